Source: an optimization exercise on an open RTL-to-GDS flow (aim: small area, a short achievable clock period and few clock cycles). Production flows keep margins and buffers that such runs may drop.
RTL that was checked went through simulation tests only; none was proved equivalent to the original.
Runs are listed by start time; runs that overlapped did not see each other's results, and the first one shown may already differ from the original design.
Some runs may be left out. An edit can pass the tests and still lose a function that they never use.
The RTL of runs 4 to 8, 10 to 12, 16, 17 and 19 to 21 was laid out without a check of its function.

`flow/design.v`:
```
module xcc_fifo128 (
    input  wire        clk,
    input  wire        rst,
    input  wire        p_cmd_valid,
    input  wire [15:0] p_cmd,
    input  wire [31:0] p_mdata,
    output reg         p_rsp_valid,
    output reg  [15:0] p_rsp,
    input  wire        c_cmd_valid,
    input  wire [15:0] c_cmd,
    output reg         c_rsp_valid,
    output reg  [15:0] c_rsp
);
    localparam [2:0] ST_OK      = 3'd0;
    localparam [2:0] ST_FULL    = 3'd1;
    localparam [2:0] ST_EMPTY   = 3'd2;
    localparam [2:0] ST_ILLEGAL = 3'd7;
    localparam [3:0] C_RESERVED_OPCODE  = 4'd1;
    localparam [3:0] C_RESERVED_BITS    = 4'd2;
    localparam [3:0] C_ARG_RANGE        = 4'd3;
    localparam [3:0] C_NO_GRANT         = 4'd4;
    localparam [3:0] C_GRANT_OPEN       = 4'd5;
    localparam [3:0] C_GRANT_OVERRUN    = 4'd6;
    localparam [3:0] C_GRANT_INCOMPLETE = 4'd7;
    localparam [3:0] C_NO_VIEW          = 4'd8;
    localparam [3:0] C_VIEW_OPEN        = 4'd9;
    localparam [4:0] FRAME_LAST = 5'd29;
    function [7:0] bin2gray(input [7:0] b);
        bin2gray = b ^ (b >> 1);
    endfunction
    function [7:0] gray2bin(input [7:0] g);
        integer i;
        begin
            gray2bin[7] = g[7];
            for (i = 6; i >= 0; i = i - 1)
                gray2bin[i] = gray2bin[i+1] ^ g[i];
        end
    endfunction
    reg  [7:0] mem [0:127];
    reg        mem_we;
    reg  [6:0] mem_waddr;
    reg  [7:0] mem_wdata;
    always @(posedge clk) begin
        if (mem_we)
            mem[mem_waddr] <= mem_wdata;
    end
    reg  [7:0]  p_wbin;
    reg  [7:0]  p_wgray;
    reg  [7:0]  p_rq0, p_rq1;
    reg         p_gopen;
    reg  [7:0]  p_glen;
    reg  [7:0]  p_gcnt;
    reg         p_err;
    reg  [3:0]  p_ecause;
    reg  [15:0] p_ecmd;
    reg  [15:0] m_code;
    reg  [31:0] m_rot0, m_rot1, m_rot2;
    reg  [31:0] m_trans0, m_trans1, m_trans2;
    reg         p_emit_busy;
    reg  [4:0]  p_emit_cnt;
    reg  [7:0]  p_emit_free;
    reg  [7:0]  c_rbin;
    reg  [7:0]  c_rgray;
    reg  [7:0]  c_wq0, c_wq1;
    reg         c_vopen;
    reg  [7:0]  c_vlen;
    reg         c_err;
    reg  [3:0]  c_ecause;
    reg  [15:0] c_ecmd;
    wire [7:0] p_seen_r = gray2bin(p_rq1);
    wire [7:0] p_used   = p_wbin - p_seen_r;
    wire [7:0] p_free   = 8'd128 - p_used;
    wire [7:0] c_seen_w = gray2bin(c_wq1);
    wire [7:0] c_avail  = c_seen_w - c_rbin;
    reg [7:0] frame_byte;
    always @(*) begin
        case (p_emit_cnt)
            5'd0:  frame_byte = 8'hAA;
            5'd1:  frame_byte = 8'hAA;
            5'd2:  frame_byte = m_code[7:0];
            5'd3:  frame_byte = m_code[15:8];
            5'd4:  frame_byte = m_rot0[7:0];
            5'd5:  frame_byte = m_rot0[15:8];
            5'd6:  frame_byte = m_rot0[23:16];
            5'd7:  frame_byte = m_rot0[31:24];
            5'd8:  frame_byte = m_rot1[7:0];
            5'd9:  frame_byte = m_rot1[15:8];
            5'd10: frame_byte = m_rot1[23:16];
            5'd11: frame_byte = m_rot1[31:24];
            5'd12: frame_byte = m_rot2[7:0];
            5'd13: frame_byte = m_rot2[15:8];
            5'd14: frame_byte = m_rot2[23:16];
            5'd15: frame_byte = m_rot2[31:24];
            5'd16: frame_byte = m_trans0[7:0];
            5'd17: frame_byte = m_trans0[15:8];
            5'd18: frame_byte = m_trans0[23:16];
            5'd19: frame_byte = m_trans0[31:24];
            5'd20: frame_byte = m_trans1[7:0];
            5'd21: frame_byte = m_trans1[15:8];
            5'd22: frame_byte = m_trans1[23:16];
            5'd23: frame_byte = m_trans1[31:24];
            5'd24: frame_byte = m_trans2[7:0];
            5'd25: frame_byte = m_trans2[15:8];
            5'd26: frame_byte = m_trans2[23:16];
            5'd27: frame_byte = m_trans2[31:24];
            5'd28: frame_byte = 8'h55;
            default: frame_byte = 8'h55;
        endcase
    end
    wire [3:0] p_op  = p_cmd[15:12];
    wire [3:0] p_rsv = p_cmd[11:8];
    wire [7:0] p_arg = p_cmd[7:0];
    reg        p_illegal;
    reg  [3:0] p_cause;
    always @(*) begin
        p_illegal = 1'b1;
        p_cause   = C_RESERVED_OPCODE;
        case (p_op)
            4'h1: begin  
                if (p_rsv != 4'd0)                      p_cause = C_RESERVED_BITS;
                else if (p_gopen)                       p_cause = C_GRANT_OPEN;
                else if (p_arg == 8'd0 || p_arg > 8'd128) p_cause = C_ARG_RANGE;
                else                                    p_illegal = 1'b0;
            end
            4'h2: begin  
                if (p_rsv != 4'd0)                      p_cause = C_RESERVED_BITS;
                else if (!p_gopen)                      p_cause = C_NO_GRANT;
                else if (p_gcnt == p_glen)              p_cause = C_GRANT_OVERRUN;
                else                                    p_illegal = 1'b0;
            end
            4'h3: begin  
                if (p_cmd[11:0] != 12'd0)               p_cause = C_RESERVED_BITS;
                else if (!p_gopen)                      p_cause = C_NO_GRANT;
                else if (p_gcnt != p_glen)              p_cause = C_GRANT_INCOMPLETE;
                else                                    p_illegal = 1'b0;
            end
            4'h4: begin  
                if (p_cmd[11:0] != 12'd0)               p_cause = C_RESERVED_BITS;
                else if (!p_gopen)                      p_cause = C_NO_GRANT;
                else                                    p_illegal = 1'b0;
            end
            4'h8: begin  
                if (p_rsv != 4'd0)                      p_cause = C_RESERVED_BITS;
                else if (p_arg > 8'd6)                  p_cause = C_ARG_RANGE;
                else if (p_arg == 8'd0 && p_mdata[31:16] != 16'd0) p_cause = C_ARG_RANGE;
                else                                    p_illegal = 1'b0;
            end
            4'h9: begin  
                if (p_cmd[11:0] != 12'd0)               p_cause = C_RESERVED_BITS;
                else if (p_gopen)                       p_cause = C_GRANT_OPEN;
                else                                    p_illegal = 1'b0;
            end
            4'hF: begin  
                if (p_rsv != 4'd0)                      p_cause = C_RESERVED_BITS;
                else if (p_arg > 8'd5)                  p_cause = C_ARG_RANGE;
                else                                    p_illegal = 1'b0;
            end
            default: ;
        endcase
    end
    reg [7:0] p_status_data;
    always @(*) begin
        case (p_arg[2:0])
            3'd0:    p_status_data = {p_err, 2'b00, p_gopen, p_ecause};
            3'd1:    p_status_data = p_ecmd[7:0];
            3'd2:    p_status_data = p_ecmd[15:8];
            3'd3:    p_status_data = p_free;
            3'd4:    p_status_data = p_glen;
            default: p_status_data = p_gcnt;
        endcase
    end
    always @(*) begin
        mem_we    = 1'b0;
        mem_waddr = 7'd0;
        mem_wdata = 8'd0;
        if (p_emit_busy) begin
            mem_we    = 1'b1;
            mem_waddr = p_wbin[6:0] + {2'b00, p_emit_cnt};
            mem_wdata = frame_byte;
        end else if (p_cmd_valid && !p_illegal && p_op == 4'h2) begin
            mem_we    = 1'b1;
            mem_waddr = p_wbin[6:0] + p_gcnt[6:0];
            mem_wdata = p_arg;
        end
    end
    always @(posedge clk) begin
        if (rst) begin
            p_wbin      <= 8'd0;
            p_wgray     <= 8'd0;
            p_rq0       <= 8'd0;
            p_rq1       <= 8'd0;
            p_gopen     <= 1'b0;
            p_glen      <= 8'd0;
            p_gcnt      <= 8'd0;
            p_err       <= 1'b0;
            p_ecause    <= 4'd0;
            p_ecmd      <= 16'd0;
            m_code      <= 16'd0;
            m_rot0      <= 32'd0;
            m_rot1      <= 32'd0;
            m_rot2      <= 32'd0;
            m_trans0    <= 32'd0;
            m_trans1    <= 32'd0;
            m_trans2    <= 32'd0;
            p_emit_busy <= 1'b0;
            p_emit_cnt  <= 5'd0;
            p_emit_free <= 8'd0;
            p_rsp_valid <= 1'b0;
            p_rsp       <= 16'd0;
        end else begin
            if (gray2bin(p_wgray) != p_wbin)
                p_wgray <= bin2gray(gray2bin(p_wgray) + 8'd1);
            p_rq0 <= c_rgray;
            p_rq1 <= p_rq0;
            p_rsp_valid <= 1'b0;
            if (p_emit_busy) begin
                if (p_emit_cnt == FRAME_LAST) begin
                    p_emit_busy <= 1'b0;
                    p_emit_cnt  <= 5'd0;
                    p_wbin      <= p_wbin + 8'd30;
                    m_code      <= 16'd0;
                    m_rot0      <= 32'd0;
                    m_rot1      <= 32'd0;
                    m_rot2      <= 32'd0;
                    m_trans0    <= 32'd0;
                    m_trans1    <= 32'd0;
                    m_trans2    <= 32'd0;
                    p_rsp_valid <= 1'b1;
                    p_rsp       <= {p_emit_free, 5'b00000, ST_OK};
                end else begin
                    p_emit_cnt  <= p_emit_cnt + 5'd1;
                end
            end else if (p_cmd_valid) begin
                if (p_illegal) begin
                    if (!p_err) begin
                        p_err    <= 1'b1;
                        p_ecause <= p_cause;
                        p_ecmd   <= p_cmd;
                    end
                    p_rsp_valid <= 1'b1;
                    p_rsp       <= {4'd0, p_cause, 5'b00000, ST_ILLEGAL};
                end else begin
                    case (p_op)
                        4'h1: begin  
                            p_rsp_valid <= 1'b1;
                            if (p_arg > p_free) begin
                                p_rsp <= {p_free, 5'b00000, ST_FULL};
                            end else begin
                                p_gopen <= 1'b1;
                                p_glen  <= p_arg;
                                p_gcnt  <= 8'd0;
                                p_rsp   <= {p_free, 5'b00000, ST_OK};
                            end
                        end
                        4'h2: begin  
                            p_gcnt      <= p_gcnt + 8'd1;
                            p_rsp_valid <= 1'b1;
                            p_rsp       <= {p_glen - p_gcnt - 8'd1, 5'b00000, ST_OK};
                        end
                        4'h3: begin  
                            p_wbin      <= p_wbin + p_glen;
                            p_gopen     <= 1'b0;
                            p_glen      <= 8'd0;
                            p_gcnt      <= 8'd0;
                            p_rsp_valid <= 1'b1;
                            p_rsp       <= {p_glen, 5'b00000, ST_OK};
                        end
                        4'h4: begin  
                            p_gopen     <= 1'b0;
                            p_glen      <= 8'd0;
                            p_gcnt      <= 8'd0;
                            p_rsp_valid <= 1'b1;
                            p_rsp       <= {p_gcnt, 5'b00000, ST_OK};
                        end
                        4'h8: begin  
                            case (p_arg[2:0])
                                3'd0: m_code   <= p_mdata[15:0];
                                3'd1: m_rot0   <= p_mdata;
                                3'd2: m_rot1   <= p_mdata;
                                3'd3: m_rot2   <= p_mdata;
                                3'd4: m_trans0 <= p_mdata;
                                3'd5: m_trans1 <= p_mdata;
                                default: m_trans2 <= p_mdata;
                            endcase
                            p_rsp_valid <= 1'b1;
                            p_rsp       <= {p_arg, 5'b00000, ST_OK};
                        end
                        4'h9: begin  
                            if (p_free < 8'd30) begin
                                m_code      <= 16'd0;
                                m_rot0      <= 32'd0;
                                m_rot1      <= 32'd0;
                                m_rot2      <= 32'd0;
                                m_trans0    <= 32'd0;
                                m_trans1    <= 32'd0;
                                m_trans2    <= 32'd0;
                                p_rsp_valid <= 1'b1;
                                p_rsp       <= {p_free, 5'b00000, ST_FULL};
                            end else begin
                                p_emit_busy <= 1'b1;
                                p_emit_cnt  <= 5'd0;
                                p_emit_free <= p_free;
                            end
                        end
                        default: begin  
                            p_rsp_valid <= 1'b1;
                            p_rsp       <= {p_status_data, 5'b00000, ST_OK};
                        end
                    endcase
                end
            end
        end
    end
    wire [3:0] c_op  = c_cmd[15:12];
    wire [3:0] c_rsv = c_cmd[11:8];
    wire [7:0] c_arg = c_cmd[7:0];
    reg        c_illegal;
    reg  [3:0] c_cause;
    always @(*) begin
        c_illegal = 1'b1;
        c_cause   = C_RESERVED_OPCODE;
        case (c_op)
            4'h1: begin  
                if (c_cmd[11:0] != 12'd0)               c_cause = C_RESERVED_BITS;
                else if (c_vopen)                       c_cause = C_VIEW_OPEN;
                else                                    c_illegal = 1'b0;
            end
            4'h2: begin  
                if (c_rsv != 4'd0)                      c_cause = C_RESERVED_BITS;
                else if (!c_vopen)                      c_cause = C_NO_VIEW;
                else if (c_arg >= c_vlen)               c_cause = C_ARG_RANGE;
                else                                    c_illegal = 1'b0;
            end
            4'h3: begin  
                if (c_rsv != 4'd0)                      c_cause = C_RESERVED_BITS;
                else if (!c_vopen)                      c_cause = C_NO_VIEW;
                else if (c_arg > c_vlen)                c_cause = C_ARG_RANGE;
                else                                    c_illegal = 1'b0;
            end
            4'hF: begin  
                if (c_rsv != 4'd0)                      c_cause = C_RESERVED_BITS;
                else if (c_arg > 8'd4)                  c_cause = C_ARG_RANGE;
                else                                    c_illegal = 1'b0;
            end
            default: ;
        endcase
    end
    reg [7:0] c_status_data;
    always @(*) begin
        case (c_arg[2:0])
            3'd0:    c_status_data = {c_err, 2'b00, c_vopen, c_ecause};
            3'd1:    c_status_data = c_ecmd[7:0];
            3'd2:    c_status_data = c_ecmd[15:8];
            3'd3:    c_status_data = c_avail;
            default: c_status_data = c_vlen;
        endcase
    end
    wire [6:0] c_peek_idx  = c_rbin[6:0] + c_arg[6:0];
    wire [7:0] c_peek_data = mem[c_peek_idx];
    always @(posedge clk) begin
        if (rst) begin
            c_rbin      <= 8'd0;
            c_rgray     <= 8'd0;
            c_wq0       <= 8'd0;
            c_wq1       <= 8'd0;
            c_vopen     <= 1'b0;
            c_vlen      <= 8'd0;
            c_err       <= 1'b0;
            c_ecause    <= 4'd0;
            c_ecmd      <= 16'd0;
            c_rsp_valid <= 1'b0;
            c_rsp       <= 16'd0;
        end else begin
            if (gray2bin(c_rgray) != c_rbin)
                c_rgray <= bin2gray(gray2bin(c_rgray) + 8'd1);
            c_wq0 <= p_wgray;
            c_wq1 <= c_wq0;
            c_rsp_valid <= 1'b0;
            if (c_cmd_valid) begin
                c_rsp_valid <= 1'b1;
                if (c_illegal) begin
                    if (!c_err) begin
                        c_err    <= 1'b1;
                        c_ecause <= c_cause;
                        c_ecmd   <= c_cmd;
                    end
                    c_rsp <= {4'd0, c_cause, 5'b00000, ST_ILLEGAL};
                end else begin
                    case (c_op)
                        4'h1: begin  
                            if (c_avail == 8'd0) begin
                                c_rsp <= {8'd0, 5'b00000, ST_EMPTY};
                            end else begin
                                c_vopen <= 1'b1;
                                c_vlen  <= c_avail;
                                c_rsp   <= {c_avail, 5'b00000, ST_OK};
                            end
                        end
                        4'h2: begin  
                            c_rsp <= {c_peek_data, 5'b00000, ST_OK};
                        end
                        4'h3: begin  
                            c_rbin  <= c_rbin + c_arg;
                            c_vopen <= 1'b0;
                            c_vlen  <= 8'd0;
                            c_rsp   <= {c_arg, 5'b00000, ST_OK};
                        end
                        default: begin  
                            c_rsp <= {c_status_data, 5'b00000, ST_OK};
                        end
                    endcase
                end
            end
        end
    end
endmodule
```
`flow/config.mk`:
```
export PLATFORM = sky130hd
export DESIGN_NAME = xcc_fifo128
export DESIGN_NICKNAME = xcc_fifo128
export VERILOG_FILES = /design/flow/design.v
export SDC_FILE = /design/flow/constraint.sdc
export NUM_CORES = 4
export LEC_CHECK = 0
export CAP_MARGIN = 20
export CORE_MARGIN = 2
export CORE_UTILIZATION = 40
export SLEW_MARGIN = 20
```
`flow/run.sh`:
```
#!/bin/bash
# synth_recipe.tcl (not shown) runs the flow's synth.tcl, then flattens the netlist and writes it again
# the make line also repeats each setting of config.mk as NAME=value (left out here)
make -C /OpenROAD-flow-scripts/flow DESIGN_CONFIG=/design/flow/config.mk WORK_HOME=/design/flow/orfs CLKGATE_MAP_FILE= SYNTH_SCRIPT=/design/flow/synth_recipe.tcl finish
```
`flow/constraint.sdc`:
```
create_clock -name core_clock -period 7.0 [get_ports {clk}]
set_input_delay 1.4000 -clock core_clock [delete_from_list [all_inputs] [get_ports {clk}]]
set_output_delay 1.4000 -clock core_clock [all_outputs]
set_load 0.01 [all_outputs]
```
==> results of run 1 <==
area by class of cell:
class	count	area (um^2)
Sequential cell	1398	38200
Inverter	97	364
Multi-Input combinational cell	2333	20300
Tap cell	1930	2410
Clock buffer	203	4040
Timing Repair Buffer	245	2370
Fill cell	12800	79700
Clock inverter	64	753
cell usage after synthesis, drive strengths merged (15+ instances only):
| cell | n | area [um^2] |
|---|---|---|
| a211oi | 86 | 656 |
| a21oi | 130 | 651 |
| a221oi | 32 | 280 |
| a22o | 22 | 193 |
| a22oi | 50 | 375 |
| a31oi | 21 | 144 |
| buf | 107 | 679 |
| clkbuf | 149 | 559 |
| dfxtp | 374 | 7490 |
| edfxtp | 1024 | 30700 |
| ha | 85 | 1060 |
| inv | 95 | 357 |
| mux2 | 30 | 338 |
| mux2i | 160 | 1600 |
| mux4 | 262 | 5900 |
| nand2 | 181 | 687 |
| nand2b | 26 | 163 |
| nand3 | 38 | 190 |
| nand4 | 31 | 194 |
| nor2 | 381 | 1430 |
| nor2b | 76 | 475 |
| nor3 | 56 | 313 |
| nor3b | 15 | 113 |
| nor4 | 22 | 153 |
| o211ai | 15 | 113 |
| o21a | 16 | 120 |
| o21ai | 83 | 498 |
| o2bb2ai | 215 | 1880 |
| or3 | 17 | 106 |
| xnor2 | 57 | 499 |
| xor2 | 29 | 254 |
registers in the layout, indices dropped and copies added (netlist names), 10 cells and up, named ones only:
| register | count |
|---|---|
| c_ecmd | 16 |
| c_rsp | 10 |
| m_code | 16 |
| m_rot0 | 32 |
| m_rot1 | 32 |
| m_rot2 | 32 |
| m_trans0 | 32 |
| m_trans1 | 32 |
| m_trans2 | 32 |
| mem | 1024 |
| p_ecmd | 16 |
| p_rsp | 10 |
stage by stage:
stage	utilization	hold slack [ps]	setup WS [ps]	TNS (ps)	instance area (um^2)
floorplan	-	414	-2490	-1264640	59900
global placement	0.429	426	1220	0	63500
detailed placement	0.429	423	1190	0	63600
CTS	0.461	436	1170	0	68400
global route	0.462	453	817	0	68400
finish	0.462	433	1220	0	68400
kinds of logic after synthesis:
| family | synth area share |
|---|---|
| and+or+nand+nor | 0.0702 |
| buffers and inverters | 0.0268 |
| adders and majority gates | 0.0201 |
| AOI/OAI and AO/OA | 0.101 |
| xor gates and xnor gates | 0.0130 |
| DFF | 0.638 |
| other | 0.0000626 |
| muxes | 0.131 |
layer usage:
layer | up-vias | wire [um] | global-route usage
met5 | - | 0 | 0
li1 | 16300 | - | -
met4 | 0 | 4900 | 0.0675
met3 | 308 | 13000 | 0.0414
met1 | 18800 | 71800 | 0.302
met2 | 1503 | 74000 | 0.326
worst reg2reg max path, stage by stage, from the launching register on:
cell and delay [ps]:
dfxtp_1 350, xor2_1 230, xnor2_1 190, xor2_1 240, xor2_1 240, xnor2_1 210, xor2_1 260, xnor2_1 100
ha_1 180, inv_1 50, ha_1 160, inv_1 60, fa_1 470, nor2b_1 200, o211ai_1 140, a21oi_1 180
xnor2_1 250, inv_1 140, ha_1 340, nand2_1 80, nor2_1 80, nor4b_1 490, o311a_1 510, nand2_4 200
mux2_1 360
worst min path at each step:
stage / start / to / slack [ps] / depth (start not counted)
floorplan: c_wq0[0] / c_wq1[0] / 410 / 1
global route: p_rq0[0] / p_rq1[0] / 450 / 1
global placement: c_wq0[3] / c_wq1[3] / 430 / 1
CTS: p_rq0[0] / p_rq1[0] / 440 / 1
finish: p_rq0[0] / p_rq1[0] / 430 / 1
detailed placement: p_rq0[0] / p_rq1[0] / 420 / 1
==> summary.txt, run 1 <==
----------------------------------------------------
[Status]
  Result of the run ... timing/DRC/antenna clean

[Route]
  Final Routed Wirelength ... 164 mm
  Number of violations reported at the end of detailed-routing iteration 0 ... 3,962
  DRT Pass-1 Iters ... 8
  Routed length per instance ... about 26 um
  Routed via count divided by cell count ... 5.88
  Number of antenna-violating nets in the routed design ... 0
  Residual DRC count ... 0
  Overall via count from detail_route ... ~37k

[Global routing]
  Total track usage ... 0.212
  Overflow left after global routing ... 0
  Initial antenna violation count ... 2
  Maximum number of pins on one net before global-route repair ... 129
  Via count of the first global-routing pass ... 36.0k
  Global-route wire length before repair ... approximately 240 mm

[Layout]
  Leading cell type in the layout, fill and taps excluded ... edfxtp_1
  Antenna Diode Count ... 0
  Share of layout cells above drive strength 1 ... 0.163
  Area grow syn2layout ... 14.3%
  Most used cells in the layout excluding fill and tap cells ... edfxtp_1 (1,024), nor2_1 (378), dfxtp_1 (373)
  Number of nets in the final layout ... 4,382
  Number of cells in the finished layout apart from fillers ... 6,270

[Placement]
  Inst Count DP ... 6,001
  Estimated wirelength of the detail-placed design ... 106 mm
  Total of buffers placed on input and output ports ... slightly above 90
  Routability Congestion ... 0.892

[Clock network]
  Inserted Clock Buffers ... 147
  Count of H-tree levels built during CTS ... 4
  Buffer levels on the longest clock path ... 3
  Clock insertion delay at the later pin of the skew report ... 790 ps
  Total number of clock tree sinks ... approximately 1.4k
  Cell at the root of the clock tree ... clkbuf_16
  Post-CTS resize count ... 0
  Count of buffers added by post-CTS timing repair for setup ... 0
  CTS tree ... done
  Clock transition at the registers of the reported paths ... 60 ps
  Hold Buf Count CTS ... 0

[Job]
  Max-Cap Viols ... 0

[Worst setup path]
  Worst path cell trace ... xor2_1 > xnor2_1 > xor2_1 > xor2_1 > xnor2_1 > xor2_1 > xnor2_1 > ha_1 > inv_1 > ha_1 > inv_1 > fa_1 > nor2b_1 > o211ai_1 > a21oi_1 > xnor2_1 > inv_1 > ha_1 > nand2_1 > nor2_1 > nor4b_1 > o311a_1 > nand2_4 > mux2_1
  Worst-path cell with the longest stage delay ... o311a_1
  Cell family with most CP delay ... XOR/XNOR gates
  Data arrival time of the critical path ... roughly 6500 ps
  Buf/Inv on CP ... 3
  Class of the most critical setup path ... reg2reg
  Crit start category ... register
  Cell count of the worst reg-to-reg path ... 24
  CP Data Required Time ... 7670 ps
  Delay of the slowest cell on the worst path ... around 500 ps
  Reg-to-reg endpoint ... p_gopen
  Capturing element type of the critical path ... register
  First element of the critical path ... p_rq1[7]
  Crit path depth ... 24
  Worst Setup EP ... p_gopen
  Register-to-register setup slack ... 1220 ps
  Top fanout value on the critical path ... 9
  Worst R2R Start ... p_rq1[7]

[Synth]
  Cell variety after synth ... 95
  Mapped Avg Cell Area ... 14.7 um^2
  Post-Syn Instances ... about 4.1k
  Async set or reset register ratio after synthesis ... 0
  Flip-flop cell with the highest count after synthesis ... edfxtp_1
  Yosys warning total ... 1
  Post-synthesis register bit count ... approximately 1.4k
  Cell area after technology mapping ... 0.0599 mm^2
  Count of flip-flops with a built-in enable after synthesis ... 1,024
  Register area share after synthesis ... 0.638

[Timing]
  Share of the clock period used by the worst path ... 0.826
  Worst slew pin tran ... 1200 ps
  Final critical path time including I/O delays and setup ... roughly 5800 ps
  Setup skew after layout ... 52.1 ps
  Headroom to the max-slew limit ... 0.195
  Unrepaired setup endpoints after global routing ... false
  Max Freq ... 173 MHz
  Final number of hold-violating endpoints ... 0
  Total count of max-transition violations in the final report ... 0
  Setup-violating endpoint count in the final report ... 0

[Floorplan]
  Number of rows in the core area ... 141
  Height of the die ... between 300 and 400 um
  Area of the core ... 0.148 mm^2
  I/O pins ... 102
  Area enclosed by the die boundary ... 0.153 mm^2
  Width of the chip ... 391 um
  Initial Util ... 0.404

[Min path]
  Min-delay worst type ... reg2reg

----------------------------------------------------
Testbench counts, summed over its fixed seeds: cycles 15,390.
Power of run 1 is not shown: the default activity estimate is doubtful for this run.
==> run 2: changes to the inputs <==
--- a/flow/design.v
+++ b/flow/design.v
@@ -27,24 +27,11 @@
     localparam [4:0] FRAME_LAST = 5'd29;
-    function [7:0] bin2gray(input [7:0] b);
-        bin2gray = b ^ (b >> 1);
-    endfunction
-    function [7:0] gray2bin(input [7:0] g);
-        integer i;
-        begin
-            gray2bin[7] = g[7];
-            for (i = 6; i >= 0; i = i - 1)
-                gray2bin[i] = gray2bin[i+1] ^ g[i];
-        end
-    endfunction
     reg  [7:0] mem [0:127];
-    reg        mem_we;
-    reg  [6:0] mem_waddr;
-    reg  [7:0] mem_wdata;
+    reg        w_en;             
+    reg  [6:0] w_addr;
+    reg  [7:0] w_data;
     always @(posedge clk) begin
-        if (mem_we)
-            mem[mem_waddr] <= mem_wdata;
+        if (w_en)
+            mem[w_addr] <= w_data;
     end
     reg  [7:0]  p_wbin;
-    reg  [7:0]  p_wgray;
-    reg  [7:0]  p_rq0, p_rq1;
     reg         p_gopen;
@@ -58,8 +45,7 @@
     reg  [31:0] m_trans0, m_trans1, m_trans2;
-    reg         p_emit_busy;
-    reg  [4:0]  p_emit_cnt;
-    reg  [7:0]  p_emit_free;
+    reg         e_busy;
+    reg  [4:0]  e_cnt;
+    reg  [4:0]  e_rem;           
+    reg  [7:0]  e_free;
     reg  [7:0]  c_rbin;
-    reg  [7:0]  c_rgray;
-    reg  [7:0]  c_wq0, c_wq1;
     reg         c_vopen;
@@ -69,10 +55,13 @@
     reg  [15:0] c_ecmd;
-    wire [7:0] p_seen_r = gray2bin(p_rq1);
-    wire [7:0] p_used   = p_wbin - p_seen_r;
-    wire [7:0] p_free   = 8'd128 - p_used;
-    wire [7:0] c_seen_w = gray2bin(c_wq1);
-    wire [7:0] c_avail  = c_seen_w - c_rbin;
-    reg [7:0] frame_byte;
-    always @(*) begin
-        case (p_emit_cnt)
+    reg  [6:0]  r_pa;
+    reg  [6:0]  r_pidx;
+    reg         r_pvalid;
+    reg         r_wait;          
+    wire [7:0] used   = p_wbin - c_rbin;
+    wire [7:0] p_free = 8'd128 - used;
+    wire       p_room = (used <= 8'd98);      
+    wire [7:0] c_avail = used;
+    wire [7:0] c_avail_e = used + 8'd30;
+    function [7:0] frame_byte(input [4:0] k);
+        case (k)
             5'd0:  frame_byte = 8'hAA;
@@ -105,6 +94,5 @@
             5'd27: frame_byte = m_trans2[31:24];
-            5'd28: frame_byte = 8'h55;
             default: frame_byte = 8'h55;
         endcase
-    end
+    endfunction
     wire [3:0] p_op  = p_cmd[15:12];
@@ -160,2 +148,4 @@
     end
+    wire p_take  = p_cmd_valid && !e_busy;
+    wire e_start = p_take && p_cmd == 16'h9000 && !p_gopen && p_room;
     reg [7:0] p_status_data;
@@ -171,16 +161,2 @@
     end
-    always @(*) begin
-        mem_we    = 1'b0;
-        mem_waddr = 7'd0;
-        mem_wdata = 8'd0;
-        if (p_emit_busy) begin
-            mem_we    = 1'b1;
-            mem_waddr = p_wbin[6:0] + {2'b00, p_emit_cnt};
-            mem_wdata = frame_byte;
-        end else if (p_cmd_valid && !p_illegal && p_op == 4'h2) begin
-            mem_we    = 1'b1;
-            mem_waddr = p_wbin[6:0] + p_gcnt[6:0];
-            mem_wdata = p_arg;
-        end
-    end
     always @(posedge clk) begin
@@ -188,5 +164,2 @@
             p_wbin      <= 8'd0;
-            p_wgray     <= 8'd0;
-            p_rq0       <= 8'd0;
-            p_rq1       <= 8'd0;
             p_gopen     <= 1'b0;
@@ -204,18 +177,11 @@
             m_trans2    <= 32'd0;
-            p_emit_busy <= 1'b0;
-            p_emit_cnt  <= 5'd0;
-            p_emit_free <= 8'd0;
+            e_busy      <= 1'b0;
+            w_en        <= 1'b0;
             p_rsp_valid <= 1'b0;
-            p_rsp       <= 16'd0;
         end else begin
-            if (gray2bin(p_wgray) != p_wbin)
-                p_wgray <= bin2gray(gray2bin(p_wgray) + 8'd1);
-            p_rq0 <= c_rgray;
-            p_rq1 <= p_rq0;
             p_rsp_valid <= 1'b0;
-            if (p_emit_busy) begin
-                if (p_emit_cnt == FRAME_LAST) begin
-                    p_emit_busy <= 1'b0;
-                    p_emit_cnt  <= 5'd0;
-                    p_wbin      <= p_wbin + 8'd30;
+            w_en        <= 1'b0;
+            if (e_busy) begin
+                if (e_cnt == FRAME_LAST) begin
+                    e_busy      <= 1'b0;
                     m_code      <= 16'd0;
@@ -228,5 +194,9 @@
                     p_rsp_valid <= 1'b1;
-                    p_rsp       <= {p_emit_free, 5'b00000, ST_OK};
+                    p_rsp       <= {e_free, 5'b00000, ST_OK};
                 end else begin
-                    p_emit_cnt  <= p_emit_cnt + 5'd1;
+                    w_en   <= 1'b1;
+                    w_addr <= w_addr + 7'd1;
+                    w_data <= frame_byte(e_cnt + 5'd1);
+                    e_cnt  <= e_cnt + 5'd1;
+                    e_rem  <= e_rem - 5'd1;
                 end
@@ -255,2 +225,5 @@
                         4'h2: begin  
+                            w_en        <= 1'b1;
+                            w_addr      <= p_wbin[6:0] + p_gcnt[6:0];
+                            w_data      <= p_arg;
                             p_gcnt      <= p_gcnt + 8'd1;
@@ -288,3 +261,3 @@
                         4'h9: begin  
-                            if (p_free < 8'd30) begin
+                            if (!p_room) begin
                                 m_code      <= 16'd0;
@@ -299,5 +272,10 @@
                             end else begin
-                                p_emit_busy <= 1'b1;
-                                p_emit_cnt  <= 5'd0;
-                                p_emit_free <= p_free;
+                                p_wbin  <= p_wbin + 8'd30;
+                                e_busy  <= 1'b1;
+                                e_cnt   <= 5'd0;
+                                e_rem   <= FRAME_LAST;
+                                e_free  <= p_free;
+                                w_en    <= 1'b1;
+                                w_addr  <= p_wbin[6:0];
+                                w_data  <= 8'hAA;
                             end
@@ -357,4 +335,8 @@
     end
-    wire [6:0] c_peek_idx  = c_rbin[6:0] + c_arg[6:0];
-    wire [7:0] c_peek_data = mem[c_peek_idx];
+    wire [7:0] r_mem   = mem[r_pa];
+    wire       r_fwd   = w_en && (w_addr == r_pa);
+    wire [7:0] r_data  = r_fwd ? w_data : r_mem;
+    wire [6:0] r_dist  = r_pa - w_addr - 7'd1;
+    wire       r_ahead = e_busy && (r_dist < {2'b00, e_rem});
+    wire       r_hit   = r_pvalid && (c_arg[6:0] == r_pidx) && !r_ahead;
     always @(posedge clk) begin
@@ -362,5 +344,2 @@
             c_rbin      <= 8'd0;
-            c_rgray     <= 8'd0;
-            c_wq0       <= 8'd0;
-            c_wq1       <= 8'd0;
             c_vopen     <= 1'b0;
@@ -370,12 +349,16 @@
             c_ecmd      <= 16'd0;
+            r_pvalid    <= 1'b0;
+            r_wait      <= 1'b0;
             c_rsp_valid <= 1'b0;
-            c_rsp       <= 16'd0;
         end else begin
-            if (gray2bin(c_rgray) != c_rbin)
-                c_rgray <= bin2gray(gray2bin(c_rgray) + 8'd1);
-            c_wq0 <= p_wgray;
-            c_wq1 <= c_wq0;
             c_rsp_valid <= 1'b0;
-            if (c_cmd_valid) begin
-                c_rsp_valid <= 1'b1;
+            if (r_wait) begin
+                if (!r_ahead) begin
+                    r_wait      <= 1'b0;
+                    r_pa        <= r_pa + 7'd1;
+                    r_pidx      <= r_pidx + 7'd1;
+                    c_rsp_valid <= 1'b1;
+                    c_rsp       <= {r_data, 5'b00000, ST_OK};
+                end
+            end else if (c_cmd_valid) begin
                 if (c_illegal) begin
@@ -386,2 +369,3 @@
                     end
+                    c_rsp_valid <= 1'b1;
                     c_rsp <= {4'd0, c_cause, 5'b00000, ST_ILLEGAL};
@@ -390,3 +374,11 @@
                         4'h1: begin  
-                            if (c_avail == 8'd0) begin
+                            c_rsp_valid <= 1'b1;
+                            r_pa        <= c_rbin[6:0];
+                            r_pidx      <= 7'd0;
+                            r_pvalid    <= 1'b1;
+                            if (e_start) begin
+                                c_vopen <= 1'b1;
+                                c_vlen  <= c_avail_e;
+                                c_rsp   <= {c_avail_e, 5'b00000, ST_OK};
+                            end else if (c_avail == 8'd0) begin
                                 c_rsp <= {8'd0, 5'b00000, ST_EMPTY};
@@ -399,12 +391,25 @@
                         4'h2: begin  
-                            c_rsp <= {c_peek_data, 5'b00000, ST_OK};
+                            if (r_hit) begin
+                                r_pa        <= r_pa + 7'd1;
+                                r_pidx      <= r_pidx + 7'd1;
+                                c_rsp_valid <= 1'b1;
+                                c_rsp       <= {r_data, 5'b00000, ST_OK};
+                            end else begin
+                                r_pa     <= c_rbin[6:0] + c_arg[6:0];
+                                r_pidx   <= c_arg[6:0];
+                                r_pvalid <= 1'b1;
+                                r_wait   <= 1'b1;
+                            end
                         end
                         4'h3: begin  
-                            c_rbin  <= c_rbin + c_arg;
-                            c_vopen <= 1'b0;
-                            c_vlen  <= 8'd0;
-                            c_rsp   <= {c_arg, 5'b00000, ST_OK};
+                            c_rbin      <= c_rbin + c_arg;
+                            c_vopen     <= 1'b0;
+                            c_vlen      <= 8'd0;
+                            r_pvalid    <= 1'b0;
+                            c_rsp_valid <= 1'b1;
+                            c_rsp       <= {c_arg, 5'b00000, ST_OK};
                         end
                         default: begin  
-                            c_rsp <= {c_status_data, 5'b00000, ST_OK};
+                            c_rsp_valid <= 1'b1;
+                            c_rsp       <= {c_status_data, 5'b00000, ST_OK};
                         end
==> run 2 against run 1 <==
Count of clock-buffer cells in the layout fell by 14. Register-to-register slack improved by 300 ps. Global-route usage fell by 0.63 points. Design area fell by 1.0%. Final cell count fell by 0.86%. Hold slack improved by 22 ps. Non-clock buffer count fell by 64. Area after synthesis rose by 0.24%. Sequential share of layout area rose by 1.5 points. Sequential cell count fell by 4. Critical path type unchanged. Largest cell class unchanged. Highest routed layer unchanged.
==> summary.txt, run 2 <==
----------------------------------------------------
[Route]
  Routed via count divided by cell count ... 5.81 (-1.3%)
  DRT Pass-1 Iters ... 8 (unchanged)
  Met2 wire length ... 73.6 mm (-0.64%)
  Number of antenna-violating nets in the routed design ... 0 (unchanged)
  Residual DRC count ... 0 (unchanged)
  Number of violations reported at the end of detailed-routing iteration 0 ... 4,105 (+3.6%)
  Detailed route wirelength on metal3 ... 11.1 mm (-15%)
  Wl on met1 ... 69.0 mm (-3.9%)
  Final Routed Wirelength ... 158 mm (-3.4%)
  Overall via count from detail_route ... 36.1k (-2.2%)
  Routed length per instance ... 25.4 um (-2.6%)
  Top Layer Used ... met4

[Clock network]
  Buffer levels on the longest clock path ... 3 (unchanged)
  Count of buffers added by post-CTS timing repair for setup ... 0 (unchanged)
  CTS tree ... done
  Post-CTS resize count ... 0 (unchanged)
  Clock insertion delay at the later pin of the skew report ... 790 ps (about the same)
  Clock transition at the registers of the reported paths ... 60 ps (about the same)
  Hold Buf Count CTS ... 0 (unchanged)
  Count of H-tree levels built during CTS ... 4 (unchanged)
  Inserted Clock Buffers ... 145 (-1.4%)
  Total number of clock tree sinks ... 1,394 (-0.29%)
  Cell at the root of the clock tree ... clkbuf_16

[Worst setup path]
  Capturing element type of the critical path ... register
  Reg-to-reg endpoint ... p_gopen
  Register-to-register setup slack ... 1520 ps (+300 ps)
  Top fanout value on the critical path ... 8 (-1)
  CP Data Required Time ... 7650 ps (-20 ps)
  First element of the critical path ... p_wbin[1]
  Worst R2R Start ... p_wbin[1]
  Cell count of the worst reg-to-reg path ... 20 (-17%)
  Crit start category ... register
  Worst Setup EP ... p_gopen
  Class of the most critical setup path ... reg2reg
  Data arrival time of the critical path ... 6130 ps (-320 ps)

[Layout]
  Flip-flop count of the largest register after layout ... 1,024 (unchanged)
  Share of layout cells above drive strength 1 ... 0.163 (-0.000269)
  Number of nets in the final layout ... 4,228 (-3.5%)
  Most flop-heavy register ... mem
  Area grow syn2layout ... 12.8%
  Leading cell type in the layout, fill and taps excluded ... edfxtp_1
  Most used cells in the layout excluding fill and tap cells ... edfxtp_1 (1,091), mux4_2 (342), dfxtp_1 (297)
  Antenna Diode Count ... 0 (unchanged)

[Floorplan]
  Height of the die ... 391 um (+0.12%)
  Area enclosed by the die boundary ... 0.153 mm^2 (+0.24%)
  I/O pins ... 102 (unchanged)
  Width of the chip ... 391 um (+0.12%)
  Initial Util ... 0.402 (-0.00237)
  Number of rows in the core area ... 142 (+0.71%)
  Area of the core ... 0.149 mm^2 (+0.83%)

[Synth]
  Commonest cells post-synth ... edfxtp_1 (1,091), mux4_2 (342), dfxtp_1 (303)
  Top-area cell type share of the netlist area ... 0.546 (+0.0323)
  Post-Syn Instances ... 4,005 (-1.7%)
  Count leader, synth ... edfxtp_1
  Count of flip-flops with a built-in enable after synthesis ... 1,091 (+6.5%)
  Yosys warning total ... 1 (unchanged)
  Cell variety after synth ... 81 (-15%)
  Cell types with the largest area share after synthesis ... edfxtp_1 (55%), mux4_2 (13%), dfxtp_1 (10%), nand3b_1 (2.5%), nor2_1 (1.7%)
  Cell area after technology mapping ... 0.0600 mm^2 (+0.24%)
  Flip-flop cell with the highest count after synthesis ... edfxtp_1
  Post-synthesis register bit count ... 1,394 (-0.29%)
  Async set or reset register ratio after synthesis ... 0 (unchanged)
  Cell type with the highest aggregate area in the netlist ... edfxtp_1
  Register area share after synthesis ... 0.647 (+0.00832)
  Mapped Avg Cell Area ... 15.0 um^2 (+2.0%)

[Timing]
  Final number of hold-violating endpoints ... 0 (unchanged)
  Unrepaired setup endpoints after global routing ... false
  Setup skew after layout ... 55.8 ps (+3.69 ps)
  Worst slew pin tran ... 1150 ps (-49.2 ps)
  Setup-violating endpoint count in the final report ... 0 (unchanged)
  Final critical path time including I/O delays and setup ... 5480 ps (-301 ps)
  Headroom to the max-slew limit ... 0.224 (+0.0292)
  Share of the clock period used by the worst path ... 0.783 (-0.0430)
  Total count of max-transition violations in the final report ... 0 (unchanged)
  Final worst slack ... 1520 ps (+301 ps)
  Max Freq ... 182 MHz (+5.5%)
  Fin Setup TNS ... 0 ps (unchanged)

[Global routing]
  Maximum number of pins on one net before global-route repair ... 168 (+30%)
  Initial antenna violation count ... 3 (+1)
  Overflow left after global routing ... 0 (unchanged)
  Global-route wire length before repair ... 235 mm (-3.0%)
  Via count of the first global-routing pass ... 35.1k (-2.4%)
  Total track usage ... 0.206 (-0.00631)

[Placement]
  Post-Place Worst Slack ... 1310 ps (+121 ps)
  Total of buffers placed on input and output ports ... 91 (unchanged)
  Estimated wirelength of the detail-placed design ... 101 mm (-4.3%)
  Routability Congestion ... 0.917 (+2.8%)

[Status]
  Result of the run ... timing/DRC/antenna clean

[Min path]
  Min-delay worst type ... reg2reg

[Job]
  Max-Cap Viols ... 0 (unchanged)

----------------------------------------------------
## run 2: changes by cell type in the layout (fill, tap and decap cells not counted), moves of 35 or more
| cell | previous run | this run |
|---|---|---|
| mux4_2 | 262 | 342 |
| nor2_1 | 378 | 272 |
| dfxtp_1 | 373 | 297 |
| buf_4 | 132 | 81 |
| mux2i_1 | 160 | 45 |
| nor2b_1 | 76 | 23 |
| nand3_1 | 38 | 73 |
| a211oi_1 | 80 | 17 |
| edfxtp_1 | 1024 | 1091 |
| nand2_1 | 179 | 225 |
| o21ai_0 | 73 | 129 |
| o21ai_1 | 2 | 165 |
| nand3b_1 | 1 | 200 |
| o2bb2ai_1 | 215 | 0 |
## run 2: worst max-delay path, stage by stage, from the launching register on
cell and delay [ps]:
dfxtp_1 510, inv_1 230, fa_1 500, xnor2_1 520
inv_1 230, ha_1 260, and2_1 190, xnor2_1 150
buf_4 140, inv_1 50, ha_1 290, nand4_1 90
mux2i_1 150, a21oi_1 90, a32o_1 220, nor4_1 280
a41oi_1 160, o31a_1 440, nor3_1 290, buf_4 220
mux2_1 320
## run 2: kinds of logic (layout without fill, tap and decap cells)
family,after synthesis,in the layout,synth area share
AOI/OAI and AO/OA,715,715,0.0748
xor gates and xnor gates,70,70,0.0102
adders and majority gates,79,79,0.0172
buffers and inverters,346,532,0.0269
DFF,1394,1394,0.647
muxes,399,399,0.138
other,1,10,0.0000625
and+or+nand+nor,1001,1001,0.0860
## run 2: worst min-delay path by stage
stage | from | endpoint | slack [ps] | cells past startpoint
5_1_grt | c_ecmd[15] | c_ecmd[15] | 470 | 2
6_report | c_ecmd[11] | c_ecmd[11] | 460 | 2
4_1_cts | c_ecmd[11] | c_ecmd[11] | 460 | 2
2_1_floorplan | c_ecmd[11] | c_ecmd[11] | 430 | 2
3_5_place_dp | c_ecmd[11] | c_ecmd[11] | 450 | 2
3_3_place_gp | c_ecmd[7] | c_ecmd[7] | 440 | 2
## run 2: area by class of cell
cell class | count | area, um^2
Clock buffer | 189 | 3910
Clock inverter | 77 | 771
Fill cell | 13100 | 81700
Inverter | 85 | 319
Multi-Input combinational cell | 2274 | 19700
Sequential cell | 1394 | 38800
Tap cell | 2016 | 2520
Timing Repair Buffer | 181 | 1700
## run 2: per-layer routing
metal,up-vias,track usage
met5,-,0
met4,0,0.0644
met2,1463,0.320
met1,18500,0.295
li1,15900,-
met3,250,0.0346
## run 2: per-stage QoR
| stage | std cells | hold WS [ps] | util | instance area (um^2) |
|---|---|---|---|---|
| after detailed placement | 5950 | 448 | 0.422 | 63100 |
| after global routing | 6216 | 472 | 0.453 | 67700 |
| final | 6216 | 455 | 0.453 | 67700 |
| after CTS | 6216 | 456 | 0.453 | 67700 |
| after floorplan | 4014 | 433 | - | 60100 |
| after global placement | 5950 | 442 | 0.422 | 63100 |
Testbench counts for the RTL of run 2, summed over its fixed seeds: cycles 6,942.
Power of run 2 is not shown: the default activity estimate is doubtful for this run.
==> run 3: changes to the inputs <==
--- a/flow/config.mk
+++ b/flow/config.mk
@@ -10,2 +10,3 @@
 export CORE_UTILIZATION = 40
+export SETUP_SLACK_MARGIN = 3.5
 export SLEW_MARGIN = 20
==> run 3 against run 2 <==
Count of clock-buffer cells in the layout decreased by 4. Area after synthesis unchanged. Synthesized cell count unchanged. Register-to-register slack improved by 1200 ps. Sequential cell count unchanged. Core utilization increased by 2.8 points. Via count increased by 5.8%. First-iteration DRC count increased by 27%. Sequential share of layout area decreased by 3.3 points. Largest cell class unchanged. Highest routed layer unchanged.
==> summary.txt, run 3 <==
----------------------------------------------------
[Layout]
  Most used cells in the layout excluding fill and tap cells ... edfxtp_1 (1,091), mux4_2 (342), dfxtp_1 (290)
  Area grow syn2layout ... 19.8%
  Final Instance Area ... 0.0719 mm^2 (+6.2%)
  Antenna Diode Count ... 0 (unchanged)
  Number of nets in the final layout ... 4,394 (+3.9%)
  Leading cell type in the layout, fill and taps excluded ... edfxtp_1
  Share of layout cells above drive strength 1 ... 0.239 (+0.0756)
  Flip-flop count of the largest register after layout ... 1,024 (unchanged)
  Most flop-heavy register ... mem

[Synth]
  Cell variety after synth ... 81 (unchanged)
  Top-area cell type share of the netlist area ... 0.546 (unchanged)
  Post-Syn Instances ... 4,005 (unchanged)
  Mapped Avg Cell Area ... 15.0 um^2 (unchanged)
  Post-synthesis register bit count ... 1,394 (unchanged)
  Async set or reset register ratio after synthesis ... 0 (unchanged)
  Count leader, synth ... edfxtp_1
  Cell types with the largest area share after synthesis ... edfxtp_1 (55%), mux4_2 (13%), dfxtp_1 (10%), nand3b_1 (2.5%), nor2_1 (1.7%)
  Count of flip-flops with a built-in enable after synthesis ... 1,091 (unchanged)
  Cell area after technology mapping ... 0.0600 mm^2 (unchanged)
  Flip-flop cell with the highest count after synthesis ... edfxtp_1
  Yosys warning total ... 1 (unchanged)
  Cell type with the highest aggregate area in the netlist ... edfxtp_1
  Register area share after synthesis ... 0.647 (unchanged)
  Commonest cells post-synth ... edfxtp_1 (1,091), mux4_2 (342), dfxtp_1 (303)

[Route]
  Final Routed Wirelength ... 176 mm (+11%)
  Residual DRC count ... 0 (unchanged)
  DRT Pass-1 Iters ... 9 (+1)
  Number of violations reported at the end of detailed-routing iteration 0 ... 5,206 (+27%)
  Routed length per instance ... 27.5 um (+8.2%)
  Overall via count from detail_route ... 38.2k (+5.8%)
  Number of antenna-violating nets in the routed design ... 0 (unchanged)
  Routed via count divided by cell count ... 5.98 (+2.9%)

[Timing]
  Headroom to the max-slew limit ... 0.247 (+0.0228)
  Final number of hold-violating endpoints ... 0 (unchanged)
  Max Freq ... 234 MHz (+28%)
  Setup-violating endpoint count in the final report ... 0 (unchanged)
  Worst slew pin tran ... 1130 ps (-28.5 ps)
  Setup skew after layout ... 52.0 ps (-3.86 ps)
  Final critical path time including I/O delays and setup ... 4280 ps (-1200 ps)
  Fin Setup TNS ... 0 ps (unchanged)
  Total count of max-transition violations in the final report ... 0 (unchanged)
  Unrepaired setup endpoints after global routing ... true
  Share of the clock period used by the worst path ... 0.612 (-0.171)

[Global routing]
  Overflow left after global routing ... 0 (unchanged)
  Total track usage ... 0.221 (+0.0151)
  Via count of the first global-routing pass ... 36.7k (+4.4%)
  Global-route wire length before repair ... 250 mm (+6.6%)
  Maximum number of pins on one net before global-route repair ... 100 (-40%)
  Initial antenna violation count ... 1 (-2)

[Clock network]
  Clock insertion delay at the later pin of the skew report ... 790 ps (about the same)
  CTS tree ... done
  Buffer levels on the longest clock path ... 3 (unchanged)
  Cell at the root of the clock tree ... clkbuf_16
  Clock transition at the registers of the reported paths ... 60 ps (about the same)
  Hold Buf Count CTS ... 0 (unchanged)
  Total number of clock tree sinks ... 1,394 (unchanged)
  Inserted Clock Buffers ... 146 (+0.69%)
  Count of H-tree levels built during CTS ... 4 (unchanged)

[Placement]
  Estimated wirelength of the detail-placed design ... 101 mm (-0.35%)
  Total of buffers placed on input and output ports ... 91 (unchanged)
  Post-placement cell area ... 0.0633 mm^2 (+0.45%)
  Routability Congestion ... 0.899 (-2.0%)

[Floorplan]
  Width of the chip ... 391 um (unchanged)
  Area enclosed by the die boundary ... 0.153 mm^2 (unchanged)
  Initial Util ... 0.402 (unchanged)
  Number of rows in the core area ... 142 (unchanged)
  Area of the core ... 0.149 mm^2 (unchanged)
  I/O pins ... 102 (unchanged)
  Height of the die ... 391 um (unchanged)

[Worst setup path]
  Crit start category ... register
  Top fanout value on the critical path ... 6 (-2)
  Capturing element type of the critical path ... register
  Class of the most critical setup path ... reg2reg
  CP Data Required Time ... 7680 ps (+30 ps)
  Register-to-register setup slack ... 2720 ps (+1200 ps)
  Data arrival time of the critical path ... 4960 ps (-1170 ps)

[Min path]
  Min-delay worst type ... reg2reg

[Status]
  Result of the run ... timing/DRC/antenna clean

[Job]
  Max-Cap Viols ... 0 (unchanged)

----------------------------------------------------
==> run 3: changes by cell type in the layout (fill, tap and decap cells not counted), moves of 15 or more <==
cell             change
o21ai_0             -60
clkdlybuf4s50_1     -37
nor2_1              -15
o21ai_1             +36
nand3_1             -17
o21ai_2             +24
nand3_2             +16
buf_12              +21
buf_6               +26
buf_4               +59
clkbuf_16           +20
dlygate4sd2_1       +25
buf_16              +26
==> run 3: timing repair <==
item                                    CTS  global route
gates cloned                             31            23
pin swaps                                44            50
endpoints found under the setup margin  402           379
gates resized for setup                 231           133
setup buffers                            96            21
==> run 3: worst max-delay path, stage by stage (launching register included) <==
cell and delay (ps):
dfxtp_2 350, inv_4 50, ha_4 160, fa_2 400
xnor2_4 230, inv_4 60, ha_4 150, and2_4 150
xnor2_4 210, inv_2 80, ha_4 270, nand4_1 80
mux2i_1 190, a21oi_2 90, a32o_2 260, nor4_4 270
a41oi_2 150, o31a_1 360, nor3_2 170, buf_4 170
mux2_4 300
==> run 3: final timing paths <==
kind | start | end | depth (start not counted)
worst min-delay path | c_ecmd[1] | c_ecmd[1] | 2
worst max register to register | p_wbin[0] | p_gopen | 20
worst max-delay path | p_wbin[0] | p_gopen | 20
worst min register to register | c_ecmd[1] | c_ecmd[1] | 2
==> run 3: cell families after synthesis <==
kind of cell | share of synthesized area
simple gates | 0.0860
xor+xnor | 0.0102
flops | 0.647
compound gates | 0.0748
mux | 0.138
buf+inv | 0.0269
other cells | 0.0000625
fa+ha+maj | 0.0172
==> run 3: layout make-up <==
| cell class | count | area (um^2) |
|---|---|---|
| Clock buffer | 185 | 3950 |
| Clock inverter | 86 | 1100 |
| Fill cell | 12600 | 77500 |
| Inverter | 85 | 350 |
| Multi-Input combinational cell | 2284 | 21100 |
| Sequential cell | 1394 | 38900 |
| Tap cell | 2016 | 2520 |
| Timing Repair Buffer | 335 | 4040 |
| Timing Repair inverter | 1 | 11.3 |
==> run 3: per-layer routing <==
layer | wire, um | GRT usage | vias up
met3 | 16200 | 0.0425 | 465
met5 | 0 | 0 | -
met2 | 80700 | 0.345 | 1958
li1 | - | - | 16300
met4 | 6590 | 0.0706 | 0
met1 | 72300 | 0.311 | 19500
==> run 3: per-stage QoR <==
step / setup slack (ps) / instances / hold slack [ps] / util
global placement: 1410 / 5941 / 442 / 0.424
floorplan: 2940 / 4014 / 433 / -
finish: 2720 / 6386 / 454 / 0.481
detailed placement: 1370 / 5942 / 448 / 0.424
CTS: 2740 / 6340 / 456 / 0.473
global route: 2650 / 6386 / 484 / 0.481
Power of run 3 is not shown: the default activity estimate is doubtful for this run.
==> run 4: changes to the inputs <==
--- a/flow/design.v
+++ b/flow/design.v
@@ -42,2 +42,4 @@
     reg  [15:0] p_ecmd;
+    reg  [7:0]  p_fr;            
+    reg  [7:0]  p_rel;           
     reg  [15:0] m_code;
@@ -46,5 +48,3 @@
     reg         e_busy;
-    reg  [4:0]  e_cnt;
     reg  [4:0]  e_rem;           
-    reg  [7:0]  e_free;
     reg  [7:0]  c_rbin;
@@ -59,37 +59,39 @@
     reg         r_wait;          
-    wire [7:0] used   = p_wbin - c_rbin;
-    wire [7:0] p_free = 8'd128 - used;
-    wire       p_room = (used <= 8'd98);      
+    wire [7:0] p_free   = p_fr;
+    wire       p_room   = (p_fr >= 8'd30);
+    wire [7:0] p_fr_rel = p_fr + p_rel;
+    wire [7:0] used    = p_wbin - c_rbin;
     wire [7:0] c_avail = used;
     wire [7:0] c_avail_e = used + 8'd30;
-    function [7:0] frame_byte(input [4:0] k);
-        case (k)
-            5'd0:  frame_byte = 8'hAA;
-            5'd1:  frame_byte = 8'hAA;
-            5'd2:  frame_byte = m_code[7:0];
-            5'd3:  frame_byte = m_code[15:8];
-            5'd4:  frame_byte = m_rot0[7:0];
-            5'd5:  frame_byte = m_rot0[15:8];
-            5'd6:  frame_byte = m_rot0[23:16];
-            5'd7:  frame_byte = m_rot0[31:24];
-            5'd8:  frame_byte = m_rot1[7:0];
-            5'd9:  frame_byte = m_rot1[15:8];
-            5'd10: frame_byte = m_rot1[23:16];
-            5'd11: frame_byte = m_rot1[31:24];
-            5'd12: frame_byte = m_rot2[7:0];
-            5'd13: frame_byte = m_rot2[15:8];
-            5'd14: frame_byte = m_rot2[23:16];
-            5'd15: frame_byte = m_rot2[31:24];
-            5'd16: frame_byte = m_trans0[7:0];
-            5'd17: frame_byte = m_trans0[15:8];
-            5'd18: frame_byte = m_trans0[23:16];
-            5'd19: frame_byte = m_trans0[31:24];
-            5'd20: frame_byte = m_trans1[7:0];
-            5'd21: frame_byte = m_trans1[15:8];
-            5'd22: frame_byte = m_trans1[23:16];
-            5'd23: frame_byte = m_trans1[31:24];
-            5'd24: frame_byte = m_trans2[7:0];
-            5'd25: frame_byte = m_trans2[15:8];
-            5'd26: frame_byte = m_trans2[23:16];
-            5'd27: frame_byte = m_trans2[31:24];
+    wire [7:0] e_free_now = (p_fr > 8'd98) ? 8'd128 : p_fr + 8'd30;
+    function [7:0] frame_byte(input [4:0] r);
+        case (r)
+            5'd29:  frame_byte = 8'hAA;
+            5'd28:  frame_byte = 8'hAA;
+            5'd27:  frame_byte = m_code[7:0];
+            5'd26:  frame_byte = m_code[15:8];
+            5'd25:  frame_byte = m_rot0[7:0];
+            5'd24:  frame_byte = m_rot0[15:8];
+            5'd23:  frame_byte = m_rot0[23:16];
+            5'd22:  frame_byte = m_rot0[31:24];
+            5'd21:  frame_byte = m_rot1[7:0];
+            5'd20:  frame_byte = m_rot1[15:8];
+            5'd19: frame_byte = m_rot1[23:16];
+            5'd18: frame_byte = m_rot1[31:24];
+            5'd17: frame_byte = m_rot2[7:0];
+            5'd16: frame_byte = m_rot2[15:8];
+            5'd15: frame_byte = m_rot2[23:16];
+            5'd14: frame_byte = m_rot2[31:24];
+            5'd13: frame_byte = m_trans0[7:0];
+            5'd12: frame_byte = m_trans0[15:8];
+            5'd11: frame_byte = m_trans0[23:16];
+            5'd10: frame_byte = m_trans0[31:24];
+            5'd9: frame_byte = m_trans1[7:0];
+            5'd8: frame_byte = m_trans1[15:8];
+            5'd7: frame_byte = m_trans1[23:16];
+            5'd6: frame_byte = m_trans1[31:24];
+            5'd5: frame_byte = m_trans2[7:0];
+            5'd4: frame_byte = m_trans2[15:8];
+            5'd3: frame_byte = m_trans2[23:16];
+            5'd2: frame_byte = m_trans2[31:24];
             default: frame_byte = 8'h55;
@@ -170,2 +172,3 @@
             p_ecmd      <= 16'd0;
+            p_fr        <= 8'd128;
             m_code      <= 16'd0;
@@ -183,4 +186,5 @@
             w_en        <= 1'b0;
+            p_fr        <= p_fr_rel;
             if (e_busy) begin
-                if (e_cnt == FRAME_LAST) begin
+                if (e_rem == 5'd0) begin
                     e_busy      <= 1'b0;
@@ -194,3 +198,3 @@
                     p_rsp_valid <= 1'b1;
-                    p_rsp       <= {e_free, 5'b00000, ST_OK};
+                    p_rsp       <= {e_free_now, 5'b00000, ST_OK};
                 end else begin
@@ -198,4 +202,3 @@
                     w_addr <= w_addr + 7'd1;
-                    w_data <= frame_byte(e_cnt + 5'd1);
-                    e_cnt  <= e_cnt + 5'd1;
+                    w_data <= frame_byte(e_rem - 5'd1);
                     e_rem  <= e_rem - 5'd1;
@@ -226,3 +229,3 @@
                             w_en        <= 1'b1;
-                            w_addr      <= p_wbin[6:0] + p_gcnt[6:0];
+                            w_addr      <= (p_gcnt == 8'd0) ? p_wbin[6:0] : w_addr + 7'd1;
                             w_data      <= p_arg;
@@ -234,2 +237,3 @@
                             p_wbin      <= p_wbin + p_glen;
+                            p_fr        <= p_fr_rel - p_glen;
                             p_gopen     <= 1'b0;
@@ -273,6 +277,5 @@
                                 p_wbin  <= p_wbin + 8'd30;
+                                p_fr    <= p_fr_rel - 8'd30;
                                 e_busy  <= 1'b1;
-                                e_cnt   <= 5'd0;
                                 e_rem   <= FRAME_LAST;
-                                e_free  <= p_free;
                                 w_en    <= 1'b1;
@@ -335,3 +338,9 @@
     end
-    wire [7:0] r_mem   = mem[r_pa];
+    reg  [7:0] r_mem;
+    integer ri;
+    always @(*) begin
+        r_mem = 8'd0;
+        for (ri = 0; ri < 128; ri = ri + 1)
+            r_mem = r_mem | (mem[ri] & {8{r_pa == ri[6:0]}});
+    end
     wire       r_fwd   = w_en && (w_addr == r_pa);
@@ -351,2 +360,3 @@
             r_wait      <= 1'b0;
+            p_rel       <= 8'd0;
             c_rsp_valid <= 1'b0;
@@ -354,2 +364,3 @@
             c_rsp_valid <= 1'b0;
+            p_rel       <= 8'd0;
             if (r_wait) begin
@@ -405,2 +416,3 @@
                             c_rbin      <= c_rbin + c_arg;
+                            p_rel       <= c_arg;
                             c_vopen     <= 1'b0;
==> run 4 against run 3 <==
Still clean. Die area fell by 3.5%. First-iteration DRC count rose by 51%. Maximum frequency rose by 7.3%. Non-clock buffer count rose by 195. Design area fell by 0.15%. Final cell count rose by 9.0%. Count of clock-buffer cells in the layout rose by 11. Via count rose by 23%. Critical path type unchanged.
==> summary.txt, run 4 <==
----------------------------------------------------
[Synth]
  Top-area cell type share of the netlist area ... 0.559 (+0.0131)
  Cell types with the largest area share after synthesis ... edfxtp_1 (56%), dfxtp_1 (11%), a22oi_1 (7.2%), a22o_1 (3.4%), nor2_1 (3.0%)
  Commonest cells post-synth ... edfxtp_1 (1,078), a22oi_1 (556), nor2_1 (456)
  Mapped Avg Cell Area ... 13.0 um^2 (-13%)
  Cell variety after synth ... 94 (+16%)
  Count of flip-flops with a built-in enable after synthesis ... 1,078 (-1.2%)
  Post-Syn Instances ... 4,457 (+11%)
  Yosys warning total ... 1 (unchanged)
  Register area share after synthesis ... 0.667 (+0.0198)
  Count leader, synth ... edfxtp_1
  Flip-flop cell with the highest count after synthesis ... edfxtp_1
  Cell type with the highest aggregate area in the netlist ... edfxtp_1
  Post-synthesis register bit count ... 1,390 (-0.29%)
  Async set or reset register ratio after synthesis ... 0 (unchanged)
  Cell area after technology mapping ... 0.0579 mm^2 (-3.5%)

[Timing]
  Max Freq ... 251 MHz (+7.3%)
  Headroom to the max-slew limit ... 0.142 (-0.105)
  Final critical path time including I/O delays and setup ... 3990 ps (-291 ps)
  Setup-violating endpoint count in the final report ... 0 (unchanged)
  Fin Setup TNS ... 0 ps (unchanged)
  Share of the clock period used by the worst path ... 0.570 (-0.0415)
  Final number of hold-violating endpoints ... 0 (unchanged)
  Setup skew after layout ... 31.4 ps (-20.6 ps)
  Unrepaired setup endpoints after global routing ... true
  Worst slew pin tran ... 1290 ps (+161 ps)
  Total count of max-transition violations in the final report ... 0 (unchanged)

[Global routing]
  Via count of the first global-routing pass ... 42.6k (+16%)
  Initial antenna violation count ... 20 (+19)
  Maximum number of pins on one net before global-route repair ... 87 (-13%)
  Overflow left after global routing ... 0 (unchanged)
  Global-route wire length before repair ... 374 mm (+49%)
  Total track usage ... 0.374 (+0.153)

[Floorplan]
  Width of the chip ... 385 um (-1.7%)
  Initial Util ... 0.403 (+0.00149)
  Height of the die ... 385 um (-1.7%)
  Area enclosed by the die boundary ... 0.148 mm^2 (-3.5%)
  I/O pins ... 102 (unchanged)
  Area of the core ... 0.144 mm^2 (-3.9%)
  Number of rows in the core area ... 139 (-2.1%)

[Clock network]
  Inserted Clock Buffers ... 151 (+3.4%)
  Clock transition at the registers of the reported paths ... 70 ps (about the same)
  Buffer levels on the longest clock path ... 3 (unchanged)
  Total number of clock tree sinks ... 1,390 (-0.29%)
  Cell at the root of the clock tree ... clkbuf_16
  CTS tree ... done
  Count of H-tree levels built during CTS ... 4 (unchanged)
  Clock insertion delay at the later pin of the skew report ... 820 ps (+30 ps)
  Hold Buf Count CTS ... 0 (unchanged)

[Layout]
  Fillcell total ... 12.6k (+0.17%)
  Flip-flop count of the largest register after layout ... 1,024 (unchanged)
  Final Instance Area ... 0.0718 mm^2 (-0.15%)
  Layout Utilization ... 0.500 (+0.0186)
  Leading cell type in the layout, fill and taps excluded ... edfxtp_1
  Share of layout cells above drive strength 1 ... 0.233 (-0.00605)
  Most used cells in the layout excluding fill and tap cells ... edfxtp_1 (1,078), a22oi_1 (488), buf_4 (364)
  Sequential cell area ... 0.0386 mm^2 (-0.57%)
  Multi-input logic area ... 0.0208 mm^2 (-1.5%)
  Most flop-heavy register ... mem
  Area grow syn2layout ... 23.9%
  Number of nets in the final layout ... 5,094 (+16%)

[Worst setup path]
  First element of the critical path ... r_pa[0]
  Worst R2R Start ... r_pa[0]
  Class of the most critical setup path ... reg2reg
  Capturing element type of the critical path ... register
  Top fanout value on the critical path ... 8 (+2)
  CP Data Required Time ... 7500 ps (-180 ps)
  Crit start category ... register
  Data arrival time of the critical path ... 4490 ps (-470 ps)

[Min path]
  Min-delay worst type ... reg2reg
  Start point of the worst min-delay path ... c_vlen[6]

[Placement]
  Post-placement cell area ... 0.0631 mm^2 (-0.35%)
  Estimated wirelength of the detail-placed design ... 191 mm (+89%)
  Total of buffers placed on input and output ports ... 91 (unchanged)
  Routability Congestion ... 1.08 (+20%)

[Route]
  DRT Pass-1 Iters ... 27 (+18)
  Final Routed Wirelength ... 281 mm (+60%)
  Routed length per instance ... 40.4 um (+47%)
  Overall via count from detail_route ... 46.8k (+23%)
  Number of violations reported at the end of detailed-routing iteration 0 ... 7,881 (+51%)
  Number of antenna-violating nets in the routed design ... 0 (unchanged)
  Routed via count divided by cell count ... 6.73 (+13%)
  Residual DRC count ... 0 (unchanged)

[Status]
  Result of the run ... timing/DRC/antenna clean

[Job]
  Max-Cap Viols ... 0 (unchanged)

----------------------------------------------------
==> run 4: area by class of cell <==
cell class	count	area share
Antenna cell	7	0.000244
Clock buffer	196	0.0569
Clock inverter	75	0.0107
Inverter	94	0.00533
Multi-Input combinational cell	2766	0.289
Sequential cell	1390	0.538
Tap cell	1903	0.0332
Timing Repair Buffer	530	0.0664
==> run 4: kinds of logic (layout without fill, tap and decap cells) <==
kind of cell / after synthesis / after routing / synth area share
muxes: 49 / 49 / 0.00918
xor gates and xnor gates: 85 / 85 / 0.0129
AOI/OAI and AO/OA: 1207 / 1207 / 0.156
other: 1 / 17 / 0.0000647
DFF: 1390 / 1390 / 0.667
buffers and inverters: 312 / 895 / 0.0226
and+or+nand+nor: 1319 / 1321 / 0.112
adders and majority gates: 94 / 94 / 0.0212
==> run 4: worst paths after layout <==
check | end | slack (ps) | cells after the start
hold reg to reg | c_vlen[6] | 450 | 2
setup reg to reg | c_rsp[9] | 3010 | 12
setup / recovery | c_rsp[9] | 3010 | 12
hold / removal | c_vlen[6] | 450 | 2
==> run 4: stage by stage <==
stage / setup WS, ps / hold slack, ps / instances
2_1_floorplan: 3040 / 432 / 4466
6_report: 3010 / 453 / 6961
5_1_grt: 3150 / 471 / 6954
3_5_place_dp: 1270 / 445 / 6516
4_1_cts: 3270 / 453 / 6894
3_3_place_gp: 1310 / 440 / 6515
==> run 4: critical path, stage by stage, from the launching register on <==
cell	delay [ps]
edfxtp_1	490
buf_6	180
ha_4	230
buf_8	170
nand4_1	250
nor2_1	90
buf_4	200
a22oi_2	580
nand2_1	360
nor4_1	320
nand3_1	180
nor3_4	400
o32ai_1	210
==> run 4: repair_timing <==
action	4_1_cts	5_1_grt
gates cloned	5	3
setup endpoints to repair	406	361
pin swaps	66	88
setup buffers	102	56
gates resized for setup	367	203
==> run 4: layer usage <==
metal | up-vias | part of all wire | routed length [um] | GRT usage
li1 | 18500 | - | - | -
met1 | 23600 | 0.37 | 104000 | 0.491
met2 | 3793 | 0.42 | 117000 | 0.537
met3 | 869 | 0.14 | 38600 | 0.125
met4 | 22 | 0.075 | 21000 | 0.222
met5 | - | 0.00052 | 147 | 0
Power of run 4 is not shown: the default activity estimate is doubtful for this run.
==> run 5: changes to the inputs <==
==> flow/design.v (replaced) <==
module xcc_fifo128 (
    input  wire        clk,
    input  wire        rst,
    input  wire        p_cmd_valid,
    input  wire [15:0] p_cmd,
    input  wire [31:0] p_mdata,
    output reg         p_rsp_valid,
    output reg  [15:0] p_rsp,
    input  wire        c_cmd_valid,
    input  wire [15:0] c_cmd,
    output reg         c_rsp_valid,
    output reg  [15:0] c_rsp
);
    localparam [2:0] ST_OK      = 3'd0;
    localparam [2:0] ST_FULL    = 3'd1;
    localparam [2:0] ST_EMPTY   = 3'd2;
    localparam [2:0] ST_ILLEGAL = 3'd7;
    localparam [3:0] C_RESERVED_OPCODE  = 4'd1;
    localparam [3:0] C_RESERVED_BITS    = 4'd2;
    localparam [3:0] C_ARG_RANGE        = 4'd3;
    localparam [3:0] C_NO_GRANT         = 4'd4;
    localparam [3:0] C_GRANT_OPEN       = 4'd5;
    localparam [3:0] C_GRANT_OVERRUN    = 4'd6;
    localparam [3:0] C_GRANT_INCOMPLETE = 4'd7;
    localparam [3:0] C_NO_VIEW          = 4'd8;
    localparam [3:0] C_VIEW_OPEN        = 4'd9;
    localparam [4:0] FRAME_LAST = 5'd29;
    reg  [7:0] mem [0:127];
    reg        w_en;             
    reg  [6:0] w_addr;
    reg  [7:0] w_data;
    always @(posedge clk) begin
        if (w_en)
            mem[w_addr] <= w_data;
    end
    reg  [7:0]  p_wbin;
    reg         p_gopen;
    reg  [7:0]  p_glen;
    reg  [7:0]  p_gcnt;
    reg         p_err;
    reg  [3:0]  p_ecause;
    reg  [15:0] p_ecmd;
    reg  [7:0]  p_fr;            
    reg  [7:0]  p_rel;           
    reg  [15:0] m_code;
    reg  [31:0] m_rot0, m_rot1, m_rot2;
    reg  [31:0] m_trans0, m_trans1, m_trans2;
    reg  [6:0]  m_vld;           
    reg         e_busy;
    reg  [4:0]  e_rem;           
    reg  [7:0]  c_rbin;
    reg         c_vopen;
    reg  [7:0]  c_vlen;
    reg         c_err;
    reg  [3:0]  c_ecause;
    reg  [15:0] c_ecmd;
    reg  [6:0]  r_pa;
    reg  [6:0]  r_pidx;
    reg         r_pvalid;
    reg         r_wait;          
    wire       p_room    = (p_fr >= 8'd30);
    wire [7:0] p_fr_rel  = p_fr + p_rel;
    wire [7:0] c_avail   = p_wbin - c_rbin;
    wire [7:0] c_avail_e = c_avail + 8'd30;
    wire [7:0] e_free_now = (p_fr > 8'd98) ? 8'd128 : p_fr + 8'd30;
    reg [7:0] fb_raw;
    reg       fb_vld;
    always @(*) begin
        fb_vld = 1'b1;
        case (e_rem - 5'd1)
            5'd29: fb_raw = 8'hAA;
            5'd28: fb_raw = 8'hAA;
            5'd27: begin fb_raw = m_code[7:0];     fb_vld = m_vld[0]; end
            5'd26: begin fb_raw = m_code[15:8];    fb_vld = m_vld[0]; end
            5'd25: begin fb_raw = m_rot0[7:0];     fb_vld = m_vld[1]; end
            5'd24: begin fb_raw = m_rot0[15:8];    fb_vld = m_vld[1]; end
            5'd23: begin fb_raw = m_rot0[23:16];   fb_vld = m_vld[1]; end
            5'd22: begin fb_raw = m_rot0[31:24];   fb_vld = m_vld[1]; end
            5'd21: begin fb_raw = m_rot1[7:0];     fb_vld = m_vld[2]; end
            5'd20: begin fb_raw = m_rot1[15:8];    fb_vld = m_vld[2]; end
            5'd19: begin fb_raw = m_rot1[23:16];   fb_vld = m_vld[2]; end
            5'd18: begin fb_raw = m_rot1[31:24];   fb_vld = m_vld[2]; end
            5'd17: begin fb_raw = m_rot2[7:0];     fb_vld = m_vld[3]; end
            5'd16: begin fb_raw = m_rot2[15:8];    fb_vld = m_vld[3]; end
            5'd15: begin fb_raw = m_rot2[23:16];   fb_vld = m_vld[3]; end
            5'd14: begin fb_raw = m_rot2[31:24];   fb_vld = m_vld[3]; end
            5'd13: begin fb_raw = m_trans0[7:0];   fb_vld = m_vld[4]; end
            5'd12: begin fb_raw = m_trans0[15:8];  fb_vld = m_vld[4]; end
            5'd11: begin fb_raw = m_trans0[23:16]; fb_vld = m_vld[4]; end
            5'd10: begin fb_raw = m_trans0[31:24]; fb_vld = m_vld[4]; end
            5'd9:  begin fb_raw = m_trans1[7:0];   fb_vld = m_vld[5]; end
            5'd8:  begin fb_raw = m_trans1[15:8];  fb_vld = m_vld[5]; end
            5'd7:  begin fb_raw = m_trans1[23:16]; fb_vld = m_vld[5]; end
            5'd6:  begin fb_raw = m_trans1[31:24]; fb_vld = m_vld[5]; end
            5'd5:  begin fb_raw = m_trans2[7:0];   fb_vld = m_vld[6]; end
            5'd4:  begin fb_raw = m_trans2[15:8];  fb_vld = m_vld[6]; end
            5'd3:  begin fb_raw = m_trans2[23:16]; fb_vld = m_vld[6]; end
            5'd2:  begin fb_raw = m_trans2[31:24]; fb_vld = m_vld[6]; end
            default: fb_raw = 8'h55;
        endcase
    end
    wire [7:0] frame_next = fb_raw & {8{fb_vld}};
    wire [3:0] p_op  = p_cmd[15:12];
    wire [3:0] p_rsv = p_cmd[11:8];
    wire [7:0] p_arg = p_cmd[7:0];
    reg        p_illegal;
    reg  [3:0] p_cause;
    always @(*) begin
        p_illegal = 1'b1;
        p_cause   = C_RESERVED_OPCODE;
        case (p_op)
            4'h1: begin  
                if (p_rsv != 4'd0)                      p_cause = C_RESERVED_BITS;
                else if (p_gopen)                       p_cause = C_GRANT_OPEN;
                else if (p_arg == 8'd0 || p_arg > 8'd128) p_cause = C_ARG_RANGE;
                else                                    p_illegal = 1'b0;
            end
            4'h2: begin  
                if (p_rsv != 4'd0)                      p_cause = C_RESERVED_BITS;
                else if (!p_gopen)                      p_cause = C_NO_GRANT;
                else if (p_gcnt == p_glen)              p_cause = C_GRANT_OVERRUN;
                else                                    p_illegal = 1'b0;
            end
            4'h3: begin  
                if (p_cmd[11:0] != 12'd0)               p_cause = C_RESERVED_BITS;
                else if (!p_gopen)                      p_cause = C_NO_GRANT;
                else if (p_gcnt != p_glen)              p_cause = C_GRANT_INCOMPLETE;
                else                                    p_illegal = 1'b0;
            end
            4'h4: begin  
                if (p_cmd[11:0] != 12'd0)               p_cause = C_RESERVED_BITS;
                else if (!p_gopen)                      p_cause = C_NO_GRANT;
                else                                    p_illegal = 1'b0;
            end
            4'h8: begin  
                if (p_rsv != 4'd0)                      p_cause = C_RESERVED_BITS;
                else if (p_arg > 8'd6)                  p_cause = C_ARG_RANGE;
                else if (p_arg == 8'd0 && p_mdata[31:16] != 16'd0) p_cause = C_ARG_RANGE;
                else                                    p_illegal = 1'b0;
            end
            4'h9: begin  
                if (p_cmd[11:0] != 12'd0)               p_cause = C_RESERVED_BITS;
                else if (p_gopen)                       p_cause = C_GRANT_OPEN;
                else                                    p_illegal = 1'b0;
            end
            4'hF: begin  
                if (p_rsv != 4'd0)                      p_cause = C_RESERVED_BITS;
                else if (p_arg > 8'd5)                  p_cause = C_ARG_RANGE;
                else                                    p_illegal = 1'b0;
            end
            default: ;
        endcase
    end
    wire p_take  = p_cmd_valid && !e_busy;
    wire p_ok    = p_take && !p_illegal;
    wire p_full  = p_arg > p_fr;                   
    wire p_grant = p_ok && p_op == 4'h1 && !p_full;
    wire p_put   = p_ok && p_op == 4'h2;
    wire p_cmt   = p_ok && p_op == 4'h3;
    wire p_cncl  = p_ok && p_op == 4'h4;
    wire p_ld    = p_ok && p_op == 4'h8;
    wire p_emit  = p_ok && p_op == 4'h9;
    wire e_start = p_take && p_cmd == 16'h9000 && !p_gopen && p_room;
    wire e_last  = e_busy && e_rem == 5'd0;
    reg [7:0] p_status_data;
    always @(*) begin
        case (p_arg[2:0])
            3'd0:    p_status_data = {p_err, 2'b00, p_gopen, p_ecause & {4{p_err}}};
            3'd1:    p_status_data = p_ecmd[7:0] & {8{p_err}};
            3'd2:    p_status_data = p_ecmd[15:8] & {8{p_err}};
            3'd3:    p_status_data = p_fr;
            3'd4:    p_status_data = p_glen;
            default: p_status_data = p_gcnt;
        endcase
    end
    reg [7:0] p_rdata;
    reg [2:0] p_rst;
    always @(*) begin
        p_rst = ST_OK;
        case (p_op)
            4'h1:    begin p_rdata = p_fr; if (p_full) p_rst = ST_FULL; end
            4'h2:    p_rdata = p_glen - p_gcnt - 8'd1;
            4'h3:    p_rdata = p_glen;
            4'h4:    p_rdata = p_gcnt;
            4'h8:    p_rdata = p_arg;
            4'h9:    begin p_rdata = p_fr; p_rst = ST_FULL; end
            default: p_rdata = p_status_data;
        endcase
        if (p_illegal) begin
            p_rdata = {4'd0, p_cause};
            p_rst   = ST_ILLEGAL;
        end
        if (e_busy) begin
            p_rdata = e_free_now;
            p_rst   = ST_OK;
        end
    end
    always @(posedge clk) begin
        p_rsp <= {p_rdata, 5'b00000, p_rst};
    end
    always @(posedge clk) begin
        if (p_ld) begin
            case (p_arg[2:0])
                3'd0: m_code   <= p_mdata[15:0];
                3'd1: m_rot0   <= p_mdata;
                3'd2: m_rot1   <= p_mdata;
                3'd3: m_rot2   <= p_mdata;
                3'd4: m_trans0 <= p_mdata;
                3'd5: m_trans1 <= p_mdata;
                default: m_trans2 <= p_mdata;
            endcase
        end
    end
    always @(posedge clk) begin
        if (p_take && p_illegal && !p_err) begin
            p_ecause <= p_cause;
            p_ecmd   <= p_cmd;
        end
    end
    always @(posedge clk) begin
        if (rst) begin
            p_wbin      <= 8'd0;
            p_gopen     <= 1'b0;
            p_glen      <= 8'd0;
            p_gcnt      <= 8'd0;
            p_err       <= 1'b0;
            p_fr        <= 8'd128;
            m_vld       <= 7'd0;
            e_busy      <= 1'b0;
            w_en        <= 1'b0;
            p_rsp_valid <= 1'b0;
        end else begin
            p_rsp_valid <= e_busy ? e_last : (p_cmd_valid && !e_start);
            w_en        <= e_start || p_put || (e_busy && !e_last);
            p_fr        <= p_fr_rel;
            if (p_take && p_illegal)
                p_err <= 1'b1;
            if (p_ld)
                m_vld[p_arg[2:0]] <= 1'b1;
            if (p_grant) begin
                p_gopen <= 1'b1;
                p_glen  <= p_arg;
                p_gcnt  <= 8'd0;
            end
            if (p_put)
                p_gcnt  <= p_gcnt + 8'd1;
            if (p_cmt || p_cncl) begin
                p_gopen <= 1'b0;
                p_glen  <= 8'd0;
                p_gcnt  <= 8'd0;
            end
            if (p_cmt) begin
                p_wbin  <= p_wbin + p_glen;
                p_fr    <= p_fr_rel - p_glen;
            end
            if (p_emit && !p_room)
                m_vld   <= 7'd0;
            if (e_start) begin
                p_wbin  <= p_wbin + 8'd30;
                p_fr    <= p_fr_rel - 8'd30;
                e_busy  <= 1'b1;
                e_rem   <= FRAME_LAST;
            end
            if (e_busy) begin
                e_rem   <= e_rem - 5'd1;
                if (e_last) begin
                    e_busy <= 1'b0;
                    m_vld  <= 7'd0;
                end
            end
        end
    end
    always @(posedge clk) begin
        if (e_busy) begin
            w_addr <= w_addr + 7'd1;
            w_data <= frame_next;
        end else if (e_start) begin
            w_addr <= p_wbin[6:0];
            w_data <= 8'hAA;
        end else if (p_put) begin
            w_addr <= (p_gcnt == 8'd0) ? p_wbin[6:0] : w_addr + 7'd1;
            w_data <= p_arg;
        end
    end
    wire [3:0] c_op  = c_cmd[15:12];
    wire [3:0] c_rsv = c_cmd[11:8];
    wire [7:0] c_arg = c_cmd[7:0];
    reg        c_illegal;
    reg  [3:0] c_cause;
    always @(*) begin
        c_illegal = 1'b1;
        c_cause   = C_RESERVED_OPCODE;
        case (c_op)
            4'h1: begin  
                if (c_cmd[11:0] != 12'd0)               c_cause = C_RESERVED_BITS;
                else if (c_vopen)                       c_cause = C_VIEW_OPEN;
                else                                    c_illegal = 1'b0;
            end
            4'h2: begin  
                if (c_rsv != 4'd0)                      c_cause = C_RESERVED_BITS;
                else if (!c_vopen)                      c_cause = C_NO_VIEW;
                else if (c_arg >= c_vlen)               c_cause = C_ARG_RANGE;
                else                                    c_illegal = 1'b0;
            end
            4'h3: begin  
                if (c_rsv != 4'd0)                      c_cause = C_RESERVED_BITS;
                else if (!c_vopen)                      c_cause = C_NO_VIEW;
                else if (c_arg > c_vlen)                c_cause = C_ARG_RANGE;
                else                                    c_illegal = 1'b0;
            end
            4'hF: begin  
                if (c_rsv != 4'd0)                      c_cause = C_RESERVED_BITS;
                else if (c_arg > 8'd4)                  c_cause = C_ARG_RANGE;
                else                                    c_illegal = 1'b0;
            end
            default: ;
        endcase
    end
    reg [7:0] c_status_data;
    always @(*) begin
        case (c_arg[2:0])
            3'd0:    c_status_data = {c_err, 2'b00, c_vopen, c_ecause & {4{c_err}}};
            3'd1:    c_status_data = c_ecmd[7:0] & {8{c_err}};
            3'd2:    c_status_data = c_ecmd[15:8] & {8{c_err}};
            3'd3:    c_status_data = c_avail;
            default: c_status_data = c_vlen;
        endcase
    end
    reg  [7:0] r_mem;
    integer ri;
    always @(*) begin
        r_mem = 8'd0;
        for (ri = 0; ri < 128; ri = ri + 1)
            r_mem = r_mem | (mem[ri] & {8{r_pa == ri[6:0]}});
    end
    wire       r_fwd   = w_en && (w_addr == r_pa);
    wire [7:0] r_data  = r_fwd ? w_data : r_mem;
    wire [6:0] r_dist  = r_pa - w_addr - 7'd1;
    wire       r_ahead = e_busy && (r_dist < {2'b00, e_rem});
    wire       r_hit   = r_pvalid && (c_arg[6:0] == r_pidx) && !r_ahead;
    wire c_take = c_cmd_valid && !r_wait;
    wire c_ok   = c_take && !c_illegal;
    wire c_try  = c_ok && c_op == 4'h1;
    wire c_peek = c_ok && c_op == 4'h2;
    wire c_rel  = c_ok && c_op == 4'h3;
    wire c_open = c_try && (e_start || c_avail != 8'd0);
    wire [7:0] c_tavail = e_start ? c_avail_e : c_avail;
    reg [7:0] c_rdata;
    reg [2:0] c_rst;
    always @(*) begin
        c_rst = ST_OK;
        case (c_op)
            4'h1:    begin c_rdata = c_tavail; if (!e_start && c_avail == 8'd0) c_rst = ST_EMPTY; end
            4'h2:    c_rdata = r_data;
            4'h3:    c_rdata = c_arg;
            default: c_rdata = c_status_data;
        endcase
        if (c_illegal) begin
            c_rdata = {4'd0, c_cause};
            c_rst   = ST_ILLEGAL;
        end
        if (r_wait) begin
            c_rdata = r_data;
            c_rst   = ST_OK;
        end
    end
    always @(posedge clk) begin
        c_rsp <= {c_rdata, 5'b00000, c_rst};
    end
    always @(posedge clk) begin
        if (c_take && c_illegal && !c_err) begin
            c_ecause <= c_cause;
            c_ecmd   <= c_cmd;
        end
    end
    always @(posedge clk) begin
        if ((r_wait && !r_ahead) || (c_peek && r_hit)) begin
            r_pa   <= r_pa + 7'd1;
            r_pidx <= r_pidx + 7'd1;
        end else if (c_peek) begin
            r_pa   <= c_rbin[6:0] + c_arg[6:0];
            r_pidx <= c_arg[6:0];
        end else if (c_try) begin
            r_pa   <= c_rbin[6:0];
            r_pidx <= 7'd0;
        end
    end
    always @(posedge clk) begin
        if (rst) begin
            c_rbin      <= 8'd0;
            c_vopen     <= 1'b0;
            c_vlen      <= 8'd0;
            c_err       <= 1'b0;
            r_pvalid    <= 1'b0;
            r_wait      <= 1'b0;
            p_rel       <= 8'd0;
            c_rsp_valid <= 1'b0;
        end else begin
            c_rsp_valid <= r_wait ? !r_ahead : (c_cmd_valid && !(c_peek && !r_hit));
            p_rel       <= c_rel ? c_arg : 8'd0;
            if (c_take && c_illegal)
                c_err <= 1'b1;
            if (c_try)
                r_pvalid <= 1'b1;
            if (c_open) begin
                c_vopen <= 1'b1;
                c_vlen  <= c_tavail;
            end
            if (c_peek && !r_hit)
                r_wait  <= 1'b1;
            if (r_wait && !r_ahead)
                r_wait  <= 1'b0;
            if (c_rel) begin
                c_rbin   <= c_rbin + c_arg;
                c_vopen  <= 1'b0;
                c_vlen   <= 8'd0;
                r_pvalid <= 1'b0;
            end
        end
    end
endmodule
--- a/flow/config.mk
+++ b/flow/config.mk
@@ -10,3 +10,3 @@
 export CORE_UTILIZATION = 40
-export SETUP_SLACK_MARGIN = 3.5
+export SETUP_SLACK_MARGIN = 4.3
 export SLEW_MARGIN = 20
==> run 5 against run 4 <==
Still clean. Non-clock buffer count increased by 194. First-iteration DRC count grew 9.3%. Setup slack better by 4.7 ps. Synthesized cell count fell by 8.2%. Core utilization increased by 2.6 points. Final cell count is 1.7% lower. Sequential share of layout area grew 0.091 points. Die area up 0.51%. Via count fell by 1.5%. Maximum frequency up 0.12%. Area after synthesis rose by 0.52%. Critical endpoint is now c_rsp[13].
==> summary.txt, run 5 <==
----------------------------------------------------
[Route]
  Routed length per instance ... 41.8 um (+3.5%)
  Residual DRC count ... 0 (unchanged)
  DRT Pass-1 Iters ... 8 (-70%)
  Final Routed Wirelength ... 286 mm (+1.7%)
  Number of violations reported at the end of detailed-routing iteration 0 ... 8,615 (+9.3%)
  Number of antenna-violating nets in the routed design ... 0 (unchanged)
  Overall via count from detail_route ... 46.1k (-1.5%)
  Routed via count divided by cell count ... 6.74 (+0.21%)

[Layout]
  Number of cells in the finished layout apart from fillers ... 6,842 (-1.7%)
  Most flop-heavy register ... mem
  Leading cell type in the layout, fill and taps excluded ... edfxtp_1
  Flip-flop count of the largest register after layout ... 1,024 (unchanged)
  Number of nets in the final layout ... 4,967 (-2.5%)
  Share of layout cells above drive strength 1 ... 0.328 (+0.0955)
  Most used cells in the layout excluding fill and tap cells ... edfxtp_1 (1,304), buf_4 (432), a22oi_1 (282)
  Fillcell total ... 12.0k (-5.3%)
  Multi-input logic area ... 0.0204 mm^2 (-1.9%)
  Sequential cell area ... 0.0411 mm^2 (+6.4%)
  Area grow syn2layout ... 31.0%

[Synth]
  Register area share after synthesis ... 0.704 (+0.0378)
  Cell type with the highest aggregate area in the netlist ... edfxtp_1
  Mapped Avg Cell Area ... 14.2 um^2 (+9.5%)
  Count leader, synth ... edfxtp_1
  Count of flip-flops with a built-in enable after synthesis ... 1,304 (+21%)
  Cell variety after synth ... 89 (-5.3%)
  Commonest cells post-synth ... edfxtp_1 (1,304), nor2_1 (367), a22oi_1 (320)
  Post-Syn Instances ... 4,092 (-8.2%)
  Flip-flop cell with the highest count after synthesis ... edfxtp_1
  Cell types with the largest area share after synthesis ... edfxtp_1 (67%), a22oi_1 (4.1%), dfxtp_1 (3.2%), nor2_1 (2.4%), ha_1 (2.0%)
  Top-area cell type share of the netlist area ... 0.672 (+0.114)
  Async set or reset register ratio after synthesis ... 0 (unchanged)
  Cell area after technology mapping ... 0.0582 mm^2 (+0.52%)
  Yosys warning total ... 1 (unchanged)
  Post-synthesis register bit count ... 1,397 (+0.50%)

[Job]
  Max-Cap Viols ... 0 (unchanged)

[Clock network]
  CTS tree ... done
  Cell at the root of the clock tree ... clkbuf_16
  Count of H-tree levels built during CTS ... 4 (unchanged)
  Clock insertion delay at the later pin of the skew report ... 840 ps (+20 ps)
  Inserted Clock Buffers ... 150 (-0.66%)
  Total number of clock tree sinks ... 1,397 (+0.50%)
  Clock transition at the registers of the reported paths ... 60 ps (about the same)
  Buffer levels on the longest clock path ... 3 (unchanged)
  Hold Buf Count CTS ... 0 (unchanged)

[Timing]
  Setup skew after layout ... 41.3 ps (+9.94 ps)
  Fin Setup TNS ... 0 ps (unchanged)
  Unrepaired setup endpoints after global routing ... true
  Setup-violating endpoint count in the final report ... 0 (unchanged)
  Total count of max-transition violations in the final report ... 0 (unchanged)
  Max Freq ... 251 MHz (+0.12%)
  Final critical path time including I/O delays and setup ... 3990 ps (-4.69 ps)
  Headroom to the max-slew limit ... 0.174 (+0.0326)
  Worst slew pin tran ... 1230 ps (-52.1 ps)
  Share of the clock period used by the worst path ... 0.569 (-0.000670)
  Final number of hold-violating endpoints ... 0 (unchanged)

[Worst setup path]
  Class of the most critical setup path ... reg2reg
  Buf/Inv on CP ... 6 (+3)
  Reg-to-reg endpoint ... c_rsp[13]
  Capturing element type of the critical path ... register
  Worst-path cell with the longest stage delay ... nand4_1
  Worst R2R Start ... r_pa[1]
  Delay of the slowest cell on the worst path ... 500 ps (-80 ps)
  CP Data Required Time ... 7710 ps (+210 ps)
  Cell count of the worst reg-to-reg path ... 15 (+3)
  Crit path depth ... 15 (+3)
  Crit start category ... register
  Worst path cell trace ... buf_4 > buf_6 > ha_4 > buf_12 > buf_16 > nor4bb_2 > buf_4 > nand3_1 > nand4_1 > nor4_2 > nand4_1 > nor4_4 > buf_6 > o32ai_2 > a32o_1
  Cell family with most CP delay ... simple AND/OR/NAND/NOR gates
  Top fanout value on the critical path ... 6 (-2)
  Register-to-register setup slack ... 3010 ps (about the same)
  Data arrival time of the critical path ... 4700 ps (+210 ps)

[Floorplan]
  Area of the core ... 0.145 mm^2 (+0.96%)
  Number of rows in the core area ... 140 (+0.72%)
  Width of the chip ... 386 um (+0.25%)
  Height of the die ... 386 um (+0.25%)
  Area enclosed by the die boundary ... 0.149 mm^2 (+0.51%)
  I/O pins ... 102 (unchanged)
  Initial Util ... 0.401 (-0.00179)

[Status]
  Result of the run ... timing/DRC/antenna clean

[Placement]
  Routability Congestion ... 1.09 (+0.42%)
  Estimated wirelength of the detail-placed design ... 186 mm (-2.7%)
  Inst Count DP ... 6,178 (-5.2%)
  Total of buffers placed on input and output ports ... 91 (unchanged)

[Global routing]
  Maximum number of pins on one net before global-route repair ... 130 (+49%)
  Initial antenna violation count ... 19 (-5.0%)
  Total track usage ... 0.379 (+0.00531)
  Overflow left after global routing ... 0 (unchanged)
  Via count of the first global-routing pass ... 42.4k (-0.47%)
  Global-route wire length before repair ... 378 mm (+0.90%)

[Min path]
  Start point of the worst min-delay path ... r_pvalid
  Min-delay worst type ... reg2reg
  Cell depth of the worst hold path ... 2 (unchanged)
  Worst Hold Endpoint ... r_pvalid

----------------------------------------------------
run 5: cell count changes in the layout (fill, tap and decap cells not counted), sizes merged, moves of 82 or more:
cell and delta:
dfxtp -219, edfxtp +226, nor2 -89, nand3 +82, a22o -174, a32oi +101, a22oi -236, buf +239
run 5: worst max-delay path by stage:
| stage | start | endpoint | slack, ps |
|---|---|---|---|
| finish | r_pa[1] | c_rsp[13] | 3010 |
| global route | r_pa[0] | c_rsp[13] | 3110 |
| CTS | r_pa[1] | c_rsp[15] | 3230 |
| detailed placement | p_cmd[1] | c_rsp[13] | 1430 |
| global placement | p_cmd[1] | c_rsp[13] | 1490 |
| floorplan | p_cmd[15] | m_rot0[0] | 2810 |
run 5: cells by family after synthesis:
group                    share of synthesized area
XOR/XNOR                                    0.0119
buffers and inverters                       0.0210
flip-flops                                   0.704
other                                    0.0000644
adder cells (fa/ha/maj)                     0.0228
multiplexers                               0.00933
AO/OA/AOI/OAI                                0.120
AND/OR/NAND/NOR                              0.110
run 5: layout make-up:
| type | count | area share |
|---|---|---|
| Antenna cell | 13 | 0.000427 |
| Sequential cell | 1397 | 0.539 |
| Tap cell | 1917 | 0.0314 |
| Inverter | 89 | 0.00479 |
| Clock buffer | 187 | 0.0517 |
| Timing Repair Buffer | 724 | 0.0948 |
| Multi-Input combinational cell | 2435 | 0.267 |
| Clock inverter | 80 | 0.0108 |
run 5: routing by layer:
layer	GRT usage	part of all wire	vias up
met2	0.530	0.41	4105
met3	0.155	0.15	963
li1	-	-	17800
met4	0.235	0.079	14
met5	0	0.00080	-
met1	0.489	0.36	23200
run 5: metrics by stage:
| stage | utilization | setup WS (ps) | hold WS [ps] | cell area, um^2 |
|---|---|---|---|---|
| after global placement | 0.438 | 1490 | 465 | 63600 |
| final | 0.526 | 3010 | 470 | 76300 |
| after detailed placement | 0.439 | 1430 | 459 | 63600 |
| after CTS | 0.515 | 3230 | 470 | 74600 |
| after global routing | 0.526 | 3110 | 486 | 76200 |
| after floorplan | - | 2810 | 433 | 58900 |
run 5: tightest hold or removal path: cells and delay by family, from the launching register on:
kind                   cells  cell delay (ps)
AO/OA/AOI/OAI              1               50
buffers and inverters      1               60
flip-flops                 1              310
run 5: timing repair:
action / 4_1_cts / 5_1_grt
endpoints found under the setup margin: 1026 / 682
resized for setup: 1065 / 224
pin swaps: 240 / 145
gates cloned: 28 / 5
setup buffers: 271 / 80
Power of run 5 is not shown: the default activity estimate is doubtful for this run.
==> run 6: changes to the inputs <==
--- a/flow/design.v
+++ b/flow/design.v
@@ -60,2 +60,3 @@
     reg         r_wait;          
+    reg         r_ready;         
     wire       p_room    = (p_fr >= 8'd30);
@@ -105,60 +106,47 @@
     wire [7:0] p_arg = p_cmd[7:0];
-    reg        p_illegal;
+    wire p_rz  = (p_rsv == 4'd0);
+    wire p_az  = (p_arg == 8'd0);
+    wire p_nz  = p_rz && p_az;                     
+    wire p_mhz = (p_mdata[31:16] == 16'd0);
+    wire p_gfull = (p_gcnt == p_glen);
+    wire p_is_g = (p_op == 4'h1);
+    wire p_is_p = (p_op == 4'h2);
+    wire p_is_c = (p_op == 4'h3);
+    wire p_is_x = (p_op == 4'h4);
+    wire p_is_l = (p_op == 4'h8);
+    wire p_is_e = (p_op == 4'h9);
+    wire p_is_s = (p_op == 4'hF);
+    wire p_ok_g = p_is_g && p_rz && !p_gopen && !p_az && (p_arg <= 8'd128);
+    wire p_ok_p = p_is_p && p_rz && p_gopen && !p_gfull;
+    wire p_ok_c = p_is_c && p_nz && p_gopen && p_gfull;
+    wire p_ok_x = p_is_x && p_nz && p_gopen;
+    wire p_ok_l = p_is_l && p_rz && (p_arg <= 8'd6) && (!p_az || p_mhz);
+    wire p_ok_e = p_is_e && p_nz && !p_gopen;
+    wire p_ok_s = p_is_s && p_rz && (p_arg <= 8'd5);
+    wire p_illegal = !(p_ok_g || p_ok_p || p_ok_c || p_ok_x || p_ok_l || p_ok_e || p_ok_s);
     reg  [3:0] p_cause;
     always @(*) begin
-        p_illegal = 1'b1;
-        p_cause   = C_RESERVED_OPCODE;
-        case (p_op)
-            4'h1: begin  
-                if (p_rsv != 4'd0)                      p_cause = C_RESERVED_BITS;
-                else if (p_gopen)                       p_cause = C_GRANT_OPEN;
-                else if (p_arg == 8'd0 || p_arg > 8'd128) p_cause = C_ARG_RANGE;
-                else                                    p_illegal = 1'b0;
-            end
-            4'h2: begin  
-                if (p_rsv != 4'd0)                      p_cause = C_RESERVED_BITS;
-                else if (!p_gopen)                      p_cause = C_NO_GRANT;
-                else if (p_gcnt == p_glen)              p_cause = C_GRANT_OVERRUN;
-                else                                    p_illegal = 1'b0;
-            end
-            4'h3: begin  
-                if (p_cmd[11:0] != 12'd0)               p_cause = C_RESERVED_BITS;
-                else if (!p_gopen)                      p_cause = C_NO_GRANT;
-                else if (p_gcnt != p_glen)              p_cause = C_GRANT_INCOMPLETE;
-                else                                    p_illegal = 1'b0;
-            end
-            4'h4: begin  
-                if (p_cmd[11:0] != 12'd0)               p_cause = C_RESERVED_BITS;
-                else if (!p_gopen)                      p_cause = C_NO_GRANT;
-                else                                    p_illegal = 1'b0;
-            end
-            4'h8: begin  
-                if (p_rsv != 4'd0)                      p_cause = C_RESERVED_BITS;
-                else if (p_arg > 8'd6)                  p_cause = C_ARG_RANGE;
-                else if (p_arg == 8'd0 && p_mdata[31:16] != 16'd0) p_cause = C_ARG_RANGE;
-                else                                    p_illegal = 1'b0;
-            end
-            4'h9: begin  
-                if (p_cmd[11:0] != 12'd0)               p_cause = C_RESERVED_BITS;
-                else if (p_gopen)                       p_cause = C_GRANT_OPEN;
-                else                                    p_illegal = 1'b0;
-            end
-            4'hF: begin  
-                if (p_rsv != 4'd0)                      p_cause = C_RESERVED_BITS;
-                else if (p_arg > 8'd5)                  p_cause = C_ARG_RANGE;
-                else                                    p_illegal = 1'b0;
-            end
-            default: ;
-        endcase
+        p_cause = C_RESERVED_OPCODE;
+        if (p_is_g || p_is_p || p_is_l || p_is_s) begin
+            if (!p_rz)                          p_cause = C_RESERVED_BITS;
+            else if (p_is_g && p_gopen)         p_cause = C_GRANT_OPEN;
+            else if (p_is_p && !p_gopen)        p_cause = C_NO_GRANT;
+            else if (p_is_p)                    p_cause = C_GRANT_OVERRUN;
+            else                                p_cause = C_ARG_RANGE;
+        end else if (p_is_c || p_is_x || p_is_e) begin
+            if (!p_nz)                          p_cause = C_RESERVED_BITS;
+            else if (p_is_e)                    p_cause = C_GRANT_OPEN;
+            else if (!p_gopen)                  p_cause = C_NO_GRANT;
+            else                                p_cause = C_GRANT_INCOMPLETE;
+        end
     end
     wire p_take  = p_cmd_valid && !e_busy;
-    wire p_ok    = p_take && !p_illegal;
     wire p_full  = p_arg > p_fr;                   
-    wire p_grant = p_ok && p_op == 4'h1 && !p_full;
-    wire p_put   = p_ok && p_op == 4'h2;
-    wire p_cmt   = p_ok && p_op == 4'h3;
-    wire p_cncl  = p_ok && p_op == 4'h4;
-    wire p_ld    = p_ok && p_op == 4'h8;
-    wire p_emit  = p_ok && p_op == 4'h9;
-    wire e_start = p_take && p_cmd == 16'h9000 && !p_gopen && p_room;
+    wire p_grant = p_take && p_ok_g && !p_full;
+    wire p_put   = p_take && p_ok_p;
+    wire p_cmt   = p_take && p_ok_c;
+    wire p_cncl  = p_take && p_ok_x;
+    wire p_ld    = p_take && p_ok_l;
+    wire p_emit  = p_take && p_ok_e;
+    wire e_start = p_emit && p_room;
     wire e_last  = e_busy && e_rem == 5'd0;
@@ -287,32 +275,24 @@
     wire [7:0] c_arg = c_cmd[7:0];
-    reg        c_illegal;
+    wire c_rz  = (c_rsv == 4'd0);
+    wire c_nz  = (c_cmd[11:0] == 12'd0);           
+    wire c_is_t = (c_op == 4'h1);
+    wire c_is_p = (c_op == 4'h2);
+    wire c_is_r = (c_op == 4'h3);
+    wire c_is_s = (c_op == 4'hF);
+    wire c_ok_t = c_is_t && c_nz && !c_vopen;
+    wire c_ok_p = c_is_p && c_rz && c_vopen && (c_arg < c_vlen);
+    wire c_ok_r = c_is_r && c_rz && c_vopen && (c_arg <= c_vlen);
+    wire c_ok_s = c_is_s && c_rz && (c_arg <= 8'd4);
+    wire c_illegal = !(c_ok_t || c_ok_p || c_ok_r || c_ok_s);
     reg  [3:0] c_cause;
     always @(*) begin
-        c_illegal = 1'b1;
-        c_cause   = C_RESERVED_OPCODE;
-        case (c_op)
-            4'h1: begin  
-                if (c_cmd[11:0] != 12'd0)               c_cause = C_RESERVED_BITS;
-                else if (c_vopen)                       c_cause = C_VIEW_OPEN;
-                else                                    c_illegal = 1'b0;
-            end
-            4'h2: begin  
-                if (c_rsv != 4'd0)                      c_cause = C_RESERVED_BITS;
-                else if (!c_vopen)                      c_cause = C_NO_VIEW;
-                else if (c_arg >= c_vlen)               c_cause = C_ARG_RANGE;
-                else                                    c_illegal = 1'b0;
-            end
-            4'h3: begin  
-                if (c_rsv != 4'd0)                      c_cause = C_RESERVED_BITS;
-                else if (!c_vopen)                      c_cause = C_NO_VIEW;
-                else if (c_arg > c_vlen)                c_cause = C_ARG_RANGE;
-                else                                    c_illegal = 1'b0;
-            end
-            4'hF: begin  
-                if (c_rsv != 4'd0)                      c_cause = C_RESERVED_BITS;
-                else if (c_arg > 8'd4)                  c_cause = C_ARG_RANGE;
-                else                                    c_illegal = 1'b0;
-            end
-            default: ;
-        endcase
+        c_cause = C_RESERVED_OPCODE;
+        if (c_is_t) begin
+            if (!c_nz)                          c_cause = C_RESERVED_BITS;
+            else                                c_cause = C_VIEW_OPEN;
+        end else if (c_is_p || c_is_r || c_is_s) begin
+            if (!c_rz)                          c_cause = C_RESERVED_BITS;
+            else if (!c_is_s && !c_vopen)       c_cause = C_NO_VIEW;
+            else                                c_cause = C_ARG_RANGE;
+        end
     end
@@ -339,8 +319,10 @@
     wire       r_ahead = e_busy && (r_dist < {2'b00, e_rem});
-    wire       r_hit   = r_pvalid && (c_arg[6:0] == r_pidx) && !r_ahead;
+    wire [6:0] r_bdist = c_rbin[6:0] - w_addr - 7'd1;
+    wire       r_bahead = e_busy && (r_bdist < {2'b00, e_rem});
+    wire       r_hit   = r_pvalid && (c_arg[6:0] == r_pidx);
+    wire       r_done  = r_wait && r_ready;
     wire c_take = c_cmd_valid && !r_wait;
-    wire c_ok   = c_take && !c_illegal;
-    wire c_try  = c_ok && c_op == 4'h1;
-    wire c_peek = c_ok && c_op == 4'h2;
-    wire c_rel  = c_ok && c_op == 4'h3;
+    wire c_try  = c_take && c_ok_t;
+    wire c_peek = c_take && c_ok_p;
+    wire c_rel  = c_take && c_ok_r;
     wire c_open = c_try && (e_start || c_avail != 8'd0);
@@ -376,3 +358,3 @@
     always @(posedge clk) begin
-        if ((r_wait && !r_ahead) || (c_peek && r_hit)) begin
+        if (r_done || (c_peek && r_hit)) begin
             r_pa   <= r_pa + 7'd1;
@@ -395,2 +377,3 @@
             r_wait      <= 1'b0;
+            r_ready     <= 1'b0;
             p_rel       <= 8'd0;
@@ -398,3 +381,4 @@
         end else begin
-            c_rsp_valid <= r_wait ? !r_ahead : (c_cmd_valid && !(c_peek && !r_hit));
+            c_rsp_valid <= r_wait ? r_ready : (c_cmd_valid && !(c_peek && !r_hit));
+            r_ready     <= r_wait && !r_ready && !r_ahead;
             p_rel       <= c_rel ? c_arg : 8'd0;
@@ -403,3 +387,3 @@
             if (c_try)
-                r_pvalid <= 1'b1;
+                r_pvalid <= !r_bahead;
             if (c_open) begin
@@ -410,4 +394,6 @@
                 r_wait  <= 1'b1;
-            if (r_wait && !r_ahead)
-                r_wait  <= 1'b0;
+            if (r_done) begin
+                r_wait   <= 1'b0;
+                r_pvalid <= 1'b1;
+            end
             if (c_rel) begin
==> run 6 against run 5 <==
Setup slack lost 3.0 ps. Count of clock-buffer cells in the layout shrank 9. Area after synthesis increased by 1.6%. Via count increased by 5.4%. Design area increased by 2.5%. Routed wire length up 4.7%. Final cell count is 3.0% higher. Core utilization increased by 0.47 points. Highest routed layer unchanged.
==> summary.txt, run 6 <==
----------------------------------------------------
[Synth]
  Count leader, synth ... edfxtp_1
  Main combinational cell family by area after synthesis ... simple AND/OR/NAND/NOR gates
  Post-Syn Instances ... 4,288 (+4.8%)
  Commonest cells post-synth ... edfxtp_1 (1,304), nor2_1 (335), nand3_1 (334)
  Synthesized-area fraction occupied by and/or/nand/nor cells ... 0.127 (+0.0168)
  Mux share of post-synthesis cell area ... 0.00905 (-0.000276)
  Yosys warning total ... 1 (unchanged)
  Flip-flop cell with the highest count after synthesis ... edfxtp_1
  Cell types with the largest area share after synthesis ... edfxtp_1 (66%), dfxtp_1 (3.2%), nand3_1 (2.8%), a32oi_1 (2.2%), ha_1 (2.2%)
  Cell type with the highest aggregate area in the netlist ... edfxtp_1
  Post-synthesis register bit count ... 1,398 (+0.072%)
  Cell area after technology mapping ... 0.0592 mm^2 (+1.6%)
  Mapped Avg Cell Area ... 13.8 um^2 (-3.0%)
  Cell variety after synth ... 86 (-3.4%)
  Top-area cell type share of the netlist area ... 0.662 (-0.0108)
  Async set or reset register ratio after synthesis ... 0 (unchanged)
  Register area share after synthesis ... 0.694 (-0.0110)
  Compound-cell area share of the yosys netlist ... 0.108 (-0.0126)
  Arithmetic-cell share of the synthesized area counting full adders, half adders and majority gates ... 0.0249 (+0.00204)
  Parity-gate share of the synthesized area counting xor and xnor cells ... 0.0124 (+0.000550)
  Count of flip-flops with a built-in enable after synthesis ... 1,304 (unchanged)

[Clock network]
  Buffer levels on the longest clock path ... 3 (unchanged)
  Cell at the root of the clock tree ... clkbuf_16
  Inserted Clock Buffers ... 153 (+2.0%)
  Count of H-tree levels built during CTS ... 4 (unchanged)
  CTS tree ... done
  Clock transition at the registers of the reported paths ... 60 ps (about the same)
  Total number of clock tree sinks ... 1,398 (+0.072%)
  Clock insertion delay at the later pin of the skew report ... 840 ps (about the same)
  Hold Buf Count CTS ... 0 (unchanged)

[Floorplan]
  I/O pins ... 102 (unchanged)
  Height of the die ... 389 um (+0.80%)
  Area of the core ... 0.147 mm^2 (+1.6%)
  Area enclosed by the die boundary ... 0.151 mm^2 (+1.6%)
  Width of the chip ... 389 um (+0.80%)
  Initial Util ... 0.402 (about the same)
  Number of rows in the core area ... 141 (+0.71%)

[Timing]
  Max Freq ... 251 MHz (about the same)
  Headroom to the max-slew limit ... 0.140 (-0.0344)
  Setup-violating endpoint count in the final report ... 0 (unchanged)
  Total count of max-transition violations in the final report ... 0 (unchanged)
  Final worst slack ... 3010 ps (-3.04 ps)
  Worst slew pin tran ... 1290 ps (+51.4 ps)
  Fin Setup TNS ... 0 ps (unchanged)
  Final number of hold-violating endpoints ... 0 (unchanged)
  Unrepaired setup endpoints after global routing ... true
  Share of the clock period used by the worst path ... 0.570 (about the same)
  Setup skew after layout ... 60.0 ps (+18.7 ps)
  Final critical path time including I/O delays and setup ... 3990 ps (+3.04 ps)

[Min path]
  Start point of the worst min-delay path ... m_vld[5]
  Cell depth of the worst hold path ... 2 (unchanged)
  Worst Hold Endpoint ... m_vld[5]
  Min-delay worst type ... reg2reg

[Placement]
  Post-Place Worst Slack ... 1800 ps (+370 ps)
  Total of buffers placed on input and output ports ... 91 (unchanged)
  Estimated wirelength of the detail-placed design ... 184 mm (-0.82%)
  Routability Congestion ... 1.11 (+2.4%)

[Worst setup path]
  CP Data Required Time ... 7690 ps (-20 ps)
  Worst R2R Start ... r_pa[1]
  Delay of the slowest cell on the worst path ... 760 ps (+260 ps)
  Cell count of the worst reg-to-reg path ... 12 (-3)
  Top fanout value on the critical path ... 10 (+4)
  Worst path cell trace ... inv_2 > ha_4 > nand2b_1 > buf_6 > nor2_1 > buf_4 > a32oi_1 > nand4_1 > nor3_1 > nand3_1 > nor4_4 > o32ai_2
  Data arrival time of the critical path ... 4680 ps (-20 ps)
  Worst-path cell with the longest stage delay ... nor4_4
  Register-to-register setup slack ... 3010 ps (about the same)
  Crit start category ... register
  Reg-to-reg endpoint ... c_rsp[9]
  Class of the most critical setup path ... reg2reg
  Capturing element type of the critical path ... register

[Route]
  Number of antenna-violating nets in the routed design ... 0 (unchanged)
  Final Routed Wirelength ... 300 mm (+4.7%)
  Overall via count from detail_route ... 48.6k (+5.4%)
  Routed length per instance ... 42.5 um (+1.6%)
  Routed via count divided by cell count ... 6.90 (+2.3%)
  Number of violations reported at the end of detailed-routing iteration 0 ... 8,834 (+2.5%)
  DRT Pass-1 Iters ... 9 (+1)
  Residual DRC count ... 0 (unchanged)

[Layout]
  Share of layout cells above drive strength 1 ... 0.320 (-0.00819)
  Most flop-heavy register ... mem
  Flip-flop count of the largest register after layout ... 1,024 (unchanged)
  Area grow syn2layout ... 32.1%
  Leading cell type in the layout, fill and taps excluded ... edfxtp_1
  Number of nets in the final layout ... 5,148 (+3.6%)
  Most used cells in the layout excluding fill and tap cells ... edfxtp_1 (1,304), buf_4 (446), nand3_1 (304)

[Global routing]
  Total track usage ... 0.381 (+0.00189)
  Initial antenna violation count ... 22 (+3)
  Global-route wire length before repair ... 389 mm (+3.0%)
  Via count of the first global-routing pass ... 43.8k (+3.1%)
  Overflow left after global routing ... 0 (unchanged)
  Maximum number of pins on one net before global-route repair ... 130 (unchanged)

[Status]
  Result of the run ... timing/DRC/antenna clean

[Job]
  Max-Cap Viols ... 0 (unchanged)

----------------------------------------------------
==> run 6: cell types whose count changed after synthesis, moves of 32 or more <==
cell / before / now
nand3_1: 162 / 334
a22oi_1: 320 / 155
nand2_1: 227 / 149
and3_1: 85 / 162
clkbuf_1: 125 / 200
nand4_1: 77 / 125
a32oi_1: 105 / 149
nor2_1: 367 / 335
==> run 6: timing repair <==
item / 4_1_cts / 5_1_grt
endpoints found under the setup margin: 1045 / 766
gates resized for setup: 897 / 346
gates cloned: 26 / 14
pin swaps: 163 / 179
setup buffers: 297 / 139
==> run 6: area by class of cell <==
cell class | instances | area, um^2
timing repair buffer | 767 | 8070
clock buffer | 178 | 3950
fill | 12100 | 69200
clock inverter | 103 | 1300
sequential | 1398 | 41100
inverter | 105 | 455
multi-input combinational | 2543 | 20800
tap | 1930 | 2410
antenna | 21 | 52.6
==> run 6: worst max-delay path, delay by kind of cell (launching register included) <==
| family | cells | cell delay (ps) |
|---|---|---|
| AOI/OAI and AO/OA | 2 | 460 |
| adders and majority gates | 1 | 200 |
| and+or+nand+nor | 6 | 2110 |
| buffers and inverters | 3 | 530 |
| DFF | 1 | 500 |
==> run 6: layer usage <==
layer  wire length, um  up-vias  track usage  share of wire
met3             46900     1142        0.152           0.16
met4             25600       12        0.256          0.085
met2            122000     4681        0.527           0.41
met5               143        -            0        0.00048
li1                  -    18500            -              -
met1            106000    24200        0.491           0.35
==> run 6: through the flow <==
step	hold WS, ps	util	instance area [um^2]	instances
finish	493	0.531	78100	7045
global route	518	0.530	78100	7026
CTS	494	0.510	75100	6871
detailed placement	478	0.436	64300	6267
global placement	462	0.436	64200	6265
floorplan	430	-	60000	4297
==> run 6: cells by family (layout without fill, tap and decap cells) <==
group,Yosys count,after routing
AND/OR/NAND/NOR,1434,1443
flip-flops,1398,1398
AO/OA/AOI/OAI,838,841
buffers and inverters,368,1153
adder cells (fa/ha/maj),113,113
XOR/XNOR,84,84
multiplexers,52,52
other,1,31
==> run 6: worst max-delay path by stage <==
stage | depth (start not counted) | slack [ps] | start | end
floorplan | 8 | 3370 | p_cmd[9] | m_rot0[0]
global placement | 10 | 1930 | p_cmd[0] | c_vlen[2]
detailed placement | 10 | 1800 | r_pa[4] | c_rsp[8]
CTS | 11 | 3180 | r_pa[1] | c_rsp[12]
global route | 12 | 3120 | r_pa[5] | c_rsp[9]
finish | 12 | 3010 | r_pa[1] | c_rsp[9]
Power of run 6 is not shown: the default activity estimate is doubtful for this run.
==> run 7: changes to the inputs <==
--- a/flow/design.v
+++ b/flow/design.v
@@ -308,9 +308,21 @@
     end
-    reg  [7:0] r_mem;
-    integer ri;
-    always @(*) begin
-        r_mem = 8'd0;
-        for (ri = 0; ri < 128; ri = ri + 1)
-            r_mem = r_mem | (mem[ri] & {8{r_pa == ri[6:0]}});
-    end
+    wire [7:0] r_l1 [0:31];
+    wire [7:0] r_l2 [0:7];
+    wire [7:0] r_l3 [0:1];
+    genvar gi;
+    generate
+        for (gi = 0; gi < 32; gi = gi + 1) begin : g_l1
+            xcc_fifo128_mux4 u_m (.a(mem[4*gi]), .b(mem[4*gi+1]), .c(mem[4*gi+2]),
+                                  .d(mem[4*gi+3]), .s(r_pa[1:0]), .y(r_l1[gi]));
+        end
+        for (gi = 0; gi < 8; gi = gi + 1) begin : g_l2
+            xcc_fifo128_mux4 u_m (.a(r_l1[4*gi]), .b(r_l1[4*gi+1]), .c(r_l1[4*gi+2]),
+                                  .d(r_l1[4*gi+3]), .s(r_pa[3:2]), .y(r_l2[gi]));
+        end
+        for (gi = 0; gi < 2; gi = gi + 1) begin : g_l3
+            xcc_fifo128_mux4 u_m (.a(r_l2[4*gi]), .b(r_l2[4*gi+1]), .c(r_l2[4*gi+2]),
+                                  .d(r_l2[4*gi+3]), .s(r_pa[5:4]), .y(r_l3[gi]));
+        end
+    endgenerate
+    wire [7:0] r_mem = r_pa[6] ? r_l3[1] : r_l3[0];
     wire       r_fwd   = w_en && (w_addr == r_pa);
@@ -407 +419,11 @@
 endmodule
+module xcc_fifo128_mux4 (
+    input  wire [7:0] a,
+    input  wire [7:0] b,
+    input  wire [7:0] c,
+    input  wire [7:0] d,
+    input  wire [1:0] s,
+    output wire [7:0] y
+);
+    assign y = s[1] ? (s[0] ? d : c) : (s[0] ? b : a);
+endmodule
--- a/flow/config.mk
+++ b/flow/config.mk
@@ -10,3 +10,4 @@
 export CORE_UTILIZATION = 40
-export SETUP_SLACK_MARGIN = 4.3
+export SETUP_SLACK_MARGIN = 4.0
 export SLEW_MARGIN = 20
+export TNS_END_PERCENT = 5
==> run 7 against run 6 <==
Still clean on timing, DRC and antenna. Routed wire length shrank 44%. Design area down 8.1%. Final cell count is 15% lower. Global-route usage fell by 17 points. Setup slack better by 740 ps. Count of clock-buffer cells in the layout increased by 13. Highest routed layer unchanged.
==> summary.txt, run 7 <==
----------------------------------------------------
[Timing]
  Setup skew after layout ... 51.0 ps (-9.05 ps)
  Share of the clock period used by the worst path ... 0.464 (-0.106)
  Worst slew pin tran ... 1250 ps (-37.5 ps)
  Total count of max-transition violations in the final report ... 0 (unchanged)
  Setup-violating endpoint count in the final report ... 0 (unchanged)
  Unrepaired setup endpoints after global routing ... true
  Max Freq ... 308 MHz (+23%)
  Headroom to the max-slew limit ... 0.165 (+0.0251)
  Fin Setup TNS ... 0 ps (unchanged)
  Final critical path time including I/O delays and setup ... 3250 ps (-743 ps)
  Final number of hold-violating endpoints ... 0 (unchanged)

[Global routing]
  Maximum number of pins on one net before global-route repair ... 91 (-30%)
  Global-route wire length before repair ... 242 mm (-38%)
  Initial antenna violation count ... 2 (-91%)
  Overflow left after global routing ... 0 (unchanged)
  Total track usage ... 0.216 (-0.165)
  Via count of the first global-routing pass ... 34.7k (-21%)

[Worst setup path]
  Crit start category ... input pin
  Reg-to-reg endpoint ... mem[114][2]
  Worst R2R Start ... w_addr[4]
  Register-to-register setup slack ... 3780 ps (+770 ps)
  Data arrival time of the critical path ... 3660 ps (-1020 ps)
  CP Data Required Time ... 7420 ps (-270 ps)
  Capturing element type of the critical path ... register
  Top fanout value on the critical path ... 16 (+6)
  Class of the most critical setup path ... in2reg
  Worst path cell trace ... buf_12 > or4_4 > buf_4 > nor3_4 > o311ai_4 > a21oi_4 > buf_12 > buf_4 > and3_2
  Worst Setup EP ... m_rot2[13]
  Cell count of the worst reg-to-reg path ... 4 (-8)
  First element of the critical path ... p_cmd[4]
  Worst-path cell with the longest stage delay ... and3_2
  Delay of the slowest cell on the worst path ... 600 ps (-160 ps)

[Clock network]
  CTS tree ... done
  Clock insertion delay at the later pin of the skew report ... 780 ps (-60 ps)
  Total number of clock tree sinks ... 1,398 (unchanged)
  Buffer levels on the longest clock path ... 3 (unchanged)
  Cell at the root of the clock tree ... clkbuf_16
  Hold Buf Count CTS ... 0 (unchanged)
  Clock transition at the registers of the reported paths ... 60 ps (about the same)
  Inserted Clock Buffers ... 146 (-4.6%)
  Count of H-tree levels built during CTS ... 4 (unchanged)

[Synth]
  Post-Syn Instances ... 3,620 (-16%)
  Post-synthesis register bit count ... 1,398 (unchanged)
  Count of flip-flops with a built-in enable after synthesis ... 1,304 (unchanged)
  Top-area cell type share of the netlist area ... 0.656 (-0.00595)
  Cell area after technology mapping ... 0.0597 mm^2 (+0.91%)
  Flip-flop cell with the highest count after synthesis ... edfxtp_1
  Commonest cells post-synth ... edfxtp_1 (1,304), nor2_1 (301), mux4_2 (299)
  Yosys warning total ... 1 (unchanged)
  Count leader, synth ... edfxtp_1
  Cell types with the largest area share after synthesis ... edfxtp_1 (66%), mux4_2 (11%), dfxtp_1 (3.2%), ha_1 (2.1%), nor2_1 (1.9%)
  Async set or reset register ratio after synthesis ... 0 (unchanged)
  Cell variety after synth ... 86 (unchanged)
  Mapped Avg Cell Area ... 16.5 um^2 (+20%)
  Register area share after synthesis ... 0.687 (-0.00623)
  Cell type with the highest aggregate area in the netlist ... edfxtp_1

[Route]
  DRT Pass-1 Iters ... 7 (-2)
  Number of antenna-violating nets in the routed design ... 0 (unchanged)
  Final Routed Wirelength ... 167 mm (-44%)
  Routed length per instance ... 27.8 um (-35%)
  Number of violations reported at the end of detailed-routing iteration 0 ... 3,924 (-56%)
  Overall via count from detail_route ... 35.5k (-27%)
  Routed via count divided by cell count ... 5.91 (-14%)
  Residual DRC count ... 0 (unchanged)

[Job]
  Max-Cap Viols ... 0 (unchanged)

[Floorplan]
  Height of the die ... 390 um (+0.45%)
  Number of rows in the core area ... 141 (unchanged)
  Initial Util ... 0.403 (+0.00171)
  Area enclosed by the die boundary ... 0.152 mm^2 (+0.90%)
  Area of the core ... 0.148 mm^2 (+0.48%)
  I/O pins ... 102 (unchanged)
  Width of the chip ... 390 um (+0.45%)

[Layout]
  Flip-flop count of the largest register after layout ... 1,024 (unchanged)
  Number of nets in the final layout ... 4,137 (-20%)
  Most flop-heavy register ... mem
  Final Instance Area ... 0.0718 mm^2 (-8.1%)
  Multi-input logic area ... 0.0190 mm^2 (-8.7%)
  Area grow syn2layout ... 20.2%
  Share of layout cells above drive strength 1 ... 0.269 (-0.0514)
  Most used cells in the layout excluding fill and tap cells ... edfxtp_1 (1,304), mux4_2 (299), nor2_1 (273)
  Fillcell total ... 12.1k (+0.46%)
  Leading cell type in the layout, fill and taps excluded ... edfxtp_1
  Sequential cell area ... 0.0411 mm^2 (-0.14%)

[Placement]
  Estimated wirelength of the detail-placed design ... 97.1 mm (-47%)
  Post-placement cell area ... 0.0628 mm^2 (-2.3%)
  Total of buffers placed on input and output ports ... 91 (unchanged)
  Routability Congestion ... 0.888 (-20%)

[Min path]
  Min-delay worst type ... reg2reg
  Cell depth of the worst hold path ... 2 (unchanged)
  Start point of the worst min-delay path ... p_wbin[0]

[Status]
  Result of the run ... timing/DRC/antenna clean

----------------------------------------------------
-- run 7: cell count changes after synthesis, sizes merged, moves of 85 or more --
cell	delta
a22oi	-99
a32oi	-131
and3	-133
clkbuf	-85
mux4	+298
nand3	-241
nand4	-88
-- run 7: cell type report --
cell class              count  share of cell area
clock inverters            77             0.00944
diodes                      1           0.0000349
inverters                 101             0.00547
well taps                1930              0.0336
multi-input cells        1937               0.264
flip-flops and latches   1398               0.572
clock buffers             191              0.0555
repair buffers            376              0.0598
-- run 7: worst min path at each step --
stage / endpoint / slack, ps
after floorplan: m_vld[0] / 440
after detailed placement: m_vld[4] / 470
after global placement: m_vld[2] / 460
after CTS: p_wbin[0] / 490
after global routing: m_vld[6] / 510
final: p_wbin[0] / 490
-- run 7: cell families after synthesis --
family                     count (synthesis)  share of synthesized area
xor gates and xnor gates                  85                     0.0125
muxes                                    388                      0.128
buffers and inverters                    301                     0.0224
adders and majority gates                109                     0.0238
DFF                                     1398                      0.687
other                                      1                  0.0000628
AOI/OAI and AO/OA                        535                     0.0617
and+or+nand+nor                          803                     0.0644
-- run 7: critical path, delay by kind of cell --
kind                   cells  cell delay, ps
AO/OA/AOI/OAI              2             300
buffers and inverters      4             550
AND/OR/NAND/NOR            3            1400
-- run 7: repair_timing --
item,4_1_cts,5_1_grt
gates cloned,30,6
pin swaps,72,60
endpoints found under the setup margin,522,927
resized for setup,407,167
setup buffers,123,62
-- run 7: metrics by stage --
step | hold WS [ps] | instances | utilization | setup slack (ps)
6_report | 490 | 6011 | 0.485 | 3750
5_1_grt | 509 | 6011 | 0.485 | 3720
4_1_cts | 486 | 5942 | 0.476 | 3730
3_3_place_gp | 458 | 5521 | 0.424 | 1920
2_1_floorplan | 437 | 3629 | - | 3210
3_5_place_dp | 470 | 5521 | 0.424 | 1740
-- run 7: layer usage --
layer	global-route usage	up-vias	part of all wire
li1	-	15200	-
met1	0.302	18400	0.42
met2	0.348	1622	0.48
met3	0.0383	285	0.078
met4	0.0616	2	0.028
met5	0	-	0.000078
Power of run 7 is not shown: the default activity estimate is doubtful for this run.
==> run 8: changes to the inputs <==
--- a/flow/design.v
+++ b/flow/design.v
@@ -63,2 +63,5 @@
     wire [7:0] p_fr_rel  = p_fr + p_rel;
+    wire [7:0] p_wadd    = p_gopen ? p_glen : 8'd30;
+    wire [7:0] p_wbin_add = p_wbin + p_wadd;
+    wire [7:0] p_fr_sub  = p_fr_rel - p_wadd;
     wire [7:0] c_avail   = p_wbin - c_rbin;
@@ -240,4 +243,4 @@
             if (p_cmt) begin
-                p_wbin  <= p_wbin + p_glen;
-                p_fr    <= p_fr_rel - p_glen;
+                p_wbin  <= p_wbin_add;
+                p_fr    <= p_fr_sub;
             end
@@ -246,4 +249,4 @@
             if (e_start) begin
-                p_wbin  <= p_wbin + 8'd30;
-                p_fr    <= p_fr_rel - 8'd30;
+                p_wbin  <= p_wbin_add;
+                p_fr    <= p_fr_sub;
                 e_busy  <= 1'b1;
@@ -308,29 +311,21 @@
     end
-    wire [7:0] r_l1 [0:31];
-    wire [7:0] r_l2 [0:7];
-    wire [7:0] r_l3 [0:1];
+    wire [127:0] r_sel = 128'd1 << r_pa;
+    wire [7:0]   r_grp [0:15];
     genvar gi;
     generate
-        for (gi = 0; gi < 32; gi = gi + 1) begin : g_l1
-            xcc_fifo128_mux4 u_m (.a(mem[4*gi]), .b(mem[4*gi+1]), .c(mem[4*gi+2]),
-                                  .d(mem[4*gi+3]), .s(r_pa[1:0]), .y(r_l1[gi]));
-        end
-        for (gi = 0; gi < 8; gi = gi + 1) begin : g_l2
-            xcc_fifo128_mux4 u_m (.a(r_l1[4*gi]), .b(r_l1[4*gi+1]), .c(r_l1[4*gi+2]),
-                                  .d(r_l1[4*gi+3]), .s(r_pa[3:2]), .y(r_l2[gi]));
-        end
-        for (gi = 0; gi < 2; gi = gi + 1) begin : g_l3
-            xcc_fifo128_mux4 u_m (.a(r_l2[4*gi]), .b(r_l2[4*gi+1]), .c(r_l2[4*gi+2]),
-                                  .d(r_l2[4*gi+3]), .s(r_pa[5:4]), .y(r_l3[gi]));
+        for (gi = 0; gi < 16; gi = gi + 1) begin : g_grp
+            xcc_fifo128_ao8 u_ao (
+                .d0(mem[8*gi]),   .d1(mem[8*gi+1]), .d2(mem[8*gi+2]), .d3(mem[8*gi+3]),
+                .d4(mem[8*gi+4]), .d5(mem[8*gi+5]), .d6(mem[8*gi+6]), .d7(mem[8*gi+7]),
+                .s(r_sel[8*gi +: 8]), .y(r_grp[gi]));
         end
     endgenerate
-    wire [7:0] r_mem = r_pa[6] ? r_l3[1] : r_l3[0];
+    wire [7:0] r_mem = r_grp[0]  | r_grp[1]  | r_grp[2]  | r_grp[3]  |
+                       r_grp[4]  | r_grp[5]  | r_grp[6]  | r_grp[7]  |
+                       r_grp[8]  | r_grp[9]  | r_grp[10] | r_grp[11] |
+                       r_grp[12] | r_grp[13] | r_grp[14] | r_grp[15];
     wire       r_fwd   = w_en && (w_addr == r_pa);
-    wire [7:0] r_data  = r_fwd ? w_data : r_mem;
-    wire [6:0] r_dist  = r_pa - w_addr - 7'd1;
-    wire       r_ahead = e_busy && (r_dist < {2'b00, e_rem});
-    wire [6:0] r_bdist = c_rbin[6:0] - w_addr - 7'd1;
-    wire       r_bahead = e_busy && (r_bdist < {2'b00, e_rem});
     wire       r_hit   = r_pvalid && (c_arg[6:0] == r_pidx);
     wire       r_done  = r_wait && r_ready;
+    wire [7:0] c_rbin_arg = c_rbin + c_arg;
     wire c_take = c_cmd_valid && !r_wait;
@@ -341,2 +336,3 @@
     wire [7:0] c_tavail = e_start ? c_avail_e : c_avail;
+    wire c_mem = (r_wait || (c_is_p && !c_illegal)) && !r_fwd;
     reg [7:0] c_rdata;
@@ -347,3 +343,3 @@
             4'h1:    begin c_rdata = c_tavail; if (!e_start && c_avail == 8'd0) c_rst = ST_EMPTY; end
-            4'h2:    c_rdata = r_data;
+            4'h2:    c_rdata = w_data;
             4'h3:    c_rdata = c_arg;
@@ -356,3 +352,3 @@
         if (r_wait) begin
-            c_rdata = r_data;
+            c_rdata = w_data;
             c_rst   = ST_OK;
@@ -361,3 +357,3 @@
     always @(posedge clk) begin
-        c_rsp <= {c_rdata, 5'b00000, c_rst};
+        c_rsp <= {c_mem ? r_mem : c_rdata, 5'b00000, c_rst};
     end
@@ -374,3 +370,3 @@
         end else if (c_peek) begin
-            r_pa   <= c_rbin[6:0] + c_arg[6:0];
+            r_pa   <= c_rbin_arg[6:0];
             r_pidx <= c_arg[6:0];
@@ -394,3 +390,3 @@
             c_rsp_valid <= r_wait ? r_ready : (c_cmd_valid && !(c_peek && !r_hit));
-            r_ready     <= r_wait && !r_ready && !r_ahead;
+            r_ready     <= r_wait && !r_ready && !e_busy;
             p_rel       <= c_rel ? c_arg : 8'd0;
@@ -399,3 +395,3 @@
             if (c_try)
-                r_pvalid <= !r_bahead;
+                r_pvalid <= !e_busy;
             if (c_open) begin
@@ -411,3 +407,3 @@
             if (c_rel) begin
-                c_rbin   <= c_rbin + c_arg;
+                c_rbin   <= c_rbin_arg;
                 c_vopen  <= 1'b0;
@@ -419,11 +415,9 @@
 endmodule
-module xcc_fifo128_mux4 (
-    input  wire [7:0] a,
-    input  wire [7:0] b,
-    input  wire [7:0] c,
-    input  wire [7:0] d,
-    input  wire [1:0] s,
+module xcc_fifo128_ao8 (
+    input  wire [7:0] d0, d1, d2, d3, d4, d5, d6, d7,
+    input  wire [7:0] s,
     output wire [7:0] y
 );
-    assign y = s[1] ? (s[0] ? d : c) : (s[0] ? b : a);
+    assign y = (d0 & {8{s[0]}}) | (d1 & {8{s[1]}}) | (d2 & {8{s[2]}}) | (d3 & {8{s[3]}}) |
+               (d4 & {8{s[4]}}) | (d5 & {8{s[5]}}) | (d6 & {8{s[6]}}) | (d7 & {8{s[7]}});
 endmodule
==> flow/flow/run.sh (new file) <==
#!/bin/bash
# The standard layout (standard.sh, standard synthesis included),
# with the port buffers that buffer_ports inserts made buf_4 cells instead
# of the weakest buffer it picks by default. Every port still gets its own
# buffer. make's full output goes to standard_flow.log here; ORFS's own
# per-step logs are under orfs/logs.
set -euo pipefail
export BUFFER_PORTS_ARGS="-buffer_cell sky130_fd_sc_hd__buf_4"
bash standard.sh "BUFFER_PORTS_ARGS=-buffer_cell sky130_fd_sc_hd__buf_4" finish > standard_flow.log 2>&1
==> flow/standard.sh (new file) <==
#!/bin/bash
# synth_recipe.tcl (not shown) runs the flow's synth.tcl, then flattens the netlist and writes it again
# the make line also repeats each setting of config.mk as NAME=value (left out here)
make -C /OpenROAD-flow-scripts/flow DESIGN_CONFIG=/design/flow/config.mk WORK_HOME=/design/flow/orfs CLKGATE_MAP_FILE= SYNTH_SCRIPT=/design/flow/synth_recipe.tcl "${@:-finish}"
--- a/flow/config.mk
+++ b/flow/config.mk
@@ -12,2 +12,4 @@
 export SLEW_MARGIN = 20
+export SYNTH_HIERARCHICAL = 1
+export SYNTH_MINIMUM_KEEP_SIZE = 0
 export TNS_END_PERCENT = 5
removed: flow/run.sh
==> run 8 against run 7 <==
Count of clock-buffer cells in the layout is 11 lower. Area after synthesis fell by 4.2%. First-iteration DRC count grew 28%. Sequential cell count is the same. Largest cell class unchanged. Die area decreased by 4.2%. Sequential share of layout area rose by 3.4 points. Final cell count rose by 3.1%. Setup slack better by 22 ps.
==> summary.txt, run 8 <==
----------------------------------------------------
[Timing]
  Share of the clock period used by the worst path ... 0.461 (-0.00315)
  Worst slew pin tran ... 1070 ps (-174 ps)
  Final critical path time including I/O delays and setup ... 3220 ps (-22.1 ps)
  Max Freq ... 310 MHz (+0.68%)
  Setup skew after layout ... 68.5 ps (+17.5 ps)
  Final number of hold-violating endpoints ... 0 (unchanged)
  Unrepaired setup endpoints after global routing ... true
  Setup-violating endpoint count in the final report ... 0 (unchanged)
  Headroom to the max-slew limit ... 0.279 (+0.113)
  Total count of max-transition violations in the final report ... 0 (unchanged)
  Fin Setup TNS ... 0 ps (unchanged)

[Synth]
  Count of flip-flops with a built-in enable after synthesis ... 1,304 (unchanged)
  Register area share after synthesis ... 0.717 (+0.0302)
  Post-synthesis register bit count ... 1,398 (unchanged)
  Flip-flop cell with the highest count after synthesis ... edfxtp_1
  Count leader, synth ... edfxtp_1
  Cell area after technology mapping ... 0.0572 mm^2 (-4.2%)
  Cell type with the highest aggregate area in the netlist ... edfxtp_1
  Post-Syn Instances ... 4,018 (+11%)
  Cell types with the largest area share after synthesis ... edfxtp_1 (68%), a22oi_1 (7.3%), dfxtp_1 (3.3%), nor2_1 (2.6%), ha_1 (1.8%)
  Cell variety after synth ... 83 (-3.5%)
  Commonest cells post-synth ... edfxtp_1 (1,304), a22oi_1 (555), nor2_1 (393)
  Mapped Avg Cell Area ... 14.2 um^2 (-14%)
  Top-area cell type share of the netlist area ... 0.685 (+0.0288)
  Yosys warning total ... 7 (+6)
  Async set or reset register ratio after synthesis ... 0 (unchanged)

[Placement]
  Routability Congestion ... 0.890 (+0.21%)
  Total of buffers placed on input and output ports ... 91 (unchanged)
  Estimated wirelength of the detail-placed design ... 104 mm (+7.0%)

[Clock network]
  Inserted Clock Buffers ... 143 (-2.1%)
  Count of H-tree levels built during CTS ... 4 (unchanged)
  Total number of clock tree sinks ... 1,398 (unchanged)
  Buffer levels on the longest clock path ... 3 (unchanged)
  CTS tree ... done
  Clock transition at the registers of the reported paths ... 60 ps (about the same)
  Hold Buf Count CTS ... 0 (unchanged)
  Clock insertion delay at the later pin of the skew report ... 800 ps (+20 ps)
  Cell at the root of the clock tree ... clkbuf_16

[Worst setup path]
  Cell count of the worst reg-to-reg path ... 12 (+8)
  Reg-to-reg endpoint ... c_rsp[15]
  Worst R2R Start ... r_pa[0]
  Data arrival time of the critical path ... 3890 ps (+230 ps)
  CP Data Required Time ... 7660 ps (+240 ps)
  Capturing element type of the critical path ... register
  Top fanout value on the critical path ... 4 (-12)
  Class of the most critical setup path ... in2reg
  Register-to-register setup slack ... 3780 ps (about the same)
  Crit start category ... input pin

[Layout]
  Flip-flop count of the largest register after layout ... 1,024 (unchanged)
  Number of nets in the final layout ... 4,364 (+5.5%)
  Sequential cell area ... 0.0411 mm^2 (about the same)
  Most used cells in the layout excluding fill and tap cells ... edfxtp_1 (1,304), a22oi_1 (516), nor2_1 (313)
  Most flop-heavy register ... mem
  Fillcell total ... 12.0k (-0.84%)
  Antenna Diode Count ... 0 (-1)
  Multi-input logic area ... 0.0167 mm^2 (-12%)
  Leading cell type in the layout, fill and taps excluded ... edfxtp_1
  Area grow syn2layout ... 18.5%
  Share of layout cells above drive strength 1 ... 0.184 (-0.0848)

[Floorplan]
  Number of rows in the core area ... 138 (-2.1%)
  I/O pins ... 102 (unchanged)
  Area of the core ... 0.142 mm^2 (-4.2%)
  Area enclosed by the die boundary ... 0.146 mm^2 (-4.2%)
  Initial Util ... 0.404 (about the same)
  Width of the chip ... 382 um (-2.1%)
  Height of the die ... 382 um (-2.1%)

[Route]
  Final Routed Wirelength ... 167 mm (-0.16%)
  Routed via count divided by cell count ... 6.02 (+1.9%)
  Routed length per instance ... 26.9 um (-3.2%)
  Overall via count from detail_route ... 37.3k (+5.1%)
  Number of antenna-violating nets in the routed design ... 0 (unchanged)
  DRT Pass-1 Iters ... 7 (unchanged)
  Residual DRC count ... 0 (unchanged)
  Number of violations reported at the end of detailed-routing iteration 0 ... 5,027 (+28%)

[Global routing]
  Initial antenna violation count ... 1 (-1)
  Via count of the first global-routing pass ... 36.2k (+4.3%)
  Global-route wire length before repair ... 244 mm (+1.2%)
  Total track usage ... 0.225 (+0.00845)
  Overflow left after global routing ... 0 (unchanged)
  Maximum number of pins on one net before global-route repair ... 131 (+44%)

[Min path]
  Min-delay worst type ... reg2reg
  Start point of the worst min-delay path ... m_vld[4]
  Cell depth of the worst hold path ... 2 (unchanged)
  Worst Hold Endpoint ... m_vld[4]

[Job]
  Max-Cap Viols ... 0 (unchanged)

[Status]
  Result of the run ... timing/DRC/antenna clean

----------------------------------------------------
[run 8: cell types whose count changed in the layout (fill, tap and decap cells not counted), moves of 19 or more]
cell,delta
a22oi_1,+464
a22oi_2,+35
buf_16,-23
buf_4,+39
clkdlybuf4s50_1,-43
ha_1,-21
inv_1,-23
mux2i_1,-20
mux4_2,-299
nand3_1,-24
nand4_1,+125
nor2_1,+40
nor2_2,+42
o21ai_0,+19
[run 8: worst max-delay path by stage]
stage	start	end	cells after the start
2_1_floorplan	p_cmd[9]	p_wbin[7]	9
3_5_place_dp	e_rem[0]	w_data[1]	10
6_report	p_cmd[5]	p_wbin[7]	9
3_3_place_gp	e_rem[0]	w_data[1]	11
4_1_cts	c_cmd[9]	r_pa[1]	6
5_1_grt	p_cmd[4]	p_fr[7]	12
[run 8: critical path, stage by stage]
cell and delay (ps):
buf_12 100, or4_4 570, nor4_4 310, buf_4 190, nand3_4 100, o21ba_4 270
or3_1 340, o311a_1 300, mux2_4 290
[run 8: through the flow]
stage | hold slack (ps) | util | instance area (um^2) | setup slack, ps | cells
finish | 476 | 0.478 | 67800 | 3780 | 6199
floorplan | 429 | - | 57300 | 3140 | 4027
CTS | 479 | 0.474 | 67200 | 3750 | 6170
global placement | 466 | 0.422 | 59800 | 1870 | 5804
global route | 503 | 0.478 | 67800 | 3720 | 6199
detailed placement | 470 | 0.422 | 59800 | 2170 | 5804
[run 8: cell families after synthesis]
| family | count (synthesis) | synth area share |
|---|---|---|
| simple gates | 1030 | 0.0876 |
| compound gates | 1009 | 0.127 |
| fa+ha+maj | 90 | 0.0205 |
| flops | 1398 | 0.717 |
| xor+xnor | 79 | 0.0121 |
| mux | 67 | 0.0121 |
| buf+inv | 344 | 0.0235 |
| other cells | 1 | 0.0000656 |
[run 8: cell type report]
cell class | instances | area share
Multi-Input combinational cell | 2290 | 0.246
Sequential cell | 1398 | 0.606
Inverter | 78 | 0.00454
Clock inverter | 68 | 0.00958
Clock buffer | 180 | 0.0566
Tap cell | 1890 | 0.0349
Timing Repair Buffer | 295 | 0.0424
[run 8: what timing repair did]
action | in CTS | in global routing
setup buffers | 110 | 29
gates resized for setup | 371 | 75
endpoints found under the setup margin | 357 | 358
gates cloned | 8 | 0
pin swaps | 123 | 39
endpoints found under the hold margin | 0 | 0
[run 8: routing by layer]
metal  vias up  track usage  share of wire
li1      16300            -              -
met1     18800        0.314           0.42
met2      1866        0.349           0.46
met3       347       0.0415          0.085
met4         2       0.0862          0.038
met5         -            0       0.000048
[run 8: modules after synthesis (local to each module, per instance)]
module | cells | area, um^2 | copies in the design
xcc_fifo128_ao8 | 48 | 320 | 16
xcc_fifo128 | 3250 | 52100 | 1
Power of run 8 is not shown: the default activity estimate is doubtful for this run.
==> run 9: changes to the inputs <==
--- a/flow/design.v
+++ b/flow/design.v
@@ -311,17 +311,21 @@
     end
-    wire [127:0] r_sel = 128'd1 << r_pa;
-    wire [7:0]   r_grp [0:15];
+    wire [7:0] r_l1 [0:31];
+    wire [7:0] r_l2 [0:7];
+    wire [7:0] r_l3 [0:1];
     genvar gi;
     generate
-        for (gi = 0; gi < 16; gi = gi + 1) begin : g_grp
-            xcc_fifo128_ao8 u_ao (
-                .d0(mem[8*gi]),   .d1(mem[8*gi+1]), .d2(mem[8*gi+2]), .d3(mem[8*gi+3]),
-                .d4(mem[8*gi+4]), .d5(mem[8*gi+5]), .d6(mem[8*gi+6]), .d7(mem[8*gi+7]),
-                .s(r_sel[8*gi +: 8]), .y(r_grp[gi]));
+        for (gi = 0; gi < 32; gi = gi + 1) begin : g_l1
+            xcc_fifo128_mux4 u_m (.a(mem[4*gi]), .b(mem[4*gi+1]), .c(mem[4*gi+2]),
+                                  .d(mem[4*gi+3]), .s(r_pa[1:0]), .y(r_l1[gi]));
+        end
+        for (gi = 0; gi < 8; gi = gi + 1) begin : g_l2
+            xcc_fifo128_mux4 u_m (.a(r_l1[4*gi]), .b(r_l1[4*gi+1]), .c(r_l1[4*gi+2]),
+                                  .d(r_l1[4*gi+3]), .s(r_pa[3:2]), .y(r_l2[gi]));
+        end
+        for (gi = 0; gi < 2; gi = gi + 1) begin : g_l3
+            xcc_fifo128_mux4 u_m (.a(r_l2[4*gi]), .b(r_l2[4*gi+1]), .c(r_l2[4*gi+2]),
+                                  .d(r_l2[4*gi+3]), .s(r_pa[5:4]), .y(r_l3[gi]));
         end
     endgenerate
-    wire [7:0] r_mem = r_grp[0]  | r_grp[1]  | r_grp[2]  | r_grp[3]  |
-                       r_grp[4]  | r_grp[5]  | r_grp[6]  | r_grp[7]  |
-                       r_grp[8]  | r_grp[9]  | r_grp[10] | r_grp[11] |
-                       r_grp[12] | r_grp[13] | r_grp[14] | r_grp[15];
+    wire [7:0] r_mem = r_pa[6] ? r_l3[1] : r_l3[0];
     wire       r_fwd   = w_en && (w_addr == r_pa);
@@ -415,9 +419,11 @@
 endmodule
-module xcc_fifo128_ao8 (
-    input  wire [7:0] d0, d1, d2, d3, d4, d5, d6, d7,
-    input  wire [7:0] s,
+module xcc_fifo128_mux4 (
+    input  wire [7:0] a,
+    input  wire [7:0] b,
+    input  wire [7:0] c,
+    input  wire [7:0] d,
+    input  wire [1:0] s,
     output wire [7:0] y
 );
-    assign y = (d0 & {8{s[0]}}) | (d1 & {8{s[1]}}) | (d2 & {8{s[2]}}) | (d3 & {8{s[3]}}) |
-               (d4 & {8{s[4]}}) | (d5 & {8{s[5]}}) | (d6 & {8{s[6]}}) | (d7 & {8{s[7]}});
+    assign y = s[1] ? (s[0] ? d : c) : (s[0] ? b : a);
 endmodule
--- a/flow/config.mk
+++ b/flow/config.mk
@@ -12,4 +12,2 @@
 export SLEW_MARGIN = 20
-export SYNTH_HIERARCHICAL = 1
-export SYNTH_MINIMUM_KEEP_SIZE = 0
 export TNS_END_PERCENT = 5
==> run 9 against run 8 <==
Hold slack improved by 30 ps. Area after synthesis increased by 2.7%. Design area is 1.3% higher.
==> summary.txt, run 9 <==
----------------------------------------------------
[Status]
  Result of the run ... timing/DRC/antenna clean

[Global routing]
  Met1 Track Usage GR ... 0.292 (-0.0221)
  Met2 demand-to-capacity share in global routing ... 0.333 (-0.0160)
  Maximum number of pins on one net before global-route repair ... 87 (-34%)
  Global route hottest layer ... met2
  Overflow left after global routing ... 0 (unchanged)
  Initial antenna violation count ... 3 (+2)
  Met3 track demand over resource in global routing ... 0.0377 (-0.00371)
  Total track usage ... 0.208 (-0.0164)
  Global-route wire length before repair ... 230 mm (-6.0%)
  Via count of the first global-routing pass ... 32.4k (-10%)

[Floorplan]
  Height of the die ... 387 um (+1.3%)
  I/O pins ... 102 (unchanged)
  Number of rows in the core area ... 140 (+1.4%)
  Area of the core ... 0.146 mm^2 (+2.8%)
  Initial Util ... 0.403 (-0.000464)
  Area enclosed by the die boundary ... 0.150 mm^2 (+2.7%)
  Width of the chip ... 387 um (+1.3%)

[Timing]
  Setup-violating endpoint count in the final report ... 0 (unchanged)
  Total count of max-transition violations in the final report ... 0 (unchanged)
  Headroom to the max-slew limit ... 0.209 (-0.0694)
  Max Freq ... 311 MHz (+0.39%)
  Setup skew after layout ... 44.5 ps (-24.0 ps)
  Final critical path time including I/O delays and setup ... 3210 ps (-12.5 ps)
  Final number of hold-violating endpoints ... 0 (unchanged)
  Worst slew pin tran ... 1190 ps (+112 ps)
  Final worst slack ... 3790 ps (+12.5 ps)
  Fin Setup TNS ... 0 ps (unchanged)
  Share of the clock period used by the worst path ... 0.459 (-0.00178)
  Unrepaired setup endpoints after global routing ... true

[Worst setup path]
  Cell family with most CP delay ... compound AO/OA/AOI/OAI gates
  Most used cell, CP ... buf_12
  CP Data Required Time ... 7640 ps (-20 ps)
  Delay of the slowest cell on the worst path ... 510 ps (-60 ps)
  Worst-path cell with the longest stage delay ... mux4_2
  Data arrival time of the critical path ... 3850 ps (-40 ps)
  Crit start category ... register
  Buf/Inv on CP ... 4 (+2)
  Worst path cell trace ... buf_4 > buf_12 > buf_12 > buf_12 > mux4_2 > a22o_1 > a221oi_4 > o22ai_1 > a221o_1 > a221oi_2 > o31ai_1
  Capturing element type of the critical path ... register
  Top fanout value on the critical path ... 17 (+13)
  Class of the most critical setup path ... reg2reg

[Clock network]
  Total number of clock tree sinks ... 1,398 (unchanged)
  Clock insertion delay at the later pin of the skew report ... 780 ps (-20 ps)
  Cell at the root of the clock tree ... clkbuf_16
  Inserted Clock Buffers ... 144 (+0.70%)
  Clock transition at the registers of the reported paths ... 60 ps (about the same)
  Count of H-tree levels built during CTS ... 4 (unchanged)
  Buffer levels on the longest clock path ... 3 (unchanged)
  Hold Buf Count CTS ... 0 (unchanged)
  CTS tree ... done

[Synth]
  Async set or reset register ratio after synthesis ... 0 (unchanged)
  Register area share after synthesis ... 0.699 (-0.0188)
  Cell area after technology mapping ... 0.0587 mm^2 (+2.7%)
  Compound-cell area share of the yosys netlist ... 0.0605 (-0.0663)
  Arithmetic-cell share of the synthesized area counting full adders, half adders and majority gates ... 0.0189 (-0.00160)
  Post-Syn Instances ... 3,398 (-15%)
  Main combinational cell family by area after synthesis ... multiplexers
  Parity-gate share of the synthesized area counting xor and xnor cells ... 0.0118 (-0.000317)
  Post-synthesis register bit count ... 1,398 (unchanged)
  Flip-flop cell with the highest count after synthesis ... edfxtp_1
  Yosys warning total ... 1 (-6)
  Synthesized-area fraction occupied by and/or/nand/nor cells ... 0.0567 (-0.0309)
  Commonest cells post-synth ... edfxtp_1 (1,304), mux4_2 (317), nor2_1 (246)
  Top-area cell type share of the netlist area ... 0.667 (-0.0179)
  Cell types with the largest area share after synthesis ... edfxtp_1 (67%), mux4_2 (12%), dfxtp_1 (3.2%), ha_1 (1.7%), nor2_1 (1.6%)
  Count of flip-flops with a built-in enable after synthesis ... 1,304 (unchanged)
  Cell type with the highest aggregate area in the netlist ... edfxtp_1
  Mapped Avg Cell Area ... 17.3 um^2 (+21%)
  Count leader, synth ... edfxtp_1
  Cell variety after synth ... 86 (+3.6%)
  Mux share of post-synthesis cell area ... 0.133 (+0.121)

[Route]
  Final Routed Wirelength ... 158 mm (-5.0%)
  Number of antenna-violating nets in the routed design ... 0 (unchanged)
  Number of violations reported at the end of detailed-routing iteration 0 ... 3,926 (-22%)
  Routed length per instance ... 28.0 um (+4.2%)
  Overall via count from detail_route ... 33.3k (-11%)
  DRT Pass-1 Iters ... 6 (-1)
  Residual DRC count ... 0 (unchanged)
  Routed via count divided by cell count ... 5.88 (-2.3%)

[Layout]
  Most flop-heavy register ... mem
  Most used cells in the layout excluding fill and tap cells ... edfxtp_1 (1,304), mux4_2 (317), nor2_1 (227)
  Share of layout cells above drive strength 1 ... 0.258 (+0.0742)
  Flip-flop count of the largest register after layout ... 1,024 (unchanged)
  Multi-input logic area ... 0.0175 mm^2 (+4.9%)
  Sequential cell area ... 0.0411 mm^2 (about the same)
  Number of nets in the final layout ... 3,782 (-13%)
  Leading cell type in the layout, fill and taps excluded ... edfxtp_1
  Fillcell total ... 12.2k (+1.7%)
  Area grow syn2layout ... 16.9%

[Placement]
  Routability Congestion ... 0.884 (-0.71%)
  Total of buffers placed on input and output ports ... 91 (unchanged)
  Post-Place Worst Slack ... 2400 ps (+238 ps)
  Estimated wirelength of the detail-placed design ... 93.7 mm (-9.8%)

[Min path]
  Min-delay worst type ... reg2reg

[Job]
  Max-Cap Viols ... 0 (unchanged)

----------------------------------------------------
[run 9: cell count changes after synthesis, sizes merged, moves of 17 or more]
cell / change
buf: -17
and3: +19
nor4: -35
clkbuf: -51
mux4: +317
nor2: -147
nand2: -29
o21ai: -43
a22o: +18
a22oi: -505
nand4: -134
[run 9: final cells by class]
type                    count  share of cell area
flip-flops and latches   1398               0.598
diodes                      2           0.0000729
well taps                1917              0.0349
inverters                  77             0.00448
multi-input cells        1738               0.255
clock inverters            59             0.00826
clock buffers             194              0.0570
repair buffers            270              0.0420
[run 9: path summary, 6_finish.rpt]
kind	endpoint	from	slack [ps]	cells after the start
setup reg to reg	c_rsp[15]	r_pa[0]	3790	11
hold / removal	c_rbin[7]	c_rbin[7]	510	2
setup / recovery	c_rsp[15]	r_pa[0]	3790	11
hold reg to reg	c_rbin[7]	c_rbin[7]	510	2
[run 9: layer usage]
layer | share of wire | vias up | wire length (um)
met5 | 0 | - | 0
met4 | 0.028 | 0 | 4360
met3 | 0.078 | 263 | 12400
met2 | 0.48 | 1480 | 75700
met1 | 0.42 | 17300 | 65900
li1 | - | 14200 | -
[run 9: logic make-up (layout without fill, tap and decap cells)]
| kind of cell | count (synthesis) | count (layout) |
|---|---|---|
| flops | 1398 | 1398 |
| simple gates | 694 | 697 |
| compound gates | 483 | 484 |
| mux | 383 | 383 |
| buf+inv | 275 | 600 |
| fa+ha+maj | 85 | 85 |
| xor+xnor | 79 | 79 |
| other cells | 1 | 12 |
[run 9: tightest hold or removal path: stages (launching register included)]
cell	delay (ps)
dfxtp_1	320
o21ai_0	80
a21oi_1	60
[run 9: metrics by stage]
stage / cells / cell area, um^2 / hold WS [ps] / util
after floorplan: 3407 / 58900 / 431 / -
after global placement: 5271 / 61500 / 462 / 0.422
after detailed placement: 5271 / 61500 / 471 / 0.422
after CTS: 5601 / 67800 / 484 / 0.465
after global routing: 5654 / 68600 / 528 / 0.471
final: 5655 / 68600 / 506 / 0.471
[run 9: what timing repair did]
item	4_1_cts	5_1_grt
setup buffers	57	46
pin swaps	31	25
setup endpoints to repair	462	802
gates cloned	20	5
resized for setup	168	99
Testbench counts for the RTL of run 9, summed over its fixed seeds: cycles 6,942.
Power of run 9 is not shown: the default activity estimate is doubtful for this run.
==> run 10: changes to the inputs <==
--- a/flow/design.v
+++ b/flow/design.v
@@ -61,2 +61,4 @@
     reg         r_ready;         
+    reg  [6:0]  r_ca;
+    reg  [7:0]  r_pd;
     wire       p_room    = (p_fr >= 8'd30);
@@ -205,3 +207,3 @@
     always @(posedge clk) begin
-        if (p_take && p_illegal && !p_err) begin
+        if (!p_err) begin
             p_ecause <= p_cause;
@@ -267,8 +269,5 @@
             w_data <= frame_next;
-        end else if (e_start) begin
-            w_addr <= p_wbin[6:0];
-            w_data <= 8'hAA;
-        end else if (p_put) begin
-            w_addr <= (p_gcnt == 8'd0) ? p_wbin[6:0] : w_addr + 7'd1;
-            w_data <= p_arg;
+        end else begin
+            w_addr <= p_is_e ? p_wbin[6:0] : p_wbin[6:0] + p_gcnt[6:0];
+            w_data <= p_is_e ? 8'hAA : p_arg;
         end
@@ -311,22 +310,21 @@
     end
-    wire [7:0] r_l1 [0:31];
-    wire [7:0] r_l2 [0:7];
-    wire [7:0] r_l3 [0:1];
+    wire [127:0] r_sel = 128'd1 << r_pa;
+    wire [7:0]   r_grp [0:15];
     genvar gi;
     generate
-        for (gi = 0; gi < 32; gi = gi + 1) begin : g_l1
-            xcc_fifo128_mux4 u_m (.a(mem[4*gi]), .b(mem[4*gi+1]), .c(mem[4*gi+2]),
-                                  .d(mem[4*gi+3]), .s(r_pa[1:0]), .y(r_l1[gi]));
-        end
-        for (gi = 0; gi < 8; gi = gi + 1) begin : g_l2
-            xcc_fifo128_mux4 u_m (.a(r_l1[4*gi]), .b(r_l1[4*gi+1]), .c(r_l1[4*gi+2]),
-                                  .d(r_l1[4*gi+3]), .s(r_pa[3:2]), .y(r_l2[gi]));
-        end
-        for (gi = 0; gi < 2; gi = gi + 1) begin : g_l3
-            xcc_fifo128_mux4 u_m (.a(r_l2[4*gi]), .b(r_l2[4*gi+1]), .c(r_l2[4*gi+2]),
-                                  .d(r_l2[4*gi+3]), .s(r_pa[5:4]), .y(r_l3[gi]));
+        for (gi = 0; gi < 16; gi = gi + 1) begin : g_grp
+            xcc_fifo128_ao8 u_ao (
+                .d0(mem[8*gi]),   .d1(mem[8*gi+1]), .d2(mem[8*gi+2]), .d3(mem[8*gi+3]),
+                .d4(mem[8*gi+4]), .d5(mem[8*gi+5]), .d6(mem[8*gi+6]), .d7(mem[8*gi+7]),
+                .s(r_sel[8*gi +: 8]), .y(r_grp[gi]));
         end
     endgenerate
-    wire [7:0] r_mem = r_pa[6] ? r_l3[1] : r_l3[0];
-    wire       r_fwd   = w_en && (w_addr == r_pa);
+    wire [7:0] r_mem = r_grp[0]  | r_grp[1]  | r_grp[2]  | r_grp[3]  |
+                       r_grp[4]  | r_grp[5]  | r_grp[6]  | r_grp[7]  |
+                       r_grp[8]  | r_grp[9]  | r_grp[10] | r_grp[11] |
+                       r_grp[12] | r_grp[13] | r_grp[14] | r_grp[15];
+    wire       r_fwd_a = w_en && (w_addr == r_pa);
+    wire       r_fwd_c = w_en && (w_addr == r_ca);
+    wire [7:0] r_next  = r_fwd_a ? w_data : r_mem;
+    wire [7:0] r_data  = r_fwd_c ? w_data : r_pd;
     wire       r_hit   = r_pvalid && (c_arg[6:0] == r_pidx);
@@ -340,3 +338,2 @@
     wire [7:0] c_tavail = e_start ? c_avail_e : c_avail;
-    wire c_mem = (r_wait || (c_is_p && !c_illegal)) && !r_fwd;
     reg [7:0] c_rdata;
@@ -347,3 +344,3 @@
             4'h1:    begin c_rdata = c_tavail; if (!e_start && c_avail == 8'd0) c_rst = ST_EMPTY; end
-            4'h2:    c_rdata = w_data;
+            4'h2:    c_rdata = r_data;
             4'h3:    c_rdata = c_arg;
@@ -356,3 +353,3 @@
         if (r_wait) begin
-            c_rdata = w_data;
+            c_rdata = r_data;
             c_rst   = ST_OK;
@@ -361,6 +358,6 @@
     always @(posedge clk) begin
-        c_rsp <= {c_mem ? r_mem : c_rdata, 5'b00000, c_rst};
+        c_rsp <= {c_rdata, 5'b00000, c_rst};
     end
     always @(posedge clk) begin
-        if (c_take && c_illegal && !c_err) begin
+        if (!c_err) begin
             c_ecause <= c_cause;
@@ -369,13 +366,22 @@
     end
+    wire r_adv = (c_peek && r_hit) || r_done || (r_wait && !r_ready && !e_busy) || c_open;
     always @(posedge clk) begin
-        if (r_done || (c_peek && r_hit)) begin
-            r_pa   <= r_pa + 7'd1;
+        if (r_adv) begin
+            r_pd <= r_next;
+            r_ca <= r_pa;
+        end else if (r_fwd_c) begin
+            r_pd <= w_data;
+        end
+        if (rst)
+            r_pa <= 7'd0;
+        else if (r_adv)
+            r_pa <= r_pa + 7'd1;
+        else if (c_peek || c_rel)
+            r_pa <= c_rbin_arg[6:0];
+        if ((c_peek && r_hit) || r_done)
             r_pidx <= r_pidx + 7'd1;
-        end else if (c_peek) begin
-            r_pa   <= c_rbin_arg[6:0];
+        else if (c_peek)
             r_pidx <= c_arg[6:0];
-        end else if (c_try) begin
-            r_pa   <= c_rbin[6:0];
+        else if (c_try)
             r_pidx <= 7'd0;
-        end
     end
@@ -394,3 +400,4 @@
             c_rsp_valid <= r_wait ? r_ready : (c_cmd_valid && !(c_peek && !r_hit));
-            r_ready     <= r_wait && !r_ready && !e_busy;
+            if (r_wait && !r_ready && !e_busy)
+                r_ready <= 1'b1;
             p_rel       <= c_rel ? c_arg : 8'd0;
@@ -408,2 +415,3 @@
                 r_wait   <= 1'b0;
+                r_ready  <= 1'b0;
                 r_pvalid <= 1'b1;
@@ -419,11 +427,9 @@
 endmodule
-module xcc_fifo128_mux4 (
-    input  wire [7:0] a,
-    input  wire [7:0] b,
-    input  wire [7:0] c,
-    input  wire [7:0] d,
-    input  wire [1:0] s,
+module xcc_fifo128_ao8 (
+    input  wire [7:0] d0, d1, d2, d3, d4, d5, d6, d7,
+    input  wire [7:0] s,
     output wire [7:0] y
 );
-    assign y = s[1] ? (s[0] ? d : c) : (s[0] ? b : a);
+    assign y = (d0 & {8{s[0]}}) | (d1 & {8{s[1]}}) | (d2 & {8{s[2]}}) | (d3 & {8{s[3]}}) |
+               (d4 & {8{s[4]}}) | (d5 & {8{s[5]}}) | (d6 & {8{s[6]}}) | (d7 & {8{s[7]}});
 endmodule
--- a/flow/config.mk
+++ b/flow/config.mk
@@ -10,4 +10,6 @@
 export CORE_UTILIZATION = 40
-export SETUP_SLACK_MARGIN = 4.0
+export SETUP_SLACK_MARGIN = 4.3
 export SLEW_MARGIN = 20
+export SYNTH_HIERARCHICAL = 1
+export SYNTH_MINIMUM_KEEP_SIZE = 0
 export TNS_END_PERCENT = 5
==> run 10 against run 9 <==
Sequential cell count grew 15. Die area shrank 1.7%. Setup slack lost 1.6 ps.
==> summary.txt, run 10 <==
----------------------------------------------------
[Worst setup path]
  Cell count of the worst reg-to-reg path ... 9 (-2)
  Most used cell, CP ... buf_6
  Data arrival time of the critical path ... 3910 ps (+60 ps)
  Cell family with most CP delay ... simple AND/OR/NAND/NOR gates
  Class of the most critical setup path ... in2reg
  Delay of the slowest cell on the worst path ... 570 ps (+60 ps)
  CP Data Required Time ... 7690 ps (+50 ps)
  Crit start category ... input pin
  Buf/Inv on CP ... 3 (-1)
  Reg-to-reg endpoint ... w_data[4]
  Worst R2R Start ... e_rem[1]
  Worst path cell trace ... buf_6 > or4_4 > nor4_4 > buf_4 > and4_4 > a2111oi_4 > a31oi_4 > nor2_4 > buf_6 > or3_1 > a31oi_1
  Worst-path cell with the longest stage delay ... or4_4
  Register-to-register setup slack ... 3890 ps (+100 ps)
  Crit path depth ... 11 (unchanged)
  Capturing element type of the critical path ... register
  Top fanout value on the critical path ... 6 (-11)

[Synth]
  Mapped Avg Cell Area ... 14.1 um^2 (-18%)
  Cell variety after synth ... 81 (-5.8%)
  Count leader, synth ... edfxtp_1
  Register area share after synthesis ... 0.713 (+0.0148)
  Compound-cell area share of the yosys netlist ... 0.127 (+0.0660)
  Cell type with the highest aggregate area in the netlist ... edfxtp_1
  Arithmetic-cell share of the synthesized area counting full adders, half adders and majority gates ... 0.0219 (+0.00306)
  Synthesized-area fraction occupied by and/or/nand/nor cells ... 0.0902 (+0.0335)
  Yosys warning total ... 7 (+6)
  Top-area cell type share of the netlist area ... 0.670 (+0.00386)
  Count of flip-flops with a built-in enable after synthesis ... 1,289 (-1.2%)
  Cell types with the largest area share after synthesis ... edfxtp_1 (67%), a22oi_1 (7.3%), dfxtp_1 (4.3%), nor2_1 (2.7%), ha_1 (2.0%)
  Commonest cells post-synth ... edfxtp_1 (1,289), a22oi_1 (559), nor2_1 (414)
  Cell area after technology mapping ... 0.0577 mm^2 (-1.7%)
  Async set or reset register ratio after synthesis ... 0 (unchanged)
  Flip-flop cell with the highest count after synthesis ... edfxtp_1
  Parity-gate share of the synthesized area counting xor and xnor cells ... 0.0123 (+0.000509)
  Post-synthesis register bit count ... 1,413 (+1.1%)
  Post-Syn Instances ... 4,095 (+21%)
  Mux share of post-synthesis cell area ... 0.0114 (-0.122)
  Main combinational cell family by area after synthesis ... compound AO/OA/AOI/OAI gates

[Route]
  Number of violations reported at the end of detailed-routing iteration 0 ... 4,666 (+19%)
  DRT Pass-1 Iters ... 5 (-1)
  Routed length per instance ... 26.9 um (-3.9%)
  Overall via count from detail_route ... 37.8k (+14%)
  Final Routed Wirelength ... 169 mm (+6.8%)
  Number of antenna-violating nets in the routed design ... 0 (unchanged)
  Routed via count divided by cell count ... 6.02 (+2.3%)
  Residual DRC count ... 0 (unchanged)

[Status]
  Result of the run ... timing/DRC/antenna clean

[Placement]
  Total of buffers placed on input and output ports ... 91 (unchanged)
  Routability Congestion ... 0.899 (+1.7%)
  Estimated wirelength of the detail-placed design ... 107 mm (+14%)

[Clock network]
  Buffer levels on the longest clock path ... 3 (unchanged)
  Cell at the root of the clock tree ... clkbuf_16
  Clock insertion delay at the later pin of the skew report ... 780 ps (about the same)
  Count of H-tree levels built during CTS ... 4 (unchanged)
  Total number of clock tree sinks ... 1,413 (+1.1%)
  CTS tree ... done
  Clock transition at the registers of the reported paths ... 60 ps (about the same)
  Inserted Clock Buffers ... 149 (+3.5%)

[Floorplan]
  Area enclosed by the die boundary ... 0.147 mm^2 (-1.7%)
  Height of the die ... 384 um (-0.85%)
  Width of the chip ... 384 um (-0.85%)
  I/O pins ... 102 (unchanged)
  Initial Util ... 0.402 (-0.000693)
  Area of the core ... 0.143 mm^2 (-1.6%)
  Number of rows in the core area ... 139 (-0.71%)

[Layout]
  Area grow syn2layout ... 17.9%
  Fillcell total ... 12.3k (+0.92%)
  Most flop-heavy register ... mem
  Number of nets in the final layout ... 4,430 (+17%)
  Most used cells in the layout excluding fill and tap cells ... edfxtp_1 (1,289), a22oi_1 (546), nor2_1 (350)
  Share of layout cells above drive strength 1 ... 0.180 (-0.0781)
  Antenna Diode Count ... 0 (-2)
  Flip-flop count of the largest register after layout ... 1,024 (unchanged)
  Leading cell type in the layout, fill and taps excluded ... edfxtp_1

[Min path]
  Min-delay worst type ... reg2reg
  Start point of the worst min-delay path ... m_vld[2]
  Worst Hold Endpoint ... m_vld[2]
  Cell depth of the worst hold path ... 2 (unchanged)

[Timing]
  Final number of hold-violating endpoints ... 0 (unchanged)
  Fin Setup TNS ... 0 ps (unchanged)
  Total count of max-transition violations in the final report ... 0 (unchanged)
  Unrepaired setup endpoints after global routing ... true
  Share of the clock period used by the worst path ... 0.459 (about the same)
  Max Freq ... 311 MHz (about the same)
  Headroom to the max-slew limit ... 0.257 (+0.0481)
  Setup skew after layout ... 55.5 ps (+11.0 ps)
  Worst slew pin tran ... 1110 ps (-74.5 ps)
  Setup-violating endpoint count in the final report ... 0 (unchanged)
  Final critical path time including I/O delays and setup ... 3210 ps (+1.64 ps)

[Global routing]
  Via count of the first global-routing pass ... 35.8k (+10%)
  Initial antenna violation count ... 3 (unchanged)
  Overflow left after global routing ... 0 (unchanged)
  Global-route wire length before repair ... 245 mm (+6.6%)
  Maximum number of pins on one net before global-route repair ... 87 (unchanged)
  Total track usage ... 0.224 (+0.0161)

[Job]
  Max-Cap Viols ... 0 (unchanged)

----------------------------------------------------
==> run 10: cell count changes after synthesis, sizes merged, moves of 31 or more <==
cell / delta
a22oi: +509
mux4: -317
nor2: +169
nand4: +136
clkbuf: +60
nand2: +44
a21oi: +31
==> run 10: how the worst max path moves through the flow <==
stage                end      start  slack, ps
6_report         r_pa[3]  p_cmd[10]       3790
5_1_grt        c_rsp[15]  p_cmd[10]       3740
4_1_cts          r_pa[5]  p_cmd[10]       3870
3_5_place_dp     r_pd[7]   p_cmd[4]       2200
3_3_place_gp     r_pd[7]   p_cmd[4]       2250
2_1_floorplan    r_ca[0]   p_cmd[4]       3200
==> run 10: worst reg2reg max path, cell delays in order (launching register included) <==
cell	delay (ps)
edfxtp_1	500
buf_4	180
buf_4	130
or3b_4	440
a31o_2	310
and2_2	340
a32o_1	300
a311o_1	320
a2111oi_2	320
a32oi_1	150
==> run 10: area by class of cell <==
class	instances	area, um^2	area share
timing repair inverter	1	6.26	0.0000919
multi-input combinational	2338	16700	0.245
sequential	1413	41200	0.606
timing repair buffer	272	2540	0.0373
inverter	90	365	0.00537
clock buffer	180	3890	0.0571
tap	1903	2380	0.0350
clock inverter	92	938	0.0138
==> run 10: Yosys stat by module, one instance, submodules excluded <==
| module | area [um^2] | cells inside |
|---|---|---|
| xcc_fifo128 | 52600 | 3327 |
| xcc_fifo128_ao8 | 320 | 48 |
==> run 10: cell families after synthesis <==
| kind of cell | after synthesis |
|---|---|
| mux | 64 |
| flops | 1413 |
| buf+inv | 357 |
| simple gates | 1076 |
| other cells | 1 |
| fa+ha+maj | 97 |
| xor+xnor | 81 |
| compound gates | 1006 |
==> run 10: what timing repair did <==
action                     4_1_cts  5_1_grt
gates resized for setup        311       75
cloned                           3        5
setup endpoints to repair      691      793
setup buffers                   98       28
pin swaps                       91       28
hold buffers                     0        0
==> run 10: metal layers <==
layer,track usage,share of wire,wire [um]
met5,0,0.00038,65
met4,0.0675,0.028,4810
met2,0.344,0.46,77200
met1,0.326,0.43,72300
met3,0.0386,0.088,14800
==> run 10: metrics by stage <==
stage	instances	instance area, um^2	setup slack [ps]	hold WS [ps]	util
after global routing	6289	68000	3740	505	0.474
final	6289	68000	3790	481	0.474
after global placement	5881	60200	2250	465	0.420
after CTS	6256	67400	3870	469	0.470
after floorplan	4104	57800	3200	406	-
after detailed placement	5883	60300	2200	453	0.420
Power of run 10 is not shown: the default activity estimate is doubtful for this run.
==> run 11: changes to the inputs <==
--- a/flow/design.v
+++ b/flow/design.v
@@ -75,31 +75,30 @@
         fb_vld = 1'b1;
-        case (e_rem - 5'd1)
+        case (e_rem)
             5'd29: fb_raw = 8'hAA;
-            5'd28: fb_raw = 8'hAA;
-            5'd27: begin fb_raw = m_code[7:0];     fb_vld = m_vld[0]; end
-            5'd26: begin fb_raw = m_code[15:8];    fb_vld = m_vld[0]; end
-            5'd25: begin fb_raw = m_rot0[7:0];     fb_vld = m_vld[1]; end
-            5'd24: begin fb_raw = m_rot0[15:8];    fb_vld = m_vld[1]; end
-            5'd23: begin fb_raw = m_rot0[23:16];   fb_vld = m_vld[1]; end
-            5'd22: begin fb_raw = m_rot0[31:24];   fb_vld = m_vld[1]; end
-            5'd21: begin fb_raw = m_rot1[7:0];     fb_vld = m_vld[2]; end
-            5'd20: begin fb_raw = m_rot1[15:8];    fb_vld = m_vld[2]; end
-            5'd19: begin fb_raw = m_rot1[23:16];   fb_vld = m_vld[2]; end
-            5'd18: begin fb_raw = m_rot1[31:24];   fb_vld = m_vld[2]; end
-            5'd17: begin fb_raw = m_rot2[7:0];     fb_vld = m_vld[3]; end
-            5'd16: begin fb_raw = m_rot2[15:8];    fb_vld = m_vld[3]; end
-            5'd15: begin fb_raw = m_rot2[23:16];   fb_vld = m_vld[3]; end
-            5'd14: begin fb_raw = m_rot2[31:24];   fb_vld = m_vld[3]; end
-            5'd13: begin fb_raw = m_trans0[7:0];   fb_vld = m_vld[4]; end
-            5'd12: begin fb_raw = m_trans0[15:8];  fb_vld = m_vld[4]; end
-            5'd11: begin fb_raw = m_trans0[23:16]; fb_vld = m_vld[4]; end
-            5'd10: begin fb_raw = m_trans0[31:24]; fb_vld = m_vld[4]; end
-            5'd9:  begin fb_raw = m_trans1[7:0];   fb_vld = m_vld[5]; end
-            5'd8:  begin fb_raw = m_trans1[15:8];  fb_vld = m_vld[5]; end
-            5'd7:  begin fb_raw = m_trans1[23:16]; fb_vld = m_vld[5]; end
-            5'd6:  begin fb_raw = m_trans1[31:24]; fb_vld = m_vld[5]; end
-            5'd5:  begin fb_raw = m_trans2[7:0];   fb_vld = m_vld[6]; end
-            5'd4:  begin fb_raw = m_trans2[15:8];  fb_vld = m_vld[6]; end
-            5'd3:  begin fb_raw = m_trans2[23:16]; fb_vld = m_vld[6]; end
-            5'd2:  begin fb_raw = m_trans2[31:24]; fb_vld = m_vld[6]; end
+            5'd28: begin fb_raw = m_code[7:0];     fb_vld = m_vld[0]; end
+            5'd27: begin fb_raw = m_code[15:8];    fb_vld = m_vld[0]; end
+            5'd26: begin fb_raw = m_rot0[7:0];     fb_vld = m_vld[1]; end
+            5'd25: begin fb_raw = m_rot0[15:8];    fb_vld = m_vld[1]; end
+            5'd24: begin fb_raw = m_rot0[23:16];   fb_vld = m_vld[1]; end
+            5'd23: begin fb_raw = m_rot0[31:24];   fb_vld = m_vld[1]; end
+            5'd22: begin fb_raw = m_rot1[7:0];     fb_vld = m_vld[2]; end
+            5'd21: begin fb_raw = m_rot1[15:8];    fb_vld = m_vld[2]; end
+            5'd20: begin fb_raw = m_rot1[23:16];   fb_vld = m_vld[2]; end
+            5'd19: begin fb_raw = m_rot1[31:24];   fb_vld = m_vld[2]; end
+            5'd18: begin fb_raw = m_rot2[7:0];     fb_vld = m_vld[3]; end
+            5'd17: begin fb_raw = m_rot2[15:8];    fb_vld = m_vld[3]; end
+            5'd16: begin fb_raw = m_rot2[23:16];   fb_vld = m_vld[3]; end
+            5'd15: begin fb_raw = m_rot2[31:24];   fb_vld = m_vld[3]; end
+            5'd14: begin fb_raw = m_trans0[7:0];   fb_vld = m_vld[4]; end
+            5'd13: begin fb_raw = m_trans0[15:8];  fb_vld = m_vld[4]; end
+            5'd12: begin fb_raw = m_trans0[23:16]; fb_vld = m_vld[4]; end
+            5'd11: begin fb_raw = m_trans0[31:24]; fb_vld = m_vld[4]; end
+            5'd10: begin fb_raw = m_trans1[7:0];   fb_vld = m_vld[5]; end
+            5'd9:  begin fb_raw = m_trans1[15:8];  fb_vld = m_vld[5]; end
+            5'd8:  begin fb_raw = m_trans1[23:16]; fb_vld = m_vld[5]; end
+            5'd7:  begin fb_raw = m_trans1[31:24]; fb_vld = m_vld[5]; end
+            5'd6:  begin fb_raw = m_trans2[7:0];   fb_vld = m_vld[6]; end
+            5'd5:  begin fb_raw = m_trans2[15:8];  fb_vld = m_vld[6]; end
+            5'd4:  begin fb_raw = m_trans2[23:16]; fb_vld = m_vld[6]; end
+            5'd3:  begin fb_raw = m_trans2[31:24]; fb_vld = m_vld[6]; end
             default: fb_raw = 8'h55;
--- a/flow/config.mk
+++ b/flow/config.mk
@@ -10,2 +10,3 @@
 export CORE_UTILIZATION = 40
+export CTS_BUF_LIST = sky130_fd_sc_hd__clkbuf_8
 export SETUP_SLACK_MARGIN = 4.3
==> run 11 against run 10 <==
Via count rose by 0.67%. Routed wire length rose by 1.8%. Sequential cell count unchanged. Register-to-register slack hardly changed. Count of clock-buffer cells in the layout rose by 49. Die area shrank 0.77%. Setup slack better by 27 ps. Critical path depth did not move. Highest routed layer is now met4. First-iteration DRC count increased by 1.1%. Hold slack got worse by 20 ps. Non-clock buffer count down 9. Critical path type unchanged.
==> summary.txt, run 11 <==
----------------------------------------------------
[Floorplan]
  Initial Util ... 0.404 (+0.00123)
  Height of the die ... 382 um (-0.39%)
  Area of the core ... 0.142 mm^2 (-1.1%)
  Width of the chip ... 382 um (-0.39%)
  I/O pins ... 102 (unchanged)
  Number of rows in the core area ... 138 (-0.72%)
  Area enclosed by the die boundary ... 0.146 mm^2 (-0.77%)

[Worst setup path]
  CP Data Required Time ... 7860 ps (+170 ps)
  Crit start category ... input pin
  First element of the critical path ... p_cmd[6]
  Register-to-register setup slack ... 3880 ps (about the same)
  Reg-to-reg endpoint ... r_pd[5]
  Top fanout value on the critical path ... 6 (unchanged)
  Worst R2R Start ... r_pa[3]
  Data arrival time of the critical path ... 4050 ps (+140 ps)
  Class of the most critical setup path ... in2reg
  Capturing element type of the critical path ... register
  Cell count of the worst reg-to-reg path ... 11 (+2)

[Layout]
  Leading cell type in the layout, fill and taps excluded ... edfxtp_1
  Share of layout cells above drive strength 1 ... 0.217 (+0.0370)
  Flip-flop count of the largest register after layout ... 1,024 (unchanged)
  Area grow syn2layout ... 18.5%
  Number of cells in the finished layout apart from fillers ... 6,375 (+1.4%)
  Most used cells in the layout excluding fill and tap cells ... edfxtp_1 (1,289), a22oi_1 (516), nor2_1 (312)
  Most flop-heavy register ... mem
  Number of nets in the final layout ... 4,456 (+0.59%)
  Fillcell total ... 12.3k (-0.71%)

[Synth]
  Commonest cells post-synth ... edfxtp_1 (1,289), a22oi_1 (567), nor2_1 (425)
  Cell variety after synth ... 85 (+4.9%)
  Post-Syn Instances ... 4,029 (-1.6%)
  Count leader, synth ... edfxtp_1
  Flip-flop cell with the highest count after synthesis ... edfxtp_1
  Cell type with the highest aggregate area in the netlist ... edfxtp_1
  Async set or reset register ratio after synthesis ... 0 (unchanged)
  Post-synthesis register bit count ... 1,413 (unchanged)
  Cell area after technology mapping ... 0.0573 mm^2 (-0.78%)
  Count of flip-flops with a built-in enable after synthesis ... 1,289 (unchanged)
  Yosys warning total ... 7 (unchanged)
  Register area share after synthesis ... 0.719 (+0.00559)
  Cell types with the largest area share after synthesis ... edfxtp_1 (68%), a22oi_1 (7.4%), dfxtp_1 (4.3%), nor2_1 (2.8%), ha_1 (2.0%)
  Mapped Avg Cell Area ... 14.2 um^2 (+0.85%)
  Top-area cell type share of the netlist area ... 0.676 (+0.00526)

[Global routing]
  Total track usage ... 0.228 (+0.00377)
  Global-route wire length before repair ... 248 mm (+1.1%)
  Via count of the first global-routing pass ... 36.8k (+2.8%)
  Overflow left after global routing ... 0 (unchanged)
  Initial antenna violation count ... 3 (unchanged)
  Maximum number of pins on one net before global-route repair ... 77 (-11%)

[Clock network]
  Buffer levels on the longest clock path ... 3 (unchanged)
  Cell at the root of the clock tree ... clkbuf_8
  Total number of clock tree sinks ... 1,413 (unchanged)
  Count of H-tree levels built during CTS ... 4 (unchanged)
  Clock insertion delay at the later pin of the skew report ... 980 ps (+200 ps)
  Inserted Clock Buffers ... 222 (+49%)
  CTS tree ... done
  Clock transition at the registers of the reported paths ... 70 ps (about the same)

[Route]
  Residual DRC count ... 0 (unchanged)
  Number of antenna-violating nets in the routed design ... 0 (unchanged)
  Number of violations reported at the end of detailed-routing iteration 0 ... 4,716 (+1.1%)
  Overall via count from detail_route ... 38.1k (+0.67%)
  DRT Pass-1 Iters ... 6 (+1)
  Routed length per instance ... 27.0 um (+0.44%)
  Routed via count divided by cell count ... 5.97 (-0.69%)
  Final Routed Wirelength ... 172 mm (+1.8%)

[Timing]
  Worst slew pin tran ... 986 ps (-125 ps)
  Headroom to the max-slew limit ... 0.340 (+0.0827)
  Share of the clock period used by the worst path ... 0.455 (-0.00381)
  Unrepaired setup endpoints after global routing ... true
  Max Freq ... 314 MHz (+0.84%)
  Fin Setup TNS ... 0 ps (unchanged)
  Setup skew after layout ... 98.5 ps (+43.0 ps)
  Total count of max-transition violations in the final report ... 0 (unchanged)
  Final worst slack ... 3810 ps (+26.7 ps)
  Final number of hold-violating endpoints ... 0 (unchanged)
  Setup-violating endpoint count in the final report ... 0 (unchanged)
  Final critical path time including I/O delays and setup ... 3190 ps (-26.7 ps)

[Status]
  Result of the run ... timing/DRC/antenna clean

[Min path]
  Cell depth of the worst hold path ... 2 (unchanged)
  Start point of the worst min-delay path ... c_vlen[7]
  Min-delay worst type ... reg2reg
  Worst Hold Endpoint ... c_vlen[7]

[Placement]
  Inst Count DP ... 5,825 (-0.99%)
  Total of buffers placed on input and output ports ... 91 (unchanged)
  Routability Congestion ... 0.915 (+1.7%)
  Estimated wirelength of the detail-placed design ... 108 mm (+1.3%)
  Post-Place Worst Slack ... 2280 ps (+83.3 ps)

[Job]
  Max-Cap Viols ... 0 (unchanged)

----------------------------------------------------
==> run 11: changes by cell type in the layout (fill, tap and decap cells not counted), sizes merged, moves of 8 or more <==
cell	delta
a22oi	+8
nand3	-25
clkbuf	+47
a221oi	+16
nor2	+12
inv	+84
o21ai	+12
clkinv	+14
a32oi	-9
==> run 11: layout make-up <==
class                   instances  area [um^2]  share of cell area
diodes                          3         7.51            0.000111
clock buffers                 229         3150              0.0464
clock inverters               186         1240              0.0183
inverters                      93          387             0.00569
multi-input cells            2297        17000               0.250
flip-flops and latches       1413        41300               0.608
well taps                    1890         2360              0.0348
repair buffers                263         2470              0.0364
repair inverters                1         8.76            0.000129
==> run 11: worst max-delay path by stage <==
stage	cells past startpoint	endpoint	slack (ps)
finish	11	r_pd[3]	3810
global route	14	r_pa[0]	3790
CTS	11	r_pd[3]	3920
detailed placement	12	r_pd[3]	2280
global placement	12	r_pd[6]	2380
floorplan	10	r_pd[6]	3250
==> run 11: layer usage <==
layer  part of all wire  vias up  GRT usage
met5                  0        -          0
met4              0.031        0     0.0739
met3              0.087      362     0.0455
met2               0.47     2000      0.363
met1               0.41    19200      0.314
li1                   -    16500          -
==> run 11: modules after synthesis (local to each module, per instance) <==
module / cell area (um^2) / times used / cells inside
xcc_fifo128: 52200 / 1 / 3261
xcc_fifo128_ao8: 320 / 16 / 48
==> run 11: metrics by stage <==
step | util | area [um^2] | hold slack [ps]
finish | 0.478 | 67900 | 460
global route | 0.478 | 67900 | 498
CTS | 0.471 | 66900 | 464
detailed placement | 0.422 | 59900 | 456
global placement | 0.422 | 59900 | 442
floorplan | - | 57400 | 406
==> run 11: what timing repair did <==
| item | 4_1_cts | 5_1_grt |
|---|---|---|
| gates resized for setup | 415 | 126 |
| hold buffers | 0 | 0 |
| endpoints found under the hold margin | 0 | 0 |
| endpoints found under the setup margin | 552 | 1086 |
| setup buffers | 65 | 55 |
| pin swaps | 119 | 50 |
| cloned | 7 | 5 |
==> run 11: logic make-up after synthesis <==
family,Yosys count,share of synthesized area
AOI/OAI and AO/OA,1008,0.127
xor gates and xnor gates,79,0.0121
adders and majority gates,97,0.0221
buffers and inverters,336,0.0230
DFF,1413,0.719
muxes,54,0.00968
other,1,0.0000655
and+or+nand+nor,1041,0.0874
==> run 11: worst max-delay path: stages <==
cell     delay (ps)
buf_12          110
or4_4           580
nor4_4          260
buf_4           190
nand4_4         180
and2_4          210
a31o_4          240
and2_4          210
buf_12          150
or3_1           380
o221a_2         140
Power of run 11 is not shown: the default activity estimate is doubtful for this run.
==> run 12: changes to the inputs <==
--- a/flow/config.mk
+++ b/flow/config.mk
@@ -10,4 +10,3 @@
 export CORE_UTILIZATION = 40
-export CTS_BUF_LIST = sky130_fd_sc_hd__clkbuf_8
-export SETUP_SLACK_MARGIN = 4.3
+export SETUP_SLACK_MARGIN = 3.8
 export SLEW_MARGIN = 20
==> run 12 against run 11 <==
Count of clock-buffer cells in the layout is 57 lower. Core utilization fell by 1.4 points. Die area unchanged. Still clean. Critical path depth unchanged. Clock skew is 27 ps lower. Setup slack got worse by 230 ps. Via count is 3.5% lower. Final cell count fell by 4.0%.
==> summary.txt, run 12 <==
----------------------------------------------------
[Min path]
  Start point of the worst min-delay path ... c_vlen[7]
  Cell depth of the worst hold path ... 2 (unchanged)
  Min-delay worst type ... reg2reg
  Worst Hold Endpoint ... c_vlen[7]

[Synth]
  Commonest cells post-synth ... edfxtp_1 (1,289), a22oi_1 (567), nor2_1 (425)
  Yosys warning total ... 7 (unchanged)
  Post-Syn Instances ... 4,029 (unchanged)
  Register area share after synthesis ... 0.719 (unchanged)
  Cell area after technology mapping ... 0.0573 mm^2 (unchanged)
  Count of flip-flops with a built-in enable after synthesis ... 1,289 (unchanged)
  Cell types with the largest area share after synthesis ... edfxtp_1 (68%), a22oi_1 (7.4%), dfxtp_1 (4.3%), nor2_1 (2.8%), ha_1 (2.0%)
  Flip-flop cell with the highest count after synthesis ... edfxtp_1
  Cell type with the highest aggregate area in the netlist ... edfxtp_1
  Async set or reset register ratio after synthesis ... 0 (unchanged)
  Mapped Avg Cell Area ... 14.2 um^2 (unchanged)
  Top-area cell type share of the netlist area ... 0.676 (unchanged)
  Count leader, synth ... edfxtp_1
  Cell variety after synth ... 85 (unchanged)
  Post-synthesis register bit count ... 1,413 (unchanged)

[Layout]
  Number of nets in the final layout ... 4,272 (-4.1%)
  Most flop-heavy register ... mem
  Share of layout cells above drive strength 1 ... 0.131 (-0.0858)
  Fillcell total ... 12.3k (+0.61%)
  Number of cells in the finished layout apart from fillers ... 6,117 (-4.0%)
  Area grow syn2layout ... 15.0%
  Most used cells in the layout excluding fill and tap cells ... edfxtp_1 (1,289), a22oi_1 (554), nor2_1 (409)
  Leading cell type in the layout, fill and taps excluded ... edfxtp_1
  Antenna Diode Count ... 0 (-3)
  Flip-flop count of the largest register after layout ... 1,024 (unchanged)

[Route]
  Number of violations reported at the end of detailed-routing iteration 0 ... 4,791 (+1.6%)
  Number of antenna-violating nets in the routed design ... 0 (unchanged)
  Final Routed Wirelength ... 167 mm (-3.2%)
  Routed length per instance ... 27.3 um (+0.90%)
  DRT Pass-1 Iters ... 6 (unchanged)
  Overall via count from detail_route ... 36.8k (-3.5%)
  Routed via count divided by cell count ... 6.01 (+0.60%)
  Residual DRC count ... 0 (unchanged)

[Timing]
  Fin Setup TNS ... 0 ps (unchanged)
  Final critical path time including I/O delays and setup ... 3420 ps (+231 ps)
  Setup-violating endpoint count in the final report ... 0 (unchanged)
  Share of the clock period used by the worst path ... 0.488 (+0.0329)
  Total count of max-transition violations in the final report ... 0 (unchanged)
  Final number of hold-violating endpoints ... 0 (unchanged)
  Setup skew after layout ... 71.2 ps (-27.3 ps)
  Unrepaired setup endpoints after global routing ... true
  Worst slew pin tran ... 1090 ps (+99.5 ps)
  Max Freq ... 293 MHz (-6.7%)
  Headroom to the max-slew limit ... 0.273 (-0.0666)
  Final worst slack ... 3580 ps (-231 ps)

[Floorplan]
  Area enclosed by the die boundary ... 0.146 mm^2 (unchanged)
  Area of the core ... 0.142 mm^2 (unchanged)
  Number of rows in the core area ... 138 (unchanged)
  Height of the die ... 382 um (unchanged)
  Initial Util ... 0.404 (unchanged)
  I/O pins ... 102 (unchanged)
  Width of the chip ... 382 um (unchanged)

[Clock network]
  Count of H-tree levels built during CTS ... 4 (unchanged)
  CTS tree ... done
  Buffer levels on the longest clock path ... 3 (unchanged)
  Clock transition at the registers of the reported paths ... 60 ps (about the same)
  Inserted Clock Buffers ... 147 (-34%)
  Total number of clock tree sinks ... 1,413 (unchanged)
  Clock insertion delay at the later pin of the skew report ... 780 ps (-200 ps)
  Cell at the root of the clock tree ... clkbuf_16

[Worst setup path]
  Cell count of the worst reg-to-reg path ... 11 (unchanged)
  Worst R2R Start ... r_pa[0]
  Worst-path cell with the longest stage delay ... nor4_4
  Crit start category ... register
  Reg-to-reg endpoint ... r_pd[3]
  Data arrival time of the critical path ... 4080 ps (+30 ps)
  Worst path cell trace ... inv_1 > ha_1 > nand2_1 > buf_4 > nor2_1 > a22oi_1 > nand4_1 > nor4_4 > nand4_1 > or3_1 > o221a_2
  Capturing element type of the critical path ... register
  Most used cell, CP ... nand4_1
  Delay of the slowest cell on the worst path ... 460 ps (-120 ps)
  CP Data Required Time ... 7670 ps (-190 ps)
  Register-to-register setup slack ... 3580 ps (-300 ps)
  Class of the most critical setup path ... reg2reg
  Top fanout value on the critical path ... 8 (+2)
  First element of the critical path ... r_pa[0]
  Buf/Inv on CP ... 2 (-1)
  Cell family with most CP delay ... simple AND/OR/NAND/NOR gates

[Global routing]
  Maximum number of pins on one net before global-route repair ... 77 (unchanged)
  Via count of the first global-routing pass ... 35.5k (-3.5%)
  Initial antenna violation count ... 0 (-3)
  Overflow left after global routing ... 0 (unchanged)
  Global-route wire length before repair ... 242 mm (-2.3%)
  Total track usage ... 0.223 (-0.00498)

[Placement]
  Inst Count DP ... 5,825 (unchanged)
  Post-Place Worst Slack ... 2280 ps (unchanged)
  Routability Congestion ... 0.915 (unchanged)
  Total of buffers placed on input and output ports ... 91 (unchanged)
  Estimated wirelength of the detail-placed design ... 108 mm (unchanged)

[Status]
  Result of the run ... timing/DRC/antenna clean

[Job]
  Max-Cap Viols ... 0 (unchanged)

----------------------------------------------------
## run 12: cell count changes in the layout (fill, tap and decap cells not counted), moves of 21 or more
cell and change:
a22oi_1 +38, buf_4 -66, a22oi_2 -38, inv_1 -72, clkbuf_1 +21, clkbuf_16 +147, nor2_2 -80, nor2_1 +97
clkbuf_8 -226
## run 12: final cells by class
class                           count  area, um^2  share of cell area
Multi-Input combinational cell   2291       15700               0.238
Tap cell                         1890        2360              0.0359
Timing Repair Buffer              161        1360              0.0206
Inverter                           93         362             0.00549
Clock buffer                      172        3820              0.0581
Clock inverter                     97        1040              0.0158
Sequential cell                  1413       41200               0.626
## run 12: how the worst max path moves through the flow
| stage | to | slack (ps) | depth (start not counted) |
|---|---|---|---|
| after global placement | r_pd[6] | 2380 | 12 |
| after global routing | r_pd[5] | 3590 | 11 |
| final | r_pd[3] | 3580 | 11 |
| after detailed placement | r_pd[3] | 2280 | 12 |
| after floorplan | r_pd[6] | 3250 | 10 |
| after CTS | m_rot1[13] | 3560 | 6 |
## run 12: logic make-up after synthesis
kind of cell,synth area share
xor+xnor,0.0121
other cells,0.0000655
fa+ha+maj,0.0221
flops,0.719
compound gates,0.127
mux,0.00968
simple gates,0.0874
buf+inv,0.0230
## run 12: what timing repair did
| action | in CTS | in global routing |
|---|---|---|
| endpoints found under the hold margin | 0 | 0 |
| hold buffers | 0 | 0 |
| setup endpoints to repair | 287 | 289 |
| setup buffers | 20 | 0 |
| pin swaps | 35 | 13 |
| gates resized for setup | 147 | 28 |
| cloned | 3 | 0 |
## run 12: worst reg2reg max path: stages, from the launching register on
cell and delay (ps):
dfxtp_2 420, inv_1 90, ha_1 300, nand2_1 120
buf_4 230, nor2_1 220, a22oi_1 240, nand4_1 360
nor4_4 460, nand4_1 290, or3_1 450, o221a_2 140
## run 12: per-layer routing
layer,GRT usage,wire [um],vias up
met5,0,0,-
met4,0.0680,4900,0
met3,0.0389,14300,301
met2,0.356,78500,1860
met1,0.312,69100,18600
li1,-,-,16100
## run 12: per-stage QoR
step                area, um^2  hold WS [ps]   util
floorplan                57400           406      -
global placement         59900           442  0.422
detailed placement       59900           456  0.422
CTS                      65800           463  0.463
global route             65900           496  0.464
finish                   65900           461  0.464
## run 12: per-module statistics from Yosys (local to each module, per instance)
| module | times used | cells |
|---|---|---|
| xcc_fifo128 | 1 | 3261 |
| xcc_fifo128_ao8 | 16 | 48 |
Power of run 12 is not shown: the default activity estimate is doubtful for this run.
==> run 13: changes to the inputs <==
--- a/flow/design.v
+++ b/flow/design.v
@@ -61,4 +61,2 @@
     reg         r_ready;         
-    reg  [6:0]  r_ca;
-    reg  [7:0]  r_pd;
     wire       p_room    = (p_fr >= 8'd30);
@@ -324,6 +322,3 @@
                        r_grp[12] | r_grp[13] | r_grp[14] | r_grp[15];
-    wire       r_fwd_a = w_en && (w_addr == r_pa);
-    wire       r_fwd_c = w_en && (w_addr == r_ca);
-    wire [7:0] r_next  = r_fwd_a ? w_data : r_mem;
-    wire [7:0] r_data  = r_fwd_c ? w_data : r_pd;
+    wire       r_fwd   = w_en && (w_addr == r_pa);
     wire       r_hit   = r_pvalid && (c_arg[6:0] == r_pidx);
@@ -337,2 +332,3 @@
     wire [7:0] c_tavail = e_start ? c_avail_e : c_avail;
+    wire c_mem = (r_wait || (c_is_p && !c_illegal)) && !r_fwd;
     reg [7:0] c_rdata;
@@ -343,3 +339,3 @@
             4'h1:    begin c_rdata = c_tavail; if (!e_start && c_avail == 8'd0) c_rst = ST_EMPTY; end
-            4'h2:    c_rdata = r_data;
+            4'h2:    c_rdata = w_data;
             4'h3:    c_rdata = c_arg;
@@ -352,3 +348,3 @@
         if (r_wait) begin
-            c_rdata = r_data;
+            c_rdata = w_data;
             c_rst   = ST_OK;
@@ -357,3 +353,3 @@
     always @(posedge clk) begin
-        c_rsp <= {c_rdata, 5'b00000, c_rst};
+        c_rsp <= {c_mem ? r_mem : c_rdata, 5'b00000, c_rst};
     end
@@ -365,22 +361,13 @@
     end
-    wire r_adv = (c_peek && r_hit) || r_done || (r_wait && !r_ready && !e_busy) || c_open;
     always @(posedge clk) begin
-        if (r_adv) begin
-            r_pd <= r_next;
-            r_ca <= r_pa;
-        end else if (r_fwd_c) begin
-            r_pd <= w_data;
-        end
-        if (rst)
-            r_pa <= 7'd0;
-        else if (r_adv)
-            r_pa <= r_pa + 7'd1;
-        else if (c_peek || c_rel)
-            r_pa <= c_rbin_arg[6:0];
-        if ((c_peek && r_hit) || r_done)
+        if (r_done || (c_peek && r_hit)) begin
+            r_pa   <= r_pa + 7'd1;
             r_pidx <= r_pidx + 7'd1;
-        else if (c_peek)
+        end else if (c_peek) begin
+            r_pa   <= c_rbin_arg[6:0];
             r_pidx <= c_arg[6:0];
-        else if (c_try)
+        end else if (c_try) begin
+            r_pa   <= c_rbin[6:0];
             r_pidx <= 7'd0;
+        end
     end
@@ -399,4 +386,3 @@
             c_rsp_valid <= r_wait ? r_ready : (c_cmd_valid && !(c_peek && !r_hit));
-            if (r_wait && !r_ready && !e_busy)
-                r_ready <= 1'b1;
+            r_ready     <= r_wait && !r_ready && !e_busy;
             p_rel       <= c_rel ? c_arg : 8'd0;
@@ -414,3 +400,2 @@
                 r_wait   <= 1'b0;
-                r_ready  <= 1'b0;
                 r_pvalid <= 1'b1;
--- a/flow/config.mk
+++ b/flow/config.mk
@@ -10,3 +10,4 @@
 export CORE_UTILIZATION = 40
-export SETUP_SLACK_MARGIN = 3.8
+export CTS_BUF_LIST = sky130_fd_sc_hd__clkbuf_8
+export SETUP_SLACK_MARGIN = 4.7
 export SLEW_MARGIN = 20
==> run 13 against run 12 <==
Still clean. Non-clock buffer count rose by 176. Via count rose by 1.9%. Setup slack gained 230 ps. First-iteration DRC count fell by 2.5%. Sequential share of layout area is 2.6 points lower. Sequential cell count shrank 15. Design area up 3.6%. Clock skew down 21 ps. Count of clock-buffer cells in the layout grew 46. Global-route usage up 0.18 points. Maximum frequency rose by 7.1%. Critical path type unchanged.
==> summary.txt, run 13 <==
----------------------------------------------------
[Status]
  Result of the run ... timing/DRC/antenna clean

[Layout]
  Area grow syn2layout ... 19.9%
  Flip-flop count of the largest register after layout ... 1,024 (unchanged)
  Number of cells in the finished layout apart from fillers ... 6,323 (+3.4%)
  Final Instance Area ... 0.0682 mm^2 (+3.6%)
  Share of layout cells above drive strength 1 ... 0.243 (+0.112)
  Most used cells in the layout excluding fill and tap cells ... edfxtp_1 (1,289), a22oi_1 (513), nor2_1 (261)
  Leading cell type in the layout, fill and taps excluded ... edfxtp_1
  Number of nets in the final layout ... 4,414 (+3.3%)
  Fillcell total ... 11.9k (-3.1%)
  Most flop-heavy register ... mem

[Timing]
  Unrepaired setup endpoints after global routing ... true
  Fin Setup TNS ... 0 ps (unchanged)
  Headroom to the max-slew limit ... 0.297 (+0.0235)
  Worst slew pin tran ... 1050 ps (-31.2 ps)
  Total count of max-transition violations in the final report ... 0 (unchanged)
  Setup-violating endpoint count in the final report ... 0 (unchanged)
  Share of the clock period used by the worst path ... 0.456 (-0.0324)
  Max Freq ... 313 MHz (+7.1%)
  Setup skew after layout ... 50.5 ps (-20.7 ps)
  Final number of hold-violating endpoints ... 0 (unchanged)
  Final critical path time including I/O delays and setup ... 3190 ps (-227 ps)

[Global routing]
  Global-route wire length before repair ... 243 mm (+0.66%)
  Maximum number of pins on one net before global-route repair ... 94 (+22%)
  Total track usage ... 0.225 (+0.00176)
  Via count of the first global-routing pass ... 36.2k (+1.9%)
  Initial antenna violation count ... 9 (+9)
  Overflow left after global routing ... 0 (unchanged)

[Placement]
  Post-placement cell area ... 0.0596 mm^2 (-0.46%)
  Routability Congestion ... 0.902 (-1.4%)
  Total of buffers placed on input and output ports ... 91 (unchanged)
  Inst Count DP ... 5,730 (-1.6%)
  Estimated wirelength of the detail-placed design ... 102 mm (-5.6%)

[Synth]
  Compound-cell area share of the yosys netlist ... 0.125 (-0.00140)
  Commonest cells post-synth ... edfxtp_1 (1,289), a22oi_1 (569), nor2_1 (379)
  Yosys warning total ... 7 (unchanged)
  Post-synthesis register bit count ... 1,398 (-1.1%)
  Mapped Avg Cell Area ... 14.4 um^2 (+1.4%)
  Cell variety after synth ... 92 (+8.2%)
  Top-area cell type share of the netlist area ... 0.680 (+0.00437)
  Async set or reset register ratio after synthesis ... 0 (unchanged)
  Cell types with the largest area share after synthesis ... edfxtp_1 (68%), a22oi_1 (7.5%), dfxtp_1 (3.8%), nor2_1 (2.5%), ha_1 (2.0%)
  Arithmetic-cell share of the synthesized area counting full adders, half adders and majority gates ... 0.0220 (-0.0000770)
  Count leader, synth ... edfxtp_1
  Synthesized-area fraction occupied by and/or/nand/nor cells ... 0.0898 (+0.00248)
  Register area share after synthesis ... 0.718 (about the same)
  Count of flip-flops with a built-in enable after synthesis ... 1,289 (unchanged)
  Post-Syn Instances ... 3,949 (-2.0%)
  Flip-flop cell with the highest count after synthesis ... edfxtp_1
  Mux share of post-synthesis cell area ... 0.00980 (+0.000128)
  Main combinational cell family by area after synthesis ... compound AO/OA/AOI/OAI gates
  Cell area after technology mapping ... 0.0569 mm^2 (-0.64%)
  Parity-gate share of the synthesized area counting xor and xnor cells ... 0.0103 (-0.00177)
  Cell type with the highest aggregate area in the netlist ... edfxtp_1

[Route]
  Routed length per instance ... 26.5 um (-2.8%)
  Residual DRC count ... 0 (unchanged)
  Routed via count divided by cell count ... 5.93 (-1.4%)
  Number of antenna-violating nets in the routed design ... 0 (unchanged)
  Top Layer Used ... met5
  Wl on met1 ... 67.8 mm (-1.9%)
  Detailed route wirelength on metal3 ... 15.5 mm (+8.1%)
  Overall via count from detail_route ... 37.5k (+1.9%)
  Number of violations reported at the end of detailed-routing iteration 0 ... 4,670 (-2.5%)
  Met2 wire length ... 78.6 mm (+0.11%)
  DRT Pass-1 Iters ... 8 (+2)
  Final Routed Wirelength ... 168 mm (+0.50%)

[Clock network]
  Cell at the root of the clock tree ... clkbuf_8
  Total number of clock tree sinks ... 1,398 (-1.1%)
  Buffer levels on the longest clock path ... 3 (unchanged)
  Count of H-tree levels built during CTS ... 4 (unchanged)
  CTS tree ... done
  Inserted Clock Buffers ... 210 (+43%)
  Hold Buf Count CTS ... 0 (unchanged)
  Clock insertion delay at the later pin of the skew report ... 960 ps (+180 ps)
  Clock transition at the registers of the reported paths ... 60 ps (about the same)

[Min path]
  Worst Hold Endpoint ... m_vld[5]
  Start point of the worst min-delay path ... m_vld[5]
  Min-delay worst type ... reg2reg
  Cell depth of the worst hold path ... 2 (unchanged)

[Job]
  Max-Cap Viols ... 0 (unchanged)

[Floorplan]
  Height of the die ... 381 um (-0.32%)
  I/O pins ... 102 (unchanged)
  Number of rows in the core area ... 138 (unchanged)
  Area of the core ... 0.141 mm^2 (-0.36%)
  Initial Util ... 0.402 (-0.00112)
  Area enclosed by the die boundary ... 0.145 mm^2 (-0.64%)
  Width of the chip ... 381 um (-0.32%)

[Worst setup path]
  Reg-to-reg endpoint ... c_rsp[15]
  Crit start category ... register
  Register-to-register setup slack ... 3810 ps (+230 ps)
  Class of the most critical setup path ... reg2reg
  Data arrival time of the critical path ... 4030 ps (-50 ps)
  Capturing element type of the critical path ... register
  CP Data Required Time ... 7840 ps (+170 ps)
  Worst R2R Start ... r_pa[0]
  Top fanout value on the critical path ... 8 (unchanged)
  Cell count of the worst reg-to-reg path ... 13 (+2)

----------------------------------------------------
==> run 13: cell types whose count changed after synthesis, sizes merged, moves of 9 or more <==
cell | previous run | this run
nor2 | 425 | 380
a21oi | 119 | 84
nand2 | 174 | 143
clkbuf | 153 | 168
dfxtp | 124 | 109
xnor2 | 62 | 47
nand3 | 51 | 62
o211ai | 5 | 16
o22ai | 23 | 12
a22o | 21 | 31
nor4bb | 1 | 11
and2 | 12 | 21
==> run 13: worst max path at each step <==
stage	cells after the start	end	slack [ps]	start
after floorplan	8	p_rsp[9]	3620	p_cmd[6]
after global placement	12	c_rsp[15]	2600	r_pa[0]
after detailed placement	12	c_rsp[15]	2630	r_pa[0]
after CTS	13	c_rsp[15]	3970	r_pa[0]
after global routing	14	c_rsp[15]	3810	r_pa[0]
final	13	c_rsp[15]	3810	r_pa[0]
==> run 13: metrics by stage <==
step,utilization,hold slack (ps),setup slack (ps)
after floorplan,-,436,3620
after global placement,0.421,455,2600
after detailed placement,0.421,468,2630
after CTS,0.478,480,3970
after global routing,0.482,510,3810
final,0.482,474,3810
==> run 13: area by class of cell <==
class                      count  area (um^2)  share of cell area
antenna                        8         20.0            0.000293
clock buffer                 218         3000              0.0440
clock inverter               169          898              0.0132
inverter                      87          338             0.00495
multi-input combinational   2216        17400               0.255
sequential                  1398        41000               0.600
tap                         1890         2360              0.0347
timing repair buffer         337         3270              0.0479
==> run 13: cells by family after synthesis <==
group	after synthesis
flops	1398
simple gates	1007
compound gates	976
buf+inv	349
fa+ha+maj	96
xor+xnor	67
mux	55
other cells	1
==> run 13: worst max-delay path: stages, from the launching register on <==
cell	delay [ps]
edfxtp_1	480
buf_4	190
ha_4	190
nand2_2	100
buf_12	170
nor2_2	120
a22oi_2	200
nand4_1	280
nor4_4	460
nand4_1	350
nand2_2	190
o21ai_1	70
nor3_1	180
nor3_1	60
==> run 13: modules after synthesis (local to each module, per instance) <==
| module | cells | flops+latches |
|---|---|---|
| xcc_fifo128 | 3181 | 1398 |
| xcc_fifo128_ao8 | 48 | 0 |
==> run 13: timing repair <==
action	4_1_cts	5_1_grt
cloned	7	2
gates resized for setup	564	81
setup endpoints to repair	1296	1486
setup buffers	162	27
pin swaps	181	67
==> run 13: metal layers <==
| layer | up-vias | global-route usage |
|---|---|---|
| li1 | 16300 | - |
| met2 | 1945 | 0.353 |
| met5 | - | 0 |
| met3 | 347 | 0.0464 |
| met1 | 18800 | 0.309 |
| met4 | 6 | 0.0824 |
Testbench counts for the RTL of run 13, summed over its fixed seeds: cycles 6,942.
Power of run 13 is not shown: the default activity estimate is doubtful for this run.
==> run 14: changes to the inputs <==
--- a/flow/config.mk
+++ b/flow/config.mk
@@ -11,3 +11,3 @@
 export CTS_BUF_LIST = sky130_fd_sc_hd__clkbuf_8
-export SETUP_SLACK_MARGIN = 4.7
+export SETUP_SLACK_MARGIN = 4.3
 export SLEW_MARGIN = 20
==> run 14 against run 13 <==
Still clean on timing, DRC and antenna. Routed wire length down 1.2%. Clock skew up 12 ps. Register-to-register slack better by 150 ps. Critical path depth down 1. Highest routed layer unchanged.
==> summary.txt, run 14 <==
----------------------------------------------------
[Timing]
  Setup skew after layout ... 62.2 ps (+11.7 ps)
  Share of the clock period used by the worst path ... 0.435 (-0.0208)
  Worst hold margin ... 468 ps (-6.94 ps)
  Setup-violating endpoint count in the final report ... 0 (unchanged)
  Fin Setup TNS ... 0 ps (unchanged)
  Final critical path time including I/O delays and setup ... 3050 ps (-145 ps)
  Total count of max-transition violations in the final report ... 0 (unchanged)
  Unrepaired setup endpoints after global routing ... true
  Headroom to the max-slew limit ... 0.309 (+0.0126)
  Max Freq ... 328 MHz (+4.8%)
  Worst slew pin tran ... 1040 ps (-18.9 ps)
  Final number of hold-violating endpoints ... 0 (unchanged)

[Synth]
  Top-area cell type share of the netlist area ... 0.680 (unchanged)
  Yosys warning total ... 7 (unchanged)
  Register area share after synthesis ... 0.718 (unchanged)
  Post-synthesis register bit count ... 1,398 (unchanged)
  Mapped Avg Cell Area ... 14.4 um^2 (unchanged)
  Commonest cells post-synth ... edfxtp_1 (1,289), a22oi_1 (569), nor2_1 (379)
  Count of flip-flops with a built-in enable after synthesis ... 1,289 (unchanged)
  Cell type with the highest aggregate area in the netlist ... edfxtp_1
  Count leader, synth ... edfxtp_1
  Post-Syn Instances ... 3,949 (unchanged)
  Cell variety after synth ... 92 (unchanged)
  Cell area after technology mapping ... 0.0569 mm^2 (unchanged)
  Async set or reset register ratio after synthesis ... 0 (unchanged)
  Flip-flop cell with the highest count after synthesis ... edfxtp_1
  Cell types with the largest area share after synthesis ... edfxtp_1 (68%), a22oi_1 (7.5%), dfxtp_1 (3.8%), nor2_1 (2.5%), ha_1 (2.0%)

[Global routing]
  Overflow left after global routing ... 0 (unchanged)
  Total track usage ... 0.223 (-0.00199)
  Via count of the first global-routing pass ... 36.0k (-0.41%)
  Initial antenna violation count ... 5 (-4)
  Global-route wire length before repair ... 242 mm (-0.63%)
  Maximum number of pins on one net before global-route repair ... 83 (-12%)

[Route]
  Number of violations reported at the end of detailed-routing iteration 0 ... 4,603 (-1.4%)
  Number of antenna-violating nets in the routed design ... 0 (unchanged)
  Final Routed Wirelength ... 166 mm (-1.2%)
  Residual DRC count ... 0 (unchanged)
  Overall via count from detail_route ... 37.0k (-1.1%)
  Routed via count divided by cell count ... 5.95 (+0.48%)
  DRT Pass-1 Iters ... 6 (-2)
  Routed length per instance ... 26.6 um (+0.39%)

[Worst setup path]
  Class of the most critical setup path ... reg2reg
  Worst R2R Start ... r_pa[0]
  Data arrival time of the critical path ... 3870 ps (-160 ps)
  First element of the critical path ... r_pa[0]
  Worst-path cell with the longest stage delay ... edfxtp_1
  CP Data Required Time ... 7820 ps (-20 ps)
  Most used cell, CP ... nand4_1
  Top fanout value on the critical path ... 8 (unchanged)
  Crit start category ... register
  Delay of the slowest cell on the worst path ... 470 ps (about the same)
  Capturing element type of the critical path ... register
  Worst path cell trace ... buf_6 > ha_4 > nand2_8 > nor2_1 > a22oi_1 > nand4_1 > nor4_4 > nand4_1 > nand2_1 > o21ai_0 > a31oi_1 > nor3_1

[Floorplan]
  Number of rows in the core area ... 138 (unchanged)
  Height of the die ... 381 um (unchanged)
  I/O pins ... 102 (unchanged)
  Area of the core ... 0.141 mm^2 (unchanged)
  Area enclosed by the die boundary ... 0.145 mm^2 (unchanged)
  Width of the chip ... 381 um (unchanged)
  Initial Util ... 0.402 (unchanged)

[Clock network]
  Clock insertion delay at the later pin of the skew report ... 940 ps (-20 ps)
  Cell at the root of the clock tree ... clkbuf_8
  Clock transition at the registers of the reported paths ... 70 ps (about the same)
  Hold Buf Count CTS ... 0 (unchanged)
  Inserted Clock Buffers ... 211 (+0.48%)
  CTS tree ... done
  Buffer levels on the longest clock path ... 3 (unchanged)
  Total number of clock tree sinks ... 1,398 (unchanged)
  Count of H-tree levels built during CTS ... 4 (unchanged)

[Placement]
  Post-placement cell area ... 0.0595 mm^2 (about the same)
  Total of buffers placed on input and output ports ... 91 (unchanged)
  Routability Congestion ... 0.912 (+1.1%)
  Estimated wirelength of the detail-placed design ... 103 mm (+0.64%)

[Min path]
  Min-delay worst type ... reg2reg
  Start point of the worst min-delay path ... m_vld[2]

[Layout]
  Leading cell type in the layout, fill and taps excluded ... edfxtp_1
  Flip-flop count of the largest register after layout ... 1,024 (unchanged)
  Most used cells in the layout excluding fill and tap cells ... edfxtp_1 (1,289), a22oi_1 (520), nor2_1 (275)
  Area grow syn2layout ... 16.9%
  Share of layout cells above drive strength 1 ... 0.210 (-0.0330)
  Final Instance Area ... 0.0665 mm^2 (-2.5%)
  Most flop-heavy register ... mem
  Number of nets in the final layout ... 4,330 (-1.9%)

[Status]
  Result of the run ... timing/DRC/antenna clean

[Job]
  Max-Cap Viols ... 0 (unchanged)

----------------------------------------------------
-- run 14: cell counts after synthesis --
Identical to the previous run, type by type.
-- run 14: cells by family (layout without fill, tap and decap cells) --
| logic type | after synthesis | after routing | share of synthesized area |
|---|---|---|---|
| buffers and inverters | 349 | 715 | 0.0243 |
| flip-flops | 1398 | 1398 | 0.718 |
| AO/OA/AOI/OAI | 976 | 977 | 0.125 |
| AND/OR/NAND/NOR | 1007 | 1011 | 0.0898 |
| adder cells (fa/ha/maj) | 96 | 96 | 0.0220 |
| multiplexers | 55 | 55 | 0.00980 |
| other | 1 | 13 | 0.0000659 |
| XOR/XNOR | 67 | 67 | 0.0103 |
-- run 14: layout make-up --
| cell class | count | area [um^2] |
|---|---|---|
| fillers | 12200 | 74900 |
| flip-flops and latches | 1398 | 40900 |
| well taps | 1890 | 2360 |
| multi-input cells | 2216 | 16800 |
| diodes | 3 | 7.51 |
| repair buffers | 252 | 2220 |
| clock buffers | 213 | 2930 |
| clock inverters | 163 | 885 |
| inverters | 87 | 338 |
-- run 14: metal layers --
layer / wire length [um] / global-route usage / vias up
li1: - / - / 16100
met1: 68200 / 0.306 / 18700
met2: 77200 / 0.350 / 1891
met3: 14300 / 0.0460 / 364
met4: 5990 / 0.0812 / 2
met5: 12 / 0 / -
-- run 14: path summary, 6_finish.rpt --
kind	end	depth (start not counted)	slack [ps]
setup reg to reg	c_rsp[15]	12	3950
setup / recovery	c_rsp[15]	12	3950
hold / removal	m_vld[2]	2	470
hold reg to reg	m_vld[2]	2	470
-- run 14: per-stage QoR --
stage | cells | util | setup slack (ps)
5_1_grt | 6222 | 0.470 | 3980
4_1_cts | 6191 | 0.466 | 4030
3_5_place_dp | 5729 | 0.421 | 2800
6_report | 6222 | 0.470 | 3950
3_3_place_gp | 5728 | 0.421 | 2680
2_1_floorplan | 3958 | - | 3620
-- run 14: Yosys stat by module, one instance, submodules excluded --
module	times used	cells inside	area, um^2	flops+latches
xcc_fifo128	1	3181	51800	1398
xcc_fifo128_ao8	16	48	320	0
-- run 14: timing repair --
| item | in CTS | in global routing |
|---|---|---|
| pin swaps | 104 | 32 |
| setup buffers | 81 | 28 |
| resized for setup | 357 | 94 |
| gates cloned | 5 | 0 |
| endpoints found under the setup margin | 770 | 1099 |
-- run 14: worst max-delay path: cells and delay by family, from the launching register on --
family / cells / cell delay, ps
flip-flops: 1 / 470
buffers and inverters: 1 / 170
AND/OR/NAND/NOR: 7 / 1520
adder cells (fa/ha/maj): 1 / 220
AO/OA/AOI/OAI: 3 / 550
Power of run 14 is not shown: the default activity estimate is doubtful for this run.
==> run 15: changes to the inputs <==
--- a/flow/config.mk
+++ b/flow/config.mk
@@ -9,3 +9,3 @@
 export CORE_MARGIN = 2
-export CORE_UTILIZATION = 40
+export CORE_UTILIZATION = 55
 export CTS_BUF_LIST = sky130_fd_sc_hd__clkbuf_8
==> run 15 against run 14 <==
Still clean on timing, DRC and antenna. Die area is 27% lower. Register-to-register slack worse by 20 ps. Hold slack better by 14 ps. Setup slack worse by 22 ps. Core utilization is 17 points higher.
==> summary.txt, run 15 <==
----------------------------------------------------
[Worst setup path]
  Capturing element type of the critical path ... register
  Data arrival time of the critical path ... 3830 ps (-40 ps)
  Class of the most critical setup path ... reg2reg
  CP Data Required Time ... 7760 ps (-60 ps)
  Register-to-register setup slack ... 3930 ps (-20 ps)
  Top fanout value on the critical path ... 8 (unchanged)
  Worst R2R Start ... r_pa[1]
  Cell count of the worst reg-to-reg path ... 12 (unchanged)
  Reg-to-reg endpoint ... c_rsp[15]
  Crit start category ... register

[Synth]
  Cell type with the highest aggregate area in the netlist ... edfxtp_1
  Mapped Avg Cell Area ... 14.4 um^2 (unchanged)
  Register area share after synthesis ... 0.718 (unchanged)
  Yosys warning total ... 7 (unchanged)
  Cell area after technology mapping ... 0.0569 mm^2 (unchanged)
  Flip-flop cell with the highest count after synthesis ... edfxtp_1
  Commonest cells post-synth ... edfxtp_1 (1,289), a22oi_1 (569), nor2_1 (379)
  Post-synthesis register bit count ... 1,398 (unchanged)
  Count leader, synth ... edfxtp_1
  Async set or reset register ratio after synthesis ... 0 (unchanged)
  Top-area cell type share of the netlist area ... 0.680 (unchanged)
  Cell types with the largest area share after synthesis ... edfxtp_1 (68%), a22oi_1 (7.5%), dfxtp_1 (3.8%), nor2_1 (2.5%), ha_1 (2.0%)
  Cell variety after synth ... 92 (unchanged)
  Post-Syn Instances ... 3,949 (unchanged)
  Count of flip-flops with a built-in enable after synthesis ... 1,289 (unchanged)

[Timing]
  Unrepaired setup endpoints after global routing ... true
  Headroom to the max-slew limit ... 0.209 (-0.100)
  Max Freq ... 326 MHz (-0.71%)
  Setup-violating endpoint count in the final report ... 0 (unchanged)
  Share of the clock period used by the worst path ... 0.438 (+0.00309)
  Worst slew pin tran ... 1190 ps (+150 ps)
  Final number of hold-violating endpoints ... 0 (unchanged)
  Setup skew after layout ... 61.3 ps (-0.889 ps)
  Total count of max-transition violations in the final report ... 0 (unchanged)
  Fin Setup TNS ... 0 ps (unchanged)
  Final critical path time including I/O delays and setup ... 3070 ps (+21.7 ps)

[Placement]
  Inst Count DP ... 5,227 (-8.8%)
  Routability Congestion ... 0.921 (+0.98%)
  Estimated wirelength of the detail-placed design ... 108 mm (+4.9%)
  Total of buffers placed on input and output ports ... 91 (unchanged)

[Layout]
  Area grow syn2layout ... 15.9%
  Fillcell total ... 7,634 (-37%)
  Share of layout cells above drive strength 1 ... 0.205 (-0.00516)
  Most flop-heavy register ... mem
  Number of cells in the finished layout apart from fillers ... 5,738 (-7.8%)
  Most used cells in the layout excluding fill and tap cells ... edfxtp_1 (1,289), a22oi_1 (532), nor2_1 (271)
  Flip-flop count of the largest register after layout ... 1,024 (unchanged)
  Leading cell type in the layout, fill and taps excluded ... edfxtp_1
  Number of nets in the final layout ... 4,324 (-0.14%)
  Layout Utilization ... 0.640 (+0.170)

[Floorplan]
  Height of the die ... 326 um (-15%)
  Number of rows in the core area ... 118 (-14%)
  I/O pins ... 102 (unchanged)
  Area of the core ... 0.103 mm^2 (-27%)
  Width of the chip ... 326 um (-15%)
  Initial Util ... 0.552 (+0.150)
  Area enclosed by the die boundary ... 0.106 mm^2 (-27%)

[Global routing]
  Maximum number of pins on one net before global-route repair ... 78 (-6.0%)
  Global-route wire length before repair ... 245 mm (+1.2%)
  Initial antenna violation count ... 3 (-2)
  Total track usage ... 0.316 (+0.0935)
  Overflow left after global routing ... 0 (unchanged)
  Via count of the first global-routing pass ... 36.5k (+1.3%)

[Clock network]
  Clock transition at the registers of the reported paths ... 70 ps (about the same)
  Total number of clock tree sinks ... 1,398 (unchanged)
  Clock insertion delay at the later pin of the skew report ... 910 ps (-30 ps)
  Count of H-tree levels built during CTS ... 4 (unchanged)
  Cell at the root of the clock tree ... clkbuf_8
  Inserted Clock Buffers ... 218 (+3.3%)
  CTS tree ... done
  Buffer levels on the longest clock path ... 3 (unchanged)

[Min path]
  Min-delay worst type ... reg2reg
  Worst Hold Endpoint ... m_vld[6]
  Start point of the worst min-delay path ... m_vld[6]
  Cell depth of the worst hold path ... 2 (unchanged)

[Route]
  DRT Pass-1 Iters ... 9 (+3)
  Number of antenna-violating nets in the routed design ... 0 (unchanged)
  Routed length per instance ... 29.5 um (+11%)
  Detailed route wirelength on metal3 ... 13.7 mm (-4.2%)
  Overall via count from detail_route ... 37.2k (+0.46%)
  Routed via count divided by cell count ... 6.49 (+8.9%)
  Met2 wire length ... 83.1 mm (+7.7%)
  Number of violations reported at the end of detailed-routing iteration 0 ... 4,911 (+6.7%)
  Final Routed Wirelength ... 169 mm (+2.3%)
  Residual DRC count ... 0 (unchanged)
  Top Layer Used ... met5
  Wl on met1 ... 65.1 mm (-4.5%)

[Job]
  Max-Cap Viols ... 0 (unchanged)

[Status]
  Result of the run ... timing/DRC/antenna clean

----------------------------------------------------
run 15: cell counts after synthesis:
No cell type changed its count.
run 15: how the worst max path moves through the flow:
stage	from	to	slack [ps]	cells past startpoint
finish	r_pa[1]	c_rsp[15]	3930	12
floorplan	p_cmd[6]	p_rsp[9]	3620	8
global route	r_pa[1]	c_rsp[15]	3880	12
CTS	r_pa[1]	c_rsp[15]	4060	13
detailed placement	r_pa[0]	c_rsp[15]	2610	12
global placement	r_pa[0]	c_rsp[15]	2230	12
run 15: cell families (layout without fill, tap and decap cells):
logic type / count (synthesis) / count (layout) / share of synthesized area
buffers and inverters: 349 / 741 / 0.0243
adders and majority gates: 96 / 96 / 0.0220
DFF: 1398 / 1398 / 0.718
AOI/OAI and AO/OA: 976 / 977 / 0.125
muxes: 55 / 55 / 0.00980
other: 1 / 13 / 0.0000659
and+or+nand+nor: 1007 / 1011 / 0.0898
xor gates and xnor gates: 67 / 67 / 0.0103
run 15: worst max-delay path, stage by stage (launching register included):
cell and delay [ps]:
edfxtp_1 500, ha_4 240, ha_4 200, nand2b_4 150, nor2_1 170, a22oi_2 250
nand4_1 270, nor4_4 510, nand4_1 180, nand2_2 120, o21ai_1 80, nor3_1 200
nor3_1 80
run 15: modules after synthesis, one instance, submodules excluded:
module | cells inside | area (um^2) | flops+latches
xcc_fifo128 | 3181 | 51800 | 1398
xcc_fifo128_ao8 | 48 | 320 | 0
run 15: routing by layer:
| metal | vias to the layer above | global-route usage |
|---|---|---|
| met4 | 2 | 0.135 |
| met1 | 18700 | 0.412 |
| met5 | - | 0 |
| met3 | 410 | 0.0555 |
| li1 | 16200 | - |
| met2 | 1969 | 0.527 |
run 15: timing repair:
item                       4_1_cts  5_1_grt
cloned                           5        0
hold buffers                     0        0
setup buffers                   63       25
pin swaps                       90       42
resized for setup              359       54
setup endpoints to repair     1215     1156
run 15: cell type report:
cell class                 count  area (um^2)  area share
multi-input combinational   2216        16600       0.251
clock inverter               191         1210      0.0184
inverter                      87          342     0.00518
antenna                        3         7.51    0.000114
timing repair buffer         239         2080      0.0316
sequential                  1398        40900       0.620
tap                         1380         1730      0.0262
clock buffer                 224         3080      0.0467
run 15: metrics by stage:
| stage | instance area, um^2 | hold WS (ps) | setup slack [ps] |
|---|---|---|---|
| floorplan | 57000 | 436 | 3620 |
| global placement | 58900 | 450 | 2230 |
| detailed placement | 59100 | 470 | 2610 |
| CTS | 65500 | 484 | 4060 |
| global route | 66000 | 510 | 3880 |
| finish | 66000 | 481 | 3930 |
Power of run 15 is not shown: the default activity estimate is doubtful for this run.
==> run 16: changes to the inputs <==
--- a/flow/design.v
+++ b/flow/design.v
@@ -318,6 +318,6 @@
     endgenerate
-    wire [7:0] r_mem = r_grp[0]  | r_grp[1]  | r_grp[2]  | r_grp[3]  |
-                       r_grp[4]  | r_grp[5]  | r_grp[6]  | r_grp[7]  |
-                       r_grp[8]  | r_grp[9]  | r_grp[10] | r_grp[11] |
-                       r_grp[12] | r_grp[13] | r_grp[14] | r_grp[15];
+    wire [127:0] r_grps = {r_grp[15], r_grp[14], r_grp[13], r_grp[12],
+                           r_grp[11], r_grp[10], r_grp[9],  r_grp[8],
+                           r_grp[7],  r_grp[6],  r_grp[5],  r_grp[4],
+                           r_grp[3],  r_grp[2],  r_grp[1],  r_grp[0]};
     wire       r_fwd   = w_en && (w_addr == r_pa);
@@ -352,4 +352,6 @@
     end
+    wire [7:0] c_byte;
+    xcc_fifo128_rsel u_rsel (.g(r_grps), .sel(c_mem), .alt(c_rdata), .y(c_byte));
     always @(posedge clk) begin
-        c_rsp <= {c_mem ? r_mem : c_rdata, 5'b00000, c_rst};
+        c_rsp <= {c_byte, 5'b00000, c_rst};
     end
@@ -419 +421,13 @@
 endmodule
+module xcc_fifo128_rsel (
+    input  wire [127:0] g,
+    input  wire         sel,
+    input  wire [7:0]   alt,
+    output wire [7:0]   y
+);
+    wire [7:0] o = g[7:0]     | g[15:8]    | g[23:16]   | g[31:24]   |
+                   g[39:32]   | g[47:40]   | g[55:48]   | g[63:56]   |
+                   g[71:64]   | g[79:72]   | g[87:80]   | g[95:88]   |
+                   g[103:96]  | g[111:104] | g[119:112] | g[127:120];
+    assign y = sel ? o : alt;
+endmodule
--- a/flow/config.mk
+++ b/flow/config.mk
@@ -9,3 +9,3 @@
 export CORE_MARGIN = 2
-export CORE_UTILIZATION = 55
+export CORE_UTILIZATION = 40
 export CTS_BUF_LIST = sky130_fd_sc_hd__clkbuf_8
==> run 16 against run 15 <==
Still clean on timing, DRC and antenna. Sequential share of layout area down 0.067 points. Area after synthesis is 0.92% lower. Non-clock buffer count is 34 higher. Critical endpoint is now c_rsp[14].
==> summary.txt, run 16 <==
----------------------------------------------------
[Status]
  Result of the run ... timing/DRC/antenna clean

[Route]
  Number of violations reported at the end of detailed-routing iteration 0 ... 3,905 (-20%)
  Final Routed Wirelength ... 164 mm (-2.9%)
  Number of antenna-violating nets in the routed design ... 0 (unchanged)
  DRT Pass-1 Iters ... 8 (-1)
  Overall via count from detail_route ... 36.1k (-3.0%)
  Routed length per instance ... 26.6 um (-9.8%)
  Residual DRC count ... 0 (unchanged)
  Routed via count divided by cell count ... 5.85 (-9.9%)

[Timing]
  Fin Setup TNS ... 0 ps (unchanged)
  Headroom to the max-slew limit ... 0.325 (+0.115)
  Setup skew after layout ... 33.4 ps (-28.0 ps)
  Final number of hold-violating endpoints ... 0 (unchanged)
  Setup-violating endpoint count in the final report ... 0 (unchanged)
  Worst slew pin tran ... 1010 ps (-173 ps)
  Share of the clock period used by the worst path ... 0.448 (+0.00934)
  Max Freq ... 319 MHz (-2.1%)
  Total count of max-transition violations in the final report ... 0 (unchanged)
  Final worst slack ... 3870 ps (-65.4 ps)
  Unrepaired setup endpoints after global routing ... true
  Final critical path time including I/O delays and setup ... 3130 ps (+65.4 ps)

[Clock network]
  Inserted Clock Buffers ... 212 (-2.8%)
  Buffer levels on the longest clock path ... 3 (unchanged)
  Clock insertion delay at the later pin of the skew report ... 920 ps (about the same)
  Clock transition at the registers of the reported paths ... 60 ps (about the same)
  Total number of clock tree sinks ... 1,398 (unchanged)
  Count of H-tree levels built during CTS ... 4 (unchanged)
  Cell at the root of the clock tree ... clkbuf_8
  CTS tree ... done

[Placement]
  Post-placement cell area ... 0.0590 mm^2 (about the same)
  Routability Congestion ... 0.902 (-2.0%)
  Post-Place Worst Slack ... 2100 ps (-512 ps)
  Estimated wirelength of the detail-placed design ... 100 mm (-6.9%)
  Total of buffers placed on input and output ports ... 91 (unchanged)

[Worst setup path]
  Cell family with most CP delay ... simple AND/OR/NAND/NOR gates
  Worst path cell trace ... buf_6 > or4_4 > nor4_4 > buf_6 > nand4_4 > buf_4 > nor3b_2 > xnor2_1 > a2111oi_2 > a211o_1 > nor2_1 > a21oi_1
  Buf/Inv on CP ... 3 (+3)
  Data arrival time of the critical path ... 3980 ps (+150 ps)
  Capturing element type of the critical path ... register
  Crit start category ... input pin
  Reg-to-reg endpoint ... c_rsp[11]
  Register-to-register setup slack ... 4000 ps (+70 ps)
  Worst-path cell with the longest stage delay ... or4_4
  Most used cell, CP ... buf_6
  Worst R2R Start ... r_pa[0]
  CP Data Required Time ... 7840 ps (+80 ps)
  Top fanout value on the critical path ... 5 (-3)
  Class of the most critical setup path ... in2reg
  Delay of the slowest cell on the worst path ... 580 ps (+70 ps)
  Cell count of the worst reg-to-reg path ... 10 (-2)

[Layout]
  Share of layout cells above drive strength 1 ... 0.207 (+0.00151)
  Final Instance Area ... 0.0661 mm^2 (+0.16%)
  Area grow syn2layout ... 17.2%
  Most flop-heavy register ... mem
  Most used cells in the layout excluding fill and tap cells ... edfxtp_1 (1,289), a22oi_1 (561), nor2_1 (329)
  Leading cell type in the layout, fill and taps excluded ... edfxtp_1
  Fillcell total ... 12.0k (+57%)
  Number of nets in the final layout ... 4,295 (-0.67%)
  Flip-flop count of the largest register after layout ... 1,024 (unchanged)

[Global routing]
  Initial antenna violation count ... 4 (+1)
  Overflow left after global routing ... 0 (unchanged)
  Global-route wire length before repair ... 238 mm (-3.0%)
  Via count of the first global-routing pass ... 35.6k (-2.4%)
  Total track usage ... 0.225 (-0.0910)
  Maximum number of pins on one net before global-route repair ... 93 (+19%)

[Synth]
  Post-Syn Instances ... 3,859 (-2.3%)
  Register area share after synthesis ... 0.725 (+0.00666)
  Cell types with the largest area share after synthesis ... edfxtp_1 (69%), a22oi_1 (7.7%), dfxtp_1 (3.9%), nor2_1 (2.6%), ha_1 (2.0%)
  Yosys warning total ... 7 (unchanged)
  Commonest cells post-synth ... edfxtp_1 (1,289), a22oi_1 (579), nor2_1 (389)
  Cell variety after synth ... 82 (-11%)
  Cell area after technology mapping ... 0.0564 mm^2 (-0.92%)
  Mapped Avg Cell Area ... 14.6 um^2 (+1.4%)
  Cell type with the highest aggregate area in the netlist ... edfxtp_1
  Top-area cell type share of the netlist area ... 0.686 (+0.00631)
  Count of flip-flops with a built-in enable after synthesis ... 1,289 (unchanged)
  Async set or reset register ratio after synthesis ... 0 (unchanged)
  Count leader, synth ... edfxtp_1
  Post-synthesis register bit count ... 1,398 (unchanged)
  Flip-flop cell with the highest count after synthesis ... edfxtp_1

[Job]
  Max-Cap Viols ... 0 (unchanged)

[Floorplan]
  Area of the core ... 0.140 mm^2 (+36%)
  Height of the die ... 379 um (+17%)
  Area enclosed by the die boundary ... 0.144 mm^2 (+36%)
  Initial Util ... 0.404 (-0.149)
  Width of the chip ... 379 um (+17%)
  I/O pins ... 102 (unchanged)
  Number of rows in the core area ... 137 (+16%)

[Min path]
  Start point of the worst min-delay path ... m_vld[1]
  Worst Hold Endpoint ... m_vld[1]
  Min-delay worst type ... reg2reg
  Cell depth of the worst hold path ... 2 (unchanged)

----------------------------------------------------
[run 16: worst max-delay path by stage]
stage	start	endpoint	slack (ps)	depth (start not counted)
CTS	c_rsp[9]	c_rsp[9]	4010	1
global route	p_cmd_valid	c_rsp[11]	3850	10
detailed placement	p_cmd[1]	c_rsp[10]	2100	11
floorplan	p_cmd[9]	m_trans2[0]	2940	5
finish	p_cmd[10]	c_rsp[14]	3870	12
global placement	p_cmd[1]	c_rsp[10]	2250	11
[run 16: final cells by class]
class,count,area (um^2),share of cell area
Sequential cell,1398,41000,0.620
Multi-Input combinational cell,2174,16200,0.245
Clock buffer,219,3010,0.0456
Timing Repair Buffer,273,2460,0.0372
Tap cell,1876,2350,0.0355
Clock inverter,163,821,0.0124
Inverter,72,289,0.00437
Antenna cell,2,5.00,0.0000757
[run 16: per-module statistics from Yosys (local to each module, per instance)]
module | copies in the design | area [um^2]
xcc_fifo128_ao8 | 16 | 320
xcc_fifo128 | 1 | 50800
xcc_fifo128_rsel | 1 | 420
[run 16: worst min-delay path: cells and delay by family (launching register included)]
kind / cells / cell delay, ps
compound gates: 1 / 40
simple gates: 1 / 70
flops: 1 / 330
[run 16: logic make-up after synthesis]
| kind of cell | Yosys count | share of synthesized area |
|---|---|---|
| compound gates | 937 | 0.122 |
| xor+xnor | 84 | 0.0130 |
| fa+ha+maj | 97 | 0.0224 |
| buf+inv | 303 | 0.0215 |
| flops | 1398 | 0.725 |
| mux | 61 | 0.0111 |
| other cells | 1 | 0.0000665 |
| simple gates | 978 | 0.0849 |
[run 16: metrics by stage]
step / utilization / instances / hold WS [ps]
after floorplan: - / 3868 / 429
after global placement: 0.422 / 5659 / 454
after detailed placement: 0.423 / 5660 / 460
after CTS: 0.465 / 6131 / 479
after global routing: 0.473 / 6177 / 507
final: 0.473 / 6177 / 481
[run 16: per-layer routing]
layer / vias up / part of all wire / global-route usage / routed length [um]
met5: - / 0 / 0 / 0
met4: 0 / 0.041 / 0.0970 / 6770
met3: 367 / 0.085 / 0.0507 / 13900
met2: 1655 / 0.47 / 0.358 / 77500
met1: 18200 / 0.40 / 0.297 / 66100
li1: 15900 / - / - / -
[run 16: repair_timing]
item                       in CTS  in global routing
hold buffers                    0                  0
setup buffers                  81                 41
pin swaps                      79                 54
setup endpoints to repair     844               1132
resized for setup             297                150
cloned                          8                  3
Power of run 16 is not shown: the default activity estimate is doubtful for this run.
==> run 17: changes to the inputs <==
--- a/flow/config.mk
+++ b/flow/config.mk
@@ -9,3 +9,3 @@
 export CORE_MARGIN = 2
-export CORE_UTILIZATION = 40
+export CORE_UTILIZATION = 55
 export CTS_BUF_LIST = sky130_fd_sc_hd__clkbuf_8
==> run 17 against run 16 <==
Count of clock-buffer cells in the layout shrank 1. Final cell count shrank 8.7%. Core utilization grew 16 points. Synthesized cell count is the same. Critical path depth shrank 1. Maximum frequency shrank 0.29%. Sequential share of layout area grew 1.2 points. Hold slack lost 9.8 ps. Via count is essentially flat. Area after synthesis is the same. Die area shrank 27%. Setup slack lost 9.1 ps. Critical path type unchanged.
==> summary.txt, run 17 <==
----------------------------------------------------
[Status]
  Result of the run ... timing/DRC/antenna clean

[Global routing]
  Initial antenna violation count ... 2 (-2)
  Maximum number of pins on one net before global-route repair ... 88 (-5.4%)
  Total track usage ... 0.310 (+0.0841)
  Overflow left after global routing ... 0 (unchanged)
  Global-route wire length before repair ... 235 mm (-1.1%)
  Via count of the first global-routing pass ... 35.8k (+0.53%)

[Route]
  Final Routed Wirelength ... 163 mm (-0.85%)
  DRT Pass-1 Iters ... 6 (-2)
  Routed length per instance ... 28.9 um (+8.6%)
  Residual DRC count ... 0 (unchanged)
  Number of antenna-violating nets in the routed design ... 0 (unchanged)
  Overall via count from detail_route ... 36.1k (+0.011%)
  Routed via count divided by cell count ... 6.41 (+9.6%)
  Number of violations reported at the end of detailed-routing iteration 0 ... 4,623 (+18%)

[Timing]
  Share of the clock period used by the worst path ... 0.449 (+0.00130)
  Worst hold margin ... 471 ps (-9.84 ps)
  Fin Setup TNS ... 0 ps (unchanged)
  Setup-violating endpoint count in the final report ... 0 (unchanged)
  Total count of max-transition violations in the final report ... 0 (unchanged)
  Worst slew pin tran ... 1110 ps (+96.6 ps)
  Final critical path time including I/O delays and setup ... 3140 ps (+9.11 ps)
  Final worst slack ... 3860 ps (-9.11 ps)
  Unrepaired setup endpoints after global routing ... true
  Final number of hold-violating endpoints ... 0 (unchanged)
  Headroom to the max-slew limit ... 0.260 (-0.0644)
  Max Freq ... 318 MHz (-0.29%)
  Setup skew after layout ... 39.3 ps (+5.97 ps)

[Floorplan]
  Number of rows in the core area ... 117 (-15%)
  Initial Util ... 0.554 (+0.151)
  Width of the chip ... 324 um (-15%)
  Area enclosed by the die boundary ... 0.105 mm^2 (-27%)
  Area of the core ... 0.102 mm^2 (-27%)
  I/O pins ... 102 (unchanged)
  Height of the die ... 324 um (-15%)

[Synth]
  Cell types with the largest area share after synthesis ... edfxtp_1 (69%), a22oi_1 (7.7%), dfxtp_1 (3.9%), nor2_1 (2.6%), ha_1 (2.0%)
  Yosys warning total ... 7 (unchanged)
  Register area share after synthesis ... 0.725 (unchanged)
  Commonest cells post-synth ... edfxtp_1 (1,289), a22oi_1 (579), nor2_1 (389)
  Mapped Avg Cell Area ... 14.6 um^2 (unchanged)
  Cell type with the highest aggregate area in the netlist ... edfxtp_1
  Async set or reset register ratio after synthesis ... 0 (unchanged)
  Flip-flop cell with the highest count after synthesis ... edfxtp_1
  Post-Syn Instances ... 3,859 (unchanged)
  Cell variety after synth ... 82 (unchanged)
  Post-synthesis register bit count ... 1,398 (unchanged)
  Count leader, synth ... edfxtp_1
  Top-area cell type share of the netlist area ... 0.686 (unchanged)
  Count of flip-flops with a built-in enable after synthesis ... 1,289 (unchanged)
  Cell area after technology mapping ... 0.0564 mm^2 (unchanged)

[Worst setup path]
  Class of the most critical setup path ... in2reg
  Cell count of the worst reg-to-reg path ... 10 (unchanged)
  First element of the critical path ... p_cmd[4]
  Worst Setup EP ... c_rsp[13]
  CP Data Required Time ... 7780 ps (-60 ps)
  Crit start category ... input pin
  Data arrival time of the critical path ... 3920 ps (-60 ps)
  Top fanout value on the critical path ... 8 (+3)
  Reg-to-reg endpoint ... c_rsp[14]
  Capturing element type of the critical path ... register
  Worst R2R Start ... r_pa[0]
  Register-to-register setup slack ... 3980 ps (-20 ps)

[Clock network]
  Buffer levels on the longest clock path ... 3 (unchanged)
  Total number of clock tree sinks ... 1,398 (unchanged)
  Clock transition at the registers of the reported paths ... 60 ps (about the same)
  Cell at the root of the clock tree ... clkbuf_8
  Hold Buf Count CTS ... 0 (unchanged)
  CTS tree ... done
  Inserted Clock Buffers ... 214 (+0.94%)
  Count of H-tree levels built during CTS ... 4 (unchanged)
  Clock insertion delay at the later pin of the skew report ... 920 ps (about the same)

[Layout]
  Number of nets in the final layout ... 4,254 (-0.95%)
  Most flop-heavy register ... mem
  Share of layout cells above drive strength 1 ... 0.193 (-0.0135)
  Most used cells in the layout excluding fill and tap cells ... edfxtp_1 (1,289), a22oi_1 (542), nor2_1 (338)
  Number of cells in the finished layout apart from fillers ... 5,639 (-8.7%)
  Flip-flop count of the largest register after layout ... 1,024 (unchanged)
  Area grow syn2layout ... 14.9%
  Leading cell type in the layout, fill and taps excluded ... edfxtp_1

[Placement]
  Total of buffers placed on input and output ports ... 91 (unchanged)
  Post-Place Worst Slack ... 2210 ps (+114 ps)
  Routability Congestion ... 0.939 (+4.0%)
  Estimated wirelength of the detail-placed design ... 105 mm (+4.2%)
  Inst Count DP ... 5,155 (-8.9%)

[Min path]
  Min-delay worst type ... reg2reg
  Start point of the worst min-delay path ... m_vld[4]

[Job]
  Max-Cap Viols ... 0 (unchanged)

----------------------------------------------------
run 17: cell count changes in the layout (fill, tap and decap cells not counted), moves of 12 or more:
| cell | previous run | this run |
|---|---|---|
| buf_4 | 227 | 202 |
| a22oi_1 | 561 | 542 |
| a22oi_2 | 18 | 37 |
| a21oi_1 | 61 | 77 |
| a21oi_2 | 20 | 6 |
| nand2_1 | 103 | 115 |
run 17: area by class of cell:
class                   count  area, um^2
well taps                1368        1710
clock inverters           176         891
inverters                  72         278
flip-flops and latches   1398       41000
repair buffers            236        2000
diodes                      3        7.51
clock buffers             218        3000
fillers                  7563       36900
multi-input cells        2168       16000
run 17: logic make-up (layout without fill, tap and decap cells):
kind of cell | count (synthesis) | after routing | share of synthesized area
buffers and inverters | 303 | 702 | 0.0215
flip-flops | 1398 | 1398 | 0.725
other | 1 | 13 | 0.0000665
multiplexers | 61 | 61 | 0.0111
adder cells (fa/ha/maj) | 97 | 97 | 0.0224
AND/OR/NAND/NOR | 978 | 978 | 0.0849
AO/OA/AOI/OAI | 937 | 938 | 0.122
XOR/XNOR | 84 | 84 | 0.0130
run 17: worst min-delay path by stage:
| stage | endpoint | depth (start not counted) |
|---|---|---|
| finish | m_vld[4] | 2 |
| global route | m_vld[5] | 2 |
| CTS | m_vld[4] | 2 |
| detailed placement | m_vld[4] | 2 |
| global placement | m_vld[2] | 2 |
| floorplan | m_vld[2] | 2 |
run 17: metal layers:
metal | part of all wire | vias to the layer above | global-route usage
met5 | 0.000080 | - | 0
met3 | 0.080 | 364 | 0.0548
met2 | 0.48 | 1717 | 0.504
met4 | 0.041 | 2 | 0.125
li1 | - | 15800 | -
met1 | 0.40 | 18200 | 0.416
run 17: critical path: stages:
cell and delay, ps:
buf_8 100, or4_4 570, nor4_4 400, nand4_4 150, buf_12 190, a31oi_4 190, xnor2_2 160, a221oi_2 100
o21bai_1 200, a22o_1 230, o22a_1 200
run 17: what timing repair did:
action | CTS | global route
setup endpoints to repair | 1064 | 1287
cloned | 1 | 0
pin swaps | 103 | 22
setup buffers | 68 | 18
gates resized for setup | 332 | 54
run 17: stage by stage:
step	utilization	instance area, um^2
5_1_grt	0.637	64800
3_5_place_dp	0.574	58400
4_1_cts	0.634	64500
3_3_place_gp	0.574	58400
6_report	0.637	64800
2_1_floorplan	-	56500
run 17: modules after synthesis (local to each module, per instance):
module	cells inside	copies in the design
xcc_fifo128	3033	1
xcc_fifo128_rsel	58	1
xcc_fifo128_ao8	48	16
Power of run 17 is not shown: the default activity estimate is doubtful for this run.
==> run 18: changes to the inputs <==
--- a/flow/design.v
+++ b/flow/design.v
@@ -318,6 +318,6 @@
     endgenerate
-    wire [127:0] r_grps = {r_grp[15], r_grp[14], r_grp[13], r_grp[12],
-                           r_grp[11], r_grp[10], r_grp[9],  r_grp[8],
-                           r_grp[7],  r_grp[6],  r_grp[5],  r_grp[4],
-                           r_grp[3],  r_grp[2],  r_grp[1],  r_grp[0]};
+    wire [7:0] r_mem = r_grp[0]  | r_grp[1]  | r_grp[2]  | r_grp[3]  |
+                       r_grp[4]  | r_grp[5]  | r_grp[6]  | r_grp[7]  |
+                       r_grp[8]  | r_grp[9]  | r_grp[10] | r_grp[11] |
+                       r_grp[12] | r_grp[13] | r_grp[14] | r_grp[15];
     wire       r_fwd   = w_en && (w_addr == r_pa);
@@ -352,6 +352,4 @@
     end
-    wire [7:0] c_byte;
-    xcc_fifo128_rsel u_rsel (.g(r_grps), .sel(c_mem), .alt(c_rdata), .y(c_byte));
     always @(posedge clk) begin
-        c_rsp <= {c_byte, 5'b00000, c_rst};
+        c_rsp <= {c_mem ? r_mem : c_rdata, 5'b00000, c_rst};
     end
@@ -421,13 +419 @@
 endmodule
-module xcc_fifo128_rsel (
-    input  wire [127:0] g,
-    input  wire         sel,
-    input  wire [7:0]   alt,
-    output wire [7:0]   y
-);
-    wire [7:0] o = g[7:0]     | g[15:8]    | g[23:16]   | g[31:24]   |
-                   g[39:32]   | g[47:40]   | g[55:48]   | g[63:56]   |
-                   g[71:64]   | g[79:72]   | g[87:80]   | g[95:88]   |
-                   g[103:96]  | g[111:104] | g[119:112] | g[127:120];
-    assign y = sel ? o : alt;
-endmodule
--- a/flow/config.mk
+++ b/flow/config.mk
@@ -7,3 +7,3 @@
 export LEC_CHECK = 0
-export CAP_MARGIN = 20
+export CAP_MARGIN = 5
 export CORE_MARGIN = 2
@@ -12,3 +12,3 @@
 export SETUP_SLACK_MARGIN = 4.3
-export SLEW_MARGIN = 20
+export SLEW_MARGIN = 5
 export SYNTH_HIERARCHICAL = 1
==> run 18 against run 17 <==
Die area increased by 0.92%. Area after synthesis up 0.93%. Count of clock-buffer cells in the layout grew 1. Critical endpoint is now c_rsp[15]. Highest routed layer is now met4.
==> summary.txt, run 18 <==
----------------------------------------------------
[Status]
  Result of the run ... timing/DRC/antenna clean

[Route]
  Met2 wire length ... 82.3 mm (+5.5%)
  Routed length per instance ... 29.5 um (+2.0%)
  Number of antenna-violating nets in the routed design ... 0 (unchanged)
  Final Routed Wirelength ... 169 mm (+3.4%)
  Detailed route wirelength on metal3 ... 13.1 mm (+0.88%)
  Residual DRC count ... 0 (unchanged)
  Overall via count from detail_route ... 37.1k (+2.6%)
  DRT Pass-1 Iters ... 7 (+1)
  Wl on met1 ... 65.8 mm (+1.0%)
  Number of violations reported at the end of detailed-routing iteration 0 ... 4,419 (-4.4%)
  Routed via count divided by cell count ... 6.48 (+1.2%)
  Top Layer Used ... met4

[Timing]
  Unrepaired setup endpoints after global routing ... true
  Setup skew after layout ... 50.4 ps (+11.1 ps)
  Setup-violating endpoint count in the final report ... 0 (unchanged)
  Fin Setup TNS ... 0 ps (unchanged)
  Final critical path time including I/O delays and setup ... 3140 ps (-6.20 ps)
  Share of the clock period used by the worst path ... 0.448 (-0.000886)
  Total count of max-transition violations in the final report ... 0 (unchanged)
  Worst hold margin ... 476 ps (+4.25 ps)
  Worst slew pin tran ... 1190 ps (+82.7 ps)
  Final number of hold-violating endpoints ... 0 (unchanged)
  Max Freq ... 319 MHz (+0.20%)
  Headroom to the max-slew limit ... 0.202 (-0.0580)

[Worst setup path]
  Top fanout value on the critical path ... 9 (+1)
  Worst path cell trace ... or3b_4 > buf_12 > buf_4 > nor2_4 > a22oi_1 > nand4_1 > nor4_4 > nand4_1 > nand2_2 > o21ai_1 > nor3_1 > nor3_1
  Delay of the slowest cell on the worst path ... 550 ps (-20 ps)
  CP Data Required Time ... 7780 ps (about the same)
  Capturing element type of the critical path ... register
  Data arrival time of the critical path ... 3910 ps (about the same)
  Worst-path cell with the longest stage delay ... edfxtp_1
  Class of the most critical setup path ... reg2reg
  Crit start category ... register
  Cell count of the worst reg-to-reg path ... 12 (+2)

[Global routing]
  Global-route wire length before repair ... 245 mm (+4.2%)
  Via count of the first global-routing pass ... 36.5k (+2.0%)
  Maximum number of pins on one net before global-route repair ... 78 (-11%)
  Overflow left after global routing ... 0 (unchanged)
  Total track usage ... 0.315 (+0.00577)
  Initial antenna violation count ... 3 (+1)

[Clock network]
  Clock transition at the registers of the reported paths ... 70 ps (about the same)
  CTS tree ... done
  Count of H-tree levels built during CTS ... 4 (unchanged)
  Buffer levels on the longest clock path ... 3 (unchanged)
  Total number of clock tree sinks ... 1,398 (unchanged)
  Cell at the root of the clock tree ... clkbuf_8
  Clock insertion delay at the later pin of the skew report ... 930 ps (about the same)
  Inserted Clock Buffers ... 215 (+0.47%)

[Layout]
  Leading cell type in the layout, fill and taps excluded ... edfxtp_1
  Most flop-heavy register ... mem
  Number of nets in the final layout ... 4,321 (+1.6%)
  Most used cells in the layout excluding fill and tap cells ... edfxtp_1 (1,289), a22oi_1 (529), nor2_1 (285)
  Flip-flop count of the largest register after layout ... 1,024 (unchanged)
  Final Instance Area ... 0.0658 mm^2 (+1.6%)
  Area grow syn2layout ... 15.6%
  Share of layout cells above drive strength 1 ... 0.199 (+0.00606)
  Fillcell total ... 7,640 (+1.0%)
  Layout Utilization ... 0.639 (+0.00167)

[Synth]
  Top-area cell type share of the netlist area ... 0.680 (-0.00631)
  Flip-flop cell with the highest count after synthesis ... edfxtp_1
  Yosys warning total ... 7 (unchanged)
  Mapped Avg Cell Area ... 14.4 um^2 (-1.4%)
  Cell area after technology mapping ... 0.0569 mm^2 (+0.93%)
  Count leader, synth ... edfxtp_1
  Count of flip-flops with a built-in enable after synthesis ... 1,289 (unchanged)
  Async set or reset register ratio after synthesis ... 0 (unchanged)
  Post-Syn Instances ... 3,949 (+2.3%)
  Cell variety after synth ... 92 (+12%)
  Cell type with the highest aggregate area in the netlist ... edfxtp_1
  Post-synthesis register bit count ... 1,398 (unchanged)
  Commonest cells post-synth ... edfxtp_1 (1,289), a22oi_1 (569), nor2_1 (379)
  Cell types with the largest area share after synthesis ... edfxtp_1 (68%), a22oi_1 (7.5%), dfxtp_1 (3.8%), nor2_1 (2.5%), ha_1 (2.0%)
  Register area share after synthesis ... 0.718 (-0.00666)

[Min path]
  Min-delay worst type ... reg2reg
  Cell depth of the worst hold path ... 2 (unchanged)

[Placement]
  Estimated wirelength of the detail-placed design ... 108 mm (+3.2%)
  Post-placement cell area ... 0.0590 mm^2 (+0.97%)
  Routability Congestion ... 0.921 (-1.9%)
  Total of buffers placed on input and output ports ... 91 (unchanged)

[Floorplan]
  Area of the core ... 0.103 mm^2 (+1.3%)
  Width of the chip ... 326 um (+0.46%)
  Initial Util ... 0.552 (-0.00198)
  Number of rows in the core area ... 118 (+0.85%)
  Height of the die ... 326 um (+0.46%)
  I/O pins ... 102 (unchanged)
  Area enclosed by the die boundary ... 0.106 mm^2 (+0.92%)

[Job]
  Max-Cap Viols ... 0 (unchanged)

----------------------------------------------------
-- run 18: cells by family (layout without fill, tap and decap cells) --
logic type,Yosys count,count (layout),share of synthesized area
fa+ha+maj,96,96,0.0220
xor+xnor,67,67,0.0103
compound gates,976,978,0.125
mux,55,55,0.00980
other cells,1,11,0.0000659
flops,1398,1398,0.718
buf+inv,349,723,0.0243
simple gates,1007,1007,0.0898
-- run 18: routing by layer --
| layer | vias up | GRT usage |
|---|---|---|
| met4 | 0 | 0.136 |
| met1 | 18600 | 0.413 |
| met5 | - | 0 |
| met3 | 388 | 0.0533 |
| met2 | 1969 | 0.523 |
| li1 | 16100 | - |
-- run 18: layout make-up --
cell class                 count  area [um^2]  share of cell area
multi-input combinational   2213        16500               0.251
clock inverter               175         1130              0.0172
timing repair buffer         242         2120              0.0322
clock buffer                 219         3010              0.0458
tap                         1380         1730              0.0262
antenna                        1         2.50           0.0000380
inverter                      87          338             0.00513
sequential                  1398        40900               0.622
-- run 18: path summary, 6_finish.rpt --
path / start / endpoint / slack, ps
setup / recovery: r_pa[4] / c_rsp[15] / 3860
hold reg to reg: m_vld[6] / m_vld[6] / 480
setup reg to reg: r_pa[4] / c_rsp[15] / 3860
hold / removal: m_vld[6] / m_vld[6] / 480
-- run 18: what timing repair did --
item | CTS | global route
cloned | 2 | 0
setup buffers | 82 | 13
pin swaps | 109 | 12
gates resized for setup | 355 | 42
hold buffers | 0 | 0
setup endpoints to repair | 1197 | 1313
-- run 18: worst max-delay path: cells and delay by family, from the launching register on --
family	cells	cell delay, ps
flops	1	550
buf+inv	2	280
compound gates	2	280
simple gates	8	1870
-- run 18: stage by stage --
step | cells | worst slack, ps
after global routing | 5715 | 3860
after CTS | 5701 | 3960
final | 5715 | 3860
after detailed placement | 5223 | 2640
after global placement | 5219 | 2230
after floorplan | 3958 | 3620
-- run 18: Yosys stat by module, one instance, submodules excluded --
module | cells inside | times used
xcc_fifo128 | 3181 | 1
xcc_fifo128_ao8 | 48 | 16
Testbench counts for the RTL of run 18, summed over its fixed seeds: cycles 6,942.
Power of run 18 is not shown: the default activity estimate is doubtful for this run.
==> run 19: changes to the inputs <==
--- a/flow/design.v
+++ b/flow/design.v
@@ -318,6 +318,6 @@
     endgenerate
-    wire [7:0] r_mem = r_grp[0]  | r_grp[1]  | r_grp[2]  | r_grp[3]  |
-                       r_grp[4]  | r_grp[5]  | r_grp[6]  | r_grp[7]  |
-                       r_grp[8]  | r_grp[9]  | r_grp[10] | r_grp[11] |
-                       r_grp[12] | r_grp[13] | r_grp[14] | r_grp[15];
+    wire [127:0] r_grps = {r_grp[15], r_grp[14], r_grp[13], r_grp[12],
+                           r_grp[11], r_grp[10], r_grp[9],  r_grp[8],
+                           r_grp[7],  r_grp[6],  r_grp[5],  r_grp[4],
+                           r_grp[3],  r_grp[2],  r_grp[1],  r_grp[0]};
     wire       r_fwd   = w_en && (w_addr == r_pa);
@@ -352,4 +352,6 @@
     end
+    wire [7:0] c_byte;
+    xcc_fifo128_rsel u_rsel (.g(r_grps), .sel(c_mem), .alt(c_rdata), .y(c_byte));
     always @(posedge clk) begin
-        c_rsp <= {c_mem ? r_mem : c_rdata, 5'b00000, c_rst};
+        c_rsp <= {c_byte, 5'b00000, c_rst};
     end
@@ -419 +421,13 @@
 endmodule
+module xcc_fifo128_rsel (
+    input  wire [127:0] g,
+    input  wire         sel,
+    input  wire [7:0]   alt,
+    output wire [7:0]   y
+);
+    wire [7:0] o = g[7:0]     | g[15:8]    | g[23:16]   | g[31:24]   |
+                   g[39:32]   | g[47:40]   | g[55:48]   | g[63:56]   |
+                   g[71:64]   | g[79:72]   | g[87:80]   | g[95:88]   |
+                   g[103:96]  | g[111:104] | g[119:112] | g[127:120];
+    assign y = sel ? o : alt;
+endmodule
==> run 19 against run 18 <==
Design area is 1.4% lower. Clock skew is 6.6 ps lower. Maximum frequency is 0.89% higher. Count of clock-buffer cells in the layout is 2 higher. Register-to-register slack better by 70 ps. Setup slack better by 28 ps. Critical path type is now in2reg. Critical endpoint is now c_rsp[11]. Area after synthesis is 0.92% lower. Via count is 2.1% lower. Sequential share of layout area is 0.89 points higher. Non-clock buffer count is 9 lower. Critical path depth stayed put.
==> summary.txt, run 19 <==
----------------------------------------------------
[Layout]
  Flip-flop count of the largest register after layout ... 1,024 (unchanged)
  Most flop-heavy register ... mem
  Area grow syn2layout ... 15.1%
  Leading cell type in the layout, fill and taps excluded ... edfxtp_1
  Fillcell total ... 7,551 (-1.2%)
  Share of layout cells above drive strength 1 ... 0.191 (-0.00845)
  Number of nets in the final layout ... 4,251 (-1.6%)
  Most used cells in the layout excluding fill and tap cells ... edfxtp_1 (1,289), a22oi_1 (549), nor2_1 (343)

[Floorplan]
  Width of the chip ... 324 um (-0.46%)
  Height of the die ... 324 um (-0.46%)
  Area enclosed by the die boundary ... 0.105 mm^2 (-0.91%)
  I/O pins ... 102 (unchanged)
  Area of the core ... 0.102 mm^2 (-1.3%)
  Number of rows in the core area ... 117 (-0.85%)
  Initial Util ... 0.554 (+0.00198)

[Timing]
  Fin Setup TNS ... 0 ps (unchanged)
  Worst slew pin tran ... 1220 ps (+30.6 ps)
  Worst hold margin ... 477 ps (+1.37 ps)
  Headroom to the max-slew limit ... 0.182 (-0.0205)
  Max Freq ... 322 MHz (+0.89%)
  Setup-violating endpoint count in the final report ... 0 (unchanged)
  Share of the clock period used by the worst path ... 0.444 (-0.00397)
  Unrepaired setup endpoints after global routing ... true
  Setup skew after layout ... 43.8 ps (-6.61 ps)
  Final number of hold-violating endpoints ... 0 (unchanged)
  Total count of max-transition violations in the final report ... 0 (unchanged)
  Final critical path time including I/O delays and setup ... 3110 ps (-27.8 ps)

[Route]
  DRT Pass-1 Iters ... 6 (-1)
  Routed length per instance ... 29.1 um (-1.3%)
  Number of antenna-violating nets in the routed design ... 0 (unchanged)
  Routed via count divided by cell count ... 6.44 (-0.71%)
  Overall via count from detail_route ... 36.3k (-2.1%)
  Number of violations reported at the end of detailed-routing iteration 0 ... 4,689 (+6.1%)
  Final Routed Wirelength ... 164 mm (-2.7%)
  Residual DRC count ... 0 (unchanged)

[Min path]
  Min-delay worst type ... reg2reg
  Worst Hold Endpoint ... m_vld[5]
  Start point of the worst min-delay path ... m_vld[5]
  Cell depth of the worst hold path ... 2 (unchanged)

[Synth]
  Cell variety after synth ... 82 (-11%)
  Post-synthesis register bit count ... 1,398 (unchanged)
  Async set or reset register ratio after synthesis ... 0 (unchanged)
  Register area share after synthesis ... 0.725 (+0.00666)
  Cell area after technology mapping ... 0.0564 mm^2 (-0.92%)
  Cell type with the highest aggregate area in the netlist ... edfxtp_1
  Yosys warning total ... 7 (unchanged)
  Top-area cell type share of the netlist area ... 0.686 (+0.00631)
  Mapped Avg Cell Area ... 14.6 um^2 (+1.4%)
  Commonest cells post-synth ... edfxtp_1 (1,289), a22oi_1 (579), nor2_1 (389)
  Flip-flop cell with the highest count after synthesis ... edfxtp_1
  Count leader, synth ... edfxtp_1
  Count of flip-flops with a built-in enable after synthesis ... 1,289 (unchanged)
  Post-Syn Instances ... 3,859 (-2.3%)
  Cell types with the largest area share after synthesis ... edfxtp_1 (69%), a22oi_1 (7.7%), dfxtp_1 (3.9%), nor2_1 (2.6%), ha_1 (2.0%)

[Clock network]
  Clock transition at the registers of the reported paths ... 60 ps (about the same)
  Count of H-tree levels built during CTS ... 4 (unchanged)
  Total number of clock tree sinks ... 1,398 (unchanged)
  CTS tree ... done
  Hold Buf Count CTS ... 0 (unchanged)
  Cell at the root of the clock tree ... clkbuf_8
  Clock insertion delay at the later pin of the skew report ... 890 ps (-40 ps)
  Inserted Clock Buffers ... 214 (-0.47%)
  Buffer levels on the longest clock path ... 3 (unchanged)

[Worst setup path]
  Class of the most critical setup path ... in2reg
  Register-to-register setup slack ... 3930 ps (+70 ps)
  CP Data Required Time ... 7770 ps (about the same)
  Top fanout value on the critical path ... 8 (-1)
  Worst R2R Start ... r_pa[2]
  Data arrival time of the critical path ... 3880 ps (-30 ps)
  Reg-to-reg endpoint ... c_rsp[11]
  Cell count of the worst reg-to-reg path ... 10 (-2)
  Capturing element type of the critical path ... register
  Crit start category ... input pin

[Global routing]
  Initial antenna violation count ... 2 (-1)
  Maximum number of pins on one net before global-route repair ... 88 (+13%)
  Global-route wire length before repair ... 234 mm (-4.3%)
  Overflow left after global routing ... 0 (unchanged)
  Total track usage ... 0.309 (-0.00656)
  Via count of the first global-routing pass ... 35.7k (-2.2%)

[Placement]
  Routability Congestion ... 0.939 (+2.0%)
  Total of buffers placed on input and output ports ... 91 (unchanged)
  Estimated wirelength of the detail-placed design ... 105 mm (-3.1%)

[Job]
  Max-Cap Viols ... 0 (unchanged)

[Status]
  Result of the run ... timing/DRC/antenna clean

----------------------------------------------------
run 19: logic make-up after synthesis:
kind of cell | after synthesis | synth area share
XOR/XNOR | 84 | 0.0130
AND/OR/NAND/NOR | 978 | 0.0849
multiplexers | 61 | 0.0111
other | 1 | 0.0000665
buffers and inverters | 303 | 0.0215
flip-flops | 1398 | 0.725
adder cells (fa/ha/maj) | 97 | 0.0224
AO/OA/AOI/OAI | 937 | 0.122
run 19: area by class of cell:
class / instances / area, um^2 / area share
sequential: 1398 / 41000 / 0.631
multi-input combinational: 2168 / 15900 / 0.245
clock buffer: 221 / 3040 / 0.0469
timing repair buffer: 233 / 2080 / 0.0321
tap: 1368 / 1710 / 0.0264
clock inverter: 177 / 946 / 0.0146
inverter: 72 / 280 / 0.00432
antenna: 1 / 2.50 / 0.0000385
run 19: metal layers:
metal,share of wire,vias to the layer above,global-route usage
li1,-,15800,-
met1,0.40,18400,0.416
met2,0.49,1803,0.509
met3,0.083,301,0.0539
met4,0.036,0,0.110
met5,0,-,0
run 19: worst max-delay path by stage:
stage          cells past startpoint  slack (ps)     endpoint       from
6_report                          12        3890    c_rsp[11]   p_cmd[9]
5_1_grt                           12        3860    c_rsp[13]   p_cmd[9]
4_1_cts                           10        3980    p_rsp[10]  p_gcnt[4]
3_5_place_dp                      11        2100    p_gcnt[0]   p_cmd[1]
3_3_place_gp                      11        2150    p_gcnt[0]   p_cmd[1]
2_1_floorplan                      5        2940  m_trans2[0]   p_cmd[9]
run 19: Yosys stat by module, one instance, submodules excluded:
module	flops+latches	cells inside	area, um^2
xcc_fifo128	1398	3033	50800
xcc_fifo128_rsel	0	58	420
xcc_fifo128_ao8	0	48	320
run 19: critical path, stage by stage:
cell and delay (ps):
buf_6 90, or4_4 570, nor4_4 260, buf_4 180, nand4_4 110, buf_12 200
nor2_4 100, xnor2_2 130, o22ai_1 90, or4_1 400, o221a_2 140, o22a_1 190
run 19: per-stage QoR:
step                      area, um^2  setup slack, ps  std cells   util
after floorplan                56500             2940       3868      -
after global placement         58400             2150       5155  0.574
after detailed placement       58400             2100       5155  0.574
after CTS                      64200             3980       5609  0.631
after global routing           64900             3860       5638  0.638
final                          64900             3890       5638  0.638
run 19: timing repair:
| action | in CTS | in global routing |
|---|---|---|
| gates resized for setup | 274 | 101 |
| pin swaps | 81 | 34 |
| setup endpoints to repair | 979 | 1223 |
| gates cloned | 1 | 4 |
| setup buffers | 55 | 24 |
Power of run 19 is not shown: the default activity estimate is doubtful for this run.
==> run 20: changes to the inputs <==
--- a/flow/design.v
+++ b/flow/design.v
@@ -153,2 +153,4 @@
     wire e_start = p_emit && p_room;
+    wire [7:0] p_fr_next;
+    xcc_fifo128_sel8 u_fsel (.s(p_cmt || e_start), .a(p_fr_sub), .b(p_fr_rel), .y(p_fr_next));
     wire e_last  = e_busy && e_rem == 5'd0;
@@ -224,3 +226,3 @@
             w_en        <= e_start || p_put || (e_busy && !e_last);
-            p_fr        <= p_fr_rel;
+            p_fr        <= p_fr_next;
             if (p_take && p_illegal)
@@ -243,3 +245,2 @@
                 p_wbin  <= p_wbin_add;
-                p_fr    <= p_fr_sub;
             end
@@ -249,3 +250,2 @@
                 p_wbin  <= p_wbin_add;
-                p_fr    <= p_fr_sub;
                 e_busy  <= 1'b1;
@@ -331,3 +331,4 @@
     wire c_open = c_try && (e_start || c_avail != 8'd0);
-    wire [7:0] c_tavail = e_start ? c_avail_e : c_avail;
+    wire [7:0] c_tavail;
+    xcc_fifo128_sel8 u_tsel (.s(e_start), .a(c_avail_e), .b(c_avail), .y(c_tavail));
     wire c_mem = (r_wait || (c_is_p && !c_illegal)) && !r_fwd;
@@ -433 +434,9 @@
 endmodule
+module xcc_fifo128_sel8 (
+    input  wire       s,
+    input  wire [7:0] a,
+    input  wire [7:0] b,
+    output wire [7:0] y
+);
+    assign y = s ? a : b;
+endmodule
--- a/flow/config.mk
+++ b/flow/config.mk
@@ -7,3 +7,3 @@
 export LEC_CHECK = 0
-export CAP_MARGIN = 5
+export CAP_MARGIN = 20
 export CORE_MARGIN = 2
@@ -12,3 +12,3 @@
 export SETUP_SLACK_MARGIN = 4.3
-export SLEW_MARGIN = 5
+export SLEW_MARGIN = 20
 export SYNTH_HIERARCHICAL = 1
==> run 20 against run 19 <==
Routed wire length increased by 3.7%. Sequential cell count unchanged. Critical endpoint is now c_rsp[8]. Area after synthesis grew 1.8%. Design area hardly changed. Non-clock buffer count shrank 24. Die area grew 1.8%. Global-route usage grew 0.65 points. Maximum frequency is 8.7% lower.
==> summary.txt, run 20 <==
----------------------------------------------------
[Synth]
  Register area share after synthesis ... 0.712 (-0.0127)
  Cell variety after synth ... 96 (+17%)
  Post-Syn Instances ... 4,007 (+3.8%)
  Cell type with the highest aggregate area in the netlist ... edfxtp_1
  Commonest cells post-synth ... edfxtp_1 (1,289), a22oi_1 (552), nor2_1 (387)
  Yosys warning total ... 7 (unchanged)
  Cell types with the largest area share after synthesis ... edfxtp_1 (67%), a22oi_1 (7.2%), dfxtp_1 (3.8%), nor2_1 (2.5%), ha_1 (1.9%)
  Count of flip-flops with a built-in enable after synthesis ... 1,289 (unchanged)
  Mapped Avg Cell Area ... 14.3 um^2 (-2.0%)
  Flip-flop cell with the highest count after synthesis ... edfxtp_1
  Count leader, synth ... edfxtp_1
  Top-area cell type share of the netlist area ... 0.674 (-0.0120)
  Cell area after technology mapping ... 0.0574 mm^2 (+1.8%)
  Async set or reset register ratio after synthesis ... 0 (unchanged)
  Post-synthesis register bit count ... 1,398 (unchanged)

[Floorplan]
  Area enclosed by the die boundary ... 0.107 mm^2 (+1.8%)
  Area of the core ... 0.103 mm^2 (+1.7%)
  Number of rows in the core area ... 118 (+0.85%)
  Initial Util ... 0.555 (about the same)
  Height of the die ... 327 um (+0.87%)
  I/O pins ... 102 (unchanged)
  Width of the chip ... 327 um (+0.87%)

[Layout]
  Share of layout cells above drive strength 1 ... 0.159 (-0.0317)
  Layout Utilization ... 0.627 (-0.0111)
  Most flop-heavy register ... mem
  Area grow syn2layout ... 13.1%
  Number of nets in the final layout ... 4,351 (+2.4%)
  Multi-input logic area ... 0.0160 mm^2 (+0.61%)
  Leading cell type in the layout, fill and taps excluded ... edfxtp_1
  Fillcell total ... 7,737 (+2.5%)
  Final Instance Area ... 0.0649 mm^2 (about the same)
  Most used cells in the layout excluding fill and tap cells ... edfxtp_1 (1,289), a22oi_1 (549), nor2_1 (377)
  Flip-flop count of the largest register after layout ... 1,024 (unchanged)
  Sequential cell area ... 0.0409 mm^2 (about the same)

[Clock network]
  Inserted Clock Buffers ... 215 (+0.47%)
  CTS tree ... done
  Hold Buf Count CTS ... 0 (unchanged)
  Clock transition at the registers of the reported paths ... 60 ps (about the same)
  Cell at the root of the clock tree ... clkbuf_8
  Buffer levels on the longest clock path ... 3 (unchanged)
  Total number of clock tree sinks ... 1,398 (unchanged)
  Clock insertion delay at the later pin of the skew report ... 900 ps (about the same)
  Count of H-tree levels built during CTS ... 4 (unchanged)

[Route]
  Number of antenna-violating nets in the routed design ... 0 (unchanged)
  DRT Pass-1 Iters ... 9 (+3)
  Residual DRC count ... 0 (unchanged)
  Final Routed Wirelength ... 170 mm (+3.7%)
  Routed via count divided by cell count ... 6.46 (+0.40%)
  Number of violations reported at the end of detailed-routing iteration 0 ... 4,231 (-9.8%)
  Routed length per instance ... 29.6 um (+1.7%)
  Overall via count from detail_route ... 37.1k (+2.3%)

[Timing]
  Total count of max-transition violations in the final report ... 0 (unchanged)
  Worst hold margin ... 486 ps (+9.52 ps)
  Share of the clock period used by the worst path ... 0.486 (+0.0421)
  Final critical path time including I/O delays and setup ... 3400 ps (+294 ps)
  Setup-violating endpoint count in the final report ... 0 (unchanged)
  Unrepaired setup endpoints after global routing ... true
  Max Freq ... 294 MHz (-8.7%)
  Setup skew after layout ... 46.5 ps (+2.72 ps)
  Worst slew pin tran ... 1080 ps (-148 ps)
  Fin Setup TNS ... 0 ps (unchanged)
  Final number of hold-violating endpoints ... 0 (unchanged)
  Headroom to the max-slew limit ... 0.282 (+0.101)

[Global routing]
  Global route hottest layer ... met2
  Met2 demand-to-capacity share in global routing ... 0.510 (+0.00126)
  Initial antenna violation count ... 11 (+9)
  Maximum number of pins on one net before global-route repair ... 91 (+3.4%)
  Global-route wire length before repair ... 245 mm (+4.8%)
  Met1 Track Usage GR ... 0.418 (+0.00173)
  Met3 track demand over resource in global routing ... 0.0630 (+0.00918)
  Overflow left after global routing ... 0 (unchanged)
  Via count of the first global-routing pass ... 36.9k (+3.5%)
  Total track usage ... 0.315 (+0.00647)

[Worst setup path]
  Class of the most critical setup path ... reg2reg
  Top fanout value on the critical path ... 9 (+1)
  Register-to-register setup slack ... 3600 ps (-330 ps)
  Data arrival time of the critical path ... 4190 ps (+310 ps)
  Crit start category ... register
  Capturing element type of the critical path ... register
  Worst R2R Start ... r_pa[0]
  Delay of the slowest cell on the worst path ... 550 ps (-20 ps)
  CP Data Required Time ... 7790 ps (+20 ps)
  Reg-to-reg endpoint ... c_rsp[8]
  Most used cell, CP ... ha_1
  Cell count of the worst reg-to-reg path ... 10 (unchanged)
  Worst path cell trace ... ha_1 > ha_1 > nand2b_1 > buf_4 > nor2_1 > a22oi_1 > nand4_1 > nor3_1 > nand3_1 > o22a_1
  Worst-path cell with the longest stage delay ... nor3_1

[Min path]
  Start point of the worst min-delay path ... m_vld[2]
  Cell depth of the worst hold path ... 2 (unchanged)
  Min-delay worst type ... reg2reg
  Worst Hold Endpoint ... m_vld[2]

[Placement]
  Routability Congestion ... 0.953 (+1.5%)
  Estimated wirelength of the detail-placed design ... 110 mm (+5.3%)
  Total of buffers placed on input and output ports ... 91 (unchanged)
  Post-placement cell area ... 0.0592 mm^2 (+1.4%)

[Status]
  Result of the run ... timing/DRC/antenna clean

[Job]
  Max-Cap Viols ... 0 (unchanged)

----------------------------------------------------
## run 20: through the flow
step | setup WS (ps) | instances
3_5_place_dp | 2360 | 5276
4_1_cts | 3740 | 5708
2_1_floorplan | 2850 | 4016
6_report | 3600 | 5747
3_3_place_gp | 2360 | 5276
5_1_grt | 3620 | 5746
## run 20: cells by family after synthesis
group                    after synthesis  share of synthesized area
flip-flops                          1398                      0.712
AND/OR/NAND/NOR                      997                     0.0857
AO/OA/AOI/OAI                        987                      0.124
buffers and inverters                353                     0.0248
multiplexers                         101                     0.0199
adder cells (fa/ha/maj)               96                     0.0218
XOR/XNOR                              74                     0.0113
other                                  1                  0.0000653
## run 20: routing by layer
metal / wire [um] / up-vias / part of all wire
met3: 14500 / 350 / 0.085
li1: - / 16200 / -
met1: 66800 / 18700 / 0.39
met4: 7080 / 10 / 0.042
met5: 67 / - / 0.00039
met2: 81700 / 1840 / 0.48
## run 20: repair_timing
| action | 4_1_cts | 5_1_grt |
|---|---|---|
| resized for setup | 123 | 109 |
| pin swaps | 21 | 22 |
| cloned | 1 | 3 |
| setup buffers | 41 | 29 |
| endpoints found under the setup margin | 1190 | 1338 |
## run 20: how the worst max path moves through the flow
stage | depth (start not counted) | to | slack [ps] | start
2_1_floorplan | 12 | c_rsp[8] | 2850 | p_cmd[3]
3_3_place_gp | 12 | c_rsp[8] | 2360 | p_cmd[3]
3_5_place_dp | 12 | c_rsp[8] | 2360 | p_cmd[3]
4_1_cts | 12 | c_rsp[8] | 3740 | p_cmd[6]
5_1_grt | 15 | c_rsp[14] | 3620 | c_rbin[5]
6_report | 10 | c_rsp[8] | 3600 | r_pa[0]
## run 20: per-module statistics from Yosys, one instance, submodules excluded
module / cell area, um^2 / cells inside
xcc_fifo128_ao8: 320 / 48
xcc_fifo128_rsel: 420 / 58
xcc_fifo128: 51600 / 3163
xcc_fifo128_sel8: 131 / 9
## run 20: final cells by class
class,count,share of cell area
clock buffers,219,0.0464
diodes,7,0.000270
inverters,94,0.00576
repair buffers,209,0.0289
multi-input cells,2269,0.246
flip-flops and latches,1398,0.631
well taps,1380,0.0266
clock inverters,171,0.0147
## run 20: worst max-delay path: cells and delay by family (launching register included)
kind | cells | cell delay, ps
AO/OA/AOI/OAI | 2 | 620
adder cells (fa/ha/maj) | 2 | 480
AND/OR/NAND/NOR | 5 | 1410
flip-flops | 1 | 450
buffers and inverters | 1 | 330
Power of run 20 is not shown: the default activity estimate is doubtful for this run.
==> run 21: changes to the inputs <==
--- a/flow/config.mk
+++ b/flow/config.mk
@@ -11,3 +11,3 @@
 export CTS_BUF_LIST = sky130_fd_sc_hd__clkbuf_8
-export SETUP_SLACK_MARGIN = 4.3
+export SETUP_SLACK_MARGIN = 4.5
 export SLEW_MARGIN = 20
@@ -15,2 +15,2 @@
 export SYNTH_MINIMUM_KEEP_SIZE = 0
-export TNS_END_PERCENT = 5
+export TNS_END_PERCENT = 10
==> run 21 against run 20 <==
Register-to-register slack improved by 130 ps. Setup slack improved by 63 ps. Area after synthesis stayed put. Final cell count rose by 1.6%. Die area is the same. Synthesized cell count did not move.
==> summary.txt, run 21 <==
----------------------------------------------------
[Layout]
  Most used cells in the layout excluding fill and tap cells ... edfxtp_1 (1,289), a22oi_1 (550), nor2_1 (365)
  Final Instance Area ... 0.0662 mm^2 (+2.0%)
  Fillcell total ... 7,718 (-0.25%)
  Layout Utilization ... 0.640 (+0.0126)
  Area grow syn2layout ... 15.4%
  Flip-flop count of the largest register after layout ... 1,024 (unchanged)
  Most flop-heavy register ... mem
  Leading cell type in the layout, fill and taps excluded ... edfxtp_1
  Number of nets in the final layout ... 4,431 (+1.8%)
  Share of layout cells above drive strength 1 ... 0.191 (+0.0319)

[Worst setup path]
  Reg-to-reg endpoint ... c_rsp[14]
  Capturing element type of the critical path ... register
  Worst R2R Start ... r_pa[0]
  Crit start category ... input pin
  Cell count of the worst reg-to-reg path ... 10 (unchanged)
  Top fanout value on the critical path ... 8 (-1)
  Register-to-register setup slack ... 3730 ps (+130 ps)
  Data arrival time of the critical path ... 4110 ps (-80 ps)
  Class of the most critical setup path ... in2reg
  CP Data Required Time ... 7770 ps (-20 ps)

[Route]
  Routed via count divided by cell count ... 6.51 (+0.70%)
  Residual DRC count ... 0 (unchanged)
  Routed length per instance ... 30.0 um (+1.3%)
  Overall via count from detail_route ... 38.0k (+2.3%)
  Number of antenna-violating nets in the routed design ... 0 (unchanged)
  Final Routed Wirelength ... 175 mm (+2.9%)
  DRT Pass-1 Iters ... 8 (-1)
  Number of violations reported at the end of detailed-routing iteration 0 ... 4,991 (+18%)

[Floorplan]
  Area enclosed by the die boundary ... 0.107 mm^2 (unchanged)
  Initial Util ... 0.555 (unchanged)
  Number of rows in the core area ... 118 (unchanged)
  Height of the die ... 327 um (unchanged)
  I/O pins ... 102 (unchanged)
  Width of the chip ... 327 um (unchanged)
  Area of the core ... 0.103 mm^2 (unchanged)

[Synth]
  Cell types with the largest area share after synthesis ... edfxtp_1 (67%), a22oi_1 (7.2%), dfxtp_1 (3.8%), nor2_1 (2.5%), ha_1 (1.9%)
  Mapped Avg Cell Area ... 14.3 um^2 (unchanged)
  Post-synthesis register bit count ... 1,398 (unchanged)
  Commonest cells post-synth ... edfxtp_1 (1,289), a22oi_1 (552), nor2_1 (387)
  Yosys warning total ... 7 (unchanged)
  Flip-flop cell with the highest count after synthesis ... edfxtp_1
  Cell variety after synth ... 96 (unchanged)
  Cell type with the highest aggregate area in the netlist ... edfxtp_1
  Top-area cell type share of the netlist area ... 0.674 (unchanged)
  Count leader, synth ... edfxtp_1
  Post-Syn Instances ... 4,007 (unchanged)
  Register area share after synthesis ... 0.712 (unchanged)
  Count of flip-flops with a built-in enable after synthesis ... 1,289 (unchanged)
  Cell area after technology mapping ... 0.0574 mm^2 (unchanged)
  Async set or reset register ratio after synthesis ... 0 (unchanged)

[Min path]
  Start point of the worst min-delay path ... m_vld[5]
  Worst Hold Endpoint ... m_vld[5]
  Cell depth of the worst hold path ... 2 (unchanged)
  Min-delay worst type ... reg2reg

[Global routing]
  Global-route wire length before repair ... 251 mm (+2.2%)
  Maximum number of pins on one net before global-route repair ... 92 (+1.1%)
  Initial antenna violation count ... 6 (-5)
  Via count of the first global-routing pass ... 37.2k (+0.70%)
  Total track usage ... 0.323 (+0.00789)
  Overflow left after global routing ... 0 (unchanged)

[Timing]
  Worst slew pin tran ... 1200 ps (+130 ps)
  Share of the clock period used by the worst path ... 0.477 (-0.00902)
  Max Freq ... 299 MHz (+1.9%)
  Final number of hold-violating endpoints ... 0 (unchanged)
  Headroom to the max-slew limit ... 0.195 (-0.0874)
  Unrepaired setup endpoints after global routing ... true
  Setup skew after layout ... 83.0 ps (+36.4 ps)
  Fin Setup TNS ... 0 ps (unchanged)
  Setup-violating endpoint count in the final report ... 0 (unchanged)
  Final critical path time including I/O delays and setup ... 3340 ps (-63.1 ps)
  Total count of max-transition violations in the final report ... 0 (unchanged)
  Worst hold margin ... 484 ps (-2.66 ps)

[Status]
  Result of the run ... timing/DRC/antenna clean

[Clock network]
  CTS tree ... done
  Cell at the root of the clock tree ... clkbuf_8
  Count of H-tree levels built during CTS ... 4 (unchanged)
  Hold Buf Count CTS ... 0 (unchanged)
  Buffer levels on the longest clock path ... 3 (unchanged)
  Inserted Clock Buffers ... 218 (+1.4%)
  Total number of clock tree sinks ... 1,398 (unchanged)
  Clock transition at the registers of the reported paths ... 60 ps (about the same)
  Clock insertion delay at the later pin of the skew report ... 940 ps (+40 ps)

[Placement]
  Post-placement cell area ... 0.0593 mm^2 (+0.11%)
  Estimated wirelength of the detail-placed design ... 112 mm (+1.5%)
  Total of buffers placed on input and output ports ... 91 (unchanged)
  Routability Congestion ... 0.942 (-1.1%)

[Job]
  Max-Cap Viols ... 0 (unchanged)

----------------------------------------------------
-- run 21: cell types whose count changed in the layout (fill, tap and decap cells not counted), moves of 10 or more --
cell      before  now
buf_12        15   25
buf_4        174  215
buf_6         12   34
clkinv_1      73   50
clkinv_2      28   43
inv_1        134  147
nor2_1       377  365
-- run 21: final cells by class --
cell class | count | area (um^2) | share of cell area
Inverter | 94 | 374 | 0.00565
Sequential cell | 1398 | 41000 | 0.619
Antenna cell | 6 | 15.0 | 0.000227
Tap cell | 1380 | 1730 | 0.0261
Timing Repair Buffer | 283 | 2680 | 0.0404
Clock inverter | 185 | 1070 | 0.0162
Clock buffer | 223 | 3070 | 0.0464
Multi-Input combinational cell | 2272 | 16300 | 0.246
-- run 21: what timing repair did --
action                     4_1_cts  5_1_grt
setup buffers                   76       55
pin swaps                       37       28
setup endpoints to repair     1338     1377
cloned                           8        5
gates resized for setup        207      140
-- run 21: kinds of logic (layout without fill, tap and decap cells) --
group / count (synthesis) / in the layout / synth area share
other cells: 1 / 16 / 0.0000653
flops: 1398 / 1398 / 0.712
simple gates: 997 / 1002 / 0.0857
mux: 101 / 101 / 0.0199
fa+ha+maj: 96 / 96 / 0.0218
compound gates: 987 / 989 / 0.124
buf+inv: 353 / 785 / 0.0248
xor+xnor: 74 / 74 / 0.0113
-- run 21: per-layer routing --
layer,vias to the layer above,share of wire,GRT usage
met5,-,0,0
met4,0,0.049,0.142
met3,425,0.086,0.0570
met2,2005,0.47,0.519
met1,19200,0.39,0.436
li1,16400,-,-
-- run 21: worst max path at each step --
| stage | from | end | slack [ps] | cells past startpoint |
|---|---|---|---|---|
| final | p_cmd[5] | c_rsp[9] | 3660 | 13 |
| after global routing | p_cmd[5] | c_rsp[8] | 3630 | 12 |
| after CTS | r_pa[0] | c_rsp[14] | 3690 | 10 |
| after detailed placement | p_cmd[3] | c_rsp[8] | 2340 | 12 |
| after global placement | p_cmd[3] | c_rsp[8] | 2390 | 12 |
| after floorplan | p_cmd[3] | c_rsp[8] | 2850 | 12 |
-- run 21: worst max-delay path, stage by stage --
cell	delay, ps
buf_8	90
or4_4	560
or4_4	540
nor2_4	140
nand2_4	80
inv_6	100
buf_12	130
mux2_4	310
a22oi_2	150
o32ai_1	90
mux2i_1	190
o21ai_1	120
o22a_1	200
-- run 21: per-module statistics from Yosys, one instance, submodules excluded --
module,cells inside,area (um^2),flops+latches
xcc_fifo128_rsel,58,420,0
xcc_fifo128_sel8,9,131,0
xcc_fifo128_ao8,48,320,0
xcc_fifo128,3163,51600,1398
-- run 21: stage by stage --
step | cells | setup slack, ps
2_1_floorplan | 4016 | 2850
3_3_place_gp | 5282 | 2390
3_5_place_dp | 5283 | 2340
4_1_cts | 5775 | 3690
5_1_grt | 5840 | 3630
6_report | 5841 | 3660
Power of run 21 is not shown: the default activity estimate is doubtful for this run.
==> run 22: changes to the inputs <==
--- a/flow/design.v
+++ b/flow/design.v
@@ -50,2 +50,3 @@
     reg  [4:0]  e_rem;           
+    reg  [7:0]  e_free;          
     reg  [7:0]  c_rbin;
@@ -68,3 +69,2 @@
     wire [7:0] c_avail_e = c_avail + 8'd30;
-    wire [7:0] e_free_now = (p_fr > 8'd98) ? 8'd128 : p_fr + 8'd30;
     reg [7:0] fb_raw;
@@ -153,4 +153,2 @@
     wire e_start = p_emit && p_room;
-    wire [7:0] p_fr_next;
-    xcc_fifo128_sel8 u_fsel (.s(p_cmt || e_start), .a(p_fr_sub), .b(p_fr_rel), .y(p_fr_next));
     wire e_last  = e_busy && e_rem == 5'd0;
@@ -185,3 +183,3 @@
         if (e_busy) begin
-            p_rdata = e_free_now;
+            p_rdata = e_free;
             p_rst   = ST_OK;
@@ -226,3 +224,3 @@
             w_en        <= e_start || p_put || (e_busy && !e_last);
-            p_fr        <= p_fr_next;
+            p_fr        <= p_fr_rel;
             if (p_take && p_illegal)
@@ -245,2 +243,3 @@
                 p_wbin  <= p_wbin_add;
+                p_fr    <= p_fr_sub;
             end
@@ -250,4 +249,6 @@
                 p_wbin  <= p_wbin_add;
+                p_fr    <= p_fr_sub;
                 e_busy  <= 1'b1;
                 e_rem   <= FRAME_LAST;
+                e_free  <= p_fr;
             end
@@ -318,6 +319,6 @@
     endgenerate
-    wire [127:0] r_grps = {r_grp[15], r_grp[14], r_grp[13], r_grp[12],
-                           r_grp[11], r_grp[10], r_grp[9],  r_grp[8],
-                           r_grp[7],  r_grp[6],  r_grp[5],  r_grp[4],
-                           r_grp[3],  r_grp[2],  r_grp[1],  r_grp[0]};
+    wire [7:0] r_mem = r_grp[0]  | r_grp[1]  | r_grp[2]  | r_grp[3]  |
+                       r_grp[4]  | r_grp[5]  | r_grp[6]  | r_grp[7]  |
+                       r_grp[8]  | r_grp[9]  | r_grp[10] | r_grp[11] |
+                       r_grp[12] | r_grp[13] | r_grp[14] | r_grp[15];
     wire       r_fwd   = w_en && (w_addr == r_pa);
@@ -331,4 +332,3 @@
     wire c_open = c_try && (e_start || c_avail != 8'd0);
-    wire [7:0] c_tavail;
-    xcc_fifo128_sel8 u_tsel (.s(e_start), .a(c_avail_e), .b(c_avail), .y(c_tavail));
+    wire [7:0] c_tavail = e_start ? c_avail_e : c_avail;
     wire c_mem = (r_wait || (c_is_p && !c_illegal)) && !r_fwd;
@@ -353,6 +353,4 @@
     end
-    wire [7:0] c_byte;
-    xcc_fifo128_rsel u_rsel (.g(r_grps), .sel(c_mem), .alt(c_rdata), .y(c_byte));
     always @(posedge clk) begin
-        c_rsp <= {c_byte, 5'b00000, c_rst};
+        c_rsp <= {c_mem ? r_mem : c_rdata, 5'b00000, c_rst};
     end
@@ -422,21 +420 @@
 endmodule
-module xcc_fifo128_rsel (
-    input  wire [127:0] g,
-    input  wire         sel,
-    input  wire [7:0]   alt,
-    output wire [7:0]   y
-);
-    wire [7:0] o = g[7:0]     | g[15:8]    | g[23:16]   | g[31:24]   |
-                   g[39:32]   | g[47:40]   | g[55:48]   | g[63:56]   |
-                   g[71:64]   | g[79:72]   | g[87:80]   | g[95:88]   |
-                   g[103:96]  | g[111:104] | g[119:112] | g[127:120];
-    assign y = sel ? o : alt;
-endmodule
-module xcc_fifo128_sel8 (
-    input  wire       s,
-    input  wire [7:0] a,
-    input  wire [7:0] b,
-    output wire [7:0] y
-);
-    assign y = s ? a : b;
-endmodule
--- a/flow/config.mk
+++ b/flow/config.mk
@@ -11,3 +11,3 @@
 export CTS_BUF_LIST = sky130_fd_sc_hd__clkbuf_8
-export SETUP_SLACK_MARGIN = 4.5
+export SETUP_SLACK_MARGIN = 4.3
 export SLEW_MARGIN = 20
@@ -15,2 +15,2 @@
 export SYNTH_MINIMUM_KEEP_SIZE = 0
-export TNS_END_PERCENT = 10
+export TNS_END_PERCENT = 5
==> run 22 against run 21 <==
Still clean on timing, DRC and antenna. Final cell count fell by 2.6%. Critical path depth shrank 2. First-iteration DRC count rose by 15%. Core utilization increased by 0.13 points. Routed wire length decreased by 1.9%. Critical endpoint is now c_rsp[10]. Largest cell class unchanged.
==> summary.txt, run 22 <==
----------------------------------------------------
[Clock network]
  Clock insertion delay at the later pin of the skew report ... 930 ps (about the same)
  Hold Buf Count CTS ... 0 (unchanged)
  Cell at the root of the clock tree ... clkbuf_8
  Count of H-tree levels built during CTS ... 4 (unchanged)
  Clock transition at the registers of the reported paths ... 60 ps (about the same)
  Total number of clock tree sinks ... 1,406 (+0.57%)
  CTS tree ... done
  Buffer levels on the longest clock path ... 3 (unchanged)
  Inserted Clock Buffers ... 217 (-0.46%)

[Synth]
  Count of flip-flops with a built-in enable after synthesis ... 1,297 (+0.62%)
  Async set or reset register ratio after synthesis ... 0 (unchanged)
  Cell variety after synth ... 89 (-7.3%)
  Top-area cell type share of the netlist area ... 0.685 (+0.0108)
  Cell area after technology mapping ... 0.0568 mm^2 (-0.96%)
  Cell type with the highest aggregate area in the netlist ... edfxtp_1
  Commonest cells post-synth ... edfxtp_1 (1,297), a22oi_1 (566), nor2_1 (416)
  Yosys warning total ... 7 (unchanged)
  Cell types with the largest area share after synthesis ... edfxtp_1 (69%), a22oi_1 (7.5%), dfxtp_1 (3.8%), nor2_1 (2.7%), ha_1 (1.9%)
  Mapped Avg Cell Area ... 14.5 um^2 (+1.3%)
  Register area share after synthesis ... 0.724 (+0.0112)
  Post-synthesis register bit count ... 1,406 (+0.57%)
  Post-Syn Instances ... 3,918 (-2.2%)
  Flip-flop cell with the highest count after synthesis ... edfxtp_1
  Count leader, synth ... edfxtp_1

[Global routing]
  Initial antenna violation count ... 6 (unchanged)
  Maximum number of pins on one net before global-route repair ... 91 (-1.1%)
  Global-route wire length before repair ... 249 mm (-0.92%)
  Via count of the first global-routing pass ... 36.9k (-0.84%)
  Overflow left after global routing ... 0 (unchanged)
  Total track usage ... 0.320 (-0.00319)

[Worst setup path]
  Data arrival time of the critical path ... 4060 ps (-50 ps)
  Delay of the slowest cell on the worst path ... 480 ps (-80 ps)
  First element of the critical path ... r_pa[5]
  Crit start category ... register
  Cell count of the worst reg-to-reg path ... 11 (+1)
  Class of the most critical setup path ... reg2reg
  Buf/Inv on CP ... 2 (-1)
  Worst path cell trace ... buf_4 > nor2_1 > nand2_4 > nor2_1 > a22oi_1 > nand4_1 > nor4_4 > buf_4 > nand4_1 > nor2_1 > a31oi_2
  Top fanout value on the critical path ... 16 (+8)
  CP Data Required Time ... 7760 ps (about the same)
  Worst-path cell with the longest stage delay ... nor4_4
  Most used cell, CP ... nor2_1
  Cell family with most CP delay ... simple AND/OR/NAND/NOR gates
  Register-to-register setup slack ... 3700 ps (-30 ps)
  Worst R2R Start ... r_pa[5]
  Crit path depth ... 11 (-2)
  Capturing element type of the critical path ... register
  Reg-to-reg endpoint ... c_rsp[10]
  Worst Setup EP ... c_rsp[10]

[Timing]
  Share of the clock period used by the worst path ... 0.471 (-0.00602)
  Fin Setup TNS ... 0 ps (unchanged)
  Setup skew after layout ... 66.8 ps (-16.2 ps)
  Max Freq ... 303 MHz (+1.3%)
  Total count of max-transition violations in the final report ... 0 (unchanged)
  Headroom to the max-slew limit ... 0.226 (+0.0311)
  Setup-violating endpoint count in the final report ... 0 (unchanged)
  Final critical path time including I/O delays and setup ... 3300 ps (-42.1 ps)
  Unrepaired setup endpoints after global routing ... true
  Worst slew pin tran ... 1160 ps (-44.1 ps)
  Final number of hold-violating endpoints ... 0 (unchanged)

[Layout]
  Number of nets in the final layout ... 4,303 (-2.9%)
  Flip-flop count of the largest register after layout ... 1,024 (unchanged)
  Final Instance Area ... 0.0655 mm^2 (-1.1%)
  Leading cell type in the layout, fill and taps excluded ... edfxtp_1
  Most flop-heavy register ... mem
  Area grow syn2layout ... 15.2%
  Number of cells in the finished layout apart from fillers ... 5,691 (-2.6%)
  Share of layout cells above drive strength 1 ... 0.193 (+0.00188)
  Most used cells in the layout excluding fill and tap cells ... edfxtp_1 (1,297), a22oi_1 (522), nor2_1 (328)
  Fillcell total ... 7,643 (-0.97%)

[Route]
  Residual DRC count ... 0 (unchanged)
  Overall via count from detail_route ... 37.5k (-1.2%)
  Final Routed Wirelength ... 172 mm (-1.9%)
  DRT Pass-1 Iters ... 7 (-1)
  Number of violations reported at the end of detailed-routing iteration 0 ... 5,730 (+15%)
  Routed via count divided by cell count ... 6.60 (+1.4%)
  Routed length per instance ... 30.2 um (+0.65%)
  Number of antenna-violating nets in the routed design ... 0 (unchanged)

[Placement]
  Total of buffers placed on input and output ports ... 91 (unchanged)
  Estimated wirelength of the detail-placed design ... 109 mm (-2.2%)
  Post-placement cell area ... 0.0588 mm^2 (-0.72%)
  Inst Count DP ... 5,191 (-1.7%)
  Routability Congestion ... 0.933 (-0.92%)

[Floorplan]
  Width of the chip ... 325 um (-0.48%)
  Number of rows in the core area ... 117 (-0.85%)
  Height of the die ... 325 um (-0.48%)
  Area enclosed by the die boundary ... 0.106 mm^2 (-0.95%)
  Initial Util ... 0.556 (+0.00173)
  Area of the core ... 0.102 mm^2 (-1.3%)
  I/O pins ... 102 (unchanged)

[Min path]
  Min-delay worst type ... reg2reg

[Status]
  Result of the run ... timing/DRC/antenna clean

[Job]
  Max-Cap Viols ... 0 (unchanged)

----------------------------------------------------
==> run 22: changes by cell type after synthesis, sizes merged, moves of 9 or more <==
| cell | before | now |
|---|---|---|
| o22ai | 26 | 10 |
| nor2 | 389 | 417 |
| mux2 | 28 | 10 |
| nand2 | 156 | 136 |
| o21ai | 91 | 81 |
| nand4 | 148 | 162 |
| inv | 93 | 82 |
| buf | 106 | 94 |
| a22oi | 552 | 566 |
| xnor2 | 55 | 64 |
| nor2b | 48 | 31 |
| a21oi | 99 | 86 |
| mux2i | 70 | 61 |
==> run 22: final cells by class <==
| class | instances | area, um^2 | share of cell area |
|---|---|---|---|
| tap | 1368 | 1710 | 0.0261 |
| sequential | 1406 | 41200 | 0.629 |
| inverter | 82 | 317 | 0.00483 |
| clock buffer | 224 | 3080 | 0.0471 |
| timing repair buffer | 232 | 2100 | 0.0321 |
| multi-input combinational | 2202 | 16200 | 0.247 |
| antenna | 5 | 12.5 | 0.000191 |
| clock inverter | 172 | 890 | 0.0136 |
==> run 22: layer usage <==
metal,share of wire,vias to the layer above,GRT usage
met3,0.10,383,0.0720
met1,0.40,18900,0.449
met5,0.000076,-,0
met4,0.032,2,0.112
met2,0.47,2294,0.496
li1,-,16000,-
==> run 22: worst min path at each step <==
stage                   start         to  slack, ps  cells after the start
global route        e_free[2]  p_rsp[10]        510                      2
detailed placement    r_ready    r_ready        470                      1
global placement      r_ready    r_ready        440                      1
CTS                   r_ready    r_ready        480                      1
finish              e_free[2]  p_rsp[10]        480                      2
floorplan           e_free[2]  p_rsp[10]        420                      2
==> run 22: what timing repair did <==
action / CTS / global route
setup endpoints to repair: 1317 / 1277
resized for setup: 289 / 90
cloned: 2 / 3
pin swaps: 97 / 31
setup buffers: 68 / 26
==> run 22: worst min-delay path: stages, from the launching register on <==
cell	delay, ps
edfxtp_1	320
nand2_1	50
o21ai_0	70
==> run 22: cells by family (layout without fill, tap and decap cells) <==
| kind of cell | after synthesis | after routing | share of synthesized area |
|---|---|---|---|
| compound gates | 953 | 953 | 0.122 |
| xor+xnor | 84 | 84 | 0.0129 |
| fa+ha+maj | 94 | 94 | 0.0216 |
| buf+inv | 323 | 710 | 0.0226 |
| flops | 1406 | 1406 | 0.724 |
| mux | 72 | 72 | 0.0131 |
| other cells | 1 | 15 | 0.0000660 |
| simple gates | 985 | 989 | 0.0840 |
==> run 22: metrics by stage <==
stage / worst slack, ps / util / hold WS (ps)
after floorplan: 3470 / - / 422
after CTS: 3650 / 0.635 / 478
after global placement: 2440 / 0.576 / 440
after global routing: 3720 / 0.641 / 510
after detailed placement: 2390 / 0.576 / 466
final: 3700 / 0.641 / 476
==> run 22: Yosys stat by module (local to each module, per instance) <==
| module | times used | cells |
|---|---|---|
| xcc_fifo128 | 1 | 3150 |
| xcc_fifo128_ao8 | 16 | 48 |
Testbench counts for the RTL of run 22, summed over its fixed seeds: cycles 6,942.
Power of run 22 is not shown: the default activity estimate is doubtful for this run.
==> run 23: changes to the inputs <==
--- a/flow/config.mk
+++ b/flow/config.mk
@@ -9,3 +9,3 @@
 export CORE_MARGIN = 2
-export CORE_UTILIZATION = 55
+export CORE_UTILIZATION = 40
 export CTS_BUF_LIST = sky130_fd_sc_hd__clkbuf_8
==> run 23 against run 22 <==
Area after synthesis unchanged. Sequential share of layout area fell by 1.5 points. Core utilization shrank 17 points. Clock skew rose by 5.7 ps. Setup slack improved by 140 ps. Routed wire length shrank 2.2%. Still clean on timing, DRC and antenna. Global-route usage down 9.5 points. Non-clock buffer count up 38. Die area grew 37%. Largest cell class unchanged.
==> summary.txt, run 23 <==
----------------------------------------------------
[Synth]
  Post-synthesis register bit count ... 1,406 (unchanged)
  Post-Syn Instances ... 3,918 (unchanged)
  Synthesized-area fraction occupied by and/or/nand/nor cells ... 0.0840 (unchanged)
  Cell area after technology mapping ... 0.0568 mm^2 (unchanged)
  Arithmetic-cell share of the synthesized area counting full adders, half adders and majority gates ... 0.0216 (unchanged)
  Yosys warning total ... 7 (unchanged)
  Cell variety after synth ... 89 (unchanged)
  Count of flip-flops with a built-in enable after synthesis ... 1,297 (unchanged)
  Compound-cell area share of the yosys netlist ... 0.122 (unchanged)
  Async set or reset register ratio after synthesis ... 0 (unchanged)
  Mapped Avg Cell Area ... 14.5 um^2 (unchanged)
  Commonest cells post-synth ... edfxtp_1 (1,297), a22oi_1 (566), nor2_1 (416)
  Main combinational cell family by area after synthesis ... compound AO/OA/AOI/OAI gates
  Parity-gate share of the synthesized area counting xor and xnor cells ... 0.0129 (unchanged)
  Count leader, synth ... edfxtp_1
  Top-area cell type share of the netlist area ... 0.685 (unchanged)
  Mux share of post-synthesis cell area ... 0.0131 (unchanged)
  Flip-flop cell with the highest count after synthesis ... edfxtp_1
  Register area share after synthesis ... 0.724 (unchanged)
  Cell types with the largest area share after synthesis ... edfxtp_1 (69%), a22oi_1 (7.5%), dfxtp_1 (3.8%), nor2_1 (2.7%), ha_1 (1.9%)
  Cell type with the highest aggregate area in the netlist ... edfxtp_1

[Timing]
  Final critical path time including I/O delays and setup ... 3150 ps (-143 ps)
  Share of the clock period used by the worst path ... 0.451 (-0.0205)
  Headroom to the max-slew limit ... 0.299 (+0.0724)
  Unrepaired setup endpoints after global routing ... true
  Worst slew pin tran ... 1050 ps (-113 ps)
  Final number of hold-violating endpoints ... 0 (unchanged)
  Fin Setup TNS ... 0 ps (unchanged)
  Max Freq ... 317 MHz (+4.5%)
  Setup skew after layout ... 72.5 ps (+5.70 ps)
  Setup-violating endpoint count in the final report ... 0 (unchanged)
  Total count of max-transition violations in the final report ... 0 (unchanged)

[Worst setup path]
  Cell count of the worst reg-to-reg path ... 10 (-1)
  CP Data Required Time ... 7840 ps (+80 ps)
  Top fanout value on the critical path ... 8 (-8)
  Reg-to-reg endpoint ... c_rsp[15]
  Register-to-register setup slack ... 3850 ps (+140 ps)
  Capturing element type of the critical path ... register
  Worst R2R Start ... r_pa[0]
  Data arrival time of the critical path ... 4000 ps (-60 ps)
  Class of the most critical setup path ... reg2reg
  Crit start category ... register

[Global routing]
  Maximum number of pins on one net before global-route repair ... 86 (-5.5%)
  Overflow left after global routing ... 0 (unchanged)
  Initial antenna violation count ... 2 (-4)
  Global-route wire length before repair ... 242 mm (-2.4%)
  Via count of the first global-routing pass ... 36.0k (-2.5%)
  Total track usage ... 0.225 (-0.0953)

[Placement]
  Total of buffers placed on input and output ports ... 91 (unchanged)
  Routability Congestion ... 0.913 (-2.2%)
  Estimated wirelength of the detail-placed design ... 104 mm (-4.6%)

[Layout]
  Fillcell total ... 12.2k (+60%)
  Most used cells in the layout excluding fill and tap cells ... edfxtp_1 (1,297), a22oi_1 (503), nor2_1 (316)
  Multi-input logic area ... 0.0166 mm^2 (+2.2%)
  Leading cell type in the layout, fill and taps excluded ... edfxtp_1
  Area grow syn2layout ... 18.2%
  Number of nets in the final layout ... 4,342 (+0.91%)
  Flip-flop count of the largest register after layout ... 1,024 (unchanged)
  Sequential cell area ... 0.0412 mm^2 (about the same)
  Share of layout cells above drive strength 1 ... 0.224 (+0.0316)
  Most flop-heavy register ... mem

[Route]
  Final Routed Wirelength ... 168 mm (-2.2%)
  Number of violations reported at the end of detailed-routing iteration 0 ... 4,868 (-15%)
  Routed via count divided by cell count ... 5.97 (-9.5%)
  Routed length per instance ... 26.9 um (-11%)
  Residual DRC count ... 0 (unchanged)
  Number of antenna-violating nets in the routed design ... 0 (unchanged)
  Overall via count from detail_route ... 37.3k (-0.68%)
  DRT Pass-1 Iters ... 6 (-1)

[Job]
  Max-Cap Viols ... 0 (unchanged)

[Floorplan]
  Area of the core ... 0.141 mm^2 (+38%)
  Initial Util ... 0.402 (-0.154)
  I/O pins ... 102 (unchanged)
  Number of rows in the core area ... 138 (+18%)
  Height of the die ... 381 um (+17%)
  Width of the chip ... 381 um (+17%)
  Area enclosed by the die boundary ... 0.145 mm^2 (+37%)

[Clock network]
  Count of H-tree levels built during CTS ... 4 (unchanged)
  Hold Buf Count CTS ... 0 (unchanged)
  Clock insertion delay at the later pin of the skew report ... 960 ps (+30 ps)
  CTS tree ... done
  Clock transition at the registers of the reported paths ... 70 ps (about the same)
  Total number of clock tree sinks ... 1,406 (unchanged)
  Cell at the root of the clock tree ... clkbuf_8
  Inserted Clock Buffers ... 215 (-0.92%)
  Buffer levels on the longest clock path ... 3 (unchanged)

[Min path]
  Start point of the worst min-delay path ... e_free[1]
  Worst Hold Endpoint ... p_rsp[9]
  Min-delay worst type ... reg2reg
  Cell depth of the worst hold path ... 2 (unchanged)

[Status]
  Result of the run ... timing/DRC/antenna clean

----------------------------------------------------
[run 23: worst max-delay path, stage by stage (launching register included)]
cell	delay (ps)
edfxtp_1	520
inv_2	120
ha_4	240
nand2_8	190
nor2_4	100
a22oi_2	220
nand4_1	380
nor4_4	580
nand4_1	300
a21oi_2	260
o41ai_2	90
[run 23: timing repair]
item / in CTS / in global routing
resized for setup: 350 / 147
setup buffers: 88 / 45
setup endpoints to repair: 944 / 980
pin swaps: 120 / 89
gates cloned: 6 / 1
[run 23: area by class of cell]
type,instances,share of cell area
Multi-Input combinational cell,2205,0.246
Sequential cell,1406,0.613
Clock buffer,227,0.0465
Tap cell,1890,0.0352
Antenna cell,2,0.0000745
Clock inverter,166,0.0173
Timing Repair Buffer,270,0.0362
Inverter,82,0.00492
[run 23: per-stage QoR]
stage	hold WS [ps]	instances	cell area (um^2)	setup WS, ps	utilization
after floorplan	422	3927	57000	3470	-
after detailed placement	449	5713	59400	2690	0.421
after global routing	495	6247	67200	3880	0.476
after global placement	435	5712	59400	2290	0.421
after CTS	461	6200	66100	4050	0.468
final	457	6248	67200	3850	0.476
[run 23: cell families after synthesis]
group                      count (synthesis)
adders and majority gates                 94
other                                      1
and+or+nand+nor                          985
AOI/OAI and AO/OA                        953
xor gates and xnor gates                  84
buffers and inverters                    323
muxes                                     72
DFF                                     1406
[run 23: how the worst max path moves through the flow]
stage                   start   endpoint  slack [ps]  depth (start not counted)
floorplan           c_cmd[13]  c_rsp[15]        3470                          9
global placement      r_pa[0]  c_rsp[15]        2290                         10
detailed placement  p_cmd[12]  m_code[5]        2690                          6
CTS                   r_pa[1]  c_rsp[11]        4050                         10
global route          r_pa[0]  c_rsp[15]        3880                         10
finish                r_pa[0]  c_rsp[15]        3850                         10
[run 23: per-layer routing]
metal / vias up / track usage / part of all wire / routed length (um)
met2: 2133 / 0.340 / 0.45 / 75600
li1: 16100 / - / - / -
met3: 401 / 0.0521 / 0.11 / 18000
met5: - / 0 / 0 / 0
met4: 0 / 0.0886 / 0.039 / 6540
met1: 18700 / 0.314 / 0.40 / 67800
[run 23: Yosys stat by module, one instance, submodules excluded]
module           cells inside  times used
xcc_fifo128_ao8            48          16
xcc_fifo128              3150           1
Power of run 23 is not shown: the default activity estimate is doubtful for this run.
==> run 24: changes to the inputs <==
--- a/flow/config.mk
+++ b/flow/config.mk
@@ -11,3 +11,3 @@
 export CTS_BUF_LIST = sky130_fd_sc_hd__clkbuf_8
-export SETUP_SLACK_MARGIN = 4.3
+export SETUP_SLACK_MARGIN = 4.0
 export SLEW_MARGIN = 20
==> run 24 against run 23 <==
Critical path depth up 1. Critical path type unchanged. Die area unchanged. Largest cell class unchanged. Sequential share of layout area increased by 1.7 points. First-iteration DRC count is 1.5% lower. Highest routed layer unchanged. Core utilization down 1.3 points. Via count fell by 1.6%. Design area down 2.8%.
==> summary.txt, run 24 <==
----------------------------------------------------
[Job]
  Max-Cap Viols ... 0 (unchanged)

[Synth]
  Cell variety after synth ... 89 (unchanged)
  Cell area after technology mapping ... 0.0568 mm^2 (unchanged)
  Count of flip-flops with a built-in enable after synthesis ... 1,297 (unchanged)
  Commonest cells post-synth ... edfxtp_1 (1,297), a22oi_1 (566), nor2_1 (416)
  Flip-flop cell with the highest count after synthesis ... edfxtp_1
  Register area share after synthesis ... 0.724 (unchanged)
  Yosys warning total ... 7 (unchanged)
  Count leader, synth ... edfxtp_1
  Post-Syn Instances ... 3,918 (unchanged)
  Top-area cell type share of the netlist area ... 0.685 (unchanged)
  Cell type with the highest aggregate area in the netlist ... edfxtp_1
  Mapped Avg Cell Area ... 14.5 um^2 (unchanged)
  Async set or reset register ratio after synthesis ... 0 (unchanged)
  Post-synthesis register bit count ... 1,406 (unchanged)
  Cell types with the largest area share after synthesis ... edfxtp_1 (69%), a22oi_1 (7.5%), dfxtp_1 (3.8%), nor2_1 (2.7%), ha_1 (1.9%)

[Timing]
  Headroom to the max-slew limit ... 0.285 (-0.0140)
  Max Freq ... 304 MHz (-4.2%)
  Fin Setup TNS ... 0 ps (unchanged)
  Unrepaired setup endpoints after global routing ... true
  Setup skew after layout ... 64.6 ps (-7.86 ps)
  Setup-violating endpoint count in the final report ... 0 (unchanged)
  Worst slew pin tran ... 1070 ps (+20.8 ps)
  Final number of hold-violating endpoints ... 0 (unchanged)
  Final critical path time including I/O delays and setup ... 3290 ps (+137 ps)
  Share of the clock period used by the worst path ... 0.470 (+0.0196)
  Total count of max-transition violations in the final report ... 0 (unchanged)

[Floorplan]
  Initial Util ... 0.402 (unchanged)
  Number of rows in the core area ... 138 (unchanged)
  I/O pins ... 102 (unchanged)
  Width of the chip ... 381 um (unchanged)
  Height of the die ... 381 um (unchanged)
  Area enclosed by the die boundary ... 0.145 mm^2 (unchanged)
  Area of the core ... 0.141 mm^2 (unchanged)

[Min path]
  Start point of the worst min-delay path ... e_free[1]
  Min-delay worst type ... reg2reg
  Cell depth of the worst hold path ... 2 (unchanged)
  Worst Hold Endpoint ... p_rsp[9]

[Route]
  Final Routed Wirelength ... 165 mm (-1.8%)
  Number of antenna-violating nets in the routed design ... 0 (unchanged)
  Residual DRC count ... 0 (unchanged)
  Routed via count divided by cell count ... 5.95 (-0.31%)
  Number of violations reported at the end of detailed-routing iteration 0 ... 4,793 (-1.5%)
  Overall via count from detail_route ... 36.7k (-1.6%)
  Routed length per instance ... 26.7 um (-0.49%)
  DRT Pass-1 Iters ... 6 (unchanged)

[Worst setup path]
  CP Data Required Time ... 7840 ps (about the same)
  Worst R2R Start ... r_pa[1]
  Top fanout value on the critical path ... 8 (unchanged)
  Capturing element type of the critical path ... register
  Register-to-register setup slack ... 3710 ps (-140 ps)
  Cell count of the worst reg-to-reg path ... 11 (+1)
  Data arrival time of the critical path ... 4130 ps (+130 ps)
  Class of the most critical setup path ... reg2reg
  Crit start category ... register
  Reg-to-reg endpoint ... c_rsp[15]

[Global routing]
  Maximum number of pins on one net before global-route repair ... 86 (unchanged)
  Initial antenna violation count ... 3 (+1)
  Overflow left after global routing ... 0 (unchanged)
  Global-route wire length before repair ... 239 mm (-1.5%)
  Total track usage ... 0.221 (-0.00354)
  Via count of the first global-routing pass ... 35.4k (-1.5%)

[Placement]
  Total of buffers placed on input and output ports ... 91 (unchanged)
  Routability Congestion ... 0.913 (unchanged)
  Estimated wirelength of the detail-placed design ... 104 mm (unchanged)

[Clock network]
  Buffer levels on the longest clock path ... 3 (unchanged)
  Clock transition at the registers of the reported paths ... 70 ps (about the same)
  CTS tree ... done
  Total number of clock tree sinks ... 1,406 (unchanged)
  Hold Buf Count CTS ... 0 (unchanged)
  Clock insertion delay at the later pin of the skew report ... 950 ps (about the same)
  Count of H-tree levels built during CTS ... 4 (unchanged)
  Cell at the root of the clock tree ... clkbuf_8
  Inserted Clock Buffers ... 215 (unchanged)

[Status]
  Result of the run ... timing/DRC/antenna clean

[Layout]
  Most flop-heavy register ... mem
  Area grow syn2layout ... 14.9%
  Leading cell type in the layout, fill and taps excluded ... edfxtp_1
  Most used cells in the layout excluding fill and tap cells ... edfxtp_1 (1,297), a22oi_1 (549), nor2_1 (367)
  Share of layout cells above drive strength 1 ... 0.167 (-0.0577)
  Number of nets in the final layout ... 4,260 (-1.9%)
  Flip-flop count of the largest register after layout ... 1,024 (unchanged)

----------------------------------------------------
run 24: cell counts after synthesis:
Identical to the previous run, type by type.
run 24: worst max-delay path by stage:
stage / start / to / slack (ps) / cells past startpoint
after floorplan: c_cmd[13] / c_rsp[15] / 3470 / 9
after global placement: r_pa[0] / c_rsp[15] / 2290 / 10
after detailed placement: p_cmd[12] / m_code[5] / 2690 / 6
after CTS: p_fr[0] / p_fr[7] / 3770 / 15
after global routing: r_pa[1] / c_rsp[13] / 3780 / 11
final: r_pa[1] / c_rsp[15] / 3710 / 11
run 24: per-stage QoR:
stage | hold WS [ps] | instances | cell area, um^2 | utilization | setup WS, ps
2_1_floorplan | 422 | 3927 | 57000 | - | 3470
3_3_place_gp | 435 | 5712 | 59400 | 0.421 | 2290
3_5_place_dp | 449 | 5713 | 59400 | 0.421 | 2690
4_1_cts | 461 | 6154 | 65000 | 0.460 | 3770
5_1_grt | 491 | 6165 | 65300 | 0.462 | 3780
6_report | 453 | 6167 | 65300 | 0.462 | 3710
run 24: area by class of cell:
class | instances | area, um^2
Fill cell | 12400 | 75900
Sequential cell | 1406 | 41200
Multi-Input combinational cell | 2201 | 15500
Clock buffer | 227 | 3120
Tap cell | 1890 | 2360
Timing Repair Buffer | 192 | 1660
Clock inverter | 166 | 1160
Inverter | 82 | 314
Antenna cell | 3 | 7.51
run 24: modules after synthesis, one instance, submodules excluded:
| module | cells inside | area, um^2 | flip-flops and latches | copies in the design |
|---|---|---|---|---|
| xcc_fifo128 | 3150 | 51700 | 1406 | 1 |
| xcc_fifo128_ao8 | 48 | 320 | 0 | 16 |
run 24: logic make-up (layout without fill, tap and decap cells):
group | after synthesis | count (layout) | share of synthesized area
other cells | 1 | 13 | 0.0000660
flops | 1406 | 1406 | 0.724
simple gates | 985 | 988 | 0.0840
xor+xnor | 84 | 84 | 0.0129
buf+inv | 323 | 667 | 0.0226
mux | 72 | 72 | 0.0131
compound gates | 953 | 953 | 0.122
fa+ha+maj | 94 | 94 | 0.0216
run 24: per-layer routing:
| layer | track usage | vias to the layer above | wire [um] |
|---|---|---|---|
| met4 | 0.0886 | 0 | 6270 |
| met5 | 0 | - | 0 |
| met1 | 0.309 | 18500 | 68500 |
| met3 | 0.0528 | 358 | 16400 |
| met2 | 0.332 | 1933 | 73700 |
| li1 | - | 15900 | - |
run 24: worst max-delay path, cell delays in order (launching register included):
cell and delay, ps:
edfxtp_1 450, ha_2 260, ha_2 240, nand2b_4 100
buf_12 160, nor2_1 150, a22oi_1 220, nand4_1 390
nor4_4 590, nand4_1 300, a21oi_2 240, o41ai_2 80
run 24: what timing repair did:
action | CTS | global route
cloned | 0 | 3
setup endpoints to repair | 291 | 452
setup buffers | 48 | 6
resized for setup | 174 | 44
pin swaps | 42 | 11
Power of run 24 is not shown: the default activity estimate is doubtful for this run.
==> run 25: changes to the inputs <==
--- a/flow/config.mk
+++ b/flow/config.mk
@@ -10,4 +10,3 @@
 export CORE_UTILIZATION = 40
-export CTS_BUF_LIST = sky130_fd_sc_hd__clkbuf_8
-export SETUP_SLACK_MARGIN = 4.0
+export SETUP_SLACK_MARGIN = 4.3
 export SLEW_MARGIN = 20
==> run 25 against run 24 <==
Synthesized cell count did not move. Clock skew fell by 14 ps. Design area rose by 4.6%. Hold slack improved by 5.4 ps. Critical path depth rose by 1. Count of clock-buffer cells in the layout fell by 40. First-iteration DRC count rose by 0.86%. Critical path type unchanged. Core utilization rose by 2.1 points. Highest routed layer is now met5. Global-route usage rose by 0.40 points. Critical endpoint is now c_rsp[9].
==> summary.txt, run 25 <==
----------------------------------------------------
[Synth]
  Cell variety after synth ... 89 (unchanged)
  Count of flip-flops with a built-in enable after synthesis ... 1,297 (unchanged)
  Arithmetic-cell share of the synthesized area counting full adders, half adders and majority gates ... 0.0216 (unchanged)
  Cell type with the highest aggregate area in the netlist ... edfxtp_1
  Parity-gate share of the synthesized area counting xor and xnor cells ... 0.0129 (unchanged)
  Cell area after technology mapping ... 0.0568 mm^2 (unchanged)
  Cell types with the largest area share after synthesis ... edfxtp_1 (69%), a22oi_1 (7.5%), dfxtp_1 (3.8%), nor2_1 (2.7%), ha_1 (1.9%)
  Count leader, synth ... edfxtp_1
  Flip-flop cell with the highest count after synthesis ... edfxtp_1
  Post-Syn Instances ... 3,918 (unchanged)
  Compound-cell area share of the yosys netlist ... 0.122 (unchanged)
  Post-synthesis register bit count ... 1,406 (unchanged)
  Top-area cell type share of the netlist area ... 0.685 (unchanged)
  Commonest cells post-synth ... edfxtp_1 (1,297), a22oi_1 (566), nor2_1 (416)
  Main combinational cell family by area after synthesis ... compound AO/OA/AOI/OAI gates
  Async set or reset register ratio after synthesis ... 0 (unchanged)
  Yosys warning total ... 7 (unchanged)
  Mux share of post-synthesis cell area ... 0.0131 (unchanged)
  Mapped Avg Cell Area ... 14.5 um^2 (unchanged)
  Synthesized-area fraction occupied by and/or/nand/nor cells ... 0.0840 (unchanged)
  Register area share after synthesis ... 0.724 (unchanged)

[Route]
  DRT Pass-1 Iters ... 6 (unchanged)
  Overall via count from detail_route ... 37.2k (+1.3%)
  Residual DRC count ... 0 (unchanged)
  Routed via count divided by cell count ... 6.03 (+1.3%)
  Final Routed Wirelength ... 169 mm (+2.3%)
  Number of violations reported at the end of detailed-routing iteration 0 ... 4,834 (+0.86%)
  Number of antenna-violating nets in the routed design ... 0 (unchanged)
  Routed length per instance ... 27.3 um (+2.3%)

[Clock network]
  Count of H-tree levels built during CTS ... 4 (unchanged)
  Total number of clock tree sinks ... 1,406 (unchanged)
  CTS tree ... done
  Cell at the root of the clock tree ... clkbuf_16
  Hold Buf Count CTS ... 0 (unchanged)
  Buffer levels on the longest clock path ... 3 (unchanged)
  Inserted Clock Buffers ... 141 (-34%)
  Clock transition at the registers of the reported paths ... 70 ps (about the same)
  Clock insertion delay at the later pin of the skew report ... 790 ps (-160 ps)

[Floorplan]
  Height of the die ... 381 um (unchanged)
  Width of the chip ... 381 um (unchanged)
  I/O pins ... 102 (unchanged)
  Initial Util ... 0.402 (unchanged)
  Number of rows in the core area ... 138 (unchanged)
  Area of the core ... 0.141 mm^2 (unchanged)
  Area enclosed by the die boundary ... 0.145 mm^2 (unchanged)

[Timing]
  Share of the clock period used by the worst path ... 0.446 (-0.0239)
  Unrepaired setup endpoints after global routing ... true
  Setup-violating endpoint count in the final report ... 0 (unchanged)
  Final critical path time including I/O delays and setup ... 3120 ps (-167 ps)
  Final number of hold-violating endpoints ... 0 (unchanged)
  Max Freq ... 320 MHz (+5.3%)
  Worst slew pin tran ... 1040 ps (-26.9 ps)
  Fin Setup TNS ... 0 ps (unchanged)
  Headroom to the max-slew limit ... 0.303 (+0.0180)
  Total count of max-transition violations in the final report ... 0 (unchanged)
  Setup skew after layout ... 50.7 ps (-13.9 ps)

[Worst setup path]
  Worst-path cell with the longest stage delay ... nor4_2
  Class of the most critical setup path ... reg2reg
  Delay of the slowest cell on the worst path ... 540 ps (-50 ps)
  Most used cell, CP ... ha_4
  Top fanout value on the critical path ... 8 (unchanged)
  Data arrival time of the critical path ... 3810 ps (-320 ps)
  Cell family with most CP delay ... simple AND/OR/NAND/NOR gates
  Crit start category ... register
  Buf/Inv on CP ... 3 (+2)
  Capturing element type of the critical path ... register
  CP Data Required Time ... 7690 ps (-150 ps)
  Worst path cell trace ... buf_6 > ha_4 > ha_4 > nand2b_4 > buf_4 > buf_12 > nor2_2 > a22oi_1 > nand4_1 > nor4_2 > a41oi_1 > a21o_1

[Placement]
  Routability Congestion ... 0.913 (unchanged)
  Estimated wirelength of the detail-placed design ... 104 mm (unchanged)
  Total of buffers placed on input and output ports ... 91 (unchanged)

[Global routing]
  Maximum number of pins on one net before global-route repair ... 86 (unchanged)
  Global-route wire length before repair ... 242 mm (+1.5%)
  Initial antenna violation count ... 1 (-2)
  Overflow left after global routing ... 0 (unchanged)
  Total track usage ... 0.225 (+0.00403)
  Via count of the first global-routing pass ... 35.6k (+0.41%)

[Layout]
  Fillcell total ... 12.1k (-2.9%)
  Area grow syn2layout ... 20.2%
  Number of nets in the final layout ... 4,326 (+1.5%)
  Share of layout cells above drive strength 1 ... 0.221 (+0.0542)
  Leading cell type in the layout, fill and taps excluded ... edfxtp_1
  Most flop-heavy register ... mem
  Most used cells in the layout excluding fill and tap cells ... edfxtp_1 (1,297), a22oi_1 (513), nor2_1 (311)
  Antenna Diode Count ... 0 (-3)
  Flip-flop count of the largest register after layout ... 1,024 (unchanged)

[Job]
  Max-Cap Viols ... 0 (unchanged)

[Status]
  Result of the run ... timing/DRC/antenna clean

[Min path]
  Min-delay worst type ... reg2reg

----------------------------------------------------
[run 25: cell counts after synthesis]
No cell type changed its count.
[run 25: path summary, 6_finish.rpt]
| path | startpoint | endpoint | slack, ps | depth (start not counted) |
|---|---|---|---|---|
| setup / recovery | r_pa[1] | c_rsp[9] | 3880 | 12 |
| hold reg to reg | e_free[1] | p_rsp[9] | 460 | 2 |
| hold / removal | e_free[1] | p_rsp[9] | 460 | 2 |
| setup reg to reg | r_pa[1] | c_rsp[9] | 3880 | 12 |
[run 25: repair_timing]
item                       CTS  global route
gates cloned                 9             3
setup endpoints to repair  987          1098
resized for setup          331           230
setup buffers              106            80
pin swaps                  104            98
[run 25: logic make-up (layout without fill, tap and decap cells)]
logic type,after synthesis,in the layout
DFF,1406,1406
adders and majority gates,94,94
AOI/OAI and AO/OA,953,953
and+or+nand+nor,985,993
muxes,72,72
other,1,10
buffers and inverters,323,668
xor gates and xnor gates,84,84
[run 25: per-layer routing]
layer | vias to the layer above | routed length (um) | GRT usage
li1 | 16000 | - | -
met1 | 18700 | 69100 | 0.318
met2 | 2058 | 76100 | 0.340
met3 | 411 | 17100 | 0.0495
met4 | 2 | 6360 | 0.0858
met5 | - | 11 | 0
[run 25: per-module statistics from Yosys, one instance, submodules excluded]
module / cell area, um^2 / cells inside / flip-flops and latches / copies in the design
xcc_fifo128: 51700 / 3150 / 1406 / 1
xcc_fifo128_ao8: 320 / 48 / 0 / 16
[run 25: final cells by class]
type,count,area [um^2],share of cell area
Sequential cell,1406,41200,0.603
Multi-Input combinational cell,2206,16700,0.245
Clock buffer,187,3890,0.0569
Timing Repair Buffer,327,3200,0.0468
Tap cell,1890,2360,0.0346
Clock inverter,72,648,0.00948
Inverter,82,338,0.00494
[run 25: worst register-to-register path: stages (launching register included)]
cell and delay [ps]:
edfxtp_1 450, buf_6 160, ha_4 170, ha_4 190, nand2b_4 120, buf_4 150
buf_12 120, nor2_2 90, a22oi_1 190, nand4_1 230, nor4_2 540, a41oi_1 360
a21o_1 250
[run 25: per-stage QoR]
| step | util | hold WS [ps] | worst slack [ps] | instance area (um^2) | instances |
|---|---|---|---|---|---|
| CTS | 0.472 | 464 | 4010 | 66600 | 6087 |
| global route | 0.484 | 495 | 3870 | 68400 | 6170 |
| global placement | 0.421 | 435 | 2290 | 59400 | 5712 |
| detailed placement | 0.421 | 449 | 2690 | 59400 | 5713 |
| floorplan | - | 422 | 3470 | 57000 | 3927 |
| finish | 0.484 | 458 | 3880 | 68400 | 6170 |
Power of run 25 is not shown: the default activity estimate is doubtful for this run.
==> run 26: changes to the inputs <==
--- a/flow/config.mk
+++ b/flow/config.mk
@@ -10,3 +10,4 @@
 export CORE_UTILIZATION = 40
-export SETUP_SLACK_MARGIN = 4.3
+export CTS_BUF_LIST = sky130_fd_sc_hd__clkbuf_8
+export SETUP_SLACK_MARGIN = 4.5
 export SLEW_MARGIN = 20
@@ -14,2 +15,2 @@
 export SYNTH_MINIMUM_KEEP_SIZE = 0
-export TNS_END_PERCENT = 5
+export TNS_END_PERCENT = 3
==> run 26 against run 25 <==
Clock skew is 15 ps higher. Die area did not move. Via count is 1.3% higher. Largest cell class unchanged. Highest routed layer is now met4.
==> summary.txt, run 26 <==
----------------------------------------------------
[Min path]
  Min-delay worst type ... reg2reg

[Timing]
  Share of the clock period used by the worst path ... 0.449 (+0.00288)
  Setup skew after layout ... 65.2 ps (+14.5 ps)
  Fin Setup TNS ... 0 ps (unchanged)
  Headroom to the max-slew limit ... 0.295 (-0.00751)
  Setup-violating endpoint count in the final report ... 0 (unchanged)
  Worst slew pin tran ... 1050 ps (+11.2 ps)
  Total count of max-transition violations in the final report ... 0 (unchanged)
  Final critical path time including I/O delays and setup ... 3140 ps (+20.2 ps)
  Unrepaired setup endpoints after global routing ... true
  Max Freq ... 318 MHz (-0.64%)
  Final number of hold-violating endpoints ... 0 (unchanged)

[Route]
  Routed length per instance ... 26.9 um (-1.6%)
  Routed via count divided by cell count ... 5.97 (-0.93%)
  Residual DRC count ... 0 (unchanged)
  Number of violations reported at the end of detailed-routing iteration 0 ... 4,837 (+0.062%)
  Overall via count from detail_route ... 37.7k (+1.3%)
  Number of antenna-violating nets in the routed design ... 0 (unchanged)
  DRT Pass-1 Iters ... 9 (+3)
  Final Routed Wirelength ... 170 mm (+0.62%)

[Worst setup path]
  Top fanout value on the critical path ... 8 (unchanged)
  Data arrival time of the critical path ... 3980 ps (+170 ps)
  Worst-path cell with the longest stage delay ... nor4_4
  Capturing element type of the critical path ... register
  Class of the most critical setup path ... reg2reg
  CP Data Required Time ... 7840 ps (+150 ps)
  Worst path cell trace ... ha_4 > ha_4 > nand2b_4 > nor2_4 > a22oi_2 > nand4_1 > nor4_4 > nand4_1 > a21oi_2 > o41ai_2
  Register-to-register setup slack ... 3860 ps (-20 ps)
  Delay of the slowest cell on the worst path ... 590 ps (+50 ps)
  Crit start category ... register

[Synth]
  Arithmetic-cell share of the synthesized area counting full adders, half adders and majority gates ... 0.0216 (unchanged)
  Cell type with the highest aggregate area in the netlist ... edfxtp_1
  Top-area cell type share of the netlist area ... 0.685 (unchanged)
  Yosys warning total ... 7 (unchanged)
  Commonest cells post-synth ... edfxtp_1 (1,297), a22oi_1 (566), nor2_1 (416)
  Mapped Avg Cell Area ... 14.5 um^2 (unchanged)
  Mux share of post-synthesis cell area ... 0.0131 (unchanged)
  Count of flip-flops with a built-in enable after synthesis ... 1,297 (unchanged)
  Parity-gate share of the synthesized area counting xor and xnor cells ... 0.0129 (unchanged)
  Cell area after technology mapping ... 0.0568 mm^2 (unchanged)
  Cell types with the largest area share after synthesis ... edfxtp_1 (69%), a22oi_1 (7.5%), dfxtp_1 (3.8%), nor2_1 (2.7%), ha_1 (1.9%)
  Async set or reset register ratio after synthesis ... 0 (unchanged)
  Post-Syn Instances ... 3,918 (unchanged)
  Synthesized-area fraction occupied by and/or/nand/nor cells ... 0.0840 (unchanged)
  Main combinational cell family by area after synthesis ... compound AO/OA/AOI/OAI gates
  Post-synthesis register bit count ... 1,406 (unchanged)
  Cell variety after synth ... 89 (unchanged)
  Flip-flop cell with the highest count after synthesis ... edfxtp_1
  Register area share after synthesis ... 0.724 (unchanged)
  Count leader, synth ... edfxtp_1
  Compound-cell area share of the yosys netlist ... 0.122 (unchanged)

[Global routing]
  Overflow left after global routing ... 0 (unchanged)
  Global-route wire length before repair ... 244 mm (+0.52%)
  Maximum number of pins on one net before global-route repair ... 86 (unchanged)
  Initial antenna violation count ... 2 (+1)
  Total track usage ... 0.226 (+0.000558)
  Via count of the first global-routing pass ... 36.1k (+1.3%)

[Layout]
  Flip-flop count of the largest register after layout ... 1,024 (unchanged)
  Share of layout cells above drive strength 1 ... 0.240 (+0.0192)
  Most used cells in the layout excluding fill and tap cells ... edfxtp_1 (1,297), a22oi_1 (503), nor2_1 (316)
  Number of nets in the final layout ... 4,403 (+1.8%)
  Area grow syn2layout ... 19.8%
  Most flop-heavy register ... mem
  Layout Utilization ... 0.482 (-0.00184)
  Leading cell type in the layout, fill and taps excluded ... edfxtp_1

[Placement]
  Total of buffers placed on input and output ports ... 91 (unchanged)
  Routability Congestion ... 0.913 (unchanged)
  Estimated wirelength of the detail-placed design ... 104 mm (unchanged)

[Floorplan]
  Area enclosed by the die boundary ... 0.145 mm^2 (unchanged)
  Width of the chip ... 381 um (unchanged)
  Number of rows in the core area ... 138 (unchanged)
  Initial Util ... 0.402 (unchanged)
  Area of the core ... 0.141 mm^2 (unchanged)
  I/O pins ... 102 (unchanged)
  Height of the die ... 381 um (unchanged)

[Clock network]
  Clock insertion delay at the later pin of the skew report ... 950 ps (+160 ps)
  Total number of clock tree sinks ... 1,406 (unchanged)
  Count of H-tree levels built during CTS ... 4 (unchanged)
  Inserted Clock Buffers ... 215 (+52%)
  Clock transition at the registers of the reported paths ... 70 ps (about the same)
  Cell at the root of the clock tree ... clkbuf_8
  CTS tree ... done
  Buffer levels on the longest clock path ... 3 (unchanged)
  Hold Buf Count CTS ... 0 (unchanged)

[Status]
  Result of the run ... timing/DRC/antenna clean

[Job]
  Max-Cap Viols ... 0 (unchanged)

----------------------------------------------------
## run 26: cell counts after synthesis
Identical to the previous run, type by type.
## run 26: worst paths after layout
kind | from | end | depth (start not counted)
worst max-delay path | r_pa[0] | c_rsp[15] | 10
worst min register to register | e_free[1] | p_rsp[9] | 2
worst min-delay path | e_free[1] | p_rsp[9] | 2
worst max register to register | r_pa[0] | c_rsp[15] | 10
## run 26: kinds of logic (layout without fill, tap and decap cells)
logic type / after synthesis / after routing
flops: 1406 / 1406
simple gates: 985 / 991
compound gates: 953 / 954
buf+inv: 323 / 806
fa+ha+maj: 94 / 94
xor+xnor: 84 / 84
mux: 72 / 72
other cells: 1 / 12
## run 26: per-module statistics from Yosys, one instance, submodules excluded
module / times used / cell area [um^2]
xcc_fifo128: 1 / 51700
xcc_fifo128_ao8: 16 / 320
## run 26: final cells by class
type	instances	area, um^2
Clock buffer	227	3120
Fill cell	12100	73100
Multi-Input combinational cell	2205	16800
Timing Repair Buffer	331	3100
Tap cell	1890	2360
Inverter	82	343
Antenna cell	2	5.00
Clock inverter	166	1160
Sequential cell	1406	41200
## run 26: worst max-delay path: cells and delay by family, from the launching register on
family / cells / cell delay, ps
AOI/OAI and AO/OA: 3 / 520
adders and majority gates: 2 / 440
DFF: 1 / 520
and+or+nand+nor: 5 / 1550
## run 26: metal layers
metal,track usage,share of wire,vias up
met1,0.315,0.41,18900
met4,0.0922,0.041,0
li1,-,-,16200
met5,0,0,-
met3,0.0532,0.10,423
met2,0.340,0.45,2155
## run 26: timing repair
item / CTS / global route
pin swaps: 121 / 105
gates cloned: 6 / 4
gates resized for setup: 367 / 213
setup endpoints to repair: 1277 / 1346
endpoints found under the hold margin: 0 / 0
setup buffers: 100 / 91
## run 26: stage by stage
| step | instance area (um^2) | hold slack (ps) | worst slack (ps) | cells |
|---|---|---|---|---|
| finish | 68100 | 458 | 3860 | 6309 |
| global route | 68100 | 495 | 3880 | 6308 |
| CTS | 66300 | 461 | 4050 | 6212 |
| detailed placement | 59400 | 449 | 2690 | 5713 |
| global placement | 59400 | 435 | 2290 | 5712 |
| floorplan | 57000 | 422 | 3470 | 3927 |
Power of run 26 is not shown: the default activity estimate is doubtful for this run.
==> run 27: changes to the inputs <==
--- a/flow/config.mk
+++ b/flow/config.mk
@@ -9,5 +9,6 @@
 export CORE_MARGIN = 2
-export CORE_UTILIZATION = 40
+export CORE_UTILIZATION = 47
 export CTS_BUF_LIST = sky130_fd_sc_hd__clkbuf_8
-export SETUP_SLACK_MARGIN = 4.5
+export CTS_CLUSTER_SIZE = 20
+export SETUP_SLACK_MARGIN = 4.3
 export SLEW_MARGIN = 20
@@ -15,2 +16,2 @@
 export SYNTH_MINIMUM_KEEP_SIZE = 0
-export TNS_END_PERCENT = 3
+export TNS_END_PERCENT = 5
==> run 27 against run 26 <==
Critical path type unchanged. Final cell count shrank 4.2%. Setup slack lost 5.8 ps. Die area shrank 15%. Largest cell class unchanged.
==> summary.txt, run 27 <==
----------------------------------------------------
[Synth]
  Cell area after technology mapping ... 0.0568 mm^2 (unchanged)
  Register area share after synthesis ... 0.724 (unchanged)
  Cell types with the largest area share after synthesis ... edfxtp_1 (69%), a22oi_1 (7.5%), dfxtp_1 (3.8%), nor2_1 (2.7%), ha_1 (1.9%)
  Count of flip-flops with a built-in enable after synthesis ... 1,297 (unchanged)
  Post-synthesis register bit count ... 1,406 (unchanged)
  Cell type with the highest aggregate area in the netlist ... edfxtp_1
  Commonest cells post-synth ... edfxtp_1 (1,297), a22oi_1 (566), nor2_1 (416)
  Post-Syn Instances ... 3,918 (unchanged)
  Async set or reset register ratio after synthesis ... 0 (unchanged)
  Top-area cell type share of the netlist area ... 0.685 (unchanged)
  Mapped Avg Cell Area ... 14.5 um^2 (unchanged)
  Yosys warning total ... 7 (unchanged)
  Cell variety after synth ... 89 (unchanged)
  Count leader, synth ... edfxtp_1
  Flip-flop cell with the highest count after synthesis ... edfxtp_1

[Job]
  Max-Cap Viols ... 0 (unchanged)

[Route]
  Routed length per instance ... 28.1 um (+4.6%)
  Overall via count from detail_route ... 37.6k (-0.28%)
  Final Routed Wirelength ... 170 mm (+0.13%)
  DRT Pass-1 Iters ... 8 (-1)
  Number of antenna-violating nets in the routed design ... 0 (unchanged)
  Detailed route wirelength on metal3 ... 17.3 mm (-2.5%)
  Routed via count divided by cell count ... 6.22 (+4.1%)
  Wl on met1 ... 70.9 mm (+2.5%)
  Residual DRC count ... 0 (unchanged)
  Top Layer Used ... met5
  Number of violations reported at the end of detailed-routing iteration 0 ... 4,760 (-1.6%)
  Met2 wire length ... 75.5 mm (-0.43%)

[Worst setup path]
  Class of the most critical setup path ... reg2reg
  Worst path cell trace ... buf_4 > buf_4 > nand3_4 > nor2_1 > a22oi_1 > nand4_1 > nor4_4 > a41oi_2 > a31oi_2 > o31ai_1
  Capturing element type of the critical path ... register
  CP Data Required Time ... 7800 ps (-40 ps)
  Most used cell, CP ... buf_4
  Delay of the slowest cell on the worst path ... 540 ps (-50 ps)
  Worst-path cell with the longest stage delay ... edfxtp_1
  Crit start category ... register
  Data arrival time of the critical path ... 3950 ps (-30 ps)
  Top fanout value on the critical path ... 16 (+8)

[Floorplan]
  Width of the chip ... 352 um (-7.7%)
  Height of the die ... 352 um (-7.7%)
  Initial Util ... 0.474 (+0.0713)
  Number of rows in the core area ... 127 (-8.0%)
  Area enclosed by the die boundary ... 0.124 mm^2 (-15%)
  I/O pins ... 102 (unchanged)
  Area of the core ... 0.120 mm^2 (-15%)

[Clock network]
  Hold Buf Count CTS ... 0 (unchanged)
  Clock insertion delay at the later pin of the skew report ... 950 ps (about the same)
  Cell at the root of the clock tree ... clkbuf_8
  Count of H-tree levels built during CTS ... 4 (unchanged)
  Total number of clock tree sinks ... 1,406 (unchanged)
  Buffer levels on the longest clock path ... 3 (unchanged)
  CTS tree ... done
  Inserted Clock Buffers ... 223 (+3.7%)
  Clock transition at the registers of the reported paths ... 60 ps (about the same)

[Global routing]
  Global-route wire length before repair ... 243 mm (-0.35%)
  Initial antenna violation count ... 5 (+3)
  Maximum number of pins on one net before global-route repair ... 95 (+10%)
  Overflow left after global routing ... 0 (unchanged)
  Via count of the first global-routing pass ... 36.5k (+1.2%)
  Total track usage ... 0.270 (+0.0447)

[Placement]
  Post-placement cell area ... 0.0591 mm^2 (-0.59%)
  Estimated wirelength of the detail-placed design ... 104 mm (about the same)
  Post-Place Worst Slack ... 2660 ps (-23.0 ps)
  Inst Count DP ... 5,437 (-4.8%)
  Total of buffers placed on input and output ports ... 91 (unchanged)
  Routability Congestion ... 0.920 (+0.79%)

[Timing]
  Setup-violating endpoint count in the final report ... 0 (unchanged)
  Share of the clock period used by the worst path ... 0.450 (+0.000829)
  Setup skew after layout ... 54.0 ps (-11.2 ps)
  Final worst slack ... 3850 ps (-5.80 ps)
  Total count of max-transition violations in the final report ... 0 (unchanged)
  Final critical path time including I/O delays and setup ... 3150 ps (+5.80 ps)
  Worst slew pin tran ... 1070 ps (+21.0 ps)
  Unrepaired setup endpoints after global routing ... true
  Final number of hold-violating endpoints ... 0 (unchanged)
  Headroom to the max-slew limit ... 0.284 (-0.0108)
  Fin Setup TNS ... 0 ps (unchanged)
  Max Freq ... 317 MHz (-0.18%)

[Min path]
  Min-delay worst type ... reg2reg

[Layout]
  Flip-flop count of the largest register after layout ... 1,024 (unchanged)
  Final Instance Area ... 0.0673 mm^2 (-1.2%)
  Leading cell type in the layout, fill and taps excluded ... edfxtp_1
  Most used cells in the layout excluding fill and tap cells ... edfxtp_1 (1,297), a22oi_1 (499), nor2_1 (308)
  Area grow syn2layout ... 18.4%
  Number of cells in the finished layout apart from fillers ... 6,041 (-4.2%)
  Number of nets in the final layout ... 4,399 (-0.091%)
  Share of layout cells above drive strength 1 ... 0.225 (-0.0151)
  Most flop-heavy register ... mem

[Status]
  Result of the run ... timing/DRC/antenna clean

----------------------------------------------------
[run 27: changes by cell type in the layout (fill, tap and decap cells not counted), moves of 8 or more]
cell	before	now
nor2_1	316	308
buf_4	266	254
nor2_2	77	67
nor4_1	10	18
inv_1	122	130
nor2_4	24	42
clkinv_1	40	64
dfxtp_1	78	86
a21oi_2	12	4
a21oi_1	73	82
nor4_4	27	18
[run 27: modules after synthesis (local to each module, per instance)]
module | cell area (um^2) | copies in the design | cells | flops+latches
xcc_fifo128 | 51700 | 1 | 3150 | 1406
xcc_fifo128_ao8 | 320 | 16 | 48 | 0
[run 27: worst max-delay path: cells and delay by family, from the launching register on]
kind / cells / cell delay [ps]
buf+inv: 2 / 340
flops: 1 / 540
simple gates: 4 / 1200
compound gates: 4 / 930
[run 27: layout make-up]
type / count / area [um^2]
tap: 1612 / 2020
fill: 9605 / 52700
sequential: 1406 / 41200
inverter: 82 / 333
timing repair buffer: 320 / 3010
antenna: 5 / 12.5
multi-input combinational: 2204 / 16500
clock inverter: 180 / 1010
clock buffer: 232 / 3190
[run 27: path summary, 6_finish.rpt]
kind                                 from        end  slack, ps  depth (start not counted)
worst min-delay path            e_free[2]  p_rsp[10]        460                          2
worst max-delay path              r_pa[4]  c_rsp[14]       3850                         10
worst min register to register  e_free[2]  p_rsp[10]        460                          2
worst max register to register    r_pa[4]  c_rsp[14]       3850                         10
[run 27: metrics by stage]
step | hold WS [ps] | utilization
2_1_floorplan | 422 | -
3_3_place_gp | 434 | 0.492
3_5_place_dp | 442 | 0.493
4_1_cts | 456 | 0.553
5_1_grt | 488 | 0.561
6_report | 455 | 0.561
[run 27: cell families (layout without fill, tap and decap cells)]
| kind of cell | count (synthesis) | in the layout | share of synthesized area |
|---|---|---|---|
| flops | 1406 | 1406 | 0.724 |
| buf+inv | 323 | 814 | 0.0226 |
| other cells | 1 | 15 | 0.0000660 |
| mux | 72 | 72 | 0.0131 |
| simple gates | 985 | 991 | 0.0840 |
| compound gates | 953 | 953 | 0.122 |
| fa+ha+maj | 94 | 94 | 0.0216 |
| xor+xnor | 84 | 84 | 0.0129 |
[run 27: repair_timing]
item,CTS,global route
cloned,4,4
pin swaps,143,51
resized for setup,424,80
setup buffers,125,54
setup endpoints to repair,896,971
[run 27: layer usage]
| metal | vias up | GRT usage |
|---|---|---|
| met3 | 365 | 0.0630 |
| met1 | 18900 | 0.384 |
| li1 | 16200 | - |
| met5 | - | 0 |
| met2 | 2111 | 0.405 |
| met4 | 2 | 0.105 |
Power of run 27 is not shown: the default activity estimate is doubtful for this run.

## re-timing with driven ports
In the flow no input, the clock included, has a driving cell. The finished layouts below were timed again as built, in two steps.
Step 1 assumes that a clkbuf_16 drives the clock port and a buf_2 every other input.
Step 2, shift: input delay + t, output delay - t, t = (earliest + latest rising clock arrival at the registers) / 2. This alone moves slack from input paths to output paths.
Slacks: ideal ports / drivers / drivers and shift; pairs: ideal ports / drivers.
run	shift t [ns]	slack for setup (ns)	worst hold slack (ns)
run 1	0.849	1.217 / 1.217 / 1.217	0.433 / 0.433 / 0.433
run 2	0.854	1.518 / 1.518 / 1.222	0.455 / 0.455 / 0.455
run 3	0.857	2.718 / 2.718 / 2.180	0.454 / 0.454 / 0.454
run 4	0.877	3.009 / 3.009 / 2.706	0.453 / 0.453 / 0.453
run 5	0.891	3.014 / 3.014 / 2.767	0.470 / 0.470 / 0.470
run 6	0.900	3.011 / 3.011 / 2.903	0.493 / 0.493 / 0.493
run 7	0.845	3.753 / 3.699 / 2.947	0.490 / 0.490 / 0.490
run 8	0.838	3.775 / 3.782 / 2.959	0.476 / 0.476 / 0.476
run 9	0.838	3.788 / 3.788 / 2.988	0.506 / 0.506 / 0.506
run 10	0.822	3.786 / 3.823 / 3.002	0.481 / 0.481 / 0.481
run 11	1.002	3.813 / 3.839 / 2.837	0.460 / 0.460 / 0.460
run 12	0.821	3.582 / 3.582 / 2.894	0.461 / 0.461 / 0.461
run 13	1.014	3.809 / 3.809 / 3.092	0.474 / 0.474 / 0.474
run 14	0.986	3.954 / 3.954 / 3.124	0.468 / 0.468 / 0.468
run 15	0.946	3.933 / 3.933 / 3.161	0.481 / 0.481 / 0.481
run 16	0.980	3.867 / 3.914 / 2.934	0.481 / 0.481 / 0.481
run 17	0.958	3.858 / 3.885 / 2.927	0.471 / 0.471 / 0.471
run 18	0.978	3.864 / 3.864 / 3.035	0.476 / 0.476 / 0.476
run 19	0.933	3.892 / 3.924 / 2.991	0.477 / 0.477 / 0.477
run 20	0.951	3.598 / 3.598 / 2.751	0.486 / 0.486 / 0.486
run 21	0.968	3.661 / 3.687 / 2.718	0.484 / 0.484 / 0.484
run 22	0.964	3.703 / 3.703 / 2.911	0.476 / 0.476 / 0.476
run 23	0.990	3.846 / 3.846 / 3.077	0.457 / 0.457 / 0.457
run 24	0.989	3.709 / 3.709 / 2.898	0.453 / 0.453 / 0.453
run 25	0.847	3.876 / 3.876 / 3.124	0.458 / 0.458 / 0.458
run 26	0.987	3.856 / 3.856 / 3.049	0.458 / 0.458 / 0.458
run 27	0.997	3.850 / 3.850 / 2.992	0.455 / 0.455 / 0.455
After both steps every run listed still meets setup and hold. For run 11, which loses most, drivers alone change the setup slack by +0.026 ns; drivers and shift together by -0.976 ns.
